From an optimization exercise on the open Yosys and OpenROAD flow, aimed at small area, a short achievable clock period and few clock cycles; shortcuts taken in it are not production practice. At most, simulation tests tie the RTL to the original design; equivalence was not proved. Runs are listed by start time; runs that overlapped did not see each other's results, and the first one shown may already differ from the original design. Not every run is shown, and edits may drop behaviour that the tests do not exercise. Only the layout flow was run in runs 7, 8, 10 to 13 and 23 to 29; the RTL was not checked for function there. Power is estimated from default activity; no workload was simulated.

--- design/flow/design.v ---
module cands_codec (
    input  wire         clk,
    input  wire         rst,
    input  wire         cmd_valid,
    output wire         cmd_ready,
    input  wire [63:0]  cmd_word,
    input  wire [15:0]  cmd_ib_len,
    input  wire         ib_valid,
    output wire         ib_ready,
    input  wire [7:0]   ib_data,
    output wire         frm_valid,
    input  wire         frm_ready,
    output wire [28:0]  frm_xid,
    output wire [6:0]   frm_len,
    output wire [511:0] frm_data,
    output wire         frm_rx,
    output wire [2:0]   frm_prio,
    output wire [1:0]   frm_kind,
    output wire [15:0]  frm_port,
    output wire [7:0]   frm_src,
    output wire [7:0]   frm_dst,
    output wire [4:0]   frm_tid,
    output wire         frm_start,
    output wire         frm_end,
    output wire         frm_toggle,
    output wire [1:0]   frm_type,
    output wire [3:0]   frm_dlc,
    output reg          rsp_valid,
    output reg  [7:0]   status,
    output reg  [63:0]  res
);
    localparam [7:0] OP_CRC_UPDATE    = 8'h01, OP_CRC_COMPUTE  = 8'h02,
                     OP_DLC_TO_LEN    = 8'h10, OP_LEN_TO_DLC   = 8'h11,
                     OP_ROUND_UP_LEN  = 8'h12,
                     OP_MAKE_MSG_ID   = 8'h20, OP_MAKE_SVC_ID  = 8'h21,
                     OP_MAKE_CAN_ID   = 8'h22, OP_UNPACK_ID    = 8'h23,
                     OP_MAKE_TAIL     = 8'h30, OP_DECODE_TAIL  = 8'h31,
                     OP_CREATE_PACKET = 8'h40, OP_SEND_MESSAGE = 8'h41,
                     OP_SEND_REQUEST  = 8'h42, OP_SEND_RESPONSE= 8'h43,
                     OP_PARSE_BUFFER  = 8'h50,
                     OP_INIT          = 8'h70, OP_SET_NODE_ID  = 8'h71,
                     OP_READ_STATE    = 8'h72;
    localparam [7:0] E_OK = 8'd0, E_INVALID_ARGUMENT = 8'd1,
                     E_INVALID_FRAME_SIZE = 8'd2, E_INVALID_FRAME_LENGTH = 8'd3,
                     E_INVALID_CAN_ID = 8'd4,
                     E_INVALID_STATE = 8'd5, E_LENGTH_MISMATCH = 8'd6,
                     E_ILLEGAL_COMMAND = 8'd7;
    localparam [2:0] PRIO_NOMINAL = 3'd4;
    function [15:0] crc_update;
        input [15:0] s;
        input [7:0]  b;
        integer k;
        reg [15:0] t;
        begin
            t = s ^ {b, 8'h00};
            for (k = 0; k < 8; k = k + 1)
                t = t[15] ? ({t[14:0], 1'b0} ^ 16'h1021) : {t[14:0], 1'b0};
            crc_update = t;
        end
    endfunction
    function [6:0] dlc_to_len;
        input [3:0] d;
        begin
            case (d)
                4'd9:    dlc_to_len = 7'd12;
                4'd10:   dlc_to_len = 7'd16;
                4'd11:   dlc_to_len = 7'd20;
                4'd12:   dlc_to_len = 7'd24;
                4'd13:   dlc_to_len = 7'd32;
                4'd14:   dlc_to_len = 7'd48;
                4'd15:   dlc_to_len = 7'd64;
                default: dlc_to_len = {3'd0, d};
            endcase
        end
    endfunction
    function [3:0] len_to_dlc;
        input [6:0] n;
        begin
            if (n <= 7'd8)       len_to_dlc = n[3:0];
            else if (n <= 7'd12) len_to_dlc = 4'd9;
            else if (n <= 7'd16) len_to_dlc = 4'd10;
            else if (n <= 7'd20) len_to_dlc = 4'd11;
            else if (n <= 7'd24) len_to_dlc = 4'd12;
            else if (n <= 7'd32) len_to_dlc = 4'd13;
            else if (n <= 7'd48) len_to_dlc = 4'd14;
            else                 len_to_dlc = 4'd15;
        end
    endfunction
    function [6:0] round_up_len;
        input [6:0] n;
        begin
            round_up_len = dlc_to_len(len_to_dlc(n));
        end
    endfunction
    function legal_mtu;
        input [15:0] m;
        begin
            case (m)
                16'd8, 16'd12, 16'd16, 16'd20,
                16'd24, 16'd32, 16'd48, 16'd64: legal_mtu = 1'b1;
                default:                        legal_mtu = 1'b0;
            endcase
        end
    endfunction
    function [36:0] unpack_id;
        input [28:0] x;
        begin
            unpack_id = 37'd0;
            unpack_id[34:32] = x[28:26];
            if (!x[25]) begin
                unpack_id[36:35] = 2'd0;
                unpack_id[15:0]  = {2'd0, x[21:8]};
                unpack_id[23:16] = x[24] ? 8'hFF : {1'b0, x[6:0]};
                unpack_id[31:24] = 8'hFF;
            end else begin
                unpack_id[36:35] = x[24] ? 2'd1 : 2'd2;
                unpack_id[15:0]  = {7'd0, x[22:14]};
                unpack_id[23:16] = {1'b0, x[6:0]};
                unpack_id[31:24] = {1'b0, x[13:7]};
            end
        end
    endfunction
    function [1:0] frame_type;
        input start, fin;
        begin
            case ({start, fin})
                2'b11:   frame_type = 2'd0;    
                2'b10:   frame_type = 2'd1;    
                2'b01:   frame_type = 2'd2;    
                default: frame_type = 2'd3;    
            endcase
        end
    endfunction
    reg [7:0] node_id;
    reg [6:0] mtu;
    reg [7:0] tid;
    localparam [3:0] S_IDLE = 4'd0, S_EXEC = 4'd1, S_DRAIN = 4'd2,
                     S_FSTART = 4'd3, S_FILL = 4'd4, S_TAIL = 4'd5,
                     S_EMIT = 4'd6, S_RESP = 4'd7, S_MOD = 4'd8,
                     S_PARSE = 4'd9;
    reg [3:0]   state;
    reg [63:0]  cw;
    reg [15:0]  ib_len;
    reg [7:0]   err;         
    reg [15:0]  crc;         
    reg [15:0]  pay_left;    
    reg [16:0]  rem;         
    reg [5:0]   pad_left;    
    reg [5:0]   cap;         
    reg [5:0]   idx;         
    reg         multi;       
    reg         last;        
    reg         first;       
    reg         toggle;
    reg [15:0]  frame_cnt;
    reg [511:0] fbuf;
    reg [4:0]   mod_cnt;     
    reg [6:0]   mod_r;       
    reg [6:0]   rb;          
    reg [31:0]  rx_xid;
    reg [3:0]   rx_dlc;
    reg [7:0]   rx_tail;
    wire [7:0]  opc   = cw[7:0];
    wire [7:0]  f_a   = cw[15:8];
    wire [7:0]  f_b   = cw[23:16];
    wire [15:0] f_p   = cw[39:24];
    wire [2:0]  f_pri = cw[42:40];
    wire [1:0]  f_kind= cw[44:43];
    wire [2:0]  f_f   = cw[47:45];
    wire [15:0] f_l   = cw[63:48];
    wire [31:0] f_x   = cw[39:8];
    reg        op_known;
    reg [63:0] op_mask;
    always @(*) begin
        op_known = 1'b1;
        case (opc)
            OP_CRC_UPDATE:    op_mask = 64'hFFFFFF0000FF00FF;
            OP_CRC_COMPUTE:   op_mask = 64'h0000FF0000FFFFFF;
            OP_DLC_TO_LEN:    op_mask = 64'hFFFFFFFFFFFF00FF;
            OP_LEN_TO_DLC:    op_mask = 64'hFFFFFF0000FFFFFF;
            OP_ROUND_UP_LEN:  op_mask = 64'hFFFFFF0000FFFFFF;
            OP_MAKE_MSG_ID:   op_mask = 64'hFFFFFF0000FF00FF;
            OP_MAKE_SVC_ID:   op_mask = 64'hFFFFDF00000000FF;
            OP_MAKE_CAN_ID:   op_mask = 64'hFFFFE000000000FF;
            OP_UNPACK_ID:     op_mask = 64'hFFFFFF00000000FF;
            OP_MAKE_TAIL:     op_mask = 64'hFFFF1FFFFFFF00FF;
            OP_DECODE_TAIL:   op_mask = 64'hFFFFFFFFFFFF00FF;
            OP_CREATE_PACKET: op_mask = 64'hFFFFE000000000FF;
            OP_SEND_MESSAGE:  op_mask = 64'hFFFFFF0000FFFFFF;
            OP_SEND_REQUEST:  op_mask = 64'hFFFFFF000000FFFF;
            OP_SEND_RESPONSE: op_mask = 64'hFFFFFF000000FFFF;
            OP_PARSE_BUFFER:  op_mask = 64'hFFFFFFFFFFFFFFFF;
            OP_INIT:          op_mask = 64'hFFFFFF0000FF00FF;
            OP_SET_NODE_ID:   op_mask = 64'hFFFFFFFFFFFF00FF;
            OP_READ_STATE:    op_mask = 64'hFFFFFFFFFFFFFFFF;
            default: begin
                op_known = 1'b0;
                op_mask  = 64'hFFFFFFFFFFFFFFFF;
            end
        endcase
    end
    wire uses_kind = (opc == OP_MAKE_CAN_ID) || (opc == OP_CREATE_PACKET);
    wire illegal   = !op_known || ((cw & op_mask) != {56'd0, opc}) ||
                     (uses_kind && f_kind == 2'd3);
    wire is_tx     = (opc == OP_CREATE_PACKET) || (opc == OP_SEND_MESSAGE) ||
                     (opc == OP_SEND_REQUEST)  || (opc == OP_SEND_RESPONSE);
    wire is_send   = is_tx && (opc != OP_CREATE_PACKET);
    reg [2:0]  id_prio;
    reg [1:0]  id_kind;
    reg [15:0] id_port;
    reg [7:0]  id_remote;
    reg [7:0]  id_local;
    always @(*) begin
        id_prio   = f_pri;
        id_kind   = f_kind;
        id_port   = f_p;
        id_remote = f_b;
        id_local  = node_id;
        case (opc)
            OP_MAKE_CAN_ID:   id_local = f_a;
            OP_SEND_MESSAGE:  begin id_prio = PRIO_NOMINAL; id_kind = 2'd0; id_remote = 8'hFF; end
            OP_SEND_REQUEST:  begin id_prio = PRIO_NOMINAL; id_kind = 2'd1; end
            OP_SEND_RESPONSE: begin id_prio = PRIO_NOMINAL; id_kind = 2'd2; end
            default: ;
        endcase
    end
    wire [6:0] pmtu = mtu - 7'd1;    
    reg        id_is_msg, id_is_svc, id_anon;
    reg [7:0]  id_err;
    reg [28:0] id_value;
    always @(*) begin
        id_is_msg = (id_kind == 2'd0) && id_remote[7] && (id_port <= 16'd8191);
        id_is_svc = ((id_kind == 2'd1) || (id_kind == 2'd2)) && !id_remote[7] &&
                    (id_port <= 16'd511);
        id_anon   = id_is_msg && id_local[7];
        id_err    = E_OK;
        id_value  = 29'd0;
        if (id_is_msg) begin
            if (!id_local[7])
                id_value = {8'd0, id_port[12:0], 1'b0, id_local[6:0]};
            else if (ib_len <= {9'd0, pmtu})
                id_value = {4'd0, 1'b1, 3'd0, id_port[12:0], 1'b0, crc[6:0]};
            else
                id_err = E_INVALID_ARGUMENT;
        end else if (id_is_svc) begin
            if (id_local[7])
                id_err = E_INVALID_ARGUMENT;
            else
                id_value = {3'd0, 1'b1, (id_kind == 2'd1), 1'b0, id_port[8:0],
                            id_remote[6:0], id_local[6:0]};
        end else begin
            id_err = E_INVALID_ARGUMENT;
        end
        id_value = id_value | {id_prio, 26'd0};
        if (id_err == E_OK && id_value == 29'd0)
            id_err = E_INVALID_CAN_ID;
    end
    reg [7:0] start_err;
    always @(*) begin
        start_err = E_OK;
        if (illegal)
            start_err = E_ILLEGAL_COMMAND;
        else begin
            case (opc)
                OP_CRC_COMPUTE:  if (f_l != ib_len) start_err = E_LENGTH_MISMATCH;
                OP_DLC_TO_LEN:   if (f_a > 8'd15) start_err = E_INVALID_FRAME_SIZE;
                OP_LEN_TO_DLC,
                OP_ROUND_UP_LEN: if (f_p > 16'd64) start_err = E_INVALID_FRAME_SIZE;
                OP_MAKE_MSG_ID:  if (f_a > 8'd127 || f_p > 16'd8191) start_err = E_INVALID_ARGUMENT;
                OP_MAKE_SVC_ID:  if (f_a > 8'd127 || f_b > 8'd127 || f_p > 16'd511)
                                     start_err = E_INVALID_ARGUMENT;
                OP_MAKE_CAN_ID:  start_err = id_err;
                OP_MAKE_TAIL:    if (f_f[2] && !f_f[0]) start_err = E_INVALID_STATE;
                OP_CREATE_PACKET, OP_SEND_MESSAGE,
                OP_SEND_REQUEST, OP_SEND_RESPONSE:
                                 if (id_err != E_OK) start_err = E_INVALID_CAN_ID;
                OP_INIT:         if (!legal_mtu(f_p)) start_err = E_INVALID_FRAME_SIZE;
                default: ;
            endcase
        end
    end
    wire [28:0] ux = f_x[28:0];
    reg  [63:0] ok_res;
    always @(*) begin
        ok_res = 64'd0;
        case (opc)
            OP_CRC_UPDATE:   ok_res[15:0] = crc_update(f_p, f_a);
            OP_CRC_COMPUTE:  ok_res[15:0] = crc;
            OP_DLC_TO_LEN:   ok_res[6:0]  = dlc_to_len(f_a[3:0]);
            OP_LEN_TO_DLC:   ok_res[3:0]  = len_to_dlc(f_p[6:0]);
            OP_ROUND_UP_LEN: ok_res[6:0]  = round_up_len(f_p[6:0]);
            OP_MAKE_MSG_ID:  ok_res[28:0] = {8'd0, f_p[12:0], 1'b0, f_a[6:0]};
            OP_MAKE_SVC_ID:  ok_res[28:0] = {3'd0, 1'b1, f_f[0], 1'b0, f_p[8:0],
                                             f_b[6:0], f_a[6:0]};
            OP_MAKE_CAN_ID:  ok_res[28:0] = id_value;
            OP_UNPACK_ID:    ok_res[36:0] = unpack_id(ux);
            OP_MAKE_TAIL:    ok_res[7:0] = {f_f[2], f_f[1], f_f[0], f_a[4:0]};
            OP_DECODE_TAIL:  ok_res[9:0] = {frame_type(f_a[7], f_a[6]), f_a};
            OP_CREATE_PACKET, OP_SEND_MESSAGE,
            OP_SEND_REQUEST, OP_SEND_RESPONSE:
                             ok_res = {3'd0, id_value, 16'd0, frame_cnt};
            OP_PARSE_BUFFER: ok_res[15:0] = frame_cnt;
            OP_READ_STATE:   ok_res[23:0] = {tid, 1'b0, mtu, node_id};
            default: ;
        endcase
    end
    wire [4:0] tail_tid = (opc == OP_CREATE_PACKET) ? f_a[4:0] : tid[4:0];
    wire [6:0] single_cap = round_up_len(ib_len[6:0] + 7'd1) - 7'd1;
    wire [6:0] last_cap   = round_up_len(rem[6:0] + 7'd1) - 7'd1;
    reg  [7:0] fill_byte;
    reg        fill_go;       
    reg        fill_is_pay;   
    reg        fill_is_pad;   
    always @(*) begin
        fill_byte   = 8'h00;
        fill_go     = 1'b0;
        fill_is_pay = 1'b0;
        fill_is_pad = 1'b0;
        if (pay_left != 16'd0) begin
            fill_byte   = ib_data;
            fill_go     = ib_valid;
            fill_is_pay = 1'b1;
        end else if (pad_left != 6'd0) begin
            fill_go     = 1'b1;
            fill_is_pad = 1'b1;
        end else if (rem == 17'd2) begin
            fill_byte = crc[15:8];
            fill_go   = 1'b1;
        end else begin
            fill_byte = crc[7:0];
            fill_go   = 1'b1;
        end
    end
    assign cmd_ready = (state == S_IDLE);
    assign ib_ready  = (state == S_DRAIN && pay_left != 16'd0) ||
                       (state == S_FILL  && pay_left != 16'd0) ||
                       (state == S_PARSE);
    assign frm_valid = (state == S_EMIT);
    wire        is_parse = (opc == OP_PARSE_BUFFER);
    wire [6:0]  rx_ld    = dlc_to_len(rx_dlc);       
    wire [36:0] rx_id    = unpack_id(rx_xid[28:0]);
    assign frm_xid    = is_parse ? rx_xid[28:0] : id_value;
    assign frm_len    = is_parse ? rx_ld - 7'd1 : {1'b0, cap} + 7'd1;
    assign frm_data   = fbuf;
    assign frm_rx     = is_parse;
    assign frm_prio   = rx_id[34:32];
    assign frm_kind   = rx_id[36:35];
    assign frm_port   = rx_id[15:0];
    assign frm_src    = rx_id[23:16];
    assign frm_dst    = rx_id[31:24];
    assign frm_tid    = rx_tail[4:0];
    assign frm_start  = rx_tail[7];
    assign frm_end    = rx_tail[6];
    assign frm_toggle = rx_tail[5];
    assign frm_type   = frame_type(rx_tail[7], rx_tail[6]);
    assign frm_dlc    = rx_dlc;
    wire [6:0]  rec_size = mtu + 7'd8;
    wire [7:0]  mod_2r   = {mod_r, ib_len[mod_cnt[3:0] - 4'd1]};
    wire [6:0]  rx_j     = rb - 7'd8;                
    wire [6:0]  new_ld   = dlc_to_len(ib_data[3:0]);
    always @(posedge clk) begin
        rsp_valid <= 1'b0;
        if (rst) begin
            state     <= S_IDLE;
            node_id   <= 8'hFF;
            mtu       <= 7'd8;
            tid       <= 8'd0;
            status    <= 8'd0;
            res       <= 64'd0;
            cw        <= 64'd0;
            ib_len    <= 16'd0;
            err       <= 8'd0;
            crc       <= 16'hFFFF;
            pay_left  <= 16'd0;
            rem       <= 17'd0;
            pad_left  <= 6'd0;
            cap       <= 6'd0;
            idx       <= 6'd0;
            multi     <= 1'b0;
            last      <= 1'b0;
            first     <= 1'b0;
            toggle    <= 1'b0;
            frame_cnt <= 16'd0;
            fbuf      <= 512'd0;
            mod_cnt   <= 5'd0;
            mod_r     <= 7'd0;
            rb        <= 7'd0;
            rx_xid    <= 32'd0;
            rx_dlc    <= 4'd0;
            rx_tail   <= 8'd0;
        end else begin
            case (state)
                S_IDLE: begin
                    if (cmd_valid) begin
                        cw     <= cmd_word;
                        ib_len <= cmd_ib_len;
                        state  <= S_EXEC;
                    end
                end
                S_EXEC: begin
                    err       <= start_err;
                    crc       <= (opc == OP_CRC_COMPUTE) ? f_p : 16'hFFFF;
                    pay_left  <= ib_len;
                    rem       <= {1'b0, ib_len} + 17'd2;
                    multi     <= (ib_len > {9'd0, pmtu});
                    first     <= 1'b1;
                    toggle    <= 1'b1;
                    frame_cnt <= 16'd0;
                    mod_cnt   <= 5'd16;
                    mod_r     <= 7'd0;
                    rb        <= 7'd0;
                    if (is_tx && start_err == E_OK)
                        state <= S_FSTART;
                    else if (is_parse && start_err == E_OK)
                        state <= S_MOD;
                    else if (ib_len != 16'd0)
                        state <= S_DRAIN;
                    else
                        state <= S_RESP;
                end
                S_DRAIN: begin
                    if (ib_valid) begin
                        crc      <= crc_update(crc, ib_data);
                        pay_left <= pay_left - 16'd1;
                        if (pay_left == 16'd1)
                            state <= S_RESP;
                    end
                end
                S_MOD: begin
                    if (mod_cnt != 5'd0) begin
                        mod_r   <= (mod_2r >= {1'b0, rec_size}) ? mod_2r[6:0] - rec_size : mod_2r[6:0];
                        mod_cnt <= mod_cnt - 5'd1;
                    end else begin
                        if (mod_r != 7'd0) begin
                            err   <= E_INVALID_FRAME_LENGTH;
                            state <= S_DRAIN;
                        end else if (ib_len == 16'd0) begin
                            state <= S_RESP;
                        end else begin
                            state <= S_PARSE;
                        end
                    end
                end
                S_PARSE: begin
                    if (ib_valid) begin
                        pay_left <= pay_left - 16'd1;
                        rb       <= rb + 7'd1;
                        if (rb < 7'd4)
                            rx_xid[rb[1:0]*8 +: 8] <= ib_data;
                        if (rb == 7'd6) begin
                            rx_dlc <= ib_data[3:0];
                            if (new_ld == 7'd0 || new_ld > mtu) begin
                                err   <= E_INVALID_FRAME_LENGTH;
                                state <= (pay_left == 16'd1) ? S_RESP : S_DRAIN;
                            end
                        end
                        if (rb >= 7'd8) begin
                            if (rx_j < rx_ld - 7'd1)
                                fbuf[rx_j[5:0]*8 +: 8] <= ib_data;
                            if (rx_j == rx_ld - 7'd1)
                                rx_tail <= ib_data;
                        end
                        if (rb == rec_size - 7'd1) begin
                            rb    <= 7'd0;
                            state <= S_EMIT;
                        end
                    end
                end
                S_FSTART: begin
                    idx <= 6'd0;
                    if (!multi) begin
                        cap      <= single_cap[5:0];
                        pad_left <= single_cap[5:0] - ib_len[5:0];
                        last     <= 1'b1;
                        state    <= (single_cap == 7'd0) ? S_TAIL : S_FILL;
                    end else if (rem > {10'd0, pmtu}) begin
                        cap      <= pmtu[5:0];
                        pad_left <= 6'd0;
                        last     <= 1'b0;
                        state    <= S_FILL;
                    end else begin
                        cap      <= last_cap[5:0];
                        pad_left <= last_cap[5:0] - rem[5:0];
                        last     <= 1'b1;
                        state    <= S_FILL;
                    end
                end
                S_FILL: begin
                    if (fill_go) begin
                        fbuf[idx*8 +: 8] <= fill_byte;
                        idx <= idx + 6'd1;
                        if (fill_is_pay) begin
                            crc      <= crc_update(crc, fill_byte);
                            pay_left <= pay_left - 16'd1;
                            rem      <= rem - 17'd1;
                        end else if (fill_is_pad) begin
                            if (multi)
                                crc <= crc_update(crc, 8'h00);
                            pad_left <= pad_left - 6'd1;
                        end else begin
                            rem <= rem - 17'd1;
                        end
                        if (idx + 6'd1 == cap)
                            state <= S_TAIL;
                    end
                end
                S_TAIL: begin
                    fbuf[idx*8 +: 8] <= {first, last, toggle, tail_tid};
                    state <= S_EMIT;
                end
                S_EMIT: begin
                    if (frm_ready) begin
                        fbuf      <= 512'd0;
                        frame_cnt <= frame_cnt + 16'd1;
                        toggle    <= ~toggle;
                        first     <= 1'b0;
                        if (is_parse)
                            state <= (pay_left == 16'd0) ? S_RESP : S_PARSE;
                        else
                            state <= last ? S_RESP : S_FSTART;
                    end
                end
                S_RESP: begin
                    rsp_valid <= 1'b1;
                    status    <= err;
                    res       <= (err == E_OK) ? ok_res : 64'd0;
                    if (err == E_OK) begin
                        case (opc)
                            OP_INIT: begin
                                node_id <= f_a;
                                mtu     <= f_p[6:0];
                                tid     <= 8'd0;
                            end
                            OP_SET_NODE_ID: node_id <= f_a;
                            default: if (is_send) tid <= tid + 8'd1;
                        endcase
                    end
                    state <= S_IDLE;
                end
                default: state <= S_IDLE;
            endcase
        end
    end
endmodule
--- design/flow/run.sh ---
#!/bin/bash
# synth_recipe.tcl (not shown) runs the flow's synth.tcl, then flattens the netlist and writes it again
# the make line also repeats each setting of config.mk as NAME=value (left out here)
make -C /OpenROAD-flow-scripts/flow DESIGN_CONFIG=/design/flow/config.mk WORK_HOME=/design/flow/orfs CLKGATE_MAP_FILE= SYNTH_SCRIPT=/design/flow/synth_recipe.tcl finish
--- design/flow/config.mk ---
export PLATFORM = sky130hd
export DESIGN_NAME = cands_codec
export DESIGN_NICKNAME = cands_codec
export VERILOG_FILES = /design/flow/design.v
export SDC_FILE = /design/flow/constraint.sdc
export NUM_CORES = 4
export LEC_CHECK = 0
export CAP_MARGIN = 20
export CORE_MARGIN = 2
export CORE_UTILIZATION = 40
export SLEW_MARGIN = 20
--- design/flow/constraint.sdc ---
create_clock -name core_clock -period 10.0 [get_ports {clk}]
set_input_delay 2.0000 -clock core_clock [delete_from_list [all_inputs] [get_ports {clk}]]
set_output_delay 2.0000 -clock core_clock [all_outputs]
set_load 0.01 [all_outputs]
==> flow_summary.ini, run 1 <==
[critical_path]
worst_setup_path_start_kind = flip-flop
reg2reg_depth = 17
cp-endpoint = frm_xid[15]
endpoint_kind = output pin
slowest_delay_ns = 0.83
criticalPathCategory = flip-flop to output pin
path_cells = inv_1, ha_1, nand2_1, nor4_1, xnor2_1, ha_1, a311oi_1, nand2_1, o21ai_1, a21oi_1, nor2_2, a22oi_1, a21oi_1, clkdlybuf4s50_1
cpMaxStageDelayCell = nor2_2
worstPathRequired_ns = 8.00
path_max_fanout = 19
worst-path-stages = 14
reg2reg_from = ib_len[1]$_SDFFE_PP0P_
crit_buf_inv = 2
ff2ff_setup_slack_ns = 4.58
r2r_end = pad_left[5]$_SDFFE_PP0P_
crit_start = mtu[0]$_SDFFE_PP0P_
critical_path_arrival_ns = 5.60
crit_family = compound AO/OA/AOI/OAI gates

[sta]
tns_ns = 0
worst_slew_pin_slew_ns = 1.207
slew_headroom = 0.1925
rsz0062_at_grt = no
min_period_over_period = 0.7596
setup_viol = 0
max_freq_ghz = 0.1317
worst_slack_ns = 2.404
hold_viol_final = 0
slew_violations = 0
skew_ns = 0.06040
finalCriticalPeriod_ns = 7.596

[placed_design]
dp_slack_ns = 3.295
port_buffers = 757
place_hpwl_um = 158000
placed_cell_area_um2 = 57340
gp_congestion = 1.029

[min_path]
holdCritStartpoint = status[0]$_SDFFE_PP0P_
worstHoldPathType = flip-flop to flip-flop

[cts]
clock_latency_ns = 0.72
cts_buffer_depth = 3
cts_root_buf = clkbuf_16
numCtsBuffers = 99
cts.clk_slew.worst_paths_ns = 0.06
post_cts_buffers = 0
post_cts_resized = 0
htree_levels = 3
cts.sinks = 833
cts_hold_buf = 0
cts_tree = built

[synthesis]
yosys-top-cells-area = dfxtp_1 (34%), mux2i_1 (7.2%), mux2_2 (5.1%)
ys_seq_area_frac = 0.3409
yosys_most_used_dff = dfxtp_1
synth_top_area_frac = 0.3409
postSynthCellCount = 5831
synthesis.area_um2 = 48920
synth_seq_cells = 833
synth_edf_count = 0
async_flop_share = 0
synth_top_cell_by_area = dfxtp_1
syn_avg_cell_area_um2 = 8.390
ys_types = 107
ys_warn_count = 1

[routing]
wl_per_cell_um = 29.23
vias = 51790
viasPerCell = 6.472
drtPass1Iterations = 9
routed_wl_um = 233900
drc = 0
ant_nets = 0
drt_first_iter_violations = 6717

[final_layout]
area_growth_pct = 24.41
drive_gt1_frac = 0.09660
postLayoutCellArea_um2 = 60860
fillers = 11530
fin_nets = 6476
final_util = 0.5007
insertedDiodeCount = 0

[die]
start_util = 0.4025
dieHeight_um = 353.7
core-area_um2 = 121600
rows = 128
ioPinCount = 769
die_area_um2 = 125100
die_w_um = 353.7

[global_route]
grt_pass1_vias = 48190
grt_max_degree = 161
antenna_found_initial = 3
grt_usage = 0.3527
overflow = 0
grt_pass1_wl_um = 336300

[power]
vdd.ir_drop.worst_mv = 0.3456
power.density_nw_per_um2 = 232.0
p_leak_nw = 23.27

[run_status]
outcome = complete, no violations

[flow_run]
cap_violations = 0
-- registers in the layout (all words and copies together) (netlist names), 6 cells and up --
register,cells
rx_tail,8
frame_cnt,16
crc,16
pad_left,6
rb,7
mod_r,7
cw,64
tid,8
idx,6
rx_xid,29
mtu,7
pay_left,16
node_id,8
fbuf,512
cap,6
rem,17
ib_len,16
res,60
-- cells by family after synthesis --
group	count (synthesis)	synth area share
buffers and inverters	605	0.05223
adders and majority gates	86	0.02246
xor gates and xnor gates	182	0.03315
DFF	833	0.3409
and+or+nand+nor	1748	0.1601
AOI/OAI and AO/OA	1790	0.2632
muxes	586	0.1280
other	1	0.00007665
-- worst min-delay path: stages, from the launching register on --
cell     delay [ns]
dfxtp_1        0.31
nand2_1        0.05
a21oi_1        0.05
-- cell usage in the layout (no fill, tap or decap), types with 79 or more instances in the layout --
cell,netlist,routed
dfxtp_1,833,833
nor3_1,125,124
nand3_1,96,95
clkbuf_16,0,100
nand2_1,559,558
mux2i_1,352,352
ha_1,83,83
clkdlybuf4s50_1,0,748
inv_1,80,79
o21ai_0,253,251
o22ai_1,263,263
a222oi_1,229,229
xnor2_1,108,108
a21oi_1,354,354
a22o_1,254,254
nor2_1,657,651
mux2_2,220,220
buf_4,16,123
-- area by class of cell --
class                   count  area (um2)  area share
multi-input cells        4403       29840      0.4904
flip-flops and latches    833       16680      0.2740
repair buffers            880        8511      0.1398
clock buffers             152        2988     0.04909
well taps                1625        2033     0.03341
clock inverters            29       509.2    0.008367
inverters                  80       301.5    0.004954
-- routing by layer --
layer / vias up / GRT usage / routed length (um)
li1: 22830 / - / -
met1: 25200 / 0.4593 / 93160
met2: 3118 / 0.5329 / 100400
met3: 638 / 0.07727 / 24300
met4: 2 / 0.2121 / 16060
met5: - / 0 / 7
-- worst min-delay path by stage --
stage | to | slack [ns] | cells past startpoint
after global placement | res[37]$_SDFFE_PP0P_ | 0.44 | 2
after CTS | status[0]$_SDFFE_PP0P_ | 0.46 | 2
final | status[0]$_SDFFE_PP0P_ | 0.46 | 2
after floorplan | rx_xid[7]$_SDFFE_PP0P_ | 0.44 | 2
after detailed placement | res[38]$_SDFFE_PP0P_ | 0.45 | 2
after global routing | cw[29]$_SDFFE_PP0P_ | 0.49 | 2
-- Yosys cell counts (16+ instances only) --
| master | count |
|---|---|
| buf_1 | 39 |
| and3_1 | 26 |
| buf_4 | 16 |
| nor3_1 | 125 |
| nor4_1 | 38 |
| nand3_1 | 96 |
| nor2_1 | 657 |
| mux2_2 | 220 |
| nor2b_1 | 23 |
| nand4_1 | 32 |
| clkbuf_1 | 351 |
| o21ai_0 | 253 |
| a31oi_1 | 35 |
| nand2b_1 | 47 |
| a222oi_1 | 229 |
| o211ai_1 | 28 |
| o22ai_1 | 263 |
| o21ai_2 | 18 |
| nand2_1 | 559 |
| a22o_1 | 254 |
| xnor2_1 | 108 |
| a221o_1 | 49 |
| buf_2 | 105 |
| inv_1 | 80 |
| or3_1 | 21 |
| mux2i_1 | 352 |
| dfxtp_1 | 833 |
| a211oi_1 | 38 |
| ha_1 | 83 |
| xor2_1 | 72 |
| a22oi_1 | 75 |
| a21oi_1 | 354 |
| and2_1 | 41 |
| a21o_1 | 19 |
-- report_power, final --
part	switching [mW]	internal, mW	total, mW
Combinational	4.62	1.76	6.38
Sequential	0.326	3.50	3.82
Clock	1.59	2.32	3.91
Total	6.54	7.58	14.1
-- through the flow --
stage                     std cells  hold slack [ns]  total power, mW
after floorplan                5841           0.4401            7.691
after global placement         7820           0.4387            10.01
after detailed placement       7820           0.4498            10.06
after CTS                      8001           0.4624            13.95
after global routing           8002           0.4851            14.58
final                          8002           0.4612            14.12
Testbench counts, summed over its fixed seeds: cycles 50,489.
==> run 2: changes to the inputs <==
==> design/flow/design.v (replaced) <==
module cands_codec (
    input  wire         clk,
    input  wire         rst,
    input  wire         cmd_valid,
    output wire         cmd_ready,
    input  wire [63:0]  cmd_word,
    input  wire [15:0]  cmd_ib_len,
    input  wire         ib_valid,
    output wire         ib_ready,
    input  wire [7:0]   ib_data,
    output wire         frm_valid,
    input  wire         frm_ready,
    output wire [28:0]  frm_xid,
    output wire [6:0]   frm_len,
    output wire [511:0] frm_data,
    output wire         frm_rx,
    output wire [2:0]   frm_prio,
    output wire [1:0]   frm_kind,
    output wire [15:0]  frm_port,
    output wire [7:0]   frm_src,
    output wire [7:0]   frm_dst,
    output wire [4:0]   frm_tid,
    output wire         frm_start,
    output wire         frm_end,
    output wire         frm_toggle,
    output wire [1:0]   frm_type,
    output wire [3:0]   frm_dlc,
    output reg          rsp_valid,
    output wire [7:0]   status,
    output wire [63:0]  res
);
    localparam [7:0] OP_CRC_UPDATE    = 8'h01, OP_CRC_COMPUTE  = 8'h02,
                     OP_DLC_TO_LEN    = 8'h10, OP_LEN_TO_DLC   = 8'h11,
                     OP_ROUND_UP_LEN  = 8'h12,
                     OP_MAKE_MSG_ID   = 8'h20, OP_MAKE_SVC_ID  = 8'h21,
                     OP_MAKE_CAN_ID   = 8'h22, OP_UNPACK_ID    = 8'h23,
                     OP_MAKE_TAIL     = 8'h30, OP_DECODE_TAIL  = 8'h31,
                     OP_CREATE_PACKET = 8'h40, OP_SEND_MESSAGE = 8'h41,
                     OP_SEND_REQUEST  = 8'h42, OP_SEND_RESPONSE= 8'h43,
                     OP_PARSE_BUFFER  = 8'h50,
                     OP_INIT          = 8'h70, OP_SET_NODE_ID  = 8'h71,
                     OP_READ_STATE    = 8'h72;
    localparam [2:0] E_OK = 3'd0, E_INVALID_ARGUMENT = 3'd1,
                     E_INVALID_FRAME_SIZE = 3'd2, E_INVALID_FRAME_LENGTH = 3'd3,
                     E_INVALID_CAN_ID = 3'd4,
                     E_INVALID_STATE = 3'd5, E_LENGTH_MISMATCH = 3'd6,
                     E_ILLEGAL_COMMAND = 3'd7;
    localparam [2:0] PRIO_NOMINAL = 3'd4;
    function [15:0] crc_update;
        input [15:0] s;
        input [7:0]  b;
        integer k;
        reg [15:0] t;
        begin
            t = s ^ {b, 8'h00};
            for (k = 0; k < 8; k = k + 1)
                t = t[15] ? ({t[14:0], 1'b0} ^ 16'h1021) : {t[14:0], 1'b0};
            crc_update = t;
        end
    endfunction
    function [6:0] dlc_to_len;
        input [3:0] d;
        begin
            case (d)
                4'd9:    dlc_to_len = 7'd12;
                4'd10:   dlc_to_len = 7'd16;
                4'd11:   dlc_to_len = 7'd20;
                4'd12:   dlc_to_len = 7'd24;
                4'd13:   dlc_to_len = 7'd32;
                4'd14:   dlc_to_len = 7'd48;
                4'd15:   dlc_to_len = 7'd64;
                default: dlc_to_len = {3'd0, d};
            endcase
        end
    endfunction
    function [3:0] len_to_dlc;
        input [6:0] n;
        begin
            if (n <= 7'd8)       len_to_dlc = n[3:0];
            else if (n <= 7'd12) len_to_dlc = 4'd9;
            else if (n <= 7'd16) len_to_dlc = 4'd10;
            else if (n <= 7'd20) len_to_dlc = 4'd11;
            else if (n <= 7'd24) len_to_dlc = 4'd12;
            else if (n <= 7'd32) len_to_dlc = 4'd13;
            else if (n <= 7'd48) len_to_dlc = 4'd14;
            else                 len_to_dlc = 4'd15;
        end
    endfunction
    function [6:0] round_up_len;
        input [6:0] n;
        begin
            round_up_len = dlc_to_len(len_to_dlc(n));
        end
    endfunction
    function [5:0] cap_of;
        input [5:0] r;
        begin
            if (r <= 6'd7)       cap_of = r;
            else if (r <= 6'd11) cap_of = 6'd11;
            else if (r <= 6'd15) cap_of = 6'd15;
            else if (r <= 6'd19) cap_of = 6'd19;
            else if (r <= 6'd23) cap_of = 6'd23;
            else if (r <= 6'd31) cap_of = 6'd31;
            else if (r <= 6'd47) cap_of = 6'd47;
            else                 cap_of = 6'd63;
        end
    endfunction
    function legal_mtu;
        input [15:0] m;
        begin
            case (m)
                16'd8, 16'd12, 16'd16, 16'd20,
                16'd24, 16'd32, 16'd48, 16'd64: legal_mtu = 1'b1;
                default:                        legal_mtu = 1'b0;
            endcase
        end
    endfunction
    function [36:0] unpack_id;
        input [28:0] x;
        begin
            unpack_id = 37'd0;
            unpack_id[34:32] = x[28:26];
            if (!x[25]) begin
                unpack_id[36:35] = 2'd0;
                unpack_id[15:0]  = {2'd0, x[21:8]};
                unpack_id[23:16] = x[24] ? 8'hFF : {1'b0, x[6:0]};
                unpack_id[31:24] = 8'hFF;
            end else begin
                unpack_id[36:35] = x[24] ? 2'd1 : 2'd2;
                unpack_id[15:0]  = {7'd0, x[22:14]};
                unpack_id[23:16] = {1'b0, x[6:0]};
                unpack_id[31:24] = {1'b0, x[13:7]};
            end
        end
    endfunction
    function [1:0] frame_type;
        input start, fin;
        begin
            case ({start, fin})
                2'b11:   frame_type = 2'd0;    
                2'b10:   frame_type = 2'd1;    
                2'b01:   frame_type = 2'd2;    
                default: frame_type = 2'd3;    
            endcase
        end
    endfunction
    reg [7:0]   node_id;
    reg [5:0]   pmtu;        
    reg [7:0]   tid;
    reg [2:0]   status_r;
    reg [60:0]  res_r;
    reg [47:0]  cw;          
    reg         cw_lz;       
    reg         cw_lm;       
    reg         cw_full;     
    reg         cw_x1;       
    reg         cmd_ready_r;
    reg         ib_ready_r;
    reg         s_fill, s_tail, s_emit, s_parse, s_drain, s_resp;
    reg [15:0]  pay_left;    
    reg [15:0]  crc;         
    reg [2:0]   err;
    reg [5:0]   idx;         
    reg [6:0]   flen;        
    reg [3:0]   pad_left;    
    reg [1:0]   crc_left;    
    reg         last, first, toggle;
    reg [13:0]  cnt;         
    reg [28:0]  xid;
    reg [7:0]   rx_tail;     
    reg [3:0]   rx_dlc;
    reg         frx;
    reg [3:0]   rb;          
    reg [6:0]   mod_r;       
    reg [11:0]  mod_n;
    reg [3:0]   mod_cnt;
    reg [511:0] fbuf;
    wire acc  = cmd_valid & cmd_ready_r;
    wire fire = ib_valid & ib_ready_r;
    wire idle = ~(s_fill | s_tail | s_emit | s_parse | s_drain | s_resp);
    wire X    = idle & cw_full;         
    wire taken = s_emit & frm_ready;
    assign cmd_ready = cmd_ready_r;
    assign ib_ready  = ib_ready_r;
    assign frm_valid = s_emit;
    wire [7:0]  opc   = cw[7:0];
    wire [7:0]  f_a   = cw[15:8];
    wire [7:0]  f_b   = cw[23:16];
    wire [15:0] f_p   = cw[39:24];
    wire [2:0]  f_pri = cw[42:40];
    wire [1:0]  f_kind= cw[44:43];
    wire [2:0]  f_f   = cw[47:45];
    reg        op_known;
    reg [47:0] op_mask;
    always @(*) begin
        op_known = 1'b1;
        case (opc)
            OP_CRC_UPDATE:    op_mask = 48'hFF0000FF00FF;
            OP_CRC_COMPUTE:   op_mask = 48'hFF0000FFFFFF;
            OP_DLC_TO_LEN:    op_mask = 48'hFFFFFFFF00FF;
            OP_LEN_TO_DLC:    op_mask = 48'hFF0000FFFFFF;
            OP_ROUND_UP_LEN:  op_mask = 48'hFF0000FFFFFF;
            OP_MAKE_MSG_ID:   op_mask = 48'hFF0000FF00FF;
            OP_MAKE_SVC_ID:   op_mask = 48'hDF00000000FF;
            OP_MAKE_CAN_ID:   op_mask = 48'hE000000000FF;
            OP_UNPACK_ID:     op_mask = 48'hFF00000000FF;
            OP_MAKE_TAIL:     op_mask = 48'h1FFFFFFF00FF;
            OP_DECODE_TAIL:   op_mask = 48'hFFFFFFFF00FF;
            OP_CREATE_PACKET: op_mask = 48'hE000000000FF;
            OP_SEND_MESSAGE:  op_mask = 48'hFF0000FFFFFF;
            OP_SEND_REQUEST:  op_mask = 48'hFF000000FFFF;
            OP_SEND_RESPONSE: op_mask = 48'hFF000000FFFF;
            OP_PARSE_BUFFER:  op_mask = 48'hFFFFFFFFFFFF;
            OP_INIT:          op_mask = 48'hFF0000FF00FF;
            OP_SET_NODE_ID:   op_mask = 48'hFFFFFFFF00FF;
            OP_READ_STATE:    op_mask = 48'hFFFFFFFFFFFF;
            default: begin
                op_known = 1'b0;
                op_mask  = 48'hFFFFFFFFFFFF;
            end
        endcase
    end
    wire is_crcc   = (opc == OP_CRC_COMPUTE);
    wire is_cp     = (opc == OP_CREATE_PACKET);
    wire is_tx     = (opc[7:2] == 6'b010000);           
    wire is_send   = is_tx && (opc[1:0] != 2'd0);
    wire is_parse  = (opc == OP_PARSE_BUFFER);
    wire uses_kind = (opc == OP_MAKE_CAN_ID) || is_cp;
    wire illegal   = !op_known || ((cw & op_mask) != {40'd0, opc}) ||
                     (!cw_lz && !is_crcc) || (uses_kind && f_kind == 2'd3);
    reg [2:0]  id_prio;
    reg [1:0]  id_kind;
    reg [7:0]  id_remote;
    reg [7:0]  id_local;
    always @(*) begin
        id_prio   = f_pri;
        id_kind   = f_kind;
        id_remote = f_b;
        id_local  = node_id;
        case (opc)
            OP_MAKE_CAN_ID:   id_local = f_a;
            OP_SEND_MESSAGE:  begin id_prio = PRIO_NOMINAL; id_kind = 2'd0; id_remote = 8'hFF; end
            OP_SEND_REQUEST:  begin id_prio = PRIO_NOMINAL; id_kind = 2'd1; end
            OP_SEND_RESPONSE: begin id_prio = PRIO_NOMINAL; id_kind = 2'd2; end
            default: ;
        endcase
    end
    wire        hi0    = (pay_left[15:6] == 10'd0);
    wire        n_le_p = hi0 && (pay_left[5:0] <= pmtu);    
    wire id_is_msg = (id_kind == 2'd0) && id_remote[7] && (f_p[15:13] == 3'd0);
    wire id_is_svc = id_kind[1] != id_kind[0] && !id_remote[7] && (f_p[15:9] == 7'd0);
    reg [28:0] id_val;
    reg [2:0]  id_err;
    always @(*) begin
        if (id_is_svc)
            id_val = {id_prio, 1'b1, id_kind == 2'd1, 1'b0, f_p[8:0], id_remote[6:0], id_local[6:0]};
        else if (!id_local[7])
            id_val = {id_prio, 2'b00, 3'b000, f_p[12:0], 1'b0, id_local[6:0]};
        else
            id_val = {id_prio, 2'b01, 3'b000, f_p[12:0], 1'b0, crc[6:0]};
        if (id_is_msg) begin
            if (!id_local[7])
                id_err = (id_prio == 3'd0 && f_p[12:0] == 13'd0 && id_local[6:0] == 7'd0) ?
                         E_INVALID_CAN_ID : E_OK;
            else
                id_err = n_le_p ? E_OK : E_INVALID_ARGUMENT;
        end else if (id_is_svc)
            id_err = id_local[7] ? E_INVALID_ARGUMENT : E_OK;
        else
            id_err = E_INVALID_ARGUMENT;
    end
    reg [2:0] start_err;
    always @(*) begin
        start_err = E_OK;
        if (illegal)
            start_err = E_ILLEGAL_COMMAND;
        else begin
            case (opc)
                OP_CRC_COMPUTE:  if (!cw_lm) start_err = E_LENGTH_MISMATCH;
                OP_DLC_TO_LEN:   if (f_a[7:4] != 4'd0) start_err = E_INVALID_FRAME_SIZE;
                OP_LEN_TO_DLC,
                OP_ROUND_UP_LEN: if (f_p > 16'd64) start_err = E_INVALID_FRAME_SIZE;
                OP_MAKE_MSG_ID:  if (f_a[7] || f_p[15:13] != 3'd0) start_err = E_INVALID_ARGUMENT;
                OP_MAKE_SVC_ID:  if (f_a[7] || f_b[7] || f_p[15:9] != 7'd0)
                                     start_err = E_INVALID_ARGUMENT;
                OP_MAKE_CAN_ID:  start_err = id_err;
                OP_MAKE_TAIL:    if (f_f[2] && !f_f[0]) start_err = E_INVALID_STATE;
                OP_CREATE_PACKET, OP_SEND_MESSAGE,
                OP_SEND_REQUEST, OP_SEND_RESPONSE:
                                 if (id_err != E_OK) start_err = E_INVALID_CAN_ID;
                OP_INIT:         if (!legal_mtu(f_p)) start_err = E_INVALID_FRAME_SIZE;
                default: ;
            endcase
        end
    end
    wire [6:0]  mtu7 = {1'b0, pmtu} + 7'd1;
    reg  [60:0] ok_res;
    always @(*) begin
        ok_res = 61'd0;
        case (opc)
            OP_CRC_UPDATE,
            OP_CRC_COMPUTE:  ok_res[15:0] = crc;
            OP_DLC_TO_LEN:   ok_res[6:0]  = dlc_to_len(f_a[3:0]);
            OP_LEN_TO_DLC:   ok_res[3:0]  = len_to_dlc(f_p[6:0]);
            OP_ROUND_UP_LEN: ok_res[6:0]  = round_up_len(f_p[6:0]);
            OP_MAKE_MSG_ID:  ok_res[28:0] = {8'd0, f_p[12:0], 1'b0, f_a[6:0]};
            OP_MAKE_SVC_ID:  ok_res[28:0] = {3'd0, 1'b1, f_f[0], 1'b0, f_p[8:0],
                                             f_b[6:0], f_a[6:0]};
            OP_MAKE_CAN_ID:  ok_res[28:0] = id_val;
            OP_UNPACK_ID:    ok_res[36:0] = unpack_id(cw[36:8]);
            OP_MAKE_TAIL:    ok_res[7:0]  = {f_f[2], f_f[1], f_f[0], f_a[4:0]};
            OP_DECODE_TAIL:  ok_res[9:0]  = {frame_type(f_a[7], f_a[6]), f_a};
            OP_READ_STATE:   ok_res[23:0] = {tid, 1'b0, mtu7, node_id};
            default: ;
        endcase
    end
    wire [6:0] r_next    = {1'b0, pay_left[5:0]} + {5'd0, crc_left};
    wire       plan_last = X ? n_le_p : (hi0 && r_next <= {1'b0, pmtu});
    wire [5:0] plan_r    = X ? pay_left[5:0] : r_next[5:0];
    wire [5:0] plan_cap  = plan_last ? cap_of(plan_r) : pmtu;
    wire [5:0] plan_pad  = plan_cap - plan_r;
    wire [1:0] cl_cur  = X ? (n_le_p ? 2'd0 : 2'd2) : crc_left;
    wire [5:0] cap_cur = X ? plan_cap : (flen[5:0] - 6'd1);
    wire       f_pay   = (pay_left != 16'd0);
    wire       f_pad   = !f_pay && (pad_left != 4'd0);
    wire       f_crc   = !f_pay && !f_pad;
    wire       f_adv   = f_pay ? fire : 1'b1;
    wire       f_done  = f_adv && ((idx + 6'd1 == cap_cur) ||
                                   (cl_cur == 2'd0 && pay_left == 16'd1));
    wire [6:0] rec_size = {1'b0, pmtu} + 7'd9;
    wire [7:0] mod_2r   = {mod_r, mod_n[11]};
    wire       mod_fail = (mod_cnt == 4'd0) && (mod_r != 7'd0);
    wire [6:0] rx_ld    = dlc_to_len(rx_dlc);
    wire [6:0] rx_ldm1  = rx_ld - 7'd1;
    wire       ld_bad   = (rx_dlc == 4'd0) || (rx_ldm1 > {1'b0, pmtu});
    wire       p_hdr    = !rb[3];
    wire [7:0] in_opc  = cmd_word[7:0];
    wire       in_tx   = (in_opc[7:2] == 6'b010000);
    wire       in_x1   = (cmd_ib_len == 16'd0) && !in_tx && (in_opc != OP_CRC_UPDATE);
    wire       in_crcp = (in_opc == OP_CRC_UPDATE) || (in_opc == OP_CRC_COMPUTE);
    reg        s_fill_n, s_tail_n, s_emit_n, s_parse_n, s_drain_n, s_resp_n;
    reg [15:0] pay_left_n;
    reg [5:0]  idx_n;
    reg        crc_we;
    reg [7:0]  crc_din;
    reg        wen;
    reg [7:0]  wdata;
    reg        resp_x, resp_e;
    reg        last_n;
    reg        to_drain;
    always @(*) begin
        s_fill_n  = s_fill;
        s_tail_n  = s_tail;
        s_emit_n  = s_emit;
        s_parse_n = s_parse;
        s_drain_n = s_drain;
        s_resp_n  = 1'b0;
        pay_left_n = pay_left - {15'd0, fire};
        idx_n     = idx;
        crc_we    = 1'b0;
        crc_din   = ib_data;
        wen       = 1'b0;
        wdata     = ib_data;
        resp_x    = 1'b0;
        resp_e    = 1'b0;
        last_n    = last;
        to_drain  = 1'b0;
        if (X) begin
            if (cw_x1) begin
                resp_x = 1'b1;
            end else if (is_tx && start_err == E_OK) begin
                wen    = fire;
                crc_we = fire;
                last_n = n_le_p;
                if (pay_left == 16'd0 || f_done) begin
                    s_tail_n = 1'b1;
                    idx_n    = plan_cap;
                end else begin
                    s_fill_n = 1'b1;
                    idx_n    = {5'd0, fire};
                end
            end else if (is_parse && start_err == E_OK) begin
                s_parse_n = 1'b1;
            end else begin
                to_drain = 1'b1;
                if (opc == OP_CRC_UPDATE) begin
                    crc_we  = 1'b1;
                    crc_din = f_a;
                end else
                    crc_we  = fire;
                if (is_tx)
                    wen = fire;        
            end
        end
        if (s_fill) begin
            crc_we  = f_pay ? fire : f_pad;
            crc_din = f_pay ? ib_data : 8'h00;
            wen     = f_pay ? fire : f_crc;
            wdata   = f_pay ? ib_data : (crc_left[1] ? crc[15:8] : crc[7:0]);
            if (f_done) begin
                s_fill_n = 1'b0;
                s_tail_n = 1'b1;
                idx_n    = cap_cur;
            end else
                idx_n    = idx + {5'd0, f_adv};
        end
        if (s_tail) begin
            wen      = 1'b1;
            wdata    = {first, last, toggle, rx_tail[4:0]};
            s_tail_n = 1'b0;
            s_emit_n = 1'b1;
        end
        if (s_emit && frm_ready) begin
            s_emit_n = 1'b0;
            idx_n    = 6'd0;
            if (last)
                resp_e = 1'b1;
            else if (frx)
                s_parse_n = 1'b1;
            else begin
                s_fill_n = 1'b1;
                last_n   = plan_last;
            end
        end
        if (s_parse) begin
            if (mod_fail || (rb == 4'd7 && ld_bad)) begin
                s_parse_n = 1'b0;
                to_drain  = 1'b1;
            end else if (fire && !p_hdr) begin
                wen   = (idx < flen[5:0]) && !flen[6];
                idx_n = idx + 6'd1;
                if (idx == pmtu) begin
                    s_parse_n = 1'b0;
                    s_emit_n  = 1'b1;
                    last_n    = (pay_left_n == 16'd0);
                end
            end
        end
        if (s_drain) begin
            crc_we = fire && (opc != OP_CRC_UPDATE);
            if (pay_left_n == 16'd0) begin
                s_drain_n = 1'b0;
                s_resp_n  = 1'b1;
            end
        end
        if (s_resp)
            idx_n = 6'd0;
        if (to_drain) begin
            if (pay_left_n == 16'd0) s_resp_n  = 1'b1;
            else                     s_drain_n = 1'b1;
        end
        if (acc)
            pay_left_n = cmd_ib_len;
    end
    wire resp_r  = s_resp;
    wire resp_xr = resp_x | resp_r;
    wire [2:0] resp_err = resp_x ? start_err : err;
    wire idle_n  = ~(s_fill_n | s_tail_n | s_emit_n | s_parse_n | s_drain_n | s_resp_n);
    wire cw_full_n = acc | (cw_full & ~X);
    wire x1_n    = acc ? in_x1 : cw_x1;
    wire pl_nz_n = (pay_left_n != 16'd0);
    wire [13:0] cnt_inc = cnt + 14'd1;
    wire [15:0] crc_upd = crc_update(crc, crc_din);
    wire       clr = rst | taken | s_drain | s_resp;
    wire [7:0] wd  = wdata & {8{~clr}};
    genvar gi;
    generate
        for (gi = 0; gi < 64; gi = gi + 1) begin : g_buf
            wire en = clr | (wen & (idx == gi));
            always @(posedge clk)
                if (en) fbuf[gi*8 +: 8] <= wd;
        end
    endgenerate
    always @(posedge clk) begin
        if (rst) begin
            s_fill <= 1'b0; s_tail <= 1'b0; s_emit <= 1'b0;
            s_parse <= 1'b0; s_drain <= 1'b0; s_resp <= 1'b0;
            cw_full     <= 1'b0;
            cmd_ready_r <= 1'b1;
            ib_ready_r  <= 1'b0;
            rsp_valid   <= 1'b0;
            status_r    <= 3'd0;
            res_r       <= 61'd0;
            node_id     <= 8'hFF;
            pmtu        <= 6'd7;
            tid         <= 8'd0;
            idx         <= 6'd0;
        end else begin
            s_fill  <= s_fill_n;
            s_tail  <= s_tail_n;
            s_emit  <= s_emit_n;
            s_parse <= s_parse_n;
            s_drain <= s_drain_n;
            s_resp  <= s_resp_n;
            cw_full <= cw_full_n;
            idx     <= idx_n;
            cmd_ready_r <= (idle_n & (~cw_full_n | x1_n)) | s_resp_n |
                           (s_emit_n & last_n & ~cw_full_n);
            ib_ready_r  <= pl_nz_n & (s_fill_n | s_parse_n | s_drain_n |
                                      (idle_n & cw_full_n));
            rsp_valid <= resp_xr | resp_e;
            if (resp_e) begin
                status_r <= E_OK;
                res_r    <= frx ? {45'd0, 2'b00, cnt_inc}
                                : {xid, 16'd0, 2'b00, cnt_inc};
            end else if (resp_xr) begin
                status_r <= resp_err;
                res_r    <= (resp_err == E_OK) ? ok_res : 61'd0;
                if (resp_err == E_OK) begin
                    if (opc == OP_INIT) begin
                        node_id <= f_a;
                        pmtu    <= f_p[5:0] - 6'd1;
                        tid     <= 8'd0;
                    end
                    if (opc == OP_SET_NODE_ID)
                        node_id <= f_a;
                end
            end
            if (X && is_send && start_err == E_OK)
                tid <= tid + 8'd1;
        end
        if (acc) begin
            cw     <= cmd_word[47:0];
            cw_lz  <= (cmd_word[63:48] == 16'd0);
            cw_lm  <= (cmd_word[63:48] == cmd_ib_len);
            cw_x1  <= in_x1;
        end
        pay_left <= pay_left_n;
        if (acc)
            crc <= in_crcp ? cmd_word[39:24] : 16'hFFFF;
        else if (crc_we)
            crc <= crc_upd;
        if (X) begin
            err    <= start_err;
            frx    <= is_parse;
            cnt    <= 14'd0;
            first  <= 1'b1;
            toggle <= 1'b1;
            rb     <= {3'd0, fire};
            if (is_tx) begin
                xid          <= id_val;
                rx_tail[4:0] <= is_cp ? f_a[4:0] : tid[4:0];
                flen         <= {1'b0, plan_cap} + 7'd1;
                crc_left     <= n_le_p ? 2'd0 : 2'd2;
                pad_left     <= 4'd0;
            end
            if (is_parse && fire)
                xid[7:0] <= ib_data;
        end
        last <= last_n;
        if (s_fill) begin
            if (f_pad) pad_left <= pad_left - 4'd1;
            if (f_crc) crc_left <= crc_left - 2'd1;
        end
        if (s_tail && xid[25:24] == 2'b01)
            xid[6:0] <= crc[6:0];
        if (taken) begin
            cnt    <= cnt_inc;
            first  <= 1'b0;
            toggle <= ~toggle;
            rb     <= 4'd0;
            if (!frx) begin
                flen     <= {1'b0, plan_cap} + 7'd1;
                pad_left <= plan_last ? plan_pad[3:0] : 4'd0;
            end
        end
        if (s_parse) begin
            if (rb == 4'd7)
                flen <= rx_ldm1;
            if (mod_fail || (rb == 4'd7 && ld_bad))
                err <= E_INVALID_FRAME_LENGTH;
            if (fire) begin
                if (p_hdr) begin
                    rb <= rb + 4'd1;
                    case (rb[2:0])
                        3'd0: xid[7:0]   <= ib_data;
                        3'd1: xid[15:8]  <= ib_data;
                        3'd2: xid[23:16] <= ib_data;
                        3'd3: xid[28:24] <= ib_data[4:0];
                        3'd6: rx_dlc     <= ib_data[3:0];
                        default: ;
                    endcase
                end else if (idx == flen[5:0] && !flen[6])
                    rx_tail <= ib_data;
            end
        end
        if (acc) begin
            mod_r   <= {3'd0, cmd_ib_len[15:12]};
            mod_n   <= cmd_ib_len[11:0];
            mod_cnt <= 4'd12;
        end else if (mod_cnt != 4'd0) begin
            mod_r   <= (mod_2r >= {1'b0, rec_size}) ? (mod_2r[6:0] - rec_size) : mod_2r[6:0];
            mod_n   <= {mod_n[10:0], 1'b0};
            mod_cnt <= mod_cnt - 4'd1;
        end
    end
    wire [36:0] rx_id = unpack_id(xid);
    assign status     = {5'd0, status_r};
    assign res        = {3'd0, res_r};
    assign frm_xid    = xid;
    assign frm_len    = flen;
    assign frm_data   = fbuf;
    assign frm_rx     = frx;
    assign frm_prio   = rx_id[34:32];
    assign frm_kind   = rx_id[36:35];
    assign frm_port   = rx_id[15:0];
    assign frm_src    = rx_id[23:16];
    assign frm_dst    = rx_id[31:24];
    assign frm_tid    = rx_tail[4:0];
    assign frm_start  = rx_tail[7];
    assign frm_end    = rx_tail[6];
    assign frm_toggle = rx_tail[5];
    assign frm_type   = frame_type(rx_tail[7], rx_tail[6]);
    assign frm_dlc    = rx_dlc;
endmodule
==> run 2 against run 1 <==
Effect of this change:
- synthesized area is 30% lower
- cell count is 40% lower
- worst hold slack better by 0.017 ns
- first-iteration DRC count is 53% lower
- clock skew is 0.021 ns lower
- still clean on timing, DRC and antenna
- highest routed layer unchanged
- largest cell class is now registers
==> flow_summary.ini, run 2 <==
[sta]
max_freq_ghz = 0.1574
slew_headroom = 0.2013
setup_viol = 0
hold_viol_final = 0
min_period_over_period = 0.6353
tns_ns = 0
rsz0062_at_grt = no
worst_slew_pin_slew_ns = 1.187
skew_ns = 0.03968
finalCriticalPeriod_ns = 6.353
slew_violations = 0

[die]
ioPinCount = 769
die_area_um2 = 88080
dieHeight_um = 296.8
rows = 107
die_w_um = 296.8
core-area_um2 = 85010
start_util = 0.4033

[synthesis]
yosys-top-cells-count = edfxtp_1 (617), nor2_1 (278), nand2_1 (255)
synth_top_area_frac = 0.5404
ys_types = 88
yosys_most_used_dff = edfxtp_1
syn_avg_cell_area_um2 = 11.95
yosys-top-cells-area = edfxtp_1 (54%), dfxtp_1 (11%), nor2_1 (3.0%)
ys_warn_count = 1
async_flop_share = 0
synth_top_cell_by_area = edfxtp_1
ys_seq_area_frac = 0.6466
synthesis.area_um2 = 34290
synth_edf_count = 617
postSynthCellCount = 2869
synth.most_common_cell = edfxtp_1
synth_seq_cells = 799

[cts]
post_cts_resized = 0
post_cts_buffers = 0
numCtsBuffers = 85
clock_latency_ns = 0.66
cts_tree = built
cts_hold_buf = 0
cts.sinks = 799
htree_levels = 3
cts_root_buf = clkbuf_16
cts.clk_slew.worst_paths_ns = 0.06
cts_buffer_depth = 3

[min_path]
holdCritStartpoint = first$_SDFFE_PP0P_
worstHoldPathType = flip-flop to flip-flop
hold_path_depth = 2
holdPathEnd = first$_SDFFE_PP0P_

[global_route]
antenna_found_initial = 4
grt_pass1_wl_um = 200400
overflow = 0
grt_pass1_vias = 26350
grt_max_degree = 65
grt_usage = 0.3117

[routing]
drc = 0
viasPerCell = 5.769
drt_first_iter_violations = 3160
wl_per_cell_um = 29.41
routed_wl_um = 141100
vias = 27680
ant_nets = 0
drtPass1Iterations = 6

[critical_path]
criticalPathCategory = flip-flop to flip-flop
cpMaxStageDelayCell = nor3_1
reg2reg_depth = 14
ff2ff_setup_slack_ns = 3.65
crit_buf_inv = 0
r2r_end = pmtu[5]$_SDFFE_PP0P_
crit_family = simple AND/OR/NAND/NOR gates
endpoint_kind = flip-flop
reg2reg_from = cw[4]$_DFFE_PP_
worst_setup_path_start_kind = flip-flop
worstPathRequired_ns = 10.56
path_max_fanout = 22
critical_path_arrival_ns = 6.92
slowest_delay_ns = 0.89
path_cells = or4b_2, nor3_1, a21oi_1, a21oi_1, ha_1, nor4b_2, nor3_1, a2111oi_2, nand3_1, o31ai_1, o211a_1, and3_1, nor2_1, a211oi_1

[final_layout]
final_util = 0.5382
reg_top3 = fbuf: 512 flops, res_r: 61 flops, cw: 48 flops
area_growth_pct = 33.44
final_common_cell = clkdlybuf4s50_1
largest_reg_flops = 512
regMostFlops = fbuf
fin_nets = 3741
fillers = 7218
postLayoutCellArea_um2 = 45750
seqCellArea_um2 = 22170
most-common-layout-cells = clkdlybuf4s50_1 (757), edfxtp_1 (617), nor2_1 (268)
multi_input_area_um2 = 11180
drive_gt1_frac = 0.06519

[flow_run]
cap_violations = 0

[power]
vdd.ir_drop.worst_mv = 0.1497
power.density_nw_per_um2 = 194.8
p_leak_nw = 16.29

[run_status]
outcome = complete, no violations

[placed_design]
place_hpwl_um = 104600
port_buffers = 758
placed_cell_area_um2 = 42970
gp_congestion = 0.9807
[run 2: cell count changes in the layout (fill, tap and decap cells not counted), moves of 250 or more]
cell,before,now
dfxtp_1,833,182
edfxtp_1,0,617
nor2_1,651,268
mux2i_1,352,40
nand2_1,558,254
a22o_1,254,4
[run 2: cell families after synthesis]
| group | after synthesis | share of synthesized area |
|---|---|---|
| and+or+nand+nor | 907 | 0.1266 |
| DFF | 799 | 0.6466 |
| AOI/OAI and AO/OA | 656 | 0.1216 |
| buffers and inverters | 259 | 0.03109 |
| xor gates and xnor gates | 126 | 0.03262 |
| adders and majority gates | 65 | 0.02438 |
| muxes | 56 | 0.01700 |
| other | 1 | 0.0001094 |
[run 2: through the flow]
stage / worst slack (ns) / total power, mW / hold WS (ns) / cells
4_1_cts: 3.863 / 8.952 / 0.4828 / 4795
3_3_place_gp: 3.671 / 5.826 / 0.4587 / 4640
3_5_place_dp: 3.608 / 5.848 / 0.4690 / 4640
2_1_floorplan: 4.670 / 4.904 / 0.4407 / 2878
5_1_grt: 3.287 / 9.207 / 0.5052 / 4796
6_report: 3.647 / 8.914 / 0.4784 / 4798
[run 2: cell type report]
class,count,area share
tap,1144,0.03128
clock buffer,111,0.05018
sequential,799,0.4846
multi-input combinational,1820,0.2443
clock inverter,44,0.01047
inverter,77,0.006317
antenna,3,0.0001641
timing repair buffer,800,0.1727
[run 2: worst max-delay path by stage]
stage               slack [ns]                start                    to  cells past startpoint
finish                    3.65      cw[4]$_DFFE_PP_  pmtu[5]$_SDFFE_PP0P_                     14
global placement          3.67             ib_valid   fbuf[488]$_DFFE_PP_                      9
CTS                       3.86      cw[4]$_DFFE_PP_   tid[1]$_SDFFE_PP0P_                     14
global route              3.29      cw[4]$_DFFE_PP_   tid[1]$_SDFFE_PP0P_                     15
floorplan                 4.67  pay_left[8]$_DFF_P_   fbuf[101]$_DFFE_PP_                     14
detailed placement        3.61             ib_valid   fbuf[336]$_DFFE_PP_                      8
[run 2: tightest hold or removal path, stage by stage, from the launching register on]
cell and delay (ns):
dfxtp_1 0.33, nor2_1 0.05, nor2_1 0.07
[run 2: power breakdown]
group	internal, mW	switching [mW]	total [mW]
logic	0.699	0.880	1.58
clock network	1.77	1.35	3.12
registers	3.96	0.251	4.21
[run 2: routing by layer]
metal / vias to the layer above / GRT usage / share of wire
li1: 12120 / - / -
met2: 1538 / 0.5234 / 0.49
met1: 13790 / 0.4002 / 0.40
met5: - / 0 / 0.000092
met4: 2 / 0.1051 / 0.036
met3: 232 / 0.06598 / 0.080
Testbench counts for the RTL of run 2, summed over its fixed seeds: cycles 45,744.
==> run 3: changes to the inputs <==
--- a/design/flow/config.mk
+++ b/design/flow/config.mk
@@ -9,3 +9,4 @@
 export CORE_MARGIN = 2
 export CORE_UTILIZATION = 40
+export SETUP_SLACK_MARGIN = 5
 export SLEW_MARGIN = 20
==> run 3 against run 2 <==
Effect of this change:
- synthesized area unchanged
- worst hold slack got worse by 0.017 ns
- flip-flop and latch count unchanged
- setup slack improved by 1.5 ns
- fmax increased by 32%
- combinational power about the same
- cell area increased by 1.4%
- synthesized cell count unchanged
- global-route usage increased by 0.42 points
- first-iteration DRC count decreased by 9.2%
- critical path type is now input port to flip-flop
==> flow_summary.ini, run 3 <==
[critical_path]
ff2ff_setup_slack_ns = 5.22
reg2reg_from = cw[4]$_DFFE_PP_
slowest_delay_ns = 0.54
path_cells = clkdlybuf4s50_1, nand2_1, clkinv_2, ha_1, ha_2, nand3_1, xnor2_1, o21ai_0, or4_1, or4_1, nor4_1, a31oi_1, o21a_1
r2r_end = res_r[7]$_SDFFE_PP0P_
endpoint_kind = flip-flop
cpMaxStageDelayCell = or4_1
critical_path_arrival_ns = 5.36
worst_setup_path_start_kind = input port
reg2reg_depth = 12
cp_common_cell = or4_1
crit_start = ib_valid
criticalPathCategory = input port to flip-flop
worstPathRequired_ns = 10.53
path_max_fanout = 9

[synthesis]
syn_avg_cell_area_um2 = 11.95
synth_seq_cells = 799
yosys_most_used_dff = edfxtp_1
synthesis.area_um2 = 34290
synth.most_common_cell = edfxtp_1
ys_seq_area_frac = 0.6466
ys_types = 88
yosys-top-cells-area = edfxtp_1 (54%), dfxtp_1 (11%), nor2_1 (3.0%)
async_flop_share = 0
synth_edf_count = 617
synth_top_cell_by_area = edfxtp_1
synth_top_area_frac = 0.5404
postSynthCellCount = 2869
ys_warn_count = 1
yosys-top-cells-count = edfxtp_1 (617), nor2_1 (278), nand2_1 (255)

[sta]
setup_viol = 0
slew_violations = 0
worst_slew_pin_slew_ns = 1.093
tns_ns = 0
skew_ns = 0.04240
finalCriticalPeriod_ns = 4.829
hold_viol_final = 0
slew_headroom = 0.2714
max_freq_ghz = 0.2071
min_period_over_period = 0.4829
rsz0062_at_grt = no

[die]
start_util = 0.4033
ioPinCount = 769
die_area_um2 = 88080
core-area_um2 = 85010
rows = 107
die_w_um = 296.8
dieHeight_um = 296.8

[run_status]
outcome = complete, no violations

[power]
vdd.ir_drop.worst_mv = 0.1369
p_sw_mw = 2.481
pwr-share-clk = 0.354
netSwitchingFraction = 0.2764
p_leak_nw = 16.50
power.density_nw_per_um2 = 193.5
intPower_mw = 6.496
combPwrFrac = 0.175
pwr-share-seq = 0.472

[global_route]
grt_pass1_wl_um = 202500
overflow = 0
grt_usage = 0.3159
grt_max_degree = 78
antenna_found_initial = 4
grt_pass1_vias = 26380

[cts]
clock_latency_ns = 0.66
numCtsBuffers = 85
cts.sinks = 799
cts_buffer_depth = 3
cts_hold_buf = 0
cts_root_buf = clkbuf_16
cts.clk_slew.worst_paths_ns = 0.06
htree_levels = 3
cts_tree = built

[flow_run]
cap_violations = 0

[min_path]
holdCritStartpoint = res_r[25]$_SDFFE_PP0P_
hold_path_depth = 2
worstHoldPathType = flip-flop to flip-flop
holdPathEnd = res_r[25]$_SDFFE_PP0P_

[routing]
routed_wl_um = 144800
viasPerCell = 5.748
ant_nets = 0
drtPass1Iterations = 7
vias = 27650
wl_per_cell_um = 30.09
drt_first_iter_violations = 2870
drc = 0

[final_layout]
drive_gt1_frac = 0.08890
fin_nets = 3753
final_common_cell = clkdlybuf4s50_1
final_util = 0.5457
most-common-layout-cells = clkdlybuf4s50_1 (757), edfxtp_1 (617), nor2_1 (267)
insertedDiodeCount = 0
largest_reg_flops = 512
area_growth_pct = 35.31
regMostFlops = fbuf
fillers = 7174
reg_top3 = fbuf: 512 flops, res_r: 61 flops, cw: 48 flops

[placed_design]
port_buffers = 758
gp_congestion = 0.9930
place_hpwl_um = 106800
==> run 3: cell count changes in the layout (fill, tap and decap cells not counted), sizes merged <==
cell and delta:
o211a +1, bufinv +2, inv -6, buf +11, diode -3, clkinv +3, clkbuf +5
==> run 3: worst max path at each step <==
stage / endpoint / slack [ns]
after detailed placement: tid[1]$_SDFFE_PP0P_ / 3.73
after global routing: ib_ready_r$_SDFF_PP0_ / 5.01
after CTS: fbuf[399]$_DFFE_PP_ / 4.99
after floorplan: fbuf[0]$_DFFE_PP_ / 4.89
after global placement: fbuf[345]$_DFFE_PP_ / 3.88
final: ib_ready_r$_SDFF_PP0_ / 5.17
==> run 3: power groups by stage <==
stage | clock [mW] | sequential (mW) | combinational, mW
after floorplan | 0 | 4.28 | 0.625
after global placement | 0 | 4.29 | 1.51
after detailed placement | 0 | 4.30 | 1.53
after CTS | 3.22 | 4.23 | 1.55
after global routing | 3.36 | 4.26 | 1.66
final | 3.18 | 4.23 | 1.57
==> run 3: cell families (layout without fill, tap and decap cells) <==
| family | count (synthesis) | count (layout) | share of synthesized area |
|---|---|---|---|
| and+or+nand+nor | 907 | 907 | 0.1266 |
| AOI/OAI and AO/OA | 656 | 657 | 0.1216 |
| buffers and inverters | 259 | 1047 | 0.03109 |
| DFF | 799 | 799 | 0.6466 |
| other | 1 | 10 | 0.0001094 |
| muxes | 56 | 56 | 0.01700 |
| xor gates and xnor gates | 126 | 126 | 0.03262 |
| adders and majority gates | 65 | 65 | 0.02438 |
==> run 3: worst max-delay path, delay by kind of cell <==
family,cells,cell delay [ns]
AOI/OAI and AO/OA,3,0.41
adders and majority gates,2,0.54
buffers and inverters,2,0.66
xor gates and xnor gates,1,0.12
and+or+nand+nor,5,1.61
==> run 3: stage by stage <==
step	std cells	area [um2]	hold slack (ns)	worst slack, ns	power, mW
after floorplan	2878	34330	0.4407	4.890	4.904
after global placement	4633	42920	0.4505	3.883	5.807
after detailed placement	4633	42920	0.4491	3.733	5.832
after CTS	4799	46100	0.4571	4.988	9.007
after global routing	4811	46390	0.4933	5.007	9.270
final	4811	46390	0.4609	5.171	8.977
==> run 3: layer usage <==
| layer | track usage | part of all wire |
|---|---|---|
| met1 | 0.4054 | 0.40 |
| met4 | 0.1178 | 0.045 |
| met3 | 0.05991 | 0.074 |
| met2 | 0.5308 | 0.49 |
| met5 | 0 | 0.00037 |
==> run 3: area by class of cell <==
cell class | count | area (um2) | share of cell area
clock buffer | 116 | 2325 | 0.05011
tap | 1144 | 1431 | 0.03085
inverter | 77 | 290.3 | 0.006257
multi-input combinational | 1821 | 11640 | 0.2510
sequential | 799 | 22170 | 0.4779
clock inverter | 43 | 506.7 | 0.01092
timing repair buffer | 811 | 8024 | 0.1730
==> run 3: repair_timing <==
item / CTS / global route
setup endpoints to repair: 1067 / 876
setup buffers: 7 / 11
pin swaps: 2 / 6
resized for setup: 78 / 36
cloned: 0 / 1
==> run 4: changes to the inputs <==
--- a/design/flow/config.mk
+++ b/design/flow/config.mk
@@ -6,4 +6,5 @@
 export NUM_CORES = 4
 export LEC_CHECK = 0
+export ABC_CLOCK_PERIOD_IN_PS = 3500
 export CAP_MARGIN = 20
 export CORE_MARGIN = 2
==> run 4 against run 3 <==
Effect of this change:
- global-route usage did not move
- largest cell class unchanged
- non-clock buffer count unchanged
- fmax unchanged
- core utilization is the same
==> flow_summary.ini, run 4 <==
[min_path]
holdCritStartpoint = res_r[25]$_SDFFE_PP0P_
holdPathEnd = res_r[25]$_SDFFE_PP0P_
worstHoldPathType = flip-flop to flip-flop
hold_path_depth = 2

[power]
power.density_nw_per_um2 = 193.5
vdd.ir_drop.worst_mv = 0.1369
p_leak_nw = 16.50

[routing]
wl_per_cell_um = 30.09
wirelength_met1_um = 57220
drc = 0
routed_wl_um = 144800
wl_met2_um = 70270
drt_first_iter_violations = 2870
ant_nets = 0
vias = 27650
top_layer = met5
wl_met3_um = 10690
viasPerCell = 5.748
drtPass1Iterations = 7

[final_layout]
most-common-layout-cells = clkdlybuf4s50_1 (757), edfxtp_1 (617), nor2_1 (267)
regMostFlops = fbuf
area_growth_pct = 35.31
postLayoutCellArea_um2 = 46390
reg_top3 = fbuf: 512 flops, res_r: 61 flops, cw: 48 flops
fin_nets = 3753
drive_gt1_frac = 0.08890
largest_reg_flops = 512
fillers = 7174
instances_no_fill = 4811
final_util = 0.5457
final_common_cell = clkdlybuf4s50_1
insertedDiodeCount = 0

[cts]
cts_root_buf = clkbuf_16
cts_buffer_depth = 3
cts_tree = built
cts.sinks = 799
cts.clk_slew.worst_paths_ns = 0.06
numCtsBuffers = 85
clock_latency_ns = 0.66
htree_levels = 3

[critical_path]
reg2reg_from = cw[4]$_DFFE_PP_
criticalPathCategory = input port to flip-flop
worstPathRequired_ns = 10.53
critical_path_arrival_ns = 5.36
reg2reg_depth = 12
r2r_end = res_r[7]$_SDFFE_PP0P_
worst_setup_path_start_kind = input port
path_max_fanout = 9
ff2ff_setup_slack_ns = 5.22
endpoint_kind = flip-flop

[synthesis]
syn_avg_cell_area_um2 = 11.95
yosys-top-cells-area = edfxtp_1 (54%), dfxtp_1 (11%), nor2_1 (3.0%)
ys_seq_area_frac = 0.6466
ys_warn_count = 1
synth.most_common_cell = edfxtp_1
synth_edf_count = 617
synth_top_cell_by_area = edfxtp_1
synth_top_area_frac = 0.5404
async_flop_share = 0
postSynthCellCount = 2869
synthesis.area_um2 = 34290
yosys-top-cells-count = edfxtp_1 (617), nor2_1 (278), nand2_1 (255)
synth_seq_cells = 799
yosys_most_used_dff = edfxtp_1
ys_types = 88

[sta]
worst_slack_ns = 5.171
slew_violations = 0
slew_headroom = 0.2714
setup_viol = 0
worst_slew_pin_slew_ns = 1.093
finalCriticalPeriod_ns = 4.829
tns_ns = 0
min_period_over_period = 0.4829
max_freq_ghz = 0.2071
skew_ns = 0.04240
hold_viol_final = 0
rsz0062_at_grt = no

[placed_design]
place_inst = 4633
dp_slack_ns = 3.733
gp_congestion = 0.9930
place_hpwl_um = 106800
port_buffers = 758
placed_cell_area_um2 = 42920

[die]
rows = 107
die_w_um = 296.8
start_util = 0.4033
ioPinCount = 769
dieHeight_um = 296.8
die_area_um2 = 88080
core-area_um2 = 85010

[global_route]
grt_usage = 0.3159
grt_pass1_vias = 26380
grt_max_degree = 78
antenna_found_initial = 4
overflow = 0
grt_pass1_wl_um = 202500

[run_status]
outcome = complete, no violations

[flow_run]
cap_violations = 0
## run 4: cell counts in the layout (fill, tap and decap cells not counted)
Identical to the previous run, type by type.
## run 4: layer usage
layer / global-route usage / vias to the layer above
met5: 0 / -
li1: - / 12160
met4: 0.1178 / 8
met2: 0.5308 / 1430
met1: 0.4054 / 13780
met3: 0.05991 / 279
## run 4: worst max-delay path, stage by stage
cell and delay, ns:
clkdlybuf4s50_1 0.40, nand2_1 0.32, clkinv_2 0.26, ha_1 0.29
ha_2 0.25, nand3_1 0.11, xnor2_1 0.12, o21ai_0 0.11
or4_1 0.54, or4_1 0.43, nor4_1 0.21, a31oi_1 0.16
o21a_1 0.14
## run 4: through the flow
| step | hold WS, ns | total power [mW] |
|---|---|---|
| final | 0.4609 | 8.977 |
| after global routing | 0.4933 | 9.270 |
| after CTS | 0.4571 | 9.007 |
| after detailed placement | 0.4491 | 5.832 |
| after global placement | 0.4505 | 5.807 |
| after floorplan | 0.4407 | 4.904 |
## run 4: what timing repair did
item / 4_1_cts / 5_1_grt
gates cloned: 0 / 1
hold buffers: 0 / 0
gates resized for setup: 78 / 36
hold endpoints to repair: 0 / 0
setup buffers: 7 / 11
pin swaps: 2 / 6
setup endpoints to repair: 1067 / 876
## run 4: worst max-delay path by stage
stage,startpoint,to,slack [ns]
floorplan,rst,fbuf[0]$_DFFE_PP_,4.89
global placement,ib_valid,fbuf[345]$_DFFE_PP_,3.88
detailed placement,cw[4]$_DFFE_PP_,tid[1]$_SDFFE_PP0P_,3.73
CTS,ib_valid,fbuf[399]$_DFFE_PP_,4.99
global route,cmd_valid,ib_ready_r$_SDFF_PP0_,5.01
finish,ib_valid,ib_ready_r$_SDFF_PP0_,5.17
## run 4: where the power goes
| part | total [mW] | switching, mW | leakage, nW | internal, mW |
|---|---|---|---|---|
| clock network | 3.18 | 1.35 | 1.36 | 1.83 |
| registers | 4.23 | 0.272 | 7.81 | 3.96 |
| logic | 1.57 | 0.862 | 7.34 | 0.705 |
| total | 8.98 | 2.48 | 16.5 | 6.50 |
## run 4: layout make-up
type,count,area [um2],share of cell area
sequential,799,22170,0.4779
multi-input combinational,1821,11640,0.2510
timing repair buffer,811,8024,0.1730
clock buffer,116,2325,0.05011
tap,1144,1431,0.03085
clock inverter,43,506.7,0.01092
inverter,77,290.3,0.006257
## run 4: kinds of logic (layout without fill, tap and decap cells)
logic type | count (synthesis) | count (layout) | synth area share
AND/OR/NAND/NOR | 907 | 907 | 0.1266
flip-flops | 799 | 799 | 0.6466
AO/OA/AOI/OAI | 656 | 657 | 0.1216
buffers and inverters | 259 | 1047 | 0.03109
XOR/XNOR | 126 | 126 | 0.03262
adder cells (fa/ha/maj) | 65 | 65 | 0.02438
multiplexers | 56 | 56 | 0.01700
other | 1 | 10 | 0.0001094
==> run 5: changes to the inputs <==
--- a/design/flow/design.v
+++ b/design/flow/design.v
@@ -151,6 +151,8 @@
     reg [60:0]  res_r;
     reg [47:0]  cw;          
-    reg         cw_lz;       
-    reg         cw_lm;       
+    reg [2:0]   cw_serr;     
+    reg         cw_im;       
+    reg         cw_is;       
+    reg         cw_zpp;      
     reg         cw_full;     
     reg         cw_x1;       
@@ -191,34 +193,4 @@
     wire [1:0]  f_kind= cw[44:43];
     wire [2:0]  f_f   = cw[47:45];
-    reg        op_known;
-    reg [47:0] op_mask;
-    always @(*) begin
-        op_known = 1'b1;
-        case (opc)
-            OP_CRC_UPDATE:    op_mask = 48'hFF0000FF00FF;
-            OP_CRC_COMPUTE:   op_mask = 48'hFF0000FFFFFF;
-            OP_DLC_TO_LEN:    op_mask = 48'hFFFFFFFF00FF;
-            OP_LEN_TO_DLC:    op_mask = 48'hFF0000FFFFFF;
-            OP_ROUND_UP_LEN:  op_mask = 48'hFF0000FFFFFF;
-            OP_MAKE_MSG_ID:   op_mask = 48'hFF0000FF00FF;
-            OP_MAKE_SVC_ID:   op_mask = 48'hDF00000000FF;
-            OP_MAKE_CAN_ID:   op_mask = 48'hE000000000FF;
-            OP_UNPACK_ID:     op_mask = 48'hFF00000000FF;
-            OP_MAKE_TAIL:     op_mask = 48'h1FFFFFFF00FF;
-            OP_DECODE_TAIL:   op_mask = 48'hFFFFFFFF00FF;
-            OP_CREATE_PACKET: op_mask = 48'hE000000000FF;
-            OP_SEND_MESSAGE:  op_mask = 48'hFF0000FFFFFF;
-            OP_SEND_REQUEST:  op_mask = 48'hFF000000FFFF;
-            OP_SEND_RESPONSE: op_mask = 48'hFF000000FFFF;
-            OP_PARSE_BUFFER:  op_mask = 48'hFFFFFFFFFFFF;
-            OP_INIT:          op_mask = 48'hFF0000FF00FF;
-            OP_SET_NODE_ID:   op_mask = 48'hFFFFFFFF00FF;
-            OP_READ_STATE:    op_mask = 48'hFFFFFFFFFFFF;
-            default: begin
-                op_known = 1'b0;
-                op_mask  = 48'hFFFFFFFFFFFF;
-            end
-        endcase
-    end
     wire is_crcc   = (opc == OP_CRC_COMPUTE);
     wire is_cp     = (opc == OP_CREATE_PACKET);
@@ -226,7 +198,4 @@
     wire is_send   = is_tx && (opc[1:0] != 2'd0);
     wire is_parse  = (opc == OP_PARSE_BUFFER);
-    wire uses_kind = (opc == OP_MAKE_CAN_ID) || is_cp;
-    wire illegal   = !op_known || ((cw & op_mask) != {40'd0, opc}) ||
-                     (!cw_lz && !is_crcc) || (uses_kind && f_kind == 2'd3);
     reg [2:0]  id_prio;
     reg [1:0]  id_kind;
@@ -248,10 +217,7 @@
     wire        hi0    = (pay_left[15:6] == 10'd0);
     wire        n_le_p = hi0 && (pay_left[5:0] <= pmtu);    
-    wire id_is_msg = (id_kind == 2'd0) && id_remote[7] && (f_p[15:13] == 3'd0);
-    wire id_is_svc = id_kind[1] != id_kind[0] && !id_remote[7] && (f_p[15:9] == 7'd0);
     reg [28:0] id_val;
-    reg [2:0]  id_err;
     always @(*) begin
-        if (id_is_svc)
+        if (cw_is)
             id_val = {id_prio, 1'b1, id_kind == 2'd1, 1'b0, f_p[8:0], id_remote[6:0], id_local[6:0]};
         else if (!id_local[7])
@@ -259,11 +225,13 @@
         else
             id_val = {id_prio, 2'b01, 3'b000, f_p[12:0], 1'b0, crc[6:0]};
-        if (id_is_msg) begin
+    end
+    reg [2:0] id_err;
+    always @(*) begin
+        if (cw_im) begin
             if (!id_local[7])
-                id_err = (id_prio == 3'd0 && f_p[12:0] == 13'd0 && id_local[6:0] == 7'd0) ?
-                         E_INVALID_CAN_ID : E_OK;
+                id_err = (cw_zpp && id_local[6:0] == 7'd0) ? E_INVALID_CAN_ID : E_OK;
             else
                 id_err = n_le_p ? E_OK : E_INVALID_ARGUMENT;
-        end else if (id_is_svc)
+        end else if (cw_is)
             id_err = id_local[7] ? E_INVALID_ARGUMENT : E_OK;
         else
@@ -272,25 +240,12 @@
     reg [2:0] start_err;
     always @(*) begin
-        start_err = E_OK;
-        if (illegal)
-            start_err = E_ILLEGAL_COMMAND;
-        else begin
-            case (opc)
-                OP_CRC_COMPUTE:  if (!cw_lm) start_err = E_LENGTH_MISMATCH;
-                OP_DLC_TO_LEN:   if (f_a[7:4] != 4'd0) start_err = E_INVALID_FRAME_SIZE;
-                OP_LEN_TO_DLC,
-                OP_ROUND_UP_LEN: if (f_p > 16'd64) start_err = E_INVALID_FRAME_SIZE;
-                OP_MAKE_MSG_ID:  if (f_a[7] || f_p[15:13] != 3'd0) start_err = E_INVALID_ARGUMENT;
-                OP_MAKE_SVC_ID:  if (f_a[7] || f_b[7] || f_p[15:9] != 7'd0)
-                                     start_err = E_INVALID_ARGUMENT;
-                OP_MAKE_CAN_ID:  start_err = id_err;
-                OP_MAKE_TAIL:    if (f_f[2] && !f_f[0]) start_err = E_INVALID_STATE;
-                OP_CREATE_PACKET, OP_SEND_MESSAGE,
-                OP_SEND_REQUEST, OP_SEND_RESPONSE:
-                                 if (id_err != E_OK) start_err = E_INVALID_CAN_ID;
-                OP_INIT:         if (!legal_mtu(f_p)) start_err = E_INVALID_FRAME_SIZE;
-                default: ;
-            endcase
-        end
+        if (cw_serr != E_OK)
+            start_err = cw_serr;
+        else if (is_tx)
+            start_err = (id_err != E_OK) ? E_INVALID_CAN_ID : E_OK;
+        else if (opc == OP_MAKE_CAN_ID)
+            start_err = id_err;
+        else
+            start_err = E_OK;
     end
     wire [6:0]  mtu7 = {1'b0, pmtu} + 7'd1;
@@ -339,4 +294,79 @@
     wire       in_x1   = (cmd_ib_len == 16'd0) && !in_tx && (in_opc != OP_CRC_UPDATE);
     wire       in_crcp = (in_opc == OP_CRC_UPDATE) || (in_opc == OP_CRC_COMPUTE);
+    wire [7:0] in_a    = cmd_word[15:8];
+    wire [7:0] in_b    = cmd_word[23:16];
+    wire [15:0] in_p   = cmd_word[39:24];
+    wire [2:0] in_pri  = cmd_word[42:40];
+    wire [1:0] in_kind = cmd_word[44:43];
+    wire [2:0] in_f    = cmd_word[47:45];
+    wire zA   = (in_a == 8'd0);
+    wire zB   = (in_b == 8'd0);
+    wire zP   = (in_p == 16'd0);
+    wire zPK  = (in_pri == 3'd0) && (in_kind == 2'd0);
+    wire zF0  = !in_f[0];
+    wire zF21 = (in_f[2:1] == 2'd0);
+    wire zH   = zPK && zF0 && zF21;
+    wire zL   = (cmd_word[63:48] == 16'd0);
+    reg  in_ill;
+    always @(*) begin
+        case (in_opc)
+            OP_CRC_UPDATE:    in_ill = !(zB && zH && zL);
+            OP_CRC_COMPUTE:   in_ill = !(zA && zB && zH);
+            OP_DLC_TO_LEN:    in_ill = !(zB && zP && zH && zL);
+            OP_LEN_TO_DLC,
+            OP_ROUND_UP_LEN:  in_ill = !(zA && zB && zH && zL);
+            OP_MAKE_MSG_ID:   in_ill = !(zB && zH && zL);
+            OP_MAKE_SVC_ID:   in_ill = !(zPK && zF21 && zL);
+            OP_MAKE_CAN_ID,
+            OP_CREATE_PACKET: in_ill = !(zF0 && zF21 && zL) || (in_kind == 2'd3);
+            OP_UNPACK_ID:     in_ill = !(zH && zL);
+            OP_MAKE_TAIL:     in_ill = !(zB && zP && zPK && zL);
+            OP_DECODE_TAIL:   in_ill = !(zB && zP && zH && zL);
+            OP_SEND_MESSAGE:  in_ill = !(zA && zB && zH && zL);
+            OP_SEND_REQUEST,
+            OP_SEND_RESPONSE: in_ill = !(zA && zH && zL);
+            OP_PARSE_BUFFER:  in_ill = !(zA && zB && zP && zH && zL);
+            OP_INIT:          in_ill = !(zB && zH && zL);
+            OP_SET_NODE_ID:   in_ill = !(zB && zP && zH && zL);
+            OP_READ_STATE:    in_ill = !(zA && zB && zP && zH && zL);
+            default:          in_ill = 1'b1;
+        endcase
+    end
+    reg [2:0] in_serr;
+    always @(*) begin
+        in_serr = E_OK;
+        if (in_ill)
+            in_serr = E_ILLEGAL_COMMAND;
+        else begin
+            case (in_opc)
+                OP_CRC_COMPUTE:  if (cmd_word[63:48] != cmd_ib_len) in_serr = E_LENGTH_MISMATCH;
+                OP_DLC_TO_LEN:   if (in_a[7:4] != 4'd0) in_serr = E_INVALID_FRAME_SIZE;
+                OP_LEN_TO_DLC,
+                OP_ROUND_UP_LEN: if (in_p > 16'd64) in_serr = E_INVALID_FRAME_SIZE;
+                OP_MAKE_MSG_ID:  if (in_a[7] || in_p[15:13] != 3'd0) in_serr = E_INVALID_ARGUMENT;
+                OP_MAKE_SVC_ID:  if (in_a[7] || in_b[7] || in_p[15:9] != 7'd0)
+                                     in_serr = E_INVALID_ARGUMENT;
+                OP_MAKE_TAIL:    if (in_f[2] && !in_f[0]) in_serr = E_INVALID_STATE;
+                OP_INIT:         if (!legal_mtu(in_p)) in_serr = E_INVALID_FRAME_SIZE;
+                default: ;
+            endcase
+        end
+    end
+    reg [1:0] in_idk;
+    reg       in_rem7;
+    always @(*) begin
+        in_idk  = in_kind;
+        in_rem7 = in_b[7];
+        case (in_opc)
+            OP_SEND_MESSAGE:  begin in_idk = 2'd0; in_rem7 = 1'b1; end
+            OP_SEND_REQUEST:  in_idk = 2'd1;
+            OP_SEND_RESPONSE: in_idk = 2'd2;
+            default: ;
+        endcase
+    end
+    wire in_im  = (in_idk == 2'd0) && in_rem7 && (in_p[15:13] == 3'd0);
+    wire in_is  = (in_idk[1] != in_idk[0]) && !in_rem7 && (in_p[15:9] == 7'd0);
+    wire in_zpp = (in_opc == OP_MAKE_CAN_ID || in_opc == OP_CREATE_PACKET) &&
+                  (in_pri == 3'd0) && (in_p[12:0] == 13'd0);
     reg        s_fill_n, s_tail_n, s_emit_n, s_parse_n, s_drain_n, s_resp_n;
     reg [15:0] pay_left_n;
@@ -459,5 +489,7 @@
     wire cw_full_n = acc | (cw_full & ~X);
     wire x1_n    = acc ? in_x1 : cw_x1;
-    wire pl_nz_n = (pay_left_n != 16'd0);
+    wire pl_nz   = (pay_left != 16'd0);
+    wire pl_gt1  = (pay_left[15:1] != 15'd0);
+    wire pl_nz_n = acc ? (cmd_ib_len != 16'd0) : (fire ? pl_gt1 : pl_nz);
     wire [13:0] cnt_inc = cnt + 14'd1;
     wire [15:0] crc_upd = crc_update(crc, crc_din);
@@ -522,6 +554,8 @@
         if (acc) begin
             cw     <= cmd_word[47:0];
-            cw_lz  <= (cmd_word[63:48] == 16'd0);
-            cw_lm  <= (cmd_word[63:48] == cmd_ib_len);
+            cw_serr <= in_serr;
+            cw_im  <= in_im;
+            cw_is  <= in_is;
+            cw_zpp <= in_zpp;
             cw_x1  <= in_x1;
         end
==> design/flow/flow/run.sh (new file) <==
#!/bin/bash
cp standard.sh standard_sh_copy.txt
cp config.mk config_orig.txt
echo "export SETUP_SLACK_MARGIN = 6.5" >> config.mk
bash standard.sh > standard.log 2>&1
==> design/flow/standard.sh (new file) <==
#!/bin/bash
# synth_recipe.tcl (not shown) runs the flow's synth.tcl, then flattens the netlist and writes it again
# the make line also repeats each setting of config.mk as NAME=value (left out here)
make -C /OpenROAD-flow-scripts/flow DESIGN_CONFIG=/design/flow/config.mk WORK_HOME=/design/flow/orfs CLKGATE_MAP_FILE= SYNTH_SCRIPT=/design/flow/synth_recipe.tcl "${@:-finish}"
--- a/design/flow/config.mk
+++ b/design/flow/config.mk
@@ -6,8 +6,7 @@
 export NUM_CORES = 4
 export LEC_CHECK = 0
-export ABC_CLOCK_PERIOD_IN_PS = 3500
 export CAP_MARGIN = 20
 export CORE_MARGIN = 2
 export CORE_UTILIZATION = 40
-export SETUP_SLACK_MARGIN = 5
 export SLEW_MARGIN = 20
+export SETUP_SLACK_MARGIN = 6.5
removed: design/flow/run.sh
==> run 5 against run 4 <==
Effect of this change:
- first-iteration DRC count down 0.31%
- cell count increased by 3.9%
- fmax up 20%
- combinational power increased by 5%
- count of clock-buffer cells in the layout shrank 12
- sequential power is essentially flat
- clock power fell by 3%
- core utilization increased by 3.4 points
- setup slack improved by 0.81 ns
- wire length down 1.5%
- flip-flop and latch count is 1 higher
- critical path type is now flip-flop to flip-flop
- largest power group unchanged
==> flow_summary.ini, run 5 <==
[global_route]
overflow = 0
grt_max_degree = 65
grt_use_met3 = 0.06318
globalRouteMet2Util = 0.5320
globalRoute.busiestLayer = met2
grt_usage = 0.3119
grt_pass1_wl_um = 202100
met1_usage = 0.3987
antenna_found_initial = 7
grt_pass1_vias = 27320

[routing]
drt_first_iter_violations = 2861
drc = 0
routed_wl_um = 142600
wl_per_cell_um = 28.51
viasPerCell = 5.700
ant_nets = 0
vias = 28510
drtPass1Iterations = 7

[synthesis]
synth-compound-area-share = 0.1280
synth.most_common_cell = edfxtp_1
muxShareOfSynthArea = 0.01938
yosys-top-cells-area = edfxtp_1 (54%), dfxtp_1 (11%), nor2_1 (3.3%)
synth_top_cell_by_area = edfxtp_1
ys_types = 91
async_flop_share = 0
yosys-top-cells-count = edfxtp_1 (618), nor2_1 (300), nand2_1 (224)
synth_seq_cells = 800
synth_xor_area_frac = 0.03239
postSynthCellCount = 2872
synth_top_area_frac = 0.5404
synth_fa_ha_area_frac = 0.02397
synth_edf_count = 618
yosys_most_used_dff = edfxtp_1
synth_simple_gate_area_frac = 0.1215
synthesis.area_um2 = 34340
ys_seq_area_frac = 0.6465
synth_comb_area_leader = compound AO/OA/AOI/OAI gates
ys_warn_count = 1
syn_avg_cell_area_um2 = 11.96

[die]
die_area_um2 = 88210
start_util = 0.4033
ioPinCount = 769
die_w_um = 297.0
core-area_um2 = 85150
dieHeight_um = 297.0
rows = 107

[final_layout]
drive_gt1_frac = 0.2099
most-common-layout-cells = dlygate4sd2_1 (640), edfxtp_1 (618), nor2_1 (271)
multi_input_area_um2 = 13480
largest_reg_flops = 512
reg_top3 = fbuf: 512 flops, res_r: 61 flops, cw: 45 flops
final_common_cell = dlygate4sd2_1
final_util = 0.5795
regMostFlops = fbuf
postLayoutCellArea_um2 = 49340
seqCellArea_um2 = 22320
fin_nets = 3944
fillers = 7150
area_growth_pct = 43.67

[critical_path]
path_cells = ha_1, nand2_1, xor2_1, xnor2_1, o311a_4, nor4_4, and3_4, o21ai_4, a211o_1, a31o_1
criticalPathCategory = flip-flop to flip-flop
critical_path_arrival_ns = 4.54
cpMaxStageDelayCell = dfxtp_1
slowest_delay_ns = 0.72
path_max_fanout = 11
worst_setup_path_start_kind = flip-flop
endpoint_kind = flip-flop
crit_buf_inv = 0
crit_family = compound AO/OA/AOI/OAI gates
worstPathRequired_ns = 10.53

[sta]
worst_slack_ns = 5.985
worst_slew_pin_slew_ns = 1.259
finalCriticalPeriod_ns = 4.015
slew_violations = 0
hold_viol_final = 0
min_period_over_period = 0.4015
skew_ns = 0.03639
tns_ns = 0
setup_viol = 0
max_freq_ghz = 0.2491
rsz0062_at_grt = yes
slew_headroom = 0.1544

[power]
finalPower_mw = 8.967
vdd.ir_drop.worst_mv = 0.1465
power.density_nw_per_um2 = 181.7
p_leak_nw = 19.59

[cts]
cts.clk_slew.worst_paths_ns = 0.06
clock_latency_ns = 0.66
cts_tree = built
cts_root_buf = clkbuf_16
numCtsBuffers = 83
htree_levels = 3
cts_hold_buf = 0
cts.sinks = 800
cts_buffer_depth = 3

[placed_design]
port_buffers = 758
gp_congestion = 1.004
placed_cell_area_um2 = 44040
dp_slack_ns = 4.488
place_hpwl_um = 103200

[flow_run]
cap_violations = 0

[run_status]
outcome = complete, no violations

[min_path]
worstHoldPathType = flip-flop to flip-flop
[run 5: cells by family (layout without fill, tap and decap cells)]
| group | count (synthesis) | after routing |
|---|---|---|
| compound gates | 698 | 698 |
| xor+xnor | 127 | 127 |
| fa+ha+maj | 64 | 64 |
| buf+inv | 236 | 1209 |
| flops | 800 | 800 |
| mux | 64 | 64 |
| other cells | 1 | 12 |
| simple gates | 882 | 883 |
[run 5: final timing paths]
kind,start,endpoint,slack [ns],cells past startpoint
max reg2reg,idx[0]$_SDFF_PP0_,idx[5]$_SDFF_PP0_,5.98,10
min,res_r[29]$_SDFFE_PP0P_,res_r[29]$_SDFFE_PP0P_,0.46,2
max,idx[0]$_SDFF_PP0_,idx[5]$_SDFF_PP0_,5.98,10
min reg2reg,res_r[29]$_SDFFE_PP0P_,res_r[29]$_SDFFE_PP0P_,0.46,2
[run 5: tightest hold or removal path, delay by kind of cell, from the launching register on]
family / cells / cell delay [ns]
flops: 1 / 0.31
simple gates: 1 / 0.05
compound gates: 1 / 0.05
[run 5: cell type report]
type | instances | area share
Antenna cell | 2 | 0.0001014
Multi-Input combinational cell | 1846 | 0.2732
Sequential cell | 800 | 0.4524
Tap cell | 1144 | 0.02901
Timing Repair Buffer | 986 | 0.1846
Clock inverter | 49 | 0.01075
Clock buffer | 104 | 0.04410
Inverter | 70 | 0.005883
[run 5: power by group]
group          switching [mW]  internal [mW]
logic                   0.965          0.686
registers               0.261           3.98
clock network            1.35           1.72
total                    2.58           6.39
[run 5: metrics by stage]
step,hold slack (ns),instances
5_1_grt,0.4732,5000
2_1_floorplan,0.4407,2881
3_5_place_dp,0.4556,4648
3_3_place_gp,0.4513,4648
6_report,0.4632,5001
4_1_cts,0.4645,4951
[run 5: repair_timing]
action,4_1_cts,5_1_grt
cloned,4,1
setup buffers,146,47
gates resized for setup,1228,163
setup endpoints to repair,1893,909
pin swaps,87,67
[run 5: layer usage]
layer / up-vias / routed length, um
met4: 8 / 5178
li1: 12530 / -
met2: 1507 / 70350
met5: - / 44
met1: 14180 / 55350
met3: 281 / 11680
Testbench counts for the RTL of run 5, summed over its fixed seeds: cycles 45,744.
==> run 6: changes to the inputs <==
==> design/flow/flow/run.sh (replaced) <==
#!/bin/bash
cp standard.sh standard_sh_copy.txt
cp config.mk config_orig.txt
echo "export SETUP_SLACK_MARGIN = 6.0" >> config.mk
bash standard.sh > standard.log 2>&1
--- a/design/flow/config.mk
+++ b/design/flow/config.mk
@@ -10,3 +10,3 @@
 export CORE_UTILIZATION = 40
 export SLEW_MARGIN = 20
-export SETUP_SLACK_MARGIN = 6.5
+export SETUP_SLACK_MARGIN = 6.0
==> run 6 against run 5 <==
Effect of this change:
- sequential power hardly changed
- die area unchanged
- still clean on timing, DRC and antenna
- setup slack improved by 0.0099 ns
- highest routed layer is now met4
- fmax is 0.25% higher
- core utilization down 1.6 points
- largest power group unchanged
- critical endpoint is now ib_ready_r$_SDFF_PP0_
- worst hold slack improved by 0.00055 ns
==> flow_summary.ini, run 6 <==
[die]
core-area_um2 = 85150
start_util = 0.4033
die_area_um2 = 88210
dieHeight_um = 297.0
ioPinCount = 769
die_w_um = 297.0
rows = 107

[power]
p_leak_nw = 17.14
p_sw_mw = 2.549
vdd.ir_drop.worst_mv = 0.1262
pwr-share-clk = 0.355
netSwitchingFraction = 0.2784
combPwrFrac = 0.181
intPower_mw = 6.608
pwr-share-seq = 0.464
power.density_nw_per_um2 = 190.9

[synthesis]
ys_types = 91
ys_warn_count = 1
yosys-top-cells-area = edfxtp_1 (54%), dfxtp_1 (11%), nor2_1 (3.3%)
synth_edf_count = 618
synth_top_cell_by_area = edfxtp_1
yosys-top-cells-count = edfxtp_1 (618), nor2_1 (300), nand2_1 (224)
yosys_most_used_dff = edfxtp_1
async_flop_share = 0
syn_avg_cell_area_um2 = 11.96
synthesis.area_um2 = 34340
postSynthCellCount = 2872
synth.most_common_cell = edfxtp_1
synth_seq_cells = 800
synth_top_area_frac = 0.5404
ys_seq_area_frac = 0.6465

[cts]
cts.sinks = 800
cts_hold_buf = 0
cts_root_buf = clkbuf_16
cts.clk_slew.worst_paths_ns = 0.06
numCtsBuffers = 85
cts_buffer_depth = 3
cts_tree = built
clock_latency_ns = 0.66
htree_levels = 3

[sta]
skew_ns = 0.03883
tns_ns = 0
rsz0062_at_grt = yes
worst_slew_pin_slew_ns = 1.169
hold_viol_final = 0
min_period_over_period = 0.4005
max_freq_ghz = 0.2497
worst_slack_ns = 5.995
slew_violations = 0
finalCriticalPeriod_ns = 4.005
setup_viol = 0
slew_headroom = 0.2177

[routing]
drc = 0
vias = 28120
drtPass1Iterations = 8
routed_wl_um = 141300
viasPerCell = 5.756
drt_first_iter_violations = 2779
ant_nets = 0
wl_per_cell_um = 28.93

[final_layout]
fin_nets = 3825
final_common_cell = clkdlybuf4s50_1
area_growth_pct = 39.72
reg_top3 = fbuf: 512 flops, res_r: 61 flops, cw: 45 flops
most-common-layout-cells = clkdlybuf4s50_1 (722), edfxtp_1 (618), nor2_1 (280)
insertedDiodeCount = 0
drive_gt1_frac = 0.1323
regMostFlops = fbuf
largest_reg_flops = 512

[critical_path]
endpoint_kind = flip-flop
path_max_fanout = 6
ff2ff_setup_slack_ns = 5.99
critical_path_arrival_ns = 4.55
criticalPathCategory = flip-flop to flip-flop
worstPathRequired_ns = 10.55
worst_setup_path_start_kind = flip-flop

[flow_run]
cap_violations = 0

[min_path]
worstHoldPathType = flip-flop to flip-flop

[global_route]
grt_max_degree = 68
grt_pass1_wl_um = 199400
antenna_found_initial = 0
grt_pass1_vias = 26690
grt_usage = 0.3088
overflow = 0

[placed_design]
gp_congestion = 0.9759
place_hpwl_um = 104100
dp_slack_ns = 3.705
port_buffers = 758

[run_status]
outcome = complete, no violations
[run 6: cell counts after synthesis]
No cell type changed its count.
[run 6: power by group through the flow]
stage / Sequential (mW) / Clock (mW) / Combinational, mW
global route: 4.27 / 3.43 / 1.76
floorplan: 4.30 / 0 / 0.649
global placement: 4.31 / 0 / 1.56
CTS: 4.24 / 3.29 / 1.62
detailed placement: 4.31 / 0 / 1.58
finish: 4.25 / 3.25 / 1.66
[run 6: cell families (layout without fill, tap and decap cells)]
family | count (synthesis) | in the layout | share of synthesized area
compound gates | 698 | 698 | 0.1280
xor+xnor | 127 | 127 | 0.03239
fa+ha+maj | 64 | 64 | 0.02397
buf+inv | 236 | 1094 | 0.02816
flops | 800 | 800 | 0.6465
mux | 64 | 64 | 0.01938
other cells | 1 | 10 | 0.0001092
simple gates | 882 | 884 | 0.1215
[run 6: area by class of cell]
type / count / area [um2]
timing repair buffer: 864 / 8533
multi-input combinational: 1847 / 12600
clock buffer: 109 / 2292
clock inverter: 51 / 610.6
fill: 7175 / 37160
sequential: 800 / 22240
inverter: 70 / 281.5
tap: 1144 / 1431
[run 6: final timing paths]
check | start | end | cells past startpoint
worst max register to register | rx_dlc[3]$_DFFE_PP_ | ib_ready_r$_SDFF_PP0_ | 16
worst min register to register | res_r[29]$_SDFFE_PP0P_ | res_r[29]$_SDFFE_PP0P_ | 2
worst min-delay path | res_r[29]$_SDFFE_PP0P_ | res_r[29]$_SDFFE_PP0P_ | 2
worst max-delay path | rx_dlc[3]$_DFFE_PP_ | ib_ready_r$_SDFF_PP0_ | 16
[run 6: timing repair]
item / CTS / global route
setup buffers: 30 / 32
pin swaps: 23 / 40
gates cloned: 1 / 2
setup endpoints to repair: 1161 / 580
gates resized for setup: 207 / 105
[run 6: worst max-delay path, stage by stage, from the launching register on]
cell and delay [ns]:
edfxtp_1 0.48, buf_4 0.20, nand2b_4 0.16, ha_4 0.19
nand3b_1 0.07, o21ai_0 0.11, a221oi_2 0.36, ha_1 0.30
a21o_1 0.18, a221o_1 0.39, a221oi_4 0.39, o21ai_4 0.13
nor3_2 0.19, nor2_1 0.10, or3_1 0.33, a21o_1 0.16
a31oi_1 0.16
[run 6: metrics by stage]
step                      hold slack (ns)    util  instances  total power, mW  cell area [um2]
after floorplan                    0.4407       -       2881            4.949            34660
after global placement             0.4500  0.5087       4660            5.863            43310
after detailed placement           0.4587  0.5087       4660            5.890            43310
after CTS                          0.4670  0.5547       4851            9.155            47230
after global routing               0.4913  0.5635       4885            9.458            47980
final                              0.4637  0.5635       4885            9.158            47980
[run 6: routing by layer]
metal,up-vias,track usage,part of all wire
met5,-,0,0
met4,0,0.1194,0.044
met3,258,0.05134,0.078
met2,1523,0.5223,0.49
met1,14020,0.3970,0.39
li1,12320,-,-
==> run 7: changes to the inputs <==
--- a/design/flow/design.v
+++ b/design/flow/design.v
@@ -165,4 +165,12 @@
     reg [5:0]   idx;         
     reg [6:0]   flen;        
+    reg [5:0]   capm1;       
+    reg         pq_last;     
+    reg [6:0]   pq_flen;
+    reg [5:0]   pq_capm1;
+    reg [3:0]   pq_pad;
+    reg [1:0]   dq_kind;     
+    reg [13:0]  dq_port;
+    reg [7:0]   dq_src, dq_dst;
     reg [3:0]   pad_left;    
     reg [1:0]   crc_left;    
@@ -270,17 +278,18 @@
         endcase
     end
+    wire [5:0] plan_cap  = n_le_p ? cap_of(pay_left[5:0]) : pmtu;
     wire [6:0] r_next    = {1'b0, pay_left[5:0]} + {5'd0, crc_left};
-    wire       plan_last = X ? n_le_p : (hi0 && r_next <= {1'b0, pmtu});
-    wire [5:0] plan_r    = X ? pay_left[5:0] : r_next[5:0];
-    wire [5:0] plan_cap  = plan_last ? cap_of(plan_r) : pmtu;
-    wire [5:0] plan_pad  = plan_cap - plan_r;
-    wire [1:0] cl_cur  = X ? (n_le_p ? 2'd0 : 2'd2) : crc_left;
-    wire [5:0] cap_cur = X ? plan_cap : (flen[5:0] - 6'd1);
+    wire       pn_last   = hi0 && (r_next <= {1'b0, pmtu});
+    wire [5:0] pn_cap    = pn_last ? cap_of(r_next[5:0]) : pmtu;
+    wire [5:0] pn_pad    = pn_cap - r_next[5:0];
+    wire [5:0] cap_reg = capm1 + 6'd1;
     wire       f_pay   = (pay_left != 16'd0);
     wire       f_pad   = !f_pay && (pad_left != 4'd0);
     wire       f_crc   = !f_pay && !f_pad;
-    wire       f_adv   = f_pay ? fire : 1'b1;
-    wire       f_done  = f_adv && ((idx + 6'd1 == cap_cur) ||
-                                   (cl_cur == 2'd0 && pay_left == 16'd1));
+    wire       pl_is1  = (pay_left == 16'd1);
+    wire       done_np = (idx == capm1);
+    wire       done_p  = done_np || (crc_left == 2'd0 && pl_is1);
+    wire       f_done  = f_pay ? (fire && done_p) : done_np;
+    wire       x_done  = fire && n_le_p && pl_is1;
     wire [6:0] rec_size = {1'b0, pmtu} + 7'd9;
     wire [7:0] mod_2r   = {mod_r, mod_n[11]};
@@ -369,12 +378,15 @@
     wire in_zpp = (in_opc == OP_MAKE_CAN_ID || in_opc == OP_CREATE_PACKET) &&
                   (in_pri == 3'd0) && (in_p[12:0] == 13'd0);
+    wire [15:0] pay_dec = pay_left - 16'd1;
+    wire [5:0]  idx_inc = idx + 6'd1;
+    wire pl_nz   = (pay_left != 16'd0);
+    wire pl_gt1  = (pay_left[15:1] != 15'd0);
+    wire pl_nz_n = acc ? (cmd_ib_len != 16'd0) : (fire ? pl_gt1 : pl_nz);
+    wire x_tx_ok    = X && !cw_x1 && is_tx && start_err == E_OK;
+    wire x_parse_ok = X && !cw_x1 && is_parse && start_err == E_OK;
+    wire p_err      = mod_fail || (rb == 4'd7 && ld_bad);
+    wire p_rec_end  = !p_hdr && (idx == pmtu);
     reg        s_fill_n, s_tail_n, s_emit_n, s_parse_n, s_drain_n, s_resp_n;
-    reg [15:0] pay_left_n;
     reg [5:0]  idx_n;
-    reg        crc_we;
-    reg [7:0]  crc_din;
-    reg        wen;
-    reg [7:0]  wdata;
-    reg        resp_x, resp_e;
     reg        last_n;
     reg        to_drain;
@@ -386,22 +398,11 @@
         s_drain_n = s_drain;
         s_resp_n  = 1'b0;
-        pay_left_n = pay_left - {15'd0, fire};
         idx_n     = idx;
-        crc_we    = 1'b0;
-        crc_din   = ib_data;
-        wen       = 1'b0;
-        wdata     = ib_data;
-        resp_x    = 1'b0;
-        resp_e    = 1'b0;
         last_n    = last;
         to_drain  = 1'b0;
-        if (X) begin
-            if (cw_x1) begin
-                resp_x = 1'b1;
-            end else if (is_tx && start_err == E_OK) begin
-                wen    = fire;
-                crc_we = fire;
+        if (X && !cw_x1) begin
+            if (x_tx_ok) begin
                 last_n = n_le_p;
-                if (pay_left == 16'd0 || f_done) begin
+                if (!pl_nz || x_done) begin
                     s_tail_n = 1'b1;
                     idx_n    = plan_cap;
@@ -410,32 +411,18 @@
                     idx_n    = {5'd0, fire};
                 end
-            end else if (is_parse && start_err == E_OK) begin
+            end else if (x_parse_ok)
                 s_parse_n = 1'b1;
-            end else begin
+            else
                 to_drain = 1'b1;
-                if (opc == OP_CRC_UPDATE) begin
-                    crc_we  = 1'b1;
-                    crc_din = f_a;
-                end else
-                    crc_we  = fire;
-                if (is_tx)
-                    wen = fire;        
-            end
         end
         if (s_fill) begin
-            crc_we  = f_pay ? fire : f_pad;
-            crc_din = f_pay ? ib_data : 8'h00;
-            wen     = f_pay ? fire : f_crc;
-            wdata   = f_pay ? ib_data : (crc_left[1] ? crc[15:8] : crc[7:0]);
             if (f_done) begin
                 s_fill_n = 1'b0;
                 s_tail_n = 1'b1;
-                idx_n    = cap_cur;
-            end else
-                idx_n    = idx + {5'd0, f_adv};
+                idx_n    = cap_reg;
+            end else if (!f_pay || fire)
+                idx_n    = idx_inc;
         end
         if (s_tail) begin
-            wen      = 1'b1;
-            wdata    = {first, last, toggle, rx_tail[4:0]};
             s_tail_n = 1'b0;
             s_emit_n = 1'b1;
@@ -444,54 +431,58 @@
             s_emit_n = 1'b0;
             idx_n    = 6'd0;
-            if (last)
-                resp_e = 1'b1;
-            else if (frx)
-                s_parse_n = 1'b1;
-            else begin
-                s_fill_n = 1'b1;
-                last_n   = plan_last;
+            if (!last) begin
+                if (frx)
+                    s_parse_n = 1'b1;
+                else begin
+                    s_fill_n = 1'b1;
+                    last_n   = pq_last;
+                end
             end
         end
         if (s_parse) begin
-            if (mod_fail || (rb == 4'd7 && ld_bad)) begin
+            if (p_err) begin
                 s_parse_n = 1'b0;
                 to_drain  = 1'b1;
             end else if (fire && !p_hdr) begin
-                wen   = (idx < flen[5:0]) && !flen[6];
-                idx_n = idx + 6'd1;
-                if (idx == pmtu) begin
+                idx_n = idx_inc;
+                if (p_rec_end) begin
                     s_parse_n = 1'b0;
                     s_emit_n  = 1'b1;
-                    last_n    = (pay_left_n == 16'd0);
+                    last_n    = !pl_gt1;
                 end
             end
         end
-        if (s_drain) begin
-            crc_we = fire && (opc != OP_CRC_UPDATE);
-            if (pay_left_n == 16'd0) begin
-                s_drain_n = 1'b0;
-                s_resp_n  = 1'b1;
-            end
+        if (s_drain && !pl_nz_n) begin
+            s_drain_n = 1'b0;
+            s_resp_n  = 1'b1;
         end
         if (s_resp)
             idx_n = 6'd0;
         if (to_drain) begin
-            if (pay_left_n == 16'd0) s_resp_n  = 1'b1;
-            else                     s_drain_n = 1'b1;
+            if (!pl_nz_n) s_resp_n  = 1'b1;
+            else          s_drain_n = 1'b1;
         end
-        if (acc)
-            pay_left_n = cmd_ib_len;
     end
+    wire [15:0] pay_left_n = acc ? cmd_ib_len : (fire ? pay_dec : pay_left);
+    wire       x_crcu  = X && !cw_x1 && (opc == OP_CRC_UPDATE);
+    wire [7:0] crc_din = x_crcu ? f_a : ((s_fill && !f_pay) ? 8'h00 : ib_data);
+    wire       crc_we  = x_crcu || (s_fill && f_pad) ||
+                         (fire && !(s_drain && opc == OP_CRC_UPDATE));
+    wire [15:0] crc_upd = crc_update(crc, crc_din);
+    wire wen_src = (X && is_tx) || (s_fill && f_pay) || (s_parse && !p_hdr &&
+                   (idx < flen[5:0]) && !flen[6]);
+    wire wen     = (fire && wen_src) || (s_fill && f_crc) || s_tail;
+    wire [7:0] wdata = s_tail ? {first, last, toggle, rx_tail[4:0]} :
+                       (s_fill && !f_pay) ? (crc_left[1] ? crc[15:8] : crc[7:0]) :
+                       ib_data;
+    wire resp_x  = X && cw_x1;
     wire resp_r  = s_resp;
     wire resp_xr = resp_x | resp_r;
+    wire resp_e  = taken && last;
     wire [2:0] resp_err = resp_x ? start_err : err;
     wire idle_n  = ~(s_fill_n | s_tail_n | s_emit_n | s_parse_n | s_drain_n | s_resp_n);
     wire cw_full_n = acc | (cw_full & ~X);
     wire x1_n    = acc ? in_x1 : cw_x1;
-    wire pl_nz   = (pay_left != 16'd0);
-    wire pl_gt1  = (pay_left[15:1] != 15'd0);
-    wire pl_nz_n = acc ? (cmd_ib_len != 16'd0) : (fire ? pl_gt1 : pl_nz);
     wire [13:0] cnt_inc = cnt + 14'd1;
-    wire [15:0] crc_upd = crc_update(crc, crc_din);
     wire       clr = rst | taken | s_drain | s_resp;
     wire [7:0] wd  = wdata & {8{~clr}};
@@ -532,22 +523,20 @@
                                       (idle_n & cw_full_n));
             rsp_valid <= resp_xr | resp_e;
-            if (resp_e) begin
-                status_r <= E_OK;
-                res_r    <= frx ? {45'd0, 2'b00, cnt_inc}
-                                : {xid, 16'd0, 2'b00, cnt_inc};
-            end else if (resp_xr) begin
-                status_r <= resp_err;
-                res_r    <= (resp_err == E_OK) ? ok_res : 61'd0;
-                if (resp_err == E_OK) begin
-                    if (opc == OP_INIT) begin
-                        node_id <= f_a;
-                        pmtu    <= f_p[5:0] - 6'd1;
-                        tid     <= 8'd0;
-                    end
-                    if (opc == OP_SET_NODE_ID)
-                        node_id <= f_a;
+            if (resp_xr | resp_e) begin
+                status_r <= s_emit ? E_OK : resp_err;
+                res_r    <= s_emit ? (frx ? {47'd0, cnt_inc} : {xid, 18'd0, cnt_inc}) :
+                            (resp_err == E_OK) ? ok_res : 61'd0;
+            end
+            if (resp_xr && resp_err == E_OK) begin
+                if (opc == OP_INIT) begin
+                    node_id <= f_a;
+                    pmtu    <= f_p[5:0] - 6'd1;
                 end
+                if (opc == OP_SET_NODE_ID)
+                    node_id <= f_a;
             end
-            if (X && is_send && start_err == E_OK)
+            if (resp_xr && resp_err == E_OK && opc == OP_INIT)
+                tid <= 8'd0;
+            else if (X && is_send && start_err == E_OK)
                 tid <= tid + 8'd1;
         end
@@ -565,4 +554,9 @@
         else if (crc_we)
             crc <= crc_upd;
+        last <= last_n;
+        pq_last  <= pn_last;
+        pq_flen  <= {1'b0, pn_cap} + 7'd1;
+        pq_capm1 <= pn_cap - 6'd1;
+        pq_pad   <= pn_last ? pn_pad[3:0] : 4'd0;
         if (X) begin
             err    <= start_err;
@@ -576,4 +570,5 @@
                 rx_tail[4:0] <= is_cp ? f_a[4:0] : tid[4:0];
                 flen         <= {1'b0, plan_cap} + 7'd1;
+                capm1        <= plan_cap - 6'd1;
                 crc_left     <= n_le_p ? 2'd0 : 2'd2;
                 pad_left     <= 4'd0;
@@ -582,5 +577,4 @@
                 xid[7:0] <= ib_data;
         end
-        last <= last_n;
         if (s_fill) begin
             if (f_pad) pad_left <= pad_left - 4'd1;
@@ -595,6 +589,7 @@
             rb     <= 4'd0;
             if (!frx) begin
-                flen     <= {1'b0, plan_cap} + 7'd1;
-                pad_left <= plan_last ? plan_pad[3:0] : 4'd0;
+                flen     <= pq_flen;
+                capm1    <= pq_capm1;
+                pad_left <= pq_pad;
             end
         end
@@ -602,5 +597,5 @@
             if (rb == 4'd7)
                 flen <= rx_ldm1;
-            if (mod_fail || (rb == 4'd7 && ld_bad))
+            if (p_err)
                 err <= E_INVALID_FRAME_LENGTH;
             if (fire) begin
@@ -619,4 +614,8 @@
             end
         end
+        dq_kind <= !xid[25] ? 2'd0 : (xid[24] ? 2'd1 : 2'd2);
+        dq_port <= !xid[25] ? xid[21:8] : {5'd0, xid[22:14]};
+        dq_src  <= (!xid[25] && xid[24]) ? 8'hFF : {1'b0, xid[6:0]};
+        dq_dst  <= !xid[25] ? 8'hFF : {1'b0, xid[13:7]};
         if (acc) begin
             mod_r   <= {3'd0, cmd_ib_len[15:12]};
@@ -629,5 +628,4 @@
         end
     end
-    wire [36:0] rx_id = unpack_id(xid);
     assign status     = {5'd0, status_r};
     assign res        = {3'd0, res_r};
@@ -636,14 +634,14 @@
     assign frm_data   = fbuf;
     assign frm_rx     = frx;
-    assign frm_prio   = rx_id[34:32];
-    assign frm_kind   = rx_id[36:35];
-    assign frm_port   = rx_id[15:0];
-    assign frm_src    = rx_id[23:16];
-    assign frm_dst    = rx_id[31:24];
+    assign frm_prio   = xid[28:26];
+    assign frm_kind   = dq_kind;
+    assign frm_port   = {2'b00, dq_port};
+    assign frm_src    = dq_src;
+    assign frm_dst    = dq_dst;
     assign frm_tid    = rx_tail[4:0];
     assign frm_start  = rx_tail[7];
     assign frm_end    = rx_tail[6];
     assign frm_toggle = rx_tail[5];
-    assign frm_type   = frame_type(rx_tail[7], rx_tail[6]);
+    assign frm_type   = ~rx_tail[7:6];      
     assign frm_dlc    = rx_dlc;
 endmodule
==> design/flow/flow/run.sh (replaced) <==
#!/bin/bash
cp standard.sh standard_sh_copy.txt
cp config.mk config_orig.txt
echo "export SETUP_SLACK_MARGIN = 6.7" >> config.mk
echo "export BUFFER_PORTS_ARGS = -buffer_cell sky130_fd_sc_hd__buf_1" >> config.mk
bash standard.sh > standard.log 2>&1
--- a/design/flow/config.mk
+++ b/design/flow/config.mk
@@ -10,3 +10,4 @@
 export CORE_UTILIZATION = 40
 export SLEW_MARGIN = 20
-export SETUP_SLACK_MARGIN = 6.0
+export SETUP_SLACK_MARGIN = 6.7
+export BUFFER_PORTS_ARGS = -buffer_cell sky130_fd_sc_hd__buf_1
==> run 7 against run 6 <==
Effect of this change:
- still clean
- via count shrank 0.91%
- global-route usage shrank 3.5 points
- first-iteration DRC count shrank 5.4%
- clock power grew 4%
- register-to-register slack gained 0.52 ns
- synthesized area grew 3.9%
- setup slack gained 0.10 ns
- synthesized cell count shrank 0.94%
- critical endpoint is now cw_serr[1]$_SDFFCE_PP1P_
==> flow_summary.ini, run 7 <==
[run_status]
outcome = complete, no violations

[die]
die_area_um2 = 91560
core-area_um2 = 88370
die_w_um = 302.6
ioPinCount = 769
dieHeight_um = 302.6
rows = 109
start_util = 0.4036

[global_route]
grt_pass1_vias = 25650
grt_pass1_wl_um = 182800
overflow = 0
antenna_found_initial = 1
grt_usage = 0.2738
grt_max_degree = 88

[routing]
drtPass1Iterations = 6
wirelength_met1_um = 52830
drt_first_iter_violations = 2628
ant_nets = 0
wl_met2_um = 64960
routed_wl_um = 132300
top_layer = met4
wl_met3_um = 9618
wl_per_cell_um = 26.45
drc = 0
vias = 27860
viasPerCell = 5.570

[critical_path]
worstPathRequired_ns = 10.40
slowest_delay_ns = 0.55
crit_buf_inv = 1
path_cells = buf_6, or4_4, or4_4, nor4_4, o22ai_1, a211oi_1, nand3_1, o21bai_4, or3_1
criticalPathCategory = input port to flip-flop
path_max_fanout = 3
critical_path_arrival_ns = 4.31
worst_setup_path_start_kind = input port
cpMaxStageDelayCell = or4_4
worst-path-stages = 9
crit_family = simple AND/OR/NAND/NOR gates
cp_common_cell = or4_4
reg2reg_depth = 16
endpoint_kind = flip-flop

[final_layout]
fillers = 7549
final_common_cell = buf_1
area_growth_pct = 31.99
postLayoutCellArea_um2 = 47070
fin_nets = 3926
most-common-layout-cells = buf_1 (694), edfxtp_1 (634), nand2_1 (223)
regMostFlops = fbuf
largest_reg_flops = 512
insertedDiodeCount = 0
final_util = 0.5326
drive_gt1_frac = 0.1942
reg_top3 = fbuf: 512 flops, res_r: 61 flops, cw: 45 flops
instances_no_fill = 5002

[synthesis]
synth_seq_cells = 855
synth_top_cell_by_area = edfxtp_1
syn_avg_cell_area_um2 = 12.54
synth_top_area_frac = 0.5338
yosys-top-cells-area = edfxtp_1 (53%), dfxtp_1 (12%), nor2_1 (2.5%)
ys_seq_area_frac = 0.6579
synth.most_common_cell = edfxtp_1
async_flop_share = 0
postSynthCellCount = 2845
synth_edf_count = 634
yosys_most_used_dff = edfxtp_1
ys_types = 94
ys_warn_count = 1
yosys-top-cells-count = edfxtp_1 (634), nor2_1 (238), nand2_1 (231)
synthesis.area_um2 = 35660

[sta]
slew_violations = 0
hold_slack_ns = 0.4309
hold_viol_final = 0
worst_slack_ns = 6.099
worst_slew_pin_slew_ns = 0.9263
rsz0062_at_grt = yes
finalCriticalPeriod_ns = 3.901
max_freq_ghz = 0.2563
skew_ns = 0.04210
setup_viol = 0
tns_ns = 0
min_period_over_period = 0.3901
slew_headroom = 0.3812

[cts]
cts_tree = built
htree_levels = 3
cts_root_buf = clkbuf_16
cts_buffer_depth = 3
cts.clk_slew.worst_paths_ns = 0.06
cts_hold_buf = 0
numCtsBuffers = 90
clock_latency_ns = 0.69
cts.sinks = 855

[min_path]
worstHoldPathType = flip-flop to flip-flop
hold_path_depth = 2

[flow_run]
cap_violations = 0

[placed_design]
place_hpwl_um = 92460
place_inst = 4651
placed_cell_area_um2 = 40830
port_buffers = 758
gp_congestion = 0.9591
dp_slack_ns = 4.697

[power]
finalPower_mw = 9.249
p_leak_nw = 16.79
vdd.ir_drop.worst_mv = 0.1566
power.density_nw_per_um2 = 196.5
run 7: logic make-up after synthesis:
kind of cell,Yosys count,share of synthesized area
compound gates,637,0.1221
xor+xnor,132,0.03242
fa+ha+maj,68,0.02449
buf+inv,242,0.02726
flops,855,0.6579
mux,81,0.02358
other cells,1,0.0001051
simple gates,829,0.1122
run 7: worst paths after layout:
kind	slack, ns	start	end
max	6.10	cmd_word[33]	cw_serr[1]$_SDFFCE_PP1P_
min	0.43	pq_capm1[1]$_DFF_P_	capm1[1]$_DFF_P_
max reg2reg	6.51	pay_left[0]$_DFFE_PP_	pq_pad[1]$_SDFF_PN0_
min reg2reg	0.43	pq_capm1[1]$_DFF_P_	capm1[1]$_DFF_P_
run 7: final cells by class:
class	count	area, um2	share of cell area
multi-input combinational	1760	13240	0.2813
clock inverter	43	528.0	0.01122
tap	1165	1458	0.03097
sequential	855	23560	0.5005
clock buffer	121	2470	0.05247
inverter	77	312.8	0.006645
timing repair buffer	981	5504	0.1169
run 7: routing by layer:
metal	vias to the layer above	global-route usage
met2	1341	0.4546
met1	13710	0.3577
met3	226	0.04554
met4	0	0.1105
li1	12590	-
met5	-	0
run 7: worst min-delay path: stages (launching register included):
cell and delay [ns]:
dfxtp_1 0.31, nand2_1 0.04, o21ai_0 0.05
run 7: report_power, final:
part | leakage (nW) | switching (mW) | internal [mW]
Sequential | 8.29 | 0.264 | 4.22
Combinational | 7.06 | 0.873 | 0.516
Clock | 1.44 | 1.44 | 1.94
Total | 16.8 | 2.58 | 6.67
run 7: timing repair:
item / in CTS / in global routing
cloned: 4 / 7
setup buffers: 98 / 76
endpoints found under the setup margin: 1302 / 961
gates resized for setup: 238 / 123
pin swaps: 60 / 61
==> run 8: changes to the inputs <==
==> design/flow/flow/run.sh (replaced) <==
#!/bin/bash
cp standard.sh standard_sh_copy.txt
cp config.mk config_orig.txt
echo "export SETUP_SLACK_MARGIN = 6.4" >> config.mk
echo "export BUFFER_PORTS_ARGS = -buffer_cell sky130_fd_sc_hd__buf_1" >> config.mk
bash standard.sh > standard.log 2>&1
--- a/design/flow/config.mk
+++ b/design/flow/config.mk
@@ -10,4 +10,4 @@
 export CORE_UTILIZATION = 40
 export SLEW_MARGIN = 20
-export SETUP_SLACK_MARGIN = 6.7
+export SETUP_SLACK_MARGIN = 6.4
 export BUFFER_PORTS_ARGS = -buffer_cell sky130_fd_sc_hd__buf_1
==> run 8 against run 7 <==
Effect of this change:
- still clean
- non-clock buffer count decreased by 94
- synthesized area unchanged
- total power decreased by 2.1%
- cell count decreased by 1.9%
==> flow_summary.ini, run 8 <==
[routing]
ant_nets = 0
vias = 27650
routed_wl_um = 132600
wl_per_cell_um = 27.01
drc = 0
viasPerCell = 5.632
drt_first_iter_violations = 2533
drtPass1Iterations = 6

[synthesis]
synth_simple_gate_area_frac = 0.1122
ys_warn_count = 1
yosys_most_used_dff = edfxtp_1
synth_xor_area_frac = 0.03242
syn_avg_cell_area_um2 = 12.54
synth_fa_ha_area_frac = 0.02449
synth_edf_count = 634
yosys-top-cells-count = edfxtp_1 (634), nor2_1 (238), nand2_1 (231)
yosys-top-cells-area = edfxtp_1 (53%), dfxtp_1 (12%), nor2_1 (2.5%)
async_flop_share = 0
synthesis.area_um2 = 35660
synth.most_common_cell = edfxtp_1
ys_seq_area_frac = 0.6579
synth_seq_cells = 855
synth-compound-area-share = 0.1221
synth_top_cell_by_area = edfxtp_1
ys_types = 94
postSynthCellCount = 2845
synth_comb_area_leader = compound AO/OA/AOI/OAI gates
muxShareOfSynthArea = 0.02358
synth_top_area_frac = 0.5338

[placed_design]
gp_congestion = 0.9845
placed_cell_area_um2 = 40490
port_buffers = 758
place_hpwl_um = 92520

[power]
vdd.ir_drop.worst_mv = 0.1754
netSwitchingFraction = 0.2822
intPower_mw = 6.501
p_sw_mw = 2.556
p_leak_nw = 15.84
combPwrFrac = 0.142
power.density_nw_per_um2 = 200.9
pwr-share-clk = 0.362
pwr-share-seq = 0.495
finalPower_mw = 9.056

[final_layout]
fin_nets = 3832
drive_gt1_frac = 0.1339
most-common-layout-cells = buf_1 (748), edfxtp_1 (634), nand2_1 (225)
final_common_cell = buf_1
area_growth_pct = 26.39
final_util = 0.5101
reg_top3 = fbuf: 512 flops, res_r: 61 flops, cw: 45 flops
fillers = 7818
regMostFlops = fbuf
postLayoutCellArea_um2 = 45080
largest_reg_flops = 512

[die]
core-area_um2 = 88370
rows = 109
dieHeight_um = 302.6
start_util = 0.4036
die_area_um2 = 91560
die_w_um = 302.6
ioPinCount = 769

[critical_path]
critical_path_arrival_ns = 4.29
cp_common_cell = or4_4
worst_setup_path_start_kind = input port
path_cells = buf_6, or4_4, or4_4, nor4_4, o22ai_2, a211oi_2, nand3_1, o21bai_4, or3_1
criticalPathCategory = input port to flip-flop
cpMaxStageDelayCell = or4_4
path_max_fanout = 2
endpoint_kind = flip-flop
worstPathRequired_ns = 10.45
slowest_delay_ns = 0.55
crit_buf_inv = 1
crit_family = simple AND/OR/NAND/NOR gates
ff2ff_setup_slack_ns = 6.44

[global_route]
grt_pass1_wl_um = 183000
grt_max_degree = 88
grt_pass1_vias = 25420
overflow = 0
antenna_found_initial = 5
grt_usage = 0.2762

[sta]
hold_viol_final = 0
min_period_over_period = 0.3840
finalCriticalPeriod_ns = 3.840
slew_headroom = 0.1996
rsz0062_at_grt = yes
max_freq_ghz = 0.2604
setup_viol = 0
skew_ns = 0.04314
tns_ns = 0
slew_violations = 0
worst_slew_pin_slew_ns = 1.196

[cts]
htree_levels = 3
cts_root_buf = clkbuf_16
cts.clk_slew.worst_paths_ns = 0.07
cts_tree = built
numCtsBuffers = 87
cts.sinks = 855
clock_latency_ns = 0.70
cts_buffer_depth = 3

[run_status]
outcome = complete, no violations

[flow_run]
cap_violations = 0

[min_path]
worstHoldPathType = flip-flop to flip-flop
[run 8: cell types whose count changed in the layout (fill, tap and decap cells not counted), sizes merged, moves of 4 or more]
cell	delta
inv	+6
buf	-79
clkbuf	-29
clkinvlp	-4
clkinv	+10
nor2	+4
[run 8: path summary, 6_finish.rpt]
| kind | endpoint | start | depth (start not counted) |
|---|---|---|---|
| setup / recovery | cw_serr[1]$_SDFFCE_PP1P_ | cmd_word[34] | 9 |
| hold / removal | capm1[1]$_DFF_P_ | pq_capm1[1]$_DFF_P_ | 2 |
| setup reg to reg | idx[2]$_SDFF_PP0_ | cw[7]$_DFFE_PP_ | 8 |
| hold reg to reg | capm1[1]$_DFF_P_ | pq_capm1[1]$_DFF_P_ | 2 |
[run 8: metrics by stage]
step,setup slack [ns],std cells,hold WS (ns)
global placement,4.827,4649,0.4286
finish,6.160,4909,0.4276
floorplan,5.690,2854,0.4014
detailed placement,4.736,4649,0.4293
global route,6.069,4907,0.4681
CTS,6.160,4858,0.4376
[run 8: cell type report]
class / instances / area (um2) / area share
antenna: 3 / 7.507 / 0.0001665
clock buffer: 107 / 2399 / 0.05321
clock inverter: 52 / 496.7 / 0.01102
inverter: 77 / 292.8 / 0.006495
multi-input combinational: 1763 / 12800 / 0.2839
sequential: 855 / 23480 / 0.5208
tap: 1165 / 1458 / 0.03234
timing repair buffer: 887 / 4148 / 0.09201
[run 8: worst reg2reg max path: cells and delay by family (launching register included)]
kind             cells  cell delay, ns
AO/OA/AOI/OAI        4            1.26
AND/OR/NAND/NOR      4            1.65
flip-flops           1            0.54
[run 8: power groups by stage]
stage                     clock network, mW  logic [mW]  registers (mW)
after floorplan                           0       0.651            4.55
after global placement                    0        1.19            4.56
after detailed placement                  0        1.20            4.56
after CTS                              3.33        1.24            4.48
after global routing                   3.46        1.40            4.51
final                                  3.28        1.29            4.49
[run 8: layer usage]
metal | share of wire | vias to the layer above | track usage
li1 | - | 12370 | -
met1 | 0.39 | 13650 | 0.3519
met2 | 0.48 | 1393 | 0.4599
met3 | 0.082 | 235 | 0.05564
met4 | 0.041 | 0 | 0.1149
met5 | 0 | - | 0
[run 8: repair_timing]
item                        CTS  global route
setup endpoints to repair  1166           837
pin swaps                    41            28
hold buffers                  0             0
setup buffers                43            44
resized for setup            92            55
gates cloned                  7             3
[run 8: kinds of logic after synthesis]
| group | Yosys count |
|---|---|
| flip-flops | 855 |
| AO/OA/AOI/OAI | 637 |
| multiplexers | 81 |
| buffers and inverters | 242 |
| other | 1 |
| XOR/XNOR | 132 |
| AND/OR/NAND/NOR | 829 |
| adder cells (fa/ha/maj) | 68 |
==> run 9: changes to the inputs <==
--- a/design/flow/design.v
+++ b/design/flow/design.v
@@ -166,11 +166,4 @@
     reg [6:0]   flen;        
     reg [5:0]   capm1;       
-    reg         pq_last;     
-    reg [6:0]   pq_flen;
-    reg [5:0]   pq_capm1;
-    reg [3:0]   pq_pad;
-    reg [1:0]   dq_kind;     
-    reg [13:0]  dq_port;
-    reg [7:0]   dq_src, dq_dst;
     reg [3:0]   pad_left;    
     reg [1:0]   crc_left;    
@@ -278,17 +271,16 @@
         endcase
     end
-    wire [5:0] plan_cap  = n_le_p ? cap_of(pay_left[5:0]) : pmtu;
     wire [6:0] r_next    = {1'b0, pay_left[5:0]} + {5'd0, crc_left};
-    wire       pn_last   = hi0 && (r_next <= {1'b0, pmtu});
-    wire [5:0] pn_cap    = pn_last ? cap_of(r_next[5:0]) : pmtu;
-    wire [5:0] pn_pad    = pn_cap - r_next[5:0];
+    wire       plan_last = X ? n_le_p : (hi0 && r_next <= {1'b0, pmtu});
+    wire [5:0] plan_r    = X ? pay_left[5:0] : r_next[5:0];
+    wire [5:0] plan_cap  = plan_last ? cap_of(plan_r) : pmtu;
+    wire [5:0] plan_pad  = plan_cap - plan_r;
     wire [5:0] cap_reg = capm1 + 6'd1;
     wire       f_pay   = (pay_left != 16'd0);
     wire       f_pad   = !f_pay && (pad_left != 4'd0);
     wire       f_crc   = !f_pay && !f_pad;
+    wire       f_adv   = f_pay ? fire : 1'b1;
     wire       pl_is1  = (pay_left == 16'd1);
-    wire       done_np = (idx == capm1);
-    wire       done_p  = done_np || (crc_left == 2'd0 && pl_is1);
-    wire       f_done  = f_pay ? (fire && done_p) : done_np;
+    wire       f_done  = f_adv && ((idx == capm1) || (crc_left == 2'd0 && pl_is1));
     wire       x_done  = fire && n_le_p && pl_is1;
     wire [6:0] rec_size = {1'b0, pmtu} + 7'd9;
@@ -378,15 +370,12 @@
     wire in_zpp = (in_opc == OP_MAKE_CAN_ID || in_opc == OP_CREATE_PACKET) &&
                   (in_pri == 3'd0) && (in_p[12:0] == 13'd0);
-    wire [15:0] pay_dec = pay_left - 16'd1;
-    wire [5:0]  idx_inc = idx + 6'd1;
-    wire pl_nz   = (pay_left != 16'd0);
-    wire pl_gt1  = (pay_left[15:1] != 15'd0);
-    wire pl_nz_n = acc ? (cmd_ib_len != 16'd0) : (fire ? pl_gt1 : pl_nz);
-    wire x_tx_ok    = X && !cw_x1 && is_tx && start_err == E_OK;
-    wire x_parse_ok = X && !cw_x1 && is_parse && start_err == E_OK;
-    wire p_err      = mod_fail || (rb == 4'd7 && ld_bad);
-    wire p_rec_end  = !p_hdr && (idx == pmtu);
     reg        s_fill_n, s_tail_n, s_emit_n, s_parse_n, s_drain_n, s_resp_n;
+    reg [15:0] pay_left_n;
     reg [5:0]  idx_n;
+    reg        crc_we;
+    reg [7:0]  crc_din;
+    reg        wen;
+    reg [7:0]  wdata;
+    reg        resp_x, resp_e;
     reg        last_n;
     reg        to_drain;
@@ -398,11 +387,22 @@
         s_drain_n = s_drain;
         s_resp_n  = 1'b0;
+        pay_left_n = pay_left - {15'd0, fire};
         idx_n     = idx;
+        crc_we    = 1'b0;
+        crc_din   = ib_data;
+        wen       = 1'b0;
+        wdata     = ib_data;
+        resp_x    = 1'b0;
+        resp_e    = 1'b0;
         last_n    = last;
         to_drain  = 1'b0;
-        if (X && !cw_x1) begin
-            if (x_tx_ok) begin
+        if (X) begin
+            if (cw_x1) begin
+                resp_x = 1'b1;
+            end else if (is_tx && start_err == E_OK) begin
+                wen    = fire;
+                crc_we = fire;
                 last_n = n_le_p;
-                if (!pl_nz || x_done) begin
+                if (pay_left == 16'd0 || x_done) begin
                     s_tail_n = 1'b1;
                     idx_n    = plan_cap;
@@ -411,18 +411,32 @@
                     idx_n    = {5'd0, fire};
                 end
-            end else if (x_parse_ok)
+            end else if (is_parse && start_err == E_OK) begin
                 s_parse_n = 1'b1;
-            else
+            end else begin
                 to_drain = 1'b1;
+                if (opc == OP_CRC_UPDATE) begin
+                    crc_we  = 1'b1;
+                    crc_din = f_a;
+                end else
+                    crc_we  = fire;
+                if (is_tx)
+                    wen = fire;        
+            end
         end
         if (s_fill) begin
+            crc_we  = f_pay ? fire : f_pad;
+            crc_din = f_pay ? ib_data : 8'h00;
+            wen     = f_pay ? fire : f_crc;
+            wdata   = f_pay ? ib_data : (crc_left[1] ? crc[15:8] : crc[7:0]);
             if (f_done) begin
                 s_fill_n = 1'b0;
                 s_tail_n = 1'b1;
                 idx_n    = cap_reg;
-            end else if (!f_pay || fire)
-                idx_n    = idx_inc;
+            end else
+                idx_n    = idx + {5'd0, f_adv};
         end
         if (s_tail) begin
+            wen      = 1'b1;
+            wdata    = {first, last, toggle, rx_tail[4:0]};
             s_tail_n = 1'b0;
             s_emit_n = 1'b1;
@@ -431,58 +445,54 @@
             s_emit_n = 1'b0;
             idx_n    = 6'd0;
-            if (!last) begin
-                if (frx)
-                    s_parse_n = 1'b1;
-                else begin
-                    s_fill_n = 1'b1;
-                    last_n   = pq_last;
-                end
+            if (last)
+                resp_e = 1'b1;
+            else if (frx)
+                s_parse_n = 1'b1;
+            else begin
+                s_fill_n = 1'b1;
+                last_n   = plan_last;
             end
         end
         if (s_parse) begin
-            if (p_err) begin
+            if (mod_fail || (rb == 4'd7 && ld_bad)) begin
                 s_parse_n = 1'b0;
                 to_drain  = 1'b1;
             end else if (fire && !p_hdr) begin
-                idx_n = idx_inc;
-                if (p_rec_end) begin
+                wen   = (idx < flen[5:0]) && !flen[6];
+                idx_n = idx + 6'd1;
+                if (idx == pmtu) begin
                     s_parse_n = 1'b0;
                     s_emit_n  = 1'b1;
-                    last_n    = !pl_gt1;
+                    last_n    = (pay_left_n == 16'd0);
                 end
             end
         end
-        if (s_drain && !pl_nz_n) begin
-            s_drain_n = 1'b0;
-            s_resp_n  = 1'b1;
+        if (s_drain) begin
+            crc_we = fire && (opc != OP_CRC_UPDATE);
+            if (pay_left_n == 16'd0) begin
+                s_drain_n = 1'b0;
+                s_resp_n  = 1'b1;
+            end
         end
         if (s_resp)
             idx_n = 6'd0;
         if (to_drain) begin
-            if (!pl_nz_n) s_resp_n  = 1'b1;
-            else          s_drain_n = 1'b1;
+            if (pay_left_n == 16'd0) s_resp_n  = 1'b1;
+            else                     s_drain_n = 1'b1;
         end
+        if (acc)
+            pay_left_n = cmd_ib_len;
     end
-    wire [15:0] pay_left_n = acc ? cmd_ib_len : (fire ? pay_dec : pay_left);
-    wire       x_crcu  = X && !cw_x1 && (opc == OP_CRC_UPDATE);
-    wire [7:0] crc_din = x_crcu ? f_a : ((s_fill && !f_pay) ? 8'h00 : ib_data);
-    wire       crc_we  = x_crcu || (s_fill && f_pad) ||
-                         (fire && !(s_drain && opc == OP_CRC_UPDATE));
-    wire [15:0] crc_upd = crc_update(crc, crc_din);
-    wire wen_src = (X && is_tx) || (s_fill && f_pay) || (s_parse && !p_hdr &&
-                   (idx < flen[5:0]) && !flen[6]);
-    wire wen     = (fire && wen_src) || (s_fill && f_crc) || s_tail;
-    wire [7:0] wdata = s_tail ? {first, last, toggle, rx_tail[4:0]} :
-                       (s_fill && !f_pay) ? (crc_left[1] ? crc[15:8] : crc[7:0]) :
-                       ib_data;
-    wire resp_x  = X && cw_x1;
     wire resp_r  = s_resp;
     wire resp_xr = resp_x | resp_r;
-    wire resp_e  = taken && last;
     wire [2:0] resp_err = resp_x ? start_err : err;
     wire idle_n  = ~(s_fill_n | s_tail_n | s_emit_n | s_parse_n | s_drain_n | s_resp_n);
     wire cw_full_n = acc | (cw_full & ~X);
     wire x1_n    = acc ? in_x1 : cw_x1;
+    wire pl_nz   = (pay_left != 16'd0);
+    wire pl_gt1  = (pay_left[15:1] != 15'd0);
+    wire pl_nz_n = acc ? (cmd_ib_len != 16'd0) : (fire ? pl_gt1 : pl_nz);
     wire [13:0] cnt_inc = cnt + 14'd1;
+    wire [15:0] crc_upd = crc_update(crc, crc_din);
     wire       clr = rst | taken | s_drain | s_resp;
     wire [7:0] wd  = wdata & {8{~clr}};
@@ -523,20 +533,22 @@
                                       (idle_n & cw_full_n));
             rsp_valid <= resp_xr | resp_e;
-            if (resp_xr | resp_e) begin
-                status_r <= s_emit ? E_OK : resp_err;
-                res_r    <= s_emit ? (frx ? {47'd0, cnt_inc} : {xid, 18'd0, cnt_inc}) :
-                            (resp_err == E_OK) ? ok_res : 61'd0;
-            end
-            if (resp_xr && resp_err == E_OK) begin
-                if (opc == OP_INIT) begin
-                    node_id <= f_a;
-                    pmtu    <= f_p[5:0] - 6'd1;
+            if (resp_e) begin
+                status_r <= E_OK;
+                res_r    <= frx ? {45'd0, 2'b00, cnt_inc}
+                                : {xid, 16'd0, 2'b00, cnt_inc};
+            end else if (resp_xr) begin
+                status_r <= resp_err;
+                res_r    <= (resp_err == E_OK) ? ok_res : 61'd0;
+                if (resp_err == E_OK) begin
+                    if (opc == OP_INIT) begin
+                        node_id <= f_a;
+                        pmtu    <= f_p[5:0] - 6'd1;
+                        tid     <= 8'd0;
+                    end
+                    if (opc == OP_SET_NODE_ID)
+                        node_id <= f_a;
                 end
-                if (opc == OP_SET_NODE_ID)
-                    node_id <= f_a;
             end
-            if (resp_xr && resp_err == E_OK && opc == OP_INIT)
-                tid <= 8'd0;
-            else if (X && is_send && start_err == E_OK)
+            if (X && is_send && start_err == E_OK)
                 tid <= tid + 8'd1;
         end
@@ -554,9 +566,4 @@
         else if (crc_we)
             crc <= crc_upd;
-        last <= last_n;
-        pq_last  <= pn_last;
-        pq_flen  <= {1'b0, pn_cap} + 7'd1;
-        pq_capm1 <= pn_cap - 6'd1;
-        pq_pad   <= pn_last ? pn_pad[3:0] : 4'd0;
         if (X) begin
             err    <= start_err;
@@ -577,4 +584,5 @@
                 xid[7:0] <= ib_data;
         end
+        last <= last_n;
         if (s_fill) begin
             if (f_pad) pad_left <= pad_left - 4'd1;
@@ -589,7 +597,7 @@
             rb     <= 4'd0;
             if (!frx) begin
-                flen     <= pq_flen;
-                capm1    <= pq_capm1;
-                pad_left <= pq_pad;
+                flen     <= {1'b0, plan_cap} + 7'd1;
+                capm1    <= plan_cap - 6'd1;
+                pad_left <= plan_last ? plan_pad[3:0] : 4'd0;
             end
         end
@@ -597,5 +605,5 @@
             if (rb == 4'd7)
                 flen <= rx_ldm1;
-            if (p_err)
+            if (mod_fail || (rb == 4'd7 && ld_bad))
                 err <= E_INVALID_FRAME_LENGTH;
             if (fire) begin
@@ -614,8 +622,4 @@
             end
         end
-        dq_kind <= !xid[25] ? 2'd0 : (xid[24] ? 2'd1 : 2'd2);
-        dq_port <= !xid[25] ? xid[21:8] : {5'd0, xid[22:14]};
-        dq_src  <= (!xid[25] && xid[24]) ? 8'hFF : {1'b0, xid[6:0]};
-        dq_dst  <= !xid[25] ? 8'hFF : {1'b0, xid[13:7]};
         if (acc) begin
             mod_r   <= {3'd0, cmd_ib_len[15:12]};
@@ -628,4 +632,5 @@
         end
     end
+    wire [36:0] rx_id = unpack_id(xid);
     assign status     = {5'd0, status_r};
     assign res        = {3'd0, res_r};
@@ -634,14 +639,14 @@
     assign frm_data   = fbuf;
     assign frm_rx     = frx;
-    assign frm_prio   = xid[28:26];
-    assign frm_kind   = dq_kind;
-    assign frm_port   = {2'b00, dq_port};
-    assign frm_src    = dq_src;
-    assign frm_dst    = dq_dst;
+    assign frm_prio   = rx_id[34:32];
+    assign frm_kind   = rx_id[36:35];
+    assign frm_port   = rx_id[15:0];
+    assign frm_src    = rx_id[23:16];
+    assign frm_dst    = rx_id[31:24];
     assign frm_tid    = rx_tail[4:0];
     assign frm_start  = rx_tail[7];
     assign frm_end    = rx_tail[6];
     assign frm_toggle = rx_tail[5];
-    assign frm_type   = ~rx_tail[7:6];      
+    assign frm_type   = frame_type(rx_tail[7], rx_tail[6]);
     assign frm_dlc    = rx_dlc;
 endmodule
==> design/flow/flow/run.sh (replaced) <==
#!/bin/bash
cp standard.sh standard_sh_copy.txt
cp config.mk config_orig.txt
echo "export SETUP_SLACK_MARGIN = 6.2" >> config.mk
echo "export BUFFER_PORTS_ARGS = -buffer_cell sky130_fd_sc_hd__buf_1" >> config.mk
bash standard.sh > standard.log 2>&1
--- a/design/flow/config.mk
+++ b/design/flow/config.mk
@@ -10,4 +10,4 @@
 export CORE_UTILIZATION = 40
 export SLEW_MARGIN = 20
-export SETUP_SLACK_MARGIN = 6.4
+export SETUP_SLACK_MARGIN = 6.2
 export BUFFER_PORTS_ARGS = -buffer_cell sky130_fd_sc_hd__buf_1
==> run 9 against run 8 <==
Effect of this change:
- cell count shrank 0.96%
- critical path depth did not move
- fmax rose by 0.72%
- wire length fell by 4.3%
- worst hold slack better by 0.045 ns
- cell area down 3.9%
- first-iteration DRC count grew 8.8%
- synthesized cell count is 0.32% higher
- flip-flop and latch count down 49
- clock skew fell by 0.011 ns
- core utilization decreased by 0.93 points
- die area fell by 2.5%
- critical endpoint is now res_r[5]$_SDFFE_PP0P_
- largest power group unchanged
==> flow_summary.ini, run 9 <==
[final_layout]
fillers = 7814
area_growth_pct = 24.57
final_common_cell = buf_1
reg_top3 = fbuf: 512 flops, res_r: 61 flops, cw: 45 flops
drive_gt1_frac = 0.1174
fin_nets = 3798
postLayoutCellArea_um2 = 43310
regMostFlops = fbuf
most-common-layout-cells = buf_1 (752), edfxtp_1 (618), nor2_1 (248)
largest_reg_flops = 512

[flow_run]
cap_violations = 0

[cts]
cts.clk_slew.worst_paths_ns = 0.06
cts_hold_buf = 0
htree_levels = 3
clock_latency_ns = 0.66
cts.sinks = 806
cts_buffer_depth = 3
numCtsBuffers = 85
cts_root_buf = clkbuf_16
cts_tree = built

[sta]
max_freq_ghz = 0.2623
slew_headroom = 0.3158
finalCriticalPeriod_ns = 3.813
hold_viol_final = 0
rsz0062_at_grt = yes
worst_slew_pin_slew_ns = 1.026
tns_ns = 0
slew_violations = 0
min_period_over_period = 0.3813
skew_ns = 0.03240
setup_viol = 0

[routing]
routed_wl_um = 126800
drc = 0
drtPass1Iterations = 8
drt_first_iter_violations = 2757
viasPerCell = 5.586
wl_per_cell_um = 26.08
ant_nets = 0
vias = 27160

[critical_path]
worst_setup_path_start_kind = input port
crit_family = simple AND/OR/NAND/NOR gates
path_max_fanout = 9
path_cells = buf_1, and2_4, nand2_1, and3_1, a31oi_4, buf_4, nor2_1, a221oi_1, nor3_1
critical_path_arrival_ns = 4.31
worstPathRequired_ns = 10.50
endpoint_kind = flip-flop
slowest_delay_ns = 0.52
criticalPathCategory = input port to flip-flop
crit_buf_inv = 2
reg2reg_depth = 17
cpMaxStageDelayCell = a31oi_4
worst-path-stages = 9

[global_route]
grt_pass1_vias = 24680
grt_pass1_wl_um = 178100
grt_usage = 0.2716
grt_max_degree = 87
antenna_found_initial = 0
overflow = 0

[synthesis]
async_flop_share = 0
synth_top_area_frac = 0.5338
synth_top_cell_by_area = edfxtp_1
ys_types = 91
ys_seq_area_frac = 0.6421
synthesis.area_um2 = 34760
ys_warn_count = 1
synth.most_common_cell = edfxtp_1
synth_edf_count = 618
yosys-top-cells-area = edfxtp_1 (53%), dfxtp_1 (11%), nor2_1 (2.8%)
yosys-top-cells-count = edfxtp_1 (618), nor2_1 (257), nand2_1 (230)
syn_avg_cell_area_um2 = 12.18
yosys_most_used_dff = edfxtp_1
synth_seq_cells = 806
postSynthCellCount = 2854

[die]
start_util = 0.4020
die_area_um2 = 89280
dieHeight_um = 298.8
core-area_um2 = 86480
ioPinCount = 769
rows = 108
die_w_um = 298.8

[power]
power.density_nw_per_um2 = 199.5
p_leak_nw = 15.19
vdd.ir_drop.worst_mv = 0.1431
finalPower_mw = 8.641

[placed_design]
port_buffers = 758
place_hpwl_um = 90300
gp_congestion = 0.9962
placed_cell_area_um2 = 39510

[min_path]
worstHoldPathType = flip-flop to flip-flop
hold_path_depth = 2

[run_status]
outcome = complete, no violations
[run 9: cell types whose count changed after synthesis, sizes merged, moves of 20 or more]
cell,before,now
xor2,43,63
a22o,36,15
a22oi,9,54
o21ai,114,187
buf,30,58
nor2,238,258
dfxtp,221,188
xnor2,89,65
o31ai,67,9
[run 9: layout make-up]
type                       count  area [um2]  share of cell area
multi-input combinational   1815       12600              0.2909
sequential                   806       22340              0.5159
tap                         1155        1445             0.03337
clock buffer                 107        2251             0.05197
antenna                        1       2.502          0.00005778
inverter                      67       269.0            0.006212
timing repair buffer         864        3945             0.09109
clock inverter                47       452.9             0.01046
[run 9: cell families after synthesis]
group / synth area share
and+or+nand+nor: 0.1232
AOI/OAI and AO/OA: 0.1231
xor gates and xnor gates: 0.03290
muxes: 0.02397
adders and majority gates: 0.02440
other: 0.0001079
buffers and inverters: 0.03034
DFF: 0.6421
[run 9: repair_timing]
item,in CTS,in global routing
resized for setup,48,52
gates cloned,1,2
pin swaps,11,15
hold endpoints to repair,0,0
setup buffers,28,36
endpoints found under the setup margin,838,1107
[run 9: report_power, final]
| part | internal (mW) | total, mW | leakage [nW] | switching, mW |
|---|---|---|---|---|
| Sequential | 4.00 | 4.27 | 7.87 | 0.267 |
| Combinational | 0.461 | 1.31 | 6.02 | 0.851 |
| Clock | 1.72 | 3.06 | 1.30 | 1.35 |
[run 9: metrics by stage]
| stage | worst slack, ns | hold WS, ns | utilization | cells |
|---|---|---|---|---|
| global placement | 5.066 | 0.4469 | 0.4568 | 4640 |
| detailed placement | 5.002 | 0.4533 | 0.4568 | 4640 |
| floorplan | 5.858 | 0.4407 | - | 2863 |
| finish | 6.187 | 0.4725 | 0.5008 | 4862 |
| CTS | 6.165 | 0.4611 | 0.4947 | 4823 |
| global route | 6.113 | 0.5000 | 0.5007 | 4861 |
[run 9: path summary, 6_finish.rpt]
path	start	to	slack (ns)
worst min register to register	mod_r[6]$_SDFFE_PP0P_	mod_r[6]$_SDFFE_PP0P_	0.47
worst max-delay path	frm_ready	res_r[5]$_SDFFE_PP0P_	6.19
worst min-delay path	mod_r[6]$_SDFFE_PP0P_	mod_r[6]$_SDFFE_PP0P_	0.47
worst max register to register	pay_left[1]$_DFF_P_	pad_left[3]$_DFF_P_	6.26
[run 9: worst reg2reg max path, cell delays in order (launching register included)]
cell and delay (ns):
dfxtp_4 0.38, ha_1 0.30, a21o_1 0.17, nand2_2 0.11, xnor2_1 0.16, ha_1 0.36
a2111oi_4 0.39, a21oi_2 0.14, o22ai_4 0.35, nand3_2 0.17, o21ai_4 0.11, inv_1 0.09
ha_1 0.27, a21o_1 0.17, a21oi_2 0.16, xor2_1 0.15, a21oi_1 0.08, a21oi_1 0.12
[run 9: layer usage]
metal  vias to the layer above  global-route usage  routed length (um)  share of wire
li1                      12230                   -                   -              -
met1                     13190              0.3469               49790           0.39
met2                      1469              0.4555               61630           0.49
met3                       278             0.05496               10220          0.081
met4                         0              0.1037                5187          0.041
met5                         -                   0                   0              0
Testbench counts for the RTL of run 9, summed over its fixed seeds: cycles 45,744.
==> run 10: changes to the inputs <==
--- a/design/flow/design.v
+++ b/design/flow/design.v
@@ -155,4 +155,6 @@
     reg         cw_is;       
     reg         cw_zpp;      
+    reg         cw_nle;      
+    reg         c_tx, c_cp, c_send, c_parse, c_crcu, c_mkid, c_init, c_setn;
     reg         cw_full;     
     reg         cw_x1;       
@@ -179,8 +181,15 @@
     reg [3:0]   mod_cnt;
     reg [511:0] fbuf;
-    wire acc  = cmd_valid & cmd_ready_r;
-    wire fire = ib_valid & ib_ready_r;
-    wire idle = ~(s_fill | s_tail | s_emit | s_parse | s_drain | s_resp);
-    wire X    = idle & cw_full;         
+    reg         pq_last;     
+    reg [6:0]   pq_flen;
+    reg [5:0]   pq_capm1;
+    reg [3:0]   pq_pad;
+    reg [1:0]   dq_kind;     
+    reg [13:0]  dq_port;
+    reg [7:0]   dq_src, dq_dst;
+    wire acc   = cmd_valid & cmd_ready_r;
+    wire fire  = ib_valid & ib_ready_r;
+    wire idle  = ~(s_fill | s_tail | s_emit | s_parse | s_drain | s_resp);
+    wire X     = idle & cw_full;         
     wire taken = s_emit & frm_ready;
     assign cmd_ready = cmd_ready_r;
@@ -194,28 +203,8 @@
     wire [1:0]  f_kind= cw[44:43];
     wire [2:0]  f_f   = cw[47:45];
-    wire is_crcc   = (opc == OP_CRC_COMPUTE);
-    wire is_cp     = (opc == OP_CREATE_PACKET);
-    wire is_tx     = (opc[7:2] == 6'b010000);           
-    wire is_send   = is_tx && (opc[1:0] != 2'd0);
-    wire is_parse  = (opc == OP_PARSE_BUFFER);
-    reg [2:0]  id_prio;
-    reg [1:0]  id_kind;
-    reg [7:0]  id_remote;
-    reg [7:0]  id_local;
-    always @(*) begin
-        id_prio   = f_pri;
-        id_kind   = f_kind;
-        id_remote = f_b;
-        id_local  = node_id;
-        case (opc)
-            OP_MAKE_CAN_ID:   id_local = f_a;
-            OP_SEND_MESSAGE:  begin id_prio = PRIO_NOMINAL; id_kind = 2'd0; id_remote = 8'hFF; end
-            OP_SEND_REQUEST:  begin id_prio = PRIO_NOMINAL; id_kind = 2'd1; end
-            OP_SEND_RESPONSE: begin id_prio = PRIO_NOMINAL; id_kind = 2'd2; end
-            default: ;
-        endcase
-    end
-    wire        hi0    = (pay_left[15:6] == 10'd0);
-    wire        n_le_p = hi0 && (pay_left[5:0] <= pmtu);    
+    wire [2:0] id_prio   = (c_send) ? PRIO_NOMINAL : f_pri;
+    wire [1:0] id_kind   = !c_send ? f_kind : {opc[1] & opc[0], opc[1] & !opc[0]};
+    wire [7:0] id_remote = (c_send && opc[1:0] == 2'd1) ? 8'hFF : f_b;
+    wire [7:0] id_local  = c_mkid ? f_a : node_id;
     reg [28:0] id_val;
     always @(*) begin
@@ -233,5 +222,5 @@
                 id_err = (cw_zpp && id_local[6:0] == 7'd0) ? E_INVALID_CAN_ID : E_OK;
             else
-                id_err = n_le_p ? E_OK : E_INVALID_ARGUMENT;
+                id_err = cw_nle ? E_OK : E_INVALID_ARGUMENT;
         end else if (cw_is)
             id_err = id_local[7] ? E_INVALID_ARGUMENT : E_OK;
@@ -243,7 +232,7 @@
         if (cw_serr != E_OK)
             start_err = cw_serr;
-        else if (is_tx)
+        else if (c_tx)
             start_err = (id_err != E_OK) ? E_INVALID_CAN_ID : E_OK;
-        else if (opc == OP_MAKE_CAN_ID)
+        else if (c_mkid)
             start_err = id_err;
         else
@@ -271,17 +260,31 @@
         endcase
     end
-    wire [6:0] r_next    = {1'b0, pay_left[5:0]} + {5'd0, crc_left};
-    wire       plan_last = X ? n_le_p : (hi0 && r_next <= {1'b0, pmtu});
-    wire [5:0] plan_r    = X ? pay_left[5:0] : r_next[5:0];
-    wire [5:0] plan_cap  = plan_last ? cap_of(plan_r) : pmtu;
-    wire [5:0] plan_pad  = plan_cap - plan_r;
+    wire [5:0] plan_cap = cw_nle ? cap_of(pay_left[5:0]) : pmtu;
+    wire       hi0     = (pay_left[15:6] == 10'd0);
+    wire [5:0] p6      = pay_left[5:0];
+    wire [5:0] pm2     = pmtu - 6'd2;
+    reg  [5:0] cap2;                     
+    always @(*) begin
+        if (p6 <= 6'd5)       cap2 = p6 + 6'd2;
+        else if (p6 <= 6'd9)  cap2 = 6'd11;
+        else if (p6 <= 6'd13) cap2 = 6'd15;
+        else if (p6 <= 6'd17) cap2 = 6'd19;
+        else if (p6 <= 6'd21) cap2 = 6'd23;
+        else if (p6 <= 6'd29) cap2 = 6'd31;
+        else if (p6 <= 6'd45) cap2 = 6'd47;
+        else                  cap2 = 6'd63;
+    end
+    wire       pn_last = crc_left[0] || (hi0 && p6 <= pm2);
+    wire [5:0] pn_cap  = crc_left[0] ? 6'd1 : (pn_last ? cap2 : pmtu);
+    wire [5:0] pn_pad  = cap2 - p6 - 6'd2;
     wire [5:0] cap_reg = capm1 + 6'd1;
     wire       f_pay   = (pay_left != 16'd0);
     wire       f_pad   = !f_pay && (pad_left != 4'd0);
     wire       f_crc   = !f_pay && !f_pad;
-    wire       f_adv   = f_pay ? fire : 1'b1;
     wire       pl_is1  = (pay_left == 16'd1);
-    wire       f_done  = f_adv && ((idx == capm1) || (crc_left == 2'd0 && pl_is1));
-    wire       x_done  = fire && n_le_p && pl_is1;
+    wire       done_np = (idx == capm1);
+    wire       done_p  = done_np || (crc_left == 2'd0 && pl_is1);
+    wire       f_done  = f_pay ? (fire && done_p) : done_np;
+    wire       x_done  = fire && cw_nle && pl_is1;
     wire [6:0] rec_size = {1'b0, pmtu} + 7'd9;
     wire [7:0] mod_2r   = {mod_r, mod_n[11]};
@@ -291,67 +294,69 @@
     wire       ld_bad   = (rx_dlc == 4'd0) || (rx_ldm1 > {1'b0, pmtu});
     wire       p_hdr    = !rb[3];
-    wire [7:0] in_opc  = cmd_word[7:0];
-    wire       in_tx   = (in_opc[7:2] == 6'b010000);
-    wire       in_x1   = (cmd_ib_len == 16'd0) && !in_tx && (in_opc != OP_CRC_UPDATE);
-    wire       in_crcp = (in_opc == OP_CRC_UPDATE) || (in_opc == OP_CRC_COMPUTE);
-    wire [7:0] in_a    = cmd_word[15:8];
-    wire [7:0] in_b    = cmd_word[23:16];
-    wire [15:0] in_p   = cmd_word[39:24];
-    wire [2:0] in_pri  = cmd_word[42:40];
-    wire [1:0] in_kind = cmd_word[44:43];
-    wire [2:0] in_f    = cmd_word[47:45];
-    wire zA   = (in_a == 8'd0);
-    wire zB   = (in_b == 8'd0);
-    wire zP   = (in_p == 16'd0);
-    wire zPK  = (in_pri == 3'd0) && (in_kind == 2'd0);
-    wire zF0  = !in_f[0];
-    wire zF21 = (in_f[2:1] == 2'd0);
-    wire zH   = zPK && zF0 && zF21;
-    wire zL   = (cmd_word[63:48] == 16'd0);
+    wire [7:0]  in_opc  = cmd_word[7:0];
+    wire [7:0]  in_a    = cmd_word[15:8];
+    wire [7:0]  in_b    = cmd_word[23:16];
+    wire [15:0] in_p    = cmd_word[39:24];
+    wire [2:0]  in_pri  = cmd_word[42:40];
+    wire [1:0]  in_kind = cmd_word[44:43];
+    wire [2:0]  in_f    = cmd_word[47:45];
+    wire [15:0] in_l    = cmd_word[63:48];
+    wire in_tx    = (in_opc[7:2] == 6'b010000);
+    wire in_crcu  = (in_opc == OP_CRC_UPDATE);
+    wire in_crcc  = (in_opc == OP_CRC_COMPUTE);
+    wire in_n0    = (cmd_ib_len == 16'd0);
+    wire in_x1    = in_n0 && !in_tx && !in_crcu;
+    wire nA   = |in_a;
+    wire nB   = |in_b;
+    wire nP   = |in_p;
+    wire nPK  = |{in_pri, in_kind};
+    wire nF0  = in_f[0];
+    wire nF21 = |in_f[2:1];
+    wire nL   = |in_l;
     reg  in_ill;
     always @(*) begin
         case (in_opc)
-            OP_CRC_UPDATE:    in_ill = !(zB && zH && zL);
-            OP_CRC_COMPUTE:   in_ill = !(zA && zB && zH);
-            OP_DLC_TO_LEN:    in_ill = !(zB && zP && zH && zL);
+            OP_CRC_UPDATE:    in_ill = nB | nPK | nF0 | nF21 | nL;
+            OP_CRC_COMPUTE:   in_ill = nA | nB | nPK | nF0 | nF21;
+            OP_DLC_TO_LEN:    in_ill = nB | nP | nPK | nF0 | nF21 | nL;
             OP_LEN_TO_DLC,
-            OP_ROUND_UP_LEN:  in_ill = !(zA && zB && zH && zL);
-            OP_MAKE_MSG_ID:   in_ill = !(zB && zH && zL);
-            OP_MAKE_SVC_ID:   in_ill = !(zPK && zF21 && zL);
+            OP_ROUND_UP_LEN:  in_ill = nA | nB | nPK | nF0 | nF21 | nL;
+            OP_MAKE_MSG_ID:   in_ill = nB | nPK | nF0 | nF21 | nL;
+            OP_MAKE_SVC_ID:   in_ill = nPK | nF21 | nL;
             OP_MAKE_CAN_ID,
-            OP_CREATE_PACKET: in_ill = !(zF0 && zF21 && zL) || (in_kind == 2'd3);
-            OP_UNPACK_ID:     in_ill = !(zH && zL);
-            OP_MAKE_TAIL:     in_ill = !(zB && zP && zPK && zL);
-            OP_DECODE_TAIL:   in_ill = !(zB && zP && zH && zL);
-            OP_SEND_MESSAGE:  in_ill = !(zA && zB && zH && zL);
+            OP_CREATE_PACKET: in_ill = nF0 | nF21 | nL | (in_kind == 2'd3);
+            OP_UNPACK_ID:     in_ill = nPK | nF0 | nF21 | nL;
+            OP_MAKE_TAIL:     in_ill = nB | nP | nPK | nL;
+            OP_DECODE_TAIL:   in_ill = nB | nP | nPK | nF0 | nF21 | nL;
+            OP_SEND_MESSAGE:  in_ill = nA | nB | nPK | nF0 | nF21 | nL;
             OP_SEND_REQUEST,
-            OP_SEND_RESPONSE: in_ill = !(zA && zH && zL);
-            OP_PARSE_BUFFER:  in_ill = !(zA && zB && zP && zH && zL);
-            OP_INIT:          in_ill = !(zB && zH && zL);
-            OP_SET_NODE_ID:   in_ill = !(zB && zP && zH && zL);
-            OP_READ_STATE:    in_ill = !(zA && zB && zP && zH && zL);
+            OP_SEND_RESPONSE: in_ill = nA | nPK | nF0 | nF21 | nL;
+            OP_PARSE_BUFFER:  in_ill = nA | nB | nP | nPK | nF0 | nF21 | nL;
+            OP_INIT:          in_ill = nB | nPK | nF0 | nF21 | nL;
+            OP_SET_NODE_ID:   in_ill = nB | nP | nPK | nF0 | nF21 | nL;
+            OP_READ_STATE:    in_ill = nA | nB | nP | nPK | nF0 | nF21 | nL;
             default:          in_ill = 1'b1;
         endcase
     end
-    reg [2:0] in_serr;
+    wire p_hi7  = |in_p[15:7];
+    wire p_gt64 = p_hi7 || (in_p[6] && (|in_p[5:0]));
+    reg [2:0] in_ferr;
     always @(*) begin
-        in_serr = E_OK;
-        if (in_ill)
-            in_serr = E_ILLEGAL_COMMAND;
-        else begin
-            case (in_opc)
-                OP_CRC_COMPUTE:  if (cmd_word[63:48] != cmd_ib_len) in_serr = E_LENGTH_MISMATCH;
-                OP_DLC_TO_LEN:   if (in_a[7:4] != 4'd0) in_serr = E_INVALID_FRAME_SIZE;
-                OP_LEN_TO_DLC,
-                OP_ROUND_UP_LEN: if (in_p > 16'd64) in_serr = E_INVALID_FRAME_SIZE;
-                OP_MAKE_MSG_ID:  if (in_a[7] || in_p[15:13] != 3'd0) in_serr = E_INVALID_ARGUMENT;
-                OP_MAKE_SVC_ID:  if (in_a[7] || in_b[7] || in_p[15:9] != 7'd0)
-                                     in_serr = E_INVALID_ARGUMENT;
-                OP_MAKE_TAIL:    if (in_f[2] && !in_f[0]) in_serr = E_INVALID_STATE;
-                OP_INIT:         if (!legal_mtu(in_p)) in_serr = E_INVALID_FRAME_SIZE;
-                default: ;
-            endcase
-        end
+        in_ferr = E_OK;
+        case (in_opc)
+            OP_CRC_COMPUTE:  if (in_l != cmd_ib_len) in_ferr = E_LENGTH_MISMATCH;
+            OP_DLC_TO_LEN:   if (|in_a[7:4]) in_ferr = E_INVALID_FRAME_SIZE;
+            OP_LEN_TO_DLC,
+            OP_ROUND_UP_LEN: if (p_gt64) in_ferr = E_INVALID_FRAME_SIZE;
+            OP_MAKE_MSG_ID:  if (in_a[7] || (|in_p[15:13])) in_ferr = E_INVALID_ARGUMENT;
+            OP_MAKE_SVC_ID:  if (in_a[7] || in_b[7] || (|in_p[15:9]))
+                                 in_ferr = E_INVALID_ARGUMENT;
+            OP_MAKE_TAIL:    if (in_f[2] && !in_f[0]) in_ferr = E_INVALID_STATE;
+            OP_INIT:         if (p_hi7 || !legal_mtu({9'd0, in_p[6:0]}))
+                                 in_ferr = E_INVALID_FRAME_SIZE;
+            default: ;
+        endcase
     end
+    wire [2:0] in_serr = in_ill ? E_ILLEGAL_COMMAND : in_ferr;
     reg [1:0] in_idk;
     reg       in_rem7;
@@ -366,16 +371,20 @@
         endcase
     end
-    wire in_im  = (in_idk == 2'd0) && in_rem7 && (in_p[15:13] == 3'd0);
-    wire in_is  = (in_idk[1] != in_idk[0]) && !in_rem7 && (in_p[15:9] == 7'd0);
+    wire in_im  = (in_idk == 2'd0) && in_rem7 && !(|in_p[15:13]);
+    wire in_is  = (in_idk[1] != in_idk[0]) && !in_rem7 && !(|in_p[15:9]);
     wire in_zpp = (in_opc == OP_MAKE_CAN_ID || in_opc == OP_CREATE_PACKET) &&
                   (in_pri == 3'd0) && (in_p[12:0] == 13'd0);
+    wire in_nle = (cmd_ib_len[15:6] == 10'd0) && (cmd_ib_len[5:0] <= pmtu);
+    wire [15:0] pay_dec = pay_left - 16'd1;
+    wire [5:0]  idx_inc = idx + 6'd1;
+    wire pl_nz   = (pay_left != 16'd0);
+    wire pl_gt1  = (pay_left[15:1] != 15'd0);
+    wire pl_nz_n = acc ? !in_n0 : (fire ? pl_gt1 : pl_nz);
+    wire x_tx_ok    = X && c_tx && start_err == E_OK;
+    wire x_parse_ok = X && !cw_x1 && c_parse && start_err == E_OK;
+    wire p_err      = mod_fail || (rb == 4'd7 && ld_bad);
+    wire p_rec_end  = !p_hdr && (idx == pmtu);
     reg        s_fill_n, s_tail_n, s_emit_n, s_parse_n, s_drain_n, s_resp_n;
-    reg [15:0] pay_left_n;
     reg [5:0]  idx_n;
-    reg        crc_we;
-    reg [7:0]  crc_din;
-    reg        wen;
-    reg [7:0]  wdata;
-    reg        resp_x, resp_e;
     reg        last_n;
     reg        to_drain;
@@ -387,56 +396,34 @@
         s_drain_n = s_drain;
         s_resp_n  = 1'b0;
-        pay_left_n = pay_left - {15'd0, fire};
         idx_n     = idx;
-        crc_we    = 1'b0;
-        crc_din   = ib_data;
-        wen       = 1'b0;
-        wdata     = ib_data;
-        resp_x    = 1'b0;
-        resp_e    = 1'b0;
         last_n    = last;
         to_drain  = 1'b0;
-        if (X) begin
-            if (cw_x1) begin
-                resp_x = 1'b1;
-            end else if (is_tx && start_err == E_OK) begin
-                wen    = fire;
-                crc_we = fire;
-                last_n = n_le_p;
-                if (pay_left == 16'd0 || x_done) begin
+        if (X && c_tx) begin
+            last_n = cw_nle;
+            if (!pl_nz || x_done)
+                idx_n = plan_cap;
+            else
+                idx_n = {5'd0, fire};
+        end
+        if (X && !cw_x1) begin
+            if (x_tx_ok) begin
+                if (!pl_nz || x_done)
                     s_tail_n = 1'b1;
-                    idx_n    = plan_cap;
-                end else begin
+                else
                     s_fill_n = 1'b1;
-                    idx_n    = {5'd0, fire};
-                end
-            end else if (is_parse && start_err == E_OK) begin
+            end else if (x_parse_ok)
                 s_parse_n = 1'b1;
-            end else begin
+            else
                 to_drain = 1'b1;
-                if (opc == OP_CRC_UPDATE) begin
-                    crc_we  = 1'b1;
-                    crc_din = f_a;
-                end else
-                    crc_we  = fire;
-                if (is_tx)
-                    wen = fire;        
-            end
         end
         if (s_fill) begin
-            crc_we  = f_pay ? fire : f_pad;
-            crc_din = f_pay ? ib_data : 8'h00;
-            wen     = f_pay ? fire : f_crc;
-            wdata   = f_pay ? ib_data : (crc_left[1] ? crc[15:8] : crc[7:0]);
             if (f_done) begin
                 s_fill_n = 1'b0;
                 s_tail_n = 1'b1;
                 idx_n    = cap_reg;
-            end else
-                idx_n    = idx + {5'd0, f_adv};
+            end else if (!f_pay || fire)
+                idx_n    = idx_inc;
         end
         if (s_tail) begin
-            wen      = 1'b1;
-            wdata    = {first, last, toggle, rx_tail[4:0]};
             s_tail_n = 1'b0;
             s_emit_n = 1'b1;
@@ -445,54 +432,61 @@
             s_emit_n = 1'b0;
             idx_n    = 6'd0;
-            if (last)
-                resp_e = 1'b1;
-            else if (frx)
-                s_parse_n = 1'b1;
-            else begin
-                s_fill_n = 1'b1;
-                last_n   = plan_last;
+            if (!last) begin
+                if (frx)
+                    s_parse_n = 1'b1;
+                else begin
+                    s_fill_n = 1'b1;
+                    last_n   = pq_last;
+                end
             end
         end
         if (s_parse) begin
-            if (mod_fail || (rb == 4'd7 && ld_bad)) begin
+            if (p_err) begin
                 s_parse_n = 1'b0;
                 to_drain  = 1'b1;
             end else if (fire && !p_hdr) begin
-                wen   = (idx < flen[5:0]) && !flen[6];
-                idx_n = idx + 6'd1;
-                if (idx == pmtu) begin
+                idx_n = idx_inc;
+                if (p_rec_end) begin
                     s_parse_n = 1'b0;
                     s_emit_n  = 1'b1;
-                    last_n    = (pay_left_n == 16'd0);
+                    last_n    = !pl_gt1;
                 end
             end
         end
-        if (s_drain) begin
-            crc_we = fire && (opc != OP_CRC_UPDATE);
-            if (pay_left_n == 16'd0) begin
-                s_drain_n = 1'b0;
-                s_resp_n  = 1'b1;
-            end
+        if (s_drain && !pl_nz_n) begin
+            s_drain_n = 1'b0;
+            s_resp_n  = 1'b1;
         end
-        if (s_resp)
+        if (s_resp || s_drain)
             idx_n = 6'd0;
         if (to_drain) begin
-            if (pay_left_n == 16'd0) s_resp_n  = 1'b1;
-            else                     s_drain_n = 1'b1;
+            if (!pl_nz_n) s_resp_n  = 1'b1;
+            else          s_drain_n = 1'b1;
         end
-        if (acc)
-            pay_left_n = cmd_ib_len;
     end
+    wire [15:0] pay_left_n = acc ? cmd_ib_len : (fire ? pay_dec : pay_left);
+    wire        x_crcu  = X && c_crcu;
+    wire        ib_sel  = !x_crcu && !(s_fill && !f_pay);
+    wire [15:0] crc_pa  = crc_update(crc, x_crcu ? f_a : 8'h00);
+    wire [15:0] crc_ib  = crc_update(16'h0000, ib_data);
+    wire [15:0] crc_upd = crc_pa ^ (crc_ib & {16{ib_sel}});
+    wire        crc_we  = x_crcu || (s_fill && f_pad) ||
+                          (fire && !(s_drain && c_crcu));
+    wire wen_src = (X && c_tx) || (s_fill && f_pay) || (s_parse && !p_hdr &&
+                   (idx < flen[5:0]) && !flen[6]);
+    wire wen     = (fire && wen_src) || (s_fill && f_crc) || s_tail;
+    wire [7:0] wdata = s_tail ? {first, last, toggle, rx_tail[4:0]} :
+                       (s_fill && !f_pay) ? (crc_left[1] ? crc[15:8] : crc[7:0]) :
+                       ib_data;
+    wire resp_x  = X && cw_x1;
     wire resp_r  = s_resp;
     wire resp_xr = resp_x | resp_r;
+    wire resp_e  = taken && last;
     wire [2:0] resp_err = resp_x ? start_err : err;
     wire idle_n  = ~(s_fill_n | s_tail_n | s_emit_n | s_parse_n | s_drain_n | s_resp_n);
     wire cw_full_n = acc | (cw_full & ~X);
     wire x1_n    = acc ? in_x1 : cw_x1;
-    wire pl_nz   = (pay_left != 16'd0);
-    wire pl_gt1  = (pay_left[15:1] != 15'd0);
-    wire pl_nz_n = acc ? (cmd_ib_len != 16'd0) : (fire ? pl_gt1 : pl_nz);
+    wire init_n  = acc ? (in_opc == OP_INIT) : c_init;
     wire [13:0] cnt_inc = cnt + 14'd1;
-    wire [15:0] crc_upd = crc_update(crc, crc_din);
     wire       clr = rst | taken | s_drain | s_resp;
     wire [7:0] wd  = wdata & {8{~clr}};
@@ -528,61 +522,73 @@
             cw_full <= cw_full_n;
             idx     <= idx_n;
-            cmd_ready_r <= (idle_n & (~cw_full_n | x1_n)) | s_resp_n |
+            cmd_ready_r <= (idle_n & (~cw_full_n | (x1_n & ~init_n))) |
+                           (s_resp_n & ~c_init) |
                            (s_emit_n & last_n & ~cw_full_n);
             ib_ready_r  <= pl_nz_n & (s_fill_n | s_parse_n | s_drain_n |
                                       (idle_n & cw_full_n));
             rsp_valid <= resp_xr | resp_e;
-            if (resp_e) begin
-                status_r <= E_OK;
-                res_r    <= frx ? {45'd0, 2'b00, cnt_inc}
-                                : {xid, 16'd0, 2'b00, cnt_inc};
-            end else if (resp_xr) begin
-                status_r <= resp_err;
-                res_r    <= (resp_err == E_OK) ? ok_res : 61'd0;
-                if (resp_err == E_OK) begin
-                    if (opc == OP_INIT) begin
-                        node_id <= f_a;
-                        pmtu    <= f_p[5:0] - 6'd1;
-                        tid     <= 8'd0;
-                    end
-                    if (opc == OP_SET_NODE_ID)
-                        node_id <= f_a;
+            if (resp_xr | resp_e) begin
+                status_r <= s_emit ? E_OK : resp_err;
+                res_r    <= s_emit ? (frx ? {47'd0, cnt_inc} : {xid, 18'd0, cnt_inc}) :
+                            (resp_err == E_OK) ? ok_res : 61'd0;
+            end
+            if (resp_xr && resp_err == E_OK) begin
+                if (c_init) begin
+                    node_id <= f_a;
+                    pmtu    <= f_p[5:0] - 6'd1;
                 end
+                if (c_setn)
+                    node_id <= f_a;
             end
-            if (X && is_send && start_err == E_OK)
+            if (resp_xr && resp_err == E_OK && c_init)
+                tid <= 8'd0;
+            else if (X && c_send && start_err == E_OK)
                 tid <= tid + 8'd1;
         end
         if (acc) begin
-            cw     <= cmd_word[47:0];
+            cw      <= cmd_word[47:0];
             cw_serr <= in_serr;
-            cw_im  <= in_im;
-            cw_is  <= in_is;
-            cw_zpp <= in_zpp;
-            cw_x1  <= in_x1;
+            cw_im   <= in_im;
+            cw_is   <= in_is;
+            cw_zpp  <= in_zpp;
+            cw_nle  <= in_nle;
+            cw_x1   <= in_x1;
+            c_tx    <= in_tx;
+            c_cp    <= (in_opc == OP_CREATE_PACKET);
+            c_send  <= in_tx && (in_opc[1:0] != 2'd0);
+            c_parse <= (in_opc == OP_PARSE_BUFFER);
+            c_crcu  <= in_crcu;
+            c_mkid  <= (in_opc == OP_MAKE_CAN_ID);
+            c_init  <= (in_opc == OP_INIT);
+            c_setn  <= (in_opc == OP_SET_NODE_ID);
         end
         pay_left <= pay_left_n;
         if (acc)
-            crc <= in_crcp ? cmd_word[39:24] : 16'hFFFF;
+            crc <= (in_crcu || in_crcc) ? in_p : 16'hFFFF;
         else if (crc_we)
             crc <= crc_upd;
+        last <= last_n;
+        pq_last  <= pn_last;
+        pq_flen  <= {1'b0, pn_cap} + 7'd1;
+        pq_capm1 <= pn_cap - 6'd1;
+        pq_pad   <= (pn_last && !crc_left[0]) ? pn_pad[3:0] : 4'd0;
         if (X) begin
             err    <= start_err;
-            frx    <= is_parse;
+            frx    <= c_parse;
             cnt    <= 14'd0;
             first  <= 1'b1;
             toggle <= 1'b1;
             rb     <= {3'd0, fire};
-            if (is_tx) begin
+            if (c_tx) begin
                 xid          <= id_val;
-                rx_tail[4:0] <= is_cp ? f_a[4:0] : tid[4:0];
+                rx_tail[4:0] <= c_cp ? f_a[4:0] : tid[4:0];
                 flen         <= {1'b0, plan_cap} + 7'd1;
                 capm1        <= plan_cap - 6'd1;
-                crc_left     <= n_le_p ? 2'd0 : 2'd2;
+                crc_left     <= cw_nle ? 2'd0 : 2'd2;
                 pad_left     <= 4'd0;
             end
-            if (is_parse && fire)
+            if (c_parse && fire)
                 xid[7:0] <= ib_data;
         end
-        last <= last_n;
         if (s_fill) begin
             if (f_pad) pad_left <= pad_left - 4'd1;
@@ -597,7 +603,7 @@
             rb     <= 4'd0;
             if (!frx) begin
-                flen     <= {1'b0, plan_cap} + 7'd1;
-                capm1    <= plan_cap - 6'd1;
-                pad_left <= plan_last ? plan_pad[3:0] : 4'd0;
+                flen     <= pq_flen;
+                capm1    <= pq_capm1;
+                pad_left <= pq_pad;
             end
         end
@@ -605,5 +611,5 @@
             if (rb == 4'd7)
                 flen <= rx_ldm1;
-            if (mod_fail || (rb == 4'd7 && ld_bad))
+            if (p_err)
                 err <= E_INVALID_FRAME_LENGTH;
             if (fire) begin
@@ -622,4 +628,8 @@
             end
         end
+        dq_kind <= !xid[25] ? 2'd0 : (xid[24] ? 2'd1 : 2'd2);
+        dq_port <= !xid[25] ? xid[21:8] : {5'd0, xid[22:14]};
+        dq_src  <= (!xid[25] && xid[24]) ? 8'hFF : {1'b0, xid[6:0]};
+        dq_dst  <= !xid[25] ? 8'hFF : {1'b0, xid[13:7]};
         if (acc) begin
             mod_r   <= {3'd0, cmd_ib_len[15:12]};
@@ -632,5 +642,4 @@
         end
     end
-    wire [36:0] rx_id = unpack_id(xid);
     assign status     = {5'd0, status_r};
     assign res        = {3'd0, res_r};
@@ -639,14 +648,14 @@
     assign frm_data   = fbuf;
     assign frm_rx     = frx;
-    assign frm_prio   = rx_id[34:32];
-    assign frm_kind   = rx_id[36:35];
-    assign frm_port   = rx_id[15:0];
-    assign frm_src    = rx_id[23:16];
-    assign frm_dst    = rx_id[31:24];
+    assign frm_prio   = xid[28:26];
+    assign frm_kind   = dq_kind;
+    assign frm_port   = {2'b00, dq_port};
+    assign frm_src    = dq_src;
+    assign frm_dst    = dq_dst;
     assign frm_tid    = rx_tail[4:0];
     assign frm_start  = rx_tail[7];
     assign frm_end    = rx_tail[6];
     assign frm_toggle = rx_tail[5];
-    assign frm_type   = frame_type(rx_tail[7], rx_tail[6]);
+    assign frm_type   = ~rx_tail[7:6];      
     assign frm_dlc    = rx_dlc;
 endmodule
==> design/flow/flow/run.sh (replaced) <==
#!/bin/bash
cp standard.sh standard_sh_copy.txt
cp config.mk config_orig.txt
echo "export SETUP_SLACK_MARGIN = 6.5" >> config.mk
echo "export BUFFER_PORTS_ARGS = -buffer_cell sky130_fd_sc_hd__buf_1" >> config.mk
bash standard.sh > standard.log 2>&1
--- a/design/flow/config.mk
+++ b/design/flow/config.mk
@@ -10,4 +10,4 @@
 export CORE_UTILIZATION = 40
 export SLEW_MARGIN = 20
-export SETUP_SLACK_MARGIN = 6.2
+export SETUP_SLACK_MARGIN = 6.5
 export BUFFER_PORTS_ARGS = -buffer_cell sky130_fd_sc_hd__buf_1
==> run 10 against run 9 <==
Effect of this change:
- largest cell class unchanged
- critical path type unchanged
- die area is 4.3% higher
- sequential power grew 8.9%
- first-iteration DRC count rose by 17%
- synthesized cell count rose by 2.1%
- via count is 2.9% higher
==> flow_summary.ini, run 10 <==
[run_status]
outcome = complete, no violations

[routing]
ant_nets = 0
routed_wl_um = 133500
viasPerCell = 5.647
drtPass1Iterations = 8
vias = 27940
drt_first_iter_violations = 3225
drc = 0
wl_per_cell_um = 26.99

[die]
rows = 110
start_util = 0.4035
die_w_um = 305.1
ioPinCount = 769
die_area_um2 = 93090
core-area_um2 = 89870
dieHeight_um = 305.1

[synthesis]
yosys-top-cells-area = edfxtp_1 (53%), dfxtp_1 (12%), xnor2_1 (2.7%)
ys_seq_area_frac = 0.6541
syn_avg_cell_area_um2 = 12.45
ys_warn_count = 1
synth_top_area_frac = 0.5316
ys_types = 99
yosys-top-cells-count = edfxtp_1 (642), nand2_1 (233), dfxtp_1 (222)
synth.most_common_cell = edfxtp_1
synthesis.area_um2 = 36270
postSynthCellCount = 2913
synth_top_cell_by_area = edfxtp_1
synth_seq_cells = 864
yosys_most_used_dff = edfxtp_1
async_flop_share = 0
synth_edf_count = 642

[cts]
cts.clk_slew.worst_paths_ns = 0.06
numCtsBuffers = 90
cts_buffer_depth = 3
cts_root_buf = clkbuf_16
htree_levels = 3
clock_latency_ns = 0.67
cts.sinks = 864
cts_tree = built

[sta]
skew_ns = 0.04449
slew_headroom = 0.3277
hold_viol_final = 0
min_period_over_period = 0.3618
slew_violations = 0
setup_viol = 0
finalCriticalPeriod_ns = 3.618
tns_ns = 0
worst_slew_pin_slew_ns = 1.008
max_freq_ghz = 0.2764
rsz0062_at_grt = yes

[global_route]
globalRoute.busiestLayer = met2
grt_max_degree = 85
globalRouteMet2Util = 0.4618
antenna_found_initial = 2
grt_usage = 0.2765
overflow = 0
grt_pass1_wl_um = 188500
met1_usage = 0.3541
grt_pass1_vias = 25910
grt_use_met3 = 0.05709

[flow_run]
cap_violations = 0

[critical_path]
path_max_fanout = 4
critical_path_arrival_ns = 4.02
ff2ff_setup_slack_ns = 6.64
reg2reg_depth = 13
worstPathRequired_ns = 10.40
criticalPathCategory = input port to flip-flop
worst_setup_path_start_kind = input port
endpoint_kind = flip-flop
reg2reg_from = rx_dlc[3]$_DFFE_PP_
r2r_end = cmd_ready_r$_SDFF_PP1_

[placed_design]
port_buffers = 758
place_hpwl_um = 95060
gp_congestion = 0.9354

[final_layout]
reg_top3 = fbuf: 512 flops, res_r: 61 flops, cw: 45 flops
drive_gt1_frac = 0.1249
most-common-layout-cells = buf_1 (748), edfxtp_1 (642), nand2_1 (228)
seqCellArea_um2 = 23730
final_common_cell = buf_1
multi_input_area_um2 = 12710
largest_reg_flops = 512
regMostFlops = fbuf
area_growth_pct = 24.68
fin_nets = 3859
fillers = 8063
final_util = 0.5031

[min_path]
hold_path_depth = 2
worstHoldPathType = flip-flop to flip-flop
holdPathEnd = capm1[2]$_DFF_P_
holdCritStartpoint = pq_capm1[2]$_DFF_P_

[power]
power.density_nw_per_um2 = 212.2
finalPower_mw = 9.596
vdd.ir_drop.worst_mv = 0.1416
p_leak_nw = 15.54
==> run 10: cells by family after synthesis <==
logic type | Yosys count | share of synthesized area
adders and majority gates | 69 | 0.02422
buffers and inverters | 257 | 0.03070
DFF | 864 | 0.6541
AOI/OAI and AO/OA | 571 | 0.1034
xor gates and xnor gates | 152 | 0.03709
and+or+nand+nor | 920 | 0.1275
other | 2 | 0.0002071
muxes | 78 | 0.02280
==> run 10: routing by layer <==
| layer | share of wire | wire length [um] |
|---|---|---|
| met1 | 0.39 | 52180 |
| met2 | 0.48 | 64730 |
| met3 | 0.084 | 11280 |
| met4 | 0.040 | 5327 |
| met5 | 0.000075 | 10 |
==> run 10: worst max-delay path, stage by stage <==
cell and delay [ns]:
buf_8 0.09, or3_4 0.38, or4_4 0.48, o41ai_2 0.22, o211ai_1 0.13, nand3_1 0.12
a41oi_2 0.11, or4_1 0.49
==> run 10: power breakdown <==
part / switching (mW) / total, mW / internal (mW)
Sequential: 0.371 / 4.65 / 4.28
Combinational: 0.991 / 1.57 / 0.577
Clock: 1.44 / 3.37 / 1.93
Total: 2.81 / 9.60 / 6.79
==> run 10: worst max-delay path by stage <==
stage | start | end | slack [ns] | depth (start not counted)
floorplan | cmd_word[27] | cw_serr[0]$_SDFFCE_PP1P_ | 5.78 | 7
global placement | frm_ready | fbuf[489]$_DFFE_PP_ | 5.04 | 8
detailed placement | frm_ready | fbuf[482]$_DFFE_PP_ | 4.99 | 8
CTS | cmd_word[29] | cw_serr[0]$_SDFFCE_PP1P_ | 6.29 | 8
global route | cmd_word[29] | cw_serr[2]$_SDFFCE_PP1P_ | 6.31 | 8
finish | cmd_word[29] | cw_serr[0]$_SDFFCE_PP1P_ | 6.38 | 8
==> run 10: cell type report <==
type	count	area share
Antenna cell	1	0.00005534
Clock inverter	45	0.01087
Timing Repair inverter	1	0.0001937
Inverter	76	0.006752
Timing Repair Buffer	861	0.08857
Sequential cell	864	0.5248
Clock buffer	120	0.05520
Tap cell	1176	0.03254
Multi-Input combinational cell	1803	0.2810
==> run 10: timing repair <==
action	CTS	global route
endpoints found under the setup margin	1107	1075
setup buffers	28	22
gates cloned	6	0
hold endpoints to repair	0	0
hold buffers	0	0
pin swaps	31	13
resized for setup	72	33
==> run 10: stage by stage <==
| stage | cells | cell area [um2] | hold slack, ns | setup WS (ns) |
|---|---|---|---|---|
| 2_1_floorplan | 2922 | 37470 | 0.4014 | 5.784 |
| 3_3_place_gp | 4724 | 41150 | 0.4088 | 5.043 |
| 3_5_place_dp | 4725 | 41160 | 0.4142 | 4.994 |
| 4_1_cts | 4924 | 44870 | 0.4269 | 6.295 |
| 5_1_grt | 4946 | 45220 | 0.4537 | 6.308 |
| 6_report | 4947 | 45220 | 0.4238 | 6.382 |
==> run 11: changes to the inputs <==
--- a/design/flow/config.mk
+++ b/design/flow/config.mk
@@ -9,4 +9,5 @@
 export CORE_MARGIN = 2
 export CORE_UTILIZATION = 40
+export CTS_BUF_LIST = sky130_fd_sc_hd__clkbuf_4 sky130_fd_sc_hd__clkbuf_8
 export SLEW_MARGIN = 20
 export SETUP_SLACK_MARGIN = 6.5
==> run 11 against run 10 <==
Effect of this change:
- sequential power hardly changed
- worst hold slack better by 0.0050 ns
- highest routed layer unchanged
- setup slack worse by 0.060 ns
- total power is 1.8% lower
- critical path depth is 7 lower
- largest cell class unchanged
- sequential share of layout area is 0.27 points higher
- non-clock buffer count is 19 lower
==> flow_summary.ini, run 11 <==
[placed_design]
place_hpwl_um = 95060
gp_congestion = 0.9354
placed_cell_area_um2 = 41160
port_buffers = 758
place_inst = 4725

[power]
power.density_nw_per_um2 = 209.1
p_leak_nw = 15.64
vdd.ir_drop.worst_mv = 0.1764
finalPower_mw = 9.424

[sta]
worst_slew_pin_slew_ns = 1.121
tns_ns = 0
skew_ns = 0.02784
min_period_over_period = 0.3678
hold_viol_final = 0
slew_headroom = 0.2512
finalCriticalPeriod_ns = 3.678
rsz0062_at_grt = yes
max_freq_ghz = 0.2719
setup_viol = 0
slew_violations = 0

[cts]
numCtsBuffers = 142
cts_root_buf = clkbuf_8
cts.sinks = 864
cts.clk_slew.worst_paths_ns = 0.06
cts_tree = built
clock_latency_ns = 0.82
cts_hold_buf = 0
htree_levels = 4
cts_buffer_depth = 3

[routing]
viasPerCell = 5.630
routed_wl_um = 134700
drtPass1Iterations = 9
wl_per_cell_um = 26.84
drt_first_iter_violations = 2928
ant_nets = 0
drc = 0
vias = 28250

[synthesis]
async_flop_share = 0
synth_seq_cells = 864
synth_edf_count = 642
yosys-top-cells-count = edfxtp_1 (642), nand2_1 (233), dfxtp_1 (222)
synth_top_area_frac = 0.5316
ys_types = 99
yosys-top-cells-area = edfxtp_1 (53%), dfxtp_1 (12%), xnor2_1 (2.7%)
yosys_most_used_dff = edfxtp_1
ys_warn_count = 1
postSynthCellCount = 2913
synthesis.area_um2 = 36270
synth_top_cell_by_area = edfxtp_1
ys_seq_area_frac = 0.6541
syn_avg_cell_area_um2 = 12.45
synth.most_common_cell = edfxtp_1

[die]
core-area_um2 = 89870
start_util = 0.4035
dieHeight_um = 305.1
rows = 110
die_w_um = 305.1
die_area_um2 = 93090
ioPinCount = 769

[critical_path]
criticalPathCategory = flip-flop to output pin
path_cells = buf_1
crit_family = flip-flops
worst_setup_path_start_kind = flip-flop
path_max_fanout = 1
cpMaxStageDelayCell = edfxtp_1
endpoint_kind = output pin
worstPathRequired_ns = 8.00
slowest_delay_ns = 0.64
crit_buf_inv = 1
critical_path_arrival_ns = 1.68

[final_layout]
postLayoutCellArea_um2 = 45080
fillers = 8062
area_growth_pct = 24.29
regMostFlops = fbuf
instances_no_fill = 5018
most-common-layout-cells = buf_1 (699), edfxtp_1 (642), nand2_1 (228)
fin_nets = 3891
multi_input_area_um2 = 12680
final_common_cell = buf_1
reg_top3 = fbuf: 512 flops, res_r: 61 flops, cw: 45 flops
final_util = 0.5015
drive_gt1_frac = 0.1620
seqCellArea_um2 = 23780
largest_reg_flops = 512

[min_path]
worstHoldPathType = flip-flop to flip-flop

[global_route]
grt_pass1_vias = 26360
antenna_found_initial = 4
grt_pass1_wl_um = 190300
grt_usage = 0.2807
overflow = 0
grt_max_degree = 85

[run_status]
outcome = complete, no violations

[flow_run]
cap_violations = 0
[run 11: per-stage QoR]
| step | hold slack, ns | worst slack (ns) |
|---|---|---|
| floorplan | 0.4014 | 5.784 |
| global placement | 0.4088 | 5.043 |
| detailed placement | 0.4142 | 4.994 |
| CTS | 0.4312 | 6.191 |
| global route | 0.4534 | 6.253 |
| finish | 0.4288 | 6.322 |
[run 11: cell families (layout without fill, tap and decap cells)]
family | Yosys count | count (layout) | synth area share
AND/OR/NAND/NOR | 920 | 922 | 0.1275
flip-flops | 864 | 864 | 0.6541
AO/OA/AOI/OAI | 571 | 571 | 0.1034
buffers and inverters | 257 | 1173 | 0.03070
XOR/XNOR | 152 | 152 | 0.03709
multiplexers | 78 | 78 | 0.02280
adder cells (fa/ha/maj) | 69 | 69 | 0.02422
other | 2 | 13 | 0.0002071
[run 11: power by group]
group / internal [mW] / switching [mW]
clock network: 1.74 / 1.46
logic: 0.568 / 0.987
registers: 4.30 / 0.370
total: 6.60 / 2.82
[run 11: repair_timing]
action                                  4_1_cts  5_1_grt
setup buffers                                19        9
pin swaps                                    15       16
resized for setup                           153       43
cloned                                        6        2
endpoints found under the setup margin     1139      988
[run 11: final timing paths]
kind / start / to / slack, ns / depth (start not counted)
worst max-delay path: fbuf[463]$_DFFE_PP_ / frm_data[463] / 6.32 / 1
worst min-delay path: pq_pad[1]$_SDFF_PN0_ / pad_left[1]$_DFF_P_ / 0.43 / 2
worst min register to register: pq_pad[1]$_SDFF_PN0_ / pad_left[1]$_DFF_P_ / 0.43 / 2
worst max register to register: s_emit$_SDFF_PP0_ / fbuf[483]$_DFFE_PP_ / 6.61 / 10
[run 11: per-layer routing]
layer  track usage  routed length (um)  vias up
li1              -                   -    12560
met1        0.3534               52250    13890
met2        0.4587               64680     1513
met3       0.06328               11420      289
met4        0.1337                6327        2
met5             0                  11        -
[run 11: area by class of cell]
| cell class | count | share of cell area |
|---|---|---|
| tap | 1176 | 0.03264 |
| clock buffer | 205 | 0.05579 |
| antenna | 2 | 0.0001110 |
| clock inverter | 50 | 0.009327 |
| timing repair buffer | 842 | 0.08649 |
| inverter | 76 | 0.006801 |
| sequential | 864 | 0.5275 |
| multi-input combinational | 1803 | 0.2813 |
[run 11: worst register-to-register path, cell delays in order, from the launching register on]
cell and delay (ns):
dfxtp_4 0.35, buf_12 0.13, buf_4 0.17, nor4_4 0.47, and4_2 0.30, buf_6 0.35
a211oi_2 0.16, o21ai_1 0.16, a21oi_4 0.12, bufbuf_16 0.39, nor3_4 0.45
==> run 12: changes to the inputs <==
--- a/design/flow/config.mk
+++ b/design/flow/config.mk
@@ -9,5 +9,5 @@
 export CORE_MARGIN = 2
 export CORE_UTILIZATION = 40
-export CTS_BUF_LIST = sky130_fd_sc_hd__clkbuf_4 sky130_fd_sc_hd__clkbuf_8
+export CTS_BUF_LIST = sky130_fd_sc_hd__clkbuf_8
 export SLEW_MARGIN = 20
 export SETUP_SLACK_MARGIN = 6.5
==> run 12 against run 11 <==
Effect of this change:
- synthesized area unchanged
- largest cell class unchanged
- count of clock-buffer cells in the layout is 49 lower
- total power is 1.9% lower
- via count shrank 0.26%
- die area unchanged
- fmax is 0.22% lower
- clock skew rose by 0.0018 ns
- cell area decreased by 0.51%
- sequential share of layout area increased by 0.27 points
- synthesized cell count is the same
==> flow_summary.ini, run 12 <==
[die]
dieHeight_um = 305.1
rows = 110
core-area_um2 = 89870
die_area_um2 = 93090
ioPinCount = 769
die_w_um = 305.1
start_util = 0.4035

[critical_path]
crit_start = fbuf[463]$_DFFE_PP_
ff2ff_setup_slack_ns = 6.61
worstPathRequired_ns = 8.00
cpMaxStageDelayCell = edfxtp_1
crit_family = flip-flops
path_cells = buf_1
reg2reg_from = cw[15]$_DFFE_PP_
slowest_delay_ns = 0.65
worst-path-stages = 1
r2r_end = res_r[3]$_SDFFE_PP0P_
cp-endpoint = frm_data[463]
path_max_fanout = 1
endpoint_kind = output pin
criticalPathCategory = flip-flop to output pin
worst_setup_path_start_kind = flip-flop
reg2reg_depth = 7
crit_buf_inv = 1
critical_path_arrival_ns = 1.69

[global_route]
grt_usage = 0.2804
antenna_found_initial = 3
grt_max_degree = 85
grt_pass1_vias = 26340
grt_pass1_wl_um = 190100
overflow = 0

[synthesis]
syn_avg_cell_area_um2 = 12.45
synth_xor_area_frac = 0.03709
muxShareOfSynthArea = 0.02280
ys_warn_count = 1
ys_seq_area_frac = 0.6541
yosys_most_used_dff = edfxtp_1
postSynthCellCount = 2913
synth-compound-area-share = 0.1034
synth_seq_cells = 864
synth_top_area_frac = 0.5316
synth.most_common_cell = edfxtp_1
yosys-top-cells-count = edfxtp_1 (642), nand2_1 (233), dfxtp_1 (222)
synth_fa_ha_area_frac = 0.02422
synth_comb_area_leader = simple AND/OR/NAND/NOR gates
yosys-top-cells-area = edfxtp_1 (53%), dfxtp_1 (12%), xnor2_1 (2.7%)
synthesis.area_um2 = 36270
synth_simple_gate_area_frac = 0.1275
synth_edf_count = 642
synth_top_cell_by_area = edfxtp_1
async_flop_share = 0
ys_types = 99

[routing]
top_layer = met5
wl_per_cell_um = 26.77
wirelength_met1_um = 51940
routed_wl_um = 134200
ant_nets = 0
wl_met2_um = 64440
wl_met3_um = 11820
drt_first_iter_violations = 3034
viasPerCell = 5.619
drc = 0
vias = 28180
drtPass1Iterations = 8

[final_layout]
area_growth_pct = 23.65
largest_reg_flops = 512
most-common-layout-cells = buf_1 (700), edfxtp_1 (642), nand2_1 (228)
regMostFlops = fbuf
final_util = 0.4990
drive_gt1_frac = 0.1483
final_common_cell = buf_1
multi_input_area_um2 = 12670
fin_nets = 3888
seqCellArea_um2 = 23780
reg_top3 = fbuf: 512 flops, res_r: 61 flops, cw: 45 flops
fillers = 8065

[min_path]
hold_path_depth = 2
worstHoldPathType = flip-flop to flip-flop

[power]
pwr-share-clk = 0.327
p_sw_mw = 2.824
pwr-share-seq = 0.505
power.density_nw_per_um2 = 206.1
vdd.ir_drop.worst_mv = 0.1766
intPower_mw = 6.418
p_leak_nw = 15.65
combPwrFrac = 0.168
netSwitchingFraction = 0.3056

[sta]
max_freq_ghz = 0.2713
finalCriticalPeriod_ns = 3.686
min_period_over_period = 0.3686
tns_ns = 0
slew_headroom = 0.2403
slew_violations = 0
rsz0062_at_grt = yes
worst_slew_pin_slew_ns = 1.137
hold_viol_final = 0
skew_ns = 0.02964
setup_viol = 0

[cts]
clock_latency_ns = 0.83
cts_hold_buf = 0
htree_levels = 4
cts.clk_slew.worst_paths_ns = 0.06
cts_tree = built
cts_buffer_depth = 3
cts.sinks = 864
numCtsBuffers = 142
cts_root_buf = clkbuf_8

[run_status]
outcome = complete, no violations

[placed_design]
port_buffers = 758
place_hpwl_um = 95060
gp_congestion = 0.9354

[flow_run]
cap_violations = 0
## run 12: cell counts after synthesis
No cell type changed its count.
## run 12: layer usage
metal,GRT usage,vias to the layer above
met5,0,-
met4,0.1288,2
met3,0.06251,272
met2,0.4598,1557
met1,0.3541,13780
li1,-,12570
## run 12: cells by family after synthesis
kind of cell	after synthesis
and+or+nand+nor	920
DFF	864
AOI/OAI and AO/OA	571
buffers and inverters	257
xor gates and xnor gates	152
muxes	78
adders and majority gates	69
other	2
## run 12: power by group through the flow
stage               Combinational (mW)  Clock, mW  Sequential (mW)
CTS                               1.54       3.08             4.65
global route                      1.68       3.24             4.68
finish                            1.55       3.02             4.67
global placement                  1.48          0             4.71
floorplan                        0.887          0             4.65
detailed placement                1.49          0             4.71
## run 12: stage by stage
stage / total power, mW / hold WS, ns / setup WS (ns) / area (um2) / std cells
CTS: 9.269 / 0.4312 / 6.191 / 44600 / 5005
global placement: 6.192 / 0.4088 / 5.043 / 41150 / 4724
detailed placement: 6.208 / 0.4142 / 4.994 / 41160 / 4725
floorplan: 5.535 / 0.4014 / 5.784 / 37470 / 2922
global route: 9.601 / 0.4534 / 6.253 / 44840 / 5014
finish: 9.243 / 0.4289 / 6.314 / 44840 / 5014
## run 12: worst min-delay path by stage
stage | to | startpoint | slack, ns
2_1_floorplan | pad_left[2]$_DFF_P_ | pq_pad[2]$_SDFF_PN0_ | 0.40
6_report | pad_left[1]$_DFF_P_ | pq_pad[1]$_SDFF_PN0_ | 0.43
5_1_grt | capm1[2]$_DFF_P_ | pq_capm1[2]$_DFF_P_ | 0.45
4_1_cts | capm1[2]$_DFF_P_ | pq_capm1[2]$_DFF_P_ | 0.43
3_5_place_dp | pad_left[1]$_DFF_P_ | pq_pad[1]$_SDFF_PN0_ | 0.41
3_3_place_gp | pad_left[1]$_DFF_P_ | pq_pad[1]$_SDFF_PN0_ | 0.41
## run 12: layout make-up
| cell class | count | area share |
|---|---|---|
| diodes | 1 | 0.00005580 |
| clock buffers | 156 | 0.04788 |
| clock inverters | 99 | 0.01348 |
| inverters | 76 | 0.006836 |
| multi-input cells | 1803 | 0.2826 |
| flip-flops and latches | 864 | 0.5303 |
| well taps | 1176 | 0.03281 |
| repair buffers | 839 | 0.08610 |
## run 12: timing repair
action | CTS | global route
pin swaps | 15 | 16
setup buffers | 19 | 7
endpoints found under the setup margin | 1138 | 978
resized for setup | 151 | 42
cloned | 6 | 1
==> run 13: changes to the inputs <==
--- a/design/flow/design.v
+++ b/design/flow/design.v
@@ -181,4 +181,5 @@
     reg [3:0]   mod_cnt;
     reg [511:0] fbuf;
+    reg         rst_q;
     reg         pq_last;     
     reg [6:0]   pq_flen;
@@ -489,5 +490,5 @@
     wire init_n  = acc ? (in_opc == OP_INIT) : c_init;
     wire [13:0] cnt_inc = cnt + 14'd1;
-    wire       clr = rst | taken | s_drain | s_resp;
+    wire       clr = rst_q | taken | s_drain | s_resp;
     wire [7:0] wd  = wdata & {8{~clr}};
     genvar gi;
@@ -546,4 +547,5 @@
                 tid <= tid + 8'd1;
         end
+        rst_q <= rst;
         if (acc) begin
             cw      <= cmd_word[47:0];
==> run 13 against run 12 <==
Effect of this change:
- still clean
- synthesized cell count grew 3.5%
- global-route usage up 0.30 points
- non-clock buffer count up 9
- critical path depth did not move
- synthesized area grew 0.42%
- cell count rose by 2.4%
- clock power is 1% lower
- count of clock-buffer cells in the layout is 4 higher
- sequential power about the same
- register-to-register slack about the same
- first-iteration DRC count up 15%
- combinational power is 6% higher
- largest power group unchanged
- highest routed layer unchanged
==> flow_summary.ini, run 13 <==
[synthesis]
synth_seq_cells = 865
synthesis.area_um2 = 36420
synth_top_cell_by_area = edfxtp_1
ys_seq_area_frac = 0.6519
ys_warn_count = 1
synth_edf_count = 642
yosys_most_used_dff = edfxtp_1
yosys-top-cells-area = edfxtp_1 (53%), dfxtp_1 (12%), nand2_1 (3.6%)
syn_avg_cell_area_um2 = 12.08
postSynthCellCount = 3015
ys_types = 83
yosys-top-cells-count = edfxtp_1 (642), nand2_1 (350), nor2_1 (233)
synth_top_area_frac = 0.5293
synth.most_common_cell = edfxtp_1
async_flop_share = 0

[routing]
ant_nets = 0
wl_per_cell_um = 26.49
drtPass1Iterations = 6
viasPerCell = 5.526
routed_wl_um = 136000
drc = 0
drt_first_iter_violations = 3489
vias = 28360

[sta]
worst_slew_pin_slew_ns = 1.078
setup_viol = 0
rsz0062_at_grt = yes
tns_ns = 0
min_period_over_period = 0.3614
hold_viol_final = 0
slew_violations = 0
finalCriticalPeriod_ns = 3.614
max_freq_ghz = 0.2767
skew_ns = 0.03098
slew_headroom = 0.2799

[die]
start_util = 0.4040
ioPinCount = 769
dieHeight_um = 305.8
core-area_um2 = 90150
die_w_um = 305.8
die_area_um2 = 93480
rows = 110

[global_route]
overflow = 0
grt_max_degree = 67
antenna_found_initial = 2
grt_pass1_vias = 26510
grt_usage = 0.2835
grt_pass1_wl_um = 192800

[critical_path]
critical_path_arrival_ns = 1.61
path_max_fanout = 1
crit_family = flip-flops
reg2reg_from = rx_dlc[3]$_DFFE_PP_
criticalPathCategory = flip-flop to output pin
cpMaxStageDelayCell = edfxtp_1
path_cells = buf_6
slowest_delay_ns = 0.56
worst_setup_path_start_kind = flip-flop
worstPathRequired_ns = 8.00
ff2ff_setup_slack_ns = 6.62
r2r_end = cmd_ready_r$_SDFF_PP1_
reg2reg_depth = 13
crit_buf_inv = 1
endpoint_kind = output pin
crit_start = fbuf[70]$_DFFE_PP_

[cts]
numCtsBuffers = 145
cts_root_buf = clkbuf_8
cts.clk_slew.worst_paths_ns = 0.06
cts.sinks = 865
cts_tree = built
htree_levels = 4
clock_latency_ns = 0.84
cts_hold_buf = 0
cts_buffer_depth = 3

[final_layout]
area_growth_pct = 23.80
postLayoutCellArea_um2 = 45090
final_common_cell = buf_1
regMostFlops = fbuf
fin_nets = 4001
drive_gt1_frac = 0.1413
reg_top3 = fbuf: 512 flops, res_r: 61 flops, cw: 45 flops
largest_reg_flops = 512
fillers = 8136
most-common-layout-cells = buf_1 (695), edfxtp_1 (642), nand2_1 (346)

[placed_design]
port_buffers = 758
placed_cell_area_um2 = 41300
gp_congestion = 0.9682
place_hpwl_um = 95690

[power]
power.density_nw_per_um2 = 206.5
p_leak_nw = 15.96
vdd.ir_drop.worst_mv = 0.1186

[min_path]
holdPathEnd = pad_left[3]$_DFF_P_
hold_path_depth = 2
worstHoldPathType = flip-flop to flip-flop
holdCritStartpoint = pq_pad[3]$_SDFF_PN0_

[flow_run]
cap_violations = 0

[run_status]
outcome = complete, no violations
## run 13: routing by layer
layer | track usage | wire length (um)
met2 | 0.4578 | 64880
met1 | 0.3704 | 54940
met4 | 0.1096 | 5103
met3 | 0.06572 | 11010
met5 | 0 | 16
## run 13: area by class of cell
class	instances	area, um2	area share
flip-flops and latches	865	23810	0.5280
multi-input cells	1899	12810	0.2842
repair buffers	848	3949	0.08758
clock buffers	160	2202	0.04884
well taps	1176	1471	0.03263
clock inverters	103	530.5	0.01177
inverters	80	314.1	0.006965
diodes	1	2.502	0.00005550
## run 13: kinds of logic (layout without fill, tap and decap cells)
family	Yosys count	in the layout	synth area share
other	2	12	0.0002062
xor gates and xnor gates	156	156	0.03751
adders and majority gates	69	69	0.02412
muxes	77	77	0.02199
and+or+nand+nor	974	977	0.1273
buffers and inverters	263	1191	0.02906
AOI/OAI and AO/OA	609	609	0.1079
DFF	865	865	0.6519
## run 13: worst min-delay path, cell delays in order, from the launching register on
cell and delay [ns]:
dfxtp_1 0.30, nand2_1 0.04, o21ai_0 0.05
## run 13: what timing repair did
action | in CTS | in global routing
gates resized for setup | 159 | 46
endpoints found under the setup margin | 1160 | 915
cloned | 8 | 0
pin swaps | 7 | 11
setup buffers | 24 | 14
## run 13: power by group
part | switching, mW | internal [mW]
Sequential | 0.361 | 4.32
Combinational | 1.05 | 0.593
Clock | 1.47 | 1.51
## run 13: how the worst max path moves through the flow
stage                                to  cells past startpoint  slack [ns]
6_report                   frm_data[70]                      1        6.39
5_1_grt        cw_serr[1]$_SDFFCE_PP1P_                      8        6.36
4_1_cts                    frm_data[70]                      1        6.32
3_5_place_dp         fbuf[46]$_DFFE_PP_                     10        4.84
3_3_place_gp        fbuf[509]$_DFFE_PP_                     10        4.82
2_1_floorplan  cw_serr[1]$_SDFFCE_PP1P_                      7        5.90
## run 13: per-stage QoR
step,std cells,setup WS (ns),hold slack [ns],util,power [mW]
global route,5132,6.363,0.4424,0.5002,9.686
global placement,4821,4.822,0.4126,0.4581,6.275
CTS,5117,6.319,0.4255,0.4967,9.327
finish,5132,6.386,0.4219,0.5002,9.309
floorplan,3024,5.902,0.4014,-,5.575
detailed placement,4822,4.840,0.4193,0.4582,6.285
==> run 14: changes to the inputs <==
--- a/design/flow/design.v
+++ b/design/flow/design.v
@@ -151,5 +151,6 @@
     reg [60:0]  res_r;
     reg [47:0]  cw;          
-    reg [2:0]   cw_serr;     
+    reg         cw_nL;       
+    reg         cw_lm;       
     reg         cw_im;       
     reg         cw_is;       
@@ -229,4 +230,56 @@
             id_err = E_INVALID_ARGUMENT;
     end
+    wire nA   = |f_a;
+    wire nB   = |f_b;
+    wire nP   = |f_p;
+    wire nPK  = |{f_pri, f_kind};
+    wire nF0  = f_f[0];
+    wire nF21 = |f_f[2:1];
+    wire nL   = cw_nL;
+    reg  ill;
+    always @(*) begin
+        case (opc)
+            OP_CRC_UPDATE:    ill = nB | nPK | nF0 | nF21 | nL;
+            OP_CRC_COMPUTE:   ill = nA | nB | nPK | nF0 | nF21;
+            OP_DLC_TO_LEN:    ill = nB | nP | nPK | nF0 | nF21 | nL;
+            OP_LEN_TO_DLC,
+            OP_ROUND_UP_LEN:  ill = nA | nB | nPK | nF0 | nF21 | nL;
+            OP_MAKE_MSG_ID:   ill = nB | nPK | nF0 | nF21 | nL;
+            OP_MAKE_SVC_ID:   ill = nPK | nF21 | nL;
+            OP_MAKE_CAN_ID,
+            OP_CREATE_PACKET: ill = nF0 | nF21 | nL | (f_kind == 2'd3);
+            OP_UNPACK_ID:     ill = nPK | nF0 | nF21 | nL;
+            OP_MAKE_TAIL:     ill = nB | nP | nPK | nL;
+            OP_DECODE_TAIL:   ill = nB | nP | nPK | nF0 | nF21 | nL;
+            OP_SEND_MESSAGE:  ill = nA | nB | nPK | nF0 | nF21 | nL;
+            OP_SEND_REQUEST,
+            OP_SEND_RESPONSE: ill = nA | nPK | nF0 | nF21 | nL;
+            OP_PARSE_BUFFER:  ill = nA | nB | nP | nPK | nF0 | nF21 | nL;
+            OP_INIT:          ill = nB | nPK | nF0 | nF21 | nL;
+            OP_SET_NODE_ID:   ill = nB | nP | nPK | nF0 | nF21 | nL;
+            OP_READ_STATE:    ill = nA | nB | nP | nPK | nF0 | nF21 | nL;
+            default:          ill = 1'b1;
+        endcase
+    end
+    wire p_hi7  = |f_p[15:7];
+    wire p_gt64 = p_hi7 || (f_p[6] && (|f_p[5:0]));
+    reg [2:0] ferr;
+    always @(*) begin
+        ferr = E_OK;
+        case (opc)
+            OP_CRC_COMPUTE:  if (!cw_lm) ferr = E_LENGTH_MISMATCH;
+            OP_DLC_TO_LEN:   if (|f_a[7:4]) ferr = E_INVALID_FRAME_SIZE;
+            OP_LEN_TO_DLC,
+            OP_ROUND_UP_LEN: if (p_gt64) ferr = E_INVALID_FRAME_SIZE;
+            OP_MAKE_MSG_ID:  if (f_a[7] || (|f_p[15:13])) ferr = E_INVALID_ARGUMENT;
+            OP_MAKE_SVC_ID:  if (f_a[7] || f_b[7] || (|f_p[15:9]))
+                                 ferr = E_INVALID_ARGUMENT;
+            OP_MAKE_TAIL:    if (f_f[2] && !f_f[0]) ferr = E_INVALID_STATE;
+            OP_INIT:         if (p_hi7 || !legal_mtu({9'd0, f_p[6:0]}))
+                                 ferr = E_INVALID_FRAME_SIZE;
+            default: ;
+        endcase
+    end
+    wire [2:0] cw_serr = ill ? E_ILLEGAL_COMMAND : ferr;
     reg [2:0] start_err;
     always @(*) begin
@@ -308,56 +361,6 @@
     wire in_n0    = (cmd_ib_len == 16'd0);
     wire in_x1    = in_n0 && !in_tx && !in_crcu;
-    wire nA   = |in_a;
-    wire nB   = |in_b;
-    wire nP   = |in_p;
-    wire nPK  = |{in_pri, in_kind};
-    wire nF0  = in_f[0];
-    wire nF21 = |in_f[2:1];
-    wire nL   = |in_l;
-    reg  in_ill;
-    always @(*) begin
-        case (in_opc)
-            OP_CRC_UPDATE:    in_ill = nB | nPK | nF0 | nF21 | nL;
-            OP_CRC_COMPUTE:   in_ill = nA | nB | nPK | nF0 | nF21;
-            OP_DLC_TO_LEN:    in_ill = nB | nP | nPK | nF0 | nF21 | nL;
-            OP_LEN_TO_DLC,
-            OP_ROUND_UP_LEN:  in_ill = nA | nB | nPK | nF0 | nF21 | nL;
-            OP_MAKE_MSG_ID:   in_ill = nB | nPK | nF0 | nF21 | nL;
-            OP_MAKE_SVC_ID:   in_ill = nPK | nF21 | nL;
-            OP_MAKE_CAN_ID,
-            OP_CREATE_PACKET: in_ill = nF0 | nF21 | nL | (in_kind == 2'd3);
-            OP_UNPACK_ID:     in_ill = nPK | nF0 | nF21 | nL;
-            OP_MAKE_TAIL:     in_ill = nB | nP | nPK | nL;
-            OP_DECODE_TAIL:   in_ill = nB | nP | nPK | nF0 | nF21 | nL;
-            OP_SEND_MESSAGE:  in_ill = nA | nB | nPK | nF0 | nF21 | nL;
-            OP_SEND_REQUEST,
-            OP_SEND_RESPONSE: in_ill = nA | nPK | nF0 | nF21 | nL;
-            OP_PARSE_BUFFER:  in_ill = nA | nB | nP | nPK | nF0 | nF21 | nL;
-            OP_INIT:          in_ill = nB | nPK | nF0 | nF21 | nL;
-            OP_SET_NODE_ID:   in_ill = nB | nP | nPK | nF0 | nF21 | nL;
-            OP_READ_STATE:    in_ill = nA | nB | nP | nPK | nF0 | nF21 | nL;
-            default:          in_ill = 1'b1;
-        endcase
-    end
-    wire p_hi7  = |in_p[15:7];
-    wire p_gt64 = p_hi7 || (in_p[6] && (|in_p[5:0]));
-    reg [2:0] in_ferr;
-    always @(*) begin
-        in_ferr = E_OK;
-        case (in_opc)
-            OP_CRC_COMPUTE:  if (in_l != cmd_ib_len) in_ferr = E_LENGTH_MISMATCH;
-            OP_DLC_TO_LEN:   if (|in_a[7:4]) in_ferr = E_INVALID_FRAME_SIZE;
-            OP_LEN_TO_DLC,
-            OP_ROUND_UP_LEN: if (p_gt64) in_ferr = E_INVALID_FRAME_SIZE;
-            OP_MAKE_MSG_ID:  if (in_a[7] || (|in_p[15:13])) in_ferr = E_INVALID_ARGUMENT;
-            OP_MAKE_SVC_ID:  if (in_a[7] || in_b[7] || (|in_p[15:9]))
-                                 in_ferr = E_INVALID_ARGUMENT;
-            OP_MAKE_TAIL:    if (in_f[2] && !in_f[0]) in_ferr = E_INVALID_STATE;
-            OP_INIT:         if (p_hi7 || !legal_mtu({9'd0, in_p[6:0]}))
-                                 in_ferr = E_INVALID_FRAME_SIZE;
-            default: ;
-        endcase
-    end
-    wire [2:0] in_serr = in_ill ? E_ILLEGAL_COMMAND : in_ferr;
+    wire in_nL = |in_l;
+    wire in_lm = (in_l == cmd_ib_len);
     reg [1:0] in_idk;
     reg       in_rem7;
@@ -550,5 +553,6 @@
         if (acc) begin
             cw      <= cmd_word[47:0];
-            cw_serr <= in_serr;
+            cw_nL   <= in_nL;
+            cw_lm   <= in_lm;
             cw_im   <= in_im;
             cw_is   <= in_is;
==> run 14 against run 13 <==
Effect of this change:
- still clean
- register-to-register slack worse by 0.03 ns
- cell count is 2.0% lower
- combinational power is 5% lower
- clock power is 6% higher
- total power is 1.8% higher
- via count is 2.1% lower
- synthesized cell count is 4.2% lower
- flip-flop and latch count is 2 higher
- critical endpoint is now frm_data[100]
- largest cell class unchanged
==> flow_summary.ini, run 14 <==
[global_route]
globalRoute.busiestLayer = met2
overflow = 0
grt_use_met3 = 0.06568
met1_usage = 0.3505
antenna_found_initial = 6
grt_usage = 0.2723
grt_pass1_vias = 25510
globalRouteMet2Util = 0.4445
grt_max_degree = 65
grt_pass1_wl_um = 180800

[min_path]
holdCritStartpoint = pq_capm1[2]$_DFF_P_
hold_path_depth = 2
worstHoldPathType = flip-flop to flip-flop

[final_layout]
largest_reg_flops = 512
fin_nets = 3907
area_growth_pct = 24.27
drive_gt1_frac = 0.1447
regMostFlops = fbuf
most-common-layout-cells = buf_1 (707), edfxtp_1 (644), nor2_1 (262)
fillers = 7936
final_common_cell = buf_1
reg_top3 = fbuf: 512 flops, res_r: 61 flops, cw: 48 flops

[critical_path]
reg2reg_depth = 9
crit_buf_inv = 1
crit_start = fbuf[100]$_DFFE_PP_
reg2reg_from = pay_left[9]$_DFFE_PP_
worst_setup_path_start_kind = flip-flop
crit_family = flip-flops
path_max_fanout = 1
critical_path_arrival_ns = 1.51
worstPathRequired_ns = 8.00
cpMaxStageDelayCell = edfxtp_1
slowest_delay_ns = 0.50
endpoint_kind = output pin
criticalPathCategory = flip-flop to output pin
path_cells = buf_1
worst-path-stages = 1

[synthesis]
yosys_most_used_dff = edfxtp_1
synth_seq_cells = 867
ys_types = 84
yosys-top-cells-count = edfxtp_1 (644), nor2_1 (276), nand2_1 (247)
yosys-top-cells-area = edfxtp_1 (54%), dfxtp_1 (12%), nor2_1 (2.9%)
synth_top_area_frac = 0.5401
async_flop_share = 0
syn_avg_cell_area_um2 = 12.40
synthesis.area_um2 = 35810
ys_seq_area_frac = 0.6648
ys_warn_count = 1
synth_xor_area_frac = 0.03840
synth-compound-area-share = 0.1086
synth_edf_count = 644
postSynthCellCount = 2888
synth_top_cell_by_area = edfxtp_1
synth_comb_area_leader = simple AND/OR/NAND/NOR gates
muxShareOfSynthArea = 0.02006
synth_fa_ha_area_frac = 0.02453
synth.most_common_cell = edfxtp_1
synth_simple_gate_area_frac = 0.1163

[sta]
slew_violations = 0
hold_viol_final = 0
slew_headroom = 0.3359
min_period_over_period = 0.3510
max_freq_ghz = 0.2849
setup_viol = 0
skew_ns = 0.05618
hold_slack_ns = 0.4093
worst_slew_pin_slew_ns = 0.9857
finalCriticalPeriod_ns = 3.510
rsz0062_at_grt = yes
tns_ns = 0

[power]
power.density_nw_per_um2 = 212.9
finalPower_mw = 9.473
p_leak_nw = 16.07
vdd.ir_drop.worst_mv = 0.1348

[cts]
numCtsBuffers = 146
cts.sinks = 867
cts_tree = built
cts_root_buf = clkbuf_8
cts_buffer_depth = 3
htree_levels = 4
cts_hold_buf = 0
clock_latency_ns = 0.83
cts.clk_slew.worst_paths_ns = 0.07

[die]
core-area_um2 = 88510
ioPinCount = 769
rows = 109
dieHeight_um = 303.2
die_area_um2 = 91920
die_w_um = 303.2
start_util = 0.4045

[routing]
wl_per_cell_um = 26.00
vias = 27750
drtPass1Iterations = 9
routed_wl_um = 130800
viasPerCell = 5.516
drt_first_iter_violations = 3038
ant_nets = 0
drc = 0

[flow_run]
cap_violations = 0

[placed_design]
port_buffers = 758
gp_congestion = 0.9743
place_hpwl_um = 92110

[run_status]
outcome = complete, no violations
==> run 14: area by class of cell <==
type                            instances  area [um2]  area share
Antenna cell                            2       5.005   0.0001125
Clock buffer                          159        2188     0.04918
Clock inverter                        108       721.9     0.01622
Inverter                               73       285.3    0.006411
Multi-Input combinational cell       1794       12080      0.2715
Sequential cell                       867       23880      0.5366
Tap cell                             1165        1458     0.03276
Timing Repair Buffer                  863        3881     0.08723
==> run 14: metal layers <==
| layer | wire (um) | vias up |
|---|---|---|
| li1 | - | 12420 |
| met1 | 51970 | 13560 |
| met2 | 62560 | 1503 |
| met3 | 11430 | 261 |
| met4 | 4828 | 4 |
| met5 | 26 | - |
==> run 14: repair_timing <==
| item | CTS | global route |
|---|---|---|
| gates cloned | 3 | 0 |
| setup buffers | 23 | 39 |
| resized for setup | 172 | 78 |
| setup endpoints to repair | 1272 | 997 |
| pin swaps | 10 | 8 |
==> run 14: path summary, 6_finish.rpt <==
| path | end | slack, ns |
|---|---|---|
| worst max-delay path | frm_data[100] | 6.49 |
| worst min-delay path | capm1[2]$_DFF_P_ | 0.41 |
| worst max register to register | fbuf[209]$_DFFE_PP_ | 6.59 |
| worst min register to register | capm1[2]$_DFF_P_ | 0.41 |
==> run 14: metrics by stage <==
step                setup slack (ns)  utilization  cell area, um2  instances
floorplan                      6.174            -           36310       2897
global placement               4.935       0.4545           40230       4697
detailed placement             4.748       0.4545           40230       4697
CTS                            6.420       0.4959           43890       4990
global route                   6.424       0.5027           44490       5030
finish                         6.490       0.5027           44500       5031
==> run 14: power by group <==
part	total (mW)	leakage, nW	switching (mW)	internal [mW]
Combinational	1.55	5.97	0.992	0.561
Sequential	4.77	8.43	0.389	4.38
Clock	3.15	1.66	1.50	1.65
Total	9.47	16.1	2.88	6.59
==> run 14: logic make-up (layout without fill, tap and decap cells) <==
family / Yosys count / after routing
AND/OR/NAND/NOR: 875 / 878
flip-flops: 867 / 867
AO/OA/AOI/OAI: 609 / 609
buffers and inverters: 239 / 1203
XOR/XNOR: 157 / 157
multiplexers: 70 / 70
adder cells (fa/ha/maj): 69 / 69
other: 2 / 13
Testbench counts for the RTL of run 14, summed over its fixed seeds: cycles 45,781.
==> run 15: changes to the inputs <==
--- a/design/flow/config.mk
+++ b/design/flow/config.mk
@@ -8,5 +8,5 @@
 export CAP_MARGIN = 20
 export CORE_MARGIN = 2
-export CORE_UTILIZATION = 40
+export CORE_UTILIZATION = 55
 export CTS_BUF_LIST = sky130_fd_sc_hd__clkbuf_8
 export SLEW_MARGIN = 20
==> run 15 against run 14 <==
Effect of this change:
- fmax is 1.5% lower
- clock power shrank 7.0%
- flip-flop and latch count stayed put
- core utilization is 18 points higher
- cell area down 1.4%
- critical path depth up 1
- still clean
- synthesized area did not move
- via count increased by 5.0%
- die area is 27% lower
- critical path type unchanged
- synthesized cell count unchanged
- combinational power is 3% higher
- largest cell class unchanged
==> flow_summary.ini, run 15 <==
[critical_path]
endpoint_kind = output pin
r2r_end = fbuf[120]$_DFFE_PP_
path_max_fanout = 4
path_cells = buf_4, buf_6
criticalPathCategory = flip-flop to output pin
reg2reg_from = pay_left[7]$_DFFE_PP_
ff2ff_setup_slack_ns = 6.52
reg2reg_depth = 11
cpMaxStageDelayCell = edfxtp_1
critical_path_arrival_ns = 1.56
worstPathRequired_ns = 8.00
slowest_delay_ns = 0.47
worst_setup_path_start_kind = flip-flop

[final_layout]
final_common_cell = buf_1
reg_top3 = fbuf: 512 flops, res_r: 61 flops, cw: 48 flops
regMostFlops = fbuf
fin_nets = 3913
most-common-layout-cells = buf_1 (732), edfxtp_1 (644), nor2_1 (261)
area_growth_pct = 22.54
instances_no_fill = 4718
drive_gt1_frac = 0.1443
largest_reg_flops = 512

[power]
intPower_mw = 6.431
p_leak_nw = 15.91
combPwrFrac = 0.171
finalPower_mw = 9.320
pwr-share-clk = 0.314
netSwitchingFraction = 0.3099
p_sw_mw = 2.889
power.density_nw_per_um2 = 212.4
vdd.ir_drop.worst_mv = 0.1511
pwr-share-seq = 0.515

[routing]
viasPerCell = 6.176
top_layer = met5
vias = 29140
drtPass1Iterations = 6
drt_first_iter_violations = 4041
drc = 0
wl_per_cell_um = 29.32
wirelength_met1_um = 51510
routed_wl_um = 138300
wl_met3_um = 15120
wl_met2_um = 63450
ant_nets = 0

[sta]
max_freq_ghz = 0.2806
rsz0062_at_grt = yes
tns_ns = 0
setup_viol = 0
finalCriticalPeriod_ns = 3.564
slew_violations = 0
hold_slack_ns = 0.4498
worst_slew_pin_slew_ns = 1.055
skew_ns = 0.05936
hold_viol_final = 0
slew_headroom = 0.2943
min_period_over_period = 0.3564

[synthesis]
synthesis.area_um2 = 35810
synth_seq_cells = 867
ys_warn_count = 1
syn_avg_cell_area_um2 = 12.40
synth_top_area_frac = 0.5401
ys_types = 84
synth_top_cell_by_area = edfxtp_1
yosys-top-cells-count = edfxtp_1 (644), nor2_1 (276), nand2_1 (247)
yosys-top-cells-area = edfxtp_1 (54%), dfxtp_1 (12%), nor2_1 (2.9%)
postSynthCellCount = 2888
synth.most_common_cell = edfxtp_1
synth_edf_count = 644
ys_seq_area_frac = 0.6648
yosys_most_used_dff = edfxtp_1
async_flop_share = 0

[cts]
cts_tree = built
numCtsBuffers = 139
cts.clk_slew.worst_paths_ns = 0.06
cts_hold_buf = 0
htree_levels = 4
cts.sinks = 867
clock_latency_ns = 0.82
cts_buffer_depth = 3
cts_root_buf = clkbuf_8

[placed_design]
place_inst = 4394
port_buffers = 758
gp_congestion = 1.054
place_hpwl_um = 98760

[global_route]
grt_usage = 0.4021
overflow = 0
antenna_found_initial = 6
grt_max_degree = 65
grt_pass1_wl_um = 194600
grt_pass1_vias = 27410

[die]
rows = 93
die_area_um2 = 67160
dieHeight_um = 259.2
core-area_um2 = 64460
die_w_um = 259.2
ioPinCount = 769
start_util = 0.5554

[min_path]
holdPathEnd = capm1[2]$_DFF_P_
holdCritStartpoint = pq_capm1[2]$_DFF_P_
hold_path_depth = 2
worstHoldPathType = flip-flop to flip-flop

[run_status]
outcome = complete, no violations

[flow_run]
cap_violations = 0
-- run 15: worst max-delay path by stage --
stage                     startpoint                  end  depth (start not counted)
6_report         rx_dlc[3]$_DFFE_PP_           frm_dlc[3]                          2
5_1_grt        pay_left[6]$_DFFE_PP_  fbuf[123]$_DFFE_PP_                         11
4_1_cts        pay_left[9]$_DFFE_PP_    fbuf[3]$_DFFE_PP_                          9
3_5_place_dp               frm_ready  fbuf[422]$_DFFE_PP_                          7
3_3_place_gp               frm_ready  fbuf[429]$_DFFE_PP_                          7
2_1_floorplan            cmd_word[4]     crc[5]$_DFFE_PP_                          7
-- run 15: per-layer routing --
| layer | global-route usage | vias up |
|---|---|---|
| li1 | - | 12430 |
| met1 | 0.5223 | 14330 |
| met2 | 0.6247 | 1958 |
| met3 | 0.1054 | 419 |
| met4 | 0.2104 | 6 |
| met5 | 0 | - |
-- run 15: power by group through the flow --
stage          clock [mW]  sequential (mW)  combinational, mW
5_1_grt              3.11             4.81               1.71
6_report             2.93             4.80               1.59
3_5_place_dp            0             4.84               1.50
4_1_cts              2.95             4.77               1.55
3_3_place_gp            0             4.83               1.47
2_1_floorplan           0             4.78              0.807
-- run 15: layout make-up --
type	count	area (um2)
antenna	2	5.005
clock buffer	152	2092
clock inverter	99	583.1
fill	4909	20590
inverter	73	291.5
multi-input combinational	1797	12050
sequential	867	23870
tap	855	1070
timing repair buffer	873	3908
-- run 15: timing repair --
action / 4_1_cts / 5_1_grt
cloned: 6 / 2
pin swaps: 13 / 11
setup buffers: 33 / 30
endpoints found under the setup margin: 1216 / 1072
gates resized for setup: 131 / 88
-- run 15: logic make-up after synthesis --
logic type / synth area share
compound gates: 0.1086
flops: 0.6648
other cells: 0.0002097
fa+ha+maj: 0.02453
mux: 0.02006
xor+xnor: 0.03840
buf+inv: 0.02715
simple gates: 0.1163
-- run 15: worst max-delay path, delay by kind of cell, from the launching register on --
kind                   cells  cell delay (ns)
buffers and inverters      2             0.31
flip-flops                 1             0.47
-- run 15: metrics by stage --
stage	cell area, um2	setup WS [ns]	utilization
floorplan	36310	6.174	-
global placement	39880	5.085	0.6187
detailed placement	39890	5.019	0.6188
CTS	43300	6.352	0.6716
global route	43870	6.404	0.6806
finish	43870	6.436	0.6806
==> run 16: changes to the inputs <==
--- a/design/flow/design.v
+++ b/design/flow/design.v
@@ -479,5 +479,5 @@
     wire wen_src = (X && c_tx) || (s_fill && f_pay) || (s_parse && !p_hdr &&
                    (idx < flen[5:0]) && !flen[6]);
-    wire wen     = (fire && wen_src) || (s_fill && f_crc) || s_tail;
+    wire wen     = wen_src || (s_fill && f_crc) || s_tail;
     wire [7:0] wdata = s_tail ? {first, last, toggle, rx_tail[4:0]} :
                        (s_fill && !f_pay) ? (crc_left[1] ? crc[15:8] : crc[7:0]) :
--- a/design/flow/config.mk
+++ b/design/flow/config.mk
@@ -8,5 +8,5 @@
 export CAP_MARGIN = 20
 export CORE_MARGIN = 2
-export CORE_UTILIZATION = 55
+export CORE_UTILIZATION = 40
 export CTS_BUF_LIST = sky130_fd_sc_hd__clkbuf_8
 export SLEW_MARGIN = 20
==> run 16 against run 15 <==
Effect of this change:
- largest power group unchanged
- still clean
- critical path depth did not move
- die area rose by 38%
- synthesized area rose by 0.63%
==> flow_summary.ini, run 16 <==
[critical_path]
crit_start = rx_dlc[0]$_DFFE_PP_
reg2reg_from = cw[34]$_DFFE_PP_
ff2ff_setup_slack_ns = 6.55
cpMaxStageDelayCell = edfxtp_1
endpoint_kind = output pin
slowest_delay_ns = 0.44
worstPathRequired_ns = 8.00
path_cells = buf_6, buf_6
criticalPathCategory = flip-flop to output pin
cp_common_cell = buf_6
reg2reg_depth = 9
critical_path_arrival_ns = 1.54
path_max_fanout = 3
r2r_end = res_r[31]$_SDFFE_PP0P_
worst_setup_path_start_kind = flip-flop

[sta]
worst_slew_pin_slew_ns = 1.023
max_freq_ghz = 0.2821
setup_viol = 0
finalCriticalPeriod_ns = 3.545
slew_violations = 0
hold_viol_final = 0
slew_headroom = 0.3153
hold_slack_ns = 0.4096
tns_ns = 0
worst_slack_ns = 6.455
min_period_over_period = 0.3545
rsz0062_at_grt = yes
skew_ns = 0.06313

[cts]
cts_root_buf = clkbuf_8
cts_buffer_depth = 3
cts.sinks = 867
cts_hold_buf = 0
cts.clk_slew.worst_paths_ns = 0.06
htree_levels = 4
clock_latency_ns = 0.83
cts_tree = built
numCtsBuffers = 142

[synthesis]
ys_warn_count = 1
async_flop_share = 0
ys_seq_area_frac = 0.6606
synth_seq_cells = 867
synth_edf_count = 644
yosys-top-cells-count = edfxtp_1 (644), nor2_1 (251), nand2_1 (234)
postSynthCellCount = 2881
syn_avg_cell_area_um2 = 12.51
synth_top_area_frac = 0.5367
synthesis.area_um2 = 36030
yosys-top-cells-area = edfxtp_1 (54%), dfxtp_1 (12%), xnor2_1 (2.7%)
synth.most_common_cell = edfxtp_1
yosys_most_used_dff = edfxtp_1
ys_types = 95
synth_top_cell_by_area = edfxtp_1

[global_route]
overflow = 0
antenna_found_initial = 9
grt_usage = 0.2748
grt_max_degree = 85
grt_pass1_vias = 26240
grt_pass1_wl_um = 185900

[final_layout]
final_common_cell = buf_1
drive_gt1_frac = 0.1577
regMostFlops = fbuf
fin_nets = 3912
most-common-layout-cells = buf_1 (704), edfxtp_1 (644), nor2_1 (236)
largest_reg_flops = 512
final_util = 0.4978
area_growth_pct = 23.79
reg_top3 = fbuf: 512 flops, res_r: 61 flops, cw: 48 flops

[min_path]
worstHoldPathType = flip-flop to flip-flop
holdPathEnd = capm1[2]$_DFF_P_
holdCritStartpoint = pq_capm1[2]$_DFF_P_
hold_path_depth = 2

[die]
core-area_um2 = 89600
ioPinCount = 769
die_area_um2 = 92500
dieHeight_um = 304.1
rows = 110
start_util = 0.4022
die_w_um = 304.1

[placed_design]
gp_congestion = 1.003
place_hpwl_um = 92970
port_buffers = 758
dp_slack_ns = 5.355

[power]
netSwitchingFraction = 0.3096
intPower_mw = 6.496
p_leak_nw = 16.10
finalPower_mw = 9.410
p_sw_mw = 2.914
pwr-share-seq = 0.509
power.density_nw_per_um2 = 211.0
pwr-share-clk = 0.316
vdd.ir_drop.worst_mv = 0.1693
combPwrFrac = 0.176

[routing]
drt_first_iter_violations = 2886
routed_wl_um = 132100
drc = 0
ant_nets = 0
viasPerCell = 5.557
drtPass1Iterations = 7
wl_per_cell_um = 26.18
vias = 28040

[run_status]
outcome = complete, no violations

[flow_run]
cap_violations = 0
==> run 16: power by group through the flow <==
stage                     Sequential (mW)  Combinational, mW  Clock [mW]
after floorplan                      4.79              0.824           0
after global placement               4.84               1.51           0
after detailed placement             4.84               1.52           0
after CTS                            4.77               1.61        3.02
after global routing                 4.81               1.78        3.18
final                                4.79               1.65        2.97
==> run 16: per-stage QoR <==
step	cell area [um2]	cells
after floorplan	36200	2890
after global placement	40120	4700
after detailed placement	40140	4701
after CTS	43950	5012
after global routing	44600	5046
final	44600	5046
==> run 16: per-layer routing <==
layer	vias up	wire length, um	global-route usage	share of wire
met5	-	176	0.009819	0.0013
met4	10	4859	0.1069	0.037
met3	264	11850	0.06874	0.090
met2	1598	62940	0.4464	0.48
met1	13670	52280	0.3527	0.40
li1	12500	-	-	-
==> run 16: final cells by class <==
cell class | instances | area (um2)
fill | 8136 | 44990
sequential | 867 | 23900
multi-input combinational | 1786 | 12120
timing repair buffer | 882 | 4133
clock buffer | 149 | 2051
tap | 1176 | 1471
clock inverter | 113 | 653.1
inverter | 71 | 279.0
antenna | 2 | 5.005
==> run 16: cell families (layout without fill, tap and decap cells) <==
logic type	count (synthesis)	count (layout)	synth area share
fa+ha+maj	69	69	0.02438
buf+inv	241	1215	0.02785
flops	867	867	0.6606
xor+xnor	155	155	0.03768
mux	68	68	0.01938
simple gates	849	853	0.1167
compound gates	630	630	0.1132
other cells	2	13	0.0002084
==> run 16: critical path, delay by kind of cell (launching register included) <==
kind | cells | cell delay (ns)
DFF | 1 | 0.44
buffers and inverters | 2 | 0.28
==> run 16: worst max-delay path by stage <==
stage	end	slack [ns]	cells past startpoint
floorplan	fbuf[152]$_DFFE_PP_	6.49	6
global placement	fbuf[503]$_DFFE_PP_	5.42	9
detailed placement	fbuf[503]$_DFFE_PP_	5.35	9
CTS	frm_data[323]	6.41	1
global route	frm_dlc[0]	6.39	2
finish	frm_dlc[0]	6.46	2
==> run 16: what timing repair did <==
| item | CTS | global route |
|---|---|---|
| gates resized for setup | 260 | 76 |
| pin swaps | 11 | 16 |
| setup buffers | 44 | 29 |
| endpoints found under the setup margin | 1263 | 854 |
| gates cloned | 5 | 2 |
Testbench counts for the RTL of run 16, summed over its fixed seeds: cycles 45,781.
==> run 17: changes to the inputs <==
--- a/design/flow/config.mk
+++ b/design/flow/config.mk
@@ -9,5 +9,7 @@
 export CORE_MARGIN = 2
 export CORE_UTILIZATION = 40
-export CTS_BUF_LIST = sky130_fd_sc_hd__clkbuf_8
+export CTS_BUF_LIST = sky130_fd_sc_hd__clkbuf_16
+export CTS_CLUSTER_DIAMETER = 50
+export CTS_CLUSTER_SIZE = 30
 export SLEW_MARGIN = 20
 export SETUP_SLACK_MARGIN = 6.5
==> run 17 against run 16 <==
Effect of this change:
- via count shrank 1.5%
- count of clock-buffer cells in the layout is 55 lower
- wire length is 1.2% lower
- setup slack improved by 0.068 ns
- synthesized cell count unchanged
- sequential share of layout area decreased by 0.23 points
- combinational power is 3% lower
- clock power grew 23%
- fmax increased by 2.0%
- total power increased by 6.3%
- register-to-register slack improved by 0.02 ns
- critical endpoint is now frm_dlc[3]
- largest power group unchanged
==> flow_summary.ini, run 17 <==
[power]
pwr-share-seq = 0.477
pwr-share-clk = 0.363
p_leak_nw = 15.81
intPower_mw = 6.903
finalPower_mw = 10.01
vdd.ir_drop.worst_mv = 0.1379
netSwitchingFraction = 0.3102
power.density_nw_per_um2 = 224.1
p_sw_mw = 3.104
combPwrFrac = 0.160

[cts]
cts_root_buf = clkbuf_16
cts_hold_buf = 0
htree_levels = 3
cts_buffer_depth = 3
cts_tree = built
clock_latency_ns = 0.67
cts.sinks = 867
cts.clk_slew.worst_paths_ns = 0.08
numCtsBuffers = 93

[placed_design]
port_buffers = 758
gp_congestion = 1.003
place_inst = 4701
place_hpwl_um = 92970

[critical_path]
endpoint_kind = output pin
criticalPathCategory = flip-flop to output pin
path_max_fanout = 9
critical_path_arrival_ns = 1.48
cpMaxStageDelayCell = edfxtp_1
crit_family = flip-flops
slowest_delay_ns = 0.46
path_cells = buf_6, buf_2
crit_buf_inv = 2
worstPathRequired_ns = 8.00
worst_setup_path_start_kind = flip-flop

[die]
rows = 110
ioPinCount = 769
die_area_um2 = 92500
dieHeight_um = 304.1
die_w_um = 304.1
start_util = 0.4022
core-area_um2 = 89600

[sta]
max_freq_ghz = 0.2877
hold_viol_final = 0
finalCriticalPeriod_ns = 3.476
skew_ns = 0.03690
rsz0062_at_grt = yes
worst_slew_pin_slew_ns = 1.006
hold_slack_ns = 0.4239
tns_ns = 0
slew_headroom = 0.3265
min_period_over_period = 0.3476
slew_violations = 0
setup_viol = 0

[synthesis]
postSynthCellCount = 2881
synth_top_cell_by_area = edfxtp_1
ys_types = 95
ys_seq_area_frac = 0.6606
syn_avg_cell_area_um2 = 12.51
ys_warn_count = 1
synthesis.area_um2 = 36030
synth_edf_count = 644
async_flop_share = 0
yosys-top-cells-area = edfxtp_1 (54%), dfxtp_1 (12%), xnor2_1 (2.7%)
synth_seq_cells = 867
synth.most_common_cell = edfxtp_1
yosys_most_used_dff = edfxtp_1
yosys-top-cells-count = edfxtp_1 (644), nor2_1 (251), nand2_1 (234)
synth_top_area_frac = 0.5367

[global_route]
grt_pass1_wl_um = 184200
antenna_found_initial = 6
grt_usage = 0.2713
grt_pass1_vias = 25630
grt_max_degree = 85
overflow = 0

[final_layout]
most-common-layout-cells = buf_1 (748), edfxtp_1 (644), nor2_1 (236)
instances_no_fill = 4930
fin_nets = 3835
drive_gt1_frac = 0.1242
final_util = 0.4985
regMostFlops = fbuf
largest_reg_flops = 512
area_growth_pct = 23.96
reg_top3 = fbuf: 512 flops, res_r: 61 flops, cw: 48 flops
final_common_cell = buf_1

[routing]
drtPass1Iterations = 8
vias = 27610
drt_first_iter_violations = 2922
viasPerCell = 5.601
wl_per_cell_um = 26.47
routed_wl_um = 130500
drc = 0
ant_nets = 0

[flow_run]
cap_violations = 0

[min_path]
worstHoldPathType = flip-flop to flip-flop

[run_status]
outcome = complete, no violations
[run 17: cell count changes in the layout (fill, tap and decap cells not counted), sizes merged, moves of 2 or more]
cell | before | now
inv | 129 | 112
buf | 877 | 848
clkinvlp | 5 | 7
clkinv | 46 | 28
clkbuf | 153 | 99
[run 17: what timing repair did]
action	4_1_cts	5_1_grt
cloned	5	2
setup endpoints to repair	1194	758
setup buffers	26	20
resized for setup	142	66
pin swaps	8	12
[run 17: logic make-up after synthesis]
logic type | Yosys count | share of synthesized area
and+or+nand+nor | 849 | 0.1167
other | 2 | 0.0002084
muxes | 68 | 0.01938
xor gates and xnor gates | 155 | 0.03768
adders and majority gates | 69 | 0.02438
DFF | 867 | 0.6606
buffers and inverters | 241 | 0.02785
AOI/OAI and AO/OA | 630 | 0.1132
[run 17: metal layers]
metal	GRT usage	wire, um	share of wire	up-vias
li1	-	-	-	12340
met3	0.06066	11150	0.085	265
met5	0	57	0.00044	-
met2	0.4410	62460	0.48	1482
met1	0.3558	52050	0.40	13520
met4	0.1004	4780	0.037	8
[run 17: area by class of cell]
cell class | instances | area (um2)
clock buffer | 94 | 2352
tap | 1176 | 1471
fill | 8061 | 44930
sequential | 867 | 23820
inverter | 71 | 276.5
clock inverter | 81 | 965.9
multi-input combinational | 1787 | 12010
antenna | 1 | 2.502
timing repair buffer | 853 | 3764
[run 17: worst reg2reg max path: cells and delay by family (launching register included)]
family	cells	cell delay, ns
flip-flops	1	0.54
AND/OR/NAND/NOR	4	1.56
AO/OA/AOI/OAI	5	1.22
[run 17: stage by stage]
stage	setup WS [ns]	cell area, um2
after global routing	6.391	44660
after CTS	6.506	44190
final	6.524	44660
after floorplan	6.485	36200
after detailed placement	5.355	40140
after global placement	5.417	40120
[run 17: power by group through the flow]
stage               registers [mW]  logic [mW]  clock network, mW
floorplan                     4.79       0.824                  0
global placement              4.84        1.51                  0
detailed placement            4.84        1.52                  0
CTS                           4.75        1.57               3.69
global route                  4.79        1.73               3.83
finish                        4.77        1.60               3.64
[run 17: final timing paths]
check,from,endpoint,slack (ns),cells past startpoint
worst max-delay path,rx_dlc[3]$_DFFE_PP_,frm_dlc[3],6.52,2
worst min-delay path,pq_capm1[3]$_DFF_P_,capm1[3]$_DFF_P_,0.42,2
worst max register to register,cw[34]$_DFFE_PP_,cmd_ready_r$_SDFF_PP1_,6.57,9
worst min register to register,pq_capm1[3]$_DFF_P_,capm1[3]$_DFF_P_,0.42,2
==> run 18: changes to the inputs <==
--- a/design/flow/config.mk
+++ b/design/flow/config.mk
@@ -10,6 +10,6 @@
 export CORE_UTILIZATION = 40
 export CTS_BUF_LIST = sky130_fd_sc_hd__clkbuf_16
-export CTS_CLUSTER_DIAMETER = 50
-export CTS_CLUSTER_SIZE = 30
+export CTS_CLUSTER_DIAMETER = 70
+export CTS_CLUSTER_SIZE = 25
 export SLEW_MARGIN = 20
 export SETUP_SLACK_MARGIN = 6.5
==> run 18 against run 17 <==
Effect of this change:
- global-route usage fell by 0.37 points
- setup slack improved by 0.0055 ns
- worst hold slack improved by 0.018 ns
- flip-flop and latch count did not move
- first-iteration DRC count fell by 2.1%
- fmax rose by 0.16%
- clock power fell by 34%
- cell count fell by 1.8%
- clock skew rose by 0.013 ns
- total power fell by 12%
- wire length barely moved
- synthesized cell count did not move
==> flow_summary.ini, run 18 <==
[run_status]
outcome = complete, no violations

[final_layout]
fillers = 8206
area_growth_pct = 19.62
regMostFlops = fbuf
multi_input_area_um2 = 11950
most-common-layout-cells = buf_1 (751), edfxtp_1 (644), nor2_1 (236)
final_util = 0.4810
reg_top3 = fbuf: 512 flops, res_r: 61 flops, cw: 48 flops
final_common_cell = buf_1
drive_gt1_frac = 0.1023
largest_reg_flops = 512
fin_nets = 3795
seqCellArea_um2 = 23820

[routing]
drc = 0
viasPerCell = 5.657
drtPass1Iterations = 8
ant_nets = 0
wl_per_cell_um = 26.93
routed_wl_um = 130400
drt_first_iter_violations = 2862
vias = 27400

[power]
finalPower_mw = 8.773
p_leak_nw = 15.05
vdd.ir_drop.worst_mv = 0.1503
power.density_nw_per_um2 = 203.5

[die]
die_area_um2 = 92500
core-area_um2 = 89600
dieHeight_um = 304.1
start_util = 0.4022
ioPinCount = 769
die_w_um = 304.1
rows = 110

[synthesis]
ys_warn_count = 1
yosys-top-cells-count = edfxtp_1 (644), nor2_1 (251), nand2_1 (234)
async_flop_share = 0
yosys_most_used_dff = edfxtp_1
syn_avg_cell_area_um2 = 12.51
ys_seq_area_frac = 0.6606
postSynthCellCount = 2881
synthesis.area_um2 = 36030
synth_edf_count = 644
synth_top_cell_by_area = edfxtp_1
ys_types = 95
synth_top_area_frac = 0.5367
synth.most_common_cell = edfxtp_1
synth_seq_cells = 867
yosys-top-cells-area = edfxtp_1 (54%), dfxtp_1 (12%), xnor2_1 (2.7%)

[sta]
worst_slew_pin_slew_ns = 1.017
finalCriticalPeriod_ns = 3.471
max_freq_ghz = 0.2881
slew_violations = 0
slew_headroom = 0.3195
rsz0062_at_grt = yes
setup_viol = 0
min_period_over_period = 0.3471
hold_viol_final = 0
tns_ns = 0
skew_ns = 0.04977

[cts]
cts.clk_slew.worst_paths_ns = 0.10
cts_root_buf = clkbuf_16
htree_levels = 2
cts_hold_buf = 0
cts.sinks = 867
clock_latency_ns = 0.65
cts_tree = built
cts_buffer_depth = 3
numCtsBuffers = 50

[placed_design]
port_buffers = 758
gp_congestion = 1.003
place_hpwl_um = 92970

[critical_path]
worstPathRequired_ns = 8.00
path_cells = buf_1
critical_path_arrival_ns = 1.47
cpMaxStageDelayCell = dfxtp_1
slowest_delay_ns = 0.49
endpoint_kind = output pin
path_max_fanout = 5
worst_setup_path_start_kind = flip-flop
criticalPathCategory = flip-flop to output pin
crit_buf_inv = 1
crit_family = flip-flops

[global_route]
grt_pass1_vias = 25220
overflow = 0
antenna_found_initial = 7
grt_max_degree = 85
grt_pass1_wl_um = 182700
grt_usage = 0.2676

[flow_run]
cap_violations = 0

[min_path]
worstHoldPathType = flip-flop to flip-flop
## run 18: cell counts after synthesis
Identical to the previous run, type by type.
## run 18: repair_timing
action	CTS	global route
gates resized for setup	119	73
gates cloned	5	6
pin swaps	8	11
endpoints found under the setup margin	1200	784
setup buffers	24	21
## run 18: path summary, 6_finish.rpt
path | start | end | slack (ns) | cells after the start
worst max-delay path | xid[17]$_DFF_P_ | frm_xid[17] | 6.53 | 1
worst max register to register | cw[34]$_DFFE_PP_ | node_id[6]$_SDFFE_PP1P_ | 6.56 | 9
worst min register to register | pq_capm1[3]$_DFF_P_ | capm1[3]$_DFF_P_ | 0.44 | 2
worst min-delay path | pq_capm1[3]$_DFF_P_ | capm1[3]$_DFF_P_ | 0.44 | 2
## run 18: area by class of cell
class,count,area share
inverter,71,0.006503
tap,1176,0.03414
sequential,867,0.5527
antenna,1,0.00005806
clock inverter,34,0.01077
timing repair buffer,856,0.08901
multi-input combinational,1787,0.2772
clock buffer,51,0.02961
## run 18: layer usage
layer / track usage / vias to the layer above / share of wire / wire length, um
met4: 0.09140 / 8 / 0.036 / 4641
met5: 0 / - / 0.00039 / 51
met1: 0.3519 / 13470 / 0.40 / 51910
met3: 0.05571 / 251 / 0.088 / 11480
met2: 0.4404 / 1489 / 0.48 / 62360
li1: - / 12180 / - / -
## run 18: report_power, final
part	switching, mW	internal (mW)
clock	1.31	1.09
combinational	1.04	0.571
sequential	0.398	4.36
## run 18: stage by stage
step	worst slack, ns	cells	hold WS [ns]	area [um2]
final	6.529	4843	0.4415	43100
after detailed placement	5.355	4701	0.4311	40140
after global routing	6.301	4842	0.4751	43100
after floorplan	6.485	2890	0.4014	36200
after CTS	6.501	4815	0.4269	42480
after global placement	5.417	4700	0.4319	40120
## run 18: logic make-up after synthesis
| family | synth area share |
|---|---|
| other | 0.0002084 |
| AND/OR/NAND/NOR | 0.1167 |
| buffers and inverters | 0.02785 |
| adder cells (fa/ha/maj) | 0.02438 |
| AO/OA/AOI/OAI | 0.1132 |
| XOR/XNOR | 0.03768 |
| flip-flops | 0.6606 |
| multiplexers | 0.01938 |
==> run 19: changes to the inputs <==
--- a/design/flow/config.mk
+++ b/design/flow/config.mk
@@ -10,6 +10,6 @@
 export CORE_UTILIZATION = 40
 export CTS_BUF_LIST = sky130_fd_sc_hd__clkbuf_16
-export CTS_CLUSTER_DIAMETER = 70
-export CTS_CLUSTER_SIZE = 25
+export CTS_CLUSTER_DIAMETER = 80
+export CTS_CLUSTER_SIZE = 30
 export SLEW_MARGIN = 20
 export SETUP_SLACK_MARGIN = 6.5
==> run 19 against run 18 <==
Effect of this change:
- count of clock-buffer cells in the layout fell by 6
- still clean
- largest cell class unchanged
- register-to-register slack got worse by 0.04 ns
- cell area fell by 0.42%
- synthesized cell count did not move
- flip-flop and latch count did not move
- largest power group unchanged
- sequential share of layout area rose by 0.24 points
- via count fell by 0.38%
- critical path depth rose by 8
==> flow_summary.ini, run 19 <==
[sta]
worst_slack_ns = 6.518
finalCriticalPeriod_ns = 3.482
skew_ns = 0.05013
worst_slew_pin_slew_ns = 1.031
rsz0062_at_grt = yes
min_period_over_period = 0.3482
slew_headroom = 0.3102
max_freq_ghz = 0.2872
hold_viol_final = 0
slew_violations = 0
setup_viol = 0
tns_ns = 0
hold_slack_ns = 0.4386

[global_route]
grt_max_degree = 85
grt_usage = 0.2664
grt_pass1_wl_um = 181900
antenna_found_initial = 7
overflow = 0
grt_pass1_vias = 25080

[critical_path]
reg2reg_depth = 9
reg2reg_from = cw[34]$_DFFE_PP_
path_max_fanout = 14
r2r_end = res_r[3]$_SDFFE_PP0P_
worst_setup_path_start_kind = flip-flop
path_cells = or4_4, nor4_4, nand3_1, a221oi_2, a32oi_4, nor3_4, a31o_4, o211ai_1, a311oi_2
critical_path_arrival_ns = 4.03
crit_family = simple AND/OR/NAND/NOR gates
crit_buf_inv = 0
endpoint_kind = flip-flop
worstPathRequired_ns = 10.55
ff2ff_setup_slack_ns = 6.52
criticalPathCategory = flip-flop to flip-flop
cpMaxStageDelayCell = or4_4
slowest_delay_ns = 0.61

[power]
vdd.ir_drop.worst_mv = 0.1546
power.density_nw_per_um2 = 199.0
p_leak_nw = 14.92

[routing]
drt_first_iter_violations = 2784
drtPass1Iterations = 10
wl_per_cell_um = 26.92
ant_nets = 0
routed_wl_um = 130000
vias = 27290
viasPerCell = 5.653
drc = 0

[synthesis]
yosys_most_used_dff = edfxtp_1
ys_seq_area_frac = 0.6606
synth_top_area_frac = 0.5367
ys_types = 95
async_flop_share = 0
syn_avg_cell_area_um2 = 12.51
synth_edf_count = 644
synth_top_cell_by_area = edfxtp_1
postSynthCellCount = 2881
synth_seq_cells = 867
ys_warn_count = 1
yosys-top-cells-area = edfxtp_1 (54%), dfxtp_1 (12%), xnor2_1 (2.7%)
synth.most_common_cell = edfxtp_1
yosys-top-cells-count = edfxtp_1 (644), nor2_1 (251), nand2_1 (234)
synthesis.area_um2 = 36030

[placed_design]
port_buffers = 758
place_hpwl_um = 92970
dp_slack_ns = 5.355
gp_congestion = 1.003

[final_layout]
most-common-layout-cells = buf_1 (752), edfxtp_1 (644), nor2_1 (237)
fin_nets = 3785
final_common_cell = buf_1
drive_gt1_frac = 0.09918
regMostFlops = fbuf
reg_top3 = fbuf: 512 flops, res_r: 61 flops, cw: 48 flops
seqCellArea_um2 = 23820
multi_input_area_um2 = 12000
area_growth_pct = 19.11
largest_reg_flops = 512
fillers = 8212

[cts]
htree_levels = 2
cts_tree = built
cts_buffer_depth = 3
clock_latency_ns = 0.65
cts.clk_slew.worst_paths_ns = 0.11
cts_hold_buf = 0
cts_root_buf = clkbuf_16
numCtsBuffers = 42
cts.sinks = 867

[die]
core-area_um2 = 89600
die_area_um2 = 92500
die_w_um = 304.1
ioPinCount = 769
start_util = 0.4022
dieHeight_um = 304.1
rows = 110

[min_path]
hold_path_depth = 2
holdPathEnd = capm1[1]$_DFF_P_
holdCritStartpoint = pq_capm1[1]$_DFF_P_
worstHoldPathType = flip-flop to flip-flop

[flow_run]
cap_violations = 0

[run_status]
outcome = complete, no violations
-- run 19: cell counts after synthesis --
Identical to the previous run, type by type.
-- run 19: cell families (layout without fill, tap and decap cells) --
logic type                 after synthesis  after routing  share of synthesized area
adders and majority gates               69             69                    0.02438
AOI/OAI and AO/OA                      630            630                     0.1132
other                                    2             13                  0.0002084
muxes                                   68             68                    0.01938
DFF                                    867            867                     0.6606
xor gates and xnor gates               155            155                    0.03768
buffers and inverters                  241            996                    0.02785
and+or+nand+nor                        849            854                     0.1167
-- run 19: worst reg2reg max path: stages (launching register included) --
cell,delay (ns)
edfxtp_1,0.56
or4_4,0.61
nor4_4,0.30
nand3_1,0.16
a221oi_2,0.36
a32oi_4,0.16
nor3_4,0.44
a31o_4,0.35
o211ai_1,0.18
a311oi_2,0.27
-- run 19: worst max path at each step --
stage                        startpoint                endpoint  slack (ns)  cells past startpoint
finish                 cw[34]$_DFFE_PP_   res_r[3]$_SDFFE_PP0P_        6.52                      9
global route          idx[1]$_SDFF_PP0_      fbuf[79]$_DFFE_PP_        6.33                      9
CTS                 rx_dlc[0]$_DFFE_PP_  cmd_ready_r$_SDFF_PP1_        6.50                     14
detailed placement    s_resp$_SDFF_PP0_     fbuf[503]$_DFFE_PP_        5.35                      9
global placement      s_resp$_SDFF_PP0_     fbuf[503]$_DFFE_PP_        5.42                      9
floorplan                     frm_ready     fbuf[152]$_DFFE_PP_        6.49                      6
-- run 19: area by class of cell --
cell class	count	share of cell area
antenna	2	0.0001166
clock buffer	45	0.02624
clock inverter	26	0.008746
inverter	71	0.006530
multi-input combinational	1787	0.2795
sequential	867	0.5551
tap	1176	0.03428
timing repair buffer	854	0.08944
-- run 19: per-layer routing --
| layer | wire, um | track usage | vias to the layer above |
|---|---|---|---|
| met4 | 4689 | 0.08435 | 10 |
| met1 | 51630 | 0.3493 | 13390 |
| met2 | 62030 | 0.4416 | 1467 |
| met5 | 65 | 0 | - |
| met3 | 11550 | 0.05690 | 258 |
| li1 | - | - | 12170 |
-- run 19: where the power goes --
group	switching, mW	leakage, nW	total (mW)	internal [mW]
clock network	1.26	0.743	2.17	0.910
registers	0.401	8.42	4.76	4.36
logic	1.04	5.75	1.61	0.570
total	2.70	14.9	8.54	5.84
-- run 19: through the flow --
stage | instances | power (mW) | utilization | area (um2)
6_report | 4828 | 8.540 | 0.4790 | 42920
5_1_grt | 4826 | 8.831 | 0.4789 | 42910
4_1_cts | 4801 | 8.519 | 0.4721 | 42300
3_5_place_dp | 4701 | 6.359 | 0.4480 | 40140
3_3_place_gp | 4700 | 6.345 | 0.4478 | 40120
2_1_floorplan | 2890 | 5.617 | - | 36200
-- run 19: repair_timing --
| action | 4_1_cts | 5_1_grt |
|---|---|---|
| setup endpoints to repair | 1196 | 735 |
| setup buffers | 24 | 18 |
| pin swaps | 8 | 14 |
| cloned | 5 | 6 |
| gates resized for setup | 131 | 68 |
==> run 20: changes to the inputs <==
==> design/flow/flow/run.sh (replaced) <==
#!/bin/bash
cp standard.sh standard_sh_copy.txt
cp config.mk config_orig.txt
echo "export SETUP_SLACK_MARGIN = 6.4" >> config.mk
echo "export BUFFER_PORTS_ARGS = -buffer_cell sky130_fd_sc_hd__buf_1" >> config.mk
bash standard.sh > standard.log 2>&1
--- a/design/flow/config.mk
+++ b/design/flow/config.mk
@@ -10,7 +10,7 @@
 export CORE_UTILIZATION = 40
 export CTS_BUF_LIST = sky130_fd_sc_hd__clkbuf_16
-export CTS_CLUSTER_DIAMETER = 80
-export CTS_CLUSTER_SIZE = 30
+export CTS_CLUSTER_DIAMETER = 70
+export CTS_CLUSTER_SIZE = 25
 export SLEW_MARGIN = 20
-export SETUP_SLACK_MARGIN = 6.5
+export SETUP_SLACK_MARGIN = 6.4
 export BUFFER_PORTS_ARGS = -buffer_cell sky130_fd_sc_hd__buf_1
==> run 20 against run 19 <==
Effect of this change:
- via count fell by 0.47%
- cell count rose by 0.17%
- register-to-register slack got worse by 0.12 ns
- highest routed layer unchanged
- die area did not move
- global-route usage barely moved
- sequential power barely moved
- worst hold slack barely moved
- synthesized area did not move
- fmax fell by 3.4%
- flip-flop and latch count did not move
- synthesized cell count did not move
- largest power group unchanged
==> flow_summary.ini, run 20 <==
[sta]
hold_viol_final = 0
finalCriticalPeriod_ns = 3.606
max_freq_ghz = 0.2774
worst_slack_ns = 6.394
min_period_over_period = 0.3606
skew_ns = 0.02980
slew_headroom = 0.3484
setup_viol = 0
rsz0062_at_grt = yes
tns_ns = 0
worst_slew_pin_slew_ns = 0.9737
slew_violations = 0
hold_slack_ns = 0.4383

[critical_path]
endpoint_kind = flip-flop
worstPathRequired_ns = 10.54
criticalPathCategory = flip-flop to flip-flop
worst_setup_path_start_kind = flip-flop
path_max_fanout = 16
critical_path_arrival_ns = 4.14

[placed_design]
place_hpwl_um = 92570
dp_slack_ns = 5.304
gp_congestion = 0.9686
port_buffers = 758
place_inst = 4695

[synthesis]
postSynthCellCount = 2881
async_flop_share = 0
synth.most_common_cell = edfxtp_1
synthesis.area_um2 = 36030
yosys_most_used_dff = edfxtp_1
synth_seq_cells = 867
syn_avg_cell_area_um2 = 12.51
synth_top_area_frac = 0.5367
synth_top_cell_by_area = edfxtp_1
ys_seq_area_frac = 0.6606
yosys-top-cells-count = edfxtp_1 (644), nor2_1 (251), nand2_1 (234)
ys_warn_count = 1
yosys-top-cells-area = edfxtp_1 (54%), dfxtp_1 (12%), xnor2_1 (2.7%)
synth_edf_count = 644
ys_types = 95

[flow_run]
cap_violations = 0

[final_layout]
instances_no_fill = 4836
fin_nets = 3787
fillers = 8196
largest_reg_flops = 512
regMostFlops = fbuf
most-common-layout-cells = buf_1 (756), edfxtp_1 (644), nor2_1 (238)
drive_gt1_frac = 0.09486
reg_top3 = fbuf: 512 flops, res_r: 61 flops, cw: 48 flops
area_growth_pct = 18.58
final_common_cell = buf_1

[min_path]
worstHoldPathType = flip-flop to flip-flop

[global_route]
grt_pass1_vias = 24720
grt_usage = 0.2660
grt_max_degree = 65
overflow = 0
antenna_found_initial = 8
grt_pass1_wl_um = 180500

[power]
combPwrFrac = 0.182
power.density_nw_per_um2 = 202.6
intPower_mw = 5.930
netSwitchingFraction = 0.3150
p_sw_mw = 2.727
pwr-share-seq = 0.551
vdd.ir_drop.worst_mv = 0.1557
pwr-share-clk = 0.267
p_leak_nw = 14.88

[routing]
drtPass1Iterations = 9
drt_first_iter_violations = 2972
routed_wl_um = 129000
ant_nets = 0
wl_per_cell_um = 26.67
viasPerCell = 5.618
vias = 27170
drc = 0

[die]
ioPinCount = 769
rows = 110
die_area_um2 = 92500
dieHeight_um = 304.1
die_w_um = 304.1
core-area_um2 = 89600
start_util = 0.4022

[cts]
cts_buffer_depth = 3
cts.sinks = 867
clock_latency_ns = 0.65
cts_tree = built
numCtsBuffers = 50
htree_levels = 2
cts_hold_buf = 0
cts.clk_slew.worst_paths_ns = 0.10
cts_root_buf = clkbuf_16

[run_status]
outcome = complete, no violations
[run 20: logic make-up (layout without fill, tap and decap cells)]
group                      Yosys count  in the layout  share of synthesized area
other                                2             13                  0.0002084
muxes                               68             68                    0.01938
buffers and inverters              241           1003                    0.02785
adders and majority gates           69             69                    0.02438
and+or+nand+nor                    849            855                     0.1167
AOI/OAI and AO/OA                  630            630                     0.1132
xor gates and xnor gates           155            155                    0.03768
DFF                                867            867                     0.6606
[run 20: final timing paths]
path / startpoint / endpoint / cells after the start / slack, ns
max: cw[27]$_DFFE_PP_ / cmd_ready_r$_SDFF_PP1_ / 9 / 6.39
min: pq_capm1[2]$_DFF_P_ / capm1[2]$_DFF_P_ / 2 / 0.44
max reg2reg: cw[27]$_DFFE_PP_ / cmd_ready_r$_SDFF_PP1_ / 9 / 6.39
min reg2reg: pq_capm1[2]$_DFF_P_ / capm1[2]$_DFF_P_ / 2 / 0.44
[run 20: worst max-delay path, cell delays in order, from the launching register on]
cell	delay, ns
edfxtp_1	0.71
nor4_2	0.68
buf_4	0.24
nand4_1	0.09
a21oi_1	0.17
a31oi_1	0.31
nor2_1	0.56
a311o_1	0.30
o2111ai_1	0.16
o31ai_1	0.26
[run 20: layout make-up]
| type | instances | area (um2) | area share |
|---|---|---|---|
| Timing Repair Buffer | 847 | 3617 | 0.08466 |
| Sequential cell | 867 | 23810 | 0.5573 |
| Clock inverter | 35 | 416.7 | 0.009752 |
| Clock buffer | 50 | 1251 | 0.02928 |
| Inverter | 71 | 279.0 | 0.006530 |
| Multi-Input combinational cell | 1788 | 11880 | 0.2779 |
| Antenna cell | 2 | 5.005 | 0.0001171 |
| Tap cell | 1176 | 1471 | 0.03444 |
[run 20: power groups by stage]
stage / Combinational, mW / Clock, mW / Sequential, mW
2_1_floorplan: 0.824 / 0 / 4.79
3_3_place_gp: 1.50 / 0 / 4.84
3_5_place_dp: 1.51 / 0 / 4.84
4_1_cts: 1.55 / 2.34 / 4.76
5_1_grt: 1.70 / 2.46 / 4.80
6_report: 1.58 / 2.31 / 4.77
[run 20: timing repair]
item / CTS / global route
resized for setup: 75 / 67
endpoints found under the setup margin: 1181 / 982
gates cloned: 6 / 0
pin swaps: 8 / 9
setup buffers: 21 / 27
[run 20: layer usage]
| metal | vias up | track usage | part of all wire |
|---|---|---|---|
| li1 | 12180 | - | - |
| met4 | 6 | 0.1177 | 0.049 |
| met3 | 273 | 0.05808 | 0.089 |
| met2 | 1456 | 0.4255 | 0.46 |
| met5 | - | 0 | 0.00026 |
| met1 | 13260 | 0.3480 | 0.40 |
[run 20: through the flow]
stage                 util  area [um2]  total power, mW
floorplan                -       36160            5.616
global route        0.4768       42720            8.960
detailed placement  0.4472       40070            6.351
global placement    0.4472       40070            6.342
finish              0.4769       42730            8.657
CTS                 0.4713       42230            8.647
==> run 21: changes to the inputs <==
==> design/flow/flow/run.sh (replaced) <==
#!/bin/bash
cp standard.sh standard_sh_copy.txt
cp config.mk config_orig.txt
echo "export SETUP_SLACK_MARGIN = 6.5" >> config.mk
echo "export BUFFER_PORTS_ARGS = -buffer_cell sky130_fd_sc_hd__buf_1" >> config.mk
bash standard.sh > standard.log 2>&1
--- a/design/flow/config.mk
+++ b/design/flow/config.mk
@@ -13,4 +13,5 @@
 export CTS_CLUSTER_SIZE = 25
 export SLEW_MARGIN = 20
-export SETUP_SLACK_MARGIN = 6.4
+export TNS_END_PERCENT = 5
+export SETUP_SLACK_MARGIN = 6.5
 export BUFFER_PORTS_ARGS = -buffer_cell sky130_fd_sc_hd__buf_1
==> run 21 against run 20 <==
Effect of this change:
- cell area is 0.15% higher
- synthesized cell count unchanged
- sequential power about the same
- critical path depth shrank 1
- count of clock-buffer cells in the layout grew 1
- worst hold slack improved by 0.022 ns
- register-to-register slack got worse by 0.07 ns
- clock skew up 0.0012 ns
- first-iteration DRC count down 2.4%
- global-route usage hardly changed
- still clean on timing, DRC and antenna
==> flow_summary.ini, run 21 <==
[power]
pwr-share-seq = 0.549
intPower_mw = 5.982
netSwitchingFraction = 0.3109
p_sw_mw = 2.699
p_leak_nw = 14.96
vdd.ir_drop.worst_mv = 0.1443
power.density_nw_per_um2 = 202.9
finalPower_mw = 8.681
combPwrFrac = 0.183
pwr-share-clk = 0.269

[sta]
hold_viol_final = 0
rsz0062_at_grt = yes
min_period_over_period = 0.3675
worst_slew_pin_slew_ns = 1.190
worst_slack_ns = 6.325
skew_ns = 0.03100
setup_viol = 0
tns_ns = 0
max_freq_ghz = 0.2721
finalCriticalPeriod_ns = 3.675
slew_violations = 0
slew_headroom = 0.2040

[global_route]
grt_usage = 0.2661
met1_usage = 0.3357
grt_pass1_wl_um = 180200
overflow = 0
globalRouteMet2Util = 0.4360
grt_use_met3 = 0.07069
grt_pass1_vias = 24840
antenna_found_initial = 11
grt_max_degree = 82
globalRoute.busiestLayer = met2

[critical_path]
r2r_end = fbuf[7]$_DFFE_PP_
worst_setup_path_start_kind = flip-flop
path_cells = ha_1, o21a_1, o21a_1, o21a_1, o21ai_0, a21oi_4, or3_4, o21ai_1
cp_common_cell = o21a_1
endpoint_kind = flip-flop
reg2reg_from = idx[2]$_SDFF_PP0_
criticalPathCategory = flip-flop to flip-flop
path_max_fanout = 15
slowest_delay_ns = 0.78
ff2ff_setup_slack_ns = 6.32
reg2reg_depth = 8
cp-endpoint = fbuf[7]$_DFFE_PP_
worstPathRequired_ns = 10.27
critical_path_arrival_ns = 3.95
cpMaxStageDelayCell = o21ai_1
crit_start = idx[2]$_SDFF_PP0_

[final_layout]
final_common_cell = buf_1
most-common-layout-cells = buf_1 (757), edfxtp_1 (644), nor2_1 (238)
reg_top3 = fbuf: 512 flops, res_r: 61 flops, cw: 48 flops
area_growth_pct = 18.75
largest_reg_flops = 512
fin_nets = 3794
instances_no_fill = 4846
regMostFlops = fbuf
drive_gt1_frac = 0.08920

[synthesis]
synth_top_cell_by_area = edfxtp_1
synth_edf_count = 644
synth.most_common_cell = edfxtp_1
synthesis.area_um2 = 36030
ys_seq_area_frac = 0.6606
ys_types = 95
synth_seq_cells = 867
async_flop_share = 0
postSynthCellCount = 2881
yosys_most_used_dff = edfxtp_1
yosys-top-cells-count = edfxtp_1 (644), nor2_1 (251), nand2_1 (234)
synth_top_area_frac = 0.5367
ys_warn_count = 1
syn_avg_cell_area_um2 = 12.51
yosys-top-cells-area = edfxtp_1 (54%), dfxtp_1 (12%), xnor2_1 (2.7%)

[placed_design]
port_buffers = 758
place_hpwl_um = 94160
gp_congestion = 0.9583
dp_slack_ns = 5.369
place_inst = 4706

[cts]
cts_buffer_depth = 3
cts.sinks = 867
cts_root_buf = clkbuf_16
htree_levels = 2
clock_latency_ns = 0.65
cts_tree = built
cts.clk_slew.worst_paths_ns = 0.09
numCtsBuffers = 50
cts_hold_buf = 0

[die]
die_area_um2 = 92500
core-area_um2 = 89600
ioPinCount = 769
dieHeight_um = 304.1
start_util = 0.4022
die_w_um = 304.1
rows = 110

[routing]
wl_per_cell_um = 26.68
ant_nets = 0
vias = 27080
drt_first_iter_violations = 2900
drc = 0
viasPerCell = 5.588
drtPass1Iterations = 7
routed_wl_um = 129300

[flow_run]
cap_violations = 0

[run_status]
outcome = complete, no violations

[min_path]
worstHoldPathType = flip-flop to flip-flop
-- run 21: changes by cell type in the layout (fill, tap and decap cells not counted), sizes merged --
cell      delta
clkinv       +2
inv          -6
nor2         -3
diode        +2
bufinv       +2
buf         +10
clkbuf       +1
clkinvlp     +2
-- run 21: cells by family (layout without fill, tap and decap cells) --
logic type,after synthesis,in the layout,synth area share
fa+ha+maj,69,69,0.02438
simple gates,849,852,0.1167
other cells,2,15,0.0002084
mux,68,68,0.01938
xor+xnor,155,155,0.03768
flops,867,867,0.6606
buf+inv,241,1014,0.02785
compound gates,630,630,0.1132
-- run 21: metrics by stage --
| stage | utilization | hold slack (ns) | instance area (um2) |
|---|---|---|---|
| after floorplan | - | 0.4014 | 36170 |
| after global placement | 0.4481 | 0.4277 | 40150 |
| after detailed placement | 0.4481 | 0.4317 | 40150 |
| after CTS | 0.4708 | 0.4408 | 42190 |
| after global routing | 0.4775 | 0.4797 | 42780 |
| final | 0.4776 | 0.4600 | 42790 |
-- run 21: per-layer routing --
layer  vias to the layer above  part of all wire
met1                     13170              0.38
li1                      12190                 -
met5                         -           0.00041
met3                       251             0.096
met2                      1456              0.48
met4                         8             0.044
-- run 21: repair_timing --
item                                   in CTS  in global routing
gates resized for setup                    68                 59
setup buffers                              11                 34
setup endpoints to repair                1214               1145
cloned                                      3                  1
pin swaps                                   6                 10
endpoints found under the hold margin       0                  0
-- run 21: worst max-delay path: cells and delay by family (launching register included) --
| kind | cells | cell delay (ns) |
|---|---|---|
| simple gates | 1 | 0.48 |
| fa+ha+maj | 1 | 0.38 |
| compound gates | 6 | 1.68 |
| flops | 1 | 0.76 |
-- run 21: power by group through the flow --
stage / Clock, mW / Sequential, mW / Combinational [mW]
after CTS: 2.38 / 4.75 / 1.55
after global routing: 2.50 / 4.79 / 1.71
after floorplan: 0 / 4.79 / 0.823
final: 2.33 / 4.76 / 1.59
after detailed placement: 0 / 4.84 / 1.52
after global placement: 0 / 4.83 / 1.51
-- run 21: area by class of cell --
class                      count  area (um2)
sequential                   867       23820
timing repair buffer         857        3744
clock inverter                35       454.2
fill                        8198       46810
multi-input combinational   1785       11740
inverter                      71       277.8
antenna                        4       10.01
clock buffer                  51        1276
tap                         1176        1471
-- run 21: worst min-delay path by stage --
stage          cells past startpoint            startpoint  slack (ns)                  end
6_report                           2   pq_capm1[3]$_DFF_P_        0.46     capm1[3]$_DFF_P_
4_1_cts                            2   pq_capm1[3]$_DFF_P_        0.44     capm1[3]$_DFF_P_
3_5_place_dp                       2  pq_pad[2]$_SDFF_PN0_        0.43  pad_left[2]$_DFF_P_
3_3_place_gp                       2  pq_pad[2]$_SDFF_PN0_        0.43  pad_left[2]$_DFF_P_
2_1_floorplan                      2  pq_pad[2]$_SDFF_PN0_        0.40  pad_left[2]$_DFF_P_
5_1_grt                            2   pq_capm1[2]$_DFF_P_        0.48     capm1[2]$_DFF_P_
==> run 22: changes to the inputs <==
==> design/flow/flow/run.sh (replaced) <==
#!/bin/bash
cp standard.sh standard_sh_copy.txt
cp config.mk config_orig.txt
echo "export SETUP_SLACK_MARGIN = 6.6" >> config.mk
echo "export BUFFER_PORTS_ARGS = -buffer_cell sky130_fd_sc_hd__buf_1" >> config.mk
bash standard.sh > standard.log 2>&1
--- a/design/flow/config.mk
+++ b/design/flow/config.mk
@@ -13,5 +13,4 @@
 export CTS_CLUSTER_SIZE = 25
 export SLEW_MARGIN = 20
-export TNS_END_PERCENT = 5
-export SETUP_SLACK_MARGIN = 6.5
+export SETUP_SLACK_MARGIN = 6.6
 export BUFFER_PORTS_ARGS = -buffer_cell sky130_fd_sc_hd__buf_1
==> run 22 against run 21 <==
Effect of this change:
- still clean
- global-route usage is 0.31 points lower
- synthesized area stayed put
- die area is the same
- combinational power up 3%
- clock power is essentially flat
- sequential power about the same
- fmax grew 6.0%
- via count grew 1.5%
- wire length shrank 0.30%
- worst hold slack got worse by 0.028 ns
- highest routed layer unchanged
==> flow_summary.ini, run 22 <==
[sta]
rsz0062_at_grt = yes
setup_viol = 0
slew_headroom = 0.3592
worst_slew_pin_slew_ns = 0.9547
slew_violations = 0
hold_slack_ns = 0.4317
hold_viol_final = 0
min_period_over_period = 0.3467
finalCriticalPeriod_ns = 3.467
max_freq_ghz = 0.2884
skew_ns = 0.05658
tns_ns = 0

[cts]
htree_levels = 2
cts_buffer_depth = 3
numCtsBuffers = 51
cts.clk_slew.worst_paths_ns = 0.09
cts_tree = built
cts_root_buf = clkbuf_16
clock_latency_ns = 0.67
cts.sinks = 867

[critical_path]
slowest_delay_ns = 0.42
reg2reg_from = rx_dlc[3]$_DFFE_PP_
endpoint_kind = flip-flop
worst_setup_path_start_kind = flip-flop
crit_family = compound AO/OA/AOI/OAI gates
path_cells = buf_4, nand2b_1, ha_4, inv_2, xnor2_2, ha_1, o21ai_0, a21oi_1, o41ai_2, o41ai_4, and2_4, nor3_4, a311o_1, o2111ai_2, o31ai_2
cpMaxStageDelayCell = edfxtp_1
ff2ff_setup_slack_ns = 6.53
reg2reg_depth = 15
critical_path_arrival_ns = 4.05
worstPathRequired_ns = 10.58
path_max_fanout = 6
crit_buf_inv = 2
r2r_end = cmd_ready_r$_SDFF_PP1_
criticalPathCategory = flip-flop to flip-flop

[synthesis]
ys_types = 95
yosys_most_used_dff = edfxtp_1
async_flop_share = 0
synth.most_common_cell = edfxtp_1
synth_top_area_frac = 0.5367
yosys-top-cells-area = edfxtp_1 (54%), dfxtp_1 (12%), xnor2_1 (2.7%)
synth_edf_count = 644
synth_seq_cells = 867
ys_warn_count = 1
synth_top_cell_by_area = edfxtp_1
synthesis.area_um2 = 36030
postSynthCellCount = 2881
yosys-top-cells-count = edfxtp_1 (644), nor2_1 (251), nand2_1 (234)
ys_seq_area_frac = 0.6606
syn_avg_cell_area_um2 = 12.51

[routing]
drtPass1Iterations = 9
ant_nets = 0
wl_per_cell_um = 26.35
vias = 27490
drc = 0
drt_first_iter_violations = 3049
viasPerCell = 5.620
routed_wl_um = 128900

[global_route]
grt_pass1_vias = 24990
grt_max_degree = 79
overflow = 0
grt_usage = 0.2630
antenna_found_initial = 5
grt_pass1_wl_um = 180300

[die]
core-area_um2 = 89600
rows = 110
start_util = 0.4022
ioPinCount = 769
dieHeight_um = 304.1
die_w_um = 304.1
die_area_um2 = 92500

[flow_run]
cap_violations = 0

[min_path]
hold_path_depth = 2
holdCritStartpoint = pq_pad[3]$_SDFF_PN0_
holdPathEnd = pad_left[3]$_DFF_P_
worstHoldPathType = flip-flop to flip-flop

[final_layout]
largest_reg_flops = 512
final_common_cell = buf_1
area_growth_pct = 21.22
regMostFlops = fbuf
final_util = 0.4875
most-common-layout-cells = buf_1 (747), edfxtp_1 (644), nor2_1 (235)
reg_top3 = fbuf: 512 flops, res_r: 61 flops, cw: 48 flops
drive_gt1_frac = 0.1241
fin_nets = 3842
fillers = 8206

[power]
finalPower_mw = 8.692
vdd.ir_drop.worst_mv = 0.1189
power.density_nw_per_um2 = 199.0
p_leak_nw = 15.35

[placed_design]
place_hpwl_um = 91590
port_buffers = 758
gp_congestion = 0.9746

[run_status]
outcome = complete, no violations
run 22: cell count changes in the layout (fill, tap and decap cells not counted), moves of 6 or more:
| cell | previous run | this run |
|---|---|---|
| dfxtp_2 | 4 | 14 |
| buf_4 | 83 | 113 |
| buf_1 | 757 | 747 |
| o21ai_4 | 0 | 7 |
| buf_12 | 6 | 18 |
| dfxtp_1 | 217 | 207 |
| o21ai_2 | 13 | 51 |
| o21ai_1 | 45 | 10 |
| buf_2 | 0 | 6 |
| o21ai_0 | 132 | 122 |
run 22: power by group:
| part | switching [mW] | leakage, nW | internal (mW) | total (mW) |
|---|---|---|---|---|
| logic | 1.06 | 6.08 | 0.579 | 1.64 |
| registers | 0.371 | 8.42 | 4.36 | 4.74 |
| clock network | 1.29 | 0.849 | 1.02 | 2.32 |
| total | 2.72 | 15.3 | 5.97 | 8.69 |
run 22: area by class of cell:
class,instances,area (um2),share of cell area
clock buffer,53,1326,0.03036
tap,1176,1471,0.03369
clock inverter,35,361.6,0.008279
antenna,1,2.502,0.00005729
timing repair buffer,902,4245,0.09720
sequential,867,23830,0.5455
multi-input combinational,1787,12150,0.2781
inverter,71,296.5,0.006789
run 22: tightest hold or removal path, delay by kind of cell (launching register included):
kind | cells | cell delay [ns]
and+or+nand+nor | 1 | 0.04
AOI/OAI and AO/OA | 1 | 0.05
DFF | 1 | 0.32
run 22: how the worst max path moves through the flow:
stage,from,endpoint,slack (ns),depth (start not counted)
2_1_floorplan,frm_ready,fbuf[0]$_DFFE_PP_,6.52,6
3_3_place_gp,cmd_valid,crc[4]$_DFFE_PP_,4.94,7
3_5_place_dp,cmd_valid,crc[4]$_DFFE_PP_,4.87,7
4_1_cts,pay_left[9]$_DFFE_PP_,fbuf[347]$_DFFE_PP_,6.54,9
5_1_grt,rx_dlc[3]$_DFFE_PP_,cmd_ready_r$_SDFF_PP1_,6.43,15
6_report,rx_dlc[3]$_DFFE_PP_,cmd_ready_r$_SDFF_PP1_,6.53,15
run 22: logic make-up (layout without fill, tap and decap cells):
group           Yosys count  after routing  share of synthesized area
xor+xnor                155            155                    0.03768
fa+ha+maj                69             69                    0.02438
mux                      68             68                    0.01938
flops                   867            867                     0.6606
other cells               2             12                  0.0002084
buf+inv                 241           1061                    0.02785
simple gates            849            854                     0.1167
compound gates          630            630                     0.1132
run 22: layer usage:
metal / share of wire / GRT usage
met1: 0.40 / 0.3437
met2: 0.49 / 0.4417
met3: 0.080 / 0.05084
met4: 0.036 / 0.08261
met5: 0.00034 / 0
run 22: per-stage QoR:
stage | setup slack, ns | area [um2] | std cells
finish | 6.533 | 43680 | 4892
global route | 6.429 | 43680 | 4891
CTS | 6.538 | 42830 | 4833
detailed placement | 4.870 | 40160 | 4701
global placement | 4.940 | 40160 | 4701
floorplan | 6.520 | 36240 | 2890
run 22: timing repair:
item,CTS,global route
setup buffers,42,53
setup endpoints to repair,1220,879
hold buffers,0,0
cloned,2,4
resized for setup,157,85
pin swaps,10,17
==> run 23: changes to the inputs <==
--- a/design/flow/design.v
+++ b/design/flow/design.v
@@ -183,8 +183,4 @@
     reg [511:0] fbuf;
     reg         rst_q;
-    reg         pq_last;     
-    reg [6:0]   pq_flen;
-    reg [5:0]   pq_capm1;
-    reg [3:0]   pq_pad;
     reg [1:0]   dq_kind;     
     reg [13:0]  dq_port;
@@ -332,4 +328,8 @@
     wire [5:0] pn_cap  = crc_left[0] ? 6'd1 : (pn_last ? cap2 : pmtu);
     wire [5:0] pn_pad  = cap2 - p6 - 6'd2;
+    wire       pq_last  = pn_last;
+    wire [6:0] pq_flen  = {1'b0, pn_cap} + 7'd1;
+    wire [5:0] pq_capm1 = pn_cap - 6'd1;
+    wire [3:0] pq_pad   = (pn_last && !crc_left[0]) ? pn_pad[3:0] : 4'd0;
     wire [5:0] cap_reg = capm1 + 6'd1;
     wire       f_pay   = (pay_left != 16'd0);
@@ -575,8 +575,4 @@
             crc <= crc_upd;
         last <= last_n;
-        pq_last  <= pn_last;
-        pq_flen  <= {1'b0, pn_cap} + 7'd1;
-        pq_capm1 <= pn_cap - 6'd1;
-        pq_pad   <= (pn_last && !crc_left[0]) ? pn_pad[3:0] : 4'd0;
         if (X) begin
             err    <= start_err;
==> design/flow/flow/run.sh (replaced) <==
#!/bin/bash
cp standard.sh standard_sh_copy.txt
cp config.mk config_orig.txt
echo "export SETUP_SLACK_MARGIN = 6.5" >> config.mk
echo "export BUFFER_PORTS_ARGS = -buffer_cell sky130_fd_sc_hd__buf_1" >> config.mk
bash standard.sh > standard.log 2>&1
--- a/design/flow/config.mk
+++ b/design/flow/config.mk
@@ -13,4 +13,4 @@
 export CTS_CLUSTER_SIZE = 25
 export SLEW_MARGIN = 20
-export SETUP_SLACK_MARGIN = 6.6
+export SETUP_SLACK_MARGIN = 6.5
 export BUFFER_PORTS_ARGS = -buffer_cell sky130_fd_sc_hd__buf_1
==> run 23 against run 22 <==
Effect of this change:
- via count fell by 2.0%
- synthesized cell count fell by 0.28%
- critical path depth rose by 2
- fmax fell by 2.1%
- core utilization fell by 0.15 points
- non-clock buffer count fell by 21
- count of clock-buffer cells in the layout fell by 3
- critical endpoint is now flen[6]$_DFF_P_
- largest power group unchanged
==> flow_summary.ini, run 23 <==
[die]
start_util = 0.4030
die_w_um = 302.2
rows = 109
dieHeight_um = 302.2
ioPinCount = 769
die_area_um2 = 91300
core-area_um2 = 88240

[critical_path]
slowest_delay_ns = 0.42
cpMaxStageDelayCell = or4_4
worstPathRequired_ns = 10.55
cp_common_cell = ha_4
path_max_fanout = 5
critical_path_arrival_ns = 4.09
worst_setup_path_start_kind = flip-flop
endpoint_kind = flip-flop
path_cells = inv_6, ha_4, xnor2_1, ha_1, a21oi_2, nor2b_1, o31a_1, o22a_2, nor2_4, o21ai_2, or2_4, inv_2, ha_4, inv_1, or3b_4, or4_4, a31oi_1
crit_family = simple AND/OR/NAND/NOR gates
crit_buf_inv = 3
criticalPathCategory = flip-flop to flip-flop

[final_layout]
fin_nets = 3806
drive_gt1_frac = 0.1165
postLayoutCellArea_um2 = 42880
final_common_cell = buf_1
most-common-layout-cells = buf_1 (752), edfxtp_1 (644), nand2_1 (234)
regMostFlops = fbuf
reg_top3 = fbuf: 512 flops, res_r: 61 flops, cw: 48 flops
largest_reg_flops = 512
instances_no_fill = 4841
area_growth_pct = 20.60

[synthesis]
ys_types = 92
synth_seq_cells = 850
yosys-top-cells-count = edfxtp_1 (644), nand2_1 (257), nor2_1 (224)
ys_seq_area_frac = 0.6598
synth_top_cell_by_area = edfxtp_1
ys_warn_count = 1
syn_avg_cell_area_um2 = 12.38
synth.most_common_cell = edfxtp_1
synth_top_area_frac = 0.5438
synthesis.area_um2 = 35560
async_flop_share = 0
postSynthCellCount = 2873
yosys_most_used_dff = edfxtp_1
yosys-top-cells-area = edfxtp_1 (54%), dfxtp_1 (12%), o21ai_0 (2.9%)
synth_edf_count = 644

[routing]
drtPass1Iterations = 8
vias = 26950
drt_first_iter_violations = 2929
routed_wl_um = 126200
viasPerCell = 5.566
ant_nets = 0
wl_per_cell_um = 26.06
drc = 0

[flow_run]
cap_violations = 0

[sta]
skew_ns = 0.04741
slew_violations = 0
tns_ns = 0
min_period_over_period = 0.3541
worst_slew_pin_slew_ns = 1.103
rsz0062_at_grt = yes
slew_headroom = 0.2591
finalCriticalPeriod_ns = 3.541
setup_viol = 0
hold_viol_final = 0
max_freq_ghz = 0.2824

[placed_design]
gp_congestion = 0.9619
place_inst = 4675
port_buffers = 758
place_hpwl_um = 90470
placed_cell_area_um2 = 39650

[cts]
cts.sinks = 850
htree_levels = 2
cts.clk_slew.worst_paths_ns = 0.10
cts_hold_buf = 0
cts_root_buf = clkbuf_16
cts_tree = built
clock_latency_ns = 0.65
numCtsBuffers = 48
cts_buffer_depth = 3

[run_status]
outcome = complete, no violations

[global_route]
grt_max_degree = 79
grt_usage = 0.2629
grt_pass1_vias = 24310
overflow = 0
antenna_found_initial = 0
grt_pass1_wl_um = 175400

[power]
power.density_nw_per_um2 = 202.0
vdd.ir_drop.worst_mv = 0.1580
p_leak_nw = 15.19

[min_path]
worstHoldPathType = flip-flop to flip-flop
==> run 23: cell types whose count changed after synthesis, sizes merged, moves of 10 or more <==
cell and change:
inv +10, nor2 -30, a22oi +10, nor3 -12
dfxtp -17, nand2 +22, o21ai +21
==> run 23: cell type report <==
type                            count  area (um2)
Timing Repair Buffer              881        3966
Antenna cell                        1       2.502
Inverter                           79       336.6
Clock inverter                     31       381.6
Sequential cell                   850       23480
Fill cell                        7950       45350
Multi-Input combinational cell   1784       12010
Tap cell                         1165        1458
Clock buffer                       50        1251
==> run 23: final timing paths <==
kind / start / end / slack [ns] / depth (start not counted)
setup / recovery: pmtu[1]$_SDFFE_PP1P_ / flen[6]$_DFF_P_ / 6.46 / 17
hold / removal: res_r[14]$_SDFFE_PP0P_ / res_r[14]$_SDFFE_PP0P_ / 0.47 / 2
setup reg to reg: pmtu[1]$_SDFFE_PP1P_ / flen[6]$_DFF_P_ / 6.46 / 17
hold reg to reg: res_r[14]$_SDFFE_PP0P_ / res_r[14]$_SDFFE_PP0P_ / 0.47 / 2
==> run 23: cells by family (layout without fill, tap and decap cells) <==
kind of cell | after synthesis | after routing | synth area share
xor+xnor | 154 | 154 | 0.03793
fa+ha+maj | 69 | 69 | 0.02470
other cells | 2 | 12 | 0.0002112
flops | 850 | 850 | 0.6598
buf+inv | 250 | 1041 | 0.02854
simple gates | 845 | 847 | 0.1157
compound gates | 645 | 645 | 0.1164
mux | 58 | 58 | 0.01671
==> run 23: power breakdown <==
part	switching [mW]	internal [mW]	total [mW]
Sequential	0.400	4.32	4.72
Clock	1.23	1.00	2.23
Combinational	1.10	0.601	1.70
==> run 23: through the flow <==
| stage | utilization | setup WS, ns | hold WS (ns) | power (mW) |
|---|---|---|---|---|
| floorplan | - | 6.226 | 0.4407 | 5.630 |
| global placement | 0.4492 | 5.029 | 0.4400 | 6.402 |
| detailed placement | 0.4493 | 5.090 | 0.4488 | 6.409 |
| CTS | 0.4805 | 6.376 | 0.4719 | 8.643 |
| global route | 0.4860 | 6.269 | 0.4869 | 8.999 |
| finish | 0.4860 | 6.459 | 0.4685 | 8.663 |
==> run 23: tightest hold or removal path, delay by kind of cell, from the launching register on <==
family	cells	cell delay, ns
compound gates	1	0.06
flops	1	0.34
simple gates	1	0.05
==> run 23: routing by layer <==
metal / GRT usage / up-vias / wire (um)
met1: 0.3550 / 13170 / 50860
met5: 0 / - / 0
met4: 0.08817 / 0 / 4735
met2: 0.4269 / 1386 / 59840
li1: - / 12170 / -
met3: 0.04949 / 223 / 10740
==> run 23: timing repair <==
item / in CTS / in global routing
endpoints found under the hold margin: 0 / 0
gates resized for setup: 184 / 60
endpoints found under the setup margin: 1183 / 796
cloned: 2 / 1
setup buffers: 52 / 29
pin swaps: 18 / 26
==> run 24: changes to the inputs <==
--- a/design/flow/design.v
+++ b/design/flow/design.v
@@ -183,4 +183,10 @@
     reg [511:0] fbuf;
     reg         rst_q;
+    reg         pl_nz_q;     
+    reg         p_lt;        
+    reg         pq_last;     
+    reg [6:0]   pq_flen;
+    reg [5:0]   pq_capm1;
+    reg [3:0]   pq_pad;
     reg [1:0]   dq_kind;     
     reg [13:0]  dq_port;
@@ -328,10 +334,6 @@
     wire [5:0] pn_cap  = crc_left[0] ? 6'd1 : (pn_last ? cap2 : pmtu);
     wire [5:0] pn_pad  = cap2 - p6 - 6'd2;
-    wire       pq_last  = pn_last;
-    wire [6:0] pq_flen  = {1'b0, pn_cap} + 7'd1;
-    wire [5:0] pq_capm1 = pn_cap - 6'd1;
-    wire [3:0] pq_pad   = (pn_last && !crc_left[0]) ? pn_pad[3:0] : 4'd0;
     wire [5:0] cap_reg = capm1 + 6'd1;
-    wire       f_pay   = (pay_left != 16'd0);
+    wire       f_pay   = pl_nz_q;           
     wire       f_pad   = !f_pay && (pad_left != 4'd0);
     wire       f_crc   = !f_pay && !f_pad;
@@ -477,6 +479,5 @@
     wire        crc_we  = x_crcu || (s_fill && f_pad) ||
                           (fire && !(s_drain && c_crcu));
-    wire wen_src = (X && c_tx) || (s_fill && f_pay) || (s_parse && !p_hdr &&
-                   (idx < flen[5:0]) && !flen[6]);
+    wire wen_src = (X && c_tx) || (s_fill && f_pay) || (s_parse && !p_hdr && p_lt);
     wire wen     = wen_src || (s_fill && f_crc) || s_tail;
     wire [7:0] wdata = s_tail ? {first, last, toggle, rx_tail[4:0]} :
@@ -570,4 +571,9 @@
         end
         pay_left <= pay_left_n;
+        pl_nz_q  <= pl_nz_n;
+        if (rb == 4'd7)
+            p_lt <= (rx_ldm1 != 7'd0) && !rx_ldm1[6];
+        else
+            p_lt <= ((fire ? idx_inc : idx) < flen[5:0]) && !flen[6];
         if (acc)
             crc <= (in_crcu || in_crcc) ? in_p : 16'hFFFF;
@@ -575,4 +581,8 @@
             crc <= crc_upd;
         last <= last_n;
+        pq_last  <= pn_last;
+        pq_flen  <= {1'b0, pn_cap} + 7'd1;
+        pq_capm1 <= pn_cap - 6'd1;
+        pq_pad   <= (pn_last && !crc_left[0]) ? pn_pad[3:0] : 4'd0;
         if (X) begin
             err    <= start_err;
==> run 24 against run 23 <==
Effect of this change:
- still clean
- cell count up 0.97%
- synthesized area up 1.8%
- sequential share of layout area down 0.10 points
- via count up 0.90%
- count of clock-buffer cells in the layout up 1
- register-to-register slack worse by 0.05 ns
- flip-flop and latch count up 19
- synthesized cell count up 1.3%
- clock skew down 0.019 ns
- non-clock buffer count down 2
- critical path depth down 4
- total power up 1.1%
==> flow_summary.ini, run 24 <==
[run_status]
outcome = complete, no violations

[critical_path]
worst_setup_path_start_kind = flip-flop
cp_common_cell = o211ai_1
crit_buf_inv = 0
crit_family = compound AO/OA/AOI/OAI gates
path_max_fanout = 5
worstPathRequired_ns = 10.53
critical_path_arrival_ns = 4.13
slowest_delay_ns = 0.50
criticalPathCategory = flip-flop to flip-flop
endpoint_kind = flip-flop
cpMaxStageDelayCell = edfxtp_1
path_cells = nand2b_4, ha_4, nand2_2, o221ai_2, a32oi_2, ha_1, a211o_1, o211ai_1, o211ai_1, or4_1, o21a_1, a221o_1, o21ba_1
crit_start = rx_dlc[3]$_DFFE_PP_
reg2reg_from = rx_dlc[3]$_DFFE_PP_

[final_layout]
regMostFlops = fbuf
final_common_cell = buf_1
largest_reg_flops = 512
most-common-layout-cells = buf_1 (752), edfxtp_1 (644), nor2_1 (249)
reg_top3 = fbuf: 512 flops, res_r: 61 flops, cw: 48 flops
fillers = 8136
drive_gt1_frac = 0.1102
multi_input_area_um2 = 12450
fin_nets = 3838
seqCellArea_um2 = 23860
area_growth_pct = 20.61

[die]
die_area_um2 = 92920
die_w_um = 304.8
ioPinCount = 769
core-area_um2 = 89870
rows = 110
start_util = 0.4028
dieHeight_um = 304.8

[sta]
rsz0062_at_grt = yes
skew_ns = 0.02878
hold_viol_final = 0
hold_slack_ns = 0.4414
tns_ns = 0
slew_violations = 0
max_freq_ghz = 0.2783
finalCriticalPeriod_ns = 3.594
worst_slew_pin_slew_ns = 1.149
setup_viol = 0
slew_headroom = 0.2339
min_period_over_period = 0.3594

[cts]
htree_levels = 2
clock_latency_ns = 0.65
cts.clk_slew.worst_paths_ns = 0.09
cts_root_buf = clkbuf_16
cts_hold_buf = 0
numCtsBuffers = 50
cts_buffer_depth = 3
cts_tree = built
cts.sinks = 869

[synthesis]
ys_seq_area_frac = 0.6587
synth_edf_count = 644
postSynthCellCount = 2909
synthesis.area_um2 = 36200
synth_top_cell_by_area = edfxtp_1
syn_avg_cell_area_um2 = 12.44
synth.most_common_cell = edfxtp_1
yosys_most_used_dff = edfxtp_1
ys_warn_count = 1
synth_seq_cells = 869
async_flop_share = 0
ys_types = 98
yosys-top-cells-count = edfxtp_1 (644), nor2_1 (264), dfxtp_1 (225)
yosys-top-cells-area = edfxtp_1 (53%), dfxtp_1 (12%), xnor2_1 (2.9%)
synth_top_area_frac = 0.5342

[power]
finalPower_mw = 8.756
p_leak_nw = 15.30
power.density_nw_per_um2 = 200.6
vdd.ir_drop.worst_mv = 0.1383

[global_route]
overflow = 0
grt_max_degree = 78
grt_usage = 0.2622
antenna_found_initial = 0
grt_pass1_wl_um = 180200
grt_pass1_vias = 25100

[min_path]
worstHoldPathType = flip-flop to flip-flop
holdCritStartpoint = pq_pad[3]$_SDFF_PN0_

[routing]
drc = 0
drtPass1Iterations = 8
viasPerCell = 5.562
vias = 27190
wl_per_cell_um = 26.19
ant_nets = 0
wl_met3_um = 10230
wirelength_met1_um = 51590
routed_wl_um = 128000
wl_met2_um = 62050
drt_first_iter_violations = 2990
top_layer = met4

[flow_run]
cap_violations = 0

[placed_design]
gp_congestion = 0.9583
port_buffers = 758
place_hpwl_um = 91190
-- run 24: changes by cell type after synthesis, sizes merged, moves of 8 or more --
cell and change:
mux2i +9, nand2 -37, a21oi +8, a31oi -10, dfxtp +19, o21ai -10, xnor2 +9, nor2 +40
-- run 24: metal layers --
metal	track usage	vias to the layer above
met3	0.05014	198
met1	0.3480	13450
met4	0.07299	0
met2	0.4386	1310
li1	-	12240
met5	0	-
-- run 24: logic make-up after synthesis --
| kind of cell | after synthesis | synth area share |
|---|---|---|
| AO/OA/AOI/OAI | 627 | 0.1125 |
| XOR/XNOR | 167 | 0.04041 |
| adder cells (fa/ha/maj) | 69 | 0.02420 |
| buffers and inverters | 248 | 0.02834 |
| flip-flops | 869 | 0.6587 |
| multiplexers | 68 | 0.01922 |
| other | 2 | 0.0002075 |
| AND/OR/NAND/NOR | 859 | 0.1165 |
-- run 24: where the power goes --
group          total, mW  switching (mW)  internal (mW)
combinational       1.65            1.06          0.594
sequential          4.79           0.397           4.39
clock               2.32            1.30           1.02
-- run 24: path summary, 6_finish.rpt --
kind | endpoint | slack, ns | depth (start not counted)
max | ib_ready_r$_SDFF_PP0_ | 6.41 | 13
min | pad_left[3]$_DFF_P_ | 0.44 | 2
max reg2reg | ib_ready_r$_SDFF_PP0_ | 6.41 | 13
min reg2reg | pad_left[3]$_DFF_P_ | 0.44 | 2
-- run 24: area by class of cell --
cell class,count,area share
clock inverters,35,0.009572
flip-flops and latches,869,0.5464
clock buffers,51,0.02923
inverters,75,0.006907
well taps,1176,0.03370
repair buffers,879,0.08898
diodes,1,0.00005732
multi-input cells,1802,0.2851
-- run 24: metrics by stage --
stage,setup WS [ns],std cells,util,instance area [um2]
floorplan,6.433,2918,-,36440
global placement,5.491,4721,0.4483,40290
detailed placement,5.436,4721,0.4484,40290
CTS,6.407,4845,0.4786,43010
global route,6.290,4887,0.4858,43660
finish,6.406,4888,0.4858,43660
-- run 24: what timing repair did --
item / in CTS / in global routing
resized for setup: 158 / 55
gates cloned: 1 / 1
endpoints found under the hold margin: 0 / 0
setup buffers: 37 / 41
pin swaps: 24 / 11
setup endpoints to repair: 759 / 1050
-- run 24: tightest hold or removal path, cell delays in order (launching register included) --
cell and delay, ns:
dfxtp_1 0.32, nand2_1 0.04, o21ai_0 0.05
==> run 25: changes to the inputs <==
==> design/flow/flow/run.sh (replaced) <==
#!/bin/bash
cp standard.sh standard_sh_copy.txt
cp config.mk config_orig.txt
echo "export SETUP_SLACK_MARGIN = 6.6" >> config.mk
echo "export BUFFER_PORTS_ARGS = -buffer_cell sky130_fd_sc_hd__buf_1" >> config.mk
bash standard.sh > standard.log 2>&1
--- a/design/flow/config.mk
+++ b/design/flow/config.mk
@@ -13,4 +13,4 @@
 export CTS_CLUSTER_SIZE = 25
 export SLEW_MARGIN = 20
-export SETUP_SLACK_MARGIN = 6.5
+export SETUP_SLACK_MARGIN = 6.6
 export BUFFER_PORTS_ARGS = -buffer_cell sky130_fd_sc_hd__buf_1
==> run 25 against run 24 <==
Effect of this change:
- first-iteration DRC count shrank 2.5%
- total power up 0.95%
- global-route usage grew 0.24 points
- worst hold slack worse by 0.0064 ns
- count of clock-buffer cells in the layout up 1
- via count grew 0.59%
- critical path type unchanged
- critical endpoint unchanged
- highest routed layer is now met5
==> flow_summary.ini, run 25 <==
[critical_path]
crit_family = compound AO/OA/AOI/OAI gates
worst_setup_path_start_kind = flip-flop
worstPathRequired_ns = 10.55
critical_path_arrival_ns = 4.19
cpMaxStageDelayCell = edfxtp_1
reg2reg_from = rx_dlc[3]$_DFFE_PP_
endpoint_kind = flip-flop
crit_start = rx_dlc[3]$_DFFE_PP_
path_max_fanout = 6
slowest_delay_ns = 0.52
cp_common_cell = o211ai_1
criticalPathCategory = flip-flop to flip-flop
path_cells = nand2b_4, ha_4, nand2_1, o221ai_2, a32oi_2, ha_1, a211o_1, o211ai_1, o211ai_1, or4_1, o21a_4, a221o_1, o21ba_1
crit_buf_inv = 0

[routing]
ant_nets = 0
viasPerCell = 5.583
vias = 27350
routed_wl_um = 129100
drtPass1Iterations = 6
drc = 0
wl_per_cell_um = 26.36
drt_first_iter_violations = 2916

[cts]
clock_latency_ns = 0.66
numCtsBuffers = 51
cts.clk_slew.worst_paths_ns = 0.10
cts_tree = built
cts.sinks = 869
cts_buffer_depth = 3
htree_levels = 2
cts_root_buf = clkbuf_16

[final_layout]
most-common-layout-cells = buf_1 (739), edfxtp_1 (644), nor2_1 (248)
largest_reg_flops = 512
drive_gt1_frac = 0.1231
area_growth_pct = 21.86
fillers = 8189
final_common_cell = buf_1
regMostFlops = fbuf
fin_nets = 3849
postLayoutCellArea_um2 = 44110
reg_top3 = fbuf: 512 flops, res_r: 61 flops, cw: 48 flops

[sta]
worst_slew_pin_slew_ns = 1.060
finalCriticalPeriod_ns = 3.638
max_freq_ghz = 0.2749
setup_viol = 0
tns_ns = 0
rsz0062_at_grt = yes
skew_ns = 0.05054
slew_violations = 0
min_period_over_period = 0.3638
slew_headroom = 0.2933
hold_viol_final = 0

[power]
power.density_nw_per_um2 = 200.4
p_sw_mw = 2.771
intPower_mw = 6.068
p_leak_nw = 15.51
pwr-share-seq = 0.541
vdd.ir_drop.worst_mv = 0.1472
pwr-share-clk = 0.267
netSwitchingFraction = 0.3135
combPwrFrac = 0.192

[min_path]
worstHoldPathType = flip-flop to flip-flop
holdCritStartpoint = pq_capm1[3]$_DFF_P_

[synthesis]
async_flop_share = 0
synth.most_common_cell = edfxtp_1
syn_avg_cell_area_um2 = 12.44
ys_seq_area_frac = 0.6587
ys_types = 98
yosys-top-cells-area = edfxtp_1 (53%), dfxtp_1 (12%), xnor2_1 (2.9%)
postSynthCellCount = 2909
yosys-top-cells-count = edfxtp_1 (644), nor2_1 (264), dfxtp_1 (225)
synth_top_cell_by_area = edfxtp_1
synth_edf_count = 644
synthesis.area_um2 = 36200
synth_top_area_frac = 0.5342
ys_warn_count = 1
synth_seq_cells = 869
yosys_most_used_dff = edfxtp_1

[placed_design]
place_hpwl_um = 92060
port_buffers = 758
placed_cell_area_um2 = 40320
gp_congestion = 0.9385

[global_route]
grt_pass1_wl_um = 181500
grt_usage = 0.2646
antenna_found_initial = 2
grt_pass1_vias = 24960
grt_max_degree = 72
overflow = 0

[die]
rows = 110
ioPinCount = 769
start_util = 0.4028
core-area_um2 = 89870
dieHeight_um = 304.8
die_w_um = 304.8
die_area_um2 = 92920

[flow_run]
cap_violations = 0

[run_status]
outcome = complete, no violations
run 25: worst paths after layout:
check | end | slack [ns] | depth (start not counted)
setup / recovery | ib_ready_r$_SDFF_PP0_ | 6.36 | 13
hold / removal | capm1[3]$_DFF_P_ | 0.43 | 2
setup reg to reg | ib_ready_r$_SDFF_PP0_ | 6.36 | 13
hold reg to reg | capm1[3]$_DFF_P_ | 0.43 | 2
run 25: per-layer routing:
metal	share of wire	global-route usage
met5	0.000093	0
met3	0.081	0.04847
met2	0.48	0.4380
met4	0.039	0.09199
met1	0.40	0.3491
run 25: area by class of cell:
cell class | instances | area, um2 | share of cell area
diodes | 1 | 2.502 | 0.00005673
clock buffers | 52 | 1301 | 0.02950
inverters | 75 | 300.3 | 0.006808
well taps | 1176 | 1471 | 0.03336
flip-flops and latches | 869 | 23870 | 0.5410
clock inverters | 35 | 431.7 | 0.009786
multi-input cells | 1801 | 12620 | 0.2862
repair buffers | 890 | 4115 | 0.09329
run 25: tightest hold or removal path: cells and delay by family, from the launching register on:
family,cells,cell delay (ns)
DFF,1,0.31
AOI/OAI and AO/OA,1,0.06
and+or+nand+nor,1,0.05
run 25: through the flow:
stage	hold WS, ns	std cells	util	total power [mW]	setup WS, ns
after global placement	0.4128	4719	0.4487	6.427	5.142
after global routing	0.4687	4898	0.4908	9.172	6.227
after detailed placement	0.4242	4719	0.4487	6.436	4.863
final	0.4350	4899	0.4908	8.839	6.362
after CTS	0.4401	4848	0.4819	8.827	6.356
after floorplan	0.4014	2918	-	5.691	6.433
run 25: cells by family (layout without fill, tap and decap cells):
kind of cell / count (synthesis) / after routing / synth area share
buf+inv: 248 / 1052 / 0.02834
fa+ha+maj: 69 / 69 / 0.02420
xor+xnor: 167 / 167 / 0.04041
flops: 869 / 869 / 0.6587
other cells: 2 / 12 / 0.0002075
compound gates: 627 / 627 / 0.1125
mux: 68 / 68 / 0.01922
simple gates: 859 / 859 / 0.1165
run 25: power groups by stage:
stage	combinational (mW)	sequential [mW]	clock [mW]
global placement	1.55	4.88	0
detailed placement	1.56	4.88	0
CTS	1.65	4.79	2.40
finish	1.70	4.78	2.36
global route	1.83	4.82	2.52
floorplan	0.849	4.84	0
run 25: what timing repair did:
item                                    in CTS  in global routing
setup buffers                               40                 48
hold buffers                                 0                  0
endpoints found under the setup margin    1003                805
resized for setup                          195                 84
pin swaps                                   10                 16
endpoints found under the hold margin        0                  0
cloned                                       2                  1
==> run 26: changes to the inputs <==
--- a/design/flow/design.v
+++ b/design/flow/design.v
@@ -185,4 +185,5 @@
     reg         pl_nz_q;     
     reg         p_lt;        
+    reg         ld_bad;      
     reg         pq_last;     
     reg [6:0]   pq_flen;
@@ -346,7 +347,7 @@
     wire [7:0] mod_2r   = {mod_r, mod_n[11]};
     wire       mod_fail = (mod_cnt == 4'd0) && (mod_r != 7'd0);
-    wire [6:0] rx_ld    = dlc_to_len(rx_dlc);
-    wire [6:0] rx_ldm1  = rx_ld - 7'd1;
-    wire       ld_bad   = (rx_dlc == 4'd0) || (rx_ldm1 > {1'b0, pmtu});
+    wire [3:0] in_dlc   = ib_data[3:0];
+    wire [6:0] in_ldm1  = dlc_to_len(in_dlc) - 7'd1;
+    wire       in_ldbad = (in_dlc == 4'd0) || (in_ldm1 > {1'b0, pmtu});
     wire       p_hdr    = !rb[3];
     wire [7:0]  in_opc  = cmd_word[7:0];
@@ -573,5 +574,5 @@
         pl_nz_q  <= pl_nz_n;
         if (rb == 4'd7)
-            p_lt <= (rx_ldm1 != 7'd0) && !rx_ldm1[6];
+            p_lt <= (flen != 7'd0) && !flen[6];
         else
             p_lt <= ((fire ? idx_inc : idx) < flen[5:0]) && !flen[6];
@@ -621,6 +622,4 @@
         end
         if (s_parse) begin
-            if (rb == 4'd7)
-                flen <= rx_ldm1;
             if (p_err)
                 err <= E_INVALID_FRAME_LENGTH;
@@ -633,5 +632,9 @@
                         3'd2: xid[23:16] <= ib_data;
                         3'd3: xid[28:24] <= ib_data[4:0];
-                        3'd6: rx_dlc     <= ib_data[3:0];
+                        3'd6: begin
+                            rx_dlc <= in_dlc;
+                            flen   <= in_ldm1;
+                            ld_bad <= in_ldbad;
+                        end
                         default: ;
                     endcase
==> run 26 against run 25 <==
Effect of this change:
- highest routed layer unchanged
- wire length is 1.6% higher
- critical path type unchanged
- still clean
- global-route usage is 0.60 points higher
- worst hold slack about the same
- count of clock-buffer cells in the layout is 3 lower
==> flow_summary.ini, run 26 <==
[die]
dieHeight_um = 304.3
ioPinCount = 769
rows = 110
die_w_um = 304.3
core-area_um2 = 89740
start_util = 0.4021
die_area_um2 = 92620

[cts]
cts_tree = built
cts_hold_buf = 0
cts_buffer_depth = 3
cts_root_buf = clkbuf_16
htree_levels = 2
cts.clk_slew.worst_paths_ns = 0.09
cts.sinks = 870
numCtsBuffers = 49
clock_latency_ns = 0.67

[synthesis]
synthesis.area_um2 = 36080
yosys-top-cells-count = edfxtp_1 (645), nor2_1 (266), nand2_1 (254)
syn_avg_cell_area_um2 = 12.35
synth_seq_cells = 870
ys_types = 87
synth.most_common_cell = edfxtp_1
async_flop_share = 0
ys_warn_count = 1
synth_top_cell_by_area = edfxtp_1
yosys-top-cells-area = edfxtp_1 (54%), dfxtp_1 (12%), xnor2_1 (2.9%)
ys_seq_area_frac = 0.6616
postSynthCellCount = 2921
yosys_most_used_dff = edfxtp_1
synth_top_area_frac = 0.5368
synth_edf_count = 645

[power]
p_leak_nw = 15.48
finalPower_mw = 8.758
pwr-share-seq = 0.551
netSwitchingFraction = 0.3190
power.density_nw_per_um2 = 200.5
p_sw_mw = 2.794
pwr-share-clk = 0.254
combPwrFrac = 0.195
intPower_mw = 5.964
vdd.ir_drop.worst_mv = 0.1288

[placed_design]
place_hpwl_um = 94370
port_buffers = 758
gp_congestion = 0.9899

[routing]
drtPass1Iterations = 8
drc = 0
drt_first_iter_violations = 3355
viasPerCell = 5.632
ant_nets = 0
wl_per_cell_um = 26.71
routed_wl_um = 131200
vias = 27660

[flow_run]
cap_violations = 0

[global_route]
grt_pass1_vias = 25300
grt_pass1_wl_um = 184400
globalRouteMet2Util = 0.4462
grt_max_degree = 81
grt_usage = 0.2706
met1_usage = 0.3597
globalRoute.busiestLayer = met2
grt_use_met3 = 0.05655
antenna_found_initial = 4
overflow = 0

[min_path]
worstHoldPathType = flip-flop to flip-flop

[sta]
slew_headroom = 0.2988
skew_ns = 0.04030
finalCriticalPeriod_ns = 3.447
rsz0062_at_grt = yes
min_period_over_period = 0.3447
tns_ns = 0
hold_viol_final = 0
max_freq_ghz = 0.2901
setup_viol = 0
worst_slew_pin_slew_ns = 1.052
slew_violations = 0

[critical_path]
criticalPathCategory = flip-flop to flip-flop
path_max_fanout = 17
worstPathRequired_ns = 10.29
endpoint_kind = flip-flop
worst_setup_path_start_kind = flip-flop
critical_path_arrival_ns = 3.74

[final_layout]
area_growth_pct = 21.04
regMostFlops = fbuf
reg_top3 = fbuf: 512 flops, res_r: 61 flops, cw: 48 flops
fin_nets = 3862
final_common_cell = buf_1
largest_reg_flops = 512
most-common-layout-cells = buf_1 (735), edfxtp_1 (645), nor2_1 (250)
drive_gt1_frac = 0.1235

[run_status]
outcome = complete, no violations
[run 26: cell types whose count changed in the layout (fill, tap and decap cells not counted), sizes merged, moves of 9 or more]
| cell | delta |
|---|---|
| a31oi | +14 |
| a21oi | -11 |
| nand2 | +34 |
| nor2b | -10 |
| nand4 | +9 |
[run 26: final cells by class]
type	count	area, um2
tap	1176	1471
clock inverter	32	359.1
sequential	870	23920
multi-input combinational	1803	12190
clock buffer	49	1226
antenna	4	10.01
fill	8121	46060
timing repair buffer	894	4167
inverter	84	334.1
[run 26: power by group through the flow]
stage	combinational, mW	sequential, mW	clock [mW]
finish	1.70	4.83	2.23
global route	1.83	4.85	2.38
CTS	1.66	4.81	2.25
detailed placement	1.57	4.90	0
global placement	1.56	4.90	0
floorplan	0.844	4.83	0
[run 26: timing repair]
| action | 4_1_cts | 5_1_grt |
|---|---|---|
| gates cloned | 7 | 1 |
| setup buffers | 48 | 45 |
| resized for setup | 173 | 80 |
| setup endpoints to repair | 999 | 569 |
| pin swaps | 14 | 29 |
[run 26: worst max-delay path, cell delays in order (launching register included)]
cell,delay [ns]
dfxtp_1,0.42
nor2_2,0.32
nand4_1,0.25
inv_4,0.29
nand2_2,0.09
nand2_1,0.11
a2111oi_1,0.08
buf_4,0.19
nor3b_2,0.39
nand2_1,0.39
o21ai_2,0.53
[run 26: cell families after synthesis]
family	after synthesis	synth area share
AOI/OAI and AO/OA	614	0.1091
xor gates and xnor gates	165	0.04005
adders and majority gates	67	0.02365
buffers and inverters	261	0.02941
DFF	870	0.6616
muxes	72	0.02042
other	2	0.0002081
and+or+nand+nor	870	0.1155
[run 26: worst paths after layout]
path,endpoint,slack [ns],cells after the start,start
hold reg to reg,pad_left[3]$_DFF_P_,0.44,2,pq_pad[3]$_SDFF_PN0_
setup / recovery,fbuf[421]$_DFFE_PP_,6.55,10,s_drain$_SDFF_PP0_
hold / removal,pad_left[3]$_DFF_P_,0.44,2,pq_pad[3]$_SDFF_PN0_
setup reg to reg,fbuf[421]$_DFFE_PP_,6.55,10,s_drain$_SDFF_PP0_
[run 26: metrics by stage]
step	area, um2	util	hold WS (ns)	instances	worst slack, ns
after floorplan	36370	-	0.4014	2930	6.016
after global placement	40190	0.4479	0.4118	4726	5.122
after detailed placement	40190	0.4479	0.4162	4726	5.091
after CTS	42950	0.4787	0.4369	4862	6.561
after global routing	43660	0.4866	0.4681	4908	6.456
final	43670	0.4867	0.4352	4912	6.553
[run 26: routing by layer]
metal,vias to the layer above,routed length (um)
met5,-,16
met2,1514,62500
met4,2,4271
met1,13600,52340
met3,230,12050
li1,12320,-
==> run 27: changes to the inputs <==
==> design/flow/flow/run.sh (replaced) <==
#!/bin/bash
cp standard.sh standard_sh_copy.txt
cp config.mk config_orig.txt
echo "export SETUP_SLACK_MARGIN = 6.5" >> config.mk
echo "export BUFFER_PORTS_ARGS = -buffer_cell sky130_fd_sc_hd__buf_1" >> config.mk
bash standard.sh > standard.log 2>&1
--- a/design/flow/config.mk
+++ b/design/flow/config.mk
@@ -13,4 +13,4 @@
 export CTS_CLUSTER_SIZE = 25
 export SLEW_MARGIN = 20
-export SETUP_SLACK_MARGIN = 6.6
+export SETUP_SLACK_MARGIN = 6.5
 export BUFFER_PORTS_ARGS = -buffer_cell sky130_fd_sc_hd__buf_1
==> run 27 against run 26 <==
Effect of this change:
- flip-flop and latch count unchanged
- clock power up 5%
- sequential power about the same
- count of clock-buffer cells in the layout up 4
- via count down 1.6%
- core utilization down 0.62 points
- total power up 0.63%
- still clean on timing, DRC and antenna
==> flow_summary.ini, run 27 <==
[run_status]
outcome = complete, no violations

[critical_path]
critical_path_arrival_ns = 3.90
worst_setup_path_start_kind = input port
endpoint_kind = flip-flop
worstPathRequired_ns = 10.39
criticalPathCategory = input port to flip-flop
path_max_fanout = 5

[power]
finalPower_mw = 8.813
p_leak_nw = 15.23
power.density_nw_per_um2 = 204.4
vdd.ir_drop.worst_mv = 0.1278

[sta]
rsz0062_at_grt = yes
hold_viol_final = 0
tns_ns = 0
slew_violations = 0
slew_headroom = 0.2458
skew_ns = 0.04735
min_period_over_period = 0.3508
setup_viol = 0
worst_slew_pin_slew_ns = 1.129
max_freq_ghz = 0.2851
finalCriticalPeriod_ns = 3.508

[final_layout]
most-common-layout-cells = buf_1 (752), edfxtp_1 (645), nor2_1 (253)
instances_no_fill = 4883
final_common_cell = buf_1
reg_top3 = fbuf: 512 flops, res_r: 61 flops, cw: 48 flops
area_growth_pct = 19.50
regMostFlops = fbuf
largest_reg_flops = 512
fin_nets = 3833
drive_gt1_frac = 0.1017

[global_route]
overflow = 0
antenna_found_initial = 2
grt_pass1_wl_um = 182000
grt_max_degree = 81
grt_usage = 0.2666
grt_pass1_vias = 24910

[synthesis]
yosys-top-cells-area = edfxtp_1 (54%), dfxtp_1 (12%), xnor2_1 (2.9%)
synth_edf_count = 645
yosys-top-cells-count = edfxtp_1 (645), nor2_1 (266), nand2_1 (254)
ys_seq_area_frac = 0.6616
synth_seq_cells = 870
ys_warn_count = 1
syn_avg_cell_area_um2 = 12.35
synth_simple_gate_area_frac = 0.1155
synth-compound-area-share = 0.1091
muxShareOfSynthArea = 0.02042
postSynthCellCount = 2921
yosys_most_used_dff = edfxtp_1
synth_top_area_frac = 0.5368
synth.most_common_cell = edfxtp_1
synth_comb_area_leader = simple AND/OR/NAND/NOR gates
synth_top_cell_by_area = edfxtp_1
synthesis.area_um2 = 36080
synth_fa_ha_area_frac = 0.02365
async_flop_share = 0
ys_types = 87
synth_xor_area_frac = 0.04005

[flow_run]
cap_violations = 0

[cts]
clock_latency_ns = 0.66
cts.clk_slew.worst_paths_ns = 0.09
cts_buffer_depth = 3
cts.sinks = 870
cts_tree = built
htree_levels = 2
cts_hold_buf = 0
cts_root_buf = clkbuf_16
numCtsBuffers = 51

[die]
die_area_um2 = 92620
dieHeight_um = 304.3
die_w_um = 304.3
core-area_um2 = 89740
ioPinCount = 769
rows = 110
start_util = 0.4021

[routing]
ant_nets = 0
viasPerCell = 5.576
wl_per_cell_um = 26.54
drt_first_iter_violations = 2917
drc = 0
vias = 27230
drtPass1Iterations = 10
routed_wl_um = 129600

[placed_design]
gp_congestion = 0.9841
port_buffers = 758
place_inst = 4732
place_hpwl_um = 92960

[min_path]
worstHoldPathType = flip-flop to flip-flop
## run 27: cell counts after synthesis
Identical to the previous run, type by type.
## run 27: area by class of cell
cell class,count,area (um2)
Fill cell,8167,46620
Sequential cell,870,23890
Multi-Input combinational cell,1801,11910
Timing Repair Buffer,865,3787
Tap cell,1176,1471
Clock buffer,53,1326
Clock inverter,33,395.4
Inverter,84,327.8
Antenna cell,1,2.502
## run 27: what timing repair did
action,CTS,global route
gates resized for setup,86,88
hold endpoints to repair,0,0
endpoints found under the setup margin,807,830
pin swaps,7,15
setup buffers,30,31
cloned,2,1
## run 27: worst max-delay path: stages
cell,delay (ns)
buf_8,0.10
buf_12,0.13
nand2b_4,0.15
ha_4,0.18
nand3b_1,0.11
a21oi_2,0.07
a311oi_2,0.32
ha_1,0.30
a21o_1,0.20
a21oi_2,0.13
o21ai_1,0.07
o21ai_1,0.08
nand2_1,0.05
## run 27: logic make-up (layout without fill, tap and decap cells)
| group | count (synthesis) | in the layout |
|---|---|---|
| AO/OA/AOI/OAI | 614 | 615 |
| other | 2 | 12 |
| adder cells (fa/ha/maj) | 67 | 67 |
| AND/OR/NAND/NOR | 870 | 871 |
| XOR/XNOR | 165 | 165 |
| flip-flops | 870 | 870 |
| multiplexers | 72 | 72 |
| buffers and inverters | 261 | 1035 |
## run 27: final timing paths
kind	from	end	slack, ns	cells past startpoint
worst min-delay path	pq_capm1[1]$_DFF_P_	capm1[1]$_DFF_P_	0.44	2
worst min register to register	pq_capm1[1]$_DFF_P_	capm1[1]$_DFF_P_	0.44	2
worst max-delay path	ib_data[3]	ld_bad$_DFFE_PP_	6.49	13
worst max register to register	cw[29]$_DFFE_PP_	res_r[21]$_SDFFE_PP0P_	6.53	8
## run 27: where the power goes
part	switching (mW)	total [mW]	internal, mW
registers	0.425	4.82	4.39
logic	1.06	1.65	0.582
clock network	1.30	2.35	1.05
## run 27: stage by stage
| stage | hold WS [ns] | instance area [um2] | worst slack [ns] | utilization |
|---|---|---|---|---|
| 6_report | 0.4351 | 43120 | 6.492 | 0.4805 |
| 5_1_grt | 0.4537 | 43120 | 6.465 | 0.4805 |
| 4_1_cts | 0.4372 | 42490 | 6.369 | 0.4735 |
| 3_5_place_dp | 0.4155 | 40190 | 5.040 | 0.4478 |
| 3_3_place_gp | 0.4130 | 40190 | 5.050 | 0.4478 |
| 2_1_floorplan | 0.4014 | 36320 | 6.009 | - |
## run 27: per-layer routing
metal	track usage	vias up	wire, um
met2	0.4435	1368	61910
met1	0.3487	13390	51860
li1	-	12240	-
met5	0	-	0
met3	0.05732	224	11160
met4	0.08301	0	4648
==> run 28: changes to the inputs <==
--- a/design/flow/design.v
+++ b/design/flow/design.v
@@ -347,7 +347,20 @@
     wire [7:0] mod_2r   = {mod_r, mod_n[11]};
     wire       mod_fail = (mod_cnt == 4'd0) && (mod_r != 7'd0);
+    reg  [3:0] mtu_dlc;
+    always @(*) begin
+        case (pmtu)
+            6'd11:   mtu_dlc = 4'd9;
+            6'd15:   mtu_dlc = 4'd10;
+            6'd19:   mtu_dlc = 4'd11;
+            6'd23:   mtu_dlc = 4'd12;
+            6'd31:   mtu_dlc = 4'd13;
+            6'd47:   mtu_dlc = 4'd14;
+            6'd63:   mtu_dlc = 4'd15;
+            default: mtu_dlc = 4'd8;         
+        endcase
+    end
     wire [3:0] in_dlc   = ib_data[3:0];
     wire [6:0] in_ldm1  = dlc_to_len(in_dlc) - 7'd1;
-    wire       in_ldbad = (in_dlc == 4'd0) || (in_ldm1 > {1'b0, pmtu});
+    wire       in_ldbad = (in_dlc == 4'd0) || (in_dlc > mtu_dlc);
     wire       p_hdr    = !rb[3];
     wire [7:0]  in_opc  = cmd_word[7:0];
==> run 28 against run 27 <==
Effect of this change:
- still clean
- critical path depth is 3 lower
- wire length is 0.53% lower
- cell count is 0.25% lower
- synthesized cell count is 0.27% higher
- synthesized area hardly changed
- total power is 0.60% higher
- combinational power hardly changed
- cell area hardly changed
- global-route usage hardly changed
- first-iteration DRC count is 4.4% higher
- non-clock buffer count is 11 lower
==> flow_summary.ini, run 28 <==
[run_status]
outcome = complete, no violations

[routing]
drc = 0
ant_nets = 0
routed_wl_um = 128900
drt_first_iter_violations = 3044
vias = 27190
viasPerCell = 5.582
wl_per_cell_um = 26.46
drtPass1Iterations = 6

[critical_path]
crit_start = cw[33]$_DFFE_PP_
reg2reg_from = cw[33]$_DFFE_PP_
cp_common_cell = or4_4
r2r_end = res_r[11]$_SDFFE_PP0P_
ff2ff_setup_slack_ns = 6.52
worst-path-stages = 10
path_max_fanout = 4
cpMaxStageDelayCell = or4_4
path_cells = buf_12, or4_4, or4_4, a21oi_4, o311ai_4, a211oi_4, nand3_2, o22ai_4, or3b_1, a311oi_1
endpoint_kind = flip-flop
cp-endpoint = res_r[11]$_SDFFE_PP0P_
critical_path_arrival_ns = 4.04
worstPathRequired_ns = 10.56
worst_setup_path_start_kind = flip-flop
slowest_delay_ns = 0.54
reg2reg_depth = 10
crit_family = simple AND/OR/NAND/NOR gates
criticalPathCategory = flip-flop to flip-flop
crit_buf_inv = 1

[global_route]
antenna_found_initial = 1
grt_max_degree = 76
grt_pass1_wl_um = 181100
grt_usage = 0.2669
grt_pass1_vias = 24970
overflow = 0

[synthesis]
synth_xor_area_frac = 0.04056
synth_edf_count = 645
yosys-top-cells-count = edfxtp_1 (645), nand2_1 (268), nor2_1 (242)
muxShareOfSynthArea = 0.02012
syn_avg_cell_area_um2 = 12.31
synth_seq_cells = 870
ys_warn_count = 1
ys_types = 85
synth_comb_area_leader = simple AND/OR/NAND/NOR gates
ys_seq_area_frac = 0.6620
synth_top_area_frac = 0.5371
synth_simple_gate_area_frac = 0.1145
synth-compound-area-share = 0.1120
synth_top_cell_by_area = edfxtp_1
synth_fa_ha_area_frac = 0.02227
yosys_most_used_dff = edfxtp_1
synthesis.area_um2 = 36060
synth.most_common_cell = edfxtp_1
yosys-top-cells-area = edfxtp_1 (54%), dfxtp_1 (12%), o21ai_0 (2.9%)
postSynthCellCount = 2929
async_flop_share = 0

[die]
die_w_um = 304.3
dieHeight_um = 304.3
ioPinCount = 769
core-area_um2 = 89740
start_util = 0.4019
rows = 110
die_area_um2 = 92570

[final_layout]
largest_reg_flops = 512
most-common-layout-cells = buf_1 (750), edfxtp_1 (645), nand2_1 (261)
instances_no_fill = 4871
fin_nets = 3816
regMostFlops = fbuf
area_growth_pct = 19.51
insertedDiodeCount = 0
reg_top3 = fbuf: 512 flops, res_r: 61 flops, cw: 48 flops
drive_gt1_frac = 0.09608
postLayoutCellArea_um2 = 43100
final_common_cell = buf_1

[sta]
hold_viol_final = 0
rsz0062_at_grt = yes
finalCriticalPeriod_ns = 3.478
worst_slew_pin_slew_ns = 1.086
max_freq_ghz = 0.2875
skew_ns = 0.05502
setup_viol = 0
min_period_over_period = 0.3478
tns_ns = 0
slew_headroom = 0.2694
slew_violations = 0
worst_slack_ns = 6.522

[cts]
clock_latency_ns = 0.67
cts_hold_buf = 0
cts_buffer_depth = 3
htree_levels = 2
numCtsBuffers = 50
cts_tree = built
cts.clk_slew.worst_paths_ns = 0.10
cts.sinks = 870
cts_root_buf = clkbuf_16

[placed_design]
placed_cell_area_um2 = 40130
port_buffers = 758
gp_congestion = 0.9646
place_hpwl_um = 92740
place_inst = 4735
dp_slack_ns = 4.810

[flow_run]
cap_violations = 0

[min_path]
worstHoldPathType = flip-flop to flip-flop

[power]
p_leak_nw = 14.94
power.density_nw_per_um2 = 205.7
vdd.ir_drop.worst_mv = 0.1545
==> run 28: cell count changes after synthesis, moves of 6 or more <==
cell      before  now
nor2b_1       25   19
and4_1        10    3
o211ai_1      19   26
or3_1          5   13
nor2_1       266  242
nand2_1      254  268
inv_1         81   67
nor4_1        31   39
clkbuf_1     135  143
o21ai_2        8    0
o21ai_0      189  210
==> run 28: where the power goes <==
| part | switching, mW | internal [mW] |
|---|---|---|
| Sequential | 0.414 | 4.40 |
| Combinational | 1.07 | 0.599 |
| Clock | 1.31 | 1.07 |
==> run 28: how the worst min path moves through the flow <==
stage / cells past startpoint / slack [ns] / startpoint / endpoint
floorplan: 2 / 0.40 / pq_pad[2]$_SDFF_PN0_ / pad_left[2]$_DFF_P_
global placement: 2 / 0.41 / pq_pad[1]$_SDFF_PN0_ / pad_left[1]$_DFF_P_
detailed placement: 2 / 0.41 / pq_pad[1]$_SDFF_PN0_ / pad_left[1]$_DFF_P_
CTS: 2 / 0.40 / pq_capm1[3]$_DFF_P_ / capm1[3]$_DFF_P_
global route: 2 / 0.44 / pq_capm1[2]$_DFF_P_ / capm1[2]$_DFF_P_
finish: 2 / 0.40 / pq_capm1[3]$_DFF_P_ / capm1[3]$_DFF_P_
==> run 28: cell type report <==
class | count | area [um2]
fillers | 8217 | 46640
flip-flops and latches | 870 | 23890
multi-input cells | 1814 | 12000
repair buffers | 854 | 3726
well taps | 1176 | 1471
clock buffers | 50 | 1251
clock inverters | 37 | 493.0
inverters | 70 | 276.5
==> run 28: worst reg2reg max path, delay by kind of cell (launching register included) <==
| kind | cells | cell delay (ns) |
|---|---|---|
| DFF | 1 | 0.44 |
| AOI/OAI and AO/OA | 5 | 1.22 |
| and+or+nand+nor | 4 | 1.56 |
| buffers and inverters | 1 | 0.16 |
==> run 28: what timing repair did <==
action | 4_1_cts | 5_1_grt
hold endpoints to repair | 0 | 0
setup endpoints to repair | 809 | 712
pin swaps | 7 | 9
cloned | 0 | 1
setup buffers | 23 | 25
resized for setup | 87 | 100
==> run 28: cells by family (layout without fill, tap and decap cells) <==
group,Yosys count,in the layout
AOI/OAI and AO/OA,633,633
adders and majority gates,63,63
muxes,71,71
other,2,11
DFF,870,870
xor gates and xnor gates,167,167
and+or+nand+nor,869,869
buffers and inverters,254,1011
==> run 28: through the flow <==
step | power [mW] | hold WS [ns] | util
floorplan | 5.709 | 0.4014 | -
global placement | 6.476 | 0.4057 | 0.4472
detailed placement | 6.481 | 0.4145 | 0.4473
CTS | 8.856 | 0.4030 | 0.4732
global route | 9.195 | 0.4415 | 0.4803
finish | 8.866 | 0.3990 | 0.4803
==> run 28: layer usage <==
metal | vias to the layer above | part of all wire | track usage
met4 | 0 | 0.037 | 0.09233
li1 | 12240 | - | -
met1 | 13270 | 0.40 | 0.3500
met3 | 218 | 0.088 | 0.05216
met2 | 1470 | 0.48 | 0.4426
met5 | - | 0 | 0
==> run 29: changes to the inputs <==
--- a/design/flow/design.v
+++ b/design/flow/design.v
@@ -152,4 +152,5 @@
     reg [47:0]  cw;          
     reg         cw_nL;       
+    reg         cw_nA, cw_nB, cw_nP, cw_nPK;    
     reg         cw_lm;       
     reg         cw_im;       
@@ -233,8 +234,8 @@
             id_err = E_INVALID_ARGUMENT;
     end
-    wire nA   = |f_a;
-    wire nB   = |f_b;
-    wire nP   = |f_p;
-    wire nPK  = |{f_pri, f_kind};
+    wire nA   = cw_nA;
+    wire nB   = cw_nB;
+    wire nP   = cw_nP;
+    wire nPK  = cw_nPK;
     wire nF0  = f_f[0];
     wire nF21 = |f_f[2:1];
@@ -569,4 +570,8 @@
             cw      <= cmd_word[47:0];
             cw_nL   <= in_nL;
+            cw_nA   <= |in_a;
+            cw_nB   <= |in_b;
+            cw_nP   <= |in_p;
+            cw_nPK  <= |{in_pri, in_kind};
             cw_lm   <= in_lm;
             cw_im   <= in_im;
==> run 29 against run 28 <==
Effect of this change:
- combinational power down 6%
- fmax down 1.7%
- count of clock-buffer cells in the layout unchanged
- still clean
==> flow_summary.ini, run 29 <==
[power]
pwr-share-clk = 0.263
pwr-share-seq = 0.554
finalPower_mw = 8.570
netSwitchingFraction = 0.3070
combPwrFrac = 0.183
intPower_mw = 5.939
vdd.ir_drop.worst_mv = 0.1332
power.density_nw_per_um2 = 197.0
p_sw_mw = 2.631
p_leak_nw = 15.38

[cts]
cts.sinks = 874
numCtsBuffers = 48
cts_root_buf = clkbuf_16
htree_levels = 2
cts_hold_buf = 0
cts_buffer_depth = 3
cts_tree = built
cts.clk_slew.worst_paths_ns = 0.09
clock_latency_ns = 0.65

[die]
start_util = 0.4031
die_w_um = 305.0
core-area_um2 = 89870
die_area_um2 = 92990
ioPinCount = 769
dieHeight_um = 305.0
rows = 110

[synthesis]
async_flop_share = 0
ys_types = 86
synth.most_common_cell = edfxtp_1
synth_seq_cells = 874
syn_avg_cell_area_um2 = 12.45
yosys_most_used_dff = edfxtp_1
ys_seq_area_frac = 0.6623
synth_top_area_frac = 0.5379
synth_edf_count = 649
yosys-top-cells-area = edfxtp_1 (54%), dfxtp_1 (12%), xnor2_1 (2.9%)
yosys-top-cells-count = edfxtp_1 (649), nand2_1 (248), dfxtp_1 (225)
postSynthCellCount = 2909
ys_warn_count = 1
synth_top_cell_by_area = edfxtp_1
synthesis.area_um2 = 36230

[final_layout]
final_util = 0.4840
area_growth_pct = 20.08
reg_top3 = fbuf: 512 flops, res_r: 61 flops, cw: 48 flops
final_common_cell = buf_1
largest_reg_flops = 512
fillers = 8144
fin_nets = 3845
regMostFlops = fbuf
drive_gt1_frac = 0.1081
most-common-layout-cells = buf_1 (749), edfxtp_1 (649), nand2_1 (235)

[sta]
min_period_over_period = 0.3540
rsz0062_at_grt = yes
worst_slew_pin_slew_ns = 1.091
tns_ns = 0
hold_viol_final = 0
max_freq_ghz = 0.2825
skew_ns = 0.04432
slew_violations = 0
slew_headroom = 0.2659
finalCriticalPeriod_ns = 3.540
setup_viol = 0

[critical_path]
crit_start = frm_ready
r2r_end = res_r[9]$_SDFFE_PP0P_
ff2ff_setup_slack_ns = 6.53
cp-endpoint = fbuf[230]$_DFFE_PP_
critical_path_arrival_ns = 3.81
path_max_fanout = 64
worst_setup_path_start_kind = input port
endpoint_kind = flip-flop
criticalPathCategory = input port to flip-flop
worstPathRequired_ns = 10.27
reg2reg_from = cw[1]$_DFFE_PP_
reg2reg_depth = 15

[placed_design]
place_hpwl_um = 91960
gp_congestion = 0.9713
port_buffers = 758

[routing]
drc = 0
viasPerCell = 5.616
drtPass1Iterations = 9
routed_wl_um = 128800
ant_nets = 0
drt_first_iter_violations = 3226
vias = 27500
wl_per_cell_um = 26.29

[global_route]
globalRouteMet2Util = 0.4451
grt_pass1_wl_um = 181900
grt_usage = 0.2638
grt_pass1_vias = 25500
overflow = 0
grt_use_met3 = 0.05257
antenna_found_initial = 2
met1_usage = 0.3387
grt_max_degree = 79
globalRoute.busiestLayer = met2

[run_status]
outcome = complete, no violations

[min_path]
worstHoldPathType = flip-flop to flip-flop

[flow_run]
cap_violations = 0
-- run 29: cell count changes in the layout (fill, tap and decap cells not counted), sizes merged, moves of 7 or more --
cell / before / now
buf: 848 / 886
o21ai: 212 / 186
nor2: 242 / 219
nor3: 51 / 73
nand2: 268 / 249
nand3: 68 / 87
a222oi: 7 / 15
a211oi: 35 / 42
-- run 29: power by group through the flow --
stage	Combinational, mW	Clock (mW)	Sequential, mW
after floorplan	0.792	0	4.80
after global placement	1.46	0	4.84
after detailed placement	1.47	0	4.84
after CTS	1.53	2.29	4.74
after global routing	1.69	2.41	4.78
final	1.57	2.26	4.75
-- run 29: timing repair --
action	CTS	global route
endpoints found under the setup margin	860	686
resized for setup	170	68
pin swaps	8	16
gates cloned	1	2
setup buffers	52	35
-- run 29: metrics by stage --
step	hold slack [ns]	std cells	instance area, um2	setup slack (ns)
after CTS	0.4411	4859	42880	6.466
after global placement	0.4126	4723	40300	5.461
final	0.4401	4897	43500	6.460
after detailed placement	0.4183	4724	40320	5.378
after floorplan	0.4014	2918	36410	6.402
after global routing	0.4737	4896	43500	6.384
-- run 29: worst min-delay path by stage --
| stage | startpoint | endpoint | slack [ns] | cells past startpoint |
|---|---|---|---|---|
| 3_3_place_gp | pq_pad[3]$_SDFF_PN0_ | pad_left[3]$_DFF_P_ | 0.41 | 2 |
| 3_5_place_dp | pq_pad[1]$_SDFF_PN0_ | pad_left[1]$_DFF_P_ | 0.42 | 2 |
| 2_1_floorplan | pq_capm1[1]$_DFF_P_ | capm1[1]$_DFF_P_ | 0.40 | 2 |
| 5_1_grt | pq_pad[0]$_SDFF_PN0_ | pad_left[0]$_DFF_P_ | 0.47 | 1 |
| 6_report | pq_pad[1]$_SDFF_PN0_ | pad_left[1]$_DFF_P_ | 0.44 | 2 |
| 4_1_cts | pq_pad[1]$_SDFF_PN0_ | pad_left[1]$_DFF_P_ | 0.44 | 2 |
-- run 29: layer usage --
layer,wire length [um],vias to the layer above
li1,-,12320
met4,4787,4
met3,10670,255
met2,62740,1426
met5,23,-
met1,50550,13500
-- run 29: final cells by class --
class	instances	area, um2	share of cell area
clock buffer	50	1251	0.02876
timing repair buffer	893	4033	0.09270
clock inverter	32	359.1	0.008254
tap	1176	1471	0.03382
antenna	1	2.502	0.00005752
inverter	79	307.8	0.007075
multi-input combinational	1792	12070	0.2775
sequential	874	24010	0.5518
-- run 29: cell families (layout without fill, tap and decap cells) --
family / count (synthesis) / after routing / synth area share
DFF: 874 / 874 / 0.6623
other: 2 / 12 / 0.0002073
adders and majority gates: 64 / 64 / 0.02252
buffers and inverters: 254 / 1054 / 0.02839
and+or+nand+nor: 863 / 865 / 0.1164
muxes: 70 / 70 / 0.01986
AOI/OAI and AO/OA: 615 / 615 / 0.1100
xor gates and xnor gates: 167 / 167 / 0.04037
-- run 29: worst max-delay path: stages --
cell	delay, ns
buf_1	0.15
and2_1	0.19
buf_4	0.20
nor4_4	0.20
clkbuf_16	0.44
o21ai_1	0.45
==> run 30: changes to the inputs <==
==> design/flow/design.v: back to that of run 16 <==
--- a/design/flow/config.mk
+++ b/design/flow/config.mk
@@ -13,4 +13,5 @@
 export CTS_CLUSTER_SIZE = 25
 export SLEW_MARGIN = 20
+export TNS_END_PERCENT = 50
 export SETUP_SLACK_MARGIN = 6.5
 export BUFFER_PORTS_ARGS = -buffer_cell sky130_fd_sc_hd__buf_1
==> run 30 against run 29 <==
Effect of this change:
- still clean on timing, DRC and antenna
- fmax is 0.66% lower
- non-clock buffer count fell by 39
- first-iteration DRC count decreased by 13%
- worst hold slack worse by 0.0014 ns
- setup slack worse by 0.024 ns
- cell area down 1.2%
- core utilization decreased by 0.42 points
- register-to-register slack about the same
- synthesized area down 0.54%
- synthesized cell count shrank 0.96%
- count of clock-buffer cells in the layout grew 1
==> flow_summary.ini, run 30 <==
[min_path]
holdCritStartpoint = pq_capm1[3]$_DFF_P_
worstHoldPathType = flip-flop to flip-flop
hold_path_depth = 2
holdPathEnd = capm1[3]$_DFF_P_

[flow_run]
cap_violations = 0

[synthesis]
ys_types = 95
syn_avg_cell_area_um2 = 12.51
muxShareOfSynthArea = 0.01938
yosys_most_used_dff = edfxtp_1
async_flop_share = 0
postSynthCellCount = 2881
synth_comb_area_leader = simple AND/OR/NAND/NOR gates
synth_edf_count = 644
synth_fa_ha_area_frac = 0.02438
ys_seq_area_frac = 0.6606
synth.most_common_cell = edfxtp_1
ys_warn_count = 1
synth-compound-area-share = 0.1132
synthesis.area_um2 = 36030
synth_simple_gate_area_frac = 0.1167
synth_top_area_frac = 0.5367
yosys-top-cells-count = edfxtp_1 (644), nor2_1 (251), nand2_1 (234)
synth_seq_cells = 867
yosys-top-cells-area = edfxtp_1 (54%), dfxtp_1 (12%), xnor2_1 (2.7%)
synth_xor_area_frac = 0.03768
synth_top_cell_by_area = edfxtp_1

[global_route]
grt_pass1_vias = 25160
overflow = 0
antenna_found_initial = 5
grt_usage = 0.2673
grt_max_degree = 85
grt_pass1_wl_um = 182400

[sta]
min_period_over_period = 0.3563
worst_slew_pin_slew_ns = 1.048
setup_viol = 0
slew_headroom = 0.2962
hold_slack_ns = 0.4387
worst_slack_ns = 6.437
finalCriticalPeriod_ns = 3.563
rsz0062_at_grt = yes
hold_viol_final = 0
tns_ns = 0
skew_ns = 0.05345
slew_violations = 0
max_freq_ghz = 0.2806

[routing]
drc = 0
viasPerCell = 5.645
wl_per_cell_um = 26.82
ant_nets = 0
drtPass1Iterations = 8
vias = 27320
routed_wl_um = 129800
drt_first_iter_violations = 2813

[final_layout]
area_growth_pct = 19.33
fillers = 8219
fin_nets = 3793
instances_no_fill = 4840
regMostFlops = fbuf
reg_top3 = fbuf: 512 flops, res_r: 61 flops, cw: 48 flops
insertedDiodeCount = 0
drive_gt1_frac = 0.09771
most-common-layout-cells = buf_1 (754), edfxtp_1 (644), nor2_1 (235)
final_util = 0.4799
largest_reg_flops = 512
final_common_cell = buf_1

[die]
ioPinCount = 769
die_w_um = 304.1
dieHeight_um = 304.1
core-area_um2 = 89600
die_area_um2 = 92500
start_util = 0.4022
rows = 110

[critical_path]
worstPathRequired_ns = 8.00
slowest_delay_ns = 0.59
path_cells = buf_1
crit_family = flip-flops
worst_setup_path_start_kind = flip-flop
reg2reg_depth = 9
endpoint_kind = output pin
r2r_end = fbuf[416]$_DFFE_PP_
ff2ff_setup_slack_ns = 6.54
crit_buf_inv = 1
critical_path_arrival_ns = 1.56
path_max_fanout = 6
reg2reg_from = idx[2]$_SDFF_PP0_
cpMaxStageDelayCell = dfxtp_1
criticalPathCategory = flip-flop to output pin

[placed_design]
dp_slack_ns = 5.355
gp_congestion = 1.003
port_buffers = 758
place_inst = 4701
place_hpwl_um = 92970

[cts]
cts_hold_buf = 0
cts_root_buf = clkbuf_16
cts_tree = built
cts.sinks = 867
htree_levels = 2
cts_buffer_depth = 3
cts.clk_slew.worst_paths_ns = 0.10
clock_latency_ns = 0.66
numCtsBuffers = 50

[power]
power.density_nw_per_um2 = 203.9
vdd.ir_drop.worst_mv = 0.1513
p_leak_nw = 15.01

[run_status]
outcome = complete, no violations
==> run 30: cell types whose count changed in the layout (fill, tap and decap cells not counted), sizes merged, moves of 6 or more <==
cell | previous run | this run
nand3 | 87 | 65
and2 | 25 | 14
nor2 | 219 | 260
nor3b | 13 | 7
xnor2 | 118 | 112
xor2 | 49 | 43
a21oi | 153 | 145
a211oi | 42 | 30
buf | 886 | 847
o22ai | 13 | 24
nand2 | 249 | 235
==> run 30: final cells by class <==
type	count	area (um2)	area share
sequential	867	23820	0.5540
inverter	71	276.5	0.006431
clock buffer	51	1276	0.02968
timing repair buffer	854	3776	0.08782
clock inverter	34	464.2	0.01080
tap	1176	1471	0.03422
multi-input combinational	1787	11910	0.2771
==> run 30: what timing repair did <==
action                                  4_1_cts  5_1_grt
pin swaps                                     8       11
gates resized for setup                      96       75
setup buffers                                20       24
cloned                                        5        5
endpoints found under the setup margin     1200      875
==> run 30: power breakdown <==
| part | internal, mW | total (mW) | switching, mW |
|---|---|---|---|
| clock | 1.09 | 2.41 | 1.32 |
| sequential | 4.36 | 4.76 | 0.398 |
| combinational | 0.567 | 1.60 | 1.04 |
| total | 6.02 | 8.77 | 2.75 |
==> run 30: how the worst max path moves through the flow <==
stage                         start                   to  slack [ns]  cells after the start
6_report            xid[24]$_DFF_P_          frm_xid[24]        6.44                      1
5_1_grt           idx[1]$_SDFF_PP0_  fbuf[483]$_DFFE_PP_        6.30                     10
4_1_cts        pmtu[3]$_SDFFE_PP0P_   mod_r[0]$_DFFE_PP_        6.31                     10
3_5_place_dp      s_resp$_SDFF_PP0_  fbuf[503]$_DFFE_PP_        5.35                      9
3_3_place_gp      s_resp$_SDFF_PP0_  fbuf[503]$_DFFE_PP_        5.42                      9
2_1_floorplan             frm_ready  fbuf[152]$_DFFE_PP_        6.49                      6
==> run 30: through the flow <==
step	cell area, um2	total power, mW
final	43000	8.769
after global routing	43000	9.072
after CTS	42380	8.747
after detailed placement	40140	6.359
after global placement	40120	6.345
after floorplan	36200	5.617
==> run 30: kinds of logic after synthesis <==
logic type	after synthesis
simple gates	849
xor+xnor	155
buf+inv	241
fa+ha+maj	69
other cells	2
compound gates	630
flops	867
mux	68
==> run 30: worst register-to-register path, delay by kind of cell (launching register included) <==
family                     cells  cell delay, ns
AOI/OAI and AO/OA              6            1.52
DFF                            1            0.71
adders and majority gates      1            0.37
and+or+nand+nor                2            0.51
==> run 30: routing by layer <==
layer | vias up | routed length, um | track usage
met5 | - | 54 | 0
met4 | 8 | 4740 | 0.08990
met3 | 267 | 11360 | 0.05530
met2 | 1505 | 61870 | 0.4396
met1 | 13360 | 51800 | 0.3527
li1 | 12180 | - | -
Testbench counts for the RTL of run 30, summed over its fixed seeds: cycles 45,781.
==> run 31: changes to the inputs <==
--- a/design/flow/config.mk
+++ b/design/flow/config.mk
@@ -12,6 +12,6 @@
 export CTS_CLUSTER_DIAMETER = 70
 export CTS_CLUSTER_SIZE = 25
+export PLACE_DENSITY = 0.7
 export SLEW_MARGIN = 20
-export TNS_END_PERCENT = 50
 export SETUP_SLACK_MARGIN = 6.5
 export BUFFER_PORTS_ARGS = -buffer_cell sky130_fd_sc_hd__buf_1
==> run 31 against run 30 <==
Effect of this change:
- register-to-register slack worse by 0.08 ns
- sequential share of layout area rose by 0.41 points
- largest power group unchanged
- largest cell class unchanged
- via count is essentially flat
==> flow_summary.ini, run 31 <==
[run_status]
outcome = complete, no violations

[critical_path]
critical_path_arrival_ns = 4.14
endpoint_kind = flip-flop
worst_setup_path_start_kind = flip-flop
crit_start = cw[26]$_DFFE_PP_
criticalPathCategory = flip-flop to flip-flop
reg2reg_from = cw[26]$_DFFE_PP_
worstPathRequired_ns = 10.60
path_max_fanout = 15

[routing]
vias = 27340
ant_nets = 0
wl_per_cell_um = 26.24
viasPerCell = 5.668
drtPass1Iterations = 7
drc = 0
drt_first_iter_violations = 3222
routed_wl_um = 126600

[power]
vdd.ir_drop.worst_mv = 0.1566
power.density_nw_per_um2 = 199.3
pwr-share-seq = 0.563
intPower_mw = 5.891
finalPower_mw = 8.509
netSwitchingFraction = 0.3076
p_leak_nw = 14.88
p_sw_mw = 2.618
combPwrFrac = 0.182
pwr-share-clk = 0.255

[synthesis]
synth_seq_cells = 867
postSynthCellCount = 2881
yosys-top-cells-count = edfxtp_1 (644), nor2_1 (251), nand2_1 (234)
synthesis.area_um2 = 36030
synth.most_common_cell = edfxtp_1
synth_top_area_frac = 0.5367
synth_edf_count = 644
ys_warn_count = 1
async_flop_share = 0
ys_types = 95
synth_top_cell_by_area = edfxtp_1
syn_avg_cell_area_um2 = 12.51
ys_seq_area_frac = 0.6606
yosys_most_used_dff = edfxtp_1
yosys-top-cells-area = edfxtp_1 (54%), dfxtp_1 (12%), xnor2_1 (2.7%)

[global_route]
grt_max_degree = 65
overflow = 0
grt_pass1_wl_um = 178200
grt_pass1_vias = 24940
antenna_found_initial = 7
grt_usage = 0.2599

[cts]
cts_tree = built
cts_hold_buf = 0
cts_root_buf = clkbuf_16
cts.clk_slew.worst_paths_ns = 0.10
clock_latency_ns = 0.67
cts_buffer_depth = 3
cts.sinks = 867
numCtsBuffers = 47
htree_levels = 2

[sta]
max_freq_ghz = 0.2826
rsz0062_at_grt = yes
tns_ns = 0
finalCriticalPeriod_ns = 3.538
worst_slew_pin_slew_ns = 1.197
slew_violations = 0
skew_ns = 0.06129
min_period_over_period = 0.3538
hold_viol_final = 0
slew_headroom = 0.1959
worst_slack_ns = 6.462
setup_viol = 0

[final_layout]
drive_gt1_frac = 0.09076
regMostFlops = fbuf
reg_top3 = fbuf: 512 flops, res_r: 61 flops, cw: 48 flops
largest_reg_flops = 512
final_util = 0.4764
final_common_cell = buf_1
most-common-layout-cells = buf_1 (750), edfxtp_1 (644), nor2_1 (238)
fin_nets = 3783
area_growth_pct = 18.47

[placed_design]
port_buffers = 758
dp_slack_ns = 5.035
gp_congestion = 1.019
place_hpwl_um = 90420

[min_path]
worstHoldPathType = flip-flop to flip-flop
holdCritStartpoint = pq_capm1[1]$_DFF_P_

[die]
start_util = 0.4022
core-area_um2 = 89600
die_area_um2 = 92500
ioPinCount = 769
dieHeight_um = 304.1
rows = 110
die_w_um = 304.1

[flow_run]
cap_violations = 0
run 31: cell counts after synthesis:
Identical to the previous run, type by type.
run 31: final cells by class:
class                   instances  area, um2
clock buffers                  48       1201
diodes                          1      2.502
flip-flops and latches        867      23820
multi-input cells            1784      11840
fillers                      7996      46910
clock inverters                27      310.3
inverters                      71      286.5
well taps                    1176       1471
repair buffers                850       3757
run 31: through the flow:
stage | cells | cell area (um2) | hold WS (ns)
2_1_floorplan | 2890 | 36200 | 0.4014
3_3_place_gp | 4700 | 40130 | 0.4198
3_5_place_dp | 4700 | 40130 | 0.4165
4_1_cts | 4796 | 42300 | 0.4399
5_1_grt | 4823 | 42680 | 0.4643
6_report | 4824 | 42690 | 0.4395
run 31: kinds of logic after synthesis:
group	Yosys count	share of synthesized area
flops	867	0.6606
simple gates	849	0.1167
compound gates	630	0.1132
buf+inv	241	0.02785
xor+xnor	155	0.03768
fa+ha+maj	69	0.02438
mux	68	0.01938
other cells	2	0.0002084
run 31: per-layer routing:
metal,share of wire,vias up,track usage
met2,0.49,1558,0.4428
met4,0.040,6,0.09129
li1,-,12140,-
met1,0.38,13400,0.3287
met3,0.089,247,0.05293
met5,0.00027,-,0
run 31: repair_timing:
item,4_1_cts,5_1_grt
setup buffers,20,25
pin swaps,6,9
setup endpoints to repair,1206,870
gates resized for setup,138,38
endpoints found under the hold margin,0,0
gates cloned,1,2
run 31: power by group through the flow:
stage	logic (mW)	registers [mW]	clock network, mW
after floorplan	0.824	4.79	0
after global placement	1.45	4.86	0
after detailed placement	1.47	4.86	0
after CTS	1.51	4.78	2.21
after global routing	1.67	4.81	2.33
final	1.55	4.79	2.17
run 31: worst paths after layout:
path,to,slack (ns),cells after the start
setup / recovery,tid[2]$_SDFFE_PP0P_,6.46,10
hold / removal,capm1[1]$_DFF_P_,0.44,2
setup reg to reg,tid[2]$_SDFFE_PP0P_,6.46,10
hold reg to reg,capm1[1]$_DFF_P_,0.44,2
run 31: critical path: stages (launching register included):
cell      delay, ns
edfxtp_1       0.77
nand2b_1       0.28
a21oi_1        0.09
o221ai_1       0.32
a21boi_1       0.14
o21ai_1        0.57
nor2_1         0.24
a32oi_2        0.58
nor2_4         0.13
buf_12         0.18
nor3_1         0.16
==> run 32: changes to the inputs <==
--- a/design/flow/design.v
+++ b/design/flow/design.v
@@ -183,4 +183,7 @@
     reg [511:0] fbuf;
     reg         rst_q;
+    reg         pl_nz_q;     
+    reg         p_lt;        
+    reg         ld_bad;      
     reg         pq_last;     
     reg [6:0]   pq_flen;
@@ -333,5 +336,5 @@
     wire [5:0] pn_pad  = cap2 - p6 - 6'd2;
     wire [5:0] cap_reg = capm1 + 6'd1;
-    wire       f_pay   = (pay_left != 16'd0);
+    wire       f_pay   = pl_nz_q;           
     wire       f_pad   = !f_pay && (pad_left != 4'd0);
     wire       f_crc   = !f_pay && !f_pad;
@@ -344,7 +347,20 @@
     wire [7:0] mod_2r   = {mod_r, mod_n[11]};
     wire       mod_fail = (mod_cnt == 4'd0) && (mod_r != 7'd0);
-    wire [6:0] rx_ld    = dlc_to_len(rx_dlc);
-    wire [6:0] rx_ldm1  = rx_ld - 7'd1;
-    wire       ld_bad   = (rx_dlc == 4'd0) || (rx_ldm1 > {1'b0, pmtu});
+    reg  [3:0] mtu_dlc;
+    always @(*) begin
+        case (pmtu)
+            6'd11:   mtu_dlc = 4'd9;
+            6'd15:   mtu_dlc = 4'd10;
+            6'd19:   mtu_dlc = 4'd11;
+            6'd23:   mtu_dlc = 4'd12;
+            6'd31:   mtu_dlc = 4'd13;
+            6'd47:   mtu_dlc = 4'd14;
+            6'd63:   mtu_dlc = 4'd15;
+            default: mtu_dlc = 4'd8;         
+        endcase
+    end
+    wire [3:0] in_dlc   = ib_data[3:0];
+    wire [6:0] in_ldm1  = dlc_to_len(in_dlc) - 7'd1;
+    wire       in_ldbad = (in_dlc == 4'd0) || (in_dlc > mtu_dlc);
     wire       p_hdr    = !rb[3];
     wire [7:0]  in_opc  = cmd_word[7:0];
@@ -477,6 +493,5 @@
     wire        crc_we  = x_crcu || (s_fill && f_pad) ||
                           (fire && !(s_drain && c_crcu));
-    wire wen_src = (X && c_tx) || (s_fill && f_pay) || (s_parse && !p_hdr &&
-                   (idx < flen[5:0]) && !flen[6]);
+    wire wen_src = (X && c_tx) || (s_fill && f_pay) || (s_parse && !p_hdr && p_lt);
     wire wen     = wen_src || (s_fill && f_crc) || s_tail;
     wire [7:0] wdata = s_tail ? {first, last, toggle, rx_tail[4:0]} :
@@ -494,5 +509,5 @@
     wire [13:0] cnt_inc = cnt + 14'd1;
     wire       clr = rst_q | taken | s_drain | s_resp;
-    wire [7:0] wd  = wdata & {8{~clr}};
+    wire [7:0] wd  = wdata & {8{~(rst_q | s_emit | s_drain | s_resp)}};
     genvar gi;
     generate
@@ -570,4 +585,9 @@
         end
         pay_left <= pay_left_n;
+        pl_nz_q  <= pl_nz_n;
+        if (rb == 4'd7)
+            p_lt <= (flen != 7'd0) && !flen[6];
+        else
+            p_lt <= ((fire ? idx_inc : idx) < flen[5:0]) && !flen[6];
         if (acc)
             crc <= (in_crcu || in_crcc) ? in_p : 16'hFFFF;
@@ -615,6 +635,4 @@
         end
         if (s_parse) begin
-            if (rb == 4'd7)
-                flen <= rx_ldm1;
             if (p_err)
                 err <= E_INVALID_FRAME_LENGTH;
@@ -627,5 +645,9 @@
                         3'd2: xid[23:16] <= ib_data;
                         3'd3: xid[28:24] <= ib_data[4:0];
-                        3'd6: rx_dlc     <= ib_data[3:0];
+                        3'd6: begin
+                            rx_dlc <= in_dlc;
+                            flen   <= in_ldm1;
+                            ld_bad <= in_ldbad;
+                        end
                         default: ;
                     endcase
--- a/design/flow/config.mk
+++ b/design/flow/config.mk
@@ -12,5 +12,4 @@
 export CTS_CLUSTER_DIAMETER = 70
 export CTS_CLUSTER_SIZE = 25
-export PLACE_DENSITY = 0.7
 export SLEW_MARGIN = 20
 export SETUP_SLACK_MARGIN = 6.5
==> run 32 against run 31 <==
Effect of this change:
- sequential share of layout area fell by 0.18 points
- largest cell class unchanged
- wire length rose by 2.6%
- critical path type unchanged
- sequential power barely moved
==> flow_summary.ini, run 32 <==
[cts]
cts_tree = built
htree_levels = 2
numCtsBuffers = 50
cts_buffer_depth = 3
cts.clk_slew.worst_paths_ns = 0.10
clock_latency_ns = 0.66
cts_hold_buf = 0
cts_root_buf = clkbuf_16
cts.sinks = 870

[final_layout]
most-common-layout-cells = buf_1 (749), edfxtp_1 (645), nand2_1 (253)
fin_nets = 3801
largest_reg_flops = 512
postLayoutCellArea_um2 = 42950
reg_top3 = fbuf: 512 flops, res_r: 61 flops, cw: 48 flops
area_growth_pct = 18.91
drive_gt1_frac = 0.09380
final_common_cell = buf_1
instances_no_fill = 4856
regMostFlops = fbuf

[run_status]
outcome = complete, no violations

[critical_path]
path_cells = inv_1, or3_1, o41a_1, o22ai_2, a31oi_1, and4_4, or2_4, buf_4, a32oi_1, o21ai_0
path_max_fanout = 10
endpoint_kind = flip-flop
worstPathRequired_ns = 10.55
criticalPathCategory = flip-flop to flip-flop
critical_path_arrival_ns = 4.07
worst_setup_path_start_kind = flip-flop
crit_buf_inv = 2
cpMaxStageDelayCell = edfxtp_1
slowest_delay_ns = 0.67
crit_family = compound AO/OA/AOI/OAI gates

[synthesis]
synth.most_common_cell = edfxtp_1
ys_warn_count = 1
synth_top_cell_by_area = edfxtp_1
yosys-top-cells-count = edfxtp_1 (645), nand2_1 (255), nor2_1 (250)
yosys_most_used_dff = edfxtp_1
syn_avg_cell_area_um2 = 12.39
async_flop_share = 0
postSynthCellCount = 2915
synth_edf_count = 645
yosys-top-cells-area = edfxtp_1 (54%), dfxtp_1 (12%), xnor2_1 (2.8%)
synth_top_area_frac = 0.5362
synthesis.area_um2 = 36120
synth_seq_cells = 870
ys_types = 93
ys_seq_area_frac = 0.6609

[die]
core-area_um2 = 89740
die_area_um2 = 92720
rows = 110
dieHeight_um = 304.5
die_w_um = 304.5
start_util = 0.4025
ioPinCount = 769

[sta]
setup_viol = 0
hold_viol_final = 0
rsz0062_at_grt = yes
min_period_over_period = 0.3523
slew_headroom = 0.2607
max_freq_ghz = 0.2839
tns_ns = 0
finalCriticalPeriod_ns = 3.523
worst_slew_pin_slew_ns = 1.106
slew_violations = 0
skew_ns = 0.05557

[routing]
vias = 27390
ant_nets = 0
viasPerCell = 5.640
drc = 0
drtPass1Iterations = 7
drt_first_iter_violations = 3155
wl_per_cell_um = 26.74
routed_wl_um = 129900

[min_path]
worstHoldPathType = flip-flop to flip-flop

[global_route]
grt_pass1_wl_um = 182400
grt_pass1_vias = 25020
antenna_found_initial = 5
grt_max_degree = 74
grt_usage = 0.2674
overflow = 0

[power]
p_leak_nw = 15.06
intPower_mw = 6.005
power.density_nw_per_um2 = 204.3
pwr-share-clk = 0.265
combPwrFrac = 0.186
p_sw_mw = 2.771
pwr-share-seq = 0.549
netSwitchingFraction = 0.3157
vdd.ir_drop.worst_mv = 0.1807

[placed_design]
place_inst = 4719
gp_congestion = 0.9677
place_hpwl_um = 93160
port_buffers = 758
placed_cell_area_um2 = 40110

[flow_run]
cap_violations = 0
-- run 32: per-stage QoR --
| step | total power, mW | hold slack (ns) | setup WS [ns] | util |
|---|---|---|---|---|
| finish | 8.776 | 0.4302 | 6.477 | 0.4786 |
| global route | 9.100 | 0.4547 | 6.354 | 0.4786 |
| floorplan | 5.683 | 0.4014 | 6.404 | - |
| detailed placement | 6.455 | 0.4150 | 4.934 | 0.4470 |
| CTS | 8.774 | 0.4390 | 6.432 | 0.4717 |
| global placement | 6.444 | 0.4107 | 4.997 | 0.4469 |
-- run 32: power groups by stage --
stage	Combinational (mW)	Sequential [mW]	Clock, mW
2_1_floorplan	0.847	4.84	0
3_3_place_gp	1.54	4.90	0
3_5_place_dp	1.55	4.90	0
4_1_cts	1.60	4.81	2.37
5_1_grt	1.76	4.85	2.49
6_report	1.63	4.82	2.32
-- run 32: what timing repair did --
action                                  4_1_cts  5_1_grt
pin swaps                                     3        9
endpoints found under the setup margin      797      555
gates resized for setup                      88       78
setup buffers                                20       27
cloned                                        1        1
-- run 32: worst reg2reg max path, stage by stage (launching register included) --
cell and delay, ns:
edfxtp_1 0.67, inv_1 0.33, or3_1 0.44, o41a_1 0.35
o22ai_2 0.31, a31oi_1 0.21, and4_4 0.25, or2_4 0.30
buf_4 0.15, a32oi_1 0.29, o21ai_0 0.12
-- run 32: path summary, 6_finish.rpt --
kind,cells after the start,slack (ns),start,to
min reg2reg,2,0.43,pq_capm1[2]$_DFF_P_,capm1[2]$_DFF_P_
min,2,0.43,pq_capm1[2]$_DFF_P_,capm1[2]$_DFF_P_
max reg2reg,10,6.48,c_tx$_DFFE_PP_,res_r[12]$_SDFFE_PP0P_
max,10,6.48,c_tx$_DFFE_PP_,res_r[12]$_SDFFE_PP0P_
-- run 32: cells by family (layout without fill, tap and decap cells) --
| group | after synthesis | count (layout) | share of synthesized area |
|---|---|---|---|
| flip-flops | 870 | 870 | 0.6609 |
| AND/OR/NAND/NOR | 865 | 867 | 0.1158 |
| AO/OA/AOI/OAI | 620 | 620 | 0.1101 |
| buffers and inverters | 253 | 1005 | 0.02865 |
| XOR/XNOR | 169 | 169 | 0.04098 |
| multiplexers | 72 | 72 | 0.02082 |
| adder cells (fa/ha/maj) | 64 | 64 | 0.02252 |
| other | 2 | 13 | 0.0002079 |
-- run 32: layer usage --
| metal | vias to the layer above | share of wire | track usage |
|---|---|---|---|
| li1 | 12190 | - | - |
| met1 | 13500 | 0.40 | 0.3577 |
| met2 | 1467 | 0.48 | 0.4475 |
| met3 | 226 | 0.082 | 0.04652 |
| met4 | 6 | 0.031 | 0.07575 |
| met5 | - | 0.00032 | 0 |
-- run 32: cell type report --
class                      count  area [um2]
fill                        8183       46780
clock buffer                  52        1301
antenna                        2       5.005
clock inverter                33       402.9
multi-input combinational   1803       11970
timing repair buffer         844        3610
inverter                      76       304.0
sequential                   870       23890
tap                         1176        1471
Testbench counts for the RTL of run 32, summed over its fixed seeds: cycles 45,781.
==> run 33: changes to the inputs <==
==> design/flow/flow/run.sh (replaced) <==
#!/bin/bash
cp standard.sh standard_sh_copy.txt
cp config.mk config_orig.txt
echo "export SETUP_SLACK_MARGIN = 6.6" >> config.mk
echo "export BUFFER_PORTS_ARGS = -buffer_cell sky130_fd_sc_hd__buf_1" >> config.mk
bash standard.sh > standard.log 2>&1
--- a/design/flow/config.mk
+++ b/design/flow/config.mk
@@ -13,4 +13,4 @@
 export CTS_CLUSTER_SIZE = 25
 export SLEW_MARGIN = 20
-export SETUP_SLACK_MARGIN = 6.5
+export SETUP_SLACK_MARGIN = 6.6
 export BUFFER_PORTS_ARGS = -buffer_cell sky130_fd_sc_hd__buf_1
==> run 33 against run 32 <==
Effect of this change:
- critical path type is now flip-flop to output pin
- die area stayed put
- largest cell class unchanged
- synthesized cell count stayed put
- still clean on timing, DRC and antenna
- sequential share of layout area is 0.33 points lower
==> flow_summary.ini, run 33 <==
[run_status]
outcome = complete, no violations

[cts]
cts_root_buf = clkbuf_16
cts.sinks = 870
cts_buffer_depth = 3
numCtsBuffers = 51
clock_latency_ns = 0.68
cts_tree = built
htree_levels = 2
cts.clk_slew.worst_paths_ns = 0.09

[final_layout]
area_growth_pct = 19.73
reg_top3 = fbuf: 512 flops, res_r: 61 flops, cw: 48 flops
insertedDiodeCount = 0
most-common-layout-cells = buf_1 (745), edfxtp_1 (645), nand2_1 (251)
regMostFlops = fbuf
largest_reg_flops = 512
drive_gt1_frac = 0.1061
final_common_cell = buf_1
fin_nets = 3847
postLayoutCellArea_um2 = 43250

[placed_design]
dp_slack_ns = 5.041
gp_congestion = 0.9871
port_buffers = 758
placed_cell_area_um2 = 40300
place_hpwl_um = 91560

[synthesis]
async_flop_share = 0
yosys-top-cells-count = edfxtp_1 (645), nand2_1 (255), nor2_1 (250)
ys_types = 93
synthesis.area_um2 = 36120
synth_top_area_frac = 0.5362
synth.most_common_cell = edfxtp_1
synth_edf_count = 645
syn_avg_cell_area_um2 = 12.39
synth_seq_cells = 870
yosys-top-cells-area = edfxtp_1 (54%), dfxtp_1 (12%), xnor2_1 (2.8%)
ys_warn_count = 1
ys_seq_area_frac = 0.6609
synth_top_cell_by_area = edfxtp_1
yosys_most_used_dff = edfxtp_1
postSynthCellCount = 2915

[sta]
hold_slack_ns = 0.4271
worst_slew_pin_slew_ns = 1.119
worst_slack_ns = 6.599
max_freq_ghz = 0.2940
setup_viol = 0
min_period_over_period = 0.3401
finalCriticalPeriod_ns = 3.401
slew_headroom = 0.2519
slew_violations = 0
skew_ns = 0.04986
tns_ns = 0
hold_viol_final = 0
rsz0062_at_grt = yes

[routing]
viasPerCell = 5.560
drtPass1Iterations = 9
vias = 27240
wl_per_cell_um = 26.16
drc = 0
ant_nets = 0
routed_wl_um = 128200
drt_first_iter_violations = 3068

[power]
intPower_mw = 6.010
power.density_nw_per_um2 = 203.4
netSwitchingFraction = 0.3169
p_sw_mw = 2.788
pwr-share-clk = 0.265
vdd.ir_drop.worst_mv = 0.1212
p_leak_nw = 15.29
finalPower_mw = 8.798
pwr-share-seq = 0.547
combPwrFrac = 0.188

[global_route]
globalRouteMet2Util = 0.4354
overflow = 0
grt_use_met3 = 0.05257
grt_max_degree = 74
grt_pass1_wl_um = 181400
globalRoute.busiestLayer = met2
met1_usage = 0.3497
grt_usage = 0.2651
grt_pass1_vias = 25100
antenna_found_initial = 1

[die]
dieHeight_um = 304.5
die_w_um = 304.5
die_area_um2 = 92720
start_util = 0.4025
rows = 110
core-area_um2 = 89740
ioPinCount = 769

[critical_path]
critical_path_arrival_ns = 1.40
crit_buf_inv = 1
reg2reg_from = cw[25]$_DFFE_PP_
worstPathRequired_ns = 8.00
criticalPathCategory = flip-flop to output pin
cpMaxStageDelayCell = edfxtp_1
crit_family = flip-flops
ff2ff_setup_slack_ns = 6.67
reg2reg_depth = 9
crit_start = fbuf[8]$_DFFE_PP_
worst_setup_path_start_kind = flip-flop
r2r_end = ib_ready_r$_SDFF_PP0_
worst-path-stages = 1
cp-endpoint = frm_data[8]
endpoint_kind = output pin
path_max_fanout = 1
path_cells = buf_6
slowest_delay_ns = 0.55

[flow_run]
cap_violations = 0

[min_path]
worstHoldPathType = flip-flop to flip-flop
## run 33: worst min-delay path by stage
stage	cells after the start	startpoint	slack, ns	to
after floorplan	2	pq_pad[2]$_SDFF_PN0_	0.40	pad_left[2]$_DFF_P_
after global placement	2	pq_pad[1]$_SDFF_PN0_	0.41	pad_left[1]$_DFF_P_
after detailed placement	2	pq_capm1[1]$_DFF_P_	0.42	capm1[1]$_DFF_P_
after CTS	2	pq_capm1[1]$_DFF_P_	0.43	capm1[1]$_DFF_P_
after global routing	2	res_r[31]$_SDFFE_PP0P_	0.47	res_r[31]$_SDFFE_PP0P_
final	2	pq_capm1[1]$_DFF_P_	0.43	capm1[1]$_DFF_P_
## run 33: final cells by class
cell class / count / area, um2
clock buffers: 52 / 1301
clock inverters: 33 / 392.9
fillers: 8157 / 46490
inverters: 76 / 301.5
multi-input cells: 1806 / 11880
flip-flops and latches: 870 / 23910
well taps: 1176 / 1471
repair buffers: 886 / 3986
## run 33: cells by family (layout without fill, tap and decap cells)
| group | count (synthesis) | in the layout | share of synthesized area |
|---|---|---|---|
| fa+ha+maj | 64 | 64 | 0.02252 |
| buf+inv | 253 | 1047 | 0.02865 |
| other cells | 2 | 11 | 0.0002079 |
| simple gates | 865 | 870 | 0.1158 |
| xor+xnor | 169 | 169 | 0.04098 |
| mux | 72 | 72 | 0.02082 |
| compound gates | 620 | 620 | 0.1101 |
| flops | 870 | 870 | 0.6609 |
## run 33: power groups by stage
stage / clock network [mW] / registers (mW) / logic [mW]
after floorplan: 0 / 4.84 / 0.849
after global placement: 0 / 4.89 / 1.56
after detailed placement: 0 / 4.89 / 1.57
after CTS: 2.39 / 4.80 / 1.62
after global routing: 2.50 / 4.84 / 1.79
final: 2.33 / 4.81 / 1.66
## run 33: routing by layer
layer	vias to the layer above	routed length, um
met5	-	13
met2	1360	60950
met4	2	5154
met1	13340	51420
met3	246	10630
li1	12290	-
## run 33: through the flow
| step | util | instances |
|---|---|---|
| 6_report | 0.4819 | 4899 |
| 5_1_grt | 0.4819 | 4899 |
| 4_1_cts | 0.4762 | 4863 |
| 3_5_place_dp | 0.4491 | 4740 |
| 3_3_place_gp | 0.4490 | 4739 |
| 2_1_floorplan | - | 2924 |
## run 33: timing repair
action                                  4_1_cts  5_1_grt
cloned                                        4        2
hold buffers                                  0        0
pin swaps                                     9       13
endpoints found under the setup margin     1103      573
setup buffers                                34       34
resized for setup                           137       55
==> run 34: changes to the inputs <==
==> design/flow/flow/run.sh (replaced) <==
#!/bin/bash
cp standard.sh standard_sh_copy.txt
cp config.mk config_orig.txt
echo "export SETUP_SLACK_MARGIN = 6.7" >> config.mk
echo "export BUFFER_PORTS_ARGS = -buffer_cell sky130_fd_sc_hd__buf_1" >> config.mk
bash standard.sh > standard.log 2>&1
--- a/design/flow/config.mk
+++ b/design/flow/config.mk
@@ -13,4 +13,4 @@
 export CTS_CLUSTER_SIZE = 25
 export SLEW_MARGIN = 20
-export SETUP_SLACK_MARGIN = 6.6
+export SETUP_SLACK_MARGIN = 6.7
 export BUFFER_PORTS_ARGS = -buffer_cell sky130_fd_sc_hd__buf_1
==> run 34 against run 33 <==
Effect of this change:
- setup slack gained 0.045 ns
- wire length rose by 0.68%
- first-iteration DRC count up 4.4%
- register-to-register slack better by 0.07 ns
- non-clock buffer count grew 6
- still clean
- sequential share of layout area decreased by 0.87 points
- fmax is 1.3% higher
- largest cell class unchanged
- largest power group unchanged
- critical endpoint is now frm_data[4]
==> flow_summary.ini, run 34 <==
[run_status]
outcome = complete, no violations

[synthesis]
async_flop_share = 0
ys_seq_area_frac = 0.6609
syn_avg_cell_area_um2 = 12.39
synth_top_cell_by_area = edfxtp_1
yosys_most_used_dff = edfxtp_1
synthesis.area_um2 = 36120
postSynthCellCount = 2915
synth_top_area_frac = 0.5362
yosys-top-cells-area = edfxtp_1 (54%), dfxtp_1 (12%), xnor2_1 (2.8%)
yosys-top-cells-count = edfxtp_1 (645), nand2_1 (255), nor2_1 (250)
synth_seq_cells = 870
synth.most_common_cell = edfxtp_1
ys_types = 93
ys_warn_count = 1
synth_edf_count = 645

[critical_path]
cpMaxStageDelayCell = edfxtp_1
path_max_fanout = 1
reg2reg_depth = 10
r2r_end = fbuf[108]$_DFFE_PP_
worst_setup_path_start_kind = flip-flop
critical_path_arrival_ns = 1.36
worstPathRequired_ns = 8.00
slowest_delay_ns = 0.53
path_cells = buf_6
crit_buf_inv = 1
endpoint_kind = output pin
criticalPathCategory = flip-flop to output pin
crit_family = flip-flops
reg2reg_from = s_drain$_SDFF_PP0_
ff2ff_setup_slack_ns = 6.74

[final_layout]
insertedDiodeCount = 0
area_growth_pct = 21.93
fillers = 8098
largest_reg_flops = 512
drive_gt1_frac = 0.1356
regMostFlops = fbuf
final_util = 0.4908
most-common-layout-cells = buf_1 (731), edfxtp_1 (645), nand2_1 (240)
fin_nets = 3851
final_common_cell = buf_1
reg_top3 = fbuf: 512 flops, res_r: 61 flops, cw: 48 flops

[min_path]
hold_path_depth = 2
holdPathEnd = capm1[2]$_DFF_P_
worstHoldPathType = flip-flop to flip-flop
holdCritStartpoint = pq_capm1[2]$_DFF_P_

[power]
finalPower_mw = 8.816
vdd.ir_drop.worst_mv = 0.1247
p_leak_nw = 15.52
power.density_nw_per_um2 = 200.2

[cts]
htree_levels = 2
numCtsBuffers = 48
cts.clk_slew.worst_paths_ns = 0.10
cts_hold_buf = 0
cts_tree = built
cts_buffer_depth = 3
cts.sinks = 870
cts_root_buf = clkbuf_16
clock_latency_ns = 0.66

[die]
die_w_um = 304.5
die_area_um2 = 92720
dieHeight_um = 304.5
core-area_um2 = 89740
ioPinCount = 769
start_util = 0.4025
rows = 110

[routing]
wl_per_cell_um = 26.33
viasPerCell = 5.606
drt_first_iter_violations = 3202
drc = 0
routed_wl_um = 129000
vias = 27480
ant_nets = 0
drtPass1Iterations = 9

[placed_design]
dp_slack_ns = 5.304
port_buffers = 758
place_hpwl_um = 92090
gp_congestion = 0.9693

[global_route]
globalRouteMet2Util = 0.4393
met1_usage = 0.3509
antenna_found_initial = 3
grt_usage = 0.2638
grt_use_met3 = 0.05278
grt_pass1_vias = 24720
globalRoute.busiestLayer = met2
grt_pass1_wl_um = 180000
overflow = 0
grt_max_degree = 74

[sta]
worst_slew_pin_slew_ns = 1.113
worst_slack_ns = 6.644
skew_ns = 0.05385
min_period_over_period = 0.3356
tns_ns = 0
finalCriticalPeriod_ns = 3.356
max_freq_ghz = 0.2980
hold_viol_final = 0
slew_headroom = 0.2577
rsz0062_at_grt = yes
setup_viol = 0
slew_violations = 0

[flow_run]
cap_violations = 0
## run 34: layout make-up
class / count / area, um2 / area share
Clock buffer: 50 / 1251 / 0.02841
Clock inverter: 30 / 354.1 / 0.008040
Inverter: 76 / 299.0 / 0.006790
Multi-Input combinational cell: 1807 / 12600 / 0.2862
Sequential cell: 870 / 23970 / 0.5442
Tap cell: 1176 / 1471 / 0.03341
Timing Repair Buffer: 892 / 4093 / 0.09293
## run 34: worst max path at each step
stage,cells past startpoint,slack (ns),endpoint,startpoint
floorplan,12,6.40,p_lt$_DFF_P_,ib_valid
global placement,7,5.43,fbuf[29]$_DFFE_PP_,frm_ready
detailed placement,10,5.30,fbuf[203]$_DFFE_PP_,s_tail$_SDFF_PP0_
CTS,1,6.56,frm_data[454],fbuf[454]$_DFFE_PP_
global route,10,6.53,fbuf[105]$_DFFE_PP_,s_drain$_SDFF_PP0_
finish,1,6.64,frm_data[4],fbuf[4]$_DFFE_PP_
## run 34: logic make-up (layout without fill, tap and decap cells)
group / count (synthesis) / count (layout) / synth area share
AOI/OAI and AO/OA: 620 / 620 / 0.1101
muxes: 72 / 72 / 0.02082
xor gates and xnor gates: 169 / 169 / 0.04098
DFF: 870 / 870 / 0.6609
other: 2 / 11 / 0.0002079
buffers and inverters: 253 / 1048 / 0.02865
adders and majority gates: 64 / 64 / 0.02252
and+or+nand+nor: 865 / 871 / 0.1158
## run 34: where the power goes
part           total [mW]  switching [mW]  internal [mW]
Sequential           4.82           0.414           4.41
Clock                2.28            1.25           1.03
Combinational        1.71            1.09          0.616
Total                8.82            2.76           6.06
## run 34: per-stage QoR
stage | instance area, um2 | hold WS (ns) | cells
CTS | 43100 | 0.4378 | 4857
global route | 44040 | 0.4524 | 4901
finish | 44040 | 0.4341 | 4901
detailed placement | 40370 | 0.4098 | 4722
global placement | 40370 | 0.4075 | 4721
floorplan | 36730 | 0.4014 | 2924
## run 34: routing by layer
layer  vias to the layer above  wire length, um
met1                     13520            52030
met5                         -               38
met3                       219            10960
li1                      12290                -
met4                         6             3849
met2                      1447            62160
## run 34: timing repair
action,CTS,global route
setup buffers,50,40
setup endpoints to repair,974,985
gates resized for setup,181,143
cloned,5,4
pin swaps,12,29
endpoints found under the hold margin,0,0
==> run 35: changes to the inputs <==
==> design/flow/flow/run.sh (replaced) <==
#!/bin/bash
cp standard.sh standard_sh_copy.txt
cp config.mk config_orig.txt
echo "export SETUP_SLACK_MARGIN = 6.65" >> config.mk
echo "export BUFFER_PORTS_ARGS = -buffer_cell sky130_fd_sc_hd__buf_1" >> config.mk
bash standard.sh > standard.log 2>&1
--- a/design/flow/config.mk
+++ b/design/flow/config.mk
@@ -13,4 +13,4 @@
 export CTS_CLUSTER_SIZE = 25
 export SLEW_MARGIN = 20
-export SETUP_SLACK_MARGIN = 6.7
+export SETUP_SLACK_MARGIN = 6.65
 export BUFFER_PORTS_ARGS = -buffer_cell sky130_fd_sc_hd__buf_1
==> run 35 against run 34 <==
Effect of this change:
- critical path depth unchanged
- count of clock-buffer cells in the layout up 1
- cell count down 0.16%
- core utilization down 0.62 points
- register-to-register slack worse by 0.05 ns
- first-iteration DRC count up 7.8%
- synthesized area unchanged
- global-route usage up 0.28 points
- die area unchanged
- clock skew about the same
- fmax up 0.15%
- highest routed layer is now met4
==> flow_summary.ini, run 35 <==
[die]
core-area_um2 = 89740
die_w_um = 304.5
ioPinCount = 769
die_area_um2 = 92720
start_util = 0.4025
rows = 110
dieHeight_um = 304.5

[critical_path]
reg2reg_from = cw[41]$_DFFE_PP_
slowest_delay_ns = 0.51
critical_path_arrival_ns = 1.35
crit_start = rx_dlc[3]$_DFFE_PP_
cpMaxStageDelayCell = edfxtp_1
criticalPathCategory = flip-flop to output pin
crit_buf_inv = 1
worst_setup_path_start_kind = flip-flop
endpoint_kind = output pin
worstPathRequired_ns = 8.00
path_cells = buf_1
path_max_fanout = 1
crit_family = flip-flops

[synthesis]
syn_avg_cell_area_um2 = 12.39
synth_top_area_frac = 0.5362
yosys_most_used_dff = edfxtp_1
synth_top_cell_by_area = edfxtp_1
yosys-top-cells-area = edfxtp_1 (54%), dfxtp_1 (12%), xnor2_1 (2.8%)
ys_seq_area_frac = 0.6609
synth_edf_count = 645
synth_seq_cells = 870
postSynthCellCount = 2915
synth.most_common_cell = edfxtp_1
ys_warn_count = 1
async_flop_share = 0
ys_types = 93
yosys-top-cells-count = edfxtp_1 (645), nand2_1 (255), nor2_1 (250)
synthesis.area_um2 = 36120

[sta]
hold_viol_final = 0
tns_ns = 0
worst_slew_pin_slew_ns = 1.165
setup_viol = 0
hold_slack_ns = 0.3882
max_freq_ghz = 0.2984
worst_slack_ns = 6.649
slew_headroom = 0.2216
slew_violations = 0
skew_ns = 0.05350
finalCriticalPeriod_ns = 3.351
rsz0062_at_grt = yes
min_period_over_period = 0.3351

[power]
finalPower_mw = 8.781
vdd.ir_drop.worst_mv = 0.1193
p_leak_nw = 15.32
power.density_nw_per_um2 = 201.9

[cts]
cts_hold_buf = 0
cts_tree = built
cts.sinks = 870
htree_levels = 2
cts_buffer_depth = 3
cts.clk_slew.worst_paths_ns = 0.10
clock_latency_ns = 0.67
numCtsBuffers = 50
cts_root_buf = clkbuf_16

[placed_design]
place_hpwl_um = 91820
gp_congestion = 0.9990
port_buffers = 758
dp_slack_ns = 5.098

[global_route]
globalRoute.busiestLayer = met2
grt_max_degree = 74
grt_use_met3 = 0.05612
overflow = 0
grt_usage = 0.2666
antenna_found_initial = 0
grt_pass1_wl_um = 182200
globalRouteMet2Util = 0.4419
met1_usage = 0.3482
grt_pass1_vias = 25010

[routing]
drt_first_iter_violations = 3452
wl_per_cell_um = 26.65
vias = 27470
drc = 0
drtPass1Iterations = 8
routed_wl_um = 130400
viasPerCell = 5.614
ant_nets = 0

[run_status]
outcome = complete, no violations

[final_layout]
fin_nets = 3837
final_common_cell = buf_1
area_growth_pct = 20.38
drive_gt1_frac = 0.1236
reg_top3 = fbuf: 512 flops, res_r: 61 flops, cw: 48 flops
regMostFlops = fbuf
most-common-layout-cells = buf_1 (742), edfxtp_1 (645), nand2_1 (244)
largest_reg_flops = 512
fillers = 8241

[min_path]
holdCritStartpoint = pq_pad[2]$_SDFF_PN0_
worstHoldPathType = flip-flop to flip-flop

[flow_run]
cap_violations = 0
-- run 35: cell types whose count changed in the layout (fill, tap and decap cells not counted), moves of 7 or more --
cell      before  now
dfxtp_4       16    4
clkbuf_2      11    1
o21ai_4       55   15
o21ai_2       13   51
buf_4        117  105
dfxtp_2       27   36
buf_6         11    4
buf_1        731  742
-- run 35: final cells by class --
type                       instances  area, um2  share of cell area
antenna                            2      5.005           0.0001151
inverter                          76      309.0            0.007108
multi-input combinational       1807      12170              0.2800
timing repair buffer             876       3934             0.09047
sequential                       870      23930              0.5504
clock buffer                      51       1276             0.02935
clock inverter                    35      377.9            0.008690
tap                             1176       1471             0.03384
-- run 35: final timing paths --
| check | to | slack [ns] | depth (start not counted) |
|---|---|---|---|
| worst max-delay path | frm_dlc[3] | 6.65 | 1 |
| worst min-delay path | pad_left[2]$_DFF_P_ | 0.39 | 2 |
| worst max register to register | node_id[6]$_SDFFE_PP1P_ | 6.69 | 10 |
| worst min register to register | pad_left[2]$_DFF_P_ | 0.39 | 2 |
-- run 35: cells by family after synthesis --
logic type | Yosys count | synth area share
AO/OA/AOI/OAI | 620 | 0.1101
XOR/XNOR | 169 | 0.04098
adder cells (fa/ha/maj) | 64 | 0.02252
buffers and inverters | 253 | 0.02865
flip-flops | 870 | 0.6609
multiplexers | 72 | 0.02082
other | 2 | 0.0002079
AND/OR/NAND/NOR | 865 | 0.1158
-- run 35: through the flow --
stage | std cells | cell area, um2 | utilization
after global routing | 4891 | 43480 | 0.4845
after CTS | 4849 | 42810 | 0.4771
after global placement | 4717 | 40230 | 0.4483
after detailed placement | 4718 | 40240 | 0.4484
after floorplan | 2924 | 36530 | -
final | 4893 | 43480 | 0.4845
-- run 35: repair_timing --
item                       4_1_cts  5_1_grt
gates resized for setup        153       77
setup buffers                   40       39
gates cloned                     5        3
setup endpoints to repair     1025      720
pin swaps                       10        6
-- run 35: per-layer routing --
layer	part of all wire	vias to the layer above
met3	0.087	248
met4	0.037	0
met5	0	-
met1	0.39	13500
met2	0.48	1444
li1	-	12280
-- run 35: where the power goes --
group / switching [mW] / internal, mW
Sequential: 0.424 / 4.40
Clock: 1.30 / 0.995
Combinational: 1.06 / 0.598
==> run 36: changes to the inputs <==
--- a/design/flow/config.mk
+++ b/design/flow/config.mk
@@ -8,5 +8,5 @@
 export CAP_MARGIN = 20
 export CORE_MARGIN = 2
-export CORE_UTILIZATION = 40
+export CORE_UTILIZATION = 50
 export CTS_BUF_LIST = sky130_fd_sc_hd__clkbuf_16
 export CTS_CLUSTER_DIAMETER = 70
==> run 36 against run 35 <==
Effect of this change:
- still clean
- die area shrank 20%
- fmax shrank 1.3%
- flip-flop and latch count is the same
- first-iteration DRC count shrank 4.5%
==> flow_summary.ini, run 36 <==
[routing]
drc = 0
viasPerCell = 6.077
wl_per_cell_um = 30.11
vias = 28430
ant_nets = 0
routed_wl_um = 140900
drtPass1Iterations = 6
drt_first_iter_violations = 3298

[flow_run]
cap_violations = 0

[sta]
hold_viol_final = 0
max_freq_ghz = 0.2946
worst_slew_pin_slew_ns = 1.167
slew_violations = 0
rsz0062_at_grt = yes
slew_headroom = 0.2194
tns_ns = 0
finalCriticalPeriod_ns = 3.395
setup_viol = 0
min_period_over_period = 0.3395
hold_slack_ns = 0.4447
skew_ns = 0.04087

[placed_design]
port_buffers = 758
place_inst = 4494
place_hpwl_um = 101500
gp_congestion = 1.005

[die]
dieHeight_um = 272.8
die_w_um = 272.8
ioPinCount = 769
die_area_um2 = 74410
rows = 98
core-area_um2 = 71490
start_util = 0.5053

[critical_path]
path_cells = buf_1
endpoint_kind = output pin
path_max_fanout = 4
crit_start = ib_ready_r$_SDFF_PP0_
worstPathRequired_ns = 8.00
worst_setup_path_start_kind = flip-flop
crit_buf_inv = 1
reg2reg_from = cw[24]$_DFFE_PP_
ff2ff_setup_slack_ns = 6.61
r2r_end = res_r[36]$_SDFFE_PP0P_
cpMaxStageDelayCell = dfxtp_1
critical_path_arrival_ns = 1.39
slowest_delay_ns = 0.58
criticalPathCategory = flip-flop to output pin
reg2reg_depth = 11
crit_family = flip-flops

[min_path]
hold_path_depth = 2
holdCritStartpoint = pq_capm1[1]$_DFF_P_
holdPathEnd = capm1[1]$_DFF_P_
worstHoldPathType = flip-flop to flip-flop

[synthesis]
synth_top_cell_by_area = edfxtp_1
ys_warn_count = 1
syn_avg_cell_area_um2 = 12.39
synth_top_area_frac = 0.5362
synth.most_common_cell = edfxtp_1
postSynthCellCount = 2915
yosys_most_used_dff = edfxtp_1
synth_seq_cells = 870
synthesis.area_um2 = 36120
ys_seq_area_frac = 0.6609
async_flop_share = 0
yosys-top-cells-area = edfxtp_1 (54%), dfxtp_1 (12%), xnor2_1 (2.8%)
yosys-top-cells-count = edfxtp_1 (645), nand2_1 (255), nor2_1 (250)
ys_types = 93
synth_edf_count = 645

[final_layout]
final_util = 0.6069
instances_no_fill = 4679
drive_gt1_frac = 0.1322
seqCellArea_um2 = 23940
final_common_cell = buf_1
insertedDiodeCount = 0
reg_top3 = fbuf: 512 flops, res_r: 61 flops, cw: 48 flops
area_growth_pct = 20.12
regMostFlops = fbuf
multi_input_area_um2 = 12260
largest_reg_flops = 512
most-common-layout-cells = buf_1 (734), edfxtp_1 (645), nand2_1 (249)
fin_nets = 3853
fillers = 5994

[global_route]
grt_pass1_wl_um = 196900
grt_max_degree = 74
overflow = 0
grt_usage = 0.3672
grt_pass1_vias = 26570
antenna_found_initial = 2

[cts]
cts_root_buf = clkbuf_16
cts_hold_buf = 0
cts.sinks = 870
clock_latency_ns = 0.65
cts_tree = built
htree_levels = 2
cts_buffer_depth = 3
numCtsBuffers = 48
cts.clk_slew.worst_paths_ns = 0.09

[power]
power.density_nw_per_um2 = 202.9
p_leak_nw = 15.45
vdd.ir_drop.worst_mv = 0.1496

[run_status]
outcome = complete, no violations
[run 36: cell counts after synthesis]
No cell type changed its count.
[run 36: worst max-delay path by stage]
stage,end,slack [ns],depth (start not counted)
after floorplan,p_lt$_DFF_P_,6.40,12
after global placement,crc[5]$_DFFE_PP_,5.22,8
after detailed placement,crc[5]$_DFFE_PP_,5.12,8
after CTS,res_r[36]$_SDFFE_PP0P_,6.60,13
after global routing,res_r[36]$_SDFFE_PP0P_,6.53,11
final,ib_ready,6.61,1
[run 36: kinds of logic (layout without fill, tap and decap cells)]
kind of cell	Yosys count	after routing	synth area share
DFF	870	870	0.6609
and+or+nand+nor	865	871	0.1158
AOI/OAI and AO/OA	620	621	0.1101
buffers and inverters	253	1051	0.02865
xor gates and xnor gates	169	169	0.04098
muxes	72	72	0.02082
adders and majority gates	64	64	0.02252
other	2	11	0.0002079
[run 36: through the flow]
step | power (mW) | setup slack [ns] | area [um2]
floorplan | 5.694 | 6.404 | 36530
global placement | 6.473 | 5.224 | 39990
detailed placement | 6.504 | 5.116 | 40000
CTS | 8.751 | 6.598 | 42590
global route | 9.093 | 6.532 | 43390
finish | 8.801 | 6.605 | 43390
[run 36: area by class of cell]
cell class                      instances  share of cell area
Clock inverter                         33            0.008363
Timing Repair Buffer                  893             0.09430
Clock buffer                           49             0.02826
Inverter                               76            0.007152
Multi-Input combinational cell       1808              0.2826
Sequential cell                       870              0.5519
Tap cell                              950             0.02740
[run 36: what timing repair did]
action	CTS	global route
setup buffers	60	35
hold endpoints to repair	0	0
pin swaps	10	16
gates cloned	6	2
gates resized for setup	150	114
setup endpoints to repair	1043	692
[run 36: metal layers]
metal / part of all wire / GRT usage / routed length, um
met5: 0 / 0 / 0
met4: 0.047 / 0.1443 / 6646
met3: 0.088 / 0.06291 / 12460
met2: 0.48 / 0.6110 / 68190
met1: 0.38 / 0.4811 / 53600
[run 36: power by group]
| part | internal [mW] | switching, mW | total [mW] |
|---|---|---|---|
| Clock | 0.995 | 1.25 | 2.24 |
| Sequential | 4.40 | 0.454 | 4.86 |
| Combinational | 0.602 | 1.10 | 1.70 |
==> run 37: changes to the inputs <==
--- a/design/flow/config.mk
+++ b/design/flow/config.mk
@@ -8,8 +8,8 @@
 export CAP_MARGIN = 20
 export CORE_MARGIN = 2
-export CORE_UTILIZATION = 50
+export CORE_UTILIZATION = 40
 export CTS_BUF_LIST = sky130_fd_sc_hd__clkbuf_16
 export CTS_CLUSTER_DIAMETER = 70
-export CTS_CLUSTER_SIZE = 25
+export CTS_CLUSTER_SIZE = 20
 export SLEW_MARGIN = 20
 export SETUP_SLACK_MARGIN = 6.65
==> run 37 against run 36 <==
Effect of this change:
- count of clock-buffer cells in the layout is 10 higher
- critical path depth did not move
- combinational power fell by 2%
- clock power up 9.4%
- worst hold slack lost 0.046 ns
- sequential share of layout area shrank 0.51 points
- die area grew 25%
==> flow_summary.ini, run 37 <==
[synthesis]
yosys-top-cells-area = edfxtp_1 (54%), dfxtp_1 (12%), xnor2_1 (2.8%)
yosys-top-cells-count = edfxtp_1 (645), nand2_1 (255), nor2_1 (250)
synth_seq_cells = 870
synth_edf_count = 645
ys_types = 93
postSynthCellCount = 2915
synth.most_common_cell = edfxtp_1
synthesis.area_um2 = 36120
synth-compound-area-share = 0.1101
yosys_most_used_dff = edfxtp_1
synth_simple_gate_area_frac = 0.1158
muxShareOfSynthArea = 0.02082
syn_avg_cell_area_um2 = 12.39
synth_xor_area_frac = 0.04098
ys_seq_area_frac = 0.6609
synth_top_area_frac = 0.5362
ys_warn_count = 1
synth_fa_ha_area_frac = 0.02252
synth_top_cell_by_area = edfxtp_1
synth_comb_area_leader = simple AND/OR/NAND/NOR gates
async_flop_share = 0

[final_layout]
multi_input_area_um2 = 12340
fillers = 8216
fin_nets = 3837
final_common_cell = buf_1
regMostFlops = fbuf
seqCellArea_um2 = 23950
final_util = 0.4881
most-common-layout-cells = buf_1 (736), edfxtp_1 (645), nand2_1 (243)
reg_top3 = fbuf: 512 flops, res_r: 61 flops, cw: 48 flops
area_growth_pct = 21.26
drive_gt1_frac = 0.1247
largest_reg_flops = 512

[die]
die_w_um = 304.5
core-area_um2 = 89740
start_util = 0.4025
dieHeight_um = 304.5
ioPinCount = 769
rows = 110
die_area_um2 = 92720

[global_route]
overflow = 0
grt_usage = 0.2681
grt_pass1_wl_um = 183000
antenna_found_initial = 1
grt_pass1_vias = 25020
grt_max_degree = 74

[sta]
worst_slew_pin_slew_ns = 1.150
tns_ns = 0
slew_violations = 0
hold_viol_final = 0
skew_ns = 0.05376
slew_headroom = 0.2314
setup_viol = 0
rsz0062_at_grt = yes
hold_slack_ns = 0.3982
finalCriticalPeriod_ns = 3.377
min_period_over_period = 0.3377
max_freq_ghz = 0.2961

[cts]
cts.sinks = 870
htree_levels = 2
cts.clk_slew.worst_paths_ns = 0.09
cts_buffer_depth = 3
numCtsBuffers = 58
clock_latency_ns = 0.69
cts_root_buf = clkbuf_16
cts_tree = built

[flow_run]
cap_violations = 0

[critical_path]
path_max_fanout = 1
worst_setup_path_start_kind = flip-flop
worstPathRequired_ns = 8.00
critical_path_arrival_ns = 1.38
path_cells = buf_1
crit_family = flip-flops
criticalPathCategory = flip-flop to output pin
endpoint_kind = output pin
cpMaxStageDelayCell = edfxtp_1
crit_buf_inv = 1
slowest_delay_ns = 0.51

[routing]
drt_first_iter_violations = 3470
drc = 0
routed_wl_um = 130800
ant_nets = 0
wl_per_cell_um = 26.71
viasPerCell = 5.613
drtPass1Iterations = 8
vias = 27490

[power]
p_leak_nw = 15.48
power.density_nw_per_um2 = 204.2
vdd.ir_drop.worst_mv = 0.1409

[min_path]
worstHoldPathType = flip-flop to flip-flop

[placed_design]
gp_congestion = 0.9990
place_hpwl_um = 91820
port_buffers = 758

[run_status]
outcome = complete, no violations
run 37: cell types whose count changed in the layout (fill, tap and decap cells not counted), sizes merged:
cell	before	now
nand3	55	54
and2	24	23
diode	0	1
nor2	252	254
clkinvlp	6	5
o21ai	203	202
clkinv	8	7
buf	886	860
inv	93	103
clkbuf	55	66
run 37: timing repair:
| action | 4_1_cts | 5_1_grt |
|---|---|---|
| gates resized for setup | 167 | 97 |
| pin swaps | 10 | 10 |
| setup buffers | 38 | 33 |
| hold buffers | 0 | 0 |
| cloned | 5 | 3 |
| endpoints found under the setup margin | 957 | 739 |
run 37: cell families (layout without fill, tap and decap cells):
kind of cell    Yosys count  after routing
buf+inv                 253           1044
simple gates            865            871
fa+ha+maj                64             64
compound gates          620            620
flops                   870            870
mux                      72             72
xor+xnor                169            169
other cells               2             12
run 37: power by group:
group          leakage (nW)  internal, mW  switching [mW]
combinational          6.06         0.602            1.06
sequential             8.45          4.41           0.424
clock                 0.973          1.15            1.30
run 37: worst paths after layout:
kind,from,end,slack [ns],cells after the start
max,rx_dlc[3]$_DFFE_PP_,frm_dlc[3],6.62,1
min,pq_pad[2]$_SDFF_PN0_,pad_left[2]$_DFF_P_,0.40,2
max reg2reg,cw[41]$_DFFE_PP_,node_id[6]$_SDFFE_PP1P_,6.66,10
min reg2reg,pq_pad[2]$_SDFF_PN0_,pad_left[2]$_DFF_P_,0.40,2
run 37: area by class of cell:
cell class,instances,area share
flip-flops and latches,870,0.5467
multi-input cells,1807,0.2817
repair buffers,868,0.08859
clock buffers,59,0.03371
well taps,1176,0.03360
clock inverters,41,0.008599
inverters,76,0.007056
diodes,1,0.00005714
run 37: through the flow:
stage	cells	setup slack (ns)	power (mW)	cell area, um2
2_1_floorplan	2924	6.404	5.694	36530
3_5_place_dp	4718	5.098	6.453	40240
4_1_cts	4861	6.508	8.933	43040
5_1_grt	4897	6.510	9.271	43790
6_report	4898	6.623	8.943	43800
3_3_place_gp	4717	5.021	6.442	40230
run 37: layer usage:
metal	GRT usage	wire length (um)
met5	0	0
met1	0.3524	51780
met4	0.08658	4668
met3	0.05243	11080
met2	0.4465	63290
==> run 38: changes to the inputs <==
--- a/design/flow/config.mk
+++ b/design/flow/config.mk
@@ -10,6 +10,6 @@
 export CORE_UTILIZATION = 40
 export CTS_BUF_LIST = sky130_fd_sc_hd__clkbuf_16
-export CTS_CLUSTER_DIAMETER = 70
-export CTS_CLUSTER_SIZE = 20
+export CTS_CLUSTER_DIAMETER = 75
+export CTS_CLUSTER_SIZE = 28
 export SLEW_MARGIN = 20
 export SETUP_SLACK_MARGIN = 6.65
==> run 38 against run 37 <==
Effect of this change:
- flip-flop and latch count stayed put
- cell area fell by 0.10%
- clock power shrank 8.2%
- wire length about the same
- global-route usage is 0.16 points lower
- total power shrank 2.2%
- sequential power is essentially flat
==> flow_summary.ini, run 38 <==
[synthesis]
synth_edf_count = 645
ys_seq_area_frac = 0.6609
ys_types = 93
async_flop_share = 0
synthesis.area_um2 = 36120
syn_avg_cell_area_um2 = 12.39
ys_warn_count = 1
yosys_most_used_dff = edfxtp_1
yosys-top-cells-area = edfxtp_1 (54%), dfxtp_1 (12%), xnor2_1 (2.8%)
synth_top_area_frac = 0.5362
synth_seq_cells = 870
synth.most_common_cell = edfxtp_1
yosys-top-cells-count = edfxtp_1 (645), nand2_1 (255), nor2_1 (250)
postSynthCellCount = 2915
synth_top_cell_by_area = edfxtp_1

[routing]
vias = 27610
viasPerCell = 5.648
drc = 0
ant_nets = 0
wl_per_cell_um = 26.79
drt_first_iter_violations = 3417
drtPass1Iterations = 9
routed_wl_um = 130900

[final_layout]
largest_reg_flops = 512
drive_gt1_frac = 0.1250
regMostFlops = fbuf
most-common-layout-cells = buf_1 (746), edfxtp_1 (645), nand2_1 (243)
reg_top3 = fbuf: 512 flops, res_r: 61 flops, cw: 48 flops
fin_nets = 3838
instances_no_fill = 4888
final_common_cell = buf_1
area_growth_pct = 21.13

[power]
p_leak_nw = 15.34
power.density_nw_per_um2 = 199.9
vdd.ir_drop.worst_mv = 0.1196

[cts]
cts_hold_buf = 0
clock_latency_ns = 0.67
cts_buffer_depth = 3
cts_tree = built
cts.sinks = 870
cts.clk_slew.worst_paths_ns = 0.11
htree_levels = 2
cts_root_buf = clkbuf_16
numCtsBuffers = 46

[sta]
finalCriticalPeriod_ns = 3.399
slew_headroom = 0.2209
skew_ns = 0.08250
setup_viol = 0
slew_violations = 0
rsz0062_at_grt = yes
hold_viol_final = 0
min_period_over_period = 0.3399
worst_slew_pin_slew_ns = 1.166
max_freq_ghz = 0.2942
tns_ns = 0
worst_slack_ns = 6.601

[critical_path]
critical_path_arrival_ns = 3.74
criticalPathCategory = input port to flip-flop
worstPathRequired_ns = 10.34
path_max_fanout = 36
worst_setup_path_start_kind = input port
endpoint_kind = flip-flop

[die]
core-area_um2 = 89740
start_util = 0.4025
rows = 110
dieHeight_um = 304.5
die_area_um2 = 92720
ioPinCount = 769
die_w_um = 304.5

[global_route]
grt_max_degree = 74
grt_pass1_wl_um = 182100
overflow = 0
antenna_found_initial = 1
grt_usage = 0.2665
grt_pass1_vias = 24930

[placed_design]
place_inst = 4718
dp_slack_ns = 5.098
place_hpwl_um = 91820
gp_congestion = 0.9990
port_buffers = 758

[min_path]
worstHoldPathType = flip-flop to flip-flop

[flow_run]
cap_violations = 0

[run_status]
outcome = complete, no violations
## run 38: critical path: stages
cell and delay [ns]:
buf_1 0.46, nor2_1 0.10, a211oi_1 0.19, a21oi_1 0.20
nor2_4 0.26, buf_4 0.47
## run 38: logic make-up after synthesis
logic type | synth area share
DFF | 0.6609
and+or+nand+nor | 0.1158
AOI/OAI and AO/OA | 0.1101
buffers and inverters | 0.02865
xor gates and xnor gates | 0.04098
muxes | 0.02082
adders and majority gates | 0.02252
other | 0.0002079
## run 38: metal layers
| layer | share of wire | global-route usage | wire length (um) |
|---|---|---|---|
| met1 | 0.40 | 0.3499 | 51820 |
| met2 | 0.49 | 0.4460 | 63500 |
| met3 | 0.085 | 0.05278 | 11180 |
| met4 | 0.034 | 0.08128 | 4425 |
| met5 | 0 | 0 | 0 |
## run 38: cell type report
class,count,area [um2]
Antenna cell,1,2.502
Clock buffer,48,1201
Clock inverter,29,379.1
Fill cell,8202,45980
Inverter,76,309.0
Multi-Input combinational cell,1808,12460
Sequential cell,870,23940
Tap cell,1176,1471
Timing Repair Buffer,880,3986
## run 38: stage by stage
stage          power (mW)  area (um2)  hold WS, ns  utilization
2_1_floorplan       5.694       36530       0.4014            -
3_3_place_gp        6.442       40230       0.4155       0.4483
3_5_place_dp        6.453       40240       0.4150       0.4484
4_1_cts             8.705       42780       0.4142       0.4767
5_1_grt             9.055       43750       0.4330       0.4875
6_report            8.746       43750       0.3918       0.4876
## run 38: final timing paths
kind                          end            startpoint  cells after the start  slack [ns]
min reg2reg   pad_left[2]$_DFF_P_  pq_pad[2]$_SDFF_PN0_                      2        0.39
max            fbuf[12]$_DFFE_PP_            ib_data[4]                      6        6.60
max reg2reg  pmtu[0]$_SDFFE_PP1P_       cw[8]$_DFFE_PP_                      9        6.67
min           pad_left[2]$_DFF_P_  pq_pad[2]$_SDFF_PN0_                      2        0.39
## run 38: power breakdown
| group | internal (mW) | switching [mW] | total, mW |
|---|---|---|---|
| logic | 0.606 | 1.06 | 1.67 |
| clock network | 0.964 | 1.28 | 2.25 |
| registers | 4.40 | 0.426 | 4.83 |
| total | 5.97 | 2.77 | 8.75 |
## run 38: timing repair
item | 4_1_cts | 5_1_grt
setup endpoints to repair | 1052 | 804
cloned | 5 | 5
pin swaps | 10 | 11
resized for setup | 151 | 128
setup buffers | 42 | 40

re-timing with driven ports:
No port has a modelled driver above. Below, the same layouts with a new extraction and two added sets of constraints. Step 1 (the two cells are an assumption about what drives the block):
set clk [get_ports {clk}]
set_driving_cell -lib_cell sky130_fd_sc_hd__clkbuf_16 $clk
set_driving_cell -lib_cell sky130_fd_sc_hd__buf_2 [delete_from_list [all_inputs] $clk]
Step 2 moves the port delays by t, midway between the first and last clock arrival at a register: inputs arrive t later, outputs are due t later. That takes back most of the time a late clock gives input paths. a / b / c = ideal ports / drivers / drivers and shift; a / b = the first two.
| run | t, ns | setup WS [ns] | hold slack, ns | latest minus earliest clock arrival (ns) | slew at the worst register clock pin (ns) |
|---|---|---|---|---|---|
| run 1 | 0.774 | 2.404 / 2.319 / 3.093 | 0.461 / 0.461 / 0.461 | 0.062 / 0.062 | 0.08 / 0.08 |
| run 2 | 0.719 | 3.647 / 3.647 / 3.545 | 0.478 / 0.478 / 0.478 | 0.041 / 0.040 | 0.07 / 0.07 |
| run 3 | 0.714 | 5.171 / 5.217 / 4.503 | 0.461 / 0.461 / 0.461 | 0.042 / 0.042 | 0.07 / 0.07 |
| run 4 | 0.714 | 5.171 / 5.217 / 4.503 | 0.461 / 0.461 / 0.461 | 0.042 / 0.042 | 0.07 / 0.07 |
| run 5 | 0.715 | 5.985 / 5.985 / 5.427 | 0.463 / 0.463 / 0.463 | 0.037 / 0.038 | 0.07 / 0.07 |
| run 6 | 0.716 | 5.995 / 5.945 / 5.366 | 0.464 / 0.464 / 0.464 | 0.039 / 0.039 | 0.06 / 0.06 |
| run 7 | 0.735 | 6.099 / 6.138 / 5.403 | 0.431 / 0.431 / 0.431 | 0.042 / 0.042 | 0.07 / 0.07 |
| run 8 | 0.748 | 6.160 / 6.202 / 5.453 | 0.428 / 0.428 / 0.428 | 0.043 / 0.043 | 0.07 / 0.07 |
| run 9 | 0.717 | 6.187 / 6.169 / 5.452 | 0.473 / 0.473 / 0.473 | 0.032 / 0.032 | 0.07 / 0.07 |
| run 10 | 0.720 | 6.382 / 6.415 / 5.695 | 0.424 / 0.424 / 0.424 | 0.045 / 0.045 | 0.06 / 0.06 |
| run 11 | 0.877 | 6.322 / 6.254 / 5.629 | 0.429 / 0.429 / 0.429 | 0.029 / 0.029 | 0.07 / 0.07 |
| run 12 | 0.880 | 6.314 / 6.245 / 5.628 | 0.429 / 0.429 / 0.429 | 0.030 / 0.030 | 0.07 / 0.07 |
| run 13 | 0.881 | 6.386 / 6.323 / 5.551 | 0.422 / 0.422 / 0.422 | 0.034 / 0.033 | 0.07 / 0.07 |
| run 14 | 0.869 | 6.490 / 6.425 / 5.651 | 0.409 / 0.409 / 0.409 | 0.056 / 0.056 | 0.07 / 0.07 |
| run 15 | 0.854 | 6.436 / 6.371 / 5.757 | 0.450 / 0.450 / 0.450 | 0.059 / 0.060 | 0.07 / 0.07 |
| run 16 | 0.868 | 6.455 / 6.385 / 5.679 | 0.410 / 0.410 / 0.410 | 0.068 / 0.068 | 0.07 / 0.07 |
| run 17 | 0.726 | 6.524 / 6.453 / 5.843 | 0.424 / 0.424 / 0.424 | 0.039 / 0.040 | 0.08 / 0.08 |
| run 18 | 0.704 | 6.529 / 6.456 / 5.852 | 0.442 / 0.442 / 0.442 | 0.053 / 0.053 | 0.10 / 0.10 |
| run 19 | 0.697 | 6.518 / 6.473 / 5.897 | 0.439 / 0.439 / 0.439 | 0.050 / 0.051 | 0.11 / 0.11 |
| run 20 | 0.702 | 6.394 / 6.378 / 5.751 | 0.438 / 0.438 / 0.438 | 0.037 / 0.037 | 0.10 / 0.10 |
| run 21 | 0.704 | 6.325 / 6.294 / 5.753 | 0.460 / 0.460 / 0.460 | 0.031 / 0.032 | 0.10 / 0.10 |
| run 22 | 0.713 | 6.533 / 6.533 / 5.932 | 0.432 / 0.432 / 0.432 | 0.057 / 0.057 | 0.10 / 0.10 |
| run 23 | 0.695 | 6.459 / 6.459 / 5.894 | 0.468 / 0.468 / 0.468 | 0.048 / 0.048 | 0.10 / 0.10 |
| run 24 | 0.706 | 6.406 / 6.406 / 5.819 | 0.441 / 0.441 / 0.441 | 0.034 / 0.035 | 0.10 / 0.10 |
| run 25 | 0.708 | 6.362 / 6.362 / 5.813 | 0.435 / 0.435 / 0.435 | 0.054 / 0.054 | 0.10 / 0.10 |
| run 26 | 0.708 | 6.553 / 6.529 / 5.930 | 0.435 / 0.435 / 0.435 | 0.041 / 0.041 | 0.10 / 0.10 |
| run 27 | 0.697 | 6.492 / 6.480 / 5.818 | 0.435 / 0.435 / 0.435 | 0.048 / 0.048 | 0.10 / 0.10 |
| run 28 | 0.717 | 6.522 / 6.480 / 5.856 | 0.399 / 0.399 / 0.399 | 0.056 / 0.056 | 0.10 / 0.10 |
| run 29 | 0.692 | 6.460 / 6.456 / 5.784 | 0.440 / 0.440 / 0.440 | 0.045 / 0.045 | 0.10 / 0.10 |
| run 30 | 0.708 | 6.437 / 6.364 / 5.824 | 0.439 / 0.439 / 0.439 | 0.053 / 0.054 | 0.10 / 0.10 |
| run 31 | 0.715 | 6.462 / 6.462 / 5.791 | 0.440 / 0.440 / 0.440 | 0.062 / 0.062 | 0.10 / 0.10 |
| run 32 | 0.705 | 6.477 / 6.466 / 5.907 | 0.430 / 0.430 / 0.430 | 0.060 / 0.060 | 0.10 / 0.10 |
| run 33 | 0.724 | 6.599 / 6.525 / 5.933 | 0.427 / 0.427 / 0.427 | 0.050 / 0.050 | 0.10 / 0.10 |
| run 34 | 0.707 | 6.644 / 6.569 / 6.013 | 0.434 / 0.434 / 0.434 | 0.055 / 0.054 | 0.10 / 0.10 |
| run 35 | 0.714 | 6.649 / 6.574 / 5.972 | 0.388 / 0.388 / 0.388 | 0.053 / 0.054 | 0.10 / 0.10 |
| run 36 | 0.700 | 6.605 / 6.533 / 5.971 | 0.445 / 0.445 / 0.445 | 0.044 / 0.044 | 0.11 / 0.11 |
| run 37 | 0.734 | 6.623 / 6.547 / 5.955 | 0.398 / 0.398 / 0.398 | 0.054 / 0.054 | 0.09 / 0.09 |
| run 38 | 0.700 | 6.601 / 6.566 / 5.904 | 0.392 / 0.392 / 0.392 | 0.083 / 0.083 | 0.11 / 0.11 |
After both steps setup and hold are still met in every run listed. The setup slack of run 14, which loses most, moves by -0.065 ns with the drivers and by -0.839 ns with both steps.
